Source: an optimization exercise on an open RTL-to-GDS flow (aim: small area, a short achievable clock period and few clock cycles per item). Production flows keep margins and buffers that such runs may drop. Where RTL was checked, it was by simulation tests only, not by an equivalence proof against the original. Order is by start time. A run may have started before the one above it ended, and the first run may already hold edits. The series may have gaps, and a smaller design here may also do less where the tests do not look. The RTL of run 17 was laid out without a check of its function. Power figures rest on the tool's default switching activity, not on a simulated workload.

==> design.v <==
module exp_gain_rom (
    input  wire [9:0] addr,
    output reg  [11:0] data
);
    always @(*) begin
        case (addr)
            10'd0: data = 12'd0;
            10'd1: data = 12'd0;
            10'd2: data = 12'd0;
            10'd3: data = 12'd0;
            10'd4: data = 12'd0;
            10'd5: data = 12'd0;
            10'd6: data = 12'd0;
            10'd7: data = 12'd0;
            10'd8: data = 12'd0;
            10'd9: data = 12'd0;
            10'd10: data = 12'd0;
            10'd11: data = 12'd0;
            10'd12: data = 12'd0;
            10'd13: data = 12'd0;
            10'd14: data = 12'd0;
            10'd15: data = 12'd0;
            10'd16: data = 12'd0;
            10'd17: data = 12'd0;
            10'd18: data = 12'd0;
            10'd19: data = 12'd0;
            10'd20: data = 12'd0;
            10'd21: data = 12'd0;
            10'd22: data = 12'd0;
            10'd23: data = 12'd0;
            10'd24: data = 12'd0;
            10'd25: data = 12'd0;
            10'd26: data = 12'd0;
            10'd27: data = 12'd0;
            10'd28: data = 12'd0;
            10'd29: data = 12'd0;
            10'd30: data = 12'd0;
            10'd31: data = 12'd0;
            10'd32: data = 12'd0;
            10'd33: data = 12'd0;
            10'd34: data = 12'd0;
            10'd35: data = 12'd0;
            10'd36: data = 12'd0;
            10'd37: data = 12'd0;
            10'd38: data = 12'd0;
            10'd39: data = 12'd0;
            10'd40: data = 12'd0;
            10'd41: data = 12'd0;
            10'd42: data = 12'd0;
            10'd43: data = 12'd0;
            10'd44: data = 12'd0;
            10'd45: data = 12'd0;
            10'd46: data = 12'd0;
            10'd47: data = 12'd0;
            10'd48: data = 12'd0;
            10'd49: data = 12'd0;
            10'd50: data = 12'd0;
            10'd51: data = 12'd0;
            10'd52: data = 12'd0;
            10'd53: data = 12'd0;
            10'd54: data = 12'd0;
            10'd55: data = 12'd0;
            10'd56: data = 12'd0;
            10'd57: data = 12'd0;
            10'd58: data = 12'd0;
            10'd59: data = 12'd0;
            10'd60: data = 12'd0;
            10'd61: data = 12'd0;
            10'd62: data = 12'd0;
            10'd63: data = 12'd0;
            10'd64: data = 12'd0;
            10'd65: data = 12'd0;
            10'd66: data = 12'd0;
            10'd67: data = 12'd0;
            10'd68: data = 12'd0;
            10'd69: data = 12'd0;
            10'd70: data = 12'd0;
            10'd71: data = 12'd0;
            10'd72: data = 12'd0;
            10'd73: data = 12'd0;
            10'd74: data = 12'd0;
            10'd75: data = 12'd0;
            10'd76: data = 12'd0;
            10'd77: data = 12'd0;
            10'd78: data = 12'd0;
            10'd79: data = 12'd0;
            10'd80: data = 12'd0;
            10'd81: data = 12'd0;
            10'd82: data = 12'd0;
            10'd83: data = 12'd0;
            10'd84: data = 12'd0;
            10'd85: data = 12'd0;
            10'd86: data = 12'd0;
            10'd87: data = 12'd0;
            10'd88: data = 12'd0;
            10'd89: data = 12'd0;
            10'd90: data = 12'd0;
            10'd91: data = 12'd0;
            10'd92: data = 12'd0;
            10'd93: data = 12'd0;
            10'd94: data = 12'd0;
            10'd95: data = 12'd0;
            10'd96: data = 12'd0;
            10'd97: data = 12'd0;
            10'd98: data = 12'd0;
            10'd99: data = 12'd0;
            10'd100: data = 12'd0;
            10'd101: data = 12'd0;
            10'd102: data = 12'd0;
            10'd103: data = 12'd0;
            10'd104: data = 12'd0;
            10'd105: data = 12'd0;
            10'd106: data = 12'd0;
            10'd107: data = 12'd0;
            10'd108: data = 12'd0;
            10'd109: data = 12'd0;
            10'd110: data = 12'd0;
            10'd111: data = 12'd0;
            10'd112: data = 12'd0;
            10'd113: data = 12'd0;
            10'd114: data = 12'd0;
            10'd115: data = 12'd0;
            10'd116: data = 12'd0;
            10'd117: data = 12'd0;
            10'd118: data = 12'd0;
            10'd119: data = 12'd0;
            10'd120: data = 12'd0;
            10'd121: data = 12'd0;
            10'd122: data = 12'd0;
            10'd123: data = 12'd0;
            10'd124: data = 12'd0;
            10'd125: data = 12'd0;
            10'd126: data = 12'd0;
            10'd127: data = 12'd0;
            10'd128: data = 12'd0;
            10'd129: data = 12'd0;
            10'd130: data = 12'd0;
            10'd131: data = 12'd0;
            10'd132: data = 12'd0;
            10'd133: data = 12'd0;
            10'd134: data = 12'd0;
            10'd135: data = 12'd0;
            10'd136: data = 12'd0;
            10'd137: data = 12'd0;
            10'd138: data = 12'd0;
            10'd139: data = 12'd0;
            10'd140: data = 12'd0;
            10'd141: data = 12'd0;
            10'd142: data = 12'd0;
            10'd143: data = 12'd0;
            10'd144: data = 12'd0;
            10'd145: data = 12'd0;
            10'd146: data = 12'd0;
            10'd147: data = 12'd0;
            10'd148: data = 12'd0;
            10'd149: data = 12'd0;
            10'd150: data = 12'd0;
            10'd151: data = 12'd0;
            10'd152: data = 12'd0;
            10'd153: data = 12'd0;
            10'd154: data = 12'd0;
            10'd155: data = 12'd0;
            10'd156: data = 12'd0;
            10'd157: data = 12'd0;
            10'd158: data = 12'd0;
            10'd159: data = 12'd0;
            10'd160: data = 12'd0;
            10'd161: data = 12'd0;
            10'd162: data = 12'd0;
            10'd163: data = 12'd0;
            10'd164: data = 12'd0;
            10'd165: data = 12'd0;
            10'd166: data = 12'd0;
            10'd167: data = 12'd0;
            10'd168: data = 12'd0;
            10'd169: data = 12'd0;
            10'd170: data = 12'd0;
            10'd171: data = 12'd0;
            10'd172: data = 12'd0;
            10'd173: data = 12'd0;
            10'd174: data = 12'd0;
            10'd175: data = 12'd0;
            10'd176: data = 12'd0;
            10'd177: data = 12'd0;
            10'd178: data = 12'd0;
            10'd179: data = 12'd0;
            10'd180: data = 12'd0;
            10'd181: data = 12'd0;
            10'd182: data = 12'd0;
            10'd183: data = 12'd0;
            10'd184: data = 12'd0;
            10'd185: data = 12'd0;
            10'd186: data = 12'd0;
            10'd187: data = 12'd0;
            10'd188: data = 12'd0;
            10'd189: data = 12'd0;
            10'd190: data = 12'd0;
            10'd191: data = 12'd0;
            10'd192: data = 12'd0;
            10'd193: data = 12'd0;
            10'd194: data = 12'd0;
            10'd195: data = 12'd0;
            10'd196: data = 12'd0;
            10'd197: data = 12'd0;
            10'd198: data = 12'd0;
            10'd199: data = 12'd0;
            10'd200: data = 12'd0;
            10'd201: data = 12'd0;
            10'd202: data = 12'd0;
            10'd203: data = 12'd0;
            10'd204: data = 12'd0;
            10'd205: data = 12'd0;
            10'd206: data = 12'd0;
            10'd207: data = 12'd0;
            10'd208: data = 12'd0;
            10'd209: data = 12'd0;
            10'd210: data = 12'd0;
            10'd211: data = 12'd0;
            10'd212: data = 12'd0;
            10'd213: data = 12'd0;
            10'd214: data = 12'd0;
            10'd215: data = 12'd0;
            10'd216: data = 12'd0;
            10'd217: data = 12'd0;
            10'd218: data = 12'd0;
            10'd219: data = 12'd0;
            10'd220: data = 12'd0;
            10'd221: data = 12'd0;
            10'd222: data = 12'd0;
            10'd223: data = 12'd0;
            10'd224: data = 12'd0;
            10'd225: data = 12'd0;
            10'd226: data = 12'd0;
            10'd227: data = 12'd0;
            10'd228: data = 12'd0;
            10'd229: data = 12'd0;
            10'd230: data = 12'd0;
            10'd231: data = 12'd0;
            10'd232: data = 12'd0;
            10'd233: data = 12'd0;
            10'd234: data = 12'd0;
            10'd235: data = 12'd0;
            10'd236: data = 12'd0;
            10'd237: data = 12'd0;
            10'd238: data = 12'd0;
            10'd239: data = 12'd0;
            10'd240: data = 12'd0;
            10'd241: data = 12'd0;
            10'd242: data = 12'd0;
            10'd243: data = 12'd0;
            10'd244: data = 12'd0;
            10'd245: data = 12'd0;
            10'd246: data = 12'd0;
            10'd247: data = 12'd0;
            10'd248: data = 12'd0;
            10'd249: data = 12'd0;
            10'd250: data = 12'd0;
            10'd251: data = 12'd0;
            10'd252: data = 12'd0;
            10'd253: data = 12'd0;
            10'd254: data = 12'd1;
            10'd255: data = 12'd1;
            10'd256: data = 12'd1;
            10'd257: data = 12'd1;
            10'd258: data = 12'd1;
            10'd259: data = 12'd1;
            10'd260: data = 12'd1;
            10'd261: data = 12'd1;
            10'd262: data = 12'd1;
            10'd263: data = 12'd1;
            10'd264: data = 12'd1;
            10'd265: data = 12'd1;
            10'd266: data = 12'd1;
            10'd267: data = 12'd1;
            10'd268: data = 12'd1;
            10'd269: data = 12'd1;
            10'd270: data = 12'd1;
            10'd271: data = 12'd1;
            10'd272: data = 12'd1;
            10'd273: data = 12'd1;
            10'd274: data = 12'd1;
            10'd275: data = 12'd1;
            10'd276: data = 12'd1;
            10'd277: data = 12'd1;
            10'd278: data = 12'd1;
            10'd279: data = 12'd1;
            10'd280: data = 12'd1;
            10'd281: data = 12'd1;
            10'd282: data = 12'd1;
            10'd283: data = 12'd1;
            10'd284: data = 12'd1;
            10'd285: data = 12'd1;
            10'd286: data = 12'd1;
            10'd287: data = 12'd1;
            10'd288: data = 12'd1;
            10'd289: data = 12'd1;
            10'd290: data = 12'd1;
            10'd291: data = 12'd1;
            10'd292: data = 12'd1;
            10'd293: data = 12'd1;
            10'd294: data = 12'd1;
            10'd295: data = 12'd1;
            10'd296: data = 12'd1;
            10'd297: data = 12'd1;
            10'd298: data = 12'd1;
            10'd299: data = 12'd1;
            10'd300: data = 12'd1;
            10'd301: data = 12'd1;
            10'd302: data = 12'd1;
            10'd303: data = 12'd1;
            10'd304: data = 12'd1;
            10'd305: data = 12'd1;
            10'd306: data = 12'd1;
            10'd307: data = 12'd1;
            10'd308: data = 12'd1;
            10'd309: data = 12'd1;
            10'd310: data = 12'd1;
            10'd311: data = 12'd1;
            10'd312: data = 12'd1;
            10'd313: data = 12'd1;
            10'd314: data = 12'd1;
            10'd315: data = 12'd1;
            10'd316: data = 12'd1;
            10'd317: data = 12'd1;
            10'd318: data = 12'd2;
            10'd319: data = 12'd2;
            10'd320: data = 12'd2;
            10'd321: data = 12'd2;
            10'd322: data = 12'd2;
            10'd323: data = 12'd2;
            10'd324: data = 12'd2;
            10'd325: data = 12'd2;
            10'd326: data = 12'd2;
            10'd327: data = 12'd2;
            10'd328: data = 12'd2;
            10'd329: data = 12'd2;
            10'd330: data = 12'd2;
            10'd331: data = 12'd2;
            10'd332: data = 12'd2;
            10'd333: data = 12'd2;
            10'd334: data = 12'd2;
            10'd335: data = 12'd2;
            10'd336: data = 12'd2;
            10'd337: data = 12'd2;
            10'd338: data = 12'd2;
            10'd339: data = 12'd2;
            10'd340: data = 12'd2;
            10'd341: data = 12'd2;
            10'd342: data = 12'd2;
            10'd343: data = 12'd2;
            10'd344: data = 12'd2;
            10'd345: data = 12'd2;
            10'd346: data = 12'd2;
            10'd347: data = 12'd2;
            10'd348: data = 12'd2;
            10'd349: data = 12'd2;
            10'd350: data = 12'd2;
            10'd351: data = 12'd2;
            10'd352: data = 12'd2;
            10'd353: data = 12'd2;
            10'd354: data = 12'd2;
            10'd355: data = 12'd2;
            10'd356: data = 12'd3;
            10'd357: data = 12'd3;
            10'd358: data = 12'd3;
            10'd359: data = 12'd3;
            10'd360: data = 12'd3;
            10'd361: data = 12'd3;
            10'd362: data = 12'd3;
            10'd363: data = 12'd3;
            10'd364: data = 12'd3;
            10'd365: data = 12'd3;
            10'd366: data = 12'd3;
            10'd367: data = 12'd3;
            10'd368: data = 12'd3;
            10'd369: data = 12'd3;
            10'd370: data = 12'd3;
            10'd371: data = 12'd3;
            10'd372: data = 12'd3;
            10'd373: data = 12'd3;
            10'd374: data = 12'd3;
            10'd375: data = 12'd3;
            10'd376: data = 12'd3;
            10'd377: data = 12'd3;
            10'd378: data = 12'd3;
            10'd379: data = 12'd3;
            10'd380: data = 12'd3;
            10'd381: data = 12'd3;
            10'd382: data = 12'd4;
            10'd383: data = 12'd4;
            10'd384: data = 12'd4;
            10'd385: data = 12'd4;
            10'd386: data = 12'd4;
            10'd387: data = 12'd4;
            10'd388: data = 12'd4;
            10'd389: data = 12'd4;
            10'd390: data = 12'd4;
            10'd391: data = 12'd4;
            10'd392: data = 12'd4;
            10'd393: data = 12'd4;
            10'd394: data = 12'd4;
            10'd395: data = 12'd4;
            10'd396: data = 12'd4;
            10'd397: data = 12'd4;
            10'd398: data = 12'd4;
            10'd399: data = 12'd4;
            10'd400: data = 12'd4;
            10'd401: data = 12'd4;
            10'd402: data = 12'd4;
            10'd403: data = 12'd5;
            10'd404: data = 12'd5;
            10'd405: data = 12'd5;
            10'd406: data = 12'd5;
            10'd407: data = 12'd5;
            10'd408: data = 12'd5;
            10'd409: data = 12'd5;
            10'd410: data = 12'd5;
            10'd411: data = 12'd5;
            10'd412: data = 12'd5;
            10'd413: data = 12'd5;
            10'd414: data = 12'd5;
            10'd415: data = 12'd5;
            10'd416: data = 12'd5;
            10'd417: data = 12'd5;
            10'd418: data = 12'd5;
            10'd419: data = 12'd5;
            10'd420: data = 12'd6;
            10'd421: data = 12'd6;
            10'd422: data = 12'd6;
            10'd423: data = 12'd6;
            10'd424: data = 12'd6;
            10'd425: data = 12'd6;
            10'd426: data = 12'd6;
            10'd427: data = 12'd6;
            10'd428: data = 12'd6;
            10'd429: data = 12'd6;
            10'd430: data = 12'd6;
            10'd431: data = 12'd6;
            10'd432: data = 12'd6;
            10'd433: data = 12'd6;
            10'd434: data = 12'd7;
            10'd435: data = 12'd7;
            10'd436: data = 12'd7;
            10'd437: data = 12'd7;
            10'd438: data = 12'd7;
            10'd439: data = 12'd7;
            10'd440: data = 12'd7;
            10'd441: data = 12'd7;
            10'd442: data = 12'd7;
            10'd443: data = 12'd7;
            10'd444: data = 12'd7;
            10'd445: data = 12'd7;
            10'd446: data = 12'd7;
            10'd447: data = 12'd8;
            10'd448: data = 12'd8;
            10'd449: data = 12'd8;
            10'd450: data = 12'd8;
            10'd451: data = 12'd8;
            10'd452: data = 12'd8;
            10'd453: data = 12'd8;
            10'd454: data = 12'd8;
            10'd455: data = 12'd8;
            10'd456: data = 12'd8;
            10'd457: data = 12'd9;
            10'd458: data = 12'd9;
            10'd459: data = 12'd9;
            10'd460: data = 12'd9;
            10'd461: data = 12'd9;
            10'd462: data = 12'd9;
            10'd463: data = 12'd9;
            10'd464: data = 12'd9;
            10'd465: data = 12'd9;
            10'd466: data = 12'd9;
            10'd467: data = 12'd10;
            10'd468: data = 12'd10;
            10'd469: data = 12'd10;
            10'd470: data = 12'd10;
            10'd471: data = 12'd10;
            10'd472: data = 12'd10;
            10'd473: data = 12'd10;
            10'd474: data = 12'd10;
            10'd475: data = 12'd10;
            10'd476: data = 12'd11;
            10'd477: data = 12'd11;
            10'd478: data = 12'd11;
            10'd479: data = 12'd11;
            10'd480: data = 12'd11;
            10'd481: data = 12'd11;
            10'd482: data = 12'd11;
            10'd483: data = 12'd11;
            10'd484: data = 12'd12;
            10'd485: data = 12'd12;
            10'd486: data = 12'd12;
            10'd487: data = 12'd12;
            10'd488: data = 12'd12;
            10'd489: data = 12'd12;
            10'd490: data = 12'd12;
            10'd491: data = 12'd12;
            10'd492: data = 12'd13;
            10'd493: data = 12'd13;
            10'd494: data = 12'd13;
            10'd495: data = 12'd13;
            10'd496: data = 12'd13;
            10'd497: data = 12'd13;
            10'd498: data = 12'd14;
            10'd499: data = 12'd14;
            10'd500: data = 12'd14;
            10'd501: data = 12'd14;
            10'd502: data = 12'd14;
            10'd503: data = 12'd14;
            10'd504: data = 12'd14;
            10'd505: data = 12'd15;
            10'd506: data = 12'd15;
            10'd507: data = 12'd15;
            10'd508: data = 12'd15;
            10'd509: data = 12'd15;
            10'd510: data = 12'd15;
            10'd511: data = 12'd16;
            10'd512: data = 12'd16;
            10'd513: data = 12'd16;
            10'd514: data = 12'd16;
            10'd515: data = 12'd16;
            10'd516: data = 12'd17;
            10'd517: data = 12'd17;
            10'd518: data = 12'd17;
            10'd519: data = 12'd17;
            10'd520: data = 12'd17;
            10'd521: data = 12'd17;
            10'd522: data = 12'd18;
            10'd523: data = 12'd18;
            10'd524: data = 12'd18;
            10'd525: data = 12'd18;
            10'd526: data = 12'd18;
            10'd527: data = 12'd19;
            10'd528: data = 12'd19;
            10'd529: data = 12'd19;
            10'd530: data = 12'd19;
            10'd531: data = 12'd20;
            10'd532: data = 12'd20;
            10'd533: data = 12'd20;
            10'd534: data = 12'd20;
            10'd535: data = 12'd20;
            10'd536: data = 12'd21;
            10'd537: data = 12'd21;
            10'd538: data = 12'd21;
            10'd539: data = 12'd21;
            10'd540: data = 12'd22;
            10'd541: data = 12'd22;
            10'd542: data = 12'd22;
            10'd543: data = 12'd22;
            10'd544: data = 12'd23;
            10'd545: data = 12'd23;
            10'd546: data = 12'd23;
            10'd547: data = 12'd23;
            10'd548: data = 12'd24;
            10'd549: data = 12'd24;
            10'd550: data = 12'd24;
            10'd551: data = 12'd24;
            10'd552: data = 12'd25;
            10'd553: data = 12'd25;
            10'd554: data = 12'd25;
            10'd555: data = 12'd25;
            10'd556: data = 12'd26;
            10'd557: data = 12'd26;
            10'd558: data = 12'd26;
            10'd559: data = 12'd27;
            10'd560: data = 12'd27;
            10'd561: data = 12'd27;
            10'd562: data = 12'd27;
            10'd563: data = 12'd28;
            10'd564: data = 12'd28;
            10'd565: data = 12'd28;
            10'd566: data = 12'd29;
            10'd567: data = 12'd29;
            10'd568: data = 12'd29;
            10'd569: data = 12'd30;
            10'd570: data = 12'd30;
            10'd571: data = 12'd30;
            10'd572: data = 12'd31;
            10'd573: data = 12'd31;
            10'd574: data = 12'd31;
            10'd575: data = 12'd32;
            10'd576: data = 12'd32;
            10'd577: data = 12'd32;
            10'd578: data = 12'd33;
            10'd579: data = 12'd33;
            10'd580: data = 12'd33;
            10'd581: data = 12'd34;
            10'd582: data = 12'd34;
            10'd583: data = 12'd35;
            10'd584: data = 12'd35;
            10'd585: data = 12'd35;
            10'd586: data = 12'd36;
            10'd587: data = 12'd36;
            10'd588: data = 12'd37;
            10'd589: data = 12'd37;
            10'd590: data = 12'd37;
            10'd591: data = 12'd38;
            10'd592: data = 12'd38;
            10'd593: data = 12'd39;
            10'd594: data = 12'd39;
            10'd595: data = 12'd39;
            10'd596: data = 12'd40;
            10'd597: data = 12'd40;
            10'd598: data = 12'd41;
            10'd599: data = 12'd41;
            10'd600: data = 12'd42;
            10'd601: data = 12'd42;
            10'd602: data = 12'd43;
            10'd603: data = 12'd43;
            10'd604: data = 12'd44;
            10'd605: data = 12'd44;
            10'd606: data = 12'd44;
            10'd607: data = 12'd45;
            10'd608: data = 12'd45;
            10'd609: data = 12'd46;
            10'd610: data = 12'd46;
            10'd611: data = 12'd47;
            10'd612: data = 12'd47;
            10'd613: data = 12'd48;
            10'd614: data = 12'd49;
            10'd615: data = 12'd49;
            10'd616: data = 12'd50;
            10'd617: data = 12'd50;
            10'd618: data = 12'd51;
            10'd619: data = 12'd51;
            10'd620: data = 12'd52;
            10'd621: data = 12'd52;
            10'd622: data = 12'd53;
            10'd623: data = 12'd54;
            10'd624: data = 12'd54;
            10'd625: data = 12'd55;
            10'd626: data = 12'd55;
            10'd627: data = 12'd56;
            10'd628: data = 12'd57;
            10'd629: data = 12'd57;
            10'd630: data = 12'd58;
            10'd631: data = 12'd58;
            10'd632: data = 12'd59;
            10'd633: data = 12'd60;
            10'd634: data = 12'd60;
            10'd635: data = 12'd61;
            10'd636: data = 12'd62;
            10'd637: data = 12'd62;
            10'd638: data = 12'd63;
            10'd639: data = 12'd64;
            10'd640: data = 12'd64;
            10'd641: data = 12'd65;
            10'd642: data = 12'd66;
            10'd643: data = 12'd67;
            10'd644: data = 12'd67;
            10'd645: data = 12'd68;
            10'd646: data = 12'd69;
            10'd647: data = 12'd70;
            10'd648: data = 12'd70;
            10'd649: data = 12'd71;
            10'd650: data = 12'd72;
            10'd651: data = 12'd73;
            10'd652: data = 12'd73;
            10'd653: data = 12'd74;
            10'd654: data = 12'd75;
            10'd655: data = 12'd76;
            10'd656: data = 12'd77;
            10'd657: data = 12'd77;
            10'd658: data = 12'd78;
            10'd659: data = 12'd79;
            10'd660: data = 12'd80;
            10'd661: data = 12'd81;
            10'd662: data = 12'd82;
            10'd663: data = 12'd83;
            10'd664: data = 12'd84;
            10'd665: data = 12'd85;
            10'd666: data = 12'd85;
            10'd667: data = 12'd86;
            10'd668: data = 12'd87;
            10'd669: data = 12'd88;
            10'd670: data = 12'd89;
            10'd671: data = 12'd90;
            10'd672: data = 12'd91;
            10'd673: data = 12'd92;
            10'd674: data = 12'd93;
            10'd675: data = 12'd94;
            10'd676: data = 12'd95;
            10'd677: data = 12'd96;
            10'd678: data = 12'd97;
            10'd679: data = 12'd98;
            10'd680: data = 12'd99;
            10'd681: data = 12'd101;
            10'd682: data = 12'd102;
            10'd683: data = 12'd103;
            10'd684: data = 12'd104;
            10'd685: data = 12'd105;
            10'd686: data = 12'd106;
            10'd687: data = 12'd107;
            10'd688: data = 12'd108;
            10'd689: data = 12'd110;
            10'd690: data = 12'd111;
            10'd691: data = 12'd112;
            10'd692: data = 12'd113;
            10'd693: data = 12'd115;
            10'd694: data = 12'd116;
            10'd695: data = 12'd117;
            10'd696: data = 12'd118;
            10'd697: data = 12'd120;
            10'd698: data = 12'd121;
            10'd699: data = 12'd122;
            10'd700: data = 12'd124;
            10'd701: data = 12'd125;
            10'd702: data = 12'd126;
            10'd703: data = 12'd128;
            10'd704: data = 12'd129;
            10'd705: data = 12'd130;
            10'd706: data = 12'd132;
            10'd707: data = 12'd133;
            10'd708: data = 12'd135;
            10'd709: data = 12'd136;
            10'd710: data = 12'd138;
            10'd711: data = 12'd139;
            10'd712: data = 12'd141;
            10'd713: data = 12'd142;
            10'd714: data = 12'd144;
            10'd715: data = 12'd145;
            10'd716: data = 12'd147;
            10'd717: data = 12'd149;
            10'd718: data = 12'd150;
            10'd719: data = 12'd152;
            10'd720: data = 12'd153;
            10'd721: data = 12'd155;
            10'd722: data = 12'd157;
            10'd723: data = 12'd159;
            10'd724: data = 12'd160;
            10'd725: data = 12'd162;
            10'd726: data = 12'd164;
            10'd727: data = 12'd166;
            10'd728: data = 12'd167;
            10'd729: data = 12'd169;
            10'd730: data = 12'd171;
            10'd731: data = 12'd173;
            10'd732: data = 12'd175;
            10'd733: data = 12'd177;
            10'd734: data = 12'd179;
            10'd735: data = 12'd180;
            10'd736: data = 12'd182;
            10'd737: data = 12'd184;
            10'd738: data = 12'd186;
            10'd739: data = 12'd188;
            10'd740: data = 12'd191;
            10'd741: data = 12'd193;
            10'd742: data = 12'd195;
            10'd743: data = 12'd197;
            10'd744: data = 12'd199;
            10'd745: data = 12'd201;
            10'd746: data = 12'd203;
            10'd747: data = 12'd206;
            10'd748: data = 12'd208;
            10'd749: data = 12'd210;
            10'd750: data = 12'd212;
            10'd751: data = 12'd215;
            10'd752: data = 12'd217;
            10'd753: data = 12'd219;
            10'd754: data = 12'd222;
            10'd755: data = 12'd224;
            10'd756: data = 12'd227;
            10'd757: data = 12'd229;
            10'd758: data = 12'd231;
            10'd759: data = 12'd234;
            10'd760: data = 12'd237;
            10'd761: data = 12'd239;
            10'd762: data = 12'd242;
            10'd763: data = 12'd244;
            10'd764: data = 12'd247;
            10'd765: data = 12'd250;
            10'd766: data = 12'd252;
            10'd767: data = 12'd255;
            10'd768: data = 12'd258;
            10'd769: data = 12'd261;
            10'd770: data = 12'd264;
            10'd771: data = 12'd266;
            10'd772: data = 12'd269;
            10'd773: data = 12'd272;
            10'd774: data = 12'd275;
            10'd775: data = 12'd278;
            10'd776: data = 12'd281;
            10'd777: data = 12'd284;
            10'd778: data = 12'd287;
            10'd779: data = 12'd291;
            10'd780: data = 12'd294;
            10'd781: data = 12'd297;
            10'd782: data = 12'd300;
            10'd783: data = 12'd303;
            10'd784: data = 12'd307;
            10'd785: data = 12'd310;
            10'd786: data = 12'd313;
            10'd787: data = 12'd317;
            10'd788: data = 12'd320;
            10'd789: data = 12'd324;
            10'd790: data = 12'd327;
            10'd791: data = 12'd331;
            10'd792: data = 12'd334;
            10'd793: data = 12'd338;
            10'd794: data = 12'd342;
            10'd795: data = 12'd345;
            10'd796: data = 12'd349;
            10'd797: data = 12'd353;
            10'd798: data = 12'd357;
            10'd799: data = 12'd361;
            10'd800: data = 12'd365;
            10'd801: data = 12'd369;
            10'd802: data = 12'd373;
            10'd803: data = 12'd377;
            10'd804: data = 12'd381;
            10'd805: data = 12'd385;
            10'd806: data = 12'd389;
            10'd807: data = 12'd393;
            10'd808: data = 12'd397;
            10'd809: data = 12'd402;
            10'd810: data = 12'd406;
            10'd811: data = 12'd411;
            10'd812: data = 12'd415;
            10'd813: data = 12'd420;
            10'd814: data = 12'd424;
            10'd815: data = 12'd429;
            10'd816: data = 12'd433;
            10'd817: data = 12'd438;
            10'd818: data = 12'd443;
            10'd819: data = 12'd448;
            10'd820: data = 12'd453;
            10'd821: data = 12'd457;
            10'd822: data = 12'd462;
            10'd823: data = 12'd467;
            10'd824: data = 12'd472;
            10'd825: data = 12'd478;
            10'd826: data = 12'd483;
            10'd827: data = 12'd488;
            10'd828: data = 12'd493;
            10'd829: data = 12'd499;
            10'd830: data = 12'd504;
            10'd831: data = 12'd510;
            10'd832: data = 12'd515;
            10'd833: data = 12'd521;
            10'd834: data = 12'd526;
            10'd835: data = 12'd532;
            10'd836: data = 12'd538;
            10'd837: data = 12'd544;
            10'd838: data = 12'd550;
            10'd839: data = 12'd556;
            10'd840: data = 12'd562;
            10'd841: data = 12'd568;
            10'd842: data = 12'd574;
            10'd843: data = 12'd580;
            10'd844: data = 12'd586;
            10'd845: data = 12'd593;
            10'd846: data = 12'd599;
            10'd847: data = 12'd606;
            10'd848: data = 12'd612;
            10'd849: data = 12'd619;
            10'd850: data = 12'd626;
            10'd851: data = 12'd633;
            10'd852: data = 12'd639;
            10'd853: data = 12'd646;
            10'd854: data = 12'd653;
            10'd855: data = 12'd660;
            10'd856: data = 12'd668;
            10'd857: data = 12'd675;
            10'd858: data = 12'd682;
            10'd859: data = 12'd690;
            10'd860: data = 12'd697;
            10'd861: data = 12'd705;
            10'd862: data = 12'd712;
            10'd863: data = 12'd720;
            10'd864: data = 12'd728;
            10'd865: data = 12'd736;
            10'd866: data = 12'd744;
            10'd867: data = 12'd752;
            10'd868: data = 12'd760;
            10'd869: data = 12'd768;
            10'd870: data = 12'd777;
            10'd871: data = 12'd785;
            10'd872: data = 12'd794;
            10'd873: data = 12'd802;
            10'd874: data = 12'd811;
            10'd875: data = 12'd820;
            10'd876: data = 12'd829;
            10'd877: data = 12'd838;
            10'd878: data = 12'd847;
            10'd879: data = 12'd856;
            10'd880: data = 12'd865;
            10'd881: data = 12'd875;
            10'd882: data = 12'd884;
            10'd883: data = 12'd894;
            10'd884: data = 12'd903;
            10'd885: data = 12'd913;
            10'd886: data = 12'd923;
            10'd887: data = 12'd933;
            10'd888: data = 12'd943;
            10'd889: data = 12'd953;
            10'd890: data = 12'd964;
            10'd891: data = 12'd974;
            10'd892: data = 12'd985;
            10'd893: data = 12'd996;
            10'd894: data = 12'd1006;
            10'd895: data = 12'd1017;
            10'd896: data = 12'd1028;
            10'd897: data = 12'd1040;
            10'd898: data = 12'd1051;
            10'd899: data = 12'd1062;
            10'd900: data = 12'd1074;
            10'd901: data = 12'd1085;
            10'd902: data = 12'd1097;
            10'd903: data = 12'd1109;
            10'd904: data = 12'd1121;
            10'd905: data = 12'd1133;
            10'd906: data = 12'd1146;
            10'd907: data = 12'd1158;
            10'd908: data = 12'd1171;
            10'd909: data = 12'd1183;
            10'd910: data = 12'd1196;
            10'd911: data = 12'd1209;
            10'd912: data = 12'd1222;
            10'd913: data = 12'd1236;
            10'd914: data = 12'd1249;
            10'd915: data = 12'd1263;
            10'd916: data = 12'd1276;
            10'd917: data = 12'd1290;
            10'd918: data = 12'd1304;
            10'd919: data = 12'd1318;
            10'd920: data = 12'd1333;
            10'd921: data = 12'd1347;
            10'd922: data = 12'd1362;
            10'd923: data = 12'd1376;
            10'd924: data = 12'd1391;
            10'd925: data = 12'd1407;
            10'd926: data = 12'd1422;
            10'd927: data = 12'd1437;
            10'd928: data = 12'd1453;
            10'd929: data = 12'd1469;
            10'd930: data = 12'd1485;
            10'd931: data = 12'd1501;
            10'd932: data = 12'd1517;
            10'd933: data = 12'd1533;
            10'd934: data = 12'd1550;
            10'd935: data = 12'd1567;
            10'd936: data = 12'd1584;
            10'd937: data = 12'd1601;
            10'd938: data = 12'd1618;
            10'd939: data = 12'd1636;
            10'd940: data = 12'd1654;
            10'd941: data = 12'd1672;
            10'd942: data = 12'd1690;
            10'd943: data = 12'd1708;
            10'd944: data = 12'd1727;
            10'd945: data = 12'd1746;
            10'd946: data = 12'd1764;
            10'd947: data = 12'd1784;
            10'd948: data = 12'd1803;
            10'd949: data = 12'd1823;
            10'd950: data = 12'd1842;
            10'd951: data = 12'd1862;
            10'd952: data = 12'd1883;
            10'd953: data = 12'd1903;
            10'd954: data = 12'd1924;
            10'd955: data = 12'd1945;
            10'd956: data = 12'd1966;
            10'd957: data = 12'd1987;
            10'd958: data = 12'd2009;
            10'd959: data = 12'd2030;
            10'd960: data = 12'd2052;
            10'd961: data = 12'd2075;
            10'd962: data = 12'd2097;
            10'd963: data = 12'd2120;
            10'd964: data = 12'd2143;
            10'd965: data = 12'd2166;
            10'd966: data = 12'd2190;
            10'd967: data = 12'd2213;
            10'd968: data = 12'd2237;
            10'd969: data = 12'd2262;
            10'd970: data = 12'd2286;
            10'd971: data = 12'd2311;
            10'd972: data = 12'd2336;
            10'd973: data = 12'd2362;
            10'd974: data = 12'd2387;
            10'd975: data = 12'd2413;
            10'd976: data = 12'd2439;
            10'd977: data = 12'd2466;
            10'd978: data = 12'd2493;
            10'd979: data = 12'd2520;
            10'd980: data = 12'd2547;
            10'd981: data = 12'd2575;
            10'd982: data = 12'd2603;
            10'd983: data = 12'd2631;
            10'd984: data = 12'd2659;
            10'd985: data = 12'd2688;
            10'd986: data = 12'd2717;
            10'd987: data = 12'd2747;
            10'd988: data = 12'd2777;
            10'd989: data = 12'd2807;
            10'd990: data = 12'd2837;
            10'd991: data = 12'd2868;
            10'd992: data = 12'd2899;
            10'd993: data = 12'd2931;
            10'd994: data = 12'd2963;
            10'd995: data = 12'd2995;
            10'd996: data = 12'd3027;
            10'd997: data = 12'd3060;
            10'd998: data = 12'd3093;
            10'd999: data = 12'd3127;
            10'd1000: data = 12'd3161;
            10'd1001: data = 12'd3195;
            10'd1002: data = 12'd3230;
            10'd1003: data = 12'd3265;
            10'd1004: data = 12'd3300;
            10'd1005: data = 12'd3336;
            10'd1006: data = 12'd3372;
            10'd1007: data = 12'd3409;
            10'd1008: data = 12'd3446;
            10'd1009: data = 12'd3483;
            10'd1010: data = 12'd3521;
            10'd1011: data = 12'd3559;
            10'd1012: data = 12'd3598;
            10'd1013: data = 12'd3637;
            10'd1014: data = 12'd3676;
            10'd1015: data = 12'd3716;
            10'd1016: data = 12'd3757;
            10'd1017: data = 12'd3797;
            10'd1018: data = 12'd3839;
            10'd1019: data = 12'd3880;
            10'd1020: data = 12'd3922;
            10'd1021: data = 12'd3965;
            10'd1022: data = 12'd4008;
            10'd1023: data = 12'd4052;
            default: data = 12'd0;
        endcase
    end
endmodule
module ascale_rom (
    input  wire [10:0] addr,
    output reg  [8:0] data
);
    always @(*) begin
        case (addr)
            11'd0: data = 9'd256;
            11'd1: data = 9'd256;
            11'd2: data = 9'd256;
            11'd3: data = 9'd256;
            11'd4: data = 9'd256;
            11'd5: data = 9'd256;
            11'd6: data = 9'd256;
            11'd7: data = 9'd256;
            11'd8: data = 9'd256;
            11'd9: data = 9'd256;
            11'd10: data = 9'd256;
            11'd11: data = 9'd256;
            11'd12: data = 9'd256;
            11'd13: data = 9'd256;
            11'd14: data = 9'd256;
            11'd15: data = 9'd256;
            11'd16: data = 9'd256;
            11'd17: data = 9'd256;
            11'd18: data = 9'd256;
            11'd19: data = 9'd256;
            11'd20: data = 9'd256;
            11'd21: data = 9'd256;
            11'd22: data = 9'd256;
            11'd23: data = 9'd256;
            11'd24: data = 9'd256;
            11'd25: data = 9'd256;
            11'd26: data = 9'd256;
            11'd27: data = 9'd256;
            11'd28: data = 9'd256;
            11'd29: data = 9'd256;
            11'd30: data = 9'd256;
            11'd31: data = 9'd256;
            11'd32: data = 9'd256;
            11'd33: data = 9'd256;
            11'd34: data = 9'd256;
            11'd35: data = 9'd256;
            11'd36: data = 9'd256;
            11'd37: data = 9'd256;
            11'd38: data = 9'd256;
            11'd39: data = 9'd256;
            11'd40: data = 9'd256;
            11'd41: data = 9'd256;
            11'd42: data = 9'd256;
            11'd43: data = 9'd256;
            11'd44: data = 9'd256;
            11'd45: data = 9'd256;
            11'd46: data = 9'd256;
            11'd47: data = 9'd256;
            11'd48: data = 9'd256;
            11'd49: data = 9'd256;
            11'd50: data = 9'd256;
            11'd51: data = 9'd256;
            11'd52: data = 9'd256;
            11'd53: data = 9'd256;
            11'd54: data = 9'd256;
            11'd55: data = 9'd256;
            11'd56: data = 9'd256;
            11'd57: data = 9'd256;
            11'd58: data = 9'd256;
            11'd59: data = 9'd256;
            11'd60: data = 9'd256;
            11'd61: data = 9'd256;
            11'd62: data = 9'd256;
            11'd63: data = 9'd256;
            11'd64: data = 9'd256;
            11'd65: data = 9'd256;
            11'd66: data = 9'd256;
            11'd67: data = 9'd256;
            11'd68: data = 9'd256;
            11'd69: data = 9'd256;
            11'd70: data = 9'd256;
            11'd71: data = 9'd256;
            11'd72: data = 9'd256;
            11'd73: data = 9'd256;
            11'd74: data = 9'd256;
            11'd75: data = 9'd256;
            11'd76: data = 9'd256;
            11'd77: data = 9'd256;
            11'd78: data = 9'd256;
            11'd79: data = 9'd256;
            11'd80: data = 9'd256;
            11'd81: data = 9'd256;
            11'd82: data = 9'd256;
            11'd83: data = 9'd256;
            11'd84: data = 9'd256;
            11'd85: data = 9'd256;
            11'd86: data = 9'd256;
            11'd87: data = 9'd256;
            11'd88: data = 9'd256;
            11'd89: data = 9'd256;
            11'd90: data = 9'd256;
            11'd91: data = 9'd256;
            11'd92: data = 9'd256;
            11'd93: data = 9'd256;
            11'd94: data = 9'd256;
            11'd95: data = 9'd256;
            11'd96: data = 9'd256;
            11'd97: data = 9'd256;
            11'd98: data = 9'd256;
            11'd99: data = 9'd256;
            11'd100: data = 9'd256;
            11'd101: data = 9'd256;
            11'd102: data = 9'd256;
            11'd103: data = 9'd256;
            11'd104: data = 9'd256;
            11'd105: data = 9'd256;
            11'd106: data = 9'd256;
            11'd107: data = 9'd256;
            11'd108: data = 9'd256;
            11'd109: data = 9'd256;
            11'd110: data = 9'd256;
            11'd111: data = 9'd256;
            11'd112: data = 9'd256;
            11'd113: data = 9'd256;
            11'd114: data = 9'd256;
            11'd115: data = 9'd256;
            11'd116: data = 9'd256;
            11'd117: data = 9'd256;
            11'd118: data = 9'd256;
            11'd119: data = 9'd256;
            11'd120: data = 9'd256;
            11'd121: data = 9'd256;
            11'd122: data = 9'd256;
            11'd123: data = 9'd256;
            11'd124: data = 9'd256;
            11'd125: data = 9'd256;
            11'd126: data = 9'd256;
            11'd127: data = 9'd256;
            11'd128: data = 9'd256;
            11'd129: data = 9'd256;
            11'd130: data = 9'd256;
            11'd131: data = 9'd256;
            11'd132: data = 9'd256;
            11'd133: data = 9'd256;
            11'd134: data = 9'd256;
            11'd135: data = 9'd256;
            11'd136: data = 9'd256;
            11'd137: data = 9'd256;
            11'd138: data = 9'd256;
            11'd139: data = 9'd256;
            11'd140: data = 9'd256;
            11'd141: data = 9'd256;
            11'd142: data = 9'd256;
            11'd143: data = 9'd256;
            11'd144: data = 9'd256;
            11'd145: data = 9'd256;
            11'd146: data = 9'd256;
            11'd147: data = 9'd256;
            11'd148: data = 9'd256;
            11'd149: data = 9'd256;
            11'd150: data = 9'd256;
            11'd151: data = 9'd256;
            11'd152: data = 9'd256;
            11'd153: data = 9'd256;
            11'd154: data = 9'd256;
            11'd155: data = 9'd256;
            11'd156: data = 9'd256;
            11'd157: data = 9'd256;
            11'd158: data = 9'd256;
            11'd159: data = 9'd256;
            11'd160: data = 9'd256;
            11'd161: data = 9'd256;
            11'd162: data = 9'd256;
            11'd163: data = 9'd256;
            11'd164: data = 9'd256;
            11'd165: data = 9'd256;
            11'd166: data = 9'd256;
            11'd167: data = 9'd256;
            11'd168: data = 9'd256;
            11'd169: data = 9'd256;
            11'd170: data = 9'd256;
            11'd171: data = 9'd256;
            11'd172: data = 9'd256;
            11'd173: data = 9'd256;
            11'd174: data = 9'd256;
            11'd175: data = 9'd256;
            11'd176: data = 9'd256;
            11'd177: data = 9'd256;
            11'd178: data = 9'd256;
            11'd179: data = 9'd256;
            11'd180: data = 9'd256;
            11'd181: data = 9'd256;
            11'd182: data = 9'd256;
            11'd183: data = 9'd256;
            11'd184: data = 9'd256;
            11'd185: data = 9'd256;
            11'd186: data = 9'd256;
            11'd187: data = 9'd256;
            11'd188: data = 9'd256;
            11'd189: data = 9'd256;
            11'd190: data = 9'd256;
            11'd191: data = 9'd256;
            11'd192: data = 9'd256;
            11'd193: data = 9'd256;
            11'd194: data = 9'd256;
            11'd195: data = 9'd256;
            11'd196: data = 9'd256;
            11'd197: data = 9'd256;
            11'd198: data = 9'd256;
            11'd199: data = 9'd256;
            11'd200: data = 9'd256;
            11'd201: data = 9'd256;
            11'd202: data = 9'd256;
            11'd203: data = 9'd256;
            11'd204: data = 9'd256;
            11'd205: data = 9'd256;
            11'd206: data = 9'd256;
            11'd207: data = 9'd256;
            11'd208: data = 9'd256;
            11'd209: data = 9'd256;
            11'd210: data = 9'd256;
            11'd211: data = 9'd256;
            11'd212: data = 9'd256;
            11'd213: data = 9'd256;
            11'd214: data = 9'd256;
            11'd215: data = 9'd256;
            11'd216: data = 9'd256;
            11'd217: data = 9'd256;
            11'd218: data = 9'd256;
            11'd219: data = 9'd256;
            11'd220: data = 9'd256;
            11'd221: data = 9'd256;
            11'd222: data = 9'd256;
            11'd223: data = 9'd256;
            11'd224: data = 9'd256;
            11'd225: data = 9'd256;
            11'd226: data = 9'd256;
            11'd227: data = 9'd256;
            11'd228: data = 9'd256;
            11'd229: data = 9'd256;
            11'd230: data = 9'd256;
            11'd231: data = 9'd256;
            11'd232: data = 9'd256;
            11'd233: data = 9'd256;
            11'd234: data = 9'd256;
            11'd235: data = 9'd256;
            11'd236: data = 9'd256;
            11'd237: data = 9'd256;
            11'd238: data = 9'd256;
            11'd239: data = 9'd256;
            11'd240: data = 9'd256;
            11'd241: data = 9'd256;
            11'd242: data = 9'd256;
            11'd243: data = 9'd256;
            11'd244: data = 9'd256;
            11'd245: data = 9'd256;
            11'd246: data = 9'd256;
            11'd247: data = 9'd256;
            11'd248: data = 9'd256;
            11'd249: data = 9'd256;
            11'd250: data = 9'd256;
            11'd251: data = 9'd256;
            11'd252: data = 9'd256;
            11'd253: data = 9'd256;
            11'd254: data = 9'd256;
            11'd255: data = 9'd256;
            11'd256: data = 9'd256;
            11'd257: data = 9'd255;
            11'd258: data = 9'd255;
            11'd259: data = 9'd255;
            11'd260: data = 9'd255;
            11'd261: data = 9'd255;
            11'd262: data = 9'd255;
            11'd263: data = 9'd255;
            11'd264: data = 9'd255;
            11'd265: data = 9'd255;
            11'd266: data = 9'd255;
            11'd267: data = 9'd255;
            11'd268: data = 9'd255;
            11'd269: data = 9'd255;
            11'd270: data = 9'd255;
            11'd271: data = 9'd255;
            11'd272: data = 9'd255;
            11'd273: data = 9'd255;
            11'd274: data = 9'd255;
            11'd275: data = 9'd255;
            11'd276: data = 9'd255;
            11'd277: data = 9'd255;
            11'd278: data = 9'd254;
            11'd279: data = 9'd254;
            11'd280: data = 9'd254;
            11'd281: data = 9'd254;
            11'd282: data = 9'd254;
            11'd283: data = 9'd254;
            11'd284: data = 9'd254;
            11'd285: data = 9'd254;
            11'd286: data = 9'd254;
            11'd287: data = 9'd254;
            11'd288: data = 9'd254;
            11'd289: data = 9'd254;
            11'd290: data = 9'd254;
            11'd291: data = 9'd254;
            11'd292: data = 9'd254;
            11'd293: data = 9'd254;
            11'd294: data = 9'd254;
            11'd295: data = 9'd254;
            11'd296: data = 9'd254;
            11'd297: data = 9'd254;
            11'd298: data = 9'd254;
            11'd299: data = 9'd254;
            11'd300: data = 9'd253;
            11'd301: data = 9'd253;
            11'd302: data = 9'd253;
            11'd303: data = 9'd253;
            11'd304: data = 9'd253;
            11'd305: data = 9'd253;
            11'd306: data = 9'd253;
            11'd307: data = 9'd253;
            11'd308: data = 9'd253;
            11'd309: data = 9'd253;
            11'd310: data = 9'd253;
            11'd311: data = 9'd253;
            11'd312: data = 9'd253;
            11'd313: data = 9'd253;
            11'd314: data = 9'd253;
            11'd315: data = 9'd253;
            11'd316: data = 9'd253;
            11'd317: data = 9'd253;
            11'd318: data = 9'd253;
            11'd319: data = 9'd253;
            11'd320: data = 9'd253;
            11'd321: data = 9'd253;
            11'd322: data = 9'd252;
            11'd323: data = 9'd252;
            11'd324: data = 9'd252;
            11'd325: data = 9'd252;
            11'd326: data = 9'd252;
            11'd327: data = 9'd252;
            11'd328: data = 9'd252;
            11'd329: data = 9'd252;
            11'd330: data = 9'd252;
            11'd331: data = 9'd252;
            11'd332: data = 9'd252;
            11'd333: data = 9'd252;
            11'd334: data = 9'd252;
            11'd335: data = 9'd252;
            11'd336: data = 9'd252;
            11'd337: data = 9'd252;
            11'd338: data = 9'd252;
            11'd339: data = 9'd252;
            11'd340: data = 9'd252;
            11'd341: data = 9'd252;
            11'd342: data = 9'd252;
            11'd343: data = 9'd252;
            11'd344: data = 9'd251;
            11'd345: data = 9'd251;
            11'd346: data = 9'd251;
            11'd347: data = 9'd251;
            11'd348: data = 9'd251;
            11'd349: data = 9'd251;
            11'd350: data = 9'd251;
            11'd351: data = 9'd251;
            11'd352: data = 9'd251;
            11'd353: data = 9'd251;
            11'd354: data = 9'd251;
            11'd355: data = 9'd251;
            11'd356: data = 9'd251;
            11'd357: data = 9'd251;
            11'd358: data = 9'd251;
            11'd359: data = 9'd251;
            11'd360: data = 9'd251;
            11'd361: data = 9'd251;
            11'd362: data = 9'd251;
            11'd363: data = 9'd251;
            11'd364: data = 9'd251;
            11'd365: data = 9'd251;
            11'd366: data = 9'd250;
            11'd367: data = 9'd250;
            11'd368: data = 9'd250;
            11'd369: data = 9'd250;
            11'd370: data = 9'd250;
            11'd371: data = 9'd250;
            11'd372: data = 9'd250;
            11'd373: data = 9'd250;
            11'd374: data = 9'd250;
            11'd375: data = 9'd250;
            11'd376: data = 9'd250;
            11'd377: data = 9'd250;
            11'd378: data = 9'd250;
            11'd379: data = 9'd250;
            11'd380: data = 9'd250;
            11'd381: data = 9'd250;
            11'd382: data = 9'd250;
            11'd383: data = 9'd250;
            11'd384: data = 9'd250;
            11'd385: data = 9'd250;
            11'd386: data = 9'd250;
            11'd387: data = 9'd250;
            11'd388: data = 9'd249;
            11'd389: data = 9'd249;
            11'd390: data = 9'd249;
            11'd391: data = 9'd249;
            11'd392: data = 9'd249;
            11'd393: data = 9'd249;
            11'd394: data = 9'd249;
            11'd395: data = 9'd249;
            11'd396: data = 9'd249;
            11'd397: data = 9'd249;
            11'd398: data = 9'd249;
            11'd399: data = 9'd249;
            11'd400: data = 9'd249;
            11'd401: data = 9'd249;
            11'd402: data = 9'd249;
            11'd403: data = 9'd249;
            11'd404: data = 9'd249;
            11'd405: data = 9'd249;
            11'd406: data = 9'd249;
            11'd407: data = 9'd249;
            11'd408: data = 9'd249;
            11'd409: data = 9'd249;
            11'd410: data = 9'd249;
            11'd411: data = 9'd248;
            11'd412: data = 9'd248;
            11'd413: data = 9'd248;
            11'd414: data = 9'd248;
            11'd415: data = 9'd248;
            11'd416: data = 9'd248;
            11'd417: data = 9'd248;
            11'd418: data = 9'd248;
            11'd419: data = 9'd248;
            11'd420: data = 9'd248;
            11'd421: data = 9'd248;
            11'd422: data = 9'd248;
            11'd423: data = 9'd248;
            11'd424: data = 9'd248;
            11'd425: data = 9'd248;
            11'd426: data = 9'd248;
            11'd427: data = 9'd248;
            11'd428: data = 9'd248;
            11'd429: data = 9'd248;
            11'd430: data = 9'd248;
            11'd431: data = 9'd248;
            11'd432: data = 9'd248;
            11'd433: data = 9'd247;
            11'd434: data = 9'd247;
            11'd435: data = 9'd247;
            11'd436: data = 9'd247;
            11'd437: data = 9'd247;
            11'd438: data = 9'd247;
            11'd439: data = 9'd247;
            11'd440: data = 9'd247;
            11'd441: data = 9'd247;
            11'd442: data = 9'd247;
            11'd443: data = 9'd247;
            11'd444: data = 9'd247;
            11'd445: data = 9'd247;
            11'd446: data = 9'd247;
            11'd447: data = 9'd247;
            11'd448: data = 9'd247;
            11'd449: data = 9'd247;
            11'd450: data = 9'd247;
            11'd451: data = 9'd247;
            11'd452: data = 9'd247;
            11'd453: data = 9'd247;
            11'd454: data = 9'd247;
            11'd455: data = 9'd246;
            11'd456: data = 9'd246;
            11'd457: data = 9'd246;
            11'd458: data = 9'd246;
            11'd459: data = 9'd246;
            11'd460: data = 9'd246;
            11'd461: data = 9'd246;
            11'd462: data = 9'd246;
            11'd463: data = 9'd246;
            11'd464: data = 9'd246;
            11'd465: data = 9'd246;
            11'd466: data = 9'd246;
            11'd467: data = 9'd246;
            11'd468: data = 9'd246;
            11'd469: data = 9'd246;
            11'd470: data = 9'd246;
            11'd471: data = 9'd246;
            11'd472: data = 9'd246;
            11'd473: data = 9'd246;
            11'd474: data = 9'd246;
            11'd475: data = 9'd246;
            11'd476: data = 9'd246;
            11'd477: data = 9'd246;
            11'd478: data = 9'd245;
            11'd479: data = 9'd245;
            11'd480: data = 9'd245;
            11'd481: data = 9'd245;
            11'd482: data = 9'd245;
            11'd483: data = 9'd245;
            11'd484: data = 9'd245;
            11'd485: data = 9'd245;
            11'd486: data = 9'd245;
            11'd487: data = 9'd245;
            11'd488: data = 9'd245;
            11'd489: data = 9'd245;
            11'd490: data = 9'd245;
            11'd491: data = 9'd245;
            11'd492: data = 9'd245;
            11'd493: data = 9'd245;
            11'd494: data = 9'd245;
            11'd495: data = 9'd245;
            11'd496: data = 9'd245;
            11'd497: data = 9'd245;
            11'd498: data = 9'd245;
            11'd499: data = 9'd245;
            11'd500: data = 9'd245;
            11'd501: data = 9'd244;
            11'd502: data = 9'd244;
            11'd503: data = 9'd244;
            11'd504: data = 9'd244;
            11'd505: data = 9'd244;
            11'd506: data = 9'd244;
            11'd507: data = 9'd244;
            11'd508: data = 9'd244;
            11'd509: data = 9'd244;
            11'd510: data = 9'd244;
            11'd511: data = 9'd244;
            11'd512: data = 9'd256;
            11'd513: data = 9'd255;
            11'd514: data = 9'd255;
            11'd515: data = 9'd255;
            11'd516: data = 9'd255;
            11'd517: data = 9'd255;
            11'd518: data = 9'd255;
            11'd519: data = 9'd255;
            11'd520: data = 9'd255;
            11'd521: data = 9'd255;
            11'd522: data = 9'd255;
            11'd523: data = 9'd254;
            11'd524: data = 9'd254;
            11'd525: data = 9'd254;
            11'd526: data = 9'd254;
            11'd527: data = 9'd254;
            11'd528: data = 9'd254;
            11'd529: data = 9'd254;
            11'd530: data = 9'd254;
            11'd531: data = 9'd254;
            11'd532: data = 9'd254;
            11'd533: data = 9'd254;
            11'd534: data = 9'd253;
            11'd535: data = 9'd253;
            11'd536: data = 9'd253;
            11'd537: data = 9'd253;
            11'd538: data = 9'd253;
            11'd539: data = 9'd253;
            11'd540: data = 9'd253;
            11'd541: data = 9'd253;
            11'd542: data = 9'd253;
            11'd543: data = 9'd253;
            11'd544: data = 9'd253;
            11'd545: data = 9'd252;
            11'd546: data = 9'd252;
            11'd547: data = 9'd252;
            11'd548: data = 9'd252;
            11'd549: data = 9'd252;
            11'd550: data = 9'd252;
            11'd551: data = 9'd252;
            11'd552: data = 9'd252;
            11'd553: data = 9'd252;
            11'd554: data = 9'd252;
            11'd555: data = 9'd252;
            11'd556: data = 9'd251;
            11'd557: data = 9'd251;
            11'd558: data = 9'd251;
            11'd559: data = 9'd251;
            11'd560: data = 9'd251;
            11'd561: data = 9'd251;
            11'd562: data = 9'd251;
            11'd563: data = 9'd251;
            11'd564: data = 9'd251;
            11'd565: data = 9'd251;
            11'd566: data = 9'd251;
            11'd567: data = 9'd250;
            11'd568: data = 9'd250;
            11'd569: data = 9'd250;
            11'd570: data = 9'd250;
            11'd571: data = 9'd250;
            11'd572: data = 9'd250;
            11'd573: data = 9'd250;
            11'd574: data = 9'd250;
            11'd575: data = 9'd250;
            11'd576: data = 9'd250;
            11'd577: data = 9'd250;
            11'd578: data = 9'd249;
            11'd579: data = 9'd249;
            11'd580: data = 9'd249;
            11'd581: data = 9'd249;
            11'd582: data = 9'd249;
            11'd583: data = 9'd249;
            11'd584: data = 9'd249;
            11'd585: data = 9'd249;
            11'd586: data = 9'd249;
            11'd587: data = 9'd249;
            11'd588: data = 9'd249;
            11'd589: data = 9'd249;
            11'd590: data = 9'd248;
            11'd591: data = 9'd248;
            11'd592: data = 9'd248;
            11'd593: data = 9'd248;
            11'd594: data = 9'd248;
            11'd595: data = 9'd248;
            11'd596: data = 9'd248;
            11'd597: data = 9'd248;
            11'd598: data = 9'd248;
            11'd599: data = 9'd248;
            11'd600: data = 9'd248;
            11'd601: data = 9'd247;
            11'd602: data = 9'd247;
            11'd603: data = 9'd247;
            11'd604: data = 9'd247;
            11'd605: data = 9'd247;
            11'd606: data = 9'd247;
            11'd607: data = 9'd247;
            11'd608: data = 9'd247;
            11'd609: data = 9'd247;
            11'd610: data = 9'd247;
            11'd611: data = 9'd247;
            11'd612: data = 9'd246;
            11'd613: data = 9'd246;
            11'd614: data = 9'd246;
            11'd615: data = 9'd246;
            11'd616: data = 9'd246;
            11'd617: data = 9'd246;
            11'd618: data = 9'd246;
            11'd619: data = 9'd246;
            11'd620: data = 9'd246;
            11'd621: data = 9'd246;
            11'd622: data = 9'd246;
            11'd623: data = 9'd245;
            11'd624: data = 9'd245;
            11'd625: data = 9'd245;
            11'd626: data = 9'd245;
            11'd627: data = 9'd245;
            11'd628: data = 9'd245;
            11'd629: data = 9'd245;
            11'd630: data = 9'd245;
            11'd631: data = 9'd245;
            11'd632: data = 9'd245;
            11'd633: data = 9'd245;
            11'd634: data = 9'd245;
            11'd635: data = 9'd244;
            11'd636: data = 9'd244;
            11'd637: data = 9'd244;
            11'd638: data = 9'd244;
            11'd639: data = 9'd244;
            11'd640: data = 9'd244;
            11'd641: data = 9'd244;
            11'd642: data = 9'd244;
            11'd643: data = 9'd244;
            11'd644: data = 9'd244;
            11'd645: data = 9'd244;
            11'd646: data = 9'd243;
            11'd647: data = 9'd243;
            11'd648: data = 9'd243;
            11'd649: data = 9'd243;
            11'd650: data = 9'd243;
            11'd651: data = 9'd243;
            11'd652: data = 9'd243;
            11'd653: data = 9'd243;
            11'd654: data = 9'd243;
            11'd655: data = 9'd243;
            11'd656: data = 9'd243;
            11'd657: data = 9'd242;
            11'd658: data = 9'd242;
            11'd659: data = 9'd242;
            11'd660: data = 9'd242;
            11'd661: data = 9'd242;
            11'd662: data = 9'd242;
            11'd663: data = 9'd242;
            11'd664: data = 9'd242;
            11'd665: data = 9'd242;
            11'd666: data = 9'd242;
            11'd667: data = 9'd242;
            11'd668: data = 9'd242;
            11'd669: data = 9'd241;
            11'd670: data = 9'd241;
            11'd671: data = 9'd241;
            11'd672: data = 9'd241;
            11'd673: data = 9'd241;
            11'd674: data = 9'd241;
            11'd675: data = 9'd241;
            11'd676: data = 9'd241;
            11'd677: data = 9'd241;
            11'd678: data = 9'd241;
            11'd679: data = 9'd241;
            11'd680: data = 9'd240;
            11'd681: data = 9'd240;
            11'd682: data = 9'd240;
            11'd683: data = 9'd240;
            11'd684: data = 9'd240;
            11'd685: data = 9'd240;
            11'd686: data = 9'd240;
            11'd687: data = 9'd240;
            11'd688: data = 9'd240;
            11'd689: data = 9'd240;
            11'd690: data = 9'd240;
            11'd691: data = 9'd240;
            11'd692: data = 9'd239;
            11'd693: data = 9'd239;
            11'd694: data = 9'd239;
            11'd695: data = 9'd239;
            11'd696: data = 9'd239;
            11'd697: data = 9'd239;
            11'd698: data = 9'd239;
            11'd699: data = 9'd239;
            11'd700: data = 9'd239;
            11'd701: data = 9'd239;
            11'd702: data = 9'd239;
            11'd703: data = 9'd238;
            11'd704: data = 9'd238;
            11'd705: data = 9'd238;
            11'd706: data = 9'd238;
            11'd707: data = 9'd238;
            11'd708: data = 9'd238;
            11'd709: data = 9'd238;
            11'd710: data = 9'd238;
            11'd711: data = 9'd238;
            11'd712: data = 9'd238;
            11'd713: data = 9'd238;
            11'd714: data = 9'd238;
            11'd715: data = 9'd237;
            11'd716: data = 9'd237;
            11'd717: data = 9'd237;
            11'd718: data = 9'd237;
            11'd719: data = 9'd237;
            11'd720: data = 9'd237;
            11'd721: data = 9'd237;
            11'd722: data = 9'd237;
            11'd723: data = 9'd237;
            11'd724: data = 9'd237;
            11'd725: data = 9'd237;
            11'd726: data = 9'd237;
            11'd727: data = 9'd236;
            11'd728: data = 9'd236;
            11'd729: data = 9'd236;
            11'd730: data = 9'd236;
            11'd731: data = 9'd236;
            11'd732: data = 9'd236;
            11'd733: data = 9'd236;
            11'd734: data = 9'd236;
            11'd735: data = 9'd236;
            11'd736: data = 9'd236;
            11'd737: data = 9'd236;
            11'd738: data = 9'd236;
            11'd739: data = 9'd235;
            11'd740: data = 9'd235;
            11'd741: data = 9'd235;
            11'd742: data = 9'd235;
            11'd743: data = 9'd235;
            11'd744: data = 9'd235;
            11'd745: data = 9'd235;
            11'd746: data = 9'd235;
            11'd747: data = 9'd235;
            11'd748: data = 9'd235;
            11'd749: data = 9'd235;
            11'd750: data = 9'd234;
            11'd751: data = 9'd234;
            11'd752: data = 9'd234;
            11'd753: data = 9'd234;
            11'd754: data = 9'd234;
            11'd755: data = 9'd234;
            11'd756: data = 9'd234;
            11'd757: data = 9'd234;
            11'd758: data = 9'd234;
            11'd759: data = 9'd234;
            11'd760: data = 9'd234;
            11'd761: data = 9'd234;
            11'd762: data = 9'd233;
            11'd763: data = 9'd233;
            11'd764: data = 9'd233;
            11'd765: data = 9'd233;
            11'd766: data = 9'd233;
            11'd767: data = 9'd233;
            11'd768: data = 9'd256;
            11'd769: data = 9'd255;
            11'd770: data = 9'd255;
            11'd771: data = 9'd255;
            11'd772: data = 9'd255;
            11'd773: data = 9'd255;
            11'd774: data = 9'd254;
            11'd775: data = 9'd254;
            11'd776: data = 9'd254;
            11'd777: data = 9'd254;
            11'd778: data = 9'd254;
            11'd779: data = 9'd254;
            11'd780: data = 9'd253;
            11'd781: data = 9'd253;
            11'd782: data = 9'd253;
            11'd783: data = 9'd253;
            11'd784: data = 9'd253;
            11'd785: data = 9'd253;
            11'd786: data = 9'd252;
            11'd787: data = 9'd252;
            11'd788: data = 9'd252;
            11'd789: data = 9'd252;
            11'd790: data = 9'd252;
            11'd791: data = 9'd252;
            11'd792: data = 9'd251;
            11'd793: data = 9'd251;
            11'd794: data = 9'd251;
            11'd795: data = 9'd251;
            11'd796: data = 9'd251;
            11'd797: data = 9'd251;
            11'd798: data = 9'd250;
            11'd799: data = 9'd250;
            11'd800: data = 9'd250;
            11'd801: data = 9'd250;
            11'd802: data = 9'd250;
            11'd803: data = 9'd250;
            11'd804: data = 9'd249;
            11'd805: data = 9'd249;
            11'd806: data = 9'd249;
            11'd807: data = 9'd249;
            11'd808: data = 9'd249;
            11'd809: data = 9'd249;
            11'd810: data = 9'd248;
            11'd811: data = 9'd248;
            11'd812: data = 9'd248;
            11'd813: data = 9'd248;
            11'd814: data = 9'd248;
            11'd815: data = 9'd248;
            11'd816: data = 9'd247;
            11'd817: data = 9'd247;
            11'd818: data = 9'd247;
            11'd819: data = 9'd247;
            11'd820: data = 9'd247;
            11'd821: data = 9'd247;
            11'd822: data = 9'd246;
            11'd823: data = 9'd246;
            11'd824: data = 9'd246;
            11'd825: data = 9'd246;
            11'd826: data = 9'd246;
            11'd827: data = 9'd246;
            11'd828: data = 9'd245;
            11'd829: data = 9'd245;
            11'd830: data = 9'd245;
            11'd831: data = 9'd245;
            11'd832: data = 9'd245;
            11'd833: data = 9'd245;
            11'd834: data = 9'd244;
            11'd835: data = 9'd244;
            11'd836: data = 9'd244;
            11'd837: data = 9'd244;
            11'd838: data = 9'd244;
            11'd839: data = 9'd244;
            11'd840: data = 9'd243;
            11'd841: data = 9'd243;
            11'd842: data = 9'd243;
            11'd843: data = 9'd243;
            11'd844: data = 9'd243;
            11'd845: data = 9'd243;
            11'd846: data = 9'd242;
            11'd847: data = 9'd242;
            11'd848: data = 9'd242;
            11'd849: data = 9'd242;
            11'd850: data = 9'd242;
            11'd851: data = 9'd242;
            11'd852: data = 9'd241;
            11'd853: data = 9'd241;
            11'd854: data = 9'd241;
            11'd855: data = 9'd241;
            11'd856: data = 9'd241;
            11'd857: data = 9'd241;
            11'd858: data = 9'd240;
            11'd859: data = 9'd240;
            11'd860: data = 9'd240;
            11'd861: data = 9'd240;
            11'd862: data = 9'd240;
            11'd863: data = 9'd240;
            11'd864: data = 9'd239;
            11'd865: data = 9'd239;
            11'd866: data = 9'd239;
            11'd867: data = 9'd239;
            11'd868: data = 9'd239;
            11'd869: data = 9'd239;
            11'd870: data = 9'd238;
            11'd871: data = 9'd238;
            11'd872: data = 9'd238;
            11'd873: data = 9'd238;
            11'd874: data = 9'd238;
            11'd875: data = 9'd238;
            11'd876: data = 9'd238;
            11'd877: data = 9'd237;
            11'd878: data = 9'd237;
            11'd879: data = 9'd237;
            11'd880: data = 9'd237;
            11'd881: data = 9'd237;
            11'd882: data = 9'd237;
            11'd883: data = 9'd236;
            11'd884: data = 9'd236;
            11'd885: data = 9'd236;
            11'd886: data = 9'd236;
            11'd887: data = 9'd236;
            11'd888: data = 9'd236;
            11'd889: data = 9'd235;
            11'd890: data = 9'd235;
            11'd891: data = 9'd235;
            11'd892: data = 9'd235;
            11'd893: data = 9'd235;
            11'd894: data = 9'd235;
            11'd895: data = 9'd234;
            11'd896: data = 9'd234;
            11'd897: data = 9'd234;
            11'd898: data = 9'd234;
            11'd899: data = 9'd234;
            11'd900: data = 9'd234;
            11'd901: data = 9'd234;
            11'd902: data = 9'd233;
            11'd903: data = 9'd233;
            11'd904: data = 9'd233;
            11'd905: data = 9'd233;
            11'd906: data = 9'd233;
            11'd907: data = 9'd233;
            11'd908: data = 9'd232;
            11'd909: data = 9'd232;
            11'd910: data = 9'd232;
            11'd911: data = 9'd232;
            11'd912: data = 9'd232;
            11'd913: data = 9'd232;
            11'd914: data = 9'd231;
            11'd915: data = 9'd231;
            11'd916: data = 9'd231;
            11'd917: data = 9'd231;
            11'd918: data = 9'd231;
            11'd919: data = 9'd231;
            11'd920: data = 9'd231;
            11'd921: data = 9'd230;
            11'd922: data = 9'd230;
            11'd923: data = 9'd230;
            11'd924: data = 9'd230;
            11'd925: data = 9'd230;
            11'd926: data = 9'd230;
            11'd927: data = 9'd229;
            11'd928: data = 9'd229;
            11'd929: data = 9'd229;
            11'd930: data = 9'd229;
            11'd931: data = 9'd229;
            11'd932: data = 9'd229;
            11'd933: data = 9'd229;
            11'd934: data = 9'd228;
            11'd935: data = 9'd228;
            11'd936: data = 9'd228;
            11'd937: data = 9'd228;
            11'd938: data = 9'd228;
            11'd939: data = 9'd228;
            11'd940: data = 9'd227;
            11'd941: data = 9'd227;
            11'd942: data = 9'd227;
            11'd943: data = 9'd227;
            11'd944: data = 9'd227;
            11'd945: data = 9'd227;
            11'd946: data = 9'd227;
            11'd947: data = 9'd226;
            11'd948: data = 9'd226;
            11'd949: data = 9'd226;
            11'd950: data = 9'd226;
            11'd951: data = 9'd226;
            11'd952: data = 9'd226;
            11'd953: data = 9'd225;
            11'd954: data = 9'd225;
            11'd955: data = 9'd225;
            11'd956: data = 9'd225;
            11'd957: data = 9'd225;
            11'd958: data = 9'd225;
            11'd959: data = 9'd225;
            11'd960: data = 9'd224;
            11'd961: data = 9'd224;
            11'd962: data = 9'd224;
            11'd963: data = 9'd224;
            11'd964: data = 9'd224;
            11'd965: data = 9'd224;
            11'd966: data = 9'd223;
            11'd967: data = 9'd223;
            11'd968: data = 9'd223;
            11'd969: data = 9'd223;
            11'd970: data = 9'd223;
            11'd971: data = 9'd223;
            11'd972: data = 9'd223;
            11'd973: data = 9'd222;
            11'd974: data = 9'd222;
            11'd975: data = 9'd222;
            11'd976: data = 9'd222;
            11'd977: data = 9'd222;
            11'd978: data = 9'd222;
            11'd979: data = 9'd222;
            11'd980: data = 9'd221;
            11'd981: data = 9'd221;
            11'd982: data = 9'd221;
            11'd983: data = 9'd221;
            11'd984: data = 9'd221;
            11'd985: data = 9'd221;
            11'd986: data = 9'd220;
            11'd987: data = 9'd220;
            11'd988: data = 9'd220;
            11'd989: data = 9'd220;
            11'd990: data = 9'd220;
            11'd991: data = 9'd220;
            11'd992: data = 9'd220;
            11'd993: data = 9'd219;
            11'd994: data = 9'd219;
            11'd995: data = 9'd219;
            11'd996: data = 9'd219;
            11'd997: data = 9'd219;
            11'd998: data = 9'd219;
            11'd999: data = 9'd219;
            11'd1000: data = 9'd218;
            11'd1001: data = 9'd218;
            11'd1002: data = 9'd218;
            11'd1003: data = 9'd218;
            11'd1004: data = 9'd218;
            11'd1005: data = 9'd218;
            11'd1006: data = 9'd218;
            11'd1007: data = 9'd217;
            11'd1008: data = 9'd217;
            11'd1009: data = 9'd217;
            11'd1010: data = 9'd217;
            11'd1011: data = 9'd217;
            11'd1012: data = 9'd217;
            11'd1013: data = 9'd217;
            11'd1014: data = 9'd216;
            11'd1015: data = 9'd216;
            11'd1016: data = 9'd216;
            11'd1017: data = 9'd216;
            11'd1018: data = 9'd216;
            11'd1019: data = 9'd216;
            11'd1020: data = 9'd215;
            11'd1021: data = 9'd215;
            11'd1022: data = 9'd215;
            11'd1023: data = 9'd215;
            11'd1024: data = 9'd256;
            11'd1025: data = 9'd255;
            11'd1026: data = 9'd255;
            11'd1027: data = 9'd254;
            11'd1028: data = 9'd254;
            11'd1029: data = 9'd254;
            11'd1030: data = 9'd253;
            11'd1031: data = 9'd253;
            11'd1032: data = 9'd253;
            11'd1033: data = 9'd252;
            11'd1034: data = 9'd252;
            11'd1035: data = 9'd252;
            11'd1036: data = 9'd251;
            11'd1037: data = 9'd251;
            11'd1038: data = 9'd251;
            11'd1039: data = 9'd250;
            11'd1040: data = 9'd250;
            11'd1041: data = 9'd250;
            11'd1042: data = 9'd249;
            11'd1043: data = 9'd249;
            11'd1044: data = 9'd249;
            11'd1045: data = 9'd248;
            11'd1046: data = 9'd248;
            11'd1047: data = 9'd248;
            11'd1048: data = 9'd247;
            11'd1049: data = 9'd247;
            11'd1050: data = 9'd247;
            11'd1051: data = 9'd246;
            11'd1052: data = 9'd246;
            11'd1053: data = 9'd246;
            11'd1054: data = 9'd245;
            11'd1055: data = 9'd245;
            11'd1056: data = 9'd245;
            11'd1057: data = 9'd244;
            11'd1058: data = 9'd244;
            11'd1059: data = 9'd244;
            11'd1060: data = 9'd243;
            11'd1061: data = 9'd243;
            11'd1062: data = 9'd243;
            11'd1063: data = 9'd242;
            11'd1064: data = 9'd242;
            11'd1065: data = 9'd242;
            11'd1066: data = 9'd241;
            11'd1067: data = 9'd241;
            11'd1068: data = 9'd241;
            11'd1069: data = 9'd240;
            11'd1070: data = 9'd240;
            11'd1071: data = 9'd240;
            11'd1072: data = 9'd239;
            11'd1073: data = 9'd239;
            11'd1074: data = 9'd239;
            11'd1075: data = 9'd238;
            11'd1076: data = 9'd238;
            11'd1077: data = 9'd238;
            11'd1078: data = 9'd238;
            11'd1079: data = 9'd237;
            11'd1080: data = 9'd237;
            11'd1081: data = 9'd237;
            11'd1082: data = 9'd236;
            11'd1083: data = 9'd236;
            11'd1084: data = 9'd236;
            11'd1085: data = 9'd235;
            11'd1086: data = 9'd235;
            11'd1087: data = 9'd235;
            11'd1088: data = 9'd234;
            11'd1089: data = 9'd234;
            11'd1090: data = 9'd234;
            11'd1091: data = 9'd233;
            11'd1092: data = 9'd233;
            11'd1093: data = 9'd233;
            11'd1094: data = 9'd232;
            11'd1095: data = 9'd232;
            11'd1096: data = 9'd232;
            11'd1097: data = 9'd231;
            11'd1098: data = 9'd231;
            11'd1099: data = 9'd231;
            11'd1100: data = 9'd231;
            11'd1101: data = 9'd230;
            11'd1102: data = 9'd230;
            11'd1103: data = 9'd230;
            11'd1104: data = 9'd229;
            11'd1105: data = 9'd229;
            11'd1106: data = 9'd229;
            11'd1107: data = 9'd228;
            11'd1108: data = 9'd228;
            11'd1109: data = 9'd228;
            11'd1110: data = 9'd227;
            11'd1111: data = 9'd227;
            11'd1112: data = 9'd227;
            11'd1113: data = 9'd227;
            11'd1114: data = 9'd226;
            11'd1115: data = 9'd226;
            11'd1116: data = 9'd226;
            11'd1117: data = 9'd225;
            11'd1118: data = 9'd225;
            11'd1119: data = 9'd225;
            11'd1120: data = 9'd224;
            11'd1121: data = 9'd224;
            11'd1122: data = 9'd224;
            11'd1123: data = 9'd223;
            11'd1124: data = 9'd223;
            11'd1125: data = 9'd223;
            11'd1126: data = 9'd223;
            11'd1127: data = 9'd222;
            11'd1128: data = 9'd222;
            11'd1129: data = 9'd222;
            11'd1130: data = 9'd221;
            11'd1131: data = 9'd221;
            11'd1132: data = 9'd221;
            11'd1133: data = 9'd220;
            11'd1134: data = 9'd220;
            11'd1135: data = 9'd220;
            11'd1136: data = 9'd220;
            11'd1137: data = 9'd219;
            11'd1138: data = 9'd219;
            11'd1139: data = 9'd219;
            11'd1140: data = 9'd218;
            11'd1141: data = 9'd218;
            11'd1142: data = 9'd218;
            11'd1143: data = 9'd218;
            11'd1144: data = 9'd217;
            11'd1145: data = 9'd217;
            11'd1146: data = 9'd217;
            11'd1147: data = 9'd216;
            11'd1148: data = 9'd216;
            11'd1149: data = 9'd216;
            11'd1150: data = 9'd215;
            11'd1151: data = 9'd215;
            11'd1152: data = 9'd215;
            11'd1153: data = 9'd215;
            11'd1154: data = 9'd214;
            11'd1155: data = 9'd214;
            11'd1156: data = 9'd214;
            11'd1157: data = 9'd213;
            11'd1158: data = 9'd213;
            11'd1159: data = 9'd213;
            11'd1160: data = 9'd213;
            11'd1161: data = 9'd212;
            11'd1162: data = 9'd212;
            11'd1163: data = 9'd212;
            11'd1164: data = 9'd211;
            11'd1165: data = 9'd211;
            11'd1166: data = 9'd211;
            11'd1167: data = 9'd211;
            11'd1168: data = 9'd210;
            11'd1169: data = 9'd210;
            11'd1170: data = 9'd210;
            11'd1171: data = 9'd209;
            11'd1172: data = 9'd209;
            11'd1173: data = 9'd209;
            11'd1174: data = 9'd209;
            11'd1175: data = 9'd208;
            11'd1176: data = 9'd208;
            11'd1177: data = 9'd208;
            11'd1178: data = 9'd207;
            11'd1179: data = 9'd207;
            11'd1180: data = 9'd207;
            11'd1181: data = 9'd207;
            11'd1182: data = 9'd206;
            11'd1183: data = 9'd206;
            11'd1184: data = 9'd206;
            11'd1185: data = 9'd206;
            11'd1186: data = 9'd205;
            11'd1187: data = 9'd205;
            11'd1188: data = 9'd205;
            11'd1189: data = 9'd204;
            11'd1190: data = 9'd204;
            11'd1191: data = 9'd204;
            11'd1192: data = 9'd204;
            11'd1193: data = 9'd203;
            11'd1194: data = 9'd203;
            11'd1195: data = 9'd203;
            11'd1196: data = 9'd202;
            11'd1197: data = 9'd202;
            11'd1198: data = 9'd202;
            11'd1199: data = 9'd202;
            11'd1200: data = 9'd201;
            11'd1201: data = 9'd201;
            11'd1202: data = 9'd201;
            11'd1203: data = 9'd201;
            11'd1204: data = 9'd200;
            11'd1205: data = 9'd200;
            11'd1206: data = 9'd200;
            11'd1207: data = 9'd199;
            11'd1208: data = 9'd199;
            11'd1209: data = 9'd199;
            11'd1210: data = 9'd199;
            11'd1211: data = 9'd198;
            11'd1212: data = 9'd198;
            11'd1213: data = 9'd198;
            11'd1214: data = 9'd198;
            11'd1215: data = 9'd197;
            11'd1216: data = 9'd197;
            11'd1217: data = 9'd197;
            11'd1218: data = 9'd197;
            11'd1219: data = 9'd196;
            11'd1220: data = 9'd196;
            11'd1221: data = 9'd196;
            11'd1222: data = 9'd195;
            11'd1223: data = 9'd195;
            11'd1224: data = 9'd195;
            11'd1225: data = 9'd195;
            11'd1226: data = 9'd194;
            11'd1227: data = 9'd194;
            11'd1228: data = 9'd194;
            11'd1229: data = 9'd194;
            11'd1230: data = 9'd193;
            11'd1231: data = 9'd193;
            11'd1232: data = 9'd193;
            11'd1233: data = 9'd193;
            11'd1234: data = 9'd192;
            11'd1235: data = 9'd192;
            11'd1236: data = 9'd192;
            11'd1237: data = 9'd192;
            11'd1238: data = 9'd191;
            11'd1239: data = 9'd191;
            11'd1240: data = 9'd191;
            11'd1241: data = 9'd191;
            11'd1242: data = 9'd190;
            11'd1243: data = 9'd190;
            11'd1244: data = 9'd190;
            11'd1245: data = 9'd189;
            11'd1246: data = 9'd189;
            11'd1247: data = 9'd189;
            11'd1248: data = 9'd189;
            11'd1249: data = 9'd188;
            11'd1250: data = 9'd188;
            11'd1251: data = 9'd188;
            11'd1252: data = 9'd188;
            11'd1253: data = 9'd187;
            11'd1254: data = 9'd187;
            11'd1255: data = 9'd187;
            11'd1256: data = 9'd187;
            11'd1257: data = 9'd186;
            11'd1258: data = 9'd186;
            11'd1259: data = 9'd186;
            11'd1260: data = 9'd186;
            11'd1261: data = 9'd185;
            11'd1262: data = 9'd185;
            11'd1263: data = 9'd185;
            11'd1264: data = 9'd185;
            11'd1265: data = 9'd184;
            11'd1266: data = 9'd184;
            11'd1267: data = 9'd184;
            11'd1268: data = 9'd184;
            11'd1269: data = 9'd183;
            11'd1270: data = 9'd183;
            11'd1271: data = 9'd183;
            11'd1272: data = 9'd183;
            11'd1273: data = 9'd182;
            11'd1274: data = 9'd182;
            11'd1275: data = 9'd182;
            11'd1276: data = 9'd182;
            11'd1277: data = 9'd181;
            11'd1278: data = 9'd181;
            11'd1279: data = 9'd181;
            11'd1280: data = 9'd256;
            11'd1281: data = 9'd255;
            11'd1282: data = 9'd254;
            11'd1283: data = 9'd253;
            11'd1284: data = 9'd253;
            11'd1285: data = 9'd252;
            11'd1286: data = 9'd251;
            11'd1287: data = 9'd251;
            11'd1288: data = 9'd250;
            11'd1289: data = 9'd249;
            11'd1290: data = 9'd249;
            11'd1291: data = 9'd248;
            11'd1292: data = 9'd247;
            11'd1293: data = 9'd247;
            11'd1294: data = 9'd246;
            11'd1295: data = 9'd245;
            11'd1296: data = 9'd245;
            11'd1297: data = 9'd244;
            11'd1298: data = 9'd243;
            11'd1299: data = 9'd243;
            11'd1300: data = 9'd242;
            11'd1301: data = 9'd241;
            11'd1302: data = 9'd241;
            11'd1303: data = 9'd240;
            11'd1304: data = 9'd239;
            11'd1305: data = 9'd239;
            11'd1306: data = 9'd238;
            11'd1307: data = 9'd238;
            11'd1308: data = 9'd237;
            11'd1309: data = 9'd236;
            11'd1310: data = 9'd236;
            11'd1311: data = 9'd235;
            11'd1312: data = 9'd234;
            11'd1313: data = 9'd234;
            11'd1314: data = 9'd233;
            11'd1315: data = 9'd232;
            11'd1316: data = 9'd232;
            11'd1317: data = 9'd231;
            11'd1318: data = 9'd231;
            11'd1319: data = 9'd230;
            11'd1320: data = 9'd229;
            11'd1321: data = 9'd229;
            11'd1322: data = 9'd228;
            11'd1323: data = 9'd227;
            11'd1324: data = 9'd227;
            11'd1325: data = 9'd226;
            11'd1326: data = 9'd226;
            11'd1327: data = 9'd225;
            11'd1328: data = 9'd224;
            11'd1329: data = 9'd224;
            11'd1330: data = 9'd223;
            11'd1331: data = 9'd223;
            11'd1332: data = 9'd222;
            11'd1333: data = 9'd221;
            11'd1334: data = 9'd221;
            11'd1335: data = 9'd220;
            11'd1336: data = 9'd220;
            11'd1337: data = 9'd219;
            11'd1338: data = 9'd218;
            11'd1339: data = 9'd218;
            11'd1340: data = 9'd217;
            11'd1341: data = 9'd217;
            11'd1342: data = 9'd216;
            11'd1343: data = 9'd215;
            11'd1344: data = 9'd215;
            11'd1345: data = 9'd214;
            11'd1346: data = 9'd214;
            11'd1347: data = 9'd213;
            11'd1348: data = 9'd213;
            11'd1349: data = 9'd212;
            11'd1350: data = 9'd211;
            11'd1351: data = 9'd211;
            11'd1352: data = 9'd210;
            11'd1353: data = 9'd210;
            11'd1354: data = 9'd209;
            11'd1355: data = 9'd209;
            11'd1356: data = 9'd208;
            11'd1357: data = 9'd207;
            11'd1358: data = 9'd207;
            11'd1359: data = 9'd206;
            11'd1360: data = 9'd206;
            11'd1361: data = 9'd205;
            11'd1362: data = 9'd205;
            11'd1363: data = 9'd204;
            11'd1364: data = 9'd204;
            11'd1365: data = 9'd203;
            11'd1366: data = 9'd202;
            11'd1367: data = 9'd202;
            11'd1368: data = 9'd201;
            11'd1369: data = 9'd201;
            11'd1370: data = 9'd200;
            11'd1371: data = 9'd200;
            11'd1372: data = 9'd199;
            11'd1373: data = 9'd199;
            11'd1374: data = 9'd198;
            11'd1375: data = 9'd198;
            11'd1376: data = 9'd197;
            11'd1377: data = 9'd197;
            11'd1378: data = 9'd196;
            11'd1379: data = 9'd195;
            11'd1380: data = 9'd195;
            11'd1381: data = 9'd194;
            11'd1382: data = 9'd194;
            11'd1383: data = 9'd193;
            11'd1384: data = 9'd193;
            11'd1385: data = 9'd192;
            11'd1386: data = 9'd192;
            11'd1387: data = 9'd191;
            11'd1388: data = 9'd191;
            11'd1389: data = 9'd190;
            11'd1390: data = 9'd190;
            11'd1391: data = 9'd189;
            11'd1392: data = 9'd189;
            11'd1393: data = 9'd188;
            11'd1394: data = 9'd188;
            11'd1395: data = 9'd187;
            11'd1396: data = 9'd187;
            11'd1397: data = 9'd186;
            11'd1398: data = 9'd186;
            11'd1399: data = 9'd185;
            11'd1400: data = 9'd185;
            11'd1401: data = 9'd184;
            11'd1402: data = 9'd184;
            11'd1403: data = 9'd183;
            11'd1404: data = 9'd183;
            11'd1405: data = 9'd182;
            11'd1406: data = 9'd182;
            11'd1407: data = 9'd181;
            11'd1408: data = 9'd181;
            11'd1409: data = 9'd180;
            11'd1410: data = 9'd180;
            11'd1411: data = 9'd179;
            11'd1412: data = 9'd179;
            11'd1413: data = 9'd178;
            11'd1414: data = 9'd178;
            11'd1415: data = 9'd177;
            11'd1416: data = 9'd177;
            11'd1417: data = 9'd176;
            11'd1418: data = 9'd176;
            11'd1419: data = 9'd175;
            11'd1420: data = 9'd175;
            11'd1421: data = 9'd174;
            11'd1422: data = 9'd174;
            11'd1423: data = 9'd174;
            11'd1424: data = 9'd173;
            11'd1425: data = 9'd173;
            11'd1426: data = 9'd172;
            11'd1427: data = 9'd172;
            11'd1428: data = 9'd171;
            11'd1429: data = 9'd171;
            11'd1430: data = 9'd170;
            11'd1431: data = 9'd170;
            11'd1432: data = 9'd169;
            11'd1433: data = 9'd169;
            11'd1434: data = 9'd168;
            11'd1435: data = 9'd168;
            11'd1436: data = 9'd168;
            11'd1437: data = 9'd167;
            11'd1438: data = 9'd167;
            11'd1439: data = 9'd166;
            11'd1440: data = 9'd166;
            11'd1441: data = 9'd165;
            11'd1442: data = 9'd165;
            11'd1443: data = 9'd164;
            11'd1444: data = 9'd164;
            11'd1445: data = 9'd164;
            11'd1446: data = 9'd163;
            11'd1447: data = 9'd163;
            11'd1448: data = 9'd162;
            11'd1449: data = 9'd162;
            11'd1450: data = 9'd161;
            11'd1451: data = 9'd161;
            11'd1452: data = 9'd160;
            11'd1453: data = 9'd160;
            11'd1454: data = 9'd160;
            11'd1455: data = 9'd159;
            11'd1456: data = 9'd159;
            11'd1457: data = 9'd158;
            11'd1458: data = 9'd158;
            11'd1459: data = 9'd157;
            11'd1460: data = 9'd157;
            11'd1461: data = 9'd157;
            11'd1462: data = 9'd156;
            11'd1463: data = 9'd156;
            11'd1464: data = 9'd155;
            11'd1465: data = 9'd155;
            11'd1466: data = 9'd154;
            11'd1467: data = 9'd154;
            11'd1468: data = 9'd154;
            11'd1469: data = 9'd153;
            11'd1470: data = 9'd153;
            11'd1471: data = 9'd152;
            11'd1472: data = 9'd152;
            11'd1473: data = 9'd152;
            11'd1474: data = 9'd151;
            11'd1475: data = 9'd151;
            11'd1476: data = 9'd150;
            11'd1477: data = 9'd150;
            11'd1478: data = 9'd150;
            11'd1479: data = 9'd149;
            11'd1480: data = 9'd149;
            11'd1481: data = 9'd148;
            11'd1482: data = 9'd148;
            11'd1483: data = 9'd148;
            11'd1484: data = 9'd147;
            11'd1485: data = 9'd147;
            11'd1486: data = 9'd146;
            11'd1487: data = 9'd146;
            11'd1488: data = 9'd146;
            11'd1489: data = 9'd145;
            11'd1490: data = 9'd145;
            11'd1491: data = 9'd144;
            11'd1492: data = 9'd144;
            11'd1493: data = 9'd144;
            11'd1494: data = 9'd143;
            11'd1495: data = 9'd143;
            11'd1496: data = 9'd142;
            11'd1497: data = 9'd142;
            11'd1498: data = 9'd142;
            11'd1499: data = 9'd141;
            11'd1500: data = 9'd141;
            11'd1501: data = 9'd141;
            11'd1502: data = 9'd140;
            11'd1503: data = 9'd140;
            11'd1504: data = 9'd139;
            11'd1505: data = 9'd139;
            11'd1506: data = 9'd139;
            11'd1507: data = 9'd138;
            11'd1508: data = 9'd138;
            11'd1509: data = 9'd138;
            11'd1510: data = 9'd137;
            11'd1511: data = 9'd137;
            11'd1512: data = 9'd136;
            11'd1513: data = 9'd136;
            11'd1514: data = 9'd136;
            11'd1515: data = 9'd135;
            11'd1516: data = 9'd135;
            11'd1517: data = 9'd135;
            11'd1518: data = 9'd134;
            11'd1519: data = 9'd134;
            11'd1520: data = 9'd133;
            11'd1521: data = 9'd133;
            11'd1522: data = 9'd133;
            11'd1523: data = 9'd132;
            11'd1524: data = 9'd132;
            11'd1525: data = 9'd132;
            11'd1526: data = 9'd131;
            11'd1527: data = 9'd131;
            11'd1528: data = 9'd131;
            11'd1529: data = 9'd130;
            11'd1530: data = 9'd130;
            11'd1531: data = 9'd130;
            11'd1532: data = 9'd129;
            11'd1533: data = 9'd129;
            11'd1534: data = 9'd128;
            11'd1535: data = 9'd128;
            11'd1536: data = 9'd256;
            11'd1537: data = 9'd254;
            11'd1538: data = 9'd253;
            11'd1539: data = 9'd251;
            11'd1540: data = 9'd250;
            11'd1541: data = 9'd249;
            11'd1542: data = 9'd247;
            11'd1543: data = 9'd246;
            11'd1544: data = 9'd245;
            11'd1545: data = 9'd243;
            11'd1546: data = 9'd242;
            11'd1547: data = 9'd241;
            11'd1548: data = 9'd239;
            11'd1549: data = 9'd238;
            11'd1550: data = 9'd237;
            11'd1551: data = 9'd236;
            11'd1552: data = 9'd234;
            11'd1553: data = 9'd233;
            11'd1554: data = 9'd232;
            11'd1555: data = 9'd231;
            11'd1556: data = 9'd229;
            11'd1557: data = 9'd228;
            11'd1558: data = 9'd227;
            11'd1559: data = 9'd226;
            11'd1560: data = 9'd224;
            11'd1561: data = 9'd223;
            11'd1562: data = 9'd222;
            11'd1563: data = 9'd221;
            11'd1564: data = 9'd220;
            11'd1565: data = 9'd218;
            11'd1566: data = 9'd217;
            11'd1567: data = 9'd216;
            11'd1568: data = 9'd215;
            11'd1569: data = 9'd214;
            11'd1570: data = 9'd213;
            11'd1571: data = 9'd211;
            11'd1572: data = 9'd210;
            11'd1573: data = 9'd209;
            11'd1574: data = 9'd208;
            11'd1575: data = 9'd207;
            11'd1576: data = 9'd206;
            11'd1577: data = 9'd205;
            11'd1578: data = 9'd204;
            11'd1579: data = 9'd202;
            11'd1580: data = 9'd201;
            11'd1581: data = 9'd200;
            11'd1582: data = 9'd199;
            11'd1583: data = 9'd198;
            11'd1584: data = 9'd197;
            11'd1585: data = 9'd196;
            11'd1586: data = 9'd195;
            11'd1587: data = 9'd194;
            11'd1588: data = 9'd193;
            11'd1589: data = 9'd192;
            11'd1590: data = 9'd191;
            11'd1591: data = 9'd190;
            11'd1592: data = 9'd189;
            11'd1593: data = 9'd188;
            11'd1594: data = 9'd187;
            11'd1595: data = 9'd186;
            11'd1596: data = 9'd185;
            11'd1597: data = 9'd184;
            11'd1598: data = 9'd183;
            11'd1599: data = 9'd182;
            11'd1600: data = 9'd181;
            11'd1601: data = 9'd180;
            11'd1602: data = 9'd179;
            11'd1603: data = 9'd178;
            11'd1604: data = 9'd177;
            11'd1605: data = 9'd176;
            11'd1606: data = 9'd175;
            11'd1607: data = 9'd174;
            11'd1608: data = 9'd173;
            11'd1609: data = 9'd172;
            11'd1610: data = 9'd171;
            11'd1611: data = 9'd170;
            11'd1612: data = 9'd169;
            11'd1613: data = 9'd168;
            11'd1614: data = 9'd168;
            11'd1615: data = 9'd167;
            11'd1616: data = 9'd166;
            11'd1617: data = 9'd165;
            11'd1618: data = 9'd164;
            11'd1619: data = 9'd163;
            11'd1620: data = 9'd162;
            11'd1621: data = 9'd161;
            11'd1622: data = 9'd160;
            11'd1623: data = 9'd160;
            11'd1624: data = 9'd159;
            11'd1625: data = 9'd158;
            11'd1626: data = 9'd157;
            11'd1627: data = 9'd156;
            11'd1628: data = 9'd155;
            11'd1629: data = 9'd154;
            11'd1630: data = 9'd154;
            11'd1631: data = 9'd153;
            11'd1632: data = 9'd152;
            11'd1633: data = 9'd151;
            11'd1634: data = 9'd150;
            11'd1635: data = 9'd150;
            11'd1636: data = 9'd149;
            11'd1637: data = 9'd148;
            11'd1638: data = 9'd147;
            11'd1639: data = 9'd146;
            11'd1640: data = 9'd146;
            11'd1641: data = 9'd145;
            11'd1642: data = 9'd144;
            11'd1643: data = 9'd143;
            11'd1644: data = 9'd142;
            11'd1645: data = 9'd142;
            11'd1646: data = 9'd141;
            11'd1647: data = 9'd140;
            11'd1648: data = 9'd139;
            11'd1649: data = 9'd139;
            11'd1650: data = 9'd138;
            11'd1651: data = 9'd137;
            11'd1652: data = 9'd136;
            11'd1653: data = 9'd136;
            11'd1654: data = 9'd135;
            11'd1655: data = 9'd134;
            11'd1656: data = 9'd133;
            11'd1657: data = 9'd133;
            11'd1658: data = 9'd132;
            11'd1659: data = 9'd131;
            11'd1660: data = 9'd131;
            11'd1661: data = 9'd130;
            11'd1662: data = 9'd129;
            11'd1663: data = 9'd128;
            11'd1664: data = 9'd128;
            11'd1665: data = 9'd127;
            11'd1666: data = 9'd126;
            11'd1667: data = 9'd126;
            11'd1668: data = 9'd125;
            11'd1669: data = 9'd124;
            11'd1670: data = 9'd124;
            11'd1671: data = 9'd123;
            11'd1672: data = 9'd122;
            11'd1673: data = 9'd122;
            11'd1674: data = 9'd121;
            11'd1675: data = 9'd120;
            11'd1676: data = 9'd120;
            11'd1677: data = 9'd119;
            11'd1678: data = 9'd118;
            11'd1679: data = 9'd118;
            11'd1680: data = 9'd117;
            11'd1681: data = 9'd117;
            11'd1682: data = 9'd116;
            11'd1683: data = 9'd115;
            11'd1684: data = 9'd115;
            11'd1685: data = 9'd114;
            11'd1686: data = 9'd113;
            11'd1687: data = 9'd113;
            11'd1688: data = 9'd112;
            11'd1689: data = 9'd112;
            11'd1690: data = 9'd111;
            11'd1691: data = 9'd110;
            11'd1692: data = 9'd110;
            11'd1693: data = 9'd109;
            11'd1694: data = 9'd109;
            11'd1695: data = 9'd108;
            11'd1696: data = 9'd107;
            11'd1697: data = 9'd107;
            11'd1698: data = 9'd106;
            11'd1699: data = 9'd106;
            11'd1700: data = 9'd105;
            11'd1701: data = 9'd105;
            11'd1702: data = 9'd104;
            11'd1703: data = 9'd103;
            11'd1704: data = 9'd103;
            11'd1705: data = 9'd102;
            11'd1706: data = 9'd102;
            11'd1707: data = 9'd101;
            11'd1708: data = 9'd101;
            11'd1709: data = 9'd100;
            11'd1710: data = 9'd100;
            11'd1711: data = 9'd99;
            11'd1712: data = 9'd99;
            11'd1713: data = 9'd98;
            11'd1714: data = 9'd97;
            11'd1715: data = 9'd97;
            11'd1716: data = 9'd96;
            11'd1717: data = 9'd96;
            11'd1718: data = 9'd95;
            11'd1719: data = 9'd95;
            11'd1720: data = 9'd94;
            11'd1721: data = 9'd94;
            11'd1722: data = 9'd93;
            11'd1723: data = 9'd93;
            11'd1724: data = 9'd92;
            11'd1725: data = 9'd92;
            11'd1726: data = 9'd91;
            11'd1727: data = 9'd91;
            11'd1728: data = 9'd90;
            11'd1729: data = 9'd90;
            11'd1730: data = 9'd89;
            11'd1731: data = 9'd89;
            11'd1732: data = 9'd88;
            11'd1733: data = 9'd88;
            11'd1734: data = 9'd87;
            11'd1735: data = 9'd87;
            11'd1736: data = 9'd86;
            11'd1737: data = 9'd86;
            11'd1738: data = 9'd86;
            11'd1739: data = 9'd85;
            11'd1740: data = 9'd85;
            11'd1741: data = 9'd84;
            11'd1742: data = 9'd84;
            11'd1743: data = 9'd83;
            11'd1744: data = 9'd83;
            11'd1745: data = 9'd82;
            11'd1746: data = 9'd82;
            11'd1747: data = 9'd81;
            11'd1748: data = 9'd81;
            11'd1749: data = 9'd81;
            11'd1750: data = 9'd80;
            11'd1751: data = 9'd80;
            11'd1752: data = 9'd79;
            11'd1753: data = 9'd79;
            11'd1754: data = 9'd78;
            11'd1755: data = 9'd78;
            11'd1756: data = 9'd78;
            11'd1757: data = 9'd77;
            11'd1758: data = 9'd77;
            11'd1759: data = 9'd76;
            11'd1760: data = 9'd76;
            11'd1761: data = 9'd76;
            11'd1762: data = 9'd75;
            11'd1763: data = 9'd75;
            11'd1764: data = 9'd74;
            11'd1765: data = 9'd74;
            11'd1766: data = 9'd73;
            11'd1767: data = 9'd73;
            11'd1768: data = 9'd73;
            11'd1769: data = 9'd72;
            11'd1770: data = 9'd72;
            11'd1771: data = 9'd72;
            11'd1772: data = 9'd71;
            11'd1773: data = 9'd71;
            11'd1774: data = 9'd70;
            11'd1775: data = 9'd70;
            11'd1776: data = 9'd70;
            11'd1777: data = 9'd69;
            11'd1778: data = 9'd69;
            11'd1779: data = 9'd68;
            11'd1780: data = 9'd68;
            11'd1781: data = 9'd68;
            11'd1782: data = 9'd67;
            11'd1783: data = 9'd67;
            11'd1784: data = 9'd67;
            11'd1785: data = 9'd66;
            11'd1786: data = 9'd66;
            11'd1787: data = 9'd66;
            11'd1788: data = 9'd65;
            11'd1789: data = 9'd65;
            11'd1790: data = 9'd65;
            11'd1791: data = 9'd64;
            11'd1792: data = 9'd256;
            11'd1793: data = 9'd253;
            11'd1794: data = 9'd250;
            11'd1795: data = 9'd247;
            11'd1796: data = 9'd245;
            11'd1797: data = 9'd242;
            11'd1798: data = 9'd239;
            11'd1799: data = 9'd237;
            11'd1800: data = 9'd234;
            11'd1801: data = 9'd232;
            11'd1802: data = 9'd229;
            11'd1803: data = 9'd227;
            11'd1804: data = 9'd224;
            11'd1805: data = 9'd222;
            11'd1806: data = 9'd220;
            11'd1807: data = 9'd217;
            11'd1808: data = 9'd215;
            11'd1809: data = 9'd213;
            11'd1810: data = 9'd210;
            11'd1811: data = 9'd208;
            11'd1812: data = 9'd206;
            11'd1813: data = 9'd204;
            11'd1814: data = 9'd201;
            11'd1815: data = 9'd199;
            11'd1816: data = 9'd197;
            11'd1817: data = 9'd195;
            11'd1818: data = 9'd193;
            11'd1819: data = 9'd191;
            11'd1820: data = 9'd189;
            11'd1821: data = 9'd187;
            11'd1822: data = 9'd185;
            11'd1823: data = 9'd183;
            11'd1824: data = 9'd181;
            11'd1825: data = 9'd179;
            11'd1826: data = 9'd177;
            11'd1827: data = 9'd175;
            11'd1828: data = 9'd173;
            11'd1829: data = 9'd171;
            11'd1830: data = 9'd169;
            11'd1831: data = 9'd168;
            11'd1832: data = 9'd166;
            11'd1833: data = 9'd164;
            11'd1834: data = 9'd162;
            11'd1835: data = 9'd160;
            11'd1836: data = 9'd159;
            11'd1837: data = 9'd157;
            11'd1838: data = 9'd155;
            11'd1839: data = 9'd154;
            11'd1840: data = 9'd152;
            11'd1841: data = 9'd150;
            11'd1842: data = 9'd149;
            11'd1843: data = 9'd147;
            11'd1844: data = 9'd146;
            11'd1845: data = 9'd144;
            11'd1846: data = 9'd142;
            11'd1847: data = 9'd141;
            11'd1848: data = 9'd139;
            11'd1849: data = 9'd138;
            11'd1850: data = 9'd136;
            11'd1851: data = 9'd135;
            11'd1852: data = 9'd133;
            11'd1853: data = 9'd132;
            11'd1854: data = 9'd131;
            11'd1855: data = 9'd129;
            11'd1856: data = 9'd128;
            11'd1857: data = 9'd126;
            11'd1858: data = 9'd125;
            11'd1859: data = 9'd124;
            11'd1860: data = 9'd122;
            11'd1861: data = 9'd121;
            11'd1862: data = 9'd120;
            11'd1863: data = 9'd118;
            11'd1864: data = 9'd117;
            11'd1865: data = 9'd116;
            11'd1866: data = 9'd115;
            11'd1867: data = 9'd113;
            11'd1868: data = 9'd112;
            11'd1869: data = 9'd111;
            11'd1870: data = 9'd110;
            11'd1871: data = 9'd109;
            11'd1872: data = 9'd107;
            11'd1873: data = 9'd106;
            11'd1874: data = 9'd105;
            11'd1875: data = 9'd104;
            11'd1876: data = 9'd103;
            11'd1877: data = 9'd102;
            11'd1878: data = 9'd101;
            11'd1879: data = 9'd100;
            11'd1880: data = 9'd99;
            11'd1881: data = 9'd97;
            11'd1882: data = 9'd96;
            11'd1883: data = 9'd95;
            11'd1884: data = 9'd94;
            11'd1885: data = 9'd93;
            11'd1886: data = 9'd92;
            11'd1887: data = 9'd91;
            11'd1888: data = 9'd90;
            11'd1889: data = 9'd89;
            11'd1890: data = 9'd88;
            11'd1891: data = 9'd87;
            11'd1892: data = 9'd86;
            11'd1893: data = 9'd86;
            11'd1894: data = 9'd85;
            11'd1895: data = 9'd84;
            11'd1896: data = 9'd83;
            11'd1897: data = 9'd82;
            11'd1898: data = 9'd81;
            11'd1899: data = 9'd80;
            11'd1900: data = 9'd79;
            11'd1901: data = 9'd78;
            11'd1902: data = 9'd78;
            11'd1903: data = 9'd77;
            11'd1904: data = 9'd76;
            11'd1905: data = 9'd75;
            11'd1906: data = 9'd74;
            11'd1907: data = 9'd73;
            11'd1908: data = 9'd73;
            11'd1909: data = 9'd72;
            11'd1910: data = 9'd71;
            11'd1911: data = 9'd70;
            11'd1912: data = 9'd70;
            11'd1913: data = 9'd69;
            11'd1914: data = 9'd68;
            11'd1915: data = 9'd67;
            11'd1916: data = 9'd67;
            11'd1917: data = 9'd66;
            11'd1918: data = 9'd65;
            11'd1919: data = 9'd65;
            11'd1920: data = 9'd64;
            11'd1921: data = 9'd63;
            11'd1922: data = 9'd62;
            11'd1923: data = 9'd62;
            11'd1924: data = 9'd61;
            11'd1925: data = 9'd60;
            11'd1926: data = 9'd60;
            11'd1927: data = 9'd59;
            11'd1928: data = 9'd58;
            11'd1929: data = 9'd58;
            11'd1930: data = 9'd57;
            11'd1931: data = 9'd57;
            11'd1932: data = 9'd56;
            11'd1933: data = 9'd55;
            11'd1934: data = 9'd55;
            11'd1935: data = 9'd54;
            11'd1936: data = 9'd54;
            11'd1937: data = 9'd53;
            11'd1938: data = 9'd52;
            11'd1939: data = 9'd52;
            11'd1940: data = 9'd51;
            11'd1941: data = 9'd51;
            11'd1942: data = 9'd50;
            11'd1943: data = 9'd50;
            11'd1944: data = 9'd49;
            11'd1945: data = 9'd49;
            11'd1946: data = 9'd48;
            11'd1947: data = 9'd48;
            11'd1948: data = 9'd47;
            11'd1949: data = 9'd47;
            11'd1950: data = 9'd46;
            11'd1951: data = 9'd46;
            11'd1952: data = 9'd45;
            11'd1953: data = 9'd45;
            11'd1954: data = 9'd44;
            11'd1955: data = 9'd44;
            11'd1956: data = 9'd43;
            11'd1957: data = 9'd43;
            11'd1958: data = 9'd42;
            11'd1959: data = 9'd42;
            11'd1960: data = 9'd41;
            11'd1961: data = 9'd41;
            11'd1962: data = 9'd40;
            11'd1963: data = 9'd40;
            11'd1964: data = 9'd39;
            11'd1965: data = 9'd39;
            11'd1966: data = 9'd39;
            11'd1967: data = 9'd38;
            11'd1968: data = 9'd38;
            11'd1969: data = 9'd37;
            11'd1970: data = 9'd37;
            11'd1971: data = 9'd37;
            11'd1972: data = 9'd36;
            11'd1973: data = 9'd36;
            11'd1974: data = 9'd35;
            11'd1975: data = 9'd35;
            11'd1976: data = 9'd35;
            11'd1977: data = 9'd34;
            11'd1978: data = 9'd34;
            11'd1979: data = 9'd34;
            11'd1980: data = 9'd33;
            11'd1981: data = 9'd33;
            11'd1982: data = 9'd32;
            11'd1983: data = 9'd32;
            11'd1984: data = 9'd32;
            11'd1985: data = 9'd31;
            11'd1986: data = 9'd31;
            11'd1987: data = 9'd31;
            11'd1988: data = 9'd30;
            11'd1989: data = 9'd30;
            11'd1990: data = 9'd30;
            11'd1991: data = 9'd29;
            11'd1992: data = 9'd29;
            11'd1993: data = 9'd29;
            11'd1994: data = 9'd28;
            11'd1995: data = 9'd28;
            11'd1996: data = 9'd28;
            11'd1997: data = 9'd28;
            11'd1998: data = 9'd27;
            11'd1999: data = 9'd27;
            11'd2000: data = 9'd27;
            11'd2001: data = 9'd26;
            11'd2002: data = 9'd26;
            11'd2003: data = 9'd26;
            11'd2004: data = 9'd25;
            11'd2005: data = 9'd25;
            11'd2006: data = 9'd25;
            11'd2007: data = 9'd25;
            11'd2008: data = 9'd24;
            11'd2009: data = 9'd24;
            11'd2010: data = 9'd24;
            11'd2011: data = 9'd24;
            11'd2012: data = 9'd23;
            11'd2013: data = 9'd23;
            11'd2014: data = 9'd23;
            11'd2015: data = 9'd23;
            11'd2016: data = 9'd22;
            11'd2017: data = 9'd22;
            11'd2018: data = 9'd22;
            11'd2019: data = 9'd22;
            11'd2020: data = 9'd21;
            11'd2021: data = 9'd21;
            11'd2022: data = 9'd21;
            11'd2023: data = 9'd21;
            11'd2024: data = 9'd20;
            11'd2025: data = 9'd20;
            11'd2026: data = 9'd20;
            11'd2027: data = 9'd20;
            11'd2028: data = 9'd20;
            11'd2029: data = 9'd19;
            11'd2030: data = 9'd19;
            11'd2031: data = 9'd19;
            11'd2032: data = 9'd19;
            11'd2033: data = 9'd18;
            11'd2034: data = 9'd18;
            11'd2035: data = 9'd18;
            11'd2036: data = 9'd18;
            11'd2037: data = 9'd18;
            11'd2038: data = 9'd17;
            11'd2039: data = 9'd17;
            11'd2040: data = 9'd17;
            11'd2041: data = 9'd17;
            11'd2042: data = 9'd17;
            11'd2043: data = 9'd17;
            11'd2044: data = 9'd16;
            11'd2045: data = 9'd16;
            11'd2046: data = 9'd16;
            11'd2047: data = 9'd16;
            default: data = 9'd0;
        endcase
    end
endmodule
module pan_l_rom (
    input  wire [10:0] addr,
    output reg  [10:0] data
);
    always @(*) begin
        case (addr)
            11'd0: data = 11'd1024;
            11'd1: data = 11'd980;
            11'd2: data = 11'd939;
            11'd3: data = 11'd899;
            11'd4: data = 11'd861;
            11'd5: data = 11'd825;
            11'd6: data = 11'd790;
            11'd7: data = 11'd756;
            11'd8: data = 11'd724;
            11'd9: data = 11'd694;
            11'd10: data = 11'd664;
            11'd11: data = 11'd636;
            11'd12: data = 11'd609;
            11'd13: data = 11'd584;
            11'd14: data = 11'd559;
            11'd15: data = 11'd535;
            11'd16: data = 11'd513;
            11'd17: data = 11'd491;
            11'd18: data = 11'd470;
            11'd19: data = 11'd450;
            11'd20: data = 11'd431;
            11'd21: data = 11'd413;
            11'd22: data = 11'd396;
            11'd23: data = 11'd379;
            11'd24: data = 11'd363;
            11'd25: data = 11'd347;
            11'd26: data = 11'd333;
            11'd27: data = 11'd319;
            11'd28: data = 11'd305;
            11'd29: data = 11'd292;
            11'd30: data = 11'd280;
            11'd31: data = 11'd268;
            11'd32: data = 11'd257;
            11'd33: data = 11'd246;
            11'd34: data = 11'd235;
            11'd35: data = 11'd225;
            11'd36: data = 11'd216;
            11'd37: data = 11'd207;
            11'd38: data = 11'd198;
            11'd39: data = 11'd190;
            11'd40: data = 11'd182;
            11'd41: data = 11'd174;
            11'd42: data = 11'd167;
            11'd43: data = 11'd159;
            11'd44: data = 11'd153;
            11'd45: data = 11'd146;
            11'd46: data = 11'd140;
            11'd47: data = 11'd134;
            11'd48: data = 11'd128;
            11'd49: data = 11'd123;
            11'd50: data = 11'd118;
            11'd51: data = 11'd113;
            11'd52: data = 11'd108;
            11'd53: data = 11'd103;
            11'd54: data = 11'd99;
            11'd55: data = 11'd95;
            11'd56: data = 11'd91;
            11'd57: data = 11'd87;
            11'd58: data = 11'd83;
            11'd59: data = 11'd80;
            11'd60: data = 11'd76;
            11'd61: data = 11'd73;
            11'd62: data = 11'd70;
            11'd63: data = 11'd67;
            11'd64: data = 11'd64;
            11'd65: data = 11'd61;
            11'd66: data = 11'd59;
            11'd67: data = 11'd56;
            11'd68: data = 11'd54;
            11'd69: data = 11'd52;
            11'd70: data = 11'd49;
            11'd71: data = 11'd47;
            11'd72: data = 11'd45;
            11'd73: data = 11'd43;
            11'd74: data = 11'd41;
            11'd75: data = 11'd40;
            11'd76: data = 11'd38;
            11'd77: data = 11'd36;
            11'd78: data = 11'd35;
            11'd79: data = 11'd33;
            11'd80: data = 11'd32;
            11'd81: data = 11'd31;
            11'd82: data = 11'd29;
            11'd83: data = 11'd28;
            11'd84: data = 11'd27;
            11'd85: data = 11'd26;
            11'd86: data = 11'd24;
            11'd87: data = 11'd23;
            11'd88: data = 11'd22;
            11'd89: data = 11'd21;
            11'd90: data = 11'd21;
            11'd91: data = 11'd20;
            11'd92: data = 11'd19;
            11'd93: data = 11'd18;
            11'd94: data = 11'd17;
            11'd95: data = 11'd16;
            11'd96: data = 11'd16;
            11'd97: data = 11'd15;
            11'd98: data = 11'd14;
            11'd99: data = 11'd14;
            11'd100: data = 11'd13;
            11'd101: data = 11'd13;
            11'd102: data = 11'd12;
            11'd103: data = 11'd11;
            11'd104: data = 11'd11;
            11'd105: data = 11'd11;
            11'd106: data = 11'd10;
            11'd107: data = 11'd10;
            11'd108: data = 11'd9;
            11'd109: data = 11'd9;
            11'd110: data = 11'd8;
            11'd111: data = 11'd8;
            11'd112: data = 11'd8;
            11'd113: data = 11'd7;
            11'd114: data = 11'd7;
            11'd115: data = 11'd7;
            11'd116: data = 11'd6;
            11'd117: data = 11'd6;
            11'd118: data = 11'd6;
            11'd119: data = 11'd6;
            11'd120: data = 11'd5;
            11'd121: data = 11'd5;
            11'd122: data = 11'd5;
            11'd123: data = 11'd5;
            11'd124: data = 11'd4;
            11'd125: data = 11'd4;
            11'd126: data = 11'd4;
            11'd127: data = 11'd4;
            11'd128: data = 11'd724;
            11'd129: data = 11'd694;
            11'd130: data = 11'd664;
            11'd131: data = 11'd636;
            11'd132: data = 11'd609;
            11'd133: data = 11'd584;
            11'd134: data = 11'd559;
            11'd135: data = 11'd535;
            11'd136: data = 11'd513;
            11'd137: data = 11'd491;
            11'd138: data = 11'd470;
            11'd139: data = 11'd450;
            11'd140: data = 11'd431;
            11'd141: data = 11'd413;
            11'd142: data = 11'd396;
            11'd143: data = 11'd379;
            11'd144: data = 11'd363;
            11'd145: data = 11'd347;
            11'd146: data = 11'd333;
            11'd147: data = 11'd319;
            11'd148: data = 11'd305;
            11'd149: data = 11'd292;
            11'd150: data = 11'd280;
            11'd151: data = 11'd268;
            11'd152: data = 11'd257;
            11'd153: data = 11'd246;
            11'd154: data = 11'd235;
            11'd155: data = 11'd225;
            11'd156: data = 11'd216;
            11'd157: data = 11'd207;
            11'd158: data = 11'd198;
            11'd159: data = 11'd190;
            11'd160: data = 11'd182;
            11'd161: data = 11'd174;
            11'd162: data = 11'd167;
            11'd163: data = 11'd159;
            11'd164: data = 11'd153;
            11'd165: data = 11'd146;
            11'd166: data = 11'd140;
            11'd167: data = 11'd134;
            11'd168: data = 11'd128;
            11'd169: data = 11'd123;
            11'd170: data = 11'd118;
            11'd171: data = 11'd113;
            11'd172: data = 11'd108;
            11'd173: data = 11'd103;
            11'd174: data = 11'd99;
            11'd175: data = 11'd95;
            11'd176: data = 11'd91;
            11'd177: data = 11'd87;
            11'd178: data = 11'd83;
            11'd179: data = 11'd80;
            11'd180: data = 11'd76;
            11'd181: data = 11'd73;
            11'd182: data = 11'd70;
            11'd183: data = 11'd67;
            11'd184: data = 11'd64;
            11'd185: data = 11'd61;
            11'd186: data = 11'd59;
            11'd187: data = 11'd56;
            11'd188: data = 11'd54;
            11'd189: data = 11'd52;
            11'd190: data = 11'd49;
            11'd191: data = 11'd47;
            11'd192: data = 11'd45;
            11'd193: data = 11'd43;
            11'd194: data = 11'd41;
            11'd195: data = 11'd40;
            11'd196: data = 11'd38;
            11'd197: data = 11'd36;
            11'd198: data = 11'd35;
            11'd199: data = 11'd33;
            11'd200: data = 11'd32;
            11'd201: data = 11'd31;
            11'd202: data = 11'd29;
            11'd203: data = 11'd28;
            11'd204: data = 11'd27;
            11'd205: data = 11'd26;
            11'd206: data = 11'd24;
            11'd207: data = 11'd23;
            11'd208: data = 11'd22;
            11'd209: data = 11'd21;
            11'd210: data = 11'd21;
            11'd211: data = 11'd20;
            11'd212: data = 11'd19;
            11'd213: data = 11'd18;
            11'd214: data = 11'd17;
            11'd215: data = 11'd16;
            11'd216: data = 11'd16;
            11'd217: data = 11'd15;
            11'd218: data = 11'd14;
            11'd219: data = 11'd14;
            11'd220: data = 11'd13;
            11'd221: data = 11'd13;
            11'd222: data = 11'd12;
            11'd223: data = 11'd11;
            11'd224: data = 11'd11;
            11'd225: data = 11'd11;
            11'd226: data = 11'd10;
            11'd227: data = 11'd10;
            11'd228: data = 11'd9;
            11'd229: data = 11'd9;
            11'd230: data = 11'd8;
            11'd231: data = 11'd8;
            11'd232: data = 11'd8;
            11'd233: data = 11'd7;
            11'd234: data = 11'd7;
            11'd235: data = 11'd7;
            11'd236: data = 11'd6;
            11'd237: data = 11'd6;
            11'd238: data = 11'd6;
            11'd239: data = 11'd6;
            11'd240: data = 11'd5;
            11'd241: data = 11'd5;
            11'd242: data = 11'd5;
            11'd243: data = 11'd5;
            11'd244: data = 11'd4;
            11'd245: data = 11'd4;
            11'd246: data = 11'd4;
            11'd247: data = 11'd4;
            11'd248: data = 11'd4;
            11'd249: data = 11'd3;
            11'd250: data = 11'd3;
            11'd251: data = 11'd3;
            11'd252: data = 11'd3;
            11'd253: data = 11'd3;
            11'd254: data = 11'd3;
            11'd255: data = 11'd3;
            11'd256: data = 11'd513;
            11'd257: data = 11'd491;
            11'd258: data = 11'd470;
            11'd259: data = 11'd450;
            11'd260: data = 11'd431;
            11'd261: data = 11'd413;
            11'd262: data = 11'd396;
            11'd263: data = 11'd379;
            11'd264: data = 11'd363;
            11'd265: data = 11'd347;
            11'd266: data = 11'd333;
            11'd267: data = 11'd319;
            11'd268: data = 11'd305;
            11'd269: data = 11'd292;
            11'd270: data = 11'd280;
            11'd271: data = 11'd268;
            11'd272: data = 11'd257;
            11'd273: data = 11'd246;
            11'd274: data = 11'd235;
            11'd275: data = 11'd225;
            11'd276: data = 11'd216;
            11'd277: data = 11'd207;
            11'd278: data = 11'd198;
            11'd279: data = 11'd190;
            11'd280: data = 11'd182;
            11'd281: data = 11'd174;
            11'd282: data = 11'd167;
            11'd283: data = 11'd159;
            11'd284: data = 11'd153;
            11'd285: data = 11'd146;
            11'd286: data = 11'd140;
            11'd287: data = 11'd134;
            11'd288: data = 11'd128;
            11'd289: data = 11'd123;
            11'd290: data = 11'd118;
            11'd291: data = 11'd113;
            11'd292: data = 11'd108;
            11'd293: data = 11'd103;
            11'd294: data = 11'd99;
            11'd295: data = 11'd95;
            11'd296: data = 11'd91;
            11'd297: data = 11'd87;
            11'd298: data = 11'd83;
            11'd299: data = 11'd80;
            11'd300: data = 11'd76;
            11'd301: data = 11'd73;
            11'd302: data = 11'd70;
            11'd303: data = 11'd67;
            11'd304: data = 11'd64;
            11'd305: data = 11'd61;
            11'd306: data = 11'd59;
            11'd307: data = 11'd56;
            11'd308: data = 11'd54;
            11'd309: data = 11'd52;
            11'd310: data = 11'd49;
            11'd311: data = 11'd47;
            11'd312: data = 11'd45;
            11'd313: data = 11'd43;
            11'd314: data = 11'd41;
            11'd315: data = 11'd40;
            11'd316: data = 11'd38;
            11'd317: data = 11'd36;
            11'd318: data = 11'd35;
            11'd319: data = 11'd33;
            11'd320: data = 11'd32;
            11'd321: data = 11'd31;
            11'd322: data = 11'd29;
            11'd323: data = 11'd28;
            11'd324: data = 11'd27;
            11'd325: data = 11'd26;
            11'd326: data = 11'd24;
            11'd327: data = 11'd23;
            11'd328: data = 11'd22;
            11'd329: data = 11'd21;
            11'd330: data = 11'd21;
            11'd331: data = 11'd20;
            11'd332: data = 11'd19;
            11'd333: data = 11'd18;
            11'd334: data = 11'd17;
            11'd335: data = 11'd16;
            11'd336: data = 11'd16;
            11'd337: data = 11'd15;
            11'd338: data = 11'd14;
            11'd339: data = 11'd14;
            11'd340: data = 11'd13;
            11'd341: data = 11'd13;
            11'd342: data = 11'd12;
            11'd343: data = 11'd11;
            11'd344: data = 11'd11;
            11'd345: data = 11'd11;
            11'd346: data = 11'd10;
            11'd347: data = 11'd10;
            11'd348: data = 11'd9;
            11'd349: data = 11'd9;
            11'd350: data = 11'd8;
            11'd351: data = 11'd8;
            11'd352: data = 11'd8;
            11'd353: data = 11'd7;
            11'd354: data = 11'd7;
            11'd355: data = 11'd7;
            11'd356: data = 11'd6;
            11'd357: data = 11'd6;
            11'd358: data = 11'd6;
            11'd359: data = 11'd6;
            11'd360: data = 11'd5;
            11'd361: data = 11'd5;
            11'd362: data = 11'd5;
            11'd363: data = 11'd5;
            11'd364: data = 11'd4;
            11'd365: data = 11'd4;
            11'd366: data = 11'd4;
            11'd367: data = 11'd4;
            11'd368: data = 11'd4;
            11'd369: data = 11'd3;
            11'd370: data = 11'd3;
            11'd371: data = 11'd3;
            11'd372: data = 11'd3;
            11'd373: data = 11'd3;
            11'd374: data = 11'd3;
            11'd375: data = 11'd3;
            11'd376: data = 11'd2;
            11'd377: data = 11'd2;
            11'd378: data = 11'd2;
            11'd379: data = 11'd2;
            11'd380: data = 11'd2;
            11'd381: data = 11'd2;
            11'd382: data = 11'd2;
            11'd383: data = 11'd2;
            11'd384: data = 11'd363;
            11'd385: data = 11'd347;
            11'd386: data = 11'd333;
            11'd387: data = 11'd319;
            11'd388: data = 11'd305;
            11'd389: data = 11'd292;
            11'd390: data = 11'd280;
            11'd391: data = 11'd268;
            11'd392: data = 11'd257;
            11'd393: data = 11'd246;
            11'd394: data = 11'd235;
            11'd395: data = 11'd225;
            11'd396: data = 11'd216;
            11'd397: data = 11'd207;
            11'd398: data = 11'd198;
            11'd399: data = 11'd190;
            11'd400: data = 11'd182;
            11'd401: data = 11'd174;
            11'd402: data = 11'd167;
            11'd403: data = 11'd159;
            11'd404: data = 11'd153;
            11'd405: data = 11'd146;
            11'd406: data = 11'd140;
            11'd407: data = 11'd134;
            11'd408: data = 11'd128;
            11'd409: data = 11'd123;
            11'd410: data = 11'd118;
            11'd411: data = 11'd113;
            11'd412: data = 11'd108;
            11'd413: data = 11'd103;
            11'd414: data = 11'd99;
            11'd415: data = 11'd95;
            11'd416: data = 11'd91;
            11'd417: data = 11'd87;
            11'd418: data = 11'd83;
            11'd419: data = 11'd80;
            11'd420: data = 11'd76;
            11'd421: data = 11'd73;
            11'd422: data = 11'd70;
            11'd423: data = 11'd67;
            11'd424: data = 11'd64;
            11'd425: data = 11'd61;
            11'd426: data = 11'd59;
            11'd427: data = 11'd56;
            11'd428: data = 11'd54;
            11'd429: data = 11'd52;
            11'd430: data = 11'd49;
            11'd431: data = 11'd47;
            11'd432: data = 11'd45;
            11'd433: data = 11'd43;
            11'd434: data = 11'd41;
            11'd435: data = 11'd40;
            11'd436: data = 11'd38;
            11'd437: data = 11'd36;
            11'd438: data = 11'd35;
            11'd439: data = 11'd33;
            11'd440: data = 11'd32;
            11'd441: data = 11'd31;
            11'd442: data = 11'd29;
            11'd443: data = 11'd28;
            11'd444: data = 11'd27;
            11'd445: data = 11'd26;
            11'd446: data = 11'd24;
            11'd447: data = 11'd23;
            11'd448: data = 11'd22;
            11'd449: data = 11'd21;
            11'd450: data = 11'd21;
            11'd451: data = 11'd20;
            11'd452: data = 11'd19;
            11'd453: data = 11'd18;
            11'd454: data = 11'd17;
            11'd455: data = 11'd16;
            11'd456: data = 11'd16;
            11'd457: data = 11'd15;
            11'd458: data = 11'd14;
            11'd459: data = 11'd14;
            11'd460: data = 11'd13;
            11'd461: data = 11'd13;
            11'd462: data = 11'd12;
            11'd463: data = 11'd11;
            11'd464: data = 11'd11;
            11'd465: data = 11'd11;
            11'd466: data = 11'd10;
            11'd467: data = 11'd10;
            11'd468: data = 11'd9;
            11'd469: data = 11'd9;
            11'd470: data = 11'd8;
            11'd471: data = 11'd8;
            11'd472: data = 11'd8;
            11'd473: data = 11'd7;
            11'd474: data = 11'd7;
            11'd475: data = 11'd7;
            11'd476: data = 11'd6;
            11'd477: data = 11'd6;
            11'd478: data = 11'd6;
            11'd479: data = 11'd6;
            11'd480: data = 11'd5;
            11'd481: data = 11'd5;
            11'd482: data = 11'd5;
            11'd483: data = 11'd5;
            11'd484: data = 11'd4;
            11'd485: data = 11'd4;
            11'd486: data = 11'd4;
            11'd487: data = 11'd4;
            11'd488: data = 11'd4;
            11'd489: data = 11'd3;
            11'd490: data = 11'd3;
            11'd491: data = 11'd3;
            11'd492: data = 11'd3;
            11'd493: data = 11'd3;
            11'd494: data = 11'd3;
            11'd495: data = 11'd3;
            11'd496: data = 11'd2;
            11'd497: data = 11'd2;
            11'd498: data = 11'd2;
            11'd499: data = 11'd2;
            11'd500: data = 11'd2;
            11'd501: data = 11'd2;
            11'd502: data = 11'd2;
            11'd503: data = 11'd2;
            11'd504: data = 11'd2;
            11'd505: data = 11'd1;
            11'd506: data = 11'd1;
            11'd507: data = 11'd1;
            11'd508: data = 11'd1;
            11'd509: data = 11'd1;
            11'd510: data = 11'd1;
            11'd511: data = 11'd1;
            11'd512: data = 11'd257;
            11'd513: data = 11'd246;
            11'd514: data = 11'd235;
            11'd515: data = 11'd225;
            11'd516: data = 11'd216;
            11'd517: data = 11'd207;
            11'd518: data = 11'd198;
            11'd519: data = 11'd190;
            11'd520: data = 11'd182;
            11'd521: data = 11'd174;
            11'd522: data = 11'd167;
            11'd523: data = 11'd159;
            11'd524: data = 11'd153;
            11'd525: data = 11'd146;
            11'd526: data = 11'd140;
            11'd527: data = 11'd134;
            11'd528: data = 11'd128;
            11'd529: data = 11'd123;
            11'd530: data = 11'd118;
            11'd531: data = 11'd113;
            11'd532: data = 11'd108;
            11'd533: data = 11'd103;
            11'd534: data = 11'd99;
            11'd535: data = 11'd95;
            11'd536: data = 11'd91;
            11'd537: data = 11'd87;
            11'd538: data = 11'd83;
            11'd539: data = 11'd80;
            11'd540: data = 11'd76;
            11'd541: data = 11'd73;
            11'd542: data = 11'd70;
            11'd543: data = 11'd67;
            11'd544: data = 11'd64;
            11'd545: data = 11'd61;
            11'd546: data = 11'd59;
            11'd547: data = 11'd56;
            11'd548: data = 11'd54;
            11'd549: data = 11'd52;
            11'd550: data = 11'd49;
            11'd551: data = 11'd47;
            11'd552: data = 11'd45;
            11'd553: data = 11'd43;
            11'd554: data = 11'd41;
            11'd555: data = 11'd40;
            11'd556: data = 11'd38;
            11'd557: data = 11'd36;
            11'd558: data = 11'd35;
            11'd559: data = 11'd33;
            11'd560: data = 11'd32;
            11'd561: data = 11'd31;
            11'd562: data = 11'd29;
            11'd563: data = 11'd28;
            11'd564: data = 11'd27;
            11'd565: data = 11'd26;
            11'd566: data = 11'd24;
            11'd567: data = 11'd23;
            11'd568: data = 11'd22;
            11'd569: data = 11'd21;
            11'd570: data = 11'd21;
            11'd571: data = 11'd20;
            11'd572: data = 11'd19;
            11'd573: data = 11'd18;
            11'd574: data = 11'd17;
            11'd575: data = 11'd16;
            11'd576: data = 11'd16;
            11'd577: data = 11'd15;
            11'd578: data = 11'd14;
            11'd579: data = 11'd14;
            11'd580: data = 11'd13;
            11'd581: data = 11'd13;
            11'd582: data = 11'd12;
            11'd583: data = 11'd11;
            11'd584: data = 11'd11;
            11'd585: data = 11'd11;
            11'd586: data = 11'd10;
            11'd587: data = 11'd10;
            11'd588: data = 11'd9;
            11'd589: data = 11'd9;
            11'd590: data = 11'd8;
            11'd591: data = 11'd8;
            11'd592: data = 11'd8;
            11'd593: data = 11'd7;
            11'd594: data = 11'd7;
            11'd595: data = 11'd7;
            11'd596: data = 11'd6;
            11'd597: data = 11'd6;
            11'd598: data = 11'd6;
            11'd599: data = 11'd6;
            11'd600: data = 11'd5;
            11'd601: data = 11'd5;
            11'd602: data = 11'd5;
            11'd603: data = 11'd5;
            11'd604: data = 11'd4;
            11'd605: data = 11'd4;
            11'd606: data = 11'd4;
            11'd607: data = 11'd4;
            11'd608: data = 11'd4;
            11'd609: data = 11'd3;
            11'd610: data = 11'd3;
            11'd611: data = 11'd3;
            11'd612: data = 11'd3;
            11'd613: data = 11'd3;
            11'd614: data = 11'd3;
            11'd615: data = 11'd3;
            11'd616: data = 11'd2;
            11'd617: data = 11'd2;
            11'd618: data = 11'd2;
            11'd619: data = 11'd2;
            11'd620: data = 11'd2;
            11'd621: data = 11'd2;
            11'd622: data = 11'd2;
            11'd623: data = 11'd2;
            11'd624: data = 11'd2;
            11'd625: data = 11'd1;
            11'd626: data = 11'd1;
            11'd627: data = 11'd1;
            11'd628: data = 11'd1;
            11'd629: data = 11'd1;
            11'd630: data = 11'd1;
            11'd631: data = 11'd1;
            11'd632: data = 11'd1;
            11'd633: data = 11'd1;
            11'd634: data = 11'd1;
            11'd635: data = 11'd1;
            11'd636: data = 11'd1;
            11'd637: data = 11'd1;
            11'd638: data = 11'd1;
            11'd639: data = 11'd1;
            11'd640: data = 11'd182;
            11'd641: data = 11'd174;
            11'd642: data = 11'd167;
            11'd643: data = 11'd159;
            11'd644: data = 11'd153;
            11'd645: data = 11'd146;
            11'd646: data = 11'd140;
            11'd647: data = 11'd134;
            11'd648: data = 11'd128;
            11'd649: data = 11'd123;
            11'd650: data = 11'd118;
            11'd651: data = 11'd113;
            11'd652: data = 11'd108;
            11'd653: data = 11'd103;
            11'd654: data = 11'd99;
            11'd655: data = 11'd95;
            11'd656: data = 11'd91;
            11'd657: data = 11'd87;
            11'd658: data = 11'd83;
            11'd659: data = 11'd80;
            11'd660: data = 11'd76;
            11'd661: data = 11'd73;
            11'd662: data = 11'd70;
            11'd663: data = 11'd67;
            11'd664: data = 11'd64;
            11'd665: data = 11'd61;
            11'd666: data = 11'd59;
            11'd667: data = 11'd56;
            11'd668: data = 11'd54;
            11'd669: data = 11'd52;
            11'd670: data = 11'd49;
            11'd671: data = 11'd47;
            11'd672: data = 11'd45;
            11'd673: data = 11'd43;
            11'd674: data = 11'd41;
            11'd675: data = 11'd40;
            11'd676: data = 11'd38;
            11'd677: data = 11'd36;
            11'd678: data = 11'd35;
            11'd679: data = 11'd33;
            11'd680: data = 11'd32;
            11'd681: data = 11'd31;
            11'd682: data = 11'd29;
            11'd683: data = 11'd28;
            11'd684: data = 11'd27;
            11'd685: data = 11'd26;
            11'd686: data = 11'd24;
            11'd687: data = 11'd23;
            11'd688: data = 11'd22;
            11'd689: data = 11'd21;
            11'd690: data = 11'd21;
            11'd691: data = 11'd20;
            11'd692: data = 11'd19;
            11'd693: data = 11'd18;
            11'd694: data = 11'd17;
            11'd695: data = 11'd16;
            11'd696: data = 11'd16;
            11'd697: data = 11'd15;
            11'd698: data = 11'd14;
            11'd699: data = 11'd14;
            11'd700: data = 11'd13;
            11'd701: data = 11'd13;
            11'd702: data = 11'd12;
            11'd703: data = 11'd11;
            11'd704: data = 11'd11;
            11'd705: data = 11'd11;
            11'd706: data = 11'd10;
            11'd707: data = 11'd10;
            11'd708: data = 11'd9;
            11'd709: data = 11'd9;
            11'd710: data = 11'd8;
            11'd711: data = 11'd8;
            11'd712: data = 11'd8;
            11'd713: data = 11'd7;
            11'd714: data = 11'd7;
            11'd715: data = 11'd7;
            11'd716: data = 11'd6;
            11'd717: data = 11'd6;
            11'd718: data = 11'd6;
            11'd719: data = 11'd6;
            11'd720: data = 11'd5;
            11'd721: data = 11'd5;
            11'd722: data = 11'd5;
            11'd723: data = 11'd5;
            11'd724: data = 11'd4;
            11'd725: data = 11'd4;
            11'd726: data = 11'd4;
            11'd727: data = 11'd4;
            11'd728: data = 11'd4;
            11'd729: data = 11'd3;
            11'd730: data = 11'd3;
            11'd731: data = 11'd3;
            11'd732: data = 11'd3;
            11'd733: data = 11'd3;
            11'd734: data = 11'd3;
            11'd735: data = 11'd3;
            11'd736: data = 11'd2;
            11'd737: data = 11'd2;
            11'd738: data = 11'd2;
            11'd739: data = 11'd2;
            11'd740: data = 11'd2;
            11'd741: data = 11'd2;
            11'd742: data = 11'd2;
            11'd743: data = 11'd2;
            11'd744: data = 11'd2;
            11'd745: data = 11'd1;
            11'd746: data = 11'd1;
            11'd747: data = 11'd1;
            11'd748: data = 11'd1;
            11'd749: data = 11'd1;
            11'd750: data = 11'd1;
            11'd751: data = 11'd1;
            11'd752: data = 11'd1;
            11'd753: data = 11'd1;
            11'd754: data = 11'd1;
            11'd755: data = 11'd1;
            11'd756: data = 11'd1;
            11'd757: data = 11'd1;
            11'd758: data = 11'd1;
            11'd759: data = 11'd1;
            11'd760: data = 11'd1;
            11'd761: data = 11'd0;
            11'd762: data = 11'd0;
            11'd763: data = 11'd0;
            11'd764: data = 11'd0;
            11'd765: data = 11'd0;
            11'd766: data = 11'd0;
            11'd767: data = 11'd0;
            11'd768: data = 11'd128;
            11'd769: data = 11'd123;
            11'd770: data = 11'd118;
            11'd771: data = 11'd113;
            11'd772: data = 11'd108;
            11'd773: data = 11'd103;
            11'd774: data = 11'd99;
            11'd775: data = 11'd95;
            11'd776: data = 11'd91;
            11'd777: data = 11'd87;
            11'd778: data = 11'd83;
            11'd779: data = 11'd80;
            11'd780: data = 11'd76;
            11'd781: data = 11'd73;
            11'd782: data = 11'd70;
            11'd783: data = 11'd67;
            11'd784: data = 11'd64;
            11'd785: data = 11'd61;
            11'd786: data = 11'd59;
            11'd787: data = 11'd56;
            11'd788: data = 11'd54;
            11'd789: data = 11'd52;
            11'd790: data = 11'd49;
            11'd791: data = 11'd47;
            11'd792: data = 11'd45;
            11'd793: data = 11'd43;
            11'd794: data = 11'd41;
            11'd795: data = 11'd40;
            11'd796: data = 11'd38;
            11'd797: data = 11'd36;
            11'd798: data = 11'd35;
            11'd799: data = 11'd33;
            11'd800: data = 11'd32;
            11'd801: data = 11'd31;
            11'd802: data = 11'd29;
            11'd803: data = 11'd28;
            11'd804: data = 11'd27;
            11'd805: data = 11'd26;
            11'd806: data = 11'd24;
            11'd807: data = 11'd23;
            11'd808: data = 11'd22;
            11'd809: data = 11'd21;
            11'd810: data = 11'd21;
            11'd811: data = 11'd20;
            11'd812: data = 11'd19;
            11'd813: data = 11'd18;
            11'd814: data = 11'd17;
            11'd815: data = 11'd16;
            11'd816: data = 11'd16;
            11'd817: data = 11'd15;
            11'd818: data = 11'd14;
            11'd819: data = 11'd14;
            11'd820: data = 11'd13;
            11'd821: data = 11'd13;
            11'd822: data = 11'd12;
            11'd823: data = 11'd11;
            11'd824: data = 11'd11;
            11'd825: data = 11'd11;
            11'd826: data = 11'd10;
            11'd827: data = 11'd10;
            11'd828: data = 11'd9;
            11'd829: data = 11'd9;
            11'd830: data = 11'd8;
            11'd831: data = 11'd8;
            11'd832: data = 11'd8;
            11'd833: data = 11'd7;
            11'd834: data = 11'd7;
            11'd835: data = 11'd7;
            11'd836: data = 11'd6;
            11'd837: data = 11'd6;
            11'd838: data = 11'd6;
            11'd839: data = 11'd6;
            11'd840: data = 11'd5;
            11'd841: data = 11'd5;
            11'd842: data = 11'd5;
            11'd843: data = 11'd5;
            11'd844: data = 11'd4;
            11'd845: data = 11'd4;
            11'd846: data = 11'd4;
            11'd847: data = 11'd4;
            11'd848: data = 11'd4;
            11'd849: data = 11'd3;
            11'd850: data = 11'd3;
            11'd851: data = 11'd3;
            11'd852: data = 11'd3;
            11'd853: data = 11'd3;
            11'd854: data = 11'd3;
            11'd855: data = 11'd3;
            11'd856: data = 11'd2;
            11'd857: data = 11'd2;
            11'd858: data = 11'd2;
            11'd859: data = 11'd2;
            11'd860: data = 11'd2;
            11'd861: data = 11'd2;
            11'd862: data = 11'd2;
            11'd863: data = 11'd2;
            11'd864: data = 11'd2;
            11'd865: data = 11'd1;
            11'd866: data = 11'd1;
            11'd867: data = 11'd1;
            11'd868: data = 11'd1;
            11'd869: data = 11'd1;
            11'd870: data = 11'd1;
            11'd871: data = 11'd1;
            11'd872: data = 11'd1;
            11'd873: data = 11'd1;
            11'd874: data = 11'd1;
            11'd875: data = 11'd1;
            11'd876: data = 11'd1;
            11'd877: data = 11'd1;
            11'd878: data = 11'd1;
            11'd879: data = 11'd1;
            11'd880: data = 11'd1;
            11'd881: data = 11'd0;
            11'd882: data = 11'd0;
            11'd883: data = 11'd0;
            11'd884: data = 11'd0;
            11'd885: data = 11'd0;
            11'd886: data = 11'd0;
            11'd887: data = 11'd0;
            11'd888: data = 11'd0;
            11'd889: data = 11'd0;
            11'd890: data = 11'd0;
            11'd891: data = 11'd0;
            11'd892: data = 11'd0;
            11'd893: data = 11'd0;
            11'd894: data = 11'd0;
            11'd895: data = 11'd0;
            11'd896: data = 11'd0;
            11'd897: data = 11'd0;
            11'd898: data = 11'd0;
            11'd899: data = 11'd0;
            11'd900: data = 11'd0;
            11'd901: data = 11'd0;
            11'd902: data = 11'd0;
            11'd903: data = 11'd0;
            11'd904: data = 11'd0;
            11'd905: data = 11'd0;
            11'd906: data = 11'd0;
            11'd907: data = 11'd0;
            11'd908: data = 11'd0;
            11'd909: data = 11'd0;
            11'd910: data = 11'd0;
            11'd911: data = 11'd0;
            11'd912: data = 11'd0;
            11'd913: data = 11'd0;
            11'd914: data = 11'd0;
            11'd915: data = 11'd0;
            11'd916: data = 11'd0;
            11'd917: data = 11'd0;
            11'd918: data = 11'd0;
            11'd919: data = 11'd0;
            11'd920: data = 11'd0;
            11'd921: data = 11'd0;
            11'd922: data = 11'd0;
            11'd923: data = 11'd0;
            11'd924: data = 11'd0;
            11'd925: data = 11'd0;
            11'd926: data = 11'd0;
            11'd927: data = 11'd0;
            11'd928: data = 11'd0;
            11'd929: data = 11'd0;
            11'd930: data = 11'd0;
            11'd931: data = 11'd0;
            11'd932: data = 11'd0;
            11'd933: data = 11'd0;
            11'd934: data = 11'd0;
            11'd935: data = 11'd0;
            11'd936: data = 11'd0;
            11'd937: data = 11'd0;
            11'd938: data = 11'd0;
            11'd939: data = 11'd0;
            11'd940: data = 11'd0;
            11'd941: data = 11'd0;
            11'd942: data = 11'd0;
            11'd943: data = 11'd0;
            11'd944: data = 11'd0;
            11'd945: data = 11'd0;
            11'd946: data = 11'd0;
            11'd947: data = 11'd0;
            11'd948: data = 11'd0;
            11'd949: data = 11'd0;
            11'd950: data = 11'd0;
            11'd951: data = 11'd0;
            11'd952: data = 11'd0;
            11'd953: data = 11'd0;
            11'd954: data = 11'd0;
            11'd955: data = 11'd0;
            11'd956: data = 11'd0;
            11'd957: data = 11'd0;
            11'd958: data = 11'd0;
            11'd959: data = 11'd0;
            11'd960: data = 11'd0;
            11'd961: data = 11'd0;
            11'd962: data = 11'd0;
            11'd963: data = 11'd0;
            11'd964: data = 11'd0;
            11'd965: data = 11'd0;
            11'd966: data = 11'd0;
            11'd967: data = 11'd0;
            11'd968: data = 11'd0;
            11'd969: data = 11'd0;
            11'd970: data = 11'd0;
            11'd971: data = 11'd0;
            11'd972: data = 11'd0;
            11'd973: data = 11'd0;
            11'd974: data = 11'd0;
            11'd975: data = 11'd0;
            11'd976: data = 11'd0;
            11'd977: data = 11'd0;
            11'd978: data = 11'd0;
            11'd979: data = 11'd0;
            11'd980: data = 11'd0;
            11'd981: data = 11'd0;
            11'd982: data = 11'd0;
            11'd983: data = 11'd0;
            11'd984: data = 11'd0;
            11'd985: data = 11'd0;
            11'd986: data = 11'd0;
            11'd987: data = 11'd0;
            11'd988: data = 11'd0;
            11'd989: data = 11'd0;
            11'd990: data = 11'd0;
            11'd991: data = 11'd0;
            11'd992: data = 11'd0;
            11'd993: data = 11'd0;
            11'd994: data = 11'd0;
            11'd995: data = 11'd0;
            11'd996: data = 11'd0;
            11'd997: data = 11'd0;
            11'd998: data = 11'd0;
            11'd999: data = 11'd0;
            11'd1000: data = 11'd0;
            11'd1001: data = 11'd0;
            11'd1002: data = 11'd0;
            11'd1003: data = 11'd0;
            11'd1004: data = 11'd0;
            11'd1005: data = 11'd0;
            11'd1006: data = 11'd0;
            11'd1007: data = 11'd0;
            11'd1008: data = 11'd0;
            11'd1009: data = 11'd0;
            11'd1010: data = 11'd0;
            11'd1011: data = 11'd0;
            11'd1012: data = 11'd0;
            11'd1013: data = 11'd0;
            11'd1014: data = 11'd0;
            11'd1015: data = 11'd0;
            11'd1016: data = 11'd0;
            11'd1017: data = 11'd0;
            11'd1018: data = 11'd0;
            11'd1019: data = 11'd0;
            11'd1020: data = 11'd0;
            11'd1021: data = 11'd0;
            11'd1022: data = 11'd0;
            11'd1023: data = 11'd0;
            11'd1024: data = 11'd0;
            11'd1025: data = 11'd0;
            11'd1026: data = 11'd0;
            11'd1027: data = 11'd0;
            11'd1028: data = 11'd0;
            11'd1029: data = 11'd0;
            11'd1030: data = 11'd0;
            11'd1031: data = 11'd0;
            11'd1032: data = 11'd0;
            11'd1033: data = 11'd0;
            11'd1034: data = 11'd0;
            11'd1035: data = 11'd0;
            11'd1036: data = 11'd0;
            11'd1037: data = 11'd0;
            11'd1038: data = 11'd0;
            11'd1039: data = 11'd0;
            11'd1040: data = 11'd0;
            11'd1041: data = 11'd0;
            11'd1042: data = 11'd0;
            11'd1043: data = 11'd0;
            11'd1044: data = 11'd0;
            11'd1045: data = 11'd0;
            11'd1046: data = 11'd0;
            11'd1047: data = 11'd0;
            11'd1048: data = 11'd0;
            11'd1049: data = 11'd0;
            11'd1050: data = 11'd0;
            11'd1051: data = 11'd0;
            11'd1052: data = 11'd0;
            11'd1053: data = 11'd0;
            11'd1054: data = 11'd0;
            11'd1055: data = 11'd0;
            11'd1056: data = 11'd0;
            11'd1057: data = 11'd0;
            11'd1058: data = 11'd0;
            11'd1059: data = 11'd0;
            11'd1060: data = 11'd0;
            11'd1061: data = 11'd0;
            11'd1062: data = 11'd0;
            11'd1063: data = 11'd0;
            11'd1064: data = 11'd0;
            11'd1065: data = 11'd0;
            11'd1066: data = 11'd0;
            11'd1067: data = 11'd0;
            11'd1068: data = 11'd0;
            11'd1069: data = 11'd0;
            11'd1070: data = 11'd0;
            11'd1071: data = 11'd0;
            11'd1072: data = 11'd0;
            11'd1073: data = 11'd0;
            11'd1074: data = 11'd0;
            11'd1075: data = 11'd0;
            11'd1076: data = 11'd0;
            11'd1077: data = 11'd0;
            11'd1078: data = 11'd0;
            11'd1079: data = 11'd0;
            11'd1080: data = 11'd0;
            11'd1081: data = 11'd0;
            11'd1082: data = 11'd0;
            11'd1083: data = 11'd0;
            11'd1084: data = 11'd0;
            11'd1085: data = 11'd0;
            11'd1086: data = 11'd0;
            11'd1087: data = 11'd0;
            11'd1088: data = 11'd0;
            11'd1089: data = 11'd0;
            11'd1090: data = 11'd0;
            11'd1091: data = 11'd0;
            11'd1092: data = 11'd0;
            11'd1093: data = 11'd0;
            11'd1094: data = 11'd0;
            11'd1095: data = 11'd0;
            11'd1096: data = 11'd0;
            11'd1097: data = 11'd0;
            11'd1098: data = 11'd0;
            11'd1099: data = 11'd0;
            11'd1100: data = 11'd0;
            11'd1101: data = 11'd0;
            11'd1102: data = 11'd0;
            11'd1103: data = 11'd0;
            11'd1104: data = 11'd0;
            11'd1105: data = 11'd0;
            11'd1106: data = 11'd0;
            11'd1107: data = 11'd0;
            11'd1108: data = 11'd0;
            11'd1109: data = 11'd0;
            11'd1110: data = 11'd0;
            11'd1111: data = 11'd0;
            11'd1112: data = 11'd0;
            11'd1113: data = 11'd0;
            11'd1114: data = 11'd0;
            11'd1115: data = 11'd0;
            11'd1116: data = 11'd0;
            11'd1117: data = 11'd0;
            11'd1118: data = 11'd0;
            11'd1119: data = 11'd0;
            11'd1120: data = 11'd0;
            11'd1121: data = 11'd0;
            11'd1122: data = 11'd0;
            11'd1123: data = 11'd0;
            11'd1124: data = 11'd0;
            11'd1125: data = 11'd0;
            11'd1126: data = 11'd0;
            11'd1127: data = 11'd0;
            11'd1128: data = 11'd0;
            11'd1129: data = 11'd0;
            11'd1130: data = 11'd0;
            11'd1131: data = 11'd0;
            11'd1132: data = 11'd0;
            11'd1133: data = 11'd0;
            11'd1134: data = 11'd0;
            11'd1135: data = 11'd0;
            11'd1136: data = 11'd0;
            11'd1137: data = 11'd0;
            11'd1138: data = 11'd0;
            11'd1139: data = 11'd0;
            11'd1140: data = 11'd0;
            11'd1141: data = 11'd0;
            11'd1142: data = 11'd0;
            11'd1143: data = 11'd0;
            11'd1144: data = 11'd0;
            11'd1145: data = 11'd0;
            11'd1146: data = 11'd0;
            11'd1147: data = 11'd0;
            11'd1148: data = 11'd0;
            11'd1149: data = 11'd0;
            11'd1150: data = 11'd0;
            11'd1151: data = 11'd0;
            11'd1152: data = 11'd1024;
            11'd1153: data = 11'd980;
            11'd1154: data = 11'd939;
            11'd1155: data = 11'd899;
            11'd1156: data = 11'd861;
            11'd1157: data = 11'd825;
            11'd1158: data = 11'd790;
            11'd1159: data = 11'd756;
            11'd1160: data = 11'd724;
            11'd1161: data = 11'd694;
            11'd1162: data = 11'd664;
            11'd1163: data = 11'd636;
            11'd1164: data = 11'd609;
            11'd1165: data = 11'd584;
            11'd1166: data = 11'd559;
            11'd1167: data = 11'd535;
            11'd1168: data = 11'd513;
            11'd1169: data = 11'd491;
            11'd1170: data = 11'd470;
            11'd1171: data = 11'd450;
            11'd1172: data = 11'd431;
            11'd1173: data = 11'd413;
            11'd1174: data = 11'd396;
            11'd1175: data = 11'd379;
            11'd1176: data = 11'd363;
            11'd1177: data = 11'd347;
            11'd1178: data = 11'd333;
            11'd1179: data = 11'd319;
            11'd1180: data = 11'd305;
            11'd1181: data = 11'd292;
            11'd1182: data = 11'd280;
            11'd1183: data = 11'd268;
            11'd1184: data = 11'd257;
            11'd1185: data = 11'd246;
            11'd1186: data = 11'd235;
            11'd1187: data = 11'd225;
            11'd1188: data = 11'd216;
            11'd1189: data = 11'd207;
            11'd1190: data = 11'd198;
            11'd1191: data = 11'd190;
            11'd1192: data = 11'd182;
            11'd1193: data = 11'd174;
            11'd1194: data = 11'd167;
            11'd1195: data = 11'd159;
            11'd1196: data = 11'd153;
            11'd1197: data = 11'd146;
            11'd1198: data = 11'd140;
            11'd1199: data = 11'd134;
            11'd1200: data = 11'd128;
            11'd1201: data = 11'd123;
            11'd1202: data = 11'd118;
            11'd1203: data = 11'd113;
            11'd1204: data = 11'd108;
            11'd1205: data = 11'd103;
            11'd1206: data = 11'd99;
            11'd1207: data = 11'd95;
            11'd1208: data = 11'd91;
            11'd1209: data = 11'd87;
            11'd1210: data = 11'd83;
            11'd1211: data = 11'd80;
            11'd1212: data = 11'd76;
            11'd1213: data = 11'd73;
            11'd1214: data = 11'd70;
            11'd1215: data = 11'd67;
            11'd1216: data = 11'd64;
            11'd1217: data = 11'd61;
            11'd1218: data = 11'd59;
            11'd1219: data = 11'd56;
            11'd1220: data = 11'd54;
            11'd1221: data = 11'd52;
            11'd1222: data = 11'd49;
            11'd1223: data = 11'd47;
            11'd1224: data = 11'd45;
            11'd1225: data = 11'd43;
            11'd1226: data = 11'd41;
            11'd1227: data = 11'd40;
            11'd1228: data = 11'd38;
            11'd1229: data = 11'd36;
            11'd1230: data = 11'd35;
            11'd1231: data = 11'd33;
            11'd1232: data = 11'd32;
            11'd1233: data = 11'd31;
            11'd1234: data = 11'd29;
            11'd1235: data = 11'd28;
            11'd1236: data = 11'd27;
            11'd1237: data = 11'd26;
            11'd1238: data = 11'd24;
            11'd1239: data = 11'd23;
            11'd1240: data = 11'd22;
            11'd1241: data = 11'd21;
            11'd1242: data = 11'd21;
            11'd1243: data = 11'd20;
            11'd1244: data = 11'd19;
            11'd1245: data = 11'd18;
            11'd1246: data = 11'd17;
            11'd1247: data = 11'd16;
            11'd1248: data = 11'd16;
            11'd1249: data = 11'd15;
            11'd1250: data = 11'd14;
            11'd1251: data = 11'd14;
            11'd1252: data = 11'd13;
            11'd1253: data = 11'd13;
            11'd1254: data = 11'd12;
            11'd1255: data = 11'd11;
            11'd1256: data = 11'd11;
            11'd1257: data = 11'd11;
            11'd1258: data = 11'd10;
            11'd1259: data = 11'd10;
            11'd1260: data = 11'd9;
            11'd1261: data = 11'd9;
            11'd1262: data = 11'd8;
            11'd1263: data = 11'd8;
            11'd1264: data = 11'd8;
            11'd1265: data = 11'd7;
            11'd1266: data = 11'd7;
            11'd1267: data = 11'd7;
            11'd1268: data = 11'd6;
            11'd1269: data = 11'd6;
            11'd1270: data = 11'd6;
            11'd1271: data = 11'd6;
            11'd1272: data = 11'd5;
            11'd1273: data = 11'd5;
            11'd1274: data = 11'd5;
            11'd1275: data = 11'd5;
            11'd1276: data = 11'd4;
            11'd1277: data = 11'd4;
            11'd1278: data = 11'd4;
            11'd1279: data = 11'd4;
            11'd1280: data = 11'd1024;
            11'd1281: data = 11'd980;
            11'd1282: data = 11'd939;
            11'd1283: data = 11'd899;
            11'd1284: data = 11'd861;
            11'd1285: data = 11'd825;
            11'd1286: data = 11'd790;
            11'd1287: data = 11'd756;
            11'd1288: data = 11'd724;
            11'd1289: data = 11'd694;
            11'd1290: data = 11'd664;
            11'd1291: data = 11'd636;
            11'd1292: data = 11'd609;
            11'd1293: data = 11'd584;
            11'd1294: data = 11'd559;
            11'd1295: data = 11'd535;
            11'd1296: data = 11'd513;
            11'd1297: data = 11'd491;
            11'd1298: data = 11'd470;
            11'd1299: data = 11'd450;
            11'd1300: data = 11'd431;
            11'd1301: data = 11'd413;
            11'd1302: data = 11'd396;
            11'd1303: data = 11'd379;
            11'd1304: data = 11'd363;
            11'd1305: data = 11'd347;
            11'd1306: data = 11'd333;
            11'd1307: data = 11'd319;
            11'd1308: data = 11'd305;
            11'd1309: data = 11'd292;
            11'd1310: data = 11'd280;
            11'd1311: data = 11'd268;
            11'd1312: data = 11'd257;
            11'd1313: data = 11'd246;
            11'd1314: data = 11'd235;
            11'd1315: data = 11'd225;
            11'd1316: data = 11'd216;
            11'd1317: data = 11'd207;
            11'd1318: data = 11'd198;
            11'd1319: data = 11'd190;
            11'd1320: data = 11'd182;
            11'd1321: data = 11'd174;
            11'd1322: data = 11'd167;
            11'd1323: data = 11'd159;
            11'd1324: data = 11'd153;
            11'd1325: data = 11'd146;
            11'd1326: data = 11'd140;
            11'd1327: data = 11'd134;
            11'd1328: data = 11'd128;
            11'd1329: data = 11'd123;
            11'd1330: data = 11'd118;
            11'd1331: data = 11'd113;
            11'd1332: data = 11'd108;
            11'd1333: data = 11'd103;
            11'd1334: data = 11'd99;
            11'd1335: data = 11'd95;
            11'd1336: data = 11'd91;
            11'd1337: data = 11'd87;
            11'd1338: data = 11'd83;
            11'd1339: data = 11'd80;
            11'd1340: data = 11'd76;
            11'd1341: data = 11'd73;
            11'd1342: data = 11'd70;
            11'd1343: data = 11'd67;
            11'd1344: data = 11'd64;
            11'd1345: data = 11'd61;
            11'd1346: data = 11'd59;
            11'd1347: data = 11'd56;
            11'd1348: data = 11'd54;
            11'd1349: data = 11'd52;
            11'd1350: data = 11'd49;
            11'd1351: data = 11'd47;
            11'd1352: data = 11'd45;
            11'd1353: data = 11'd43;
            11'd1354: data = 11'd41;
            11'd1355: data = 11'd40;
            11'd1356: data = 11'd38;
            11'd1357: data = 11'd36;
            11'd1358: data = 11'd35;
            11'd1359: data = 11'd33;
            11'd1360: data = 11'd32;
            11'd1361: data = 11'd31;
            11'd1362: data = 11'd29;
            11'd1363: data = 11'd28;
            11'd1364: data = 11'd27;
            11'd1365: data = 11'd26;
            11'd1366: data = 11'd24;
            11'd1367: data = 11'd23;
            11'd1368: data = 11'd22;
            11'd1369: data = 11'd21;
            11'd1370: data = 11'd21;
            11'd1371: data = 11'd20;
            11'd1372: data = 11'd19;
            11'd1373: data = 11'd18;
            11'd1374: data = 11'd17;
            11'd1375: data = 11'd16;
            11'd1376: data = 11'd16;
            11'd1377: data = 11'd15;
            11'd1378: data = 11'd14;
            11'd1379: data = 11'd14;
            11'd1380: data = 11'd13;
            11'd1381: data = 11'd13;
            11'd1382: data = 11'd12;
            11'd1383: data = 11'd11;
            11'd1384: data = 11'd11;
            11'd1385: data = 11'd11;
            11'd1386: data = 11'd10;
            11'd1387: data = 11'd10;
            11'd1388: data = 11'd9;
            11'd1389: data = 11'd9;
            11'd1390: data = 11'd8;
            11'd1391: data = 11'd8;
            11'd1392: data = 11'd8;
            11'd1393: data = 11'd7;
            11'd1394: data = 11'd7;
            11'd1395: data = 11'd7;
            11'd1396: data = 11'd6;
            11'd1397: data = 11'd6;
            11'd1398: data = 11'd6;
            11'd1399: data = 11'd6;
            11'd1400: data = 11'd5;
            11'd1401: data = 11'd5;
            11'd1402: data = 11'd5;
            11'd1403: data = 11'd5;
            11'd1404: data = 11'd4;
            11'd1405: data = 11'd4;
            11'd1406: data = 11'd4;
            11'd1407: data = 11'd4;
            11'd1408: data = 11'd1024;
            11'd1409: data = 11'd980;
            11'd1410: data = 11'd939;
            11'd1411: data = 11'd899;
            11'd1412: data = 11'd861;
            11'd1413: data = 11'd825;
            11'd1414: data = 11'd790;
            11'd1415: data = 11'd756;
            11'd1416: data = 11'd724;
            11'd1417: data = 11'd694;
            11'd1418: data = 11'd664;
            11'd1419: data = 11'd636;
            11'd1420: data = 11'd609;
            11'd1421: data = 11'd584;
            11'd1422: data = 11'd559;
            11'd1423: data = 11'd535;
            11'd1424: data = 11'd513;
            11'd1425: data = 11'd491;
            11'd1426: data = 11'd470;
            11'd1427: data = 11'd450;
            11'd1428: data = 11'd431;
            11'd1429: data = 11'd413;
            11'd1430: data = 11'd396;
            11'd1431: data = 11'd379;
            11'd1432: data = 11'd363;
            11'd1433: data = 11'd347;
            11'd1434: data = 11'd333;
            11'd1435: data = 11'd319;
            11'd1436: data = 11'd305;
            11'd1437: data = 11'd292;
            11'd1438: data = 11'd280;
            11'd1439: data = 11'd268;
            11'd1440: data = 11'd257;
            11'd1441: data = 11'd246;
            11'd1442: data = 11'd235;
            11'd1443: data = 11'd225;
            11'd1444: data = 11'd216;
            11'd1445: data = 11'd207;
            11'd1446: data = 11'd198;
            11'd1447: data = 11'd190;
            11'd1448: data = 11'd182;
            11'd1449: data = 11'd174;
            11'd1450: data = 11'd167;
            11'd1451: data = 11'd159;
            11'd1452: data = 11'd153;
            11'd1453: data = 11'd146;
            11'd1454: data = 11'd140;
            11'd1455: data = 11'd134;
            11'd1456: data = 11'd128;
            11'd1457: data = 11'd123;
            11'd1458: data = 11'd118;
            11'd1459: data = 11'd113;
            11'd1460: data = 11'd108;
            11'd1461: data = 11'd103;
            11'd1462: data = 11'd99;
            11'd1463: data = 11'd95;
            11'd1464: data = 11'd91;
            11'd1465: data = 11'd87;
            11'd1466: data = 11'd83;
            11'd1467: data = 11'd80;
            11'd1468: data = 11'd76;
            11'd1469: data = 11'd73;
            11'd1470: data = 11'd70;
            11'd1471: data = 11'd67;
            11'd1472: data = 11'd64;
            11'd1473: data = 11'd61;
            11'd1474: data = 11'd59;
            11'd1475: data = 11'd56;
            11'd1476: data = 11'd54;
            11'd1477: data = 11'd52;
            11'd1478: data = 11'd49;
            11'd1479: data = 11'd47;
            11'd1480: data = 11'd45;
            11'd1481: data = 11'd43;
            11'd1482: data = 11'd41;
            11'd1483: data = 11'd40;
            11'd1484: data = 11'd38;
            11'd1485: data = 11'd36;
            11'd1486: data = 11'd35;
            11'd1487: data = 11'd33;
            11'd1488: data = 11'd32;
            11'd1489: data = 11'd31;
            11'd1490: data = 11'd29;
            11'd1491: data = 11'd28;
            11'd1492: data = 11'd27;
            11'd1493: data = 11'd26;
            11'd1494: data = 11'd24;
            11'd1495: data = 11'd23;
            11'd1496: data = 11'd22;
            11'd1497: data = 11'd21;
            11'd1498: data = 11'd21;
            11'd1499: data = 11'd20;
            11'd1500: data = 11'd19;
            11'd1501: data = 11'd18;
            11'd1502: data = 11'd17;
            11'd1503: data = 11'd16;
            11'd1504: data = 11'd16;
            11'd1505: data = 11'd15;
            11'd1506: data = 11'd14;
            11'd1507: data = 11'd14;
            11'd1508: data = 11'd13;
            11'd1509: data = 11'd13;
            11'd1510: data = 11'd12;
            11'd1511: data = 11'd11;
            11'd1512: data = 11'd11;
            11'd1513: data = 11'd11;
            11'd1514: data = 11'd10;
            11'd1515: data = 11'd10;
            11'd1516: data = 11'd9;
            11'd1517: data = 11'd9;
            11'd1518: data = 11'd8;
            11'd1519: data = 11'd8;
            11'd1520: data = 11'd8;
            11'd1521: data = 11'd7;
            11'd1522: data = 11'd7;
            11'd1523: data = 11'd7;
            11'd1524: data = 11'd6;
            11'd1525: data = 11'd6;
            11'd1526: data = 11'd6;
            11'd1527: data = 11'd6;
            11'd1528: data = 11'd5;
            11'd1529: data = 11'd5;
            11'd1530: data = 11'd5;
            11'd1531: data = 11'd5;
            11'd1532: data = 11'd4;
            11'd1533: data = 11'd4;
            11'd1534: data = 11'd4;
            11'd1535: data = 11'd4;
            11'd1536: data = 11'd1024;
            11'd1537: data = 11'd980;
            11'd1538: data = 11'd939;
            11'd1539: data = 11'd899;
            11'd1540: data = 11'd861;
            11'd1541: data = 11'd825;
            11'd1542: data = 11'd790;
            11'd1543: data = 11'd756;
            11'd1544: data = 11'd724;
            11'd1545: data = 11'd694;
            11'd1546: data = 11'd664;
            11'd1547: data = 11'd636;
            11'd1548: data = 11'd609;
            11'd1549: data = 11'd584;
            11'd1550: data = 11'd559;
            11'd1551: data = 11'd535;
            11'd1552: data = 11'd513;
            11'd1553: data = 11'd491;
            11'd1554: data = 11'd470;
            11'd1555: data = 11'd450;
            11'd1556: data = 11'd431;
            11'd1557: data = 11'd413;
            11'd1558: data = 11'd396;
            11'd1559: data = 11'd379;
            11'd1560: data = 11'd363;
            11'd1561: data = 11'd347;
            11'd1562: data = 11'd333;
            11'd1563: data = 11'd319;
            11'd1564: data = 11'd305;
            11'd1565: data = 11'd292;
            11'd1566: data = 11'd280;
            11'd1567: data = 11'd268;
            11'd1568: data = 11'd257;
            11'd1569: data = 11'd246;
            11'd1570: data = 11'd235;
            11'd1571: data = 11'd225;
            11'd1572: data = 11'd216;
            11'd1573: data = 11'd207;
            11'd1574: data = 11'd198;
            11'd1575: data = 11'd190;
            11'd1576: data = 11'd182;
            11'd1577: data = 11'd174;
            11'd1578: data = 11'd167;
            11'd1579: data = 11'd159;
            11'd1580: data = 11'd153;
            11'd1581: data = 11'd146;
            11'd1582: data = 11'd140;
            11'd1583: data = 11'd134;
            11'd1584: data = 11'd128;
            11'd1585: data = 11'd123;
            11'd1586: data = 11'd118;
            11'd1587: data = 11'd113;
            11'd1588: data = 11'd108;
            11'd1589: data = 11'd103;
            11'd1590: data = 11'd99;
            11'd1591: data = 11'd95;
            11'd1592: data = 11'd91;
            11'd1593: data = 11'd87;
            11'd1594: data = 11'd83;
            11'd1595: data = 11'd80;
            11'd1596: data = 11'd76;
            11'd1597: data = 11'd73;
            11'd1598: data = 11'd70;
            11'd1599: data = 11'd67;
            11'd1600: data = 11'd64;
            11'd1601: data = 11'd61;
            11'd1602: data = 11'd59;
            11'd1603: data = 11'd56;
            11'd1604: data = 11'd54;
            11'd1605: data = 11'd52;
            11'd1606: data = 11'd49;
            11'd1607: data = 11'd47;
            11'd1608: data = 11'd45;
            11'd1609: data = 11'd43;
            11'd1610: data = 11'd41;
            11'd1611: data = 11'd40;
            11'd1612: data = 11'd38;
            11'd1613: data = 11'd36;
            11'd1614: data = 11'd35;
            11'd1615: data = 11'd33;
            11'd1616: data = 11'd32;
            11'd1617: data = 11'd31;
            11'd1618: data = 11'd29;
            11'd1619: data = 11'd28;
            11'd1620: data = 11'd27;
            11'd1621: data = 11'd26;
            11'd1622: data = 11'd24;
            11'd1623: data = 11'd23;
            11'd1624: data = 11'd22;
            11'd1625: data = 11'd21;
            11'd1626: data = 11'd21;
            11'd1627: data = 11'd20;
            11'd1628: data = 11'd19;
            11'd1629: data = 11'd18;
            11'd1630: data = 11'd17;
            11'd1631: data = 11'd16;
            11'd1632: data = 11'd16;
            11'd1633: data = 11'd15;
            11'd1634: data = 11'd14;
            11'd1635: data = 11'd14;
            11'd1636: data = 11'd13;
            11'd1637: data = 11'd13;
            11'd1638: data = 11'd12;
            11'd1639: data = 11'd11;
            11'd1640: data = 11'd11;
            11'd1641: data = 11'd11;
            11'd1642: data = 11'd10;
            11'd1643: data = 11'd10;
            11'd1644: data = 11'd9;
            11'd1645: data = 11'd9;
            11'd1646: data = 11'd8;
            11'd1647: data = 11'd8;
            11'd1648: data = 11'd8;
            11'd1649: data = 11'd7;
            11'd1650: data = 11'd7;
            11'd1651: data = 11'd7;
            11'd1652: data = 11'd6;
            11'd1653: data = 11'd6;
            11'd1654: data = 11'd6;
            11'd1655: data = 11'd6;
            11'd1656: data = 11'd5;
            11'd1657: data = 11'd5;
            11'd1658: data = 11'd5;
            11'd1659: data = 11'd5;
            11'd1660: data = 11'd4;
            11'd1661: data = 11'd4;
            11'd1662: data = 11'd4;
            11'd1663: data = 11'd4;
            11'd1664: data = 11'd1024;
            11'd1665: data = 11'd980;
            11'd1666: data = 11'd939;
            11'd1667: data = 11'd899;
            11'd1668: data = 11'd861;
            11'd1669: data = 11'd825;
            11'd1670: data = 11'd790;
            11'd1671: data = 11'd756;
            11'd1672: data = 11'd724;
            11'd1673: data = 11'd694;
            11'd1674: data = 11'd664;
            11'd1675: data = 11'd636;
            11'd1676: data = 11'd609;
            11'd1677: data = 11'd584;
            11'd1678: data = 11'd559;
            11'd1679: data = 11'd535;
            11'd1680: data = 11'd513;
            11'd1681: data = 11'd491;
            11'd1682: data = 11'd470;
            11'd1683: data = 11'd450;
            11'd1684: data = 11'd431;
            11'd1685: data = 11'd413;
            11'd1686: data = 11'd396;
            11'd1687: data = 11'd379;
            11'd1688: data = 11'd363;
            11'd1689: data = 11'd347;
            11'd1690: data = 11'd333;
            11'd1691: data = 11'd319;
            11'd1692: data = 11'd305;
            11'd1693: data = 11'd292;
            11'd1694: data = 11'd280;
            11'd1695: data = 11'd268;
            11'd1696: data = 11'd257;
            11'd1697: data = 11'd246;
            11'd1698: data = 11'd235;
            11'd1699: data = 11'd225;
            11'd1700: data = 11'd216;
            11'd1701: data = 11'd207;
            11'd1702: data = 11'd198;
            11'd1703: data = 11'd190;
            11'd1704: data = 11'd182;
            11'd1705: data = 11'd174;
            11'd1706: data = 11'd167;
            11'd1707: data = 11'd159;
            11'd1708: data = 11'd153;
            11'd1709: data = 11'd146;
            11'd1710: data = 11'd140;
            11'd1711: data = 11'd134;
            11'd1712: data = 11'd128;
            11'd1713: data = 11'd123;
            11'd1714: data = 11'd118;
            11'd1715: data = 11'd113;
            11'd1716: data = 11'd108;
            11'd1717: data = 11'd103;
            11'd1718: data = 11'd99;
            11'd1719: data = 11'd95;
            11'd1720: data = 11'd91;
            11'd1721: data = 11'd87;
            11'd1722: data = 11'd83;
            11'd1723: data = 11'd80;
            11'd1724: data = 11'd76;
            11'd1725: data = 11'd73;
            11'd1726: data = 11'd70;
            11'd1727: data = 11'd67;
            11'd1728: data = 11'd64;
            11'd1729: data = 11'd61;
            11'd1730: data = 11'd59;
            11'd1731: data = 11'd56;
            11'd1732: data = 11'd54;
            11'd1733: data = 11'd52;
            11'd1734: data = 11'd49;
            11'd1735: data = 11'd47;
            11'd1736: data = 11'd45;
            11'd1737: data = 11'd43;
            11'd1738: data = 11'd41;
            11'd1739: data = 11'd40;
            11'd1740: data = 11'd38;
            11'd1741: data = 11'd36;
            11'd1742: data = 11'd35;
            11'd1743: data = 11'd33;
            11'd1744: data = 11'd32;
            11'd1745: data = 11'd31;
            11'd1746: data = 11'd29;
            11'd1747: data = 11'd28;
            11'd1748: data = 11'd27;
            11'd1749: data = 11'd26;
            11'd1750: data = 11'd24;
            11'd1751: data = 11'd23;
            11'd1752: data = 11'd22;
            11'd1753: data = 11'd21;
            11'd1754: data = 11'd21;
            11'd1755: data = 11'd20;
            11'd1756: data = 11'd19;
            11'd1757: data = 11'd18;
            11'd1758: data = 11'd17;
            11'd1759: data = 11'd16;
            11'd1760: data = 11'd16;
            11'd1761: data = 11'd15;
            11'd1762: data = 11'd14;
            11'd1763: data = 11'd14;
            11'd1764: data = 11'd13;
            11'd1765: data = 11'd13;
            11'd1766: data = 11'd12;
            11'd1767: data = 11'd11;
            11'd1768: data = 11'd11;
            11'd1769: data = 11'd11;
            11'd1770: data = 11'd10;
            11'd1771: data = 11'd10;
            11'd1772: data = 11'd9;
            11'd1773: data = 11'd9;
            11'd1774: data = 11'd8;
            11'd1775: data = 11'd8;
            11'd1776: data = 11'd8;
            11'd1777: data = 11'd7;
            11'd1778: data = 11'd7;
            11'd1779: data = 11'd7;
            11'd1780: data = 11'd6;
            11'd1781: data = 11'd6;
            11'd1782: data = 11'd6;
            11'd1783: data = 11'd6;
            11'd1784: data = 11'd5;
            11'd1785: data = 11'd5;
            11'd1786: data = 11'd5;
            11'd1787: data = 11'd5;
            11'd1788: data = 11'd4;
            11'd1789: data = 11'd4;
            11'd1790: data = 11'd4;
            11'd1791: data = 11'd4;
            11'd1792: data = 11'd1024;
            11'd1793: data = 11'd980;
            11'd1794: data = 11'd939;
            11'd1795: data = 11'd899;
            11'd1796: data = 11'd861;
            11'd1797: data = 11'd825;
            11'd1798: data = 11'd790;
            11'd1799: data = 11'd756;
            11'd1800: data = 11'd724;
            11'd1801: data = 11'd694;
            11'd1802: data = 11'd664;
            11'd1803: data = 11'd636;
            11'd1804: data = 11'd609;
            11'd1805: data = 11'd584;
            11'd1806: data = 11'd559;
            11'd1807: data = 11'd535;
            11'd1808: data = 11'd513;
            11'd1809: data = 11'd491;
            11'd1810: data = 11'd470;
            11'd1811: data = 11'd450;
            11'd1812: data = 11'd431;
            11'd1813: data = 11'd413;
            11'd1814: data = 11'd396;
            11'd1815: data = 11'd379;
            11'd1816: data = 11'd363;
            11'd1817: data = 11'd347;
            11'd1818: data = 11'd333;
            11'd1819: data = 11'd319;
            11'd1820: data = 11'd305;
            11'd1821: data = 11'd292;
            11'd1822: data = 11'd280;
            11'd1823: data = 11'd268;
            11'd1824: data = 11'd257;
            11'd1825: data = 11'd246;
            11'd1826: data = 11'd235;
            11'd1827: data = 11'd225;
            11'd1828: data = 11'd216;
            11'd1829: data = 11'd207;
            11'd1830: data = 11'd198;
            11'd1831: data = 11'd190;
            11'd1832: data = 11'd182;
            11'd1833: data = 11'd174;
            11'd1834: data = 11'd167;
            11'd1835: data = 11'd159;
            11'd1836: data = 11'd153;
            11'd1837: data = 11'd146;
            11'd1838: data = 11'd140;
            11'd1839: data = 11'd134;
            11'd1840: data = 11'd128;
            11'd1841: data = 11'd123;
            11'd1842: data = 11'd118;
            11'd1843: data = 11'd113;
            11'd1844: data = 11'd108;
            11'd1845: data = 11'd103;
            11'd1846: data = 11'd99;
            11'd1847: data = 11'd95;
            11'd1848: data = 11'd91;
            11'd1849: data = 11'd87;
            11'd1850: data = 11'd83;
            11'd1851: data = 11'd80;
            11'd1852: data = 11'd76;
            11'd1853: data = 11'd73;
            11'd1854: data = 11'd70;
            11'd1855: data = 11'd67;
            11'd1856: data = 11'd64;
            11'd1857: data = 11'd61;
            11'd1858: data = 11'd59;
            11'd1859: data = 11'd56;
            11'd1860: data = 11'd54;
            11'd1861: data = 11'd52;
            11'd1862: data = 11'd49;
            11'd1863: data = 11'd47;
            11'd1864: data = 11'd45;
            11'd1865: data = 11'd43;
            11'd1866: data = 11'd41;
            11'd1867: data = 11'd40;
            11'd1868: data = 11'd38;
            11'd1869: data = 11'd36;
            11'd1870: data = 11'd35;
            11'd1871: data = 11'd33;
            11'd1872: data = 11'd32;
            11'd1873: data = 11'd31;
            11'd1874: data = 11'd29;
            11'd1875: data = 11'd28;
            11'd1876: data = 11'd27;
            11'd1877: data = 11'd26;
            11'd1878: data = 11'd24;
            11'd1879: data = 11'd23;
            11'd1880: data = 11'd22;
            11'd1881: data = 11'd21;
            11'd1882: data = 11'd21;
            11'd1883: data = 11'd20;
            11'd1884: data = 11'd19;
            11'd1885: data = 11'd18;
            11'd1886: data = 11'd17;
            11'd1887: data = 11'd16;
            11'd1888: data = 11'd16;
            11'd1889: data = 11'd15;
            11'd1890: data = 11'd14;
            11'd1891: data = 11'd14;
            11'd1892: data = 11'd13;
            11'd1893: data = 11'd13;
            11'd1894: data = 11'd12;
            11'd1895: data = 11'd11;
            11'd1896: data = 11'd11;
            11'd1897: data = 11'd11;
            11'd1898: data = 11'd10;
            11'd1899: data = 11'd10;
            11'd1900: data = 11'd9;
            11'd1901: data = 11'd9;
            11'd1902: data = 11'd8;
            11'd1903: data = 11'd8;
            11'd1904: data = 11'd8;
            11'd1905: data = 11'd7;
            11'd1906: data = 11'd7;
            11'd1907: data = 11'd7;
            11'd1908: data = 11'd6;
            11'd1909: data = 11'd6;
            11'd1910: data = 11'd6;
            11'd1911: data = 11'd6;
            11'd1912: data = 11'd5;
            11'd1913: data = 11'd5;
            11'd1914: data = 11'd5;
            11'd1915: data = 11'd5;
            11'd1916: data = 11'd4;
            11'd1917: data = 11'd4;
            11'd1918: data = 11'd4;
            11'd1919: data = 11'd4;
            11'd1920: data = 11'd1024;
            11'd1921: data = 11'd980;
            11'd1922: data = 11'd939;
            11'd1923: data = 11'd899;
            11'd1924: data = 11'd861;
            11'd1925: data = 11'd825;
            11'd1926: data = 11'd790;
            11'd1927: data = 11'd756;
            11'd1928: data = 11'd724;
            11'd1929: data = 11'd694;
            11'd1930: data = 11'd664;
            11'd1931: data = 11'd636;
            11'd1932: data = 11'd609;
            11'd1933: data = 11'd584;
            11'd1934: data = 11'd559;
            11'd1935: data = 11'd535;
            11'd1936: data = 11'd513;
            11'd1937: data = 11'd491;
            11'd1938: data = 11'd470;
            11'd1939: data = 11'd450;
            11'd1940: data = 11'd431;
            11'd1941: data = 11'd413;
            11'd1942: data = 11'd396;
            11'd1943: data = 11'd379;
            11'd1944: data = 11'd363;
            11'd1945: data = 11'd347;
            11'd1946: data = 11'd333;
            11'd1947: data = 11'd319;
            11'd1948: data = 11'd305;
            11'd1949: data = 11'd292;
            11'd1950: data = 11'd280;
            11'd1951: data = 11'd268;
            11'd1952: data = 11'd257;
            11'd1953: data = 11'd246;
            11'd1954: data = 11'd235;
            11'd1955: data = 11'd225;
            11'd1956: data = 11'd216;
            11'd1957: data = 11'd207;
            11'd1958: data = 11'd198;
            11'd1959: data = 11'd190;
            11'd1960: data = 11'd182;
            11'd1961: data = 11'd174;
            11'd1962: data = 11'd167;
            11'd1963: data = 11'd159;
            11'd1964: data = 11'd153;
            11'd1965: data = 11'd146;
            11'd1966: data = 11'd140;
            11'd1967: data = 11'd134;
            11'd1968: data = 11'd128;
            11'd1969: data = 11'd123;
            11'd1970: data = 11'd118;
            11'd1971: data = 11'd113;
            11'd1972: data = 11'd108;
            11'd1973: data = 11'd103;
            11'd1974: data = 11'd99;
            11'd1975: data = 11'd95;
            11'd1976: data = 11'd91;
            11'd1977: data = 11'd87;
            11'd1978: data = 11'd83;
            11'd1979: data = 11'd80;
            11'd1980: data = 11'd76;
            11'd1981: data = 11'd73;
            11'd1982: data = 11'd70;
            11'd1983: data = 11'd67;
            11'd1984: data = 11'd64;
            11'd1985: data = 11'd61;
            11'd1986: data = 11'd59;
            11'd1987: data = 11'd56;
            11'd1988: data = 11'd54;
            11'd1989: data = 11'd52;
            11'd1990: data = 11'd49;
            11'd1991: data = 11'd47;
            11'd1992: data = 11'd45;
            11'd1993: data = 11'd43;
            11'd1994: data = 11'd41;
            11'd1995: data = 11'd40;
            11'd1996: data = 11'd38;
            11'd1997: data = 11'd36;
            11'd1998: data = 11'd35;
            11'd1999: data = 11'd33;
            11'd2000: data = 11'd32;
            11'd2001: data = 11'd31;
            11'd2002: data = 11'd29;
            11'd2003: data = 11'd28;
            11'd2004: data = 11'd27;
            11'd2005: data = 11'd26;
            11'd2006: data = 11'd24;
            11'd2007: data = 11'd23;
            11'd2008: data = 11'd22;
            11'd2009: data = 11'd21;
            11'd2010: data = 11'd21;
            11'd2011: data = 11'd20;
            11'd2012: data = 11'd19;
            11'd2013: data = 11'd18;
            11'd2014: data = 11'd17;
            11'd2015: data = 11'd16;
            11'd2016: data = 11'd16;
            11'd2017: data = 11'd15;
            11'd2018: data = 11'd14;
            11'd2019: data = 11'd14;
            11'd2020: data = 11'd13;
            11'd2021: data = 11'd13;
            11'd2022: data = 11'd12;
            11'd2023: data = 11'd11;
            11'd2024: data = 11'd11;
            11'd2025: data = 11'd11;
            11'd2026: data = 11'd10;
            11'd2027: data = 11'd10;
            11'd2028: data = 11'd9;
            11'd2029: data = 11'd9;
            11'd2030: data = 11'd8;
            11'd2031: data = 11'd8;
            11'd2032: data = 11'd8;
            11'd2033: data = 11'd7;
            11'd2034: data = 11'd7;
            11'd2035: data = 11'd7;
            11'd2036: data = 11'd6;
            11'd2037: data = 11'd6;
            11'd2038: data = 11'd6;
            11'd2039: data = 11'd6;
            11'd2040: data = 11'd5;
            11'd2041: data = 11'd5;
            11'd2042: data = 11'd5;
            11'd2043: data = 11'd5;
            11'd2044: data = 11'd4;
            11'd2045: data = 11'd4;
            11'd2046: data = 11'd4;
            11'd2047: data = 11'd4;
            default: data = 11'd0;
        endcase
    end
endmodule
module pan_r_rom (
    input  wire [10:0] addr,
    output reg  [10:0] data
);
    always @(*) begin
        case (addr)
            11'd0: data = 11'd1024;
            11'd1: data = 11'd980;
            11'd2: data = 11'd939;
            11'd3: data = 11'd899;
            11'd4: data = 11'd861;
            11'd5: data = 11'd825;
            11'd6: data = 11'd790;
            11'd7: data = 11'd756;
            11'd8: data = 11'd724;
            11'd9: data = 11'd694;
            11'd10: data = 11'd664;
            11'd11: data = 11'd636;
            11'd12: data = 11'd609;
            11'd13: data = 11'd584;
            11'd14: data = 11'd559;
            11'd15: data = 11'd535;
            11'd16: data = 11'd513;
            11'd17: data = 11'd491;
            11'd18: data = 11'd470;
            11'd19: data = 11'd450;
            11'd20: data = 11'd431;
            11'd21: data = 11'd413;
            11'd22: data = 11'd396;
            11'd23: data = 11'd379;
            11'd24: data = 11'd363;
            11'd25: data = 11'd347;
            11'd26: data = 11'd333;
            11'd27: data = 11'd319;
            11'd28: data = 11'd305;
            11'd29: data = 11'd292;
            11'd30: data = 11'd280;
            11'd31: data = 11'd268;
            11'd32: data = 11'd257;
            11'd33: data = 11'd246;
            11'd34: data = 11'd235;
            11'd35: data = 11'd225;
            11'd36: data = 11'd216;
            11'd37: data = 11'd207;
            11'd38: data = 11'd198;
            11'd39: data = 11'd190;
            11'd40: data = 11'd182;
            11'd41: data = 11'd174;
            11'd42: data = 11'd167;
            11'd43: data = 11'd159;
            11'd44: data = 11'd153;
            11'd45: data = 11'd146;
            11'd46: data = 11'd140;
            11'd47: data = 11'd134;
            11'd48: data = 11'd128;
            11'd49: data = 11'd123;
            11'd50: data = 11'd118;
            11'd51: data = 11'd113;
            11'd52: data = 11'd108;
            11'd53: data = 11'd103;
            11'd54: data = 11'd99;
            11'd55: data = 11'd95;
            11'd56: data = 11'd91;
            11'd57: data = 11'd87;
            11'd58: data = 11'd83;
            11'd59: data = 11'd80;
            11'd60: data = 11'd76;
            11'd61: data = 11'd73;
            11'd62: data = 11'd70;
            11'd63: data = 11'd67;
            11'd64: data = 11'd64;
            11'd65: data = 11'd61;
            11'd66: data = 11'd59;
            11'd67: data = 11'd56;
            11'd68: data = 11'd54;
            11'd69: data = 11'd52;
            11'd70: data = 11'd49;
            11'd71: data = 11'd47;
            11'd72: data = 11'd45;
            11'd73: data = 11'd43;
            11'd74: data = 11'd41;
            11'd75: data = 11'd40;
            11'd76: data = 11'd38;
            11'd77: data = 11'd36;
            11'd78: data = 11'd35;
            11'd79: data = 11'd33;
            11'd80: data = 11'd32;
            11'd81: data = 11'd31;
            11'd82: data = 11'd29;
            11'd83: data = 11'd28;
            11'd84: data = 11'd27;
            11'd85: data = 11'd26;
            11'd86: data = 11'd24;
            11'd87: data = 11'd23;
            11'd88: data = 11'd22;
            11'd89: data = 11'd21;
            11'd90: data = 11'd21;
            11'd91: data = 11'd20;
            11'd92: data = 11'd19;
            11'd93: data = 11'd18;
            11'd94: data = 11'd17;
            11'd95: data = 11'd16;
            11'd96: data = 11'd16;
            11'd97: data = 11'd15;
            11'd98: data = 11'd14;
            11'd99: data = 11'd14;
            11'd100: data = 11'd13;
            11'd101: data = 11'd13;
            11'd102: data = 11'd12;
            11'd103: data = 11'd11;
            11'd104: data = 11'd11;
            11'd105: data = 11'd11;
            11'd106: data = 11'd10;
            11'd107: data = 11'd10;
            11'd108: data = 11'd9;
            11'd109: data = 11'd9;
            11'd110: data = 11'd8;
            11'd111: data = 11'd8;
            11'd112: data = 11'd8;
            11'd113: data = 11'd7;
            11'd114: data = 11'd7;
            11'd115: data = 11'd7;
            11'd116: data = 11'd6;
            11'd117: data = 11'd6;
            11'd118: data = 11'd6;
            11'd119: data = 11'd6;
            11'd120: data = 11'd5;
            11'd121: data = 11'd5;
            11'd122: data = 11'd5;
            11'd123: data = 11'd5;
            11'd124: data = 11'd4;
            11'd125: data = 11'd4;
            11'd126: data = 11'd4;
            11'd127: data = 11'd4;
            11'd128: data = 11'd1024;
            11'd129: data = 11'd980;
            11'd130: data = 11'd939;
            11'd131: data = 11'd899;
            11'd132: data = 11'd861;
            11'd133: data = 11'd825;
            11'd134: data = 11'd790;
            11'd135: data = 11'd756;
            11'd136: data = 11'd724;
            11'd137: data = 11'd694;
            11'd138: data = 11'd664;
            11'd139: data = 11'd636;
            11'd140: data = 11'd609;
            11'd141: data = 11'd584;
            11'd142: data = 11'd559;
            11'd143: data = 11'd535;
            11'd144: data = 11'd513;
            11'd145: data = 11'd491;
            11'd146: data = 11'd470;
            11'd147: data = 11'd450;
            11'd148: data = 11'd431;
            11'd149: data = 11'd413;
            11'd150: data = 11'd396;
            11'd151: data = 11'd379;
            11'd152: data = 11'd363;
            11'd153: data = 11'd347;
            11'd154: data = 11'd333;
            11'd155: data = 11'd319;
            11'd156: data = 11'd305;
            11'd157: data = 11'd292;
            11'd158: data = 11'd280;
            11'd159: data = 11'd268;
            11'd160: data = 11'd257;
            11'd161: data = 11'd246;
            11'd162: data = 11'd235;
            11'd163: data = 11'd225;
            11'd164: data = 11'd216;
            11'd165: data = 11'd207;
            11'd166: data = 11'd198;
            11'd167: data = 11'd190;
            11'd168: data = 11'd182;
            11'd169: data = 11'd174;
            11'd170: data = 11'd167;
            11'd171: data = 11'd159;
            11'd172: data = 11'd153;
            11'd173: data = 11'd146;
            11'd174: data = 11'd140;
            11'd175: data = 11'd134;
            11'd176: data = 11'd128;
            11'd177: data = 11'd123;
            11'd178: data = 11'd118;
            11'd179: data = 11'd113;
            11'd180: data = 11'd108;
            11'd181: data = 11'd103;
            11'd182: data = 11'd99;
            11'd183: data = 11'd95;
            11'd184: data = 11'd91;
            11'd185: data = 11'd87;
            11'd186: data = 11'd83;
            11'd187: data = 11'd80;
            11'd188: data = 11'd76;
            11'd189: data = 11'd73;
            11'd190: data = 11'd70;
            11'd191: data = 11'd67;
            11'd192: data = 11'd64;
            11'd193: data = 11'd61;
            11'd194: data = 11'd59;
            11'd195: data = 11'd56;
            11'd196: data = 11'd54;
            11'd197: data = 11'd52;
            11'd198: data = 11'd49;
            11'd199: data = 11'd47;
            11'd200: data = 11'd45;
            11'd201: data = 11'd43;
            11'd202: data = 11'd41;
            11'd203: data = 11'd40;
            11'd204: data = 11'd38;
            11'd205: data = 11'd36;
            11'd206: data = 11'd35;
            11'd207: data = 11'd33;
            11'd208: data = 11'd32;
            11'd209: data = 11'd31;
            11'd210: data = 11'd29;
            11'd211: data = 11'd28;
            11'd212: data = 11'd27;
            11'd213: data = 11'd26;
            11'd214: data = 11'd24;
            11'd215: data = 11'd23;
            11'd216: data = 11'd22;
            11'd217: data = 11'd21;
            11'd218: data = 11'd21;
            11'd219: data = 11'd20;
            11'd220: data = 11'd19;
            11'd221: data = 11'd18;
            11'd222: data = 11'd17;
            11'd223: data = 11'd16;
            11'd224: data = 11'd16;
            11'd225: data = 11'd15;
            11'd226: data = 11'd14;
            11'd227: data = 11'd14;
            11'd228: data = 11'd13;
            11'd229: data = 11'd13;
            11'd230: data = 11'd12;
            11'd231: data = 11'd11;
            11'd232: data = 11'd11;
            11'd233: data = 11'd11;
            11'd234: data = 11'd10;
            11'd235: data = 11'd10;
            11'd236: data = 11'd9;
            11'd237: data = 11'd9;
            11'd238: data = 11'd8;
            11'd239: data = 11'd8;
            11'd240: data = 11'd8;
            11'd241: data = 11'd7;
            11'd242: data = 11'd7;
            11'd243: data = 11'd7;
            11'd244: data = 11'd6;
            11'd245: data = 11'd6;
            11'd246: data = 11'd6;
            11'd247: data = 11'd6;
            11'd248: data = 11'd5;
            11'd249: data = 11'd5;
            11'd250: data = 11'd5;
            11'd251: data = 11'd5;
            11'd252: data = 11'd4;
            11'd253: data = 11'd4;
            11'd254: data = 11'd4;
            11'd255: data = 11'd4;
            11'd256: data = 11'd1024;
            11'd257: data = 11'd980;
            11'd258: data = 11'd939;
            11'd259: data = 11'd899;
            11'd260: data = 11'd861;
            11'd261: data = 11'd825;
            11'd262: data = 11'd790;
            11'd263: data = 11'd756;
            11'd264: data = 11'd724;
            11'd265: data = 11'd694;
            11'd266: data = 11'd664;
            11'd267: data = 11'd636;
            11'd268: data = 11'd609;
            11'd269: data = 11'd584;
            11'd270: data = 11'd559;
            11'd271: data = 11'd535;
            11'd272: data = 11'd513;
            11'd273: data = 11'd491;
            11'd274: data = 11'd470;
            11'd275: data = 11'd450;
            11'd276: data = 11'd431;
            11'd277: data = 11'd413;
            11'd278: data = 11'd396;
            11'd279: data = 11'd379;
            11'd280: data = 11'd363;
            11'd281: data = 11'd347;
            11'd282: data = 11'd333;
            11'd283: data = 11'd319;
            11'd284: data = 11'd305;
            11'd285: data = 11'd292;
            11'd286: data = 11'd280;
            11'd287: data = 11'd268;
            11'd288: data = 11'd257;
            11'd289: data = 11'd246;
            11'd290: data = 11'd235;
            11'd291: data = 11'd225;
            11'd292: data = 11'd216;
            11'd293: data = 11'd207;
            11'd294: data = 11'd198;
            11'd295: data = 11'd190;
            11'd296: data = 11'd182;
            11'd297: data = 11'd174;
            11'd298: data = 11'd167;
            11'd299: data = 11'd159;
            11'd300: data = 11'd153;
            11'd301: data = 11'd146;
            11'd302: data = 11'd140;
            11'd303: data = 11'd134;
            11'd304: data = 11'd128;
            11'd305: data = 11'd123;
            11'd306: data = 11'd118;
            11'd307: data = 11'd113;
            11'd308: data = 11'd108;
            11'd309: data = 11'd103;
            11'd310: data = 11'd99;
            11'd311: data = 11'd95;
            11'd312: data = 11'd91;
            11'd313: data = 11'd87;
            11'd314: data = 11'd83;
            11'd315: data = 11'd80;
            11'd316: data = 11'd76;
            11'd317: data = 11'd73;
            11'd318: data = 11'd70;
            11'd319: data = 11'd67;
            11'd320: data = 11'd64;
            11'd321: data = 11'd61;
            11'd322: data = 11'd59;
            11'd323: data = 11'd56;
            11'd324: data = 11'd54;
            11'd325: data = 11'd52;
            11'd326: data = 11'd49;
            11'd327: data = 11'd47;
            11'd328: data = 11'd45;
            11'd329: data = 11'd43;
            11'd330: data = 11'd41;
            11'd331: data = 11'd40;
            11'd332: data = 11'd38;
            11'd333: data = 11'd36;
            11'd334: data = 11'd35;
            11'd335: data = 11'd33;
            11'd336: data = 11'd32;
            11'd337: data = 11'd31;
            11'd338: data = 11'd29;
            11'd339: data = 11'd28;
            11'd340: data = 11'd27;
            11'd341: data = 11'd26;
            11'd342: data = 11'd24;
            11'd343: data = 11'd23;
            11'd344: data = 11'd22;
            11'd345: data = 11'd21;
            11'd346: data = 11'd21;
            11'd347: data = 11'd20;
            11'd348: data = 11'd19;
            11'd349: data = 11'd18;
            11'd350: data = 11'd17;
            11'd351: data = 11'd16;
            11'd352: data = 11'd16;
            11'd353: data = 11'd15;
            11'd354: data = 11'd14;
            11'd355: data = 11'd14;
            11'd356: data = 11'd13;
            11'd357: data = 11'd13;
            11'd358: data = 11'd12;
            11'd359: data = 11'd11;
            11'd360: data = 11'd11;
            11'd361: data = 11'd11;
            11'd362: data = 11'd10;
            11'd363: data = 11'd10;
            11'd364: data = 11'd9;
            11'd365: data = 11'd9;
            11'd366: data = 11'd8;
            11'd367: data = 11'd8;
            11'd368: data = 11'd8;
            11'd369: data = 11'd7;
            11'd370: data = 11'd7;
            11'd371: data = 11'd7;
            11'd372: data = 11'd6;
            11'd373: data = 11'd6;
            11'd374: data = 11'd6;
            11'd375: data = 11'd6;
            11'd376: data = 11'd5;
            11'd377: data = 11'd5;
            11'd378: data = 11'd5;
            11'd379: data = 11'd5;
            11'd380: data = 11'd4;
            11'd381: data = 11'd4;
            11'd382: data = 11'd4;
            11'd383: data = 11'd4;
            11'd384: data = 11'd1024;
            11'd385: data = 11'd980;
            11'd386: data = 11'd939;
            11'd387: data = 11'd899;
            11'd388: data = 11'd861;
            11'd389: data = 11'd825;
            11'd390: data = 11'd790;
            11'd391: data = 11'd756;
            11'd392: data = 11'd724;
            11'd393: data = 11'd694;
            11'd394: data = 11'd664;
            11'd395: data = 11'd636;
            11'd396: data = 11'd609;
            11'd397: data = 11'd584;
            11'd398: data = 11'd559;
            11'd399: data = 11'd535;
            11'd400: data = 11'd513;
            11'd401: data = 11'd491;
            11'd402: data = 11'd470;
            11'd403: data = 11'd450;
            11'd404: data = 11'd431;
            11'd405: data = 11'd413;
            11'd406: data = 11'd396;
            11'd407: data = 11'd379;
            11'd408: data = 11'd363;
            11'd409: data = 11'd347;
            11'd410: data = 11'd333;
            11'd411: data = 11'd319;
            11'd412: data = 11'd305;
            11'd413: data = 11'd292;
            11'd414: data = 11'd280;
            11'd415: data = 11'd268;
            11'd416: data = 11'd257;
            11'd417: data = 11'd246;
            11'd418: data = 11'd235;
            11'd419: data = 11'd225;
            11'd420: data = 11'd216;
            11'd421: data = 11'd207;
            11'd422: data = 11'd198;
            11'd423: data = 11'd190;
            11'd424: data = 11'd182;
            11'd425: data = 11'd174;
            11'd426: data = 11'd167;
            11'd427: data = 11'd159;
            11'd428: data = 11'd153;
            11'd429: data = 11'd146;
            11'd430: data = 11'd140;
            11'd431: data = 11'd134;
            11'd432: data = 11'd128;
            11'd433: data = 11'd123;
            11'd434: data = 11'd118;
            11'd435: data = 11'd113;
            11'd436: data = 11'd108;
            11'd437: data = 11'd103;
            11'd438: data = 11'd99;
            11'd439: data = 11'd95;
            11'd440: data = 11'd91;
            11'd441: data = 11'd87;
            11'd442: data = 11'd83;
            11'd443: data = 11'd80;
            11'd444: data = 11'd76;
            11'd445: data = 11'd73;
            11'd446: data = 11'd70;
            11'd447: data = 11'd67;
            11'd448: data = 11'd64;
            11'd449: data = 11'd61;
            11'd450: data = 11'd59;
            11'd451: data = 11'd56;
            11'd452: data = 11'd54;
            11'd453: data = 11'd52;
            11'd454: data = 11'd49;
            11'd455: data = 11'd47;
            11'd456: data = 11'd45;
            11'd457: data = 11'd43;
            11'd458: data = 11'd41;
            11'd459: data = 11'd40;
            11'd460: data = 11'd38;
            11'd461: data = 11'd36;
            11'd462: data = 11'd35;
            11'd463: data = 11'd33;
            11'd464: data = 11'd32;
            11'd465: data = 11'd31;
            11'd466: data = 11'd29;
            11'd467: data = 11'd28;
            11'd468: data = 11'd27;
            11'd469: data = 11'd26;
            11'd470: data = 11'd24;
            11'd471: data = 11'd23;
            11'd472: data = 11'd22;
            11'd473: data = 11'd21;
            11'd474: data = 11'd21;
            11'd475: data = 11'd20;
            11'd476: data = 11'd19;
            11'd477: data = 11'd18;
            11'd478: data = 11'd17;
            11'd479: data = 11'd16;
            11'd480: data = 11'd16;
            11'd481: data = 11'd15;
            11'd482: data = 11'd14;
            11'd483: data = 11'd14;
            11'd484: data = 11'd13;
            11'd485: data = 11'd13;
            11'd486: data = 11'd12;
            11'd487: data = 11'd11;
            11'd488: data = 11'd11;
            11'd489: data = 11'd11;
            11'd490: data = 11'd10;
            11'd491: data = 11'd10;
            11'd492: data = 11'd9;
            11'd493: data = 11'd9;
            11'd494: data = 11'd8;
            11'd495: data = 11'd8;
            11'd496: data = 11'd8;
            11'd497: data = 11'd7;
            11'd498: data = 11'd7;
            11'd499: data = 11'd7;
            11'd500: data = 11'd6;
            11'd501: data = 11'd6;
            11'd502: data = 11'd6;
            11'd503: data = 11'd6;
            11'd504: data = 11'd5;
            11'd505: data = 11'd5;
            11'd506: data = 11'd5;
            11'd507: data = 11'd5;
            11'd508: data = 11'd4;
            11'd509: data = 11'd4;
            11'd510: data = 11'd4;
            11'd511: data = 11'd4;
            11'd512: data = 11'd1024;
            11'd513: data = 11'd980;
            11'd514: data = 11'd939;
            11'd515: data = 11'd899;
            11'd516: data = 11'd861;
            11'd517: data = 11'd825;
            11'd518: data = 11'd790;
            11'd519: data = 11'd756;
            11'd520: data = 11'd724;
            11'd521: data = 11'd694;
            11'd522: data = 11'd664;
            11'd523: data = 11'd636;
            11'd524: data = 11'd609;
            11'd525: data = 11'd584;
            11'd526: data = 11'd559;
            11'd527: data = 11'd535;
            11'd528: data = 11'd513;
            11'd529: data = 11'd491;
            11'd530: data = 11'd470;
            11'd531: data = 11'd450;
            11'd532: data = 11'd431;
            11'd533: data = 11'd413;
            11'd534: data = 11'd396;
            11'd535: data = 11'd379;
            11'd536: data = 11'd363;
            11'd537: data = 11'd347;
            11'd538: data = 11'd333;
            11'd539: data = 11'd319;
            11'd540: data = 11'd305;
            11'd541: data = 11'd292;
            11'd542: data = 11'd280;
            11'd543: data = 11'd268;
            11'd544: data = 11'd257;
            11'd545: data = 11'd246;
            11'd546: data = 11'd235;
            11'd547: data = 11'd225;
            11'd548: data = 11'd216;
            11'd549: data = 11'd207;
            11'd550: data = 11'd198;
            11'd551: data = 11'd190;
            11'd552: data = 11'd182;
            11'd553: data = 11'd174;
            11'd554: data = 11'd167;
            11'd555: data = 11'd159;
            11'd556: data = 11'd153;
            11'd557: data = 11'd146;
            11'd558: data = 11'd140;
            11'd559: data = 11'd134;
            11'd560: data = 11'd128;
            11'd561: data = 11'd123;
            11'd562: data = 11'd118;
            11'd563: data = 11'd113;
            11'd564: data = 11'd108;
            11'd565: data = 11'd103;
            11'd566: data = 11'd99;
            11'd567: data = 11'd95;
            11'd568: data = 11'd91;
            11'd569: data = 11'd87;
            11'd570: data = 11'd83;
            11'd571: data = 11'd80;
            11'd572: data = 11'd76;
            11'd573: data = 11'd73;
            11'd574: data = 11'd70;
            11'd575: data = 11'd67;
            11'd576: data = 11'd64;
            11'd577: data = 11'd61;
            11'd578: data = 11'd59;
            11'd579: data = 11'd56;
            11'd580: data = 11'd54;
            11'd581: data = 11'd52;
            11'd582: data = 11'd49;
            11'd583: data = 11'd47;
            11'd584: data = 11'd45;
            11'd585: data = 11'd43;
            11'd586: data = 11'd41;
            11'd587: data = 11'd40;
            11'd588: data = 11'd38;
            11'd589: data = 11'd36;
            11'd590: data = 11'd35;
            11'd591: data = 11'd33;
            11'd592: data = 11'd32;
            11'd593: data = 11'd31;
            11'd594: data = 11'd29;
            11'd595: data = 11'd28;
            11'd596: data = 11'd27;
            11'd597: data = 11'd26;
            11'd598: data = 11'd24;
            11'd599: data = 11'd23;
            11'd600: data = 11'd22;
            11'd601: data = 11'd21;
            11'd602: data = 11'd21;
            11'd603: data = 11'd20;
            11'd604: data = 11'd19;
            11'd605: data = 11'd18;
            11'd606: data = 11'd17;
            11'd607: data = 11'd16;
            11'd608: data = 11'd16;
            11'd609: data = 11'd15;
            11'd610: data = 11'd14;
            11'd611: data = 11'd14;
            11'd612: data = 11'd13;
            11'd613: data = 11'd13;
            11'd614: data = 11'd12;
            11'd615: data = 11'd11;
            11'd616: data = 11'd11;
            11'd617: data = 11'd11;
            11'd618: data = 11'd10;
            11'd619: data = 11'd10;
            11'd620: data = 11'd9;
            11'd621: data = 11'd9;
            11'd622: data = 11'd8;
            11'd623: data = 11'd8;
            11'd624: data = 11'd8;
            11'd625: data = 11'd7;
            11'd626: data = 11'd7;
            11'd627: data = 11'd7;
            11'd628: data = 11'd6;
            11'd629: data = 11'd6;
            11'd630: data = 11'd6;
            11'd631: data = 11'd6;
            11'd632: data = 11'd5;
            11'd633: data = 11'd5;
            11'd634: data = 11'd5;
            11'd635: data = 11'd5;
            11'd636: data = 11'd4;
            11'd637: data = 11'd4;
            11'd638: data = 11'd4;
            11'd639: data = 11'd4;
            11'd640: data = 11'd1024;
            11'd641: data = 11'd980;
            11'd642: data = 11'd939;
            11'd643: data = 11'd899;
            11'd644: data = 11'd861;
            11'd645: data = 11'd825;
            11'd646: data = 11'd790;
            11'd647: data = 11'd756;
            11'd648: data = 11'd724;
            11'd649: data = 11'd694;
            11'd650: data = 11'd664;
            11'd651: data = 11'd636;
            11'd652: data = 11'd609;
            11'd653: data = 11'd584;
            11'd654: data = 11'd559;
            11'd655: data = 11'd535;
            11'd656: data = 11'd513;
            11'd657: data = 11'd491;
            11'd658: data = 11'd470;
            11'd659: data = 11'd450;
            11'd660: data = 11'd431;
            11'd661: data = 11'd413;
            11'd662: data = 11'd396;
            11'd663: data = 11'd379;
            11'd664: data = 11'd363;
            11'd665: data = 11'd347;
            11'd666: data = 11'd333;
            11'd667: data = 11'd319;
            11'd668: data = 11'd305;
            11'd669: data = 11'd292;
            11'd670: data = 11'd280;
            11'd671: data = 11'd268;
            11'd672: data = 11'd257;
            11'd673: data = 11'd246;
            11'd674: data = 11'd235;
            11'd675: data = 11'd225;
            11'd676: data = 11'd216;
            11'd677: data = 11'd207;
            11'd678: data = 11'd198;
            11'd679: data = 11'd190;
            11'd680: data = 11'd182;
            11'd681: data = 11'd174;
            11'd682: data = 11'd167;
            11'd683: data = 11'd159;
            11'd684: data = 11'd153;
            11'd685: data = 11'd146;
            11'd686: data = 11'd140;
            11'd687: data = 11'd134;
            11'd688: data = 11'd128;
            11'd689: data = 11'd123;
            11'd690: data = 11'd118;
            11'd691: data = 11'd113;
            11'd692: data = 11'd108;
            11'd693: data = 11'd103;
            11'd694: data = 11'd99;
            11'd695: data = 11'd95;
            11'd696: data = 11'd91;
            11'd697: data = 11'd87;
            11'd698: data = 11'd83;
            11'd699: data = 11'd80;
            11'd700: data = 11'd76;
            11'd701: data = 11'd73;
            11'd702: data = 11'd70;
            11'd703: data = 11'd67;
            11'd704: data = 11'd64;
            11'd705: data = 11'd61;
            11'd706: data = 11'd59;
            11'd707: data = 11'd56;
            11'd708: data = 11'd54;
            11'd709: data = 11'd52;
            11'd710: data = 11'd49;
            11'd711: data = 11'd47;
            11'd712: data = 11'd45;
            11'd713: data = 11'd43;
            11'd714: data = 11'd41;
            11'd715: data = 11'd40;
            11'd716: data = 11'd38;
            11'd717: data = 11'd36;
            11'd718: data = 11'd35;
            11'd719: data = 11'd33;
            11'd720: data = 11'd32;
            11'd721: data = 11'd31;
            11'd722: data = 11'd29;
            11'd723: data = 11'd28;
            11'd724: data = 11'd27;
            11'd725: data = 11'd26;
            11'd726: data = 11'd24;
            11'd727: data = 11'd23;
            11'd728: data = 11'd22;
            11'd729: data = 11'd21;
            11'd730: data = 11'd21;
            11'd731: data = 11'd20;
            11'd732: data = 11'd19;
            11'd733: data = 11'd18;
            11'd734: data = 11'd17;
            11'd735: data = 11'd16;
            11'd736: data = 11'd16;
            11'd737: data = 11'd15;
            11'd738: data = 11'd14;
            11'd739: data = 11'd14;
            11'd740: data = 11'd13;
            11'd741: data = 11'd13;
            11'd742: data = 11'd12;
            11'd743: data = 11'd11;
            11'd744: data = 11'd11;
            11'd745: data = 11'd11;
            11'd746: data = 11'd10;
            11'd747: data = 11'd10;
            11'd748: data = 11'd9;
            11'd749: data = 11'd9;
            11'd750: data = 11'd8;
            11'd751: data = 11'd8;
            11'd752: data = 11'd8;
            11'd753: data = 11'd7;
            11'd754: data = 11'd7;
            11'd755: data = 11'd7;
            11'd756: data = 11'd6;
            11'd757: data = 11'd6;
            11'd758: data = 11'd6;
            11'd759: data = 11'd6;
            11'd760: data = 11'd5;
            11'd761: data = 11'd5;
            11'd762: data = 11'd5;
            11'd763: data = 11'd5;
            11'd764: data = 11'd4;
            11'd765: data = 11'd4;
            11'd766: data = 11'd4;
            11'd767: data = 11'd4;
            11'd768: data = 11'd1024;
            11'd769: data = 11'd980;
            11'd770: data = 11'd939;
            11'd771: data = 11'd899;
            11'd772: data = 11'd861;
            11'd773: data = 11'd825;
            11'd774: data = 11'd790;
            11'd775: data = 11'd756;
            11'd776: data = 11'd724;
            11'd777: data = 11'd694;
            11'd778: data = 11'd664;
            11'd779: data = 11'd636;
            11'd780: data = 11'd609;
            11'd781: data = 11'd584;
            11'd782: data = 11'd559;
            11'd783: data = 11'd535;
            11'd784: data = 11'd513;
            11'd785: data = 11'd491;
            11'd786: data = 11'd470;
            11'd787: data = 11'd450;
            11'd788: data = 11'd431;
            11'd789: data = 11'd413;
            11'd790: data = 11'd396;
            11'd791: data = 11'd379;
            11'd792: data = 11'd363;
            11'd793: data = 11'd347;
            11'd794: data = 11'd333;
            11'd795: data = 11'd319;
            11'd796: data = 11'd305;
            11'd797: data = 11'd292;
            11'd798: data = 11'd280;
            11'd799: data = 11'd268;
            11'd800: data = 11'd257;
            11'd801: data = 11'd246;
            11'd802: data = 11'd235;
            11'd803: data = 11'd225;
            11'd804: data = 11'd216;
            11'd805: data = 11'd207;
            11'd806: data = 11'd198;
            11'd807: data = 11'd190;
            11'd808: data = 11'd182;
            11'd809: data = 11'd174;
            11'd810: data = 11'd167;
            11'd811: data = 11'd159;
            11'd812: data = 11'd153;
            11'd813: data = 11'd146;
            11'd814: data = 11'd140;
            11'd815: data = 11'd134;
            11'd816: data = 11'd128;
            11'd817: data = 11'd123;
            11'd818: data = 11'd118;
            11'd819: data = 11'd113;
            11'd820: data = 11'd108;
            11'd821: data = 11'd103;
            11'd822: data = 11'd99;
            11'd823: data = 11'd95;
            11'd824: data = 11'd91;
            11'd825: data = 11'd87;
            11'd826: data = 11'd83;
            11'd827: data = 11'd80;
            11'd828: data = 11'd76;
            11'd829: data = 11'd73;
            11'd830: data = 11'd70;
            11'd831: data = 11'd67;
            11'd832: data = 11'd64;
            11'd833: data = 11'd61;
            11'd834: data = 11'd59;
            11'd835: data = 11'd56;
            11'd836: data = 11'd54;
            11'd837: data = 11'd52;
            11'd838: data = 11'd49;
            11'd839: data = 11'd47;
            11'd840: data = 11'd45;
            11'd841: data = 11'd43;
            11'd842: data = 11'd41;
            11'd843: data = 11'd40;
            11'd844: data = 11'd38;
            11'd845: data = 11'd36;
            11'd846: data = 11'd35;
            11'd847: data = 11'd33;
            11'd848: data = 11'd32;
            11'd849: data = 11'd31;
            11'd850: data = 11'd29;
            11'd851: data = 11'd28;
            11'd852: data = 11'd27;
            11'd853: data = 11'd26;
            11'd854: data = 11'd24;
            11'd855: data = 11'd23;
            11'd856: data = 11'd22;
            11'd857: data = 11'd21;
            11'd858: data = 11'd21;
            11'd859: data = 11'd20;
            11'd860: data = 11'd19;
            11'd861: data = 11'd18;
            11'd862: data = 11'd17;
            11'd863: data = 11'd16;
            11'd864: data = 11'd16;
            11'd865: data = 11'd15;
            11'd866: data = 11'd14;
            11'd867: data = 11'd14;
            11'd868: data = 11'd13;
            11'd869: data = 11'd13;
            11'd870: data = 11'd12;
            11'd871: data = 11'd11;
            11'd872: data = 11'd11;
            11'd873: data = 11'd11;
            11'd874: data = 11'd10;
            11'd875: data = 11'd10;
            11'd876: data = 11'd9;
            11'd877: data = 11'd9;
            11'd878: data = 11'd8;
            11'd879: data = 11'd8;
            11'd880: data = 11'd8;
            11'd881: data = 11'd7;
            11'd882: data = 11'd7;
            11'd883: data = 11'd7;
            11'd884: data = 11'd6;
            11'd885: data = 11'd6;
            11'd886: data = 11'd6;
            11'd887: data = 11'd6;
            11'd888: data = 11'd5;
            11'd889: data = 11'd5;
            11'd890: data = 11'd5;
            11'd891: data = 11'd5;
            11'd892: data = 11'd4;
            11'd893: data = 11'd4;
            11'd894: data = 11'd4;
            11'd895: data = 11'd4;
            11'd896: data = 11'd1024;
            11'd897: data = 11'd980;
            11'd898: data = 11'd939;
            11'd899: data = 11'd899;
            11'd900: data = 11'd861;
            11'd901: data = 11'd825;
            11'd902: data = 11'd790;
            11'd903: data = 11'd756;
            11'd904: data = 11'd724;
            11'd905: data = 11'd694;
            11'd906: data = 11'd664;
            11'd907: data = 11'd636;
            11'd908: data = 11'd609;
            11'd909: data = 11'd584;
            11'd910: data = 11'd559;
            11'd911: data = 11'd535;
            11'd912: data = 11'd513;
            11'd913: data = 11'd491;
            11'd914: data = 11'd470;
            11'd915: data = 11'd450;
            11'd916: data = 11'd431;
            11'd917: data = 11'd413;
            11'd918: data = 11'd396;
            11'd919: data = 11'd379;
            11'd920: data = 11'd363;
            11'd921: data = 11'd347;
            11'd922: data = 11'd333;
            11'd923: data = 11'd319;
            11'd924: data = 11'd305;
            11'd925: data = 11'd292;
            11'd926: data = 11'd280;
            11'd927: data = 11'd268;
            11'd928: data = 11'd257;
            11'd929: data = 11'd246;
            11'd930: data = 11'd235;
            11'd931: data = 11'd225;
            11'd932: data = 11'd216;
            11'd933: data = 11'd207;
            11'd934: data = 11'd198;
            11'd935: data = 11'd190;
            11'd936: data = 11'd182;
            11'd937: data = 11'd174;
            11'd938: data = 11'd167;
            11'd939: data = 11'd159;
            11'd940: data = 11'd153;
            11'd941: data = 11'd146;
            11'd942: data = 11'd140;
            11'd943: data = 11'd134;
            11'd944: data = 11'd128;
            11'd945: data = 11'd123;
            11'd946: data = 11'd118;
            11'd947: data = 11'd113;
            11'd948: data = 11'd108;
            11'd949: data = 11'd103;
            11'd950: data = 11'd99;
            11'd951: data = 11'd95;
            11'd952: data = 11'd91;
            11'd953: data = 11'd87;
            11'd954: data = 11'd83;
            11'd955: data = 11'd80;
            11'd956: data = 11'd76;
            11'd957: data = 11'd73;
            11'd958: data = 11'd70;
            11'd959: data = 11'd67;
            11'd960: data = 11'd64;
            11'd961: data = 11'd61;
            11'd962: data = 11'd59;
            11'd963: data = 11'd56;
            11'd964: data = 11'd54;
            11'd965: data = 11'd52;
            11'd966: data = 11'd49;
            11'd967: data = 11'd47;
            11'd968: data = 11'd45;
            11'd969: data = 11'd43;
            11'd970: data = 11'd41;
            11'd971: data = 11'd40;
            11'd972: data = 11'd38;
            11'd973: data = 11'd36;
            11'd974: data = 11'd35;
            11'd975: data = 11'd33;
            11'd976: data = 11'd32;
            11'd977: data = 11'd31;
            11'd978: data = 11'd29;
            11'd979: data = 11'd28;
            11'd980: data = 11'd27;
            11'd981: data = 11'd26;
            11'd982: data = 11'd24;
            11'd983: data = 11'd23;
            11'd984: data = 11'd22;
            11'd985: data = 11'd21;
            11'd986: data = 11'd21;
            11'd987: data = 11'd20;
            11'd988: data = 11'd19;
            11'd989: data = 11'd18;
            11'd990: data = 11'd17;
            11'd991: data = 11'd16;
            11'd992: data = 11'd16;
            11'd993: data = 11'd15;
            11'd994: data = 11'd14;
            11'd995: data = 11'd14;
            11'd996: data = 11'd13;
            11'd997: data = 11'd13;
            11'd998: data = 11'd12;
            11'd999: data = 11'd11;
            11'd1000: data = 11'd11;
            11'd1001: data = 11'd11;
            11'd1002: data = 11'd10;
            11'd1003: data = 11'd10;
            11'd1004: data = 11'd9;
            11'd1005: data = 11'd9;
            11'd1006: data = 11'd8;
            11'd1007: data = 11'd8;
            11'd1008: data = 11'd8;
            11'd1009: data = 11'd7;
            11'd1010: data = 11'd7;
            11'd1011: data = 11'd7;
            11'd1012: data = 11'd6;
            11'd1013: data = 11'd6;
            11'd1014: data = 11'd6;
            11'd1015: data = 11'd6;
            11'd1016: data = 11'd5;
            11'd1017: data = 11'd5;
            11'd1018: data = 11'd5;
            11'd1019: data = 11'd5;
            11'd1020: data = 11'd4;
            11'd1021: data = 11'd4;
            11'd1022: data = 11'd4;
            11'd1023: data = 11'd4;
            11'd1024: data = 11'd0;
            11'd1025: data = 11'd0;
            11'd1026: data = 11'd0;
            11'd1027: data = 11'd0;
            11'd1028: data = 11'd0;
            11'd1029: data = 11'd0;
            11'd1030: data = 11'd0;
            11'd1031: data = 11'd0;
            11'd1032: data = 11'd0;
            11'd1033: data = 11'd0;
            11'd1034: data = 11'd0;
            11'd1035: data = 11'd0;
            11'd1036: data = 11'd0;
            11'd1037: data = 11'd0;
            11'd1038: data = 11'd0;
            11'd1039: data = 11'd0;
            11'd1040: data = 11'd0;
            11'd1041: data = 11'd0;
            11'd1042: data = 11'd0;
            11'd1043: data = 11'd0;
            11'd1044: data = 11'd0;
            11'd1045: data = 11'd0;
            11'd1046: data = 11'd0;
            11'd1047: data = 11'd0;
            11'd1048: data = 11'd0;
            11'd1049: data = 11'd0;
            11'd1050: data = 11'd0;
            11'd1051: data = 11'd0;
            11'd1052: data = 11'd0;
            11'd1053: data = 11'd0;
            11'd1054: data = 11'd0;
            11'd1055: data = 11'd0;
            11'd1056: data = 11'd0;
            11'd1057: data = 11'd0;
            11'd1058: data = 11'd0;
            11'd1059: data = 11'd0;
            11'd1060: data = 11'd0;
            11'd1061: data = 11'd0;
            11'd1062: data = 11'd0;
            11'd1063: data = 11'd0;
            11'd1064: data = 11'd0;
            11'd1065: data = 11'd0;
            11'd1066: data = 11'd0;
            11'd1067: data = 11'd0;
            11'd1068: data = 11'd0;
            11'd1069: data = 11'd0;
            11'd1070: data = 11'd0;
            11'd1071: data = 11'd0;
            11'd1072: data = 11'd0;
            11'd1073: data = 11'd0;
            11'd1074: data = 11'd0;
            11'd1075: data = 11'd0;
            11'd1076: data = 11'd0;
            11'd1077: data = 11'd0;
            11'd1078: data = 11'd0;
            11'd1079: data = 11'd0;
            11'd1080: data = 11'd0;
            11'd1081: data = 11'd0;
            11'd1082: data = 11'd0;
            11'd1083: data = 11'd0;
            11'd1084: data = 11'd0;
            11'd1085: data = 11'd0;
            11'd1086: data = 11'd0;
            11'd1087: data = 11'd0;
            11'd1088: data = 11'd0;
            11'd1089: data = 11'd0;
            11'd1090: data = 11'd0;
            11'd1091: data = 11'd0;
            11'd1092: data = 11'd0;
            11'd1093: data = 11'd0;
            11'd1094: data = 11'd0;
            11'd1095: data = 11'd0;
            11'd1096: data = 11'd0;
            11'd1097: data = 11'd0;
            11'd1098: data = 11'd0;
            11'd1099: data = 11'd0;
            11'd1100: data = 11'd0;
            11'd1101: data = 11'd0;
            11'd1102: data = 11'd0;
            11'd1103: data = 11'd0;
            11'd1104: data = 11'd0;
            11'd1105: data = 11'd0;
            11'd1106: data = 11'd0;
            11'd1107: data = 11'd0;
            11'd1108: data = 11'd0;
            11'd1109: data = 11'd0;
            11'd1110: data = 11'd0;
            11'd1111: data = 11'd0;
            11'd1112: data = 11'd0;
            11'd1113: data = 11'd0;
            11'd1114: data = 11'd0;
            11'd1115: data = 11'd0;
            11'd1116: data = 11'd0;
            11'd1117: data = 11'd0;
            11'd1118: data = 11'd0;
            11'd1119: data = 11'd0;
            11'd1120: data = 11'd0;
            11'd1121: data = 11'd0;
            11'd1122: data = 11'd0;
            11'd1123: data = 11'd0;
            11'd1124: data = 11'd0;
            11'd1125: data = 11'd0;
            11'd1126: data = 11'd0;
            11'd1127: data = 11'd0;
            11'd1128: data = 11'd0;
            11'd1129: data = 11'd0;
            11'd1130: data = 11'd0;
            11'd1131: data = 11'd0;
            11'd1132: data = 11'd0;
            11'd1133: data = 11'd0;
            11'd1134: data = 11'd0;
            11'd1135: data = 11'd0;
            11'd1136: data = 11'd0;
            11'd1137: data = 11'd0;
            11'd1138: data = 11'd0;
            11'd1139: data = 11'd0;
            11'd1140: data = 11'd0;
            11'd1141: data = 11'd0;
            11'd1142: data = 11'd0;
            11'd1143: data = 11'd0;
            11'd1144: data = 11'd0;
            11'd1145: data = 11'd0;
            11'd1146: data = 11'd0;
            11'd1147: data = 11'd0;
            11'd1148: data = 11'd0;
            11'd1149: data = 11'd0;
            11'd1150: data = 11'd0;
            11'd1151: data = 11'd0;
            11'd1152: data = 11'd0;
            11'd1153: data = 11'd0;
            11'd1154: data = 11'd0;
            11'd1155: data = 11'd0;
            11'd1156: data = 11'd0;
            11'd1157: data = 11'd0;
            11'd1158: data = 11'd0;
            11'd1159: data = 11'd0;
            11'd1160: data = 11'd0;
            11'd1161: data = 11'd0;
            11'd1162: data = 11'd0;
            11'd1163: data = 11'd0;
            11'd1164: data = 11'd0;
            11'd1165: data = 11'd0;
            11'd1166: data = 11'd0;
            11'd1167: data = 11'd0;
            11'd1168: data = 11'd0;
            11'd1169: data = 11'd0;
            11'd1170: data = 11'd0;
            11'd1171: data = 11'd0;
            11'd1172: data = 11'd0;
            11'd1173: data = 11'd0;
            11'd1174: data = 11'd0;
            11'd1175: data = 11'd0;
            11'd1176: data = 11'd0;
            11'd1177: data = 11'd0;
            11'd1178: data = 11'd0;
            11'd1179: data = 11'd0;
            11'd1180: data = 11'd0;
            11'd1181: data = 11'd0;
            11'd1182: data = 11'd0;
            11'd1183: data = 11'd0;
            11'd1184: data = 11'd0;
            11'd1185: data = 11'd0;
            11'd1186: data = 11'd0;
            11'd1187: data = 11'd0;
            11'd1188: data = 11'd0;
            11'd1189: data = 11'd0;
            11'd1190: data = 11'd0;
            11'd1191: data = 11'd0;
            11'd1192: data = 11'd0;
            11'd1193: data = 11'd0;
            11'd1194: data = 11'd0;
            11'd1195: data = 11'd0;
            11'd1196: data = 11'd0;
            11'd1197: data = 11'd0;
            11'd1198: data = 11'd0;
            11'd1199: data = 11'd0;
            11'd1200: data = 11'd0;
            11'd1201: data = 11'd0;
            11'd1202: data = 11'd0;
            11'd1203: data = 11'd0;
            11'd1204: data = 11'd0;
            11'd1205: data = 11'd0;
            11'd1206: data = 11'd0;
            11'd1207: data = 11'd0;
            11'd1208: data = 11'd0;
            11'd1209: data = 11'd0;
            11'd1210: data = 11'd0;
            11'd1211: data = 11'd0;
            11'd1212: data = 11'd0;
            11'd1213: data = 11'd0;
            11'd1214: data = 11'd0;
            11'd1215: data = 11'd0;
            11'd1216: data = 11'd0;
            11'd1217: data = 11'd0;
            11'd1218: data = 11'd0;
            11'd1219: data = 11'd0;
            11'd1220: data = 11'd0;
            11'd1221: data = 11'd0;
            11'd1222: data = 11'd0;
            11'd1223: data = 11'd0;
            11'd1224: data = 11'd0;
            11'd1225: data = 11'd0;
            11'd1226: data = 11'd0;
            11'd1227: data = 11'd0;
            11'd1228: data = 11'd0;
            11'd1229: data = 11'd0;
            11'd1230: data = 11'd0;
            11'd1231: data = 11'd0;
            11'd1232: data = 11'd0;
            11'd1233: data = 11'd0;
            11'd1234: data = 11'd0;
            11'd1235: data = 11'd0;
            11'd1236: data = 11'd0;
            11'd1237: data = 11'd0;
            11'd1238: data = 11'd0;
            11'd1239: data = 11'd0;
            11'd1240: data = 11'd0;
            11'd1241: data = 11'd0;
            11'd1242: data = 11'd0;
            11'd1243: data = 11'd0;
            11'd1244: data = 11'd0;
            11'd1245: data = 11'd0;
            11'd1246: data = 11'd0;
            11'd1247: data = 11'd0;
            11'd1248: data = 11'd0;
            11'd1249: data = 11'd0;
            11'd1250: data = 11'd0;
            11'd1251: data = 11'd0;
            11'd1252: data = 11'd0;
            11'd1253: data = 11'd0;
            11'd1254: data = 11'd0;
            11'd1255: data = 11'd0;
            11'd1256: data = 11'd0;
            11'd1257: data = 11'd0;
            11'd1258: data = 11'd0;
            11'd1259: data = 11'd0;
            11'd1260: data = 11'd0;
            11'd1261: data = 11'd0;
            11'd1262: data = 11'd0;
            11'd1263: data = 11'd0;
            11'd1264: data = 11'd0;
            11'd1265: data = 11'd0;
            11'd1266: data = 11'd0;
            11'd1267: data = 11'd0;
            11'd1268: data = 11'd0;
            11'd1269: data = 11'd0;
            11'd1270: data = 11'd0;
            11'd1271: data = 11'd0;
            11'd1272: data = 11'd0;
            11'd1273: data = 11'd0;
            11'd1274: data = 11'd0;
            11'd1275: data = 11'd0;
            11'd1276: data = 11'd0;
            11'd1277: data = 11'd0;
            11'd1278: data = 11'd0;
            11'd1279: data = 11'd0;
            11'd1280: data = 11'd128;
            11'd1281: data = 11'd123;
            11'd1282: data = 11'd118;
            11'd1283: data = 11'd113;
            11'd1284: data = 11'd108;
            11'd1285: data = 11'd103;
            11'd1286: data = 11'd99;
            11'd1287: data = 11'd95;
            11'd1288: data = 11'd91;
            11'd1289: data = 11'd87;
            11'd1290: data = 11'd83;
            11'd1291: data = 11'd80;
            11'd1292: data = 11'd76;
            11'd1293: data = 11'd73;
            11'd1294: data = 11'd70;
            11'd1295: data = 11'd67;
            11'd1296: data = 11'd64;
            11'd1297: data = 11'd61;
            11'd1298: data = 11'd59;
            11'd1299: data = 11'd56;
            11'd1300: data = 11'd54;
            11'd1301: data = 11'd52;
            11'd1302: data = 11'd49;
            11'd1303: data = 11'd47;
            11'd1304: data = 11'd45;
            11'd1305: data = 11'd43;
            11'd1306: data = 11'd41;
            11'd1307: data = 11'd40;
            11'd1308: data = 11'd38;
            11'd1309: data = 11'd36;
            11'd1310: data = 11'd35;
            11'd1311: data = 11'd33;
            11'd1312: data = 11'd32;
            11'd1313: data = 11'd31;
            11'd1314: data = 11'd29;
            11'd1315: data = 11'd28;
            11'd1316: data = 11'd27;
            11'd1317: data = 11'd26;
            11'd1318: data = 11'd24;
            11'd1319: data = 11'd23;
            11'd1320: data = 11'd22;
            11'd1321: data = 11'd21;
            11'd1322: data = 11'd21;
            11'd1323: data = 11'd20;
            11'd1324: data = 11'd19;
            11'd1325: data = 11'd18;
            11'd1326: data = 11'd17;
            11'd1327: data = 11'd16;
            11'd1328: data = 11'd16;
            11'd1329: data = 11'd15;
            11'd1330: data = 11'd14;
            11'd1331: data = 11'd14;
            11'd1332: data = 11'd13;
            11'd1333: data = 11'd13;
            11'd1334: data = 11'd12;
            11'd1335: data = 11'd11;
            11'd1336: data = 11'd11;
            11'd1337: data = 11'd11;
            11'd1338: data = 11'd10;
            11'd1339: data = 11'd10;
            11'd1340: data = 11'd9;
            11'd1341: data = 11'd9;
            11'd1342: data = 11'd8;
            11'd1343: data = 11'd8;
            11'd1344: data = 11'd8;
            11'd1345: data = 11'd7;
            11'd1346: data = 11'd7;
            11'd1347: data = 11'd7;
            11'd1348: data = 11'd6;
            11'd1349: data = 11'd6;
            11'd1350: data = 11'd6;
            11'd1351: data = 11'd6;
            11'd1352: data = 11'd5;
            11'd1353: data = 11'd5;
            11'd1354: data = 11'd5;
            11'd1355: data = 11'd5;
            11'd1356: data = 11'd4;
            11'd1357: data = 11'd4;
            11'd1358: data = 11'd4;
            11'd1359: data = 11'd4;
            11'd1360: data = 11'd4;
            11'd1361: data = 11'd3;
            11'd1362: data = 11'd3;
            11'd1363: data = 11'd3;
            11'd1364: data = 11'd3;
            11'd1365: data = 11'd3;
            11'd1366: data = 11'd3;
            11'd1367: data = 11'd3;
            11'd1368: data = 11'd2;
            11'd1369: data = 11'd2;
            11'd1370: data = 11'd2;
            11'd1371: data = 11'd2;
            11'd1372: data = 11'd2;
            11'd1373: data = 11'd2;
            11'd1374: data = 11'd2;
            11'd1375: data = 11'd2;
            11'd1376: data = 11'd2;
            11'd1377: data = 11'd1;
            11'd1378: data = 11'd1;
            11'd1379: data = 11'd1;
            11'd1380: data = 11'd1;
            11'd1381: data = 11'd1;
            11'd1382: data = 11'd1;
            11'd1383: data = 11'd1;
            11'd1384: data = 11'd1;
            11'd1385: data = 11'd1;
            11'd1386: data = 11'd1;
            11'd1387: data = 11'd1;
            11'd1388: data = 11'd1;
            11'd1389: data = 11'd1;
            11'd1390: data = 11'd1;
            11'd1391: data = 11'd1;
            11'd1392: data = 11'd1;
            11'd1393: data = 11'd0;
            11'd1394: data = 11'd0;
            11'd1395: data = 11'd0;
            11'd1396: data = 11'd0;
            11'd1397: data = 11'd0;
            11'd1398: data = 11'd0;
            11'd1399: data = 11'd0;
            11'd1400: data = 11'd0;
            11'd1401: data = 11'd0;
            11'd1402: data = 11'd0;
            11'd1403: data = 11'd0;
            11'd1404: data = 11'd0;
            11'd1405: data = 11'd0;
            11'd1406: data = 11'd0;
            11'd1407: data = 11'd0;
            11'd1408: data = 11'd182;
            11'd1409: data = 11'd174;
            11'd1410: data = 11'd167;
            11'd1411: data = 11'd159;
            11'd1412: data = 11'd153;
            11'd1413: data = 11'd146;
            11'd1414: data = 11'd140;
            11'd1415: data = 11'd134;
            11'd1416: data = 11'd128;
            11'd1417: data = 11'd123;
            11'd1418: data = 11'd118;
            11'd1419: data = 11'd113;
            11'd1420: data = 11'd108;
            11'd1421: data = 11'd103;
            11'd1422: data = 11'd99;
            11'd1423: data = 11'd95;
            11'd1424: data = 11'd91;
            11'd1425: data = 11'd87;
            11'd1426: data = 11'd83;
            11'd1427: data = 11'd80;
            11'd1428: data = 11'd76;
            11'd1429: data = 11'd73;
            11'd1430: data = 11'd70;
            11'd1431: data = 11'd67;
            11'd1432: data = 11'd64;
            11'd1433: data = 11'd61;
            11'd1434: data = 11'd59;
            11'd1435: data = 11'd56;
            11'd1436: data = 11'd54;
            11'd1437: data = 11'd52;
            11'd1438: data = 11'd49;
            11'd1439: data = 11'd47;
            11'd1440: data = 11'd45;
            11'd1441: data = 11'd43;
            11'd1442: data = 11'd41;
            11'd1443: data = 11'd40;
            11'd1444: data = 11'd38;
            11'd1445: data = 11'd36;
            11'd1446: data = 11'd35;
            11'd1447: data = 11'd33;
            11'd1448: data = 11'd32;
            11'd1449: data = 11'd31;
            11'd1450: data = 11'd29;
            11'd1451: data = 11'd28;
            11'd1452: data = 11'd27;
            11'd1453: data = 11'd26;
            11'd1454: data = 11'd24;
            11'd1455: data = 11'd23;
            11'd1456: data = 11'd22;
            11'd1457: data = 11'd21;
            11'd1458: data = 11'd21;
            11'd1459: data = 11'd20;
            11'd1460: data = 11'd19;
            11'd1461: data = 11'd18;
            11'd1462: data = 11'd17;
            11'd1463: data = 11'd16;
            11'd1464: data = 11'd16;
            11'd1465: data = 11'd15;
            11'd1466: data = 11'd14;
            11'd1467: data = 11'd14;
            11'd1468: data = 11'd13;
            11'd1469: data = 11'd13;
            11'd1470: data = 11'd12;
            11'd1471: data = 11'd11;
            11'd1472: data = 11'd11;
            11'd1473: data = 11'd11;
            11'd1474: data = 11'd10;
            11'd1475: data = 11'd10;
            11'd1476: data = 11'd9;
            11'd1477: data = 11'd9;
            11'd1478: data = 11'd8;
            11'd1479: data = 11'd8;
            11'd1480: data = 11'd8;
            11'd1481: data = 11'd7;
            11'd1482: data = 11'd7;
            11'd1483: data = 11'd7;
            11'd1484: data = 11'd6;
            11'd1485: data = 11'd6;
            11'd1486: data = 11'd6;
            11'd1487: data = 11'd6;
            11'd1488: data = 11'd5;
            11'd1489: data = 11'd5;
            11'd1490: data = 11'd5;
            11'd1491: data = 11'd5;
            11'd1492: data = 11'd4;
            11'd1493: data = 11'd4;
            11'd1494: data = 11'd4;
            11'd1495: data = 11'd4;
            11'd1496: data = 11'd4;
            11'd1497: data = 11'd3;
            11'd1498: data = 11'd3;
            11'd1499: data = 11'd3;
            11'd1500: data = 11'd3;
            11'd1501: data = 11'd3;
            11'd1502: data = 11'd3;
            11'd1503: data = 11'd3;
            11'd1504: data = 11'd2;
            11'd1505: data = 11'd2;
            11'd1506: data = 11'd2;
            11'd1507: data = 11'd2;
            11'd1508: data = 11'd2;
            11'd1509: data = 11'd2;
            11'd1510: data = 11'd2;
            11'd1511: data = 11'd2;
            11'd1512: data = 11'd2;
            11'd1513: data = 11'd1;
            11'd1514: data = 11'd1;
            11'd1515: data = 11'd1;
            11'd1516: data = 11'd1;
            11'd1517: data = 11'd1;
            11'd1518: data = 11'd1;
            11'd1519: data = 11'd1;
            11'd1520: data = 11'd1;
            11'd1521: data = 11'd1;
            11'd1522: data = 11'd1;
            11'd1523: data = 11'd1;
            11'd1524: data = 11'd1;
            11'd1525: data = 11'd1;
            11'd1526: data = 11'd1;
            11'd1527: data = 11'd1;
            11'd1528: data = 11'd1;
            11'd1529: data = 11'd0;
            11'd1530: data = 11'd0;
            11'd1531: data = 11'd0;
            11'd1532: data = 11'd0;
            11'd1533: data = 11'd0;
            11'd1534: data = 11'd0;
            11'd1535: data = 11'd0;
            11'd1536: data = 11'd257;
            11'd1537: data = 11'd246;
            11'd1538: data = 11'd235;
            11'd1539: data = 11'd225;
            11'd1540: data = 11'd216;
            11'd1541: data = 11'd207;
            11'd1542: data = 11'd198;
            11'd1543: data = 11'd190;
            11'd1544: data = 11'd182;
            11'd1545: data = 11'd174;
            11'd1546: data = 11'd167;
            11'd1547: data = 11'd159;
            11'd1548: data = 11'd153;
            11'd1549: data = 11'd146;
            11'd1550: data = 11'd140;
            11'd1551: data = 11'd134;
            11'd1552: data = 11'd128;
            11'd1553: data = 11'd123;
            11'd1554: data = 11'd118;
            11'd1555: data = 11'd113;
            11'd1556: data = 11'd108;
            11'd1557: data = 11'd103;
            11'd1558: data = 11'd99;
            11'd1559: data = 11'd95;
            11'd1560: data = 11'd91;
            11'd1561: data = 11'd87;
            11'd1562: data = 11'd83;
            11'd1563: data = 11'd80;
            11'd1564: data = 11'd76;
            11'd1565: data = 11'd73;
            11'd1566: data = 11'd70;
            11'd1567: data = 11'd67;
            11'd1568: data = 11'd64;
            11'd1569: data = 11'd61;
            11'd1570: data = 11'd59;
            11'd1571: data = 11'd56;
            11'd1572: data = 11'd54;
            11'd1573: data = 11'd52;
            11'd1574: data = 11'd49;
            11'd1575: data = 11'd47;
            11'd1576: data = 11'd45;
            11'd1577: data = 11'd43;
            11'd1578: data = 11'd41;
            11'd1579: data = 11'd40;
            11'd1580: data = 11'd38;
            11'd1581: data = 11'd36;
            11'd1582: data = 11'd35;
            11'd1583: data = 11'd33;
            11'd1584: data = 11'd32;
            11'd1585: data = 11'd31;
            11'd1586: data = 11'd29;
            11'd1587: data = 11'd28;
            11'd1588: data = 11'd27;
            11'd1589: data = 11'd26;
            11'd1590: data = 11'd24;
            11'd1591: data = 11'd23;
            11'd1592: data = 11'd22;
            11'd1593: data = 11'd21;
            11'd1594: data = 11'd21;
            11'd1595: data = 11'd20;
            11'd1596: data = 11'd19;
            11'd1597: data = 11'd18;
            11'd1598: data = 11'd17;
            11'd1599: data = 11'd16;
            11'd1600: data = 11'd16;
            11'd1601: data = 11'd15;
            11'd1602: data = 11'd14;
            11'd1603: data = 11'd14;
            11'd1604: data = 11'd13;
            11'd1605: data = 11'd13;
            11'd1606: data = 11'd12;
            11'd1607: data = 11'd11;
            11'd1608: data = 11'd11;
            11'd1609: data = 11'd11;
            11'd1610: data = 11'd10;
            11'd1611: data = 11'd10;
            11'd1612: data = 11'd9;
            11'd1613: data = 11'd9;
            11'd1614: data = 11'd8;
            11'd1615: data = 11'd8;
            11'd1616: data = 11'd8;
            11'd1617: data = 11'd7;
            11'd1618: data = 11'd7;
            11'd1619: data = 11'd7;
            11'd1620: data = 11'd6;
            11'd1621: data = 11'd6;
            11'd1622: data = 11'd6;
            11'd1623: data = 11'd6;
            11'd1624: data = 11'd5;
            11'd1625: data = 11'd5;
            11'd1626: data = 11'd5;
            11'd1627: data = 11'd5;
            11'd1628: data = 11'd4;
            11'd1629: data = 11'd4;
            11'd1630: data = 11'd4;
            11'd1631: data = 11'd4;
            11'd1632: data = 11'd4;
            11'd1633: data = 11'd3;
            11'd1634: data = 11'd3;
            11'd1635: data = 11'd3;
            11'd1636: data = 11'd3;
            11'd1637: data = 11'd3;
            11'd1638: data = 11'd3;
            11'd1639: data = 11'd3;
            11'd1640: data = 11'd2;
            11'd1641: data = 11'd2;
            11'd1642: data = 11'd2;
            11'd1643: data = 11'd2;
            11'd1644: data = 11'd2;
            11'd1645: data = 11'd2;
            11'd1646: data = 11'd2;
            11'd1647: data = 11'd2;
            11'd1648: data = 11'd2;
            11'd1649: data = 11'd1;
            11'd1650: data = 11'd1;
            11'd1651: data = 11'd1;
            11'd1652: data = 11'd1;
            11'd1653: data = 11'd1;
            11'd1654: data = 11'd1;
            11'd1655: data = 11'd1;
            11'd1656: data = 11'd1;
            11'd1657: data = 11'd1;
            11'd1658: data = 11'd1;
            11'd1659: data = 11'd1;
            11'd1660: data = 11'd1;
            11'd1661: data = 11'd1;
            11'd1662: data = 11'd1;
            11'd1663: data = 11'd1;
            11'd1664: data = 11'd363;
            11'd1665: data = 11'd347;
            11'd1666: data = 11'd333;
            11'd1667: data = 11'd319;
            11'd1668: data = 11'd305;
            11'd1669: data = 11'd292;
            11'd1670: data = 11'd280;
            11'd1671: data = 11'd268;
            11'd1672: data = 11'd257;
            11'd1673: data = 11'd246;
            11'd1674: data = 11'd235;
            11'd1675: data = 11'd225;
            11'd1676: data = 11'd216;
            11'd1677: data = 11'd207;
            11'd1678: data = 11'd198;
            11'd1679: data = 11'd190;
            11'd1680: data = 11'd182;
            11'd1681: data = 11'd174;
            11'd1682: data = 11'd167;
            11'd1683: data = 11'd159;
            11'd1684: data = 11'd153;
            11'd1685: data = 11'd146;
            11'd1686: data = 11'd140;
            11'd1687: data = 11'd134;
            11'd1688: data = 11'd128;
            11'd1689: data = 11'd123;
            11'd1690: data = 11'd118;
            11'd1691: data = 11'd113;
            11'd1692: data = 11'd108;
            11'd1693: data = 11'd103;
            11'd1694: data = 11'd99;
            11'd1695: data = 11'd95;
            11'd1696: data = 11'd91;
            11'd1697: data = 11'd87;
            11'd1698: data = 11'd83;
            11'd1699: data = 11'd80;
            11'd1700: data = 11'd76;
            11'd1701: data = 11'd73;
            11'd1702: data = 11'd70;
            11'd1703: data = 11'd67;
            11'd1704: data = 11'd64;
            11'd1705: data = 11'd61;
            11'd1706: data = 11'd59;
            11'd1707: data = 11'd56;
            11'd1708: data = 11'd54;
            11'd1709: data = 11'd52;
            11'd1710: data = 11'd49;
            11'd1711: data = 11'd47;
            11'd1712: data = 11'd45;
            11'd1713: data = 11'd43;
            11'd1714: data = 11'd41;
            11'd1715: data = 11'd40;
            11'd1716: data = 11'd38;
            11'd1717: data = 11'd36;
            11'd1718: data = 11'd35;
            11'd1719: data = 11'd33;
            11'd1720: data = 11'd32;
            11'd1721: data = 11'd31;
            11'd1722: data = 11'd29;
            11'd1723: data = 11'd28;
            11'd1724: data = 11'd27;
            11'd1725: data = 11'd26;
            11'd1726: data = 11'd24;
            11'd1727: data = 11'd23;
            11'd1728: data = 11'd22;
            11'd1729: data = 11'd21;
            11'd1730: data = 11'd21;
            11'd1731: data = 11'd20;
            11'd1732: data = 11'd19;
            11'd1733: data = 11'd18;
            11'd1734: data = 11'd17;
            11'd1735: data = 11'd16;
            11'd1736: data = 11'd16;
            11'd1737: data = 11'd15;
            11'd1738: data = 11'd14;
            11'd1739: data = 11'd14;
            11'd1740: data = 11'd13;
            11'd1741: data = 11'd13;
            11'd1742: data = 11'd12;
            11'd1743: data = 11'd11;
            11'd1744: data = 11'd11;
            11'd1745: data = 11'd11;
            11'd1746: data = 11'd10;
            11'd1747: data = 11'd10;
            11'd1748: data = 11'd9;
            11'd1749: data = 11'd9;
            11'd1750: data = 11'd8;
            11'd1751: data = 11'd8;
            11'd1752: data = 11'd8;
            11'd1753: data = 11'd7;
            11'd1754: data = 11'd7;
            11'd1755: data = 11'd7;
            11'd1756: data = 11'd6;
            11'd1757: data = 11'd6;
            11'd1758: data = 11'd6;
            11'd1759: data = 11'd6;
            11'd1760: data = 11'd5;
            11'd1761: data = 11'd5;
            11'd1762: data = 11'd5;
            11'd1763: data = 11'd5;
            11'd1764: data = 11'd4;
            11'd1765: data = 11'd4;
            11'd1766: data = 11'd4;
            11'd1767: data = 11'd4;
            11'd1768: data = 11'd4;
            11'd1769: data = 11'd3;
            11'd1770: data = 11'd3;
            11'd1771: data = 11'd3;
            11'd1772: data = 11'd3;
            11'd1773: data = 11'd3;
            11'd1774: data = 11'd3;
            11'd1775: data = 11'd3;
            11'd1776: data = 11'd2;
            11'd1777: data = 11'd2;
            11'd1778: data = 11'd2;
            11'd1779: data = 11'd2;
            11'd1780: data = 11'd2;
            11'd1781: data = 11'd2;
            11'd1782: data = 11'd2;
            11'd1783: data = 11'd2;
            11'd1784: data = 11'd2;
            11'd1785: data = 11'd1;
            11'd1786: data = 11'd1;
            11'd1787: data = 11'd1;
            11'd1788: data = 11'd1;
            11'd1789: data = 11'd1;
            11'd1790: data = 11'd1;
            11'd1791: data = 11'd1;
            11'd1792: data = 11'd513;
            11'd1793: data = 11'd491;
            11'd1794: data = 11'd470;
            11'd1795: data = 11'd450;
            11'd1796: data = 11'd431;
            11'd1797: data = 11'd413;
            11'd1798: data = 11'd396;
            11'd1799: data = 11'd379;
            11'd1800: data = 11'd363;
            11'd1801: data = 11'd347;
            11'd1802: data = 11'd333;
            11'd1803: data = 11'd319;
            11'd1804: data = 11'd305;
            11'd1805: data = 11'd292;
            11'd1806: data = 11'd280;
            11'd1807: data = 11'd268;
            11'd1808: data = 11'd257;
            11'd1809: data = 11'd246;
            11'd1810: data = 11'd235;
            11'd1811: data = 11'd225;
            11'd1812: data = 11'd216;
            11'd1813: data = 11'd207;
            11'd1814: data = 11'd198;
            11'd1815: data = 11'd190;
            11'd1816: data = 11'd182;
            11'd1817: data = 11'd174;
            11'd1818: data = 11'd167;
            11'd1819: data = 11'd159;
            11'd1820: data = 11'd153;
            11'd1821: data = 11'd146;
            11'd1822: data = 11'd140;
            11'd1823: data = 11'd134;
            11'd1824: data = 11'd128;
            11'd1825: data = 11'd123;
            11'd1826: data = 11'd118;
            11'd1827: data = 11'd113;
            11'd1828: data = 11'd108;
            11'd1829: data = 11'd103;
            11'd1830: data = 11'd99;
            11'd1831: data = 11'd95;
            11'd1832: data = 11'd91;
            11'd1833: data = 11'd87;
            11'd1834: data = 11'd83;
            11'd1835: data = 11'd80;
            11'd1836: data = 11'd76;
            11'd1837: data = 11'd73;
            11'd1838: data = 11'd70;
            11'd1839: data = 11'd67;
            11'd1840: data = 11'd64;
            11'd1841: data = 11'd61;
            11'd1842: data = 11'd59;
            11'd1843: data = 11'd56;
            11'd1844: data = 11'd54;
            11'd1845: data = 11'd52;
            11'd1846: data = 11'd49;
            11'd1847: data = 11'd47;
            11'd1848: data = 11'd45;
            11'd1849: data = 11'd43;
            11'd1850: data = 11'd41;
            11'd1851: data = 11'd40;
            11'd1852: data = 11'd38;
            11'd1853: data = 11'd36;
            11'd1854: data = 11'd35;
            11'd1855: data = 11'd33;
            11'd1856: data = 11'd32;
            11'd1857: data = 11'd31;
            11'd1858: data = 11'd29;
            11'd1859: data = 11'd28;
            11'd1860: data = 11'd27;
            11'd1861: data = 11'd26;
            11'd1862: data = 11'd24;
            11'd1863: data = 11'd23;
            11'd1864: data = 11'd22;
            11'd1865: data = 11'd21;
            11'd1866: data = 11'd21;
            11'd1867: data = 11'd20;
            11'd1868: data = 11'd19;
            11'd1869: data = 11'd18;
            11'd1870: data = 11'd17;
            11'd1871: data = 11'd16;
            11'd1872: data = 11'd16;
            11'd1873: data = 11'd15;
            11'd1874: data = 11'd14;
            11'd1875: data = 11'd14;
            11'd1876: data = 11'd13;
            11'd1877: data = 11'd13;
            11'd1878: data = 11'd12;
            11'd1879: data = 11'd11;
            11'd1880: data = 11'd11;
            11'd1881: data = 11'd11;
            11'd1882: data = 11'd10;
            11'd1883: data = 11'd10;
            11'd1884: data = 11'd9;
            11'd1885: data = 11'd9;
            11'd1886: data = 11'd8;
            11'd1887: data = 11'd8;
            11'd1888: data = 11'd8;
            11'd1889: data = 11'd7;
            11'd1890: data = 11'd7;
            11'd1891: data = 11'd7;
            11'd1892: data = 11'd6;
            11'd1893: data = 11'd6;
            11'd1894: data = 11'd6;
            11'd1895: data = 11'd6;
            11'd1896: data = 11'd5;
            11'd1897: data = 11'd5;
            11'd1898: data = 11'd5;
            11'd1899: data = 11'd5;
            11'd1900: data = 11'd4;
            11'd1901: data = 11'd4;
            11'd1902: data = 11'd4;
            11'd1903: data = 11'd4;
            11'd1904: data = 11'd4;
            11'd1905: data = 11'd3;
            11'd1906: data = 11'd3;
            11'd1907: data = 11'd3;
            11'd1908: data = 11'd3;
            11'd1909: data = 11'd3;
            11'd1910: data = 11'd3;
            11'd1911: data = 11'd3;
            11'd1912: data = 11'd2;
            11'd1913: data = 11'd2;
            11'd1914: data = 11'd2;
            11'd1915: data = 11'd2;
            11'd1916: data = 11'd2;
            11'd1917: data = 11'd2;
            11'd1918: data = 11'd2;
            11'd1919: data = 11'd2;
            11'd1920: data = 11'd724;
            11'd1921: data = 11'd694;
            11'd1922: data = 11'd664;
            11'd1923: data = 11'd636;
            11'd1924: data = 11'd609;
            11'd1925: data = 11'd584;
            11'd1926: data = 11'd559;
            11'd1927: data = 11'd535;
            11'd1928: data = 11'd513;
            11'd1929: data = 11'd491;
            11'd1930: data = 11'd470;
            11'd1931: data = 11'd450;
            11'd1932: data = 11'd431;
            11'd1933: data = 11'd413;
            11'd1934: data = 11'd396;
            11'd1935: data = 11'd379;
            11'd1936: data = 11'd363;
            11'd1937: data = 11'd347;
            11'd1938: data = 11'd333;
            11'd1939: data = 11'd319;
            11'd1940: data = 11'd305;
            11'd1941: data = 11'd292;
            11'd1942: data = 11'd280;
            11'd1943: data = 11'd268;
            11'd1944: data = 11'd257;
            11'd1945: data = 11'd246;
            11'd1946: data = 11'd235;
            11'd1947: data = 11'd225;
            11'd1948: data = 11'd216;
            11'd1949: data = 11'd207;
            11'd1950: data = 11'd198;
            11'd1951: data = 11'd190;
            11'd1952: data = 11'd182;
            11'd1953: data = 11'd174;
            11'd1954: data = 11'd167;
            11'd1955: data = 11'd159;
            11'd1956: data = 11'd153;
            11'd1957: data = 11'd146;
            11'd1958: data = 11'd140;
            11'd1959: data = 11'd134;
            11'd1960: data = 11'd128;
            11'd1961: data = 11'd123;
            11'd1962: data = 11'd118;
            11'd1963: data = 11'd113;
            11'd1964: data = 11'd108;
            11'd1965: data = 11'd103;
            11'd1966: data = 11'd99;
            11'd1967: data = 11'd95;
            11'd1968: data = 11'd91;
            11'd1969: data = 11'd87;
            11'd1970: data = 11'd83;
            11'd1971: data = 11'd80;
            11'd1972: data = 11'd76;
            11'd1973: data = 11'd73;
            11'd1974: data = 11'd70;
            11'd1975: data = 11'd67;
            11'd1976: data = 11'd64;
            11'd1977: data = 11'd61;
            11'd1978: data = 11'd59;
            11'd1979: data = 11'd56;
            11'd1980: data = 11'd54;
            11'd1981: data = 11'd52;
            11'd1982: data = 11'd49;
            11'd1983: data = 11'd47;
            11'd1984: data = 11'd45;
            11'd1985: data = 11'd43;
            11'd1986: data = 11'd41;
            11'd1987: data = 11'd40;
            11'd1988: data = 11'd38;
            11'd1989: data = 11'd36;
            11'd1990: data = 11'd35;
            11'd1991: data = 11'd33;
            11'd1992: data = 11'd32;
            11'd1993: data = 11'd31;
            11'd1994: data = 11'd29;
            11'd1995: data = 11'd28;
            11'd1996: data = 11'd27;
            11'd1997: data = 11'd26;
            11'd1998: data = 11'd24;
            11'd1999: data = 11'd23;
            11'd2000: data = 11'd22;
            11'd2001: data = 11'd21;
            11'd2002: data = 11'd21;
            11'd2003: data = 11'd20;
            11'd2004: data = 11'd19;
            11'd2005: data = 11'd18;
            11'd2006: data = 11'd17;
            11'd2007: data = 11'd16;
            11'd2008: data = 11'd16;
            11'd2009: data = 11'd15;
            11'd2010: data = 11'd14;
            11'd2011: data = 11'd14;
            11'd2012: data = 11'd13;
            11'd2013: data = 11'd13;
            11'd2014: data = 11'd12;
            11'd2015: data = 11'd11;
            11'd2016: data = 11'd11;
            11'd2017: data = 11'd11;
            11'd2018: data = 11'd10;
            11'd2019: data = 11'd10;
            11'd2020: data = 11'd9;
            11'd2021: data = 11'd9;
            11'd2022: data = 11'd8;
            11'd2023: data = 11'd8;
            11'd2024: data = 11'd8;
            11'd2025: data = 11'd7;
            11'd2026: data = 11'd7;
            11'd2027: data = 11'd7;
            11'd2028: data = 11'd6;
            11'd2029: data = 11'd6;
            11'd2030: data = 11'd6;
            11'd2031: data = 11'd6;
            11'd2032: data = 11'd5;
            11'd2033: data = 11'd5;
            11'd2034: data = 11'd5;
            11'd2035: data = 11'd5;
            11'd2036: data = 11'd4;
            11'd2037: data = 11'd4;
            11'd2038: data = 11'd4;
            11'd2039: data = 11'd4;
            11'd2040: data = 11'd4;
            11'd2041: data = 11'd3;
            11'd2042: data = 11'd3;
            11'd2043: data = 11'd3;
            11'd2044: data = 11'd3;
            11'd2045: data = 11'd3;
            11'd2046: data = 11'd3;
            11'd2047: data = 11'd3;
            default: data = 11'd0;
        endcase
    end
endmodule
module pan_volume_mixer (
    input  wire               clk,
    input  wire               rst,           
    input  wire               in_valid,
    output wire               in_ready,
    input  wire               in_play,       
    input  wire signed [15:0] in_sample,     
    input  wire               in_am_en,      
    input  wire        [2:0]  in_am_depth,   
    input  wire        [7:0]  in_am_phase,   
    input  wire        [9:0]  in_eg_level,   
    input  wire        [3:0]  in_pan,        
    input  wire        [6:0]  in_tl,         
    output reg                out_valid,
    output reg  signed [15:0] out_l,
    output reg  signed [15:0] out_r
);
    localparam NUM_VOICES = 28;
    localparam GAIN_BITS  = 10;
    localparam PAN_BITS   = 12;
    localparam ASC_SHIFT  = 8;    
    assign in_ready = 1'b1;
    wire accept = in_valid && in_ready;
    wire [7:0] alfo_wave = in_am_phase[7] ? {in_am_phase[6:0], 1'b0}
                                          : ~{in_am_phase[6:0], 1'b0};
    wire [8:0] ascale;
    ascale_rom u_ascale (.addr({in_am_depth, alfo_wave}), .data(ascale));
    wire signed [25:0] s_am_prod = in_sample * $signed({1'b0, ascale});
    wire signed [16:0] s_am_lfo  = s_am_prod >>> ASC_SHIFT;
    wire signed [16:0] s_am      = in_am_en ? s_am_lfo : in_sample;
    wire [11:0] gain;
    exp_gain_rom u_gain (.addr(in_eg_level), .data(gain));
    wire signed [29:0] s_eg_prod = s_am * $signed({1'b0, gain});
    wire signed [17:0] s_eg      = s_eg_prod >>> GAIN_BITS;
    wire [10:0] key = {in_pan, in_tl};
    wire [10:0] pan_l, pan_r;
    pan_l_rom u_pan_l (.addr(key), .data(pan_l));
    pan_r_rom u_pan_r (.addr(key), .data(pan_r));
    wire signed [29:0] l_prod = s_eg * $signed({1'b0, pan_l});
    wire signed [29:0] r_prod = s_eg * $signed({1'b0, pan_r});
    wire signed [17:0] l_pan     = l_prod >>> PAN_BITS;
    wire signed [17:0] r_pan     = r_prod >>> PAN_BITS;
    wire signed [17:0] l_contrib = in_play ? l_pan : 18'sd0;
    wire signed [17:0] r_contrib = in_play ? r_pan : 18'sd0;
    reg         [4:0]  slot;
    reg  signed [20:0] acc_l, acc_r;
    wire signed [20:0] sum_l = acc_l + l_contrib;
    wire signed [20:0] sum_r = acc_r + r_contrib;
    wire               last  = (slot == NUM_VOICES - 1);
    function automatic signed [15:0] sat16(input signed [20:0] v);
        if (v > 21'sd32767)
            sat16 = 16'sd32767;
        else if (v < -21'sd32768)
            sat16 = -16'sd32768;
        else
            sat16 = v[15:0];
    endfunction
    always @(posedge clk) begin
        if (rst) begin
            slot      <= 5'd0;
            acc_l     <= 21'sd0;
            acc_r     <= 21'sd0;
            out_valid <= 1'b0;
            out_l     <= 16'sd0;
            out_r     <= 16'sd0;
        end else begin
            out_valid <= 1'b0;
            if (accept) begin
                if (last) begin
                    slot      <= 5'd0;
                    acc_l     <= 21'sd0;
                    acc_r     <= 21'sd0;
                    out_valid <= 1'b1;
                    out_l     <= sat16(sum_l);
                    out_r     <= sat16(sum_r);
                end else begin
                    slot  <= slot + 5'd1;
                    acc_l <= sum_l;
                    acc_r <= sum_r;
                end
            end
        end
    end
endmodule
==> run.sh <==
#!/bin/bash
# synth_recipe.tcl (not shown) runs the flow's synth.tcl, then flattens the netlist and writes it again
# the make line also repeats each setting of config.mk as NAME=value (left out here)
make -C /OpenROAD-flow-scripts/flow DESIGN_CONFIG=/design/flow/config.mk WORK_HOME=/design/flow/orfs CLKGATE_MAP_FILE= SYNTH_SCRIPT=/design/flow/synth_recipe.tcl finish
==> config.mk <==
export PLATFORM = sky130hd
export DESIGN_NAME = pan_volume_mixer
export DESIGN_NICKNAME = pan_volume_mixer
export VERILOG_FILES = /design/flow/design.v
export SDC_FILE = /design/flow/constraint.sdc
export NUM_CORES = 4
export LEC_CHECK = 0
export CAP_MARGIN = 20
export CORE_MARGIN = 2
export CORE_UTILIZATION = 40
export SLEW_MARGIN = 20
export SYNTH_MEMORY_MAX_BITS = 65536
==> constraint.sdc <==
create_clock -name core_clock -period 30.0 [get_ports {clk}]
set_input_delay 6.0000 -clock core_clock [delete_from_list [all_inputs] [get_ports {clk}]]
set_output_delay 6.0000 -clock core_clock [all_outputs]
set_load 0.01 [all_outputs]
==> reports/qor.csv, run 1 <==
stage,metric,value,unit
critical_path,type of destination of the critical path,flop,
timing,fin. max-slew vios,0,
layout,P&R area growth vs syn,8.71,%
yosys,fraction of the yosys area taken by sequential cells,3.38,%
critical_path,type of the worst setup path,in2reg,
yosys,netlist area before placement,47400,um^2
critical_path,critical path required time,30.19,ns
floorplan,number of rows in the core area,126,
layout,Nets,7505,
layout,fraction of final layout cells sized beyond drive strength 1,9.01,%
yosys,Cell variety after synth,106,
yosys,average size of a mapped cell,7.30,um^2
grt,vias in the first global route,48277,
grt,total overflow reported by the global router,0,
critical_path,Critical Path Fanout Max,34,
cts,sink count of the clock tree,80,
route,TritonRoute pass-1 iters,7,
floorplan,Die Span X,348,um
critical_path,flop2flop setup slack,25.47,ns
yosys,ranking of synthesized cells by area,"fa_1 (27%), ha_1 (8.2%), inv_1 (7.4%)",
floorplan,I/O Pins,87,
cts,number of buffers on the longest clock path,2,
placement,Placed Cells incl. Taps,8014,
grt,maximum number of pins on one net before global-route repair,92,
yosys,most frequently used cell type in the post-synthesis netlist,inv_1,
yosys,gate count of the mapped netlist,6489,
cts,clock insertion delay at the later pin of the skew report,0.34,ns
critical_path,"most used cell, CP",fa_1,
yosys,post-synth top area cell,fa_1,
yosys,number of warnings printed during yosys synthesis,5,
hold_path,worst hold path depth,2,
timing,clock tree skew after final layout,0.00571,ns
route,total via count in the routed design,49034,
yosys,commonest register cell after synthesis,dfxtp_1,
route,overall routed net length,196,mm
critical_path,data arrival time of the critical path,28.86,ns
critical_path,Worst path slowest cell,a41oi_1,
floorplan,placeable core area,118000,um^2
cts,CTS tree,built,
timing,final hold violation count,0,
timing,crit path time final,28.67,ns
grt,global-route usage over all layers,31.8,%
timing,endpoints failing setup,0,
status,outcome,no timing/DRC/antenna violations,
yosys,Async SR Flop Fraction,0,%
floorplan,initial cell density of the core,40.2,%
yosys,portion of synthesized cell area occupied by the leading cell type,27.5,%
cts,clock input transition at the sequential cells of the worst setup and hold paths,0.06,ns
placement,half-perimeter wire length after detailed placement,152,mm
hold_path,Worst Hold Class,reg2reg,
yosys,leading post-synthesis cells by instance count,"inv_1 (932), nand2_1 (772), fa_1 (650)",
placement,Buffers on Ports,85,
timing,period utilisation layout,95.6,%
run,Max-cap violations,0,
critical_path,Startpoint Class,input port,
yosys,number of storage elements in the synthesis netlist,80,
grt,antenna violations before repair,5,
timing,worst max-slew margin expressed relative to the limit,15.2,%
route,Via-to-Cell Ratio,6.10,
cts,number of CTS-inserted buffers,9,
critical_path,Worst Reg-to-Reg Cells,20,
cts,H-tree depth reported by CTS,3,
grt,global-route wire length before repair,300,mm
cts,Clock Root Buffer,clkbuf_16,
critical_path,delay of the slowest cell on the worst path,0.59,ns
route,number of antenna-violating nets in the routed design,0,
cts,Post-CTS Hold Fix Bufs,0,
route,DRC violations left,0,
timing,worst-margin pin slew,1.26,ns
floorplan,die area,121000,um^2
layout,number of fill cells in the layout,12172,
timing,Highest Clock Rate,34.9,MHz
route,violation count after the first detailed-route iteration,5677,
timing,unrepaired setup endpoints after global routing,false,
layout,post-route non-filler standard cell count,8034,
timing,hold slack,0.470,ns
route,mean routed wirelength per cell,24.4,um
floorplan,die outline height,348,um
placement,GP Congestion,1.11,
yosys,number of flops mapped to enable cells by yosys,0,
final cells by class:
class	count	area [um^2]	share of cell area, %
multi-input combinational	4998	40400	78.5
clock inverter	5	78.8	0.153
sequential	80	1600	3.11
inverter	943	3540	6.87
clock buffer	11	253	0.491
timing repair buffer	458	3670	7.13
tap	1536	1920	3.73
antenna	3	7.51	0.0146
cells in the final DEF (no fill, tap or decap), types with 94 or more instances in the layout:
cell type  netlist  routed
a21oi_1        388     386
and2_1          98      98
buf_4           19     368
fa_1           650     650
ha_1           312     308
inv_1          932     932
nand2_1        772     771
nand2b_1        95      94
nand3_1        109     109
nor2_1         618     612
nor2b_1        119     115
nor3_1         139     138
o21ai_0        346     338
xnor2_1        115     112
metal layers:
layer  part of all wire [%]  GRT usage [%]  vias up
li1                       -              -    21761
met1                     41           43.3    24061
met2                     44           49.5     2654
met3                    9.7           6.02      556
met4                    5.1           13.1        2
met5                 0.0056              0        -
metrics by stage:
stage / setup TNS, ns / util, % / instance area (um^2) / setup slack (ns)
after global placement: -21.76 / 43.3 / 51000 / -0.853
final: 0 / 43.7 / 51500 / 1.33
after CTS: 0 / 43.6 / 51400 / 0.0693
after detailed placement: -2.29 / 43.4 / 51100 / -0.180
after floorplan: 0 / - / 47400 / 1.73
after global routing: 0 / 43.7 / 51500 / 0.0551
what timing repair did:
| action | CTS | global route |
|---|---|---|
| gates resized for setup | 0 | 35 |
| setup buffers | 0 | 1 |
| endpoints found under the setup margin | 0 | 44 |
kinds of logic after synthesis:
| group | count (synthesis) | synth area share (%) |
|---|---|---|
| other | 1 | 0.00791 |
| adder cells (fa/ha/maj) | 964 | 35.7 |
| multiplexers | 94 | 2.60 |
| buffers and inverters | 1411 | 11.8 |
| AO/OA/AOI/OAI | 1599 | 22.3 |
| flip-flops | 80 | 3.38 |
| AND/OR/NAND/NOR | 2172 | 21.0 |
| XOR/XNOR | 168 | 3.16 |
state kept, by name, summed over array words and instances, names as in the netlist:
signal and flops:
out_valid 1, acc_r 21, slot 5, acc_l 21, out_l 16, out_r 16
worst paths after layout:
check                      start       end
hold / removal          acc_r[0]  acc_r[0]
setup reg to reg        acc_r[0]  out_r[3]
setup / recovery  in_am_phase[0]  out_r[3]
hold reg to reg         acc_r[0]  acc_r[0]
worst max-delay path, delay by kind of cell:
| family | cells | cell delay [ns] |
|---|---|---|
| buffers and inverters | 18 | 2.53 |
| muxes | 2 | 0.35 |
| xor gates and xnor gates | 2 | 0.41 |
| AOI/OAI and AO/OA | 23 | 6.40 |
| adders and majority gates | 19 | 8.71 |
| and+or+nand+nor | 23 | 4.43 |
Testbench counts, summed over its fixed seeds: cycles 35,848, slots 35,840.
Power of run 1 is not shown: default switching activity piles up to over one toggle a cycle in this logic, so the estimate is an artifact.
==> run 2: too many edits to list; what changed since run 1 <==
design.v: 7292 -> 3400 lines; modules unchanged: 1
  ascale_rom: edited, 2058 -> 2058 lines, shown in part
  pan_att_rom: new, 186 lines
  pan_volume_mixer: edited, 84 -> 122 lines
  removed: pan_l_rom, pan_r_rom
==> module ascale_rom as of run 2, first 54 of 2058 lines <==
module ascale_rom (
    input  wire [10:0] addr,
    output reg  [8:0] data
);
    always @(*) begin
        case (addr)
            11'd0: data = 9'd256;
            11'd1: data = 9'd256;
            11'd2: data = 9'd256;
            11'd3: data = 9'd256;
            11'd4: data = 9'd256;
            11'd5: data = 9'd256;
            11'd6: data = 9'd256;
            11'd7: data = 9'd256;
            11'd8: data = 9'd256;
            11'd9: data = 9'd256;
            11'd10: data = 9'd256;
            11'd11: data = 9'd256;
            11'd12: data = 9'd256;
            11'd13: data = 9'd256;
            11'd14: data = 9'd256;
            11'd15: data = 9'd256;
            11'd16: data = 9'd256;
            11'd17: data = 9'd256;
            11'd18: data = 9'd256;
            11'd19: data = 9'd256;
            11'd20: data = 9'd256;
            11'd21: data = 9'd256;
            11'd22: data = 9'd256;
            11'd23: data = 9'd256;
            11'd24: data = 9'd256;
            11'd25: data = 9'd256;
            11'd26: data = 9'd256;
            11'd27: data = 9'd256;
            11'd28: data = 9'd256;
            11'd29: data = 9'd256;
            11'd30: data = 9'd256;
            11'd31: data = 9'd256;
            11'd32: data = 9'd256;
            11'd33: data = 9'd256;
            11'd34: data = 9'd256;
            11'd35: data = 9'd256;
            11'd36: data = 9'd256;
            11'd37: data = 9'd256;
            11'd38: data = 9'd256;
            11'd39: data = 9'd256;
            11'd40: data = 9'd256;
            11'd41: data = 9'd256;
            11'd42: data = 9'd256;
            11'd43: data = 9'd256;
            11'd44: data = 9'd256;
            11'd45: data = 9'd256;
            11'd46: data = 9'd256;
            11'd47: data = 9'd256;
==> module pan_att_rom as of run 2 <==
module pan_att_rom (
    input  wire [7:0] addr,
    output reg  [10:0] data
);
    always @(*) begin
        case (addr)
            8'd0: data = 11'd1024;
            8'd1: data = 11'd980;
            8'd2: data = 11'd939;
            8'd3: data = 11'd899;
            8'd4: data = 11'd861;
            8'd5: data = 11'd825;
            8'd6: data = 11'd790;
            8'd7: data = 11'd756;
            8'd8: data = 11'd724;
            8'd9: data = 11'd694;
            8'd10: data = 11'd664;
            8'd11: data = 11'd636;
            8'd12: data = 11'd609;
            8'd13: data = 11'd584;
            8'd14: data = 11'd559;
            8'd15: data = 11'd535;
            8'd16: data = 11'd513;
            8'd17: data = 11'd491;
            8'd18: data = 11'd470;
            8'd19: data = 11'd450;
            8'd20: data = 11'd431;
            8'd21: data = 11'd413;
            8'd22: data = 11'd396;
            8'd23: data = 11'd379;
            8'd24: data = 11'd363;
            8'd25: data = 11'd347;
            8'd26: data = 11'd333;
            8'd27: data = 11'd319;
            8'd28: data = 11'd305;
            8'd29: data = 11'd292;
            8'd30: data = 11'd280;
            8'd31: data = 11'd268;
            8'd32: data = 11'd257;
            8'd33: data = 11'd246;
            8'd34: data = 11'd235;
            8'd35: data = 11'd225;
            8'd36: data = 11'd216;
            8'd37: data = 11'd207;
            8'd38: data = 11'd198;
            8'd39: data = 11'd190;
            8'd40: data = 11'd182;
            8'd41: data = 11'd174;
            8'd42: data = 11'd167;
            8'd43: data = 11'd159;
            8'd44: data = 11'd153;
            8'd45: data = 11'd146;
            8'd46: data = 11'd140;
            8'd47: data = 11'd134;
            8'd48: data = 11'd128;
            8'd49: data = 11'd123;
            8'd50: data = 11'd118;
            8'd51: data = 11'd113;
            8'd52: data = 11'd108;
            8'd53: data = 11'd103;
            8'd54: data = 11'd99;
            8'd55: data = 11'd95;
            8'd56: data = 11'd91;
            8'd57: data = 11'd87;
            8'd58: data = 11'd83;
            8'd59: data = 11'd80;
            8'd60: data = 11'd76;
            8'd61: data = 11'd73;
            8'd62: data = 11'd70;
            8'd63: data = 11'd67;
            8'd64: data = 11'd64;
            8'd65: data = 11'd61;
            8'd66: data = 11'd59;
            8'd67: data = 11'd56;
            8'd68: data = 11'd54;
            8'd69: data = 11'd52;
            8'd70: data = 11'd49;
            8'd71: data = 11'd47;
            8'd72: data = 11'd45;
            8'd73: data = 11'd43;
            8'd74: data = 11'd41;
            8'd75: data = 11'd40;
            8'd76: data = 11'd38;
            8'd77: data = 11'd36;
            8'd78: data = 11'd35;
            8'd79: data = 11'd33;
            8'd80: data = 11'd32;
            8'd81: data = 11'd31;
            8'd82: data = 11'd29;
            8'd83: data = 11'd28;
            8'd84: data = 11'd27;
            8'd85: data = 11'd26;
            8'd86: data = 11'd24;
            8'd87: data = 11'd23;
            8'd88: data = 11'd22;
            8'd89: data = 11'd21;
            8'd90: data = 11'd21;
            8'd91: data = 11'd20;
            8'd92: data = 11'd19;
            8'd93: data = 11'd18;
            8'd94: data = 11'd17;
            8'd95: data = 11'd16;
            8'd96: data = 11'd16;
            8'd97: data = 11'd15;
            8'd98: data = 11'd14;
            8'd99: data = 11'd14;
            8'd100: data = 11'd13;
            8'd101: data = 11'd13;
            8'd102: data = 11'd12;
            8'd103: data = 11'd11;
            8'd104: data = 11'd11;
            8'd105: data = 11'd11;
            8'd106: data = 11'd10;
            8'd107: data = 11'd10;
            8'd108: data = 11'd9;
            8'd109: data = 11'd9;
            8'd110: data = 11'd8;
            8'd111: data = 11'd8;
            8'd112: data = 11'd8;
            8'd113: data = 11'd7;
            8'd114: data = 11'd7;
            8'd115: data = 11'd7;
            8'd116: data = 11'd6;
            8'd117: data = 11'd6;
            8'd118: data = 11'd6;
            8'd119: data = 11'd6;
            8'd120: data = 11'd5;
            8'd121: data = 11'd5;
            8'd122: data = 11'd5;
            8'd123: data = 11'd5;
            8'd124: data = 11'd4;
            8'd125: data = 11'd4;
            8'd126: data = 11'd4;
            8'd127: data = 11'd4;
            8'd128: data = 11'd4;
            8'd129: data = 11'd3;
            8'd130: data = 11'd3;
            8'd131: data = 11'd3;
            8'd132: data = 11'd3;
            8'd133: data = 11'd3;
            8'd134: data = 11'd3;
            8'd135: data = 11'd3;
            8'd136: data = 11'd2;
            8'd137: data = 11'd2;
            8'd138: data = 11'd2;
            8'd139: data = 11'd2;
            8'd140: data = 11'd2;
            8'd141: data = 11'd2;
            8'd142: data = 11'd2;
            8'd143: data = 11'd2;
            8'd144: data = 11'd2;
            8'd145: data = 11'd1;
            8'd146: data = 11'd1;
            8'd147: data = 11'd1;
            8'd148: data = 11'd1;
            8'd149: data = 11'd1;
            8'd150: data = 11'd1;
            8'd151: data = 11'd1;
            8'd152: data = 11'd1;
            8'd153: data = 11'd1;
            8'd154: data = 11'd1;
            8'd155: data = 11'd1;
            8'd156: data = 11'd1;
            8'd157: data = 11'd1;
            8'd158: data = 11'd1;
            8'd159: data = 11'd1;
            8'd160: data = 11'd1;
            8'd161: data = 11'd0;
            8'd162: data = 11'd0;
            8'd163: data = 11'd0;
            8'd164: data = 11'd0;
            8'd165: data = 11'd0;
            8'd166: data = 11'd0;
            8'd167: data = 11'd0;
            8'd168: data = 11'd0;
            8'd169: data = 11'd0;
            8'd170: data = 11'd0;
            8'd171: data = 11'd0;
            8'd172: data = 11'd0;
            8'd173: data = 11'd0;
            8'd174: data = 11'd0;
            8'd175: data = 11'd0;
            default: data = 11'd0;
        endcase
    end
endmodule
==> module pan_volume_mixer as of run 2 <==
module pan_volume_mixer (
    input  wire               clk,
    input  wire               rst,           
    input  wire               in_valid,
    output wire               in_ready,
    input  wire               in_play,       
    input  wire signed [15:0] in_sample,     
    input  wire               in_am_en,      
    input  wire        [2:0]  in_am_depth,   
    input  wire        [7:0]  in_am_phase,   
    input  wire        [9:0]  in_eg_level,   
    input  wire        [3:0]  in_pan,        
    input  wire        [6:0]  in_tl,         
    output reg                out_valid,
    output reg  signed [15:0] out_l,
    output reg  signed [15:0] out_r
);
    localparam NUM_VOICES = 28;
    assign in_ready = 1'b1;
    reg               v0;
    reg               play0;
    reg signed [15:0] smp0;
    reg               am_en0;
    reg        [2:0]  depth0;
    reg        [7:0]  phase0;
    reg        [9:0]  eg0;
    reg        [3:0]  pan0;
    reg        [6:0]  tl0;
    always @(posedge clk) begin
        v0     <= in_valid && !rst;
        play0  <= in_play;
        smp0   <= in_sample;
        am_en0 <= in_am_en;
        depth0 <= in_am_depth;
        phase0 <= in_am_phase;
        eg0    <= in_eg_level;
        pan0   <= in_pan;
        tl0    <= in_tl;
    end
    wire [8:0] ascale;
    ascale_rom u_ascale (.addr({am_en0 ? depth0 : 3'd0, phase0}), .data(ascale));
    wire signed [25:0] s_am_prod = smp0 * $signed({1'b0, ascale});
    reg               v1;
    reg               play1;
    reg signed [15:0] s_am1;     
    reg        [9:0]  eg1;
    reg        [3:0]  pan1;
    reg        [6:0]  tl1;
    always @(posedge clk) begin
        v1    <= v0 && !rst;
        play1 <= play0;
        s_am1 <= s_am_prod[23:8];
        eg1   <= eg0;
        pan1  <= pan0;
        tl1   <= tl0;
    end
    wire [11:0] gain;
    exp_gain_rom u_gain (.addr(eg1), .data(gain));
    wire signed [28:0] s_eg_prod = s_am1 * $signed({1'b0, gain});
    reg               v2;
    reg               play2;
    reg signed [17:0] s_eg2;
    reg        [3:0]  pan2;
    reg        [6:0]  tl2;
    always @(posedge clk) begin
        v2    <= v1 && !rst;
        play2 <= play1;
        s_eg2 <= s_eg_prod[27:10];
        pan2  <= pan1;
        tl2   <= tl1;
    end
    wire [2:0] att_l = (pan2 >= 4'd1 && pan2 <= 4'd6) ? pan2[2:0] : 3'd0;
    wire [2:0] att_r = (pan2 >= 4'd10) ? 3'd0 - pan2[2:0] : 3'd0;    
    wire       mute_l = !play2 || pan2 == 4'd7 || pan2 == 4'd8;
    wire       mute_r = !play2 || pan2 == 4'd8 || pan2 == 4'd9;
    wire [7:0]  idx_l = {1'b0, tl2} + {2'b0, att_l, 3'b0};
    wire [7:0]  idx_r = {1'b0, tl2} + {2'b0, att_r, 3'b0};
    wire [10:0] tab_l, tab_r;
    pan_att_rom u_pan_l (.addr(idx_l), .data(tab_l));
    pan_att_rom u_pan_r (.addr(idx_r), .data(tab_r));
    wire [10:0] pan_l = mute_l ? 11'd0 : tab_l;
    wire [10:0] pan_r = mute_r ? 11'd0 : tab_r;
    wire signed [29:0] l_prod = s_eg2 * $signed({1'b0, pan_l});
    wire signed [29:0] r_prod = s_eg2 * $signed({1'b0, pan_r});
    reg         [4:0]  slot;
    reg  signed [20:0] acc_l, acc_r;
    wire signed [20:0] sum_l = acc_l + $signed(l_prod[29:12]);
    wire signed [20:0] sum_r = acc_r + $signed(r_prod[29:12]);
    wire               last  = (slot == NUM_VOICES - 1);
    function automatic signed [15:0] sat16(input signed [20:0] v);
        if (v > 21'sd32767)
            sat16 = 16'sd32767;
        else if (v < -21'sd32768)
            sat16 = -16'sd32768;
        else
            sat16 = v[15:0];
    endfunction
    always @(posedge clk) begin
        if (rst) begin
            slot      <= 5'd0;
            acc_l     <= 21'sd0;
            acc_r     <= 21'sd0;
            out_valid <= 1'b0;
        end else begin
            out_valid <= 1'b0;
            if (v2) begin
                if (last) begin
                    slot      <= 5'd0;
                    acc_l     <= 21'sd0;
                    acc_r     <= 21'sd0;
                    out_valid <= 1'b1;
                    out_l     <= sat16(sum_l);
                    out_r     <= sat16(sum_r);
                end else begin
                    slot  <= slot + 5'd1;
                    acc_l <= sum_l;
                    acc_r <= sum_r;
                end
            end
        end
    end
endmodule
==> run 2 against run 1 <==
Sequential share of layout area up 5.9 points. First-iteration DRC count down 20%. Via count down 14%. Worst hold slack worse by 0.14 ns. Setup slack better by 16 ns. Wire length down 24%. Global-route usage down 6.7 points. Register-to-register slack worse by 8.0 ns. Critical endpoint is now out_l[2]. Critical path depth down 40. Sequential cell count up 123. Fmax up 130%.
==> reports/qor.csv, run 2 <==
stage,metric,value,unit
placement,Buffers on Ports,85,
cts,Clock Root Buffer,clkbuf_16,
placement,half-perimeter wire length after detailed placement,108,mm
cts,clock input transition at the sequential cells of the worst setup and hold paths,0.06,ns
yosys,fraction of the yosys area taken by sequential cells,9.48,%
route,violation count after the first detailed-route iteration,4562,
cts,clock insertion delay at the later pin of the skew report,0.61,ns
critical_path,Critical Path Fanout Max,35,
floorplan,initial cell density of the core,40.4,%
timing,worst max-slew margin expressed relative to the limit,22.2,%
timing,Highest Clock Rate,79.6,MHz
timing,hold slack,0.325,ns
floorplan,placeable core area,115000,um^2
layout,post-route standard cell area excluding fillers,49100,um^2
critical_path,data arrival time of the critical path,12.87,ns
yosys,commonest register cell after synthesis,dfxtp_1,
yosys,portion of synthesized cell area occupied by the leading cell type,28.0,%
critical_path,"most used cell, CP",fa_1,
route,TritonRoute pass-1 iters,9,
route,overall routed net length,148,mm
timing,unrepaired setup endpoints after global routing,false,
critical_path,Worst path slowest cell,o21ai_2,
hold_path,Worst Hold Class,reg2reg,
layout,fraction of final layout cells sized beyond drive strength 1,4.87,%
floorplan,Die Span X,344,um
cts,CTS tree,built,
power,internal power consumption,2.45,mW
critical_path,type of destination of the critical path,flop,
yosys,number of storage elements in the synthesis netlist,203,
layout,Nets,6704,
power,P_sw,2.89,mW
critical_path,delay of the slowest cell on the worst path,0.68,ns
layout,most frequent standard cell in the layout excluding fill and tap cells,inv_1,
power,switching share of power,54.1,%
run,Max-cap violations,0,
power,areal power density over the cells,109,nW/um^2
cts,number of CTS-inserted buffers,28,
cts,number of buffers on the longest clock path,3,
placement,placed standard-cell area,48100,um^2
placement,GP Congestion,1.00,
yosys,gate count of the mapped netlist,5860,
yosys,average size of a mapped cell,7.89,um^2
cts,cells resized by post-CTS repair,0,
power,proportion of power drawn by combinational gates,83.9,%
timing,Sum Neg Setup Slack,0,ns
power,clock group share of total power,6.5,%
grt,global-route usage over all layers,25.1,%
layout,most frequent cells in the layout,"inv_1 (835), nand2_1 (753), fa_1 (648), nor2_1 (348), a21oi_1 (345)",
cts,sink count of the clock tree,203,
critical_path,critical path required time,30.32,ns
placement,Placed Cells incl. Taps,7147,
route,mean routed wirelength per cell,20.6,um
timing,fin worst setup slack,17.44,ns
yosys,ranking of synthesized cells by area,"fa_1 (28%), ha_1 (9.1%), dfxtp_1 (7.4%)",
timing,worst-margin pin slew,1.16,ns
power,leak pwr,22.4,nW
placement,Post-Place Setup Slack,17.63,ns
yosys,Async SR Flop Fraction,0,%
critical_path,Startpoint Class,flop,
route,number of antenna-violating nets in the routed design,0,
timing,final hold violation count,0,
timing,crit path time final,12.56,ns
yosys,Cell variety after synth,104,
timing,clock tree skew after final layout,0.0307,ns
floorplan,number of rows in the core area,124,
route,DRC violations left,0,
floorplan,I/O Pins,87,
cts,Post-CTS Hold Fix Bufs,0,
cts,H-tree depth reported by CTS,1,
floorplan,die outline height,344,um
layout,P&R area growth vs syn,6.20,%
power,Peak supply drop,0.000107,V
timing,fin. max-slew vios,0,
yosys,number of flops mapped to enable cells by yosys,32,
yosys,number of warnings printed during yosys synthesis,4,
route,Via-to-Cell Ratio,5.83,
timing,endpoints failing setup,0,
grt,total overflow reported by the global router,0,
yosys,leading post-synthesis cells by instance count,"inv_1 (837), nand2_1 (753), fa_1 (648)",
critical_path,type of the worst setup path,reg2reg,
route,total via count in the routed design,42007,
layout,registers with the most flip-flops,"acc_l: 21 flops, acc_r: 21 flops, s_eg2: 18 flops",
yosys,most frequently used cell type in the post-synthesis netlist,inv_1,
cts,Post CTS Setup Buffer Count,0,
yosys,post-synth top area cell,fa_1,
grt,vias in the first global route,41873,
grt,maximum number of pins on one net before global-route repair,77,
status,outcome,no timing/DRC/antenna violations,
floorplan,die area,118000,um^2
power,Seq pwr share,9.7,%
grt,antenna violations before repair,2,
timing,period utilisation layout,41.9,%
layout,post-route non-filler standard cell count,7202,
grt,global-route wire length before repair,237,mm
yosys,netlist area before placement,46200,um^2
run 2: changes by cell type after synthesis, moves of 32 or more:
cell	delta
edfxtp_1	+32
o21ai_0	-37
a22oi_1	-43
a21oi_1	-43
nor2_1	-265
and2_1	+196
inv_1	-95
nor3_1	-36
clkbuf_1	-38
dfxtp_1	+91
run 2: layer usage:
metal  vias to the layer above  global-route usage [%]  wire, um
met5                         -                       0         0
met1                     20573                    33.9     62400
met2                      1974                    40.0     66900
met4                         0                    10.2      6470
met3                       428                    3.97     12600
li1                      19032                       -         -
run 2: path summary, 6_finish.rpt:
| check | startpoint | to | slack, ns | cells past startpoint |
|---|---|---|---|---|
| max | pan2[1] | out_l[2] | 17.44 | 47 |
| min | tl1[6] | tl2[6] | 0.33 | 0 |
| max reg2reg | pan2[1] | out_l[2] | 17.44 | 47 |
| min reg2reg | tl1[6] | tl2[6] | 0.33 | 0 |
run 2: cells by family (layout without fill, tap and decap cells):
family / count (synthesis) / in the layout / synth area share [%]
DFF: 203 / 203 / 9.48
adders and majority gates: 984 / 984 / 37.1
buffers and inverters: 1248 / 1077 / 10.5
xor gates and xnor gates: 139 / 139 / 2.68
other: 1 / 2 / 0.00811
and+or+nand+nor: 1869 / 1869 / 19.0
muxes: 67 / 67 / 2.10
AOI/OAI and AO/OA: 1349 / 1349 / 19.1
run 2: power groups by stage:
| stage | clock network, mW | logic, mW | registers, mW |
|---|---|---|---|
| final | 0.345 | 4.47 | 0.516 |
| after global routing | 0.368 | 5.13 | 0.524 |
| after CTS | 0.358 | 4.52 | 0.514 |
| after detailed placement | 0 | 4.48 | 0.520 |
| after global placement | 0 | 4.43 | 0.520 |
| after floorplan | 0 | 3.54 | 0.456 |
run 2: per-stage QoR:
stage	total power [mW]	utilization [%]
6_report	5.34	42.9
5_1_grt	6.02	42.9
4_1_cts	5.40	42.9
3_5_place_dp	5.00	42.0
3_3_place_gp	4.95	42.0
2_1_floorplan	4.00	-
run 2: final cells by class:
type                            instances  area, um^2
Antenna cell                            1        2.50
Clock buffer                           36         803
Clock inverter                         16         154
Fill cell                           11781       65400
Inverter                              840        3150
Multi-Input combinational cell       4409       37100
Sequential cell                       203        4410
Tap cell                             1512        1890
Timing Repair Buffer                  185        1610
run 2: critical path, delay by kind of cell, from the launching register on:
| family | cells | cell delay [ns] |
|---|---|---|
| simple gates | 9 | 2.19 |
| fa+ha+maj | 10 | 4.03 |
| xor+xnor | 2 | 0.48 |
| compound gates | 19 | 4.21 |
| buf+inv | 7 | 1.01 |
| flops | 1 | 0.35 |
Testbench counts for the RTL of run 2, summed over its fixed seeds: cycles 35,872, slots 35,840.
==> run 3: too many edits to list; what changed since run 2 <==
design.v: 3400 -> 3395 lines; modules unchanged: 2
  ascale_rom: edited, 2058 -> 2058 lines, shown in part
  pan_volume_mixer: edited, 122 -> 117 lines
==> module ascale_rom as of run 3, first 54 of 2058 lines <==
module ascale_rom (
    input  wire [10:0] addr,
    output reg  [8:0] data
);
    always @(*) begin
        case (addr)
            11'd0: data = 9'd256;
            11'd1: data = 9'd256;
            11'd2: data = 9'd256;
            11'd3: data = 9'd256;
            11'd4: data = 9'd256;
            11'd5: data = 9'd256;
            11'd6: data = 9'd256;
            11'd7: data = 9'd256;
            11'd8: data = 9'd256;
            11'd9: data = 9'd256;
            11'd10: data = 9'd256;
            11'd11: data = 9'd256;
            11'd12: data = 9'd256;
            11'd13: data = 9'd256;
            11'd14: data = 9'd256;
            11'd15: data = 9'd256;
            11'd16: data = 9'd256;
            11'd17: data = 9'd256;
            11'd18: data = 9'd256;
            11'd19: data = 9'd256;
            11'd20: data = 9'd256;
            11'd21: data = 9'd256;
            11'd22: data = 9'd256;
            11'd23: data = 9'd256;
            11'd24: data = 9'd256;
            11'd25: data = 9'd256;
            11'd26: data = 9'd256;
            11'd27: data = 9'd256;
            11'd28: data = 9'd256;
            11'd29: data = 9'd256;
            11'd30: data = 9'd256;
            11'd31: data = 9'd256;
            11'd32: data = 9'd256;
            11'd33: data = 9'd256;
            11'd34: data = 9'd256;
            11'd35: data = 9'd256;
            11'd36: data = 9'd256;
            11'd37: data = 9'd256;
            11'd38: data = 9'd256;
            11'd39: data = 9'd256;
            11'd40: data = 9'd256;
            11'd41: data = 9'd256;
            11'd42: data = 9'd256;
            11'd43: data = 9'd256;
            11'd44: data = 9'd256;
            11'd45: data = 9'd256;
            11'd46: data = 9'd256;
            11'd47: data = 9'd256;
==> module pan_volume_mixer as of run 3 <==
module pan_volume_mixer (
    input  wire               clk,
    input  wire               rst,           
    input  wire               in_valid,
    output wire               in_ready,
    input  wire               in_play,       
    input  wire signed [15:0] in_sample,     
    input  wire               in_am_en,      
    input  wire        [2:0]  in_am_depth,   
    input  wire        [7:0]  in_am_phase,   
    input  wire        [9:0]  in_eg_level,   
    input  wire        [3:0]  in_pan,        
    input  wire        [6:0]  in_tl,         
    output reg                out_valid,
    output reg  signed [15:0] out_l,
    output reg  signed [15:0] out_r
);
    localparam NUM_VOICES = 28;
    assign in_ready = 1'b1;
    reg               v0;
    reg               play0;
    reg signed [15:0] smp0;
    reg        [2:0]  depth0;
    reg        [7:0]  wave0;      
    reg        [9:0]  eg0;
    reg        [3:0]  pan0;
    reg        [6:0]  tl0;
    always @(posedge clk) begin
        v0     <= in_valid && !rst;
        play0  <= in_play;
        smp0   <= in_sample;
        depth0 <= in_am_en ? in_am_depth : 3'd0;
        wave0  <= in_am_phase[7] ? {in_am_phase[6:0], 1'b0} : ~{in_am_phase[6:0], 1'b0};
        eg0    <= in_eg_level;
        pan0   <= in_pan;
        tl0    <= in_tl;
    end
    wire [8:0]  ascale;
    wire [11:0] gain;
    ascale_rom   u_ascale (.addr({depth0, wave0}), .data(ascale));
    exp_gain_rom u_gain   (.addr(eg0), .data(gain));
    wire [24:0] s_am_prod = {~smp0[15], smp0[14:0]} * ascale - {ascale, 15'd0};
    reg               v1;
    reg               play1;
    reg signed [15:0] s_am1;     
    reg        [11:0] gain1;
    reg        [3:0]  pan1;
    reg        [6:0]  tl1;
    always @(posedge clk) begin
        v1    <= v0 && !rst;
        play1 <= play0;
        s_am1 <= s_am_prod[23:8];
        gain1 <= gain;
        pan1  <= pan0;
        tl1   <= tl0;
    end
    wire [27:0] s_eg_prod = {~s_am1[15], s_am1[14:0]} * gain1 - {gain1, 15'd0};
    wire [2:0] att_l  = (pan1 >= 4'd1 && pan1 <= 4'd6) ? pan1[2:0] : 3'd0;
    wire [2:0] att_r  = (pan1 >= 4'd10) ? 3'd0 - pan1[2:0] : 3'd0;    
    wire       mute_l = !play1 || pan1 == 4'd7 || pan1 == 4'd8;
    wire       mute_r = !play1 || pan1 == 4'd8 || pan1 == 4'd9;
    wire [7:0]  idx_l = {1'b0, tl1} + {2'b0, att_l, 3'b0};
    wire [7:0]  idx_r = {1'b0, tl1} + {2'b0, att_r, 3'b0};
    wire [10:0] tab_l, tab_r;
    pan_att_rom u_pan_l (.addr(idx_l), .data(tab_l));
    pan_att_rom u_pan_r (.addr(idx_r), .data(tab_r));
    reg               v2;
    reg signed [17:0] s_eg2;
    reg        [10:0] pan_l2, pan_r2;
    always @(posedge clk) begin
        v2     <= v1 && !rst;
        s_eg2  <= s_eg_prod[27:10];
        pan_l2 <= mute_l ? 11'd0 : tab_l;
        pan_r2 <= mute_r ? 11'd0 : tab_r;
    end
    reg         [4:0]  slot;
    reg                first;     
    reg  signed [20:0] acc_l, acc_r;
    reg                done3;
    wire [20:0] base_l = first ? 21'd0 : acc_l;
    wire [20:0] base_r = first ? 21'd0 : acc_r;
    wire [16:0] mag2   = s_eg2[16:0];
    wire [32:0] sum_l  = {base_l, 12'd0} + {~s_eg2[17], mag2} * pan_l2 - {pan_l2, 17'd0};
    wire [32:0] sum_r  = {base_r, 12'd0} + {~s_eg2[17], mag2} * pan_r2 - {pan_r2, 17'd0};
    always @(posedge clk) begin
        if (v2) begin
            acc_l <= sum_l[32:12];
            acc_r <= sum_r[32:12];
        end
    end
    always @(posedge clk) begin
        if (rst) begin
            slot  <= 5'd0;
            first <= 1'b1;
            done3 <= 1'b0;
        end else begin
            done3 <= v2 && slot == NUM_VOICES - 1;
            if (v2) begin
                first <= slot == NUM_VOICES - 1;
                slot  <= (slot == NUM_VOICES - 1) ? 5'd0 : slot + 5'd1;
            end
        end
    end
    function automatic signed [15:0] sat16(input signed [20:0] v);
        if (v > 21'sd32767)
            sat16 = 16'sd32767;
        else if (v < -21'sd32768)
            sat16 = -16'sd32768;
        else
            sat16 = v[15:0];
    endfunction
    always @(posedge clk) begin
        out_valid <= done3 && !rst;
        out_l     <= sat16(acc_l);
        out_r     <= sat16(acc_r);
    end
endmodule
==> run 3 against run 2 <==
Still clean on timing, DRC and antenna. Setup slack better by 2.8 ns. Global-route usage down 1.5 points. Sequential cell count up 11. Register-to-register slack better by 2.8 ns. Utilization about the same. Non-clock buffer count down 32. Fmax up 28%. Wire length down 14%. Critical path type unchanged.
==> reports/qor.csv, run 3 <==
stage,metric,value,unit
floorplan,die outline height,328,um
yosys,number of storage elements in the synthesis netlist,214,
critical_path,Worst path slowest cell,nor2b_1,
grt,antenna violations before repair,1,
layout,fraction of final layout cells sized beyond drive strength 1,4.74,%
yosys,portion of synthesized cell area occupied by the leading cell type,29.5,%
yosys,post-synth top area cell,fa_1,
critical_path,type of destination of the critical path,flop,
yosys,average size of a mapped cell,8.15,um^2
critical_path,Startpoint Class,flop,
critical_path,Critical Path Fanout Max,24,
layout,Nets,5936,
yosys,leading post-synthesis cells by instance count,"nand2_1 (767), inv_1 (649), fa_1 (618)",
cts,clock insertion delay at the later pin of the skew report,0.63,ns
floorplan,die area,108000,um^2
layout,registers with the most flip-flops,"acc_l: 21 flops, acc_r: 21 flops, s_eg2: 18 flops",
cts,number of buffers on the longest clock path,3,
yosys,most frequently used cell type in the post-synthesis netlist,nand2_1,
placement,GP Congestion,0.993,
run,Max-cap violations,0,
hold_path,Worst Hold Class,reg2reg,
yosys,gate count of the mapped netlist,5151,
yosys,commonest register cell after synthesis,dfxtp_1,
critical_path,"most used cell, CP",fa_1,
status,outcome,no timing/DRC/antenna violations,
route,DRC violations left,0,
route,TritonRoute pass-1 iters,7,
floorplan,initial cell density of the core,40.4,%
yosys,netlist area before placement,42000,um^2
placement,half-perimeter wire length after detailed placement,93.4,mm
yosys,Cell variety after synth,108,
floorplan,placeable core area,104000,um^2
timing,Sum Neg Setup Slack,0,ns
layout,sequential cell area in the final layout,4730,um^2
grt,global-route wire length before repair,205,mm
timing,endpoints failing setup,0,
layout,post-route non-filler standard cell count,6360,
yosys,Async SR Flop Fraction,0,%
yosys,fraction of the yosys area taken by sequential cells,11.2,%
layout,most frequent standard cell in the layout excluding fill and tap cells,nand2_1,
cts,number of CTS-inserted buffers,30,
route,number of antenna-violating nets in the routed design,0,
yosys,number of flops mapped to enable cells by yosys,42,
timing,final hold violation count,0,
critical_path,type of the worst setup path,reg2reg,
placement,Buffers on Ports,85,
timing,worst-margin pin slew,1.04,ns
critical_path,flop2flop setup slack,20.20,ns
cts,clock input transition at the sequential cells of the worst setup and hold paths,0.06,ns
yosys,ranking of synthesized cells by area,"fa_1 (29%), ha_1 (9.2%), dfxtp_1 (8.2%)",
layout,number of fill cells in the layout,10483,
route,total via count in the routed design,36643,
grt,maximum number of pins on one net before global-route repair,91,
layout,ant diodes,0,
critical_path,data arrival time of the critical path,10.29,ns
cts,sink count of the clock tree,214,
timing,worst max-slew margin expressed relative to the limit,30.5,%
route,mean routed wirelength per cell,20.1,um
grt,vias in the first global route,36834,
timing,period utilisation layout,32.7,%
floorplan,number of rows in the core area,118,
grt,total overflow reported by the global router,0,
timing,unrepaired setup endpoints after global routing,false,
timing,crit path time final,9.80,ns
timing,Highest Clock Rate,102,MHz
yosys,number of warnings printed during yosys synthesis,4,
cts,CTS tree,built,
route,Via-to-Cell Ratio,5.76,
floorplan,Die Span X,328,um
cts,Clock Root Buffer,clkbuf_16,
critical_path,delay of the slowest cell on the worst path,0.93,ns
cts,Post CTS Setup Buffer Count,0,
grt,global-route usage over all layers,23.6,%
cts,Post-CTS Hold Fix Bufs,0,
layout,P&R area growth vs syn,6.15,%
floorplan,I/O Pins,87,
timing,fin. max-slew vios,0,
cts,cells resized by post-CTS repair,0,
timing,clock tree skew after final layout,0.0565,ns
route,violation count after the first detailed-route iteration,4242,
placement,Placed Cells incl. Taps,6304,
route,overall routed net length,128,mm
critical_path,critical path required time,30.49,ns
cts,H-tree depth reported by CTS,1,
layout,Multi-input gate area,33100,um^2
layout,most frequent cells in the layout,"nand2_1 (767), inv_1 (648), fa_1 (618), ha_1 (309), nor2_1 (287)",
run 3: cell type report:
class,instances,share of cell area [%]
flip-flops and latches,214,10.6
clock buffers,39,2.07
multi-input cells,3901,74.4
repair buffers,153,3.06
well taps,1380,3.88
clock inverters,17,0.480
inverters,656,5.53
run 3: final timing paths:
check	cells after the start	start	to
setup / recovery	28	wave0[1]	s_am1[10]
setup reg to reg	28	wave0[1]	s_am1[10]
hold / removal	0	tl0[6]	tl1[6]
hold reg to reg	0	tl0[6]	tl1[6]
run 3: cell families after synthesis:
| logic type | after synthesis | synth area share (%) |
|---|---|---|
| buffers and inverters | 1042 | 10.0 |
| AO/OA/AOI/OAI | 1100 | 17.2 |
| AND/OR/NAND/NOR | 1734 | 19.4 |
| multiplexers | 38 | 1.56 |
| XOR/XNOR | 94 | 1.96 |
| adder cells (fa/ha/maj) | 928 | 38.7 |
| flip-flops | 214 | 11.2 |
| other | 1 | 0.00894 |
run 3: layer usage:
layer  global-route usage, %  vias to the layer above  share of wire, %
li1                        -                    16583                 -
met5                       0                        -             0.010
met1                    31.7                    18030                42
met4                    8.53                        2               3.8
met2                    39.1                     1684                47
met3                    2.98                      344               7.9
run 3: stage by stage:
step	utilization, %	hold WS, ns	worst slack [ns]	instance area [um^2]
global placement	41.8	0.314	20.56	43400
detailed placement	41.8	0.314	20.49	43400
global route	42.9	0.331	19.79	44500
floorplan	-	0.310	22.32	42000
finish	42.9	0.326	20.20	44500
CTS	42.9	0.327	20.39	44500
run 3: critical path: cells and delay by family, from the launching register on:
| kind | cells | cell delay, ns |
|---|---|---|
| compound gates | 9 | 2.10 |
| fa+ha+maj | 7 | 3.44 |
| buf+inv | 4 | 0.53 |
| flops | 1 | 0.91 |
| mux | 1 | 0.53 |
| simple gates | 7 | 2.14 |
Testbench counts for the RTL of run 3, summed over its fixed seeds: cycles 35,880, slots 35,840.
Power of run 3 is not shown: the default activity estimate is doubtful for this run.
--- run 4: outline of the changes from run 3 ---
design.v: 3395 -> 4330 lines; modules unchanged: 3
  mul_am: new, 238 lines, not shown
  mul_eg: new, 342 lines, not shown
  mul_pan: new, 353 lines, shown in part
  pan_volume_mixer: edited, 117 -> 119 lines
==> module mul_pan as of run 4, first 41 of 353 lines <==
module mul_pan (
    input  wire [17:0] s,
    input  wire [10:0] b,
    input  wire [20:0] c,
    output wire [20:0] y
);
    wire t0 = b[1];
    wire t1 = b[0] ^ 1'b0;
    wire t2 = (b[1] & ~b[0] & ~1'b0) | (~b[1] & b[0] & 1'b0);
    wire t3 = (t1 & s[0]) ^ t0;
    wire t4 = ((t1 & s[1]) | (t2 & s[0])) ^ t0;
    wire t5 = ((t1 & s[2]) | (t2 & s[1])) ^ t0;
    wire t6 = ((t1 & s[3]) | (t2 & s[2])) ^ t0;
    wire t7 = ((t1 & s[4]) | (t2 & s[3])) ^ t0;
    wire t8 = ((t1 & s[5]) | (t2 & s[4])) ^ t0;
    wire t9 = ((t1 & s[6]) | (t2 & s[5])) ^ t0;
    wire t10 = ((t1 & s[7]) | (t2 & s[6])) ^ t0;
    wire t11 = ((t1 & s[8]) | (t2 & s[7])) ^ t0;
    wire t12 = ((t1 & s[9]) | (t2 & s[8])) ^ t0;
    wire t13 = ((t1 & s[10]) | (t2 & s[9])) ^ t0;
    wire t14 = ((t1 & s[11]) | (t2 & s[10])) ^ t0;
    wire t15 = ((t1 & s[12]) | (t2 & s[11])) ^ t0;
    wire t16 = ((t1 & s[13]) | (t2 & s[12])) ^ t0;
    wire t17 = ((t1 & s[14]) | (t2 & s[13])) ^ t0;
    wire t18 = ((t1 & s[15]) | (t2 & s[14])) ^ t0;
    wire t19 = ((t1 & s[16]) | (t2 & s[15])) ^ t0;
    wire t20 = ((t1 & s[17]) | (t2 & s[16])) ^ t0;
    wire t21 = ~(((t1 & s[17]) | (t2 & s[17])) ^ t0);
    wire t22 = b[3];
    wire t23 = b[2] ^ b[1];
    wire t24 = (b[3] & ~b[2] & ~b[1]) | (~b[3] & b[2] & b[1]);
    wire t25 = (t23 & s[0]) ^ t22;
    wire t26 = ((t23 & s[1]) | (t24 & s[0])) ^ t22;
    wire t27 = ((t23 & s[2]) | (t24 & s[1])) ^ t22;
    wire t28 = ((t23 & s[3]) | (t24 & s[2])) ^ t22;
    wire t29 = ((t23 & s[4]) | (t24 & s[3])) ^ t22;
    wire t30 = ((t23 & s[5]) | (t24 & s[4])) ^ t22;
    wire t31 = ((t23 & s[6]) | (t24 & s[5])) ^ t22;
    wire t32 = ((t23 & s[7]) | (t24 & s[6])) ^ t22;
    wire t33 = ((t23 & s[8]) | (t24 & s[7])) ^ t22;
    wire t34 = ((t23 & s[9]) | (t24 & s[8])) ^ t22;
==> module pan_volume_mixer, changes in run 4 <==
@@ -41,3 +41,4 @@
     exp_gain_rom u_gain   (.addr(eg0), .data(gain));
-    wire [24:0] s_am_prod = {~smp0[15], smp0[14:0]} * ascale - {ascale, 15'd0};
+    wire [15:0] s_am;
+    mul_am u_mul_am (.s(smp0), .b(ascale), .y(s_am));
     reg               v1;
@@ -51,3 +52,3 @@
         play1 <= play0;
-        s_am1 <= s_am_prod[23:8];
+        s_am1 <= s_am;
         gain1 <= gain;
@@ -56,3 +57,4 @@
     end
-    wire [27:0] s_eg_prod = {~s_am1[15], s_am1[14:0]} * gain1 - {gain1, 15'd0};
+    wire [17:0] s_eg;
+    mul_eg u_mul_eg (.s(s_am1), .b(gain1), .y(s_eg));
     wire [2:0] att_l  = (pan1 >= 4'd1 && pan1 <= 4'd6) ? pan1[2:0] : 3'd0;
@@ -71,3 +73,3 @@
         v2     <= v1 && !rst;
-        s_eg2  <= s_eg_prod[27:10];
+        s_eg2  <= s_eg;
         pan_l2 <= mute_l ? 11'd0 : tab_l;
@@ -81,9 +83,9 @@
     wire [20:0] base_r = first ? 21'd0 : acc_r;
-    wire [16:0] mag2   = s_eg2[16:0];
-    wire [32:0] sum_l  = {base_l, 12'd0} + {~s_eg2[17], mag2} * pan_l2 - {pan_l2, 17'd0};
-    wire [32:0] sum_r  = {base_r, 12'd0} + {~s_eg2[17], mag2} * pan_r2 - {pan_r2, 17'd0};
+    wire [20:0] sum_l, sum_r;
+    mul_pan u_mul_l (.s(s_eg2), .b(pan_l2), .c(base_l), .y(sum_l));
+    mul_pan u_mul_r (.s(s_eg2), .b(pan_r2), .c(base_r), .y(sum_r));
     always @(posedge clk) begin
         if (v2) begin
-            acc_l <= sum_l[32:12];
-            acc_r <= sum_r[32:12];
+            acc_l <= sum_l;
+            acc_r <= sum_r;
         end
removed: run.sh
==> flow/run.sh (new file) <==
#!/bin/bash
# Own flow: the standard layout (standard.sh), with the synthesis run
# through flow/synth_wrap.tcl, which only swaps the ABC mapping script.
set -euo pipefail
W=$(pwd)
export FLOW_WORK=$W
export FLOW_ABC_SCRIPT=$W/flow/area.abc
bash standard.sh SYNTH_SCRIPT=$W/flow/synth_wrap.tcl finish > $W/flow_make.log 2>&1
==> flow/area.abc (new file) <==
strash
dc2
strash
&get -n
&dch -f
&nf {D}
&put
==> flow/synth_wrap.tcl (new file) <==
# The standard synthesis (synth_recipe.tcl, unchanged), with one difference:
# the final ABC mapping runs the area-oriented script in flow/area.abc
# instead of ORFS's delay-oriented one. Registers are mapped before ABC and
# are left exactly as the standard synthesis makes them.
proc abc {args} {
  set i [lsearch -exact $args -script]
  if {$i >= 0} {
    set args [lreplace $args $i [expr {$i + 1}] -script $::env(FLOW_ABC_SCRIPT)]
  }
  yosys abc {*}$args
}
source $::env(FLOW_WORK)/synth_recipe.tcl
==> standard.sh (new file) <==
#!/bin/bash
# synth_recipe.tcl (not shown) runs the flow's synth.tcl, then flattens the netlist and writes it again
# the make line also repeats each setting of config.mk as NAME=value (left out here)
make -C /OpenROAD-flow-scripts/flow DESIGN_CONFIG=/design/flow/config.mk WORK_HOME=/design/flow/orfs CLKGATE_MAP_FILE= SYNTH_SCRIPT=/design/flow/synth_recipe.tcl "${@:-finish}"
==> run 4 against run 3 <==
Utilization grew 2.5 points. Still clean on timing, DRC and antenna. Setup slack gained 0.40 ns. First-iteration DRC count shrank 8.1%.
==> reports/qor.csv, run 4 <==
stage,metric,value,unit
yosys,portion of synthesized cell area occupied by the leading cell type,16.1,%
cts,number of buffers on the longest clock path,3,
yosys,Cell variety after synth,64,
critical_path,type of destination of the critical path,flop,
yosys,gate count of the mapped netlist,4123,
timing,clock tree skew after final layout,0.0208,ns
timing,crit path time final,9.40,ns
timing,worst max-slew margin expressed relative to the limit,16.6,%
cts,sink count of the clock tree,214,
floorplan,number of rows in the core area,104,
floorplan,Die Span X,290,um
cts,cells resized by post-CTS repair,0,
yosys,number of storage elements in the synthesis netlist,214,
layout,fraction of final layout cells sized beyond drive strength 1,3.85,%
critical_path,Worst path slowest cell,nor2b_1,
grt,antenna violations before repair,1,
floorplan,die area,84000,um^2
yosys,fraction of the yosys area taken by sequential cells,14.4,%
floorplan,I/O Pins,87,
timing,fin. max-slew vios,0,
grt,vias in the first global route,31871,
yosys,mux contribution to synthesized area,0.820,%
yosys,netlist area before placement,32700,um^2
hold_path,worst hold path depth,0,
floorplan,initial cell density of the core,40.5,%
cts,Post CTS Setup Buffer Count,0,
status,outcome,no timing/DRC/antenna violations,
yosys,post-synthesis simple-gate area fraction,16.4,%
grt,maximum number of pins on one net before global-route repair,69,
timing,Highest Clock Rate,106,MHz
critical_path,flop2flop setup slack,20.60,ns
route,routed length on met1,48.6,mm
critical_path,type of the worst setup path,reg2reg,
yosys,Async SR Flop Fraction,0,%
grt,global-route wire length before repair,181,mm
route,DRC violations left,0,
placement,GP Congestion,1.02,
critical_path,critical path required time,30.53,ns
layout,P&R area growth vs syn,12.3,%
timing,unrepaired setup endpoints after global routing,false,
cts,Post-CTS Hold Fix Bufs,0,
cts,number of CTS-inserted buffers,30,
route,overall routed net length,115,mm
yosys,commonest register cell after synthesis,dfxtp_1,
yosys,ranking of synthesized cells by area,"fa_1 (16%), dfxtp_1 (11%), ha_1 (9.3%)",
critical_path,Worst Reg-to-Reg Cells,28,
placement,half-perimeter wire length after detailed placement,82.8,mm
yosys,average size of a mapped cell,7.92,um^2
floorplan,die outline height,290,um
yosys,number of warnings printed during yosys synthesis,4,
yosys,post-synthesis xor/xnor area fraction,10.0,%
layout,most frequent standard cell in the layout excluding fill and tap cells,clkinv_1,
grt,global-route usage over all layers,26.8,%
route,TritonRoute pass-1 iters,7,
run,Max-cap violations,0,
critical_path,Startpoint Class,flop,
timing,endpoints failing setup,0,
yosys,synthesized-area fraction occupied by adder cells,25.4,%
route,routed length on met2,51.8,mm
cts,Clock Root Buffer,clkbuf_16,
yosys,post-synth top area cell,fa_1,
layout,registers with the most flip-flops,"acc_l: 21 flops, acc_r: 21 flops, s_eg2: 18 flops",
yosys,"synthesized-area fraction occupied by ao, oa, aoi and oai cells",28.4,%
cts,H-tree depth reported by CTS,1,
route,Via-to-Cell Ratio,6.14,
yosys,number of flops mapped to enable cells by yosys,42,
route,total via count in the routed design,33310,
layout,Nets,4900,
cts,clock input transition at the sequential cells of the worst setup and hold paths,0.06,ns
timing,worst-margin pin slew,1.25,ns
route,number of antenna-violating nets in the routed design,0,
route,highest routing layer actually used,met4,
cts,clock insertion delay at the later pin of the skew report,0.61,ns
hold_path,Worst Hold Class,reg2reg,
timing,Sum Neg Setup Slack,0,ns
route,DR WL met3,10.1,mm
critical_path,Critical Path Fanout Max,16,
yosys,most frequently used cell type in the post-synthesis netlist,clkinv_1,
layout,most frequent cells in the layout,"clkinv_1 (403), nand2_1 (381), a21oi_1 (337), o21ai_0 (321), nor2_1 (306)",
timing,period utilisation layout,31.3,%
route,violation count after the first detailed-route iteration,3898,
placement,Buffers on Ports,85,
floorplan,placeable core area,80700,um^2
timing,final hold violation count,0,
grt,total overflow reported by the global router,0,
route,mean routed wirelength per cell,21.1,um
critical_path,delay of the slowest cell on the worst path,0.83,ns
critical_path,data arrival time of the critical path,9.93,ns
yosys,largest family of logic cells by synthesized area,compound AO/OA/AOI/OAI gates,
cts,CTS tree,built,
yosys,leading post-synthesis cells by instance count,"clkinv_1 (398), nand2_1 (381), a21oi_1 (338)",
[run 4: cell count changes in the layout (fill, tap and decap cells not counted), moves of 224 or more]
cell / previous run / this run
xnor2_1: 59 / 283
clkinv_1: 5 / 403
fa_1: 618 / 263
inv_1: 648 / 0
and2_1: 226 / 0
a22oi_1: 16 / 277
nand2_1: 767 / 381
[run 4: kinds of logic (layout without fill, tap and decap cells)]
group / count (synthesis) / count (layout)
compound gates: 1443 / 1443
xor+xnor: 373 / 373
fa+ha+maj: 505 / 505
buf+inv: 401 / 644
flops: 214 / 214
mux: 25 / 25
other cells: 1 / 4
simple gates: 1161 / 1161
[run 4: layout make-up]
cell class / count / area [um^2]
antenna: 3 / 7.51
clock buffer: 36 / 815
clock inverter: 20 / 199
fill: 8245 / 44000
inverter: 398 / 1490
multi-input combinational: 3508 / 26500
sequential: 214 / 4720
tap: 1060 / 1330
timing repair buffer: 190 / 1640
[run 4: worst paths after layout]
path	start	endpoint
worst max-delay path	wave0[1]	s_am1[14]
worst min-delay path	pan0[0]	pan1[0]
worst min register to register	pan0[0]	pan1[0]
worst max register to register	wave0[1]	s_am1[14]
[run 4: worst max-delay path: cells and delay by family, from the launching register on]
| family | cells | cell delay (ns) |
|---|---|---|
| XOR/XNOR | 2 | 0.37 |
| adder cells (fa/ha/maj) | 5 | 2.25 |
| AND/OR/NAND/NOR | 7 | 1.84 |
| buffers and inverters | 2 | 0.55 |
| flip-flops | 1 | 0.71 |
| AO/OA/AOI/OAI | 12 | 3.61 |
[run 4: metrics by stage]
| step | hold slack (ns) | setup WS [ns] | cells | util (%) | cell area, um^2 |
|---|---|---|---|---|---|
| floorplan | 0.310 | 19.20 | 4123 | - | 32700 |
| global placement | 0.312 | 21.12 | 5370 | 44.2 | 35700 |
| detailed placement | 0.313 | 20.90 | 5370 | 44.2 | 35700 |
| CTS | 0.326 | 20.86 | 5426 | 45.4 | 36700 |
| global route | 0.331 | 20.03 | 5426 | 45.4 | 36700 |
| finish | 0.323 | 20.60 | 5429 | 45.5 | 36700 |
[run 4: routing by layer]
| layer | GRT usage [%] | vias up |
|---|---|---|
| li1 | - | 15332 |
| met2 | 43.0 | 1741 |
| met1 | 36.3 | 15881 |
| met5 | 0 | - |
| met3 | 4.43 | 356 |
| met4 | 9.62 | 0 |
Testbench counts for the RTL of run 4, summed over its fixed seeds: cycles 35,880, slots 35,840.
Power of run 4 is not shown: the default activity estimate is doubtful for this run.
==> run 5: changes to the inputs <==
--- a/design.v
+++ b/design.v
@@ -4240,3 +4240,3 @@
         v0     <= in_valid && !rst;
-        play0  <= in_play;
+        play0  <= in_play && in_valid;
         smp0   <= in_sample;
@@ -4248,12 +4248,9 @@
     end
-    wire [8:0]  ascale;
-    wire [11:0] gain;
-    ascale_rom   u_ascale (.addr({depth0, wave0}), .data(ascale));
-    exp_gain_rom u_gain   (.addr(eg0), .data(gain));
-    wire [15:0] s_am;
-    mul_am u_mul_am (.s(smp0), .b(ascale), .y(s_am));
+    wire [8:0] ascale;
+    ascale_rom u_ascale (.addr({depth0, wave0}), .data(ascale));
     reg               v1;
     reg               play1;
-    reg signed [15:0] s_am1;     
-    reg        [11:0] gain1;
+    reg signed [15:0] smp1;
+    reg        [8:0]  ascale1;
+    reg        [9:0]  eg1;
     reg        [3:0]  pan1;
@@ -4261,17 +4258,36 @@
     always @(posedge clk) begin
-        v1    <= v0 && !rst;
-        play1 <= play0;
-        s_am1 <= s_am;
-        gain1 <= gain;
-        pan1  <= pan0;
-        tl1   <= tl0;
+        v1      <= v0 && !rst;
+        play1   <= play0;
+        smp1    <= smp0;
+        ascale1 <= ascale;
+        eg1     <= eg0;
+        pan1    <= pan0;
+        tl1     <= tl0;
+    end
+    wire [15:0] s_am;            
+    mul_am u_mul_am (.s(smp1), .b(ascale1), .y(s_am));
+    wire [11:0] gain;
+    exp_gain_rom u_gain (.addr(eg1), .data(gain));
+    reg               v2;
+    reg               play2;
+    reg        [15:0] s_am2;
+    reg        [11:0] gain2;
+    reg        [3:0]  pan2;
+    reg        [6:0]  tl2;
+    always @(posedge clk) begin
+        v2    <= v1 && !rst;
+        play2 <= play1;
+        s_am2 <= s_am;
+        gain2 <= gain;
+        pan2  <= pan1;
+        tl2   <= tl1;
     end
     wire [17:0] s_eg;
-    mul_eg u_mul_eg (.s(s_am1), .b(gain1), .y(s_eg));
-    wire [2:0] att_l  = (pan1 >= 4'd1 && pan1 <= 4'd6) ? pan1[2:0] : 3'd0;
-    wire [2:0] att_r  = (pan1 >= 4'd10) ? 3'd0 - pan1[2:0] : 3'd0;    
-    wire       mute_l = !play1 || pan1 == 4'd7 || pan1 == 4'd8;
-    wire       mute_r = !play1 || pan1 == 4'd8 || pan1 == 4'd9;
-    wire [7:0]  idx_l = {1'b0, tl1} + {2'b0, att_l, 3'b0};
-    wire [7:0]  idx_r = {1'b0, tl1} + {2'b0, att_r, 3'b0};
+    mul_eg u_mul_eg (.s(s_am2), .b(gain2), .y(s_eg));
+    wire [2:0] att_l  = (pan2 >= 4'd1 && pan2 <= 4'd6) ? pan2[2:0] : 3'd0;
+    wire [2:0] att_r  = (pan2 >= 4'd10) ? 3'd0 - pan2[2:0] : 3'd0;    
+    wire       mute_l = !play2 || pan2 == 4'd7 || pan2 == 4'd8;
+    wire       mute_r = !play2 || pan2 == 4'd8 || pan2 == 4'd9;
+    wire [7:0]  idx_l = {1'b0, tl2} + {2'b0, att_l, 3'b0};
+    wire [7:0]  idx_r = {1'b0, tl2} + {2'b0, att_r, 3'b0};
     wire [10:0] tab_l, tab_r;
@@ -4279,10 +4295,10 @@
     pan_att_rom u_pan_r (.addr(idx_r), .data(tab_r));
-    reg               v2;
-    reg signed [17:0] s_eg2;
-    reg        [10:0] pan_l2, pan_r2;
+    reg               v3;
+    reg        [17:0] s_eg3;
+    reg        [10:0] pan_l3, pan_r3;
     always @(posedge clk) begin
-        v2     <= v1 && !rst;
-        s_eg2  <= s_eg;
-        pan_l2 <= mute_l ? 11'd0 : tab_l;
-        pan_r2 <= mute_r ? 11'd0 : tab_r;
+        v3     <= v2 && !rst;
+        s_eg3  <= s_eg;
+        pan_l3 <= mute_l ? 11'd0 : tab_l;
+        pan_r3 <= mute_r ? 11'd0 : tab_r;
     end
@@ -4290,4 +4306,4 @@
     reg                first;     
-    reg  signed [20:0] acc_l, acc_r;
-    reg                done3;
+    reg         [20:0] acc_l, acc_r;
+    reg                done4;
     wire [20:0] base_l = first ? 21'd0 : acc_l;
@@ -4295,9 +4311,7 @@
     wire [20:0] sum_l, sum_r;
-    mul_pan u_mul_l (.s(s_eg2), .b(pan_l2), .c(base_l), .y(sum_l));
-    mul_pan u_mul_r (.s(s_eg2), .b(pan_r2), .c(base_r), .y(sum_r));
+    mul_pan u_mul_l (.s(s_eg3), .b(pan_l3), .c(base_l), .y(sum_l));
+    mul_pan u_mul_r (.s(s_eg3), .b(pan_r3), .c(base_r), .y(sum_r));
     always @(posedge clk) begin
-        if (v2) begin
-            acc_l <= sum_l;
-            acc_r <= sum_r;
-        end
+        acc_l <= sum_l;
+        acc_r <= sum_r;
     end
@@ -4307,6 +4321,6 @@
             first <= 1'b1;
-            done3 <= 1'b0;
+            done4 <= 1'b0;
         end else begin
-            done3 <= v2 && slot == NUM_VOICES - 1;
-            if (v2) begin
+            done4 <= v3 && slot == NUM_VOICES - 1;
+            if (v3) begin
                 first <= slot == NUM_VOICES - 1;
@@ -4316,7 +4330,7 @@
     end
-    function automatic signed [15:0] sat16(input signed [20:0] v);
-        if (v > 21'sd32767)
-            sat16 = 16'sd32767;
-        else if (v < -21'sd32768)
-            sat16 = -16'sd32768;
+    function automatic [15:0] sat16(input [20:0] v);
+        if (!v[20] && v[19:15] != 5'd0)
+            sat16 = 16'h7fff;
+        else if (v[20] && v[19:15] != 5'h1f)
+            sat16 = 16'h8000;
         else
@@ -4325,3 +4339,3 @@
     always @(posedge clk) begin
-        out_valid <= done3 && !rst;
+        out_valid <= done4 && !rst;
         out_l     <= sat16(acc_l);
==> run.sh (new file) <==
#!/bin/bash
# synth_recipe.tcl (not shown) runs the flow's synth.tcl, then flattens the netlist and writes it again
# the make line also repeats each setting of config.mk as NAME=value (left out here)
make -C /OpenROAD-flow-scripts/flow DESIGN_CONFIG=/design/flow/config.mk WORK_HOME=/design/flow/orfs CLKGATE_MAP_FILE= SYNTH_SCRIPT=/design/flow/synth_recipe.tcl finish
removed: flow/run.sh
removed: flow/area.abc
removed: flow/synth_wrap.tcl
removed: standard.sh
==> run 5 against run 4 <==
Global-route usage down 2.3 points. Register-to-register slack improved by 3.0 ns. Setup slack better by 1.9 ns. Synthesized cell count rose by 41%. Critical path depth fell by 27. Critical endpoint is now out_l[8]. First-iteration DRC count rose by 26%. Largest cell class unchanged. Highest routed layer unchanged. Non-clock buffer count increased by 5. Via count up 25%. Cell area up 19%. Critical path type is now reg2out.
==> reports/qor.csv, run 5 <==
stage,metric,value,unit
yosys,fraction of the yosys area taken by sequential cells,12.6,%
grt,global-route wire length before repair,217,mm
yosys,number of flops mapped to enable cells by yosys,0,
yosys,Cell variety after synth,96,
power,leak pwr,17.7,nW
cts,Clock Root Buffer,clkbuf_16,
cts,sink count of the clock tree,262,
grt,antenna violations before repair,0,
timing,fin worst setup slack,22.54,ns
hold_path,Worst Hold Class,reg2reg,
route,mean routed wirelength per cell,19.7,um
yosys,most frequently used cell type in the post-synthesis netlist,nor2_1,
route,violation count after the first detailed-route iteration,4913,
timing,worst-margin pin slew,1.09,ns
cts,CTS tree,built,
route,Via-to-Cell Ratio,6.11,
timing,clock tree skew after final layout,0.0227,ns
power,internal power consumption,1.98,mW
critical_path,Critical Path Fanout Max,1,
critical_path,delay of the slowest cell on the worst path,0.53,ns
floorplan,initial cell density of the core,40.2,%
power,overall power of the completed layout,4.06,mW
yosys,netlist area before placement,41600,um^2
critical_path,"CP delay by family, top",buffers and inverters,
placement,GP Congestion,0.988,
timing,fin. max-slew vios,0,
yosys,number of warnings printed during yosys synthesis,4,
timing,Sum Neg Setup Slack,0,ns
grt,vias in the first global route,38927,
yosys,leading post-synthesis cells by instance count,"nor2_1 (601), a21oi_1 (579), nand2_1 (564)",
floorplan,die area,107000,um^2
yosys,ranking of synthesized cells by area,"fa_1 (13%), dfxtp_1 (13%), ha_1 (7.4%)",
yosys,post-synth top area cell,fa_1,
route,overall routed net length,135,mm
power,P_sw,2.07,mW
critical_path,buffering stage count on the worst path with inverters included,1,
floorplan,I/O Pins,87,
cts,Post-CTS Hold Fix Bufs,0,
floorplan,Die Span X,326,um
critical_path,Startpoint Class,flop,
route,total via count in the routed design,41768,
power,switching share of power,51.1,%
critical_path,critical path required time,24.00,ns
floorplan,placeable core area,103000,um^2
timing,Highest Clock Rate,134,MHz
cts,Post CTS Setup Buffer Count,0,
cts,clock insertion delay at the later pin of the skew report,0.61,ns
placement,half-perimeter wire length after detailed placement,92.4,mm
grt,maximum number of pins on one net before global-route repair,92,
grt,global-route usage over all layers,24.5,%
critical_path,data arrival time of the critical path,1.46,ns
timing,unrepaired setup endpoints after global routing,false,
cts,number of CTS-inserted buffers,35,
layout,ant diodes,0,
timing,worst max-slew margin expressed relative to the limit,25.3,%
route,number of antenna-violating nets in the routed design,0,
critical_path,Worst path slowest cell,clkdlybuf4s50_1,
yosys,portion of synthesized cell area occupied by the leading cell type,12.7,%
timing,endpoints failing setup,0,
route,TritonRoute pass-1 iters,8,
layout,number of fill cells in the layout,10760,
power,clock group share of total power,10.6,%
yosys,commonest register cell after synthesis,dfxtp_1,
cts,clock input transition at the sequential cells of the worst setup and hold paths,0.06,ns
status,outcome,no timing/DRC/antenna violations,
route,DRC violations left,0,
timing,period utilisation layout,24.9,%
yosys,gate count of the mapped netlist,5833,
power,Peak supply drop,0.0000840,V
run,Max-cap violations,0,
cts,H-tree depth reported by CTS,2,
critical_path,type of the worst setup path,reg2out,
layout,most frequent cells in the layout,"nor2_1 (597), a21oi_1 (578), nand2_1 (564), inv_1 (428), o21ai_0 (357)",
power,areal power density over the cells,93.1,nW/um^2
cts,cells resized by post-CTS repair,0,
placement,Post-Place Setup Slack,22.81,ns
critical_path,type of destination of the critical path,primary output,
placement,Buffers on Ports,85,
grt,total overflow reported by the global router,0,
floorplan,number of rows in the core area,118,
timing,crit path time final,7.46,ns
critical_path,ordered cell list for the critical path,clkdlybuf4s50_1,
yosys,Async SR Flop Fraction,0,%
cts,number of buffers on the longest clock path,3,
layout,fraction of final layout cells sized beyond drive strength 1,5.12,%
power,Seq pwr share,13.4,%
layout,registers with the most flip-flops,"acc_l: 21 flops, acc_r: 21 flops, s_eg3: 18 flops",
layout,Nets,5988,
floorplan,die outline height,326,um
power,proportion of power drawn by combinational gates,76.0,%
layout,P&R area growth vs syn,4.83,%
timing,final hold violation count,0,
yosys,average size of a mapped cell,7.13,um^2
layout,most frequent standard cell in the layout excluding fill and tap cells,nor2_1,
yosys,number of storage elements in the synthesis netlist,262,
## run 5: metrics by stage
| stage | hold slack, ns | cells | util (%) | area [um^2] |
|---|---|---|---|---|
| 3_5_place_dp | 0.312 | 6768 | 41.0 | 42400 |
| 2_1_floorplan | 0.310 | 5833 | - | 41600 |
| 3_3_place_gp | 0.312 | 6768 | 41.0 | 42400 |
| 6_report | 0.318 | 6832 | 42.2 | 43600 |
| 4_1_cts | 0.319 | 6831 | 42.2 | 43600 |
| 5_1_grt | 0.327 | 6832 | 42.2 | 43600 |
## run 5: cells by family after synthesis
logic type / count (synthesis) / synth area share, %
multiplexers: 121 / 3.87
buffers and inverters: 1083 / 10.3
AO/OA/AOI/OAI: 2012 / 31.7
XOR/XNOR: 144 / 3.03
adder cells (fa/ha/maj): 528 / 20.5
AND/OR/NAND/NOR: 1682 / 18.0
flip-flops: 262 / 12.6
other: 1 / 0.00902
## run 5: area by class of cell
cell class                      count  area, um^2  area share [%]
Clock buffer                       40         915            2.10
Clock inverter                     23         249           0.571
Inverter                          444        1670            3.82
Multi-Input combinational cell   4488       32100            73.6
Sequential cell                   262        5270            12.1
Tap cell                         1380        1730            3.96
Timing Repair Buffer              195        1680            3.85
## run 5: final timing paths
check	from	end	slack [ns]	cells past startpoint
worst max-delay path	out_l[8]	out_l[8]	22.54	1
worst min-delay path	pan1[3]	pan2[3]	0.32	0
worst max register to register	pan_l3[2]	acc_l[19]	23.55	17
worst min register to register	pan1[3]	pan2[3]	0.32	0
## run 5: power groups by stage
stage | combinational, mW | clock [mW] | sequential (mW)
global placement | 3.03 | 0 | 0.548
floorplan | 2.38 | 0 | 0.522
CTS | 3.08 | 0.447 | 0.544
finish | 3.08 | 0.429 | 0.544
global route | 3.48 | 0.458 | 0.554
detailed placement | 3.05 | 0 | 0.550
## run 5: per-layer routing
layer	wire length, um	GRT usage (%)	part of all wire [%]
met1	57300	33.1	43
met2	60600	38.7	45
met3	11300	3.83	8.4
met4	5630	10.4	4.2
met5	0	0	0
Testbench counts for the RTL of run 5, summed over its fixed seeds: cycles 35,888, slots 35,840.
==> run 6: changes to the inputs <==
==> flow/run.sh (new file) <==
#!/bin/bash
# Own flow: the standard layout (standard.sh), with
#  - the synthesis run through flow/synth_wrap.tcl, which only swaps the ABC
#    mapping script for the area-oriented flow/area.abc (registers are mapped
#    before ABC and stay exactly as the standard synthesis makes them);
#  - Yosys's synth without its internal quick ABC pass (-noabc), so that the
#    adder extraction sees the multiplier trees' full adders as written;
#  - the port buffers as plain buf_2 cells.
set -euo pipefail
W=$(pwd)
export FLOW_WORK=$W
export FLOW_ABC_SCRIPT=$W/flow/area.abc
bash standard.sh SYNTH_SCRIPT=$W/flow/synth_wrap.tcl SYNTH_ARGS=-noabc \
  "BUFFER_PORTS_ARGS=-buffer_cell sky130_fd_sc_hd__buf_2" finish > $W/flow_make.log 2>&1
==> flow/area.abc (new file) <==
strash
dc2
strash
&get -n
&dch -f
&nf {D}
&put
==> flow/synth_wrap.tcl (new file) <==
# The standard synthesis (synth_recipe.tcl, unchanged), with one difference:
# the final ABC mapping runs the area-oriented script in flow/area.abc
# instead of ORFS's delay-oriented one. Registers are mapped before ABC and
# are left exactly as the standard synthesis makes them.
proc abc {args} {
  set i [lsearch -exact $args -script]
  if {$i >= 0} {
    set args [lreplace $args $i [expr {$i + 1}] -script $::env(FLOW_ABC_SCRIPT)]
  }
  yosys abc {*}$args
}
source $::env(FLOW_WORK)/synth_recipe.tcl
==> standard.sh (new file) <==
#!/bin/bash
# synth_recipe.tcl (not shown) runs the flow's synth.tcl, then flattens the netlist and writes it again
# the make line also repeats each setting of config.mk as NAME=value (left out here)
make -C /OpenROAD-flow-scripts/flow DESIGN_CONFIG=/design/flow/config.mk WORK_HOME=/design/flow/orfs CLKGATE_MAP_FILE= SYNTH_SCRIPT=/design/flow/synth_recipe.tcl "${@:-finish}"
removed: run.sh
==> run 6 against run 5 <==
Clock power is 4.7% higher. Synthesized cell count is 34% lower. Largest cell class unchanged. Power increased by 2.9%. Area after synthesis shrank 24%. Cell area fell by 19%. Register-to-register slack worse by 0.94 ns. Still clean on timing, DRC and antenna.
==> reports/qor.csv, run 6 <==
stage,metric,value,unit
yosys,most frequently used cell type in the post-synthesis netlist,nand2_1,
yosys,post-synth top area cell,fa_1,
timing,final hold violation count,0,
cts,number of CTS-inserted buffers,36,
critical_path,Startpoint Class,flop,
floorplan,die outline height,285,um
floorplan,Die Span X,285,um
cts,clock insertion delay at the later pin of the skew report,0.58,ns
yosys,Cell variety after synth,66,
timing,period utilisation layout,24.6,%
cts,cells resized by post-CTS repair,0,
power,Peak supply drop,0.000121,V
floorplan,initial cell density of the core,40.5,%
grt,global-route usage over all layers,25.3,%
timing,fin. max-slew vios,0,
critical_path,flop2flop setup slack,22.61,ns
yosys,number of flops mapped to enable cells by yosys,0,
route,overall routed net length,106,mm
yosys,fraction of the yosys area taken by sequential cells,16.7,%
cts,sink count of the clock tree,262,
critical_path,data arrival time of the critical path,7.84,ns
yosys,commonest register cell after synthesis,dfxtp_1,
placement,half-perimeter wire length after detailed placement,75.6,mm
route,violation count after the first detailed-route iteration,3662,
route,number of antenna-violating nets in the routed design,0,
route,TritonRoute pass-1 iters,6,
yosys,ranking of synthesized cells by area,"fa_1 (17%), dfxtp_1 (17%), ha_1 (8.7%)",
yosys,leading post-synthesis cells by instance count,"nand2_1 (452), a21oi_1 (345), xnor2_1 (293)",
timing,clock tree skew after final layout,0.0329,ns
layout,P&R area growth vs syn,12.0,%
layout,registers with the most flip-flops,"acc_l: 21 flops, acc_r: 21 flops, s_eg3: 18 flops",
floorplan,I/O Pins,87,
yosys,number of storage elements in the synthesis netlist,262,
route,DRC violations left,0,
layout,Nets,4603,
timing,Sum Neg Setup Slack,0,ns
route,mean routed wirelength per cell,20.6,um
run,Max-cap violations,0,
layout,number of fill cells in the layout,7712,
yosys,portion of synthesized cell area occupied by the leading cell type,17.3,%
timing,Highest Clock Rate,135,MHz
cts,Clock Root Buffer,clkbuf_16,
grt,antenna violations before repair,0,
placement,GP Congestion,1.01,
timing,crit path time final,7.39,ns
critical_path,type of destination of the critical path,flop,
layout,most frequent cells in the layout,"nand2_1 (452), a21oi_1 (344), xnor2_1 (293), o21ai_0 (285), a22oi_1 (276)",
cts,H-tree depth reported by CTS,2,
floorplan,die area,81000,um^2
hold_path,Worst Hold Class,reg2reg,
power,areal power density over the cells,118,nW/um^2
layout,sequential cell area in the final layout,5260,um^2
yosys,netlist area before placement,31500,um^2
cts,CTS tree,built,
yosys,number of warnings printed during yosys synthesis,4,
route,total via count in the routed design,31557,
layout,post-route non-filler standard cell count,5129,
layout,fraction of final layout cells sized beyond drive strength 1,6.38,%
timing,endpoints failing setup,0,
critical_path,critical path required time,30.46,ns
grt,maximum number of pins on one net before global-route repair,84,
grt,global-route wire length before repair,168,mm
grt,total overflow reported by the global router,0,
critical_path,type of the worst setup path,reg2reg,
floorplan,placeable core area,77700,um^2
yosys,average size of a mapped cell,8.22,um^2
timing,worst-margin pin slew,1.15,ns
critical_path,Critical Path Fanout Max,35,
cts,number of buffers on the longest clock path,3,
floorplan,number of rows in the core area,102,
power,leak pwr,14.0,nW
timing,unrepaired setup endpoints after global routing,false,
cts,clock input transition at the sequential cells of the worst setup and hold paths,0.06,ns
route,Via-to-Cell Ratio,6.15,
layout,Multi-input gate area,25700,um^2
yosys,Async SR Flop Fraction,0,%
layout,most frequent standard cell in the layout excluding fill and tap cells,nand2_1,
placement,Placed Cells incl. Taps,5062,
yosys,gate count of the mapped netlist,3833,
status,outcome,no timing/DRC/antenna violations,
placement,Buffers on Ports,85,
grt,vias in the first global route,30247,
cts,Post-CTS Hold Fix Bufs,0,
cts,Post CTS Setup Buffer Count,0,
timing,worst max-slew margin expressed relative to the limit,22.9,%
run 6: cell count changes after synthesis, sizes merged, moves of 95 or more:
cell    change
clkbuf    -438
inv       -431
nor2      -332
a21oi     -234
xnor2     +222
buf       -198
a22oi     +164
a221oi    -160
clkinv    +130
nand2     -113
o22ai      -95
run 6: kinds of logic (layout without fill, tap and decap cells):
| kind of cell | after synthesis | after routing | share of synthesized area (%) |
|---|---|---|---|
| AO/OA/AOI/OAI | 1345 | 1345 | 27.5 |
| XOR/XNOR | 365 | 365 | 10.2 |
| adder cells (fa/ha/maj) | 490 | 490 | 26.0 |
| buffers and inverters | 146 | 401 | 1.75 |
| flip-flops | 262 | 262 | 16.7 |
| multiplexers | 9 | 9 | 0.314 |
| other | 1 | 2 | 0.0119 |
| AND/OR/NAND/NOR | 1215 | 1215 | 17.7 |
run 6: metal layers:
metal,vias up,GRT usage [%],routed length [um]
met5,-,0,0
met4,0,11.1,4900
met3,385,4.11,9230
met2,1715,39.2,46900
met1,14914,34.7,44700
li1,14543,-,-
run 6: per-stage QoR:
step / hold WS (ns) / total power, mW / worst slack (ns) / area, um^2 / util (%)
global placement: 0.311 / 3.70 / 22.67 / 34000 / 43.8
global route: 0.332 / 4.67 / 21.97 / 35300 / 45.4
finish: 0.325 / 4.18 / 22.61 / 35300 / 45.4
floorplan: 0.310 / 3.04 / 22.89 / 31500 / -
detailed placement: 0.312 / 3.74 / 22.57 / 34000 / 43.8
CTS: 0.325 / 4.22 / 22.59 / 35300 / 45.4
run 6: critical path, stage by stage, from the launching register on:
cell and delay, ns:
dfxtp_1 0.95, or2_0 0.25, and2_0 0.69, a22oi_1 0.22, xnor2_1 0.23, fa_1 0.47
fa_1 0.52, fa_1 0.49, ha_1 0.34, a21o_1 0.16, a31o_1 0.21, a31o_1 0.24
a21oi_1 0.23, o21bai_1 0.14, a21oi_1 0.23, o21bai_1 0.12, a21oi_1 0.22, o21bai_1 0.12
a21oi_1 0.23, o21bai_1 0.12, a21oi_1 0.24, o21bai_1 0.12, a21o_1 0.22, a21oi_1 0.21
o21ai_0 0.14, xor2_1 0.15
run 6: layout make-up:
class | count | area share, %
Multi-Input combinational cell | 3425 | 72.9
Antenna cell | 1 | 0.00709
Clock inverter | 20 | 0.734
Inverter | 143 | 1.52
Tap cell | 1040 | 3.69
Sequential cell | 262 | 14.9
Clock buffer | 46 | 2.81
Timing Repair Buffer | 192 | 3.48
run 6: report_power, final:
part / leakage [nW] / internal [mW] / switching [mW]
Clock: 0.610 / 0.266 / 0.183
Combinational: 11.2 / 1.40 / 1.72
Sequential: 2.19 / 0.498 / 0.113
run 6: worst paths after layout:
check                start   endpoint  depth (start not counted)
setup / recovery  gain2[1]  s_eg3[16]                         25
hold / removal    smp0[10]   smp1[10]                          0
setup reg to reg  gain2[1]  s_eg3[16]                         25
hold reg to reg   smp0[10]   smp1[10]                          0
==> run 7: changes to the inputs <==
--- a/flow/run.sh
+++ b/flow/run.sh
@@ -12,3 +12,3 @@
 export FLOW_ABC_SCRIPT=$W/flow/area.abc
-bash standard.sh SYNTH_SCRIPT=$W/flow/synth_wrap.tcl SYNTH_ARGS=-noabc \
+bash standard.sh SYNTH_SCRIPT=$W/flow/synth_wrap.tcl SYNTH_ARGS=-noabc SETUP_SLACK_MARGIN=22.8 \
   "BUFFER_PORTS_ARGS=-buffer_cell sky130_fd_sc_hd__buf_2" finish > $W/flow_make.log 2>&1
==> run 7 against run 6 <==
Global-route usage is the same. Sequential cell count is the same. Non-clock buffer count unchanged. Wire length about the same. Largest power group unchanged.
==> reports/qor.csv, run 7 <==
stage,metric,value,unit
status,outcome,no timing/DRC/antenna violations,
grt,total overflow reported by the global router,0,
yosys,netlist area before placement,31500,um^2
cts,clock insertion delay at the later pin of the skew report,0.58,ns
placement,Buffers on Ports,85,
hold_path,Worst Hold Class,reg2reg,
critical_path,type of destination of the critical path,primary output,
grt,global-route usage over all layers,25.3,%
floorplan,placeable core area,77700,um^2
yosys,number of warnings printed during yosys synthesis,4,
grt,antenna violations before repair,0,
floorplan,Die Span X,285,um
critical_path,worst reg2reg startpoint,gain2[5],
yosys,Async SR Flop Fraction,0,%
cts,sink count of the clock tree,262,
hold_path,hold path endpoint,smp1[10],
yosys,portion of synthesized cell area occupied by the leading cell type,17.3,%
timing,worst max-slew margin expressed relative to the limit,22.7,%
floorplan,die outline height,285,um
yosys,average size of a mapped cell,8.22,um^2
timing,Highest Clock Rate,140,MHz
yosys,number of storage elements in the synthesis netlist,262,
power,leak pwr,14.0,nW
route,overall routed net length,106,mm
placement,Placed Cells incl. Taps,5062,
cts,Clock Root Buffer,clkbuf_16,
yosys,Cell variety after synth,66,
yosys,ranking of synthesized cells by area,"fa_1 (17%), dfxtp_1 (17%), ha_1 (8.7%)",
critical_path,capture instance of the worst register-to-register path,s_eg3[16],
hold_path,worst hold path startpoint,smp0[10],
critical_path,data arrival time of the critical path,1.13,ns
power,Peak supply drop,0.000121,V
yosys,commonest register cell after synthesis,dfxtp_1,
yosys,most frequently used cell type in the post-synthesis netlist,nand2_1,
critical_path,buffering stage count on the worst path with inverters included,1,
hold_path,worst hold path depth,0,
floorplan,die area,81000,um^2
critical_path,"CP delay by family, top",flip-flops,
layout,sequential cell area in the final layout,5260,um^2
grt,maximum number of pins on one net before global-route repair,84,
cts,number of buffers on the longest clock path,3,
yosys,number of flops mapped to enable cells by yosys,0,
cts,Post CTS Setup Buffer Count,0,
route,total via count in the routed design,31486,
timing,worst-margin pin slew,1.15,ns
timing,fin. max-slew vios,0,
critical_path,Worst Reg-to-Reg Cells,25,
cts,H-tree depth reported by CTS,2,
yosys,gate count of the mapped netlist,3833,
cts,clock input transition at the sequential cells of the worst setup and hold paths,0.06,ns
run,Max-cap violations,0,
yosys,post-synth top area cell,fa_1,
timing,crit path time final,7.13,ns
cts,number of CTS-inserted buffers,36,
timing,Sum Neg Setup Slack,0,ns
timing,endpoints failing setup,0,
layout,post-route non-filler standard cell count,5128,
floorplan,number of rows in the core area,102,
layout,most frequent cells in the layout,"nand2_1 (452), a21oi_1 (341), xnor2_1 (293), o21ai_0 (285), a22oi_1 (276)",
placement,placed standard-cell area,34000,um^2
timing,clock tree skew after final layout,0.0347,ns
layout,Multi-input gate area,25700,um^2
layout,fraction of final layout cells sized beyond drive strength 1,6.58,%
placement,half-perimeter wire length after detailed placement,75.6,mm
critical_path,Startpoint Class,flop,
layout,registers with the most flip-flops,"acc_l: 21 flops, acc_r: 21 flops, s_eg3: 18 flops",
layout,ant diodes,0,
route,mean routed wirelength per cell,20.6,um
critical_path,flop2flop setup slack,23.37,ns
layout,Nets,4603,
layout,P&R area growth vs syn,12.1,%
yosys,fraction of the yosys area taken by sequential cells,16.7,%
floorplan,initial cell density of the core,40.5,%
grt,global-route wire length before repair,168,mm
route,Via-to-Cell Ratio,6.14,
critical_path,Worst path slowest cell,dfxtp_4,
route,TritonRoute pass-1 iters,8,
floorplan,I/O Pins,87,
route,violation count after the first detailed-route iteration,3874,
layout,post-route standard cell area excluding fillers,35300,um^2
route,number of antenna-violating nets in the routed design,0,
critical_path,delay of the slowest cell on the worst path,0.40,ns
placement,GP Congestion,1.01,
route,DRC violations left,0,
critical_path,ordered cell list for the critical path,buf_2,
yosys,leading post-synthesis cells by instance count,"nand2_1 (452), a21oi_1 (345), xnor2_1 (293)",
timing,final hold violation count,0,
grt,vias in the first global route,30247,
critical_path,Critical Path Fanout Max,1,
timing,unrepaired setup endpoints after global routing,true,
layout,most frequent standard cell in the layout excluding fill and tap cells,nand2_1,
cts,Post-CTS Hold Fix Bufs,0,
cts,CTS tree,built,
critical_path,type of the worst setup path,reg2out,
power,areal power density over the cells,119,nW/um^2
timing,period utilisation layout,23.8,%
critical_path,critical path required time,24.00,ns
layout,number of fill cells in the layout,7704,
==> run 7: changes by cell type in the layout (fill, tap and decap cells not counted), sizes merged <==
cell | previous run | this run
diode | 1 | 0
==> run 7: worst max path at each step <==
stage,from,end,slack [ns],depth (start not counted)
finish,out_r[15],out_r[15],22.87,1
global route,pan_l3[1],acc_l[19],22.77,28
global placement,gain2[1],s_eg3[16],22.67,25
detailed placement,gain2[1],s_eg3[16],22.57,25
CTS,out_r[15],out_r[15],22.83,1
floorplan,gain2[3],s_eg3[16],22.89,25
==> run 7: area by class of cell <==
class | count | share of cell area, %
clock inverter | 20 | 0.733
clock buffer | 46 | 2.80
tap | 1040 | 3.69
inverter | 143 | 1.52
timing repair buffer | 192 | 3.51
multi-input combinational | 3425 | 72.8
sequential | 262 | 14.9
==> run 7: metal layers <==
| layer | GRT usage (%) | up-vias | part of all wire (%) |
|---|---|---|---|
| met5 | 0 | - | 0 |
| met4 | 11.1 | 0 | 4.6 |
| met3 | 4.11 | 385 | 9.2 |
| met2 | 39.2 | 1745 | 44 |
| met1 | 34.7 | 14814 | 42 |
| li1 | - | 14542 | - |
==> run 7: cells by family after synthesis <==
family          after synthesis  synth area share, %
xor+xnor                    365                 10.2
buf+inv                     146                 1.75
other cells                   1               0.0119
fa+ha+maj                   490                 26.0
flops                       262                 16.7
compound gates             1345                 27.5
mux                           9                0.314
simple gates               1215                 17.7
==> run 7: through the flow <==
| step | util (%) | worst slack [ns] | power [mW] | hold slack [ns] |
|---|---|---|---|---|
| after CTS | 45.4 | 22.83 | 4.22 | 0.325 |
| after detailed placement | 43.8 | 22.57 | 3.74 | 0.312 |
| after global routing | 45.4 | 22.77 | 4.68 | 0.332 |
| after global placement | 43.8 | 22.67 | 3.70 | 0.311 |
| after floorplan | - | 22.89 | 3.04 | 0.310 |
| final | 45.4 | 22.87 | 4.19 | 0.325 |
==> run 7: timing repair <==
action | in CTS | in global routing
pin swaps | 0 | 0
gates resized for setup | 3 | 16
gates cloned | 0 | 0
endpoints found under the setup margin | 4 | 21
==> run 7: where the power goes <==
group,internal [mW],switching [mW],leakage [nW],total (mW)
clock,0.266,0.183,0.610,0.449
combinational,1.40,1.73,11.2,3.13
sequential,0.499,0.113,2.20,0.611
total,2.16,2.02,14.0,4.19
==> run 8: changes to the inputs <==
--- a/flow/run.sh
+++ b/flow/run.sh
@@ -12,3 +12,3 @@
 export FLOW_ABC_SCRIPT=$W/flow/area.abc
-bash standard.sh SYNTH_SCRIPT=$W/flow/synth_wrap.tcl SYNTH_ARGS=-noabc SETUP_SLACK_MARGIN=22.8 \
+bash standard.sh SYNTH_SCRIPT=$W/flow/synth_wrap.tcl SYNTH_ARGS=-noabc SETUP_SLACK_MARGIN=23.3 \
   "BUFFER_PORTS_ARGS=-buffer_cell sky130_fd_sc_hd__buf_2" finish > $W/flow_make.log 2>&1
==> run 8 against run 7 <==
Non-clock buffer count increased by 5. Fmax increased by 0.84%. Combinational power increased by 4%. Still clean. Register-to-register slack improved by 0.29 ns. Worst hold slack got worse by 0.0058 ns. Highest routed layer unchanged. Via count decreased by 0.49%. Critical endpoint unchanged.
==> reports/qor.csv, run 8 <==
stage,metric,value,unit
layout,most frequent standard cell in the layout excluding fill and tap cells,nand2_1,
critical_path,data arrival time of the critical path,1.07,ns
cts,clock insertion delay at the later pin of the skew report,0.57,ns
layout,most frequent cells in the layout,"nand2_1 (452), a21oi_1 (331), xnor2_1 (293), o21ai_0 (280), a22oi_1 (276)",
route,mean routed wirelength per cell,20.4,um
route,TritonRoute pass-1 iters,8,
critical_path,critical path required time,24.00,ns
grt,global-route wire length before repair,167,mm
yosys,portion of synthesized cell area occupied by the leading cell type,17.3,%
yosys,Cell variety after synth,66,
timing,endpoints failing setup,0,
layout,post-route standard cell area excluding fillers,35500,um^2
timing,Sum Neg Setup Slack,0,ns
grt,total overflow reported by the global router,0,
critical_path,type of the worst setup path,reg2out,
cts,Clock Root Buffer,clkbuf_16,
critical_path,type of destination of the critical path,primary output,
placement,placed standard-cell area,33900,um^2
yosys,average size of a mapped cell,8.22,um^2
power,Peak supply drop,0.000136,V
critical_path,startpoint of the worst setup timing path,out_r[15],
floorplan,I/O Pins,87,
hold_path,worst hold path startpoint,tl0[5],
power,clock group share of total power,9.9,%
layout,Nets,4606,
floorplan,die area,81000,um^2
grt,global-route usage over all layers,25.1,%
power,proportion of power drawn by combinational gates,75.9,%
power,P_sw,2.07,mW
yosys,most frequently used cell type in the post-synthesis netlist,nand2_1,
critical_path,worst reg2reg startpoint,pan_r3[3],
status,outcome,no timing/DRC/antenna violations,
route,DRC violations left,0,
timing,final hold violation count,0,
power,areal power density over the cells,120,nW/um^2
timing,worst max-slew margin expressed relative to the limit,26.6,%
yosys,commonest register cell after synthesis,dfxtp_1,
grt,maximum number of pins on one net before global-route repair,71,
critical_path,delay of the slowest cell on the worst path,0.38,ns
route,overall routed net length,105,mm
yosys,gate count of the mapped netlist,3833,
layout,Multi-input gate area,25800,um^2
placement,GP Congestion,0.995,
power,leak pwr,14.1,nW
critical_path,Critical Path Fanout Max,1,
placement,half-perimeter wire length after detailed placement,75.5,mm
cts,clock input transition at the sequential cells of the worst setup and hold paths,0.06,ns
power,internal power consumption,2.20,mW
yosys,number of warnings printed during yosys synthesis,4,
critical_path,Startpoint Class,flop,
power,switching share of power,48.4,%
timing,crit path time final,7.07,ns
grt,antenna violations before repair,0,
layout,number of fill cells in the layout,7722,
yosys,Async SR Flop Fraction,0,%
cts,number of CTS-inserted buffers,34,
yosys,ranking of synthesized cells by area,"fa_1 (17%), dfxtp_1 (17%), ha_1 (8.7%)",
cts,number of buffers on the longest clock path,3,
critical_path,buffering stage count on the worst path with inverters included,1,
timing,unrepaired setup endpoints after global routing,true,
placement,Buffers on Ports,85,
timing,period utilisation layout,23.6,%
critical_path,"CP delay by family, top",flip-flops,
power,Seq pwr share,14.3,%
timing,fin. max-slew vios,0,
route,total via count in the routed design,31331,
floorplan,number of rows in the core area,102,
critical_path,ordered cell list for the critical path,buf_6,
cts,sink count of the clock tree,262,
yosys,leading post-synthesis cells by instance count,"nand2_1 (452), a21oi_1 (345), xnor2_1 (293)",
yosys,number of flops mapped to enable cells by yosys,0,
timing,clock tree skew after final layout,0.0395,ns
run,Max-cap violations,0,
yosys,netlist area before placement,31500,um^2
floorplan,die outline height,285,um
cts,Post-CTS Hold Fix Bufs,0,
route,Via-to-Cell Ratio,6.11,
layout,registers with the most flip-flops,"acc_l: 21 flops, acc_r: 21 flops, s_eg3: 18 flops",
layout,sequential cell area in the final layout,5300,um^2
yosys,number of storage elements in the synthesis netlist,262,
floorplan,placeable core area,77700,um^2
yosys,post-synth top area cell,fa_1,
route,violation count after the first detailed-route iteration,3598,
cts,CTS tree,built,
layout,P&R area growth vs syn,12.8,%
timing,Highest Clock Rate,141,MHz
route,number of antenna-violating nets in the routed design,0,
floorplan,initial cell density of the core,40.5,%
cts,H-tree depth reported by CTS,2,
grt,vias in the first global route,29776,
layout,ant diodes,0,
yosys,fraction of the yosys area taken by sequential cells,16.7,%
floorplan,Die Span X,285,um
layout,fraction of final layout cells sized beyond drive strength 1,7.41,%
hold_path,Worst Hold Class,reg2reg,
timing,worst-margin pin slew,1.10,ns
critical_path,Worst path slowest cell,dfxtp_4,
==> run 8: changes by cell type in the layout (fill, tap and decap cells not counted), sizes merged <==
cell / previous run / this run
buf: 192 / 196
bufinv: 3 / 2
clkbuf: 46 / 45
clkinv: 152 / 151
clkinvlp: 1 / 3
inv: 7 / 4
==> run 8: path summary, 6_finish.rpt <==
path                     to  slack, ns  cells after the start
hold / removal       tl1[5]       0.32                      0
hold reg to reg      tl1[5]       0.32                      0
setup reg to reg  acc_r[20]      23.66                     27
setup / recovery  out_r[15]      22.93                      1
==> run 8: power by group through the flow <==
stage                     sequential (mW)  combinational, mW  clock, mW
after floorplan                     0.659               2.38          0
after global placement              0.614               3.10          0
after detailed placement            0.614               3.13          0
after CTS                           0.609               3.17      0.439
after global routing                0.623               3.71      0.452
final                               0.610               3.24      0.421
==> run 8: cell type report <==
class                   count  area share, %
clock inverters            17          0.603
repair buffers            197           3.86
inverters                 143           1.51
clock buffers              44           2.73
flip-flops and latches    262           14.9
multi-input cells        3425           72.7
well taps                1040           3.66
==> run 8: routing by layer <==
metal | up-vias | wire, um | track usage (%)
li1 | 14551 | - | -
met1 | 14951 | 45000 | 34.3
met2 | 1504 | 47000 | 39.4
met3 | 325 | 8530 | 3.98
met4 | 0 | 4380 | 10.2
met5 | - | 0 | 0
==> run 8: kinds of logic (layout without fill, tap and decap cells) <==
kind of cell               count (synthesis)  in the layout  share of synthesized area [%]
DFF                                      262            262                           16.7
xor gates and xnor gates                 365            365                           10.2
other                                      1              1                         0.0119
buffers and inverters                    146            401                           1.75
muxes                                      9              9                          0.314
and+or+nand+nor                         1215           1215                           17.7
adders and majority gates                490            490                           26.0
AOI/OAI and AO/OA                       1345           1345                           27.5
==> run 8: metrics by stage <==
| step | std cells | power (mW) | util (%) | hold slack (ns) | setup slack [ns] |
|---|---|---|---|---|---|
| after floorplan | 3833 | 3.04 | - | 0.310 | 23.31 |
| after detailed placement | 5044 | 3.74 | 43.6 | 0.312 | 22.42 |
| final | 5128 | 4.27 | 45.7 | 0.319 | 22.93 |
| after CTS | 5112 | 4.22 | 45.4 | 0.317 | 22.87 |
| after global routing | 5128 | 4.79 | 45.7 | 0.331 | 22.88 |
| after global placement | 5044 | 3.71 | 43.6 | 0.310 | 22.54 |
==> run 8: timing repair <==
action	in CTS	in global routing
setup endpoints to repair	62	54
pin swaps	2	8
setup buffers	7	15
endpoints found under the hold margin	0	0
gates cloned	0	0
resized for setup	41	36
==> run 9: changes to the inputs <==
--- a/flow/run.sh
+++ b/flow/run.sh
@@ -12,3 +12,3 @@
 export FLOW_ABC_SCRIPT=$W/flow/area.abc
-bash standard.sh SYNTH_SCRIPT=$W/flow/synth_wrap.tcl SYNTH_ARGS=-noabc SETUP_SLACK_MARGIN=23.3 \
+bash standard.sh SYNTH_SCRIPT=$W/flow/synth_wrap.tcl SYNTH_ARGS=-noabc SETUP_SLACK_MARGIN=23.3 GPL_TIMING_DRIVEN=0 CORE_UTILIZATION=60 \
   "BUFFER_PORTS_ARGS=-buffer_cell sky130_fd_sc_hd__buf_2" finish > $W/flow_make.log 2>&1
==> run 9 against run 8 <==
Non-clock buffer count decreased by 20. Synthesized cell count unchanged. First-iteration DRC count increased by 66%. Register-to-register slack got worse by 0.75 ns. Worst hold slack improved by 0.0057 ns. Sequential share of layout area increased by 0.36 points. Fmax decreased by 0.79%. Critical path depth unchanged. Via count increased by 10%. Sequential cell count unchanged. Clock skew increased by 0.0046 ns. Critical endpoint unchanged. Largest cell class unchanged. Highest routed layer is now met5.
==> reports/qor.csv, run 9 <==
stage,metric,value,unit
layout,registers with the most flip-flops,"acc_l: 21 flops, acc_r: 21 flops, s_eg3: 18 flops",
grt,global-route wire length before repair,182,mm
cts,Clock Root Buffer,clkbuf_16,
critical_path,buffering stage count on the worst path with inverters included,1,
critical_path,data arrival time of the critical path,1.13,ns
route,total via count in the routed design,34609,
timing,clock tree skew after final layout,0.0440,ns
timing,worst max-slew margin expressed relative to the limit,11.2,%
yosys,average size of a mapped cell,8.22,um^2
timing,endpoints failing setup,0,
yosys,leading post-synthesis cells by instance count,"nand2_1 (452), a21oi_1 (345), xnor2_1 (293)",
layout,post-route non-filler standard cell count,4743,
floorplan,die outline height,233,um
critical_path,type of destination of the critical path,primary output,
placement,Buffers on Ports,85,
cts,H-tree depth reported by CTS,1,
route,Via-to-Cell Ratio,7.30,
cts,number of CTS-inserted buffers,30,
grt,vias in the first global route,33246,
floorplan,die area,54300,um^2
yosys,post-synth top area cell,fa_1,
timing,Highest Clock Rate,140,MHz
timing,unrepaired setup endpoints after global routing,true,
floorplan,placeable core area,51600,um^2
timing,crit path time final,7.13,ns
cts,CTS tree,built,
route,number of antenna-violating nets in the routed design,0,
timing,final hold violation count,0,
grt,global-route usage over all layers,42.2,%
layout,P&R area growth vs syn,12.3,%
yosys,gate count of the mapped netlist,3833,
cts,clock input transition at the sequential cells of the worst setup and hold paths,0.07,ns
yosys,number of flops mapped to enable cells by yosys,0,
critical_path,ordered cell list for the critical path,buf_6,
yosys,number of warnings printed during yosys synthesis,4,
run,Max-cap violations,0,
floorplan,I/O Pins,87,
floorplan,initial cell density of the core,61.0,%
critical_path,type of the worst setup path,reg2out,
cts,clock insertion delay at the later pin of the skew report,0.63,ns
grt,antenna violations before repair,2,
critical_path,flop2flop setup slack,22.91,ns
placement,half-perimeter wire length after detailed placement,79.2,mm
floorplan,number of rows in the core area,83,
yosys,portion of synthesized cell area occupied by the leading cell type,17.3,%
layout,most frequent cells in the layout,"nand2_1 (452), a21oi_1 (318), xnor2_1 (291), o21ai_0 (276), a22oi_1 (275)",
yosys,netlist area before placement,31500,um^2
timing,fin. max-slew vios,0,
layout,sequential cell area in the final layout,5410,um^2
status,outcome,no timing/DRC/antenna violations,
yosys,Cell variety after synth,66,
grt,total overflow reported by the global router,0,
yosys,commonest register cell after synthesis,dfxtp_1,
layout,most frequent standard cell in the layout excluding fill and tap cells,nand2_1,
route,overall routed net length,124,mm
timing,period utilisation layout,23.8,%
yosys,fraction of the yosys area taken by sequential cells,16.7,%
grt,maximum number of pins on one net before global-route repair,78,
cts,number of buffers on the longest clock path,3,
critical_path,critical path required time,24.00,ns
layout,Nets,4582,
placement,GP Congestion,1.01,
placement,Placed Cells incl. Taps,4605,
floorplan,Die Span X,233,um
layout,number of fill cells in the layout,3719,
layout,fraction of final layout cells sized beyond drive strength 1,8.96,%
timing,Sum Neg Setup Slack,0,ns
layout,Multi-input gate area,26000,um^2
critical_path,Critical Path Fanout Max,1,
yosys,Async SR Flop Fraction,0,%
route,TritonRoute pass-1 iters,16,
hold_path,Worst Hold Class,reg2reg,
yosys,ranking of synthesized cells by area,"fa_1 (17%), dfxtp_1 (17%), ha_1 (8.7%)",
timing,worst-margin pin slew,1.32,ns
critical_path,delay of the slowest cell on the worst path,0.39,ns
route,DRC violations left,0,
yosys,most frequently used cell type in the post-synthesis netlist,nand2_1,
route,violation count after the first detailed-route iteration,5957,
cts,sink count of the clock tree,262,
yosys,number of storage elements in the synthesis netlist,262,
route,mean routed wirelength per cell,26.0,um
critical_path,"CP delay by family, top",flip-flops,
critical_path,Worst path slowest cell,dfxtp_4,
critical_path,Startpoint Class,flop,
run 9: layout make-up:
| class | instances | area share (%) |
|---|---|---|
| buffer | 3 | 0.0424 |
| clock inverter | 22 | 0.796 |
| multi-input combinational | 3425 | 73.6 |
| clock buffer | 33 | 2.24 |
| antenna | 1 | 0.00707 |
| tap | 680 | 2.41 |
| sequential | 262 | 15.3 |
| inverter | 143 | 1.52 |
| timing repair buffer | 174 | 4.09 |
run 9: through the flow:
step	setup WS (ns)	util, %	instance area (um^2)	hold slack [ns]
after global routing	22.48	68.5	35400	0.328
after CTS	22.88	67.3	34700	0.326
after detailed placement	21.96	63.9	33000	0.312
after floorplan	23.31	-	31500	0.310
after global placement	22.02	63.5	32800	0.310
final	22.87	68.5	35400	0.325
run 9: path summary, 6_finish.rpt:
kind	to	depth (start not counted)	start
worst min register to register	eg1[5]	0	eg0[5]
worst max register to register	acc_r[20]	24	pan_r3[3]
worst max-delay path	out_r[15]	1	out_r[15]
worst min-delay path	eg1[5]	0	eg0[5]
run 9: what timing repair did:
action / 4_1_cts / 5_1_grt
gates resized for setup: 123 / 62
hold buffers: 0 / 0
setup buffers: 39 / 43
gates cloned: 0 / 0
endpoints found under the setup margin: 72 / 57
pin swaps: 12 / 8
run 9: layer usage:
metal  GRT usage [%]  vias to the layer above  routed length, um  share of wire, %
li1                -                    14513                  -                 -
met4            22.9                        4               8760               7.1
met2            66.8                     3094              54200                44
met5           0.551                        -                 55             0.045
met3            10.3                      846              16400                13
met1            52.9                    16152              44100                36
run 9: cell families (layout without fill, tap and decap cells):
kind of cell,Yosys count,count (layout),synth area share (%)
other,1,2,0.0119
multiplexers,9,9,0.314
AO/OA/AOI/OAI,1345,1345,27.5
AND/OR/NAND/NOR,1215,1215,17.7
buffers and inverters,146,375,1.75
flip-flops,262,262,16.7
XOR/XNOR,365,365,10.2
adder cells (fa/ha/maj),490,490,26.0
Power of run 9 is not shown: the default activity estimate is doubtful for this run.
==> run 10: changes to the inputs <==
--- a/flow/run.sh
+++ b/flow/run.sh
@@ -12,3 +12,3 @@
 export FLOW_ABC_SCRIPT=$W/flow/area.abc
-bash standard.sh SYNTH_SCRIPT=$W/flow/synth_wrap.tcl SYNTH_ARGS=-noabc SETUP_SLACK_MARGIN=23.3 GPL_TIMING_DRIVEN=0 CORE_UTILIZATION=60 \
+bash standard.sh SYNTH_SCRIPT=$W/flow/synth_wrap.tcl SYNTH_ARGS=-noabc SETUP_SLACK_MARGIN=23.3 CORE_UTILIZATION=65 \
   "BUFFER_PORTS_ARGS=-buffer_cell sky130_fd_sc_hd__buf_2" finish > $W/flow_make.log 2>&1
==> run 10 against run 9 <==
The flow now stops in global routing. Synthesized cell count is the same. Area after synthesis unchanged.
==> reports/qor.csv, run 10 <==
stage,metric,value,unit
yosys,commonest register cell after synthesis,dfxtp_1,
status,Exit stage,global routing,
yosys,fraction of the yosys area taken by sequential cells,16.7,%
timing,worst endpoint kind after the last repair,output port,
yosys,Cell variety after synth,66,
yosys,average size of a mapped cell,8.22,um^2
floorplan,number of rows in the core area,80,
timing,last worst endpoint in the global-route repair_timing,out_r[14],
status,outcome,did not finish,
yosys,number of warnings printed during yosys synthesis,4,
floorplan,initial cell density of the core,66.0,%
placement,Buffers on Ports,85,
floorplan,Die Span X,224,um
cts,number of buffers on the longest clock path,3,
yosys,gate count of the mapped netlist,3833,
yosys,leading post-synthesis cells by instance count,"nand2_1 (452), a21oi_1 (345), xnor2_1 (293)",
yosys,post-synth top area cell,fa_1,
floorplan,I/O Pins,87,
yosys,portion of synthesized cell area occupied by the leading cell type,17.3,%
yosys,most frequently used cell type in the post-synthesis netlist,nand2_1,
floorplan,die outline height,224,um
grt,maximum number of pins on one net before global-route repair,72,
yosys,netlist area before placement,31500,um^2
yosys,number of flops mapped to enable cells by yosys,0,
cts,Clock Root Buffer,clkbuf_16,
status,error that halted the flow,[ERROR GRT-0232] Routing congestion too high. Check the congestion heatmap in the GUI.,
yosys,ranking of synthesized cells by area,"fa_1 (17%), dfxtp_1 (17%), ha_1 (8.7%)",
placement,GP Congestion,1.03,
yosys,Async SR Flop Fraction,0,%
placement,half-perimeter wire length after detailed placement,84.0,mm
cts,sink count of the clock tree,262,
cts,number of CTS-inserted buffers,29,
yosys,number of storage elements in the synthesis netlist,262,
cts,H-tree depth reported by CTS,1,
-- run 10: how the worst min path moves through the flow --
stage               startpoint  endpoint  slack [ns]  cells past startpoint
CTS                     eg0[0]    eg1[0]        0.33                      0
detailed placement      eg0[4]    eg1[4]        0.31                      0
global placement        eg0[1]    eg1[1]        0.31                      0
floorplan               eg0[0]    eg1[0]        0.31                      0
-- run 10: cell families after synthesis --
logic type	count (synthesis)	synth area share, %
compound gates	1345	27.5
xor+xnor	365	10.2
fa+ha+maj	490	26.0
buf+inv	146	1.75
flops	262	16.7
mux	9	0.314
other cells	1	0.0119
simple gates	1215	17.7
-- run 10: timing repair --
action | 4_1_cts
gates resized for setup | 106
hold buffers | 0
setup endpoints to repair | 72
pin swaps | 7
setup buffers | 29
-- run 10: stage by stage --
step	area (um^2)	worst slack, ns	hold slack (ns)	instances	utilization, %
floorplan	31500	23.31	0.310	3833	-
global placement	33200	22.58	0.310	4596	69.5
detailed placement	33200	21.92	0.312	4596	69.5
CTS	34700	22.96	0.326	4678	72.6
==> run 11: changes to the inputs <==
--- a/flow/run.sh
+++ b/flow/run.sh
@@ -12,3 +12,3 @@
 export FLOW_ABC_SCRIPT=$W/flow/area.abc
-bash standard.sh SYNTH_SCRIPT=$W/flow/synth_wrap.tcl SYNTH_ARGS=-noabc SETUP_SLACK_MARGIN=23.3 CORE_UTILIZATION=65 \
+bash standard.sh SYNTH_SCRIPT=$W/flow/synth_wrap.tcl SYNTH_ARGS=-noabc SETUP_SLACK_MARGIN=23.3 CORE_UTILIZATION=50 CTS_CLUSTER_SIZE=30 CTS_CLUSTER_DIAMETER=100 \
   "BUFFER_PORTS_ARGS=-buffer_cell sky130_fd_sc_hd__buf_2" finish > $W/flow_make.log 2>&1
==> run 11 against run 10 <==
Now clean on timing, DRC and antenna. Area after synthesis unchanged. Synthesized cell count unchanged.
==> reports/qor.csv, run 11 <==
stage,metric,value,unit
critical_path,"CP delay by family, top",flip-flops,
cts,sink count of the clock tree,262,
critical_path,Startpoint Class,flop,
route,mean routed wirelength per cell,21.2,um
timing,Sum Neg Setup Slack,0,ns
hold_path,Worst Hold Class,reg2reg,
critical_path,Worst path slowest cell,dfxtp_2,
critical_path,buffering stage count on the worst path with inverters included,1,
grt,maximum number of pins on one net before global-route repair,72,
yosys,post-synth top area cell,fa_1,
yosys,Cell variety after synth,66,
route,overall routed net length,104,mm
timing,fin. max-slew vios,0,
cts,clock insertion delay at the later pin of the skew report,0.57,ns
power,leak pwr,13.8,nW
critical_path,data arrival time of the critical path,1.03,ns
timing,crit path time final,7.03,ns
cts,number of buffers on the longest clock path,3,
yosys,portion of synthesized cell area occupied by the leading cell type,17.3,%
critical_path,type of destination of the critical path,primary output,
critical_path,ordered cell list for the critical path,buf_6,
yosys,fraction of the yosys area taken by sequential cells,16.7,%
route,total via count in the routed design,31237,
timing,hold slack,0.332,ns
layout,P&R area growth vs syn,10.5,%
timing,worst max-slew margin expressed relative to the limit,22.3,%
yosys,most frequently used cell type in the post-synthesis netlist,nand2_1,
route,DRC violations left,0,
yosys,Async SR Flop Fraction,0,%
route,Via-to-Cell Ratio,6.38,
timing,final hold violation count,0,
cts,Post-CTS Hold Fix Bufs,0,
placement,Buffers on Ports,85,
layout,number of fill cells in the layout,6082,
yosys,leading post-synthesis cells by instance count,"nand2_1 (452), a21oi_1 (345), xnor2_1 (293)",
timing,clock tree skew after final layout,0.0344,ns
timing,worst-margin pin slew,1.16,ns
layout,ant diodes,0,
status,outcome,no timing/DRC/antenna violations,
layout,post-route standard cell area excluding fillers,34800,um^2
yosys,number of warnings printed during yosys synthesis,4,
grt,vias in the first global route,29795,
floorplan,placeable core area,62600,um^2
cts,clock input transition at the sequential cells of the worst setup and hold paths,0.10,ns
critical_path,type of the worst setup path,reg2out,
grt,global-route usage over all layers,31.2,%
timing,unrepaired setup endpoints after global routing,true,
yosys,number of flops mapped to enable cells by yosys,0,
cts,number of CTS-inserted buffers,19,
power,Peak supply drop,0.0000865,V
route,number of antenna-violating nets in the routed design,0,
floorplan,die outline height,255,um
yosys,netlist area before placement,31500,um^2
placement,half-perimeter wire length after detailed placement,74.3,mm
yosys,average size of a mapped cell,8.22,um^2
layout,registers with the most flip-flops,"acc_l: 21 flops, acc_r: 21 flops, s_eg3: 18 flops",
placement,GP Congestion,1.02,
grt,total overflow reported by the global router,0,
yosys,ranking of synthesized cells by area,"fa_1 (17%), dfxtp_1 (17%), ha_1 (8.7%)",
floorplan,Die Span X,255,um
yosys,number of storage elements in the synthesis netlist,262,
power,areal power density over the cells,118,nW/um^2
floorplan,I/O Pins,87,
critical_path,critical path required time,24.00,ns
critical_path,delay of the slowest cell on the worst path,0.38,ns
floorplan,initial cell density of the core,50.3,%
placement,placed standard-cell area,33600,um^2
yosys,commonest register cell after synthesis,dfxtp_1,
cts,H-tree depth reported by CTS,1,
cts,CTS tree,built,
layout,Nets,4583,
layout,most frequent cells in the layout,"nand2_1 (452), a21oi_1 (328), xnor2_1 (293), o21ai_0 (279), a22oi_1 (276)",
grt,antenna violations before repair,0,
floorplan,number of rows in the core area,92,
route,TritonRoute pass-1 iters,9,
yosys,gate count of the mapped netlist,3833,
layout,most frequent standard cell in the layout excluding fill and tap cells,nand2_1,
timing,period utilisation layout,23.4,%
layout,fraction of final layout cells sized beyond drive strength 1,6.86,%
floorplan,die area,65000,um^2
layout,Multi-input gate area,25800,um^2
run,Max-cap violations,0,
timing,Highest Clock Rate,142,MHz
grt,global-route wire length before repair,164,mm
timing,endpoints failing setup,0,
layout,sequential cell area in the final layout,5310,um^2
cts,Clock Root Buffer,clkbuf_16,
critical_path,Critical Path Fanout Max,1,
route,violation count after the first detailed-route iteration,3795,
==> run 11: cell counts after synthesis <==
Identical to the previous run, type by type.
==> run 11: routing by layer <==
layer	track usage, %	vias up	wire [um]
li1	-	14490	-
met1	42.5	14736	43600
met2	49.7	1665	46100
met3	5.36	346	9590
met4	11.6	0	4400
met5	0	-	0
==> run 11: final timing paths <==
check	startpoint	end	slack, ns	cells after the start
max	out_r[13]	out_r[13]	22.97	1
min	eg0[3]	eg1[3]	0.33	0
max reg2reg	pan_l3[7]	acc_l[19]	23.69	24
min reg2reg	eg0[3]	eg1[3]	0.33	0
==> run 11: power by group <==
group | internal [mW] | leakage, nW | total (mW) | switching (mW)
Combinational | 1.43 | 11.3 | 3.17 | 1.74
Clock | 0.134 | 0.336 | 0.291 | 0.157
Sequential | 0.500 | 2.20 | 0.645 | 0.144
==> run 11: cell type report <==
cell class,instances,share of cell area [%]
well taps,846,3.04
multi-input cells,3425,74.1
inverters,143,1.54
clock buffers,21,1.42
clock inverters,12,0.647
repair buffers,189,3.96
flip-flops and latches,262,15.2
==> run 11: cell families (layout without fill, tap and decap cells) <==
group | count (synthesis) | after routing | share of synthesized area [%]
AOI/OAI and AO/OA | 1345 | 1345 | 27.5
and+or+nand+nor | 1215 | 1215 | 17.7
adders and majority gates | 490 | 490 | 26.0
xor gates and xnor gates | 365 | 365 | 10.2
DFF | 262 | 262 | 16.7
buffers and inverters | 146 | 365 | 1.75
muxes | 9 | 9 | 0.314
other | 1 | 1 | 0.0119
==> run 11: stage by stage <==
step | util (%) | std cells | setup WS, ns | total power [mW]
floorplan | - | 3833 | 23.31 | 3.04
global placement | 53.7 | 4846 | 22.54 | 3.69
detailed placement | 53.7 | 4846 | 22.40 | 3.73
CTS | 55.1 | 4889 | 22.96 | 4.06
global route | 55.6 | 4898 | 22.95 | 4.60
finish | 55.6 | 4898 | 22.97 | 4.10
==> run 11: repair_timing <==
item | CTS | global route
resized for setup | 30 | 67
setup buffers | 10 | 9
hold endpoints to repair | 0 | 0
pin swaps | 3 | 6
endpoints found under the setup margin | 62 | 55
==> run 12: changes to the inputs <==
--- a/flow/run.sh
+++ b/flow/run.sh
@@ -7,3 +7,7 @@
 #    adder extraction sees the multiplier trees' full adders as written;
-#  - the port buffers as plain buf_2 cells.
+#  - the port buffers as plain buf_2 cells;
+#  - timing repair asked to reach a setup slack of 23.5 ns at the design's
+#    30 ns clock (the SDC is unchanged), since the area-mapped logic is
+#    otherwise left at whatever delay it has;
+#  - a denser core and larger clock-tree sink clusters.
 set -euo pipefail
@@ -12,3 +16,4 @@
 export FLOW_ABC_SCRIPT=$W/flow/area.abc
-bash standard.sh SYNTH_SCRIPT=$W/flow/synth_wrap.tcl SYNTH_ARGS=-noabc SETUP_SLACK_MARGIN=23.3 CORE_UTILIZATION=50 CTS_CLUSTER_SIZE=30 CTS_CLUSTER_DIAMETER=100 \
+bash standard.sh SYNTH_SCRIPT=$W/flow/synth_wrap.tcl SYNTH_ARGS=-noabc \
+  SETUP_SLACK_MARGIN=23.5 CORE_UTILIZATION=45 CTS_CLUSTER_SIZE=30 CTS_CLUSTER_DIAMETER=100 \
   "BUFFER_PORTS_ARGS=-buffer_cell sky130_fd_sc_hd__buf_2" finish > $W/flow_make.log 2>&1
==> flow/area.abc (replaced) <==
strash
dc2
dch -f
amap
strash
dc2
&get -n
&dch -f
&nf -R 1000
&put
==> run 12 against run 11 <==
Worst hold slack worse by 0.0069 ns. Register-to-register slack worse by 1.3 ns. Via count grew 1.5%. Power increased by 12%. Fmax is 7.7% lower. Clock power decreased by 7.9%. Global-route usage is 1.6 points lower. Largest power group unchanged.
==> reports/qor.csv, run 12 <==
stage,metric,value,unit
status,outcome,no timing/DRC/antenna violations,
floorplan,placeable core area,68500,um^2
route,Via-to-Cell Ratio,6.23,
timing,fin worst setup slack,22.38,ns
timing,worst-margin pin slew,1.26,ns
grt,vias in the first global route,30708,
route,DRC violations left,0,
timing,crit path time final,7.62,ns
yosys,Cell variety after synth,59,
grt,total overflow reported by the global router,0,
cts,clock insertion delay at the later pin of the skew report,0.57,ns
yosys,post-synth top area cell,fa_1,
critical_path,Startpoint Class,flop,
yosys,most frequently used cell type in the post-synthesis netlist,nand2_1,
cts,CTS tree,built,
critical_path,Worst path slowest cell,fa_1,
timing,clock tree skew after final layout,0.0254,ns
yosys,ranking of synthesized cells by area,"fa_1 (18%), dfxtp_1 (17%), ha_1 (8.8%)",
critical_path,"most used cell, CP",o21a_1,
timing,worst max-slew margin expressed relative to the limit,15.6,%
route,mean routed wirelength per cell,21.5,um
layout,fraction of final layout cells sized beyond drive strength 1,15.5,%
hold_path,worst hold path depth,0,
critical_path,data arrival time of the critical path,8.12,ns
route,total via count in the routed design,31707,
power,Peak supply drop,0.000102,V
layout,P&R area growth vs syn,20.7,%
yosys,number of flops mapped to enable cells by yosys,0,
timing,Highest Clock Rate,131,MHz
layout,Layout Utilization,54.7,%
critical_path,Worst Reg-to-Reg Cells,37,
layout,most frequent standard cell in the layout excluding fill and tap cells,nand2_1,
critical_path,Critical Path Fanout Max,6,
timing,endpoints failing setup,0,
floorplan,die outline height,267,um
layout,Nets,4737,
yosys,average size of a mapped cell,8.28,um^2
route,number of antenna-violating nets in the routed design,0,
cts,H-tree depth reported by CTS,1,
placement,half-perimeter wire length after detailed placement,74.0,mm
layout,registers with the most flip-flops,"acc_l: 21 flops, acc_r: 21 flops, s_eg3: 18 flops",
cts,Clock Root Buffer,clkbuf_16,
timing,fin. max-slew vios,0,
yosys,gate count of the mapped netlist,3746,
route,violation count after the first detailed-route iteration,3776,
yosys,fraction of the yosys area taken by sequential cells,16.9,%
critical_path,worst reg2reg startpoint,pan_l3[3],
yosys,portion of synthesized cell area occupied by the leading cell type,17.6,%
yosys,leading post-synthesis cells by instance count,"nand2_1 (375), nor2_1 (322), o21ai_0 (292)",
hold_path,Worst Hold Class,reg2reg,
grt,global-route usage over all layers,29.6,%
floorplan,Die Span X,267,um
layout,most frequent cells in the layout,"nand2_1 (367), nor2_1 (310), a21oi_1 (273), fa_1 (266)",
critical_path,flop2flop setup slack,22.38,ns
critical_path,type of destination of the critical path,flop,
run,Max-cap violations,0,
placement,Placed Cells incl. Taps,4774,
grt,global-route wire length before repair,170,mm
placement,GP Congestion,1.04,
floorplan,die area,71100,um^2
grt,antenna violations before repair,0,
cts,Post-CTS Hold Fix Bufs,0,
power,leak pwr,15.3,nW
cts,clock input transition at the sequential cells of the worst setup and hold paths,0.10,ns
layout,ant diodes,0,
critical_path,delay of the slowest cell on the worst path,0.49,ns
cts,number of CTS-inserted buffers,17,
hold_path,hold path endpoint,eg1[4],
route,overall routed net length,109,mm
floorplan,initial cell density of the core,45.3,%
yosys,Async SR Flop Fraction,0,%
timing,final hold violation count,0,
yosys,netlist area before placement,31000,um^2
hold_path,worst hold path startpoint,eg0[4],
cts,number of buffers on the longest clock path,3,
route,TritonRoute pass-1 iters,8,
grt,maximum number of pins on one net before global-route repair,69,
yosys,commonest register cell after synthesis,dfxtp_1,
yosys,number of warnings printed during yosys synthesis,4,
timing,period utilisation layout,25.4,%
timing,Sum Neg Setup Slack,0,ns
layout,post-route non-filler standard cell count,5086,
critical_path,type of the worst setup path,reg2reg,
critical_path,capture instance of the worst register-to-register path,acc_l[20],
power,areal power density over the cells,123,nW/um^2
layout,number of fill cells in the layout,6405,
cts,sink count of the clock tree,262,
critical_path,critical path required time,30.50,ns
yosys,number of storage elements in the synthesis netlist,262,
floorplan,number of rows in the core area,96,
placement,Post-Place Setup Slack,21.81,ns
placement,Buffers on Ports,85,
floorplan,I/O Pins,87,
timing,unrepaired setup endpoints after global routing,true,
run 12: cell count changes after synthesis, sizes merged, moves of 12 or more:
cell and delta:
nand2 -77, a21oi -57, nor2 +51, o21a +38, nand2b +35, nor3 +27
a21o -22, xnor2 -14, or2 -13, mux2 +12, xor2 -12
run 12: kinds of logic after synthesis:
logic type	share of synthesized area [%]
DFF	16.9
adders and majority gates	26.3
xor gates and xnor gates	9.57
AOI/OAI and AO/OA	26.6
other	0.0121
and+or+nand+nor	18.2
buffers and inverters	1.68
muxes	0.722
run 12: power breakdown:
part	internal [mW]	switching [mW]	total (mW)	leakage, nW
combinational	1.84	1.88	3.72	12.7
clock	0.121	0.147	0.268	0.298
sequential	0.489	0.113	0.602	2.21
total	2.45	2.14	4.59	15.3
run 12: cell type report:
class	count	area [um^2]	area share [%]
Multi-Input combinational cell	3346	26200	69.9
Sequential cell	262	5370	14.3
Tap cell	882	1100	2.95
Clock buffer	19	464	1.24
Clock inverter	10	150	0.401
Inverter	135	512	1.37
Timing Repair Buffer	432	3670	9.81
run 12: worst max path at each step:
stage | startpoint | endpoint | slack (ns)
3_5_place_dp | pan_l3[3] | acc_l[20] | 21.81
2_1_floorplan | pan_l3[3] | acc_l[20] | 22.43
5_1_grt | pan_l3[3] | acc_l[20] | 21.94
4_1_cts | pan_l3[1] | acc_l[20] | 22.52
6_report | pan_l3[3] | acc_l[20] | 22.38
3_3_place_gp | pan_l3[3] | acc_l[20] | 21.89
run 12: worst max-delay path, delay by kind of cell, from the launching register on:
| kind | cells | cell delay (ns) |
|---|---|---|
| buf+inv | 6 | 0.64 |
| fa+ha+maj | 5 | 2.05 |
| compound gates | 20 | 3.66 |
| simple gates | 4 | 0.55 |
| xor+xnor | 2 | 0.29 |
| flops | 1 | 0.40 |
run 12: repair_timing:
item	in CTS	in global routing
pin swaps	88	85
resized for setup	115	146
setup buffers	225	57
setup endpoints to repair	58	58
cloned	1	0
run 12: routing by layer:
layer	global-route usage, %	vias to the layer above	wire length, um
met5	0	-	0
met4	13.2	0	5740
met3	3.96	399	8870
met2	49.1	1635	50600
met1	38.5	15056	44000
li1	-	14617	-
run 12: through the flow:
| stage | cell area [um^2] | hold WS (ns) | power, mW |
|---|---|---|---|
| after floorplan | 31500 | 0.310 | 2.80 |
| after global placement | 33500 | 0.310 | 3.52 |
| after detailed placement | 33500 | 0.312 | 3.54 |
| after CTS | 36400 | 0.322 | 4.32 |
| after global routing | 37400 | 0.333 | 5.07 |
| final | 37400 | 0.325 | 4.59 |
==> run 13: changes to the inputs <==
==> flow/run.sh (replaced) <==
#!/bin/bash
# Own flow: the standard layout (standard.sh), with
#  - the synthesis run through flow/synth_wrap.tcl, which only swaps the ABC
#    mapping script for the area-oriented flow/area.abc (registers are mapped
#    before ABC and stay exactly as the standard synthesis makes them);
#  - Yosys's synth without its internal quick ABC pass (-noabc), so that the
#    adder extraction sees the multiplier trees' full adders as written;
#  - the port buffers as plain buf_2 cells.
set -euo pipefail
W=$(pwd)
export FLOW_WORK=$W
export FLOW_ABC_SCRIPT=$W/flow/area.abc
bash standard.sh SYNTH_SCRIPT=$W/flow/synth_wrap.tcl SYNTH_ARGS=-noabc SETUP_SLACK_MARGIN=23.5 CORE_UTILIZATION=45 CTS_CLUSTER_SIZE=30 CTS_CLUSTER_DIAMETER=100 \
  "BUFFER_PORTS_ARGS=-buffer_cell sky130_fd_sc_hd__buf_2" finish > $W/flow_make.log 2>&1
==> flow/area.abc (replaced) <==
strash
dc2
strash
&get -n
&dch -f
&nf {D}
&put
==> run 13 against run 12 <==
Synthesized cell count increased by 2.3%. Register-to-register slack better by 1.5 ns. Critical path type is now reg2out. Clock-buffer cell count up 2. Area after synthesis up 1.5%. Sequential cell count did not move. First-iteration DRC count decreased by 9.2%.
==> reports/qor.csv, run 13 <==
stage,metric,value,unit
status,outcome,no timing/DRC/antenna violations,
cts,sink count of the clock tree,262,
cts,Clock Root Buffer,clkbuf_16,
route,total via count in the routed design,31332,
route,overall routed net length,106,mm
power,areal power density over the cells,120,nW/um^2
critical_path,Critical Path Fanout Max,1,
floorplan,initial cell density of the core,45.7,%
critical_path,buffering stage count on the worst path with inverters included,1,
critical_path,type of destination of the critical path,primary output,
cts,H-tree depth reported by CTS,1,
layout,P&R area growth vs syn,11.0,%
placement,half-perimeter wire length after detailed placement,75.9,mm
timing,fin worst setup slack,22.99,ns
timing,fin. max-slew vios,0,
layout,fraction of final layout cells sized beyond drive strength 1,7.40,%
cts,number of buffers on the longest clock path,3,
timing,unrepaired setup endpoints after global routing,true,
yosys,Cell variety after synth,66,
timing,worst max-slew margin expressed relative to the limit,18.9,%
cts,clock insertion delay at the later pin of the skew report,0.57,ns
cts,CTS tree,built,
power,leak pwr,13.9,nW
timing,final hold violation count,0,
layout,registers with the most flip-flops,"acc_l: 21 flops, acc_r: 21 flops, s_eg3: 18 flops",
yosys,leading post-synthesis cells by instance count,"nand2_1 (452), a21oi_1 (345), xnor2_1 (293)",
yosys,fraction of the yosys area taken by sequential cells,16.7,%
yosys,commonest register cell after synthesis,dfxtp_1,
yosys,ranking of synthesized cells by area,"fa_1 (17%), dfxtp_1 (17%), ha_1 (8.7%)",
placement,Post-Place Setup Slack,22.48,ns
critical_path,Worst path slowest cell,dfxtp_2,
placement,Buffers on Ports,85,
floorplan,Die Span X,269,um
timing,clock tree skew after final layout,0.0381,ns
floorplan,I/O Pins,87,
route,Via-to-Cell Ratio,6.29,
placement,GP Congestion,1.00,
yosys,post-synth top area cell,fa_1,
critical_path,Startpoint Class,flop,
layout,post-route non-filler standard cell count,4985,
grt,total overflow reported by the global router,0,
grt,maximum number of pins on one net before global-route repair,71,
floorplan,placeable core area,68900,um^2
cts,number of CTS-inserted buffers,18,
grt,antenna violations before repair,0,
layout,most frequent cells in the layout,"nand2_1 (452), a21oi_1 (325), xnor2_1 (293), o21ai_0 (277), a22oi_1 (276)",
critical_path,critical path required time,24.00,ns
critical_path,"CP delay by family, top",flip-flops,
timing,Highest Clock Rate,143,MHz
timing,Sum Neg Setup Slack,0,ns
critical_path,ordered cell list for the critical path,buf_6,
yosys,most frequently used cell type in the post-synthesis netlist,nand2_1,
floorplan,die area,72100,um^2
power,overall power of the completed layout,4.19,mW
power,Peak supply drop,0.000127,V
grt,global-route wire length before repair,166,mm
critical_path,delay of the slowest cell on the worst path,0.34,ns
layout,Nets,4585,
run,Max-cap violations,0,
grt,vias in the first global route,29859,
placement,Placed Cells incl. Taps,4921,
critical_path,type of the worst setup path,reg2out,
layout,most frequent standard cell in the layout excluding fill and tap cells,nand2_1,
yosys,Async SR Flop Fraction,0,%
yosys,number of warnings printed during yosys synthesis,4,
floorplan,die outline height,269,um
yosys,gate count of the mapped netlist,3833,
hold_path,Worst Hold Class,reg2reg,
yosys,number of storage elements in the synthesis netlist,262,
timing,crit path time final,7.01,ns
critical_path,data arrival time of the critical path,1.01,ns
yosys,portion of synthesized cell area occupied by the leading cell type,17.3,%
timing,period utilisation layout,23.4,%
yosys,average size of a mapped cell,8.22,um^2
route,number of antenna-violating nets in the routed design,0,
grt,global-route usage over all layers,28.7,%
cts,clock input transition at the sequential cells of the worst setup and hold paths,0.08,ns
cts,Post-CTS Hold Fix Bufs,0,
floorplan,number of rows in the core area,96,
timing,hold slack,0.329,ns
route,mean routed wirelength per cell,21.3,um
route,TritonRoute pass-1 iters,8,
route,violation count after the first detailed-route iteration,3427,
timing,worst-margin pin slew,1.20,ns
yosys,netlist area before placement,31500,um^2
route,DRC violations left,0,
yosys,number of flops mapped to enable cells by yosys,0,
layout,ant diodes,0,
timing,endpoints failing setup,0,
-- run 13: changes by cell type after synthesis, moves of 9 or more --
cell,delta
nand4_1,+11
mux2_1,-12
nand2_1,+77
xnor2_1,+14
nor2_1,-51
xor2_1,+12
nand2b_1,-35
a21o_1,+22
a21oi_1,+57
o21a_1,-38
o211ai_1,+9
or2_0,+13
nor3_1,-27
-- run 13: report_power, final --
part           switching, mW  internal [mW]  leakage (nW)
Sequential             0.153          0.501          2.21
Clock                  0.147          0.130         0.311
Combinational           1.79           1.47          11.3
-- run 13: repair_timing --
action / in CTS / in global routing
pin swaps: 7 / 10
gates resized for setup: 63 / 56
gates cloned: 0 / 0
setup buffers: 14 / 18
setup endpoints to repair: 63 / 56
-- run 13: logic make-up (layout without fill, tap and decap cells) --
| logic type | after synthesis | in the layout | synth area share, % |
|---|---|---|---|
| AO/OA/AOI/OAI | 1345 | 1345 | 27.5 |
| buffers and inverters | 146 | 367 | 1.75 |
| other | 1 | 1 | 0.0119 |
| AND/OR/NAND/NOR | 1215 | 1215 | 17.7 |
| flip-flops | 262 | 262 | 16.7 |
| multiplexers | 9 | 9 | 0.314 |
| adder cells (fa/ha/maj) | 490 | 490 | 26.0 |
| XOR/XNOR | 365 | 365 | 10.2 |
-- run 13: metrics by stage --
stage / util, % / area [um^2]
finish: 50.7 / 35000
global route: 50.7 / 35000
CTS: 50.2 / 34600
detailed placement: 48.8 / 33700
global placement: 48.8 / 33700
floorplan: - / 31500
-- run 13: area by class of cell --
cell class | instances | area, um^2
Clock buffer | 21 | 504
Clock inverter | 11 | 158
Fill cell | 6839 | 34000
Inverter | 143 | 537
Multi-Input combinational cell | 3425 | 25900
Sequential cell | 262 | 5330
Tap cell | 931 | 1160
Timing Repair Buffer | 192 | 1400
-- run 13: path summary, 6_finish.rpt --
check	start	endpoint	slack, ns	cells after the start
hold / removal	eg0[4]	eg1[4]	0.33	0
setup reg to reg	pan_r3[1]	acc_r[20]	23.87	26
setup / recovery	out_r[15]	out_r[15]	22.99	1
hold reg to reg	eg0[4]	eg1[4]	0.33	0
-- run 13: per-layer routing --
metal  routed length (um)  global-route usage (%)
met5                    0                       0
met4                 4870                    12.6
met3                 8870                    4.14
met2                47800                    45.6
met1                44600                    38.7
==> run 14: changes to the inputs <==
--- a/flow/run.sh
+++ b/flow/run.sh
@@ -12,3 +12,3 @@
 export FLOW_ABC_SCRIPT=$W/flow/area.abc
-bash standard.sh SYNTH_SCRIPT=$W/flow/synth_wrap.tcl SYNTH_ARGS=-noabc SETUP_SLACK_MARGIN=23.5 CORE_UTILIZATION=45 CTS_CLUSTER_SIZE=30 CTS_CLUSTER_DIAMETER=100 \
+bash standard.sh SYNTH_SCRIPT=$W/flow/synth_wrap.tcl SYNTH_ARGS=-noabc SETUP_SLACK_MARGIN=23.5 CAP_MARGIN=5 SLEW_MARGIN=5 CORE_UTILIZATION=45 CTS_CLUSTER_SIZE=30 CTS_CLUSTER_DIAMETER=100 \
   "BUFFER_PORTS_ARGS=-buffer_cell sky130_fd_sc_hd__buf_2" finish > $W/flow_make.log 2>&1
==> run 14 against run 13 <==
Clock power barely moved. Synthesized cell count is the same. Setup slack got worse by 0.025 ns. Via count is essentially flat. Non-clock buffer count rose by 13. First-iteration DRC count is 15% higher. Sequential cell count unchanged. Die area did not move. Highest routed layer unchanged. Critical path type unchanged. Utilization rose by 0.14 points.
==> reports/qor.csv, run 14 <==
stage,metric,value,unit
status,outcome,no timing/DRC/antenna violations,
cts,clock insertion delay at the later pin of the skew report,0.59,ns
timing,Sum Neg Setup Slack,0,ns
route,overall routed net length,106,mm
cts,sink count of the clock tree,262,
layout,most frequent standard cell in the layout excluding fill and tap cells,nand2_1,
yosys,number of warnings printed during yosys synthesis,4,
cts,CTS tree,built,
yosys,fraction of the yosys area taken by sequential cells,16.7,%
cts,clock input transition at the sequential cells of the worst setup and hold paths,0.09,ns
power,areal power density over the cells,120,nW/um^2
route,violation count after the first detailed-route iteration,3930,
critical_path,type of the worst setup path,reg2out,
layout,most frequent cells in the layout,"nand2_1 (452), a21oi_1 (327), xnor2_1 (292), o21ai_0 (278), a22oi_1 (275)",
timing,period utilisation layout,23.4,%
critical_path,critical path required time,24.00,ns
layout,fraction of final layout cells sized beyond drive strength 1,7.70,%
yosys,most frequently used cell type in the post-synthesis netlist,nand2_1,
timing,crit path time final,7.03,ns
grt,maximum number of pins on one net before global-route repair,71,
layout,ant diodes,0,
grt,total overflow reported by the global router,0,
floorplan,die area,72100,um^2
route,total via count in the routed design,31338,
layout,registers with the most flip-flops,"acc_l: 21 flops, acc_r: 21 flops, s_eg3: 18 flops",
timing,endpoints failing setup,0,
timing,Highest Clock Rate,142,MHz
critical_path,"CP delay by family, top",flip-flops,
floorplan,I/O Pins,87,
cts,number of buffers on the longest clock path,3,
yosys,average size of a mapped cell,8.22,um^2
timing,clock tree skew after final layout,0.0674,ns
run,Max-cap violations,0,
layout,Nets,4598,
cts,H-tree depth reported by CTS,1,
critical_path,buffering stage count on the worst path with inverters included,1,
critical_path,Worst path slowest cell,dfxtp_2,
critical_path,delay of the slowest cell on the worst path,0.34,ns
placement,half-perimeter wire length after detailed placement,76.0,mm
yosys,gate count of the mapped netlist,3833,
route,number of antenna-violating nets in the routed design,0,
critical_path,ordered cell list for the critical path,buf_6,
critical_path,type of destination of the critical path,primary output,
grt,global-route usage over all layers,28.7,%
hold_path,Worst Hold Class,reg2reg,
placement,Buffers on Ports,85,
floorplan,number of rows in the core area,96,
layout,post-route non-filler standard cell count,4998,
critical_path,data arrival time of the critical path,1.03,ns
placement,GP Congestion,1.00,
cts,number of CTS-inserted buffers,18,
placement,Post-Place Setup Slack,22.49,ns
yosys,Cell variety after synth,66,
timing,worst max-slew margin expressed relative to the limit,23.1,%
yosys,post-synth top area cell,fa_1,
route,Via-to-Cell Ratio,6.27,
yosys,leading post-synthesis cells by instance count,"nand2_1 (452), a21oi_1 (345), xnor2_1 (293)",
yosys,number of flops mapped to enable cells by yosys,0,
timing,unrepaired setup endpoints after global routing,true,
critical_path,Startpoint Class,flop,
grt,global-route wire length before repair,167,mm
critical_path,Critical Path Fanout Max,1,
grt,antenna violations before repair,0,
yosys,number of storage elements in the synthesis netlist,262,
route,TritonRoute pass-1 iters,10,
grt,vias in the first global route,29885,
timing,final hold violation count,0,
route,mean routed wirelength per cell,21.3,um
yosys,netlist area before placement,31500,um^2
layout,P&R area growth vs syn,11.3,%
yosys,ranking of synthesized cells by area,"fa_1 (17%), dfxtp_1 (17%), ha_1 (8.7%)",
route,DRC violations left,0,
yosys,Async SR Flop Fraction,0,%
timing,worst-margin pin slew,1.14,ns
floorplan,placeable core area,68900,um^2
timing,fin worst setup slack,22.97,ns
power,leak pwr,13.9,nW
floorplan,Die Span X,269,um
yosys,commonest register cell after synthesis,dfxtp_1,
floorplan,initial cell density of the core,45.7,%
placement,Placed Cells incl. Taps,4921,
yosys,portion of synthesized cell area occupied by the leading cell type,17.3,%
timing,fin. max-slew vios,0,
cts,Clock Root Buffer,clkbuf_16,
floorplan,die outline height,269,um
power,Peak supply drop,0.000141,V
==> run 14: power breakdown <==
| group | internal (mW) | switching (mW) | leakage, nW |
|---|---|---|---|
| Combinational | 1.47 | 1.79 | 11.4 |
| Clock | 0.123 | 0.153 | 0.311 |
| Sequential | 0.501 | 0.153 | 2.21 |
==> run 14: worst paths after layout <==
path / start / slack (ns) / cells past startpoint / to
setup / recovery: out_r[15] / 22.97 / 1 / out_r[15]
hold / removal: eg0[4] / 0.32 / 0 / eg1[4]
setup reg to reg: pan_l3[1] / 23.72 / 23 / acc_l[19]
hold reg to reg: eg0[4] / 0.32 / 0 / eg1[4]
==> run 14: routing by layer <==
metal  share of wire [%]  GRT usage (%)
met5                   0              0
met4                 4.6           12.5
met3                 8.5           4.36
met2                  45           45.4
met1                  42           38.9
==> run 14: cell families (layout without fill, tap and decap cells) <==
| family | after synthesis | count (layout) | share of synthesized area (%) |
|---|---|---|---|
| and+or+nand+nor | 1215 | 1215 | 17.7 |
| other | 1 | 1 | 0.0119 |
| muxes | 9 | 9 | 0.314 |
| DFF | 262 | 262 | 16.7 |
| xor gates and xnor gates | 365 | 365 | 10.2 |
| AOI/OAI and AO/OA | 1345 | 1345 | 27.5 |
| buffers and inverters | 146 | 380 | 1.75 |
| adders and majority gates | 490 | 490 | 26.0 |
==> run 14: repair_timing <==
action | CTS | global route
gates resized for setup | 68 | 47
setup endpoints to repair | 62 | 56
endpoints found under the hold margin | 0 | 0
setup buffers | 20 | 25
pin swaps | 7 | 12
hold buffers | 0 | 0
==> run 14: per-stage QoR <==
| stage | util [%] | area [um^2] | hold WS (ns) | power [mW] |
|---|---|---|---|---|
| after global placement | 48.8 | 33700 | 0.310 | 3.73 |
| after floorplan | - | 31500 | 0.310 | 3.04 |
| final | 50.8 | 35100 | 0.321 | 4.19 |
| after global routing | 50.8 | 35100 | 0.328 | 4.68 |
| after CTS | 50.3 | 34700 | 0.320 | 4.12 |
| after detailed placement | 48.8 | 33700 | 0.312 | 3.77 |
==> run 14: worst register-to-register path: cells and delay by family, from the launching register on <==
kind            cells  cell delay [ns]
compound gates     11             2.20
xor+xnor            2             0.36
fa+ha+maj           5             2.25
buf+inv             1             0.21
flops               1             0.42
simple gates        4             0.73
==> run 14: final cells by class <==
| cell class | count | area (um^2) |
|---|---|---|
| clock buffer | 19 | 454 |
| clock inverter | 13 | 188 |
| fill | 6843 | 33900 |
| inverter | 143 | 537 |
| multi-input combinational | 3425 | 25900 |
| sequential | 262 | 5330 |
| tap | 931 | 1160 |
| timing repair buffer | 205 | 1520 |
==> run 15: too many edits to list; what changed since run 14 <==
design.v: 4344 -> 4359 lines; modules unchanged: 4
  mul_am: edited, 238 -> 248 lines, not shown
  mul_eg: edited, 342 -> 358 lines, shown in part
  mul_pan: edited, 353 -> 342 lines, not shown
==> module mul_eg as of run 15, first 41 of 358 lines <==
module mul_eg (
    input  wire [15:0] s,
    input  wire [11:0] b,
    output wire [17:0] y
);
    wire t0 = b[1];
    wire t1 = b[0] ^ 1'b0;
    wire t2 = (b[1] & ~b[0] & ~1'b0) | (~b[1] & b[0] & 1'b0);
    wire t3 = (t1 & s[0]) ^ t0;
    wire t4 = ((t1 & s[1]) | (t2 & s[0])) ^ t0;
    wire t5 = ((t1 & s[2]) | (t2 & s[1])) ^ t0;
    wire t6 = ((t1 & s[3]) | (t2 & s[2])) ^ t0;
    wire t7 = ((t1 & s[4]) | (t2 & s[3])) ^ t0;
    wire t8 = ((t1 & s[5]) | (t2 & s[4])) ^ t0;
    wire t9 = ((t1 & s[6]) | (t2 & s[5])) ^ t0;
    wire t10 = ((t1 & s[7]) | (t2 & s[6])) ^ t0;
    wire t11 = ((t1 & s[8]) | (t2 & s[7])) ^ t0;
    wire t12 = ((t1 & s[9]) | (t2 & s[8])) ^ t0;
    wire t13 = ((t1 & s[10]) | (t2 & s[9])) ^ t0;
    wire t14 = ((t1 & s[11]) | (t2 & s[10])) ^ t0;
    wire t15 = ((t1 & s[12]) | (t2 & s[11])) ^ t0;
    wire t16 = ((t1 & s[13]) | (t2 & s[12])) ^ t0;
    wire t17 = ((t1 & s[14]) | (t2 & s[13])) ^ t0;
    wire t18 = ((t1 & s[15]) | (t2 & s[14])) ^ t0;
    wire t19 = ((t1 & s[15]) | (t2 & s[15])) ^ t0;
    wire t20 = ~t19;
    wire t21 = b[3];
    wire t22 = b[2] ^ b[1];
    wire t23 = (b[3] & ~b[2] & ~b[1]) | (~b[3] & b[2] & b[1]);
    wire t24 = (t22 & s[0]) ^ t21;
    wire t25 = ((t22 & s[1]) | (t23 & s[0])) ^ t21;
    wire t26 = ((t22 & s[2]) | (t23 & s[1])) ^ t21;
    wire t27 = ((t22 & s[3]) | (t23 & s[2])) ^ t21;
    wire t28 = ((t22 & s[4]) | (t23 & s[3])) ^ t21;
    wire t29 = ((t22 & s[5]) | (t23 & s[4])) ^ t21;
    wire t30 = ((t22 & s[6]) | (t23 & s[5])) ^ t21;
    wire t31 = ((t22 & s[7]) | (t23 & s[6])) ^ t21;
    wire t32 = ((t22 & s[8]) | (t23 & s[7])) ^ t21;
    wire t33 = ((t22 & s[9]) | (t23 & s[8])) ^ t21;
    wire t34 = ((t22 & s[10]) | (t23 & s[9])) ^ t21;
    wire t35 = ((t22 & s[11]) | (t23 & s[10])) ^ t21;
--- a/flow/run.sh
+++ b/flow/run.sh
@@ -7,3 +7,5 @@
 #    adder extraction sees the multiplier trees' full adders as written;
-#  - the port buffers as plain buf_2 cells.
+#  - the port buffers as plain buf_2 cells;
+#  - a denser core (45 %) and clock-tree sink clusters of up to 30 flip-flops.
+# make's own output goes to flow_make.log; each ORFS step logs under orfs/logs.
 set -euo pipefail
@@ -12,3 +14,4 @@
 export FLOW_ABC_SCRIPT=$W/flow/area.abc
-bash standard.sh SYNTH_SCRIPT=$W/flow/synth_wrap.tcl SYNTH_ARGS=-noabc SETUP_SLACK_MARGIN=23.5 CAP_MARGIN=5 SLEW_MARGIN=5 CORE_UTILIZATION=45 CTS_CLUSTER_SIZE=30 CTS_CLUSTER_DIAMETER=100 \
+bash standard.sh SYNTH_SCRIPT=$W/flow/synth_wrap.tcl SYNTH_ARGS=-noabc \
+  SETUP_SLACK_MARGIN=23.5 CORE_UTILIZATION=45 CTS_CLUSTER_SIZE=30 CTS_CLUSTER_DIAMETER=100 \
   "BUFFER_PORTS_ARGS=-buffer_cell sky130_fd_sc_hd__buf_2" finish > $W/flow_make.log 2>&1
==> run 15 against run 14 <==
Wire length grew 0.37%. Non-clock buffer count grew 2. Register-to-register slack improved by 0.05 ns. Largest cell class unchanged. Final cell count fell by 1.3%. Largest power group unchanged. Global-route usage is 0.13 points higher. Die area is 0.22% lower. Area after synthesis is 0.22% lower. Cell area rose by 0.39%.
==> reports/qor.csv, run 15 <==
stage,metric,value,unit
critical_path,capture instance of the worst register-to-register path,acc_r[20],
critical_path,Startpoint Class,flop,
timing,fin. max-slew vios,0,
timing,Highest Clock Rate,142,MHz
critical_path,Critical Path Fanout Max,1,
cts,Post-CTS Hold Fix Bufs,0,
floorplan,initial cell density of the core,45.7,%
hold_path,worst hold path depth,0,
route,total via count in the routed design,30896,
cts,Clock Root Buffer,clkbuf_16,
route,Via-to-Cell Ratio,6.26,
critical_path,type of destination of the critical path,primary output,
timing,Sum Neg Setup Slack,0,ns
layout,post-route non-filler standard cell count,4932,
critical_path,Worst path slowest cell,dfxtp_4,
layout,most frequent cells in the layout,"nand2_1 (428), a21oi_1 (326), xnor2_1 (299), o21ai_0 (292), fa_1 (288)",
cts,clock input transition at the sequential cells of the worst setup and hold paths,0.09,ns
route,number of antenna-violating nets in the routed design,0,
critical_path,"CP delay by family, top",flip-flops,
critical_path,buffering stage count on the worst path with inverters included,1,
grt,global-route wire length before repair,167,mm
power,P_sw,1.94,mW
cts,CTS tree,built,
yosys,commonest register cell after synthesis,dfxtp_1,
run,Max-cap violations,0,
critical_path,Worst Reg-to-Reg Cells,21,
floorplan,die area,72000,um^2
critical_path,ordered cell list for the critical path,buf_6,
power,areal power density over the cells,112,nW/um^2
yosys,Cell variety after synth,66,
yosys,ranking of synthesized cells by area,"fa_1 (18%), dfxtp_1 (17%), xnor2_1 (8.4%)",
floorplan,Die Span X,268,um
route,TritonRoute pass-1 iters,6,
timing,final hold violation count,0,
yosys,average size of a mapped cell,8.35,um^2
placement,Post-Place Setup Slack,22.46,ns
power,clock group share of total power,8.0,%
floorplan,placeable core area,68800,um^2
grt,maximum number of pins on one net before global-route repair,70,
route,mean routed wirelength per cell,21.6,um
floorplan,number of rows in the core area,96,
power,proportion of power drawn by combinational gates,76.6,%
power,Seq pwr share,15.3,%
critical_path,type of the worst setup path,reg2out,
yosys,netlist area before placement,31400,um^2
critical_path,flop2flop setup slack,23.77,ns
cts,sink count of the clock tree,262,
layout,P&R area growth vs syn,12.0,%
critical_path,data arrival time of the critical path,1.06,ns
yosys,portion of synthesized cell area occupied by the leading cell type,18.3,%
yosys,post-synth top area cell,fa_1,
hold_path,worst hold path startpoint,eg0[5],
grt,vias in the first global route,29304,
critical_path,total number of cells along the worst setup path,1,
power,internal power consumption,2.02,mW
grt,total overflow reported by the global router,0,
timing,clock tree skew after final layout,0.0306,ns
layout,most frequent standard cell in the layout excluding fill and tap cells,nand2_1,
cts,number of CTS-inserted buffers,20,
critical_path,last element of the critical path,out_l[7],
power,switching share of power,49.0,%
placement,half-perimeter wire length after detailed placement,76.6,mm
yosys,leading post-synthesis cells by instance count,"nand2_1 (428), a21oi_1 (344), o21ai_0 (305)",
power,leak pwr,14.0,nW
yosys,most frequently used cell type in the post-synthesis netlist,nand2_1,
grt,antenna violations before repair,4,
yosys,number of flops mapped to enable cells by yosys,0,
power,Peak supply drop,0.0000769,V
layout,registers with the most flip-flops,"acc_l: 21 flops, acc_r: 21 flops, s_eg3: 18 flops",
yosys,number of warnings printed during yosys synthesis,4,
timing,fin worst setup slack,22.94,ns
floorplan,die outline height,268,um
yosys,number of storage elements in the synthesis netlist,262,
placement,GP Congestion,1.03,
floorplan,I/O Pins,87,
timing,worst-margin pin slew,1.12,ns
layout,Nets,4533,
timing,worst max-slew margin expressed relative to the limit,23.4,%
status,outcome,no timing/DRC/antenna violations,
timing,period utilisation layout,23.5,%
placement,Buffers on Ports,85,
timing,endpoints failing setup,0,
grt,global-route usage over all layers,28.9,%
hold_path,Worst Hold Class,reg2reg,
placement,placed standard-cell area,33700,um^2
cts,number of buffers on the longest clock path,3,
layout,post-route standard cell area excluding fillers,35200,um^2
critical_path,startpoint of the worst setup timing path,out_l[7],
critical_path,worst reg2reg startpoint,pan_r3[1],
critical_path,critical path required time,24.00,ns
placement,Placed Cells incl. Taps,4861,
cts,H-tree depth reported by CTS,1,
route,overall routed net length,107,mm
yosys,gate count of the mapped netlist,3761,
route,DRC violations left,0,
layout,fraction of final layout cells sized beyond drive strength 1,8.05,%
yosys,fraction of the yosys area taken by sequential cells,16.7,%
critical_path,delay of the slowest cell on the worst path,0.37,ns
power,overall power of the completed layout,3.95,mW
timing,crit path time final,7.06,ns
timing,unrepaired setup endpoints after global routing,true,
cts,clock insertion delay at the later pin of the skew report,0.59,ns
route,violation count after the first detailed-route iteration,3705,
yosys,Async SR Flop Fraction,0,%
-- run 15: repair_timing --
| action | 4_1_cts | 5_1_grt |
|---|---|---|
| pin swaps | 8 | 12 |
| hold endpoints to repair | 0 | 0 |
| resized for setup | 56 | 55 |
| setup buffers | 26 | 9 |
| endpoints found under the setup margin | 58 | 51 |
-- run 15: logic make-up after synthesis --
group | after synthesis | share of synthesized area, %
compound gates | 1360 | 27.7
simple gates | 1173 | 17.3
fa+ha+maj | 493 | 26.5
xor+xnor | 369 | 10.3
flops | 262 | 16.7
buf+inv | 92 | 1.11
mux | 11 | 0.378
other cells | 1 | 0.0119
-- run 15: metrics by stage --
step	utilization, %	hold slack [ns]
after global routing	51.1	0.337
after CTS	50.7	0.329
final	51.1	0.327
after detailed placement	49.0	0.312
after floorplan	-	0.310
after global placement	49.0	0.309
-- run 15: power groups by stage --
stage                     clock [mW]  sequential, mW  combinational (mW)
after floorplan                    0           0.653                2.22
after global placement             0           0.616                2.87
after detailed placement           0           0.615                2.90
after CTS                      0.329           0.606                2.95
after global routing           0.342           0.620                3.44
final                          0.317           0.606                3.03
-- run 15: routing by layer --
metal / part of all wire, % / vias up / global-route usage (%)
met3: 8.5 / 328 / 4.92
met4: 4.0 / 0 / 9.63
met2: 45 / 1558 / 46.0
met5: 0 / - / 0
met1: 43 / 14690 / 39.6
li1: - / 14320 / -
-- run 15: worst min-delay path by stage --
| stage | end | slack [ns] |
|---|---|---|
| 5_1_grt | eg1[5] | 0.34 |
| 3_5_place_dp | pan1[0] | 0.31 |
| 2_1_floorplan | eg1[0] | 0.31 |
| 6_report | eg1[5] | 0.33 |
| 4_1_cts | eg1[5] | 0.33 |
| 3_3_place_gp | eg1[5] | 0.31 |
-- run 15: layout make-up --
type	count	area [um^2]
clock inverters	13	248
clock buffers	22	539
fillers	6734	33600
inverters	89	334
diodes	1	2.50
multi-input cells	3407	26100
flip-flops and latches	262	5340
well taps	931	1160
repair buffers	207	1520
Testbench counts for the RTL of run 15, summed over its fixed seeds: cycles 35,888, slots 35,840.
==> run 16: changes to the inputs <==
--- a/flow/run.sh
+++ b/flow/run.sh
@@ -15,3 +15,3 @@
 bash standard.sh SYNTH_SCRIPT=$W/flow/synth_wrap.tcl SYNTH_ARGS=-noabc \
-  SETUP_SLACK_MARGIN=23.5 CORE_UTILIZATION=45 CTS_CLUSTER_SIZE=30 CTS_CLUSTER_DIAMETER=100 \
+  SETUP_SLACK_MARGIN=23.5 CORE_UTILIZATION=45 GPL_TIMING_DRIVEN=0 CTS_CLUSTER_SIZE=30 CTS_CLUSTER_DIAMETER=100 \
   "BUFFER_PORTS_ARGS=-buffer_cell sky130_fd_sc_hd__buf_2" finish > $W/flow_make.log 2>&1
==> run 16 against run 15 <==
Fmax is 0.12% lower. Final cell count fell by 0.51%. Largest power group unchanged. Worst hold slack got worse by 0.0035 ns. Still clean on timing, DRC and antenna.
==> reports/qor.csv, run 16 <==
stage,metric,value,unit
status,outcome,no timing/DRC/antenna violations,
run,Max-cap violations,0,
route,DRC violations left,0,
route,overall routed net length,107,mm
cts,clock insertion delay at the later pin of the skew report,0.57,ns
route,total via count in the routed design,30751,
grt,maximum number of pins on one net before global-route repair,77,
yosys,commonest register cell after synthesis,dfxtp_1,
yosys,leading post-synthesis cells by instance count,"nand2_1 (428), a21oi_1 (344), o21ai_0 (305)",
layout,most frequent standard cell in the layout excluding fill and tap cells,nand2_1,
timing,Sum Neg Setup Slack,0,ns
floorplan,placeable core area,68800,um^2
timing,crit path time final,7.07,ns
yosys,number of storage elements in the synthesis netlist,262,
critical_path,last element of the critical path,out_l[15],
yosys,fraction of the yosys area taken by sequential cells,16.7,%
layout,fraction of final layout cells sized beyond drive strength 1,8.68,%
timing,fin. max-slew vios,0,
cts,Post-CTS Hold Fix Bufs,0,
floorplan,die outline height,268,um
critical_path,Worst Reg-to-Reg Cells,27,
cts,number of CTS-inserted buffers,18,
hold_path,Worst Hold Class,reg2reg,
floorplan,I/O Pins,87,
critical_path,type of destination of the critical path,primary output,
layout,Nets,4508,
critical_path,buffering stage count on the worst path with inverters included,1,
route,Via-to-Cell Ratio,6.27,
cts,number of buffers on the longest clock path,3,
cts,H-tree depth reported by CTS,1,
placement,GP Congestion,0.970,
timing,worst max-slew margin expressed relative to the limit,16.7,%
critical_path,ordered cell list for the critical path,buf_6,
placement,Buffers on Ports,85,
cts,CTS tree,built,
yosys,number of warnings printed during yosys synthesis,4,
yosys,netlist area before placement,31400,um^2
timing,period utilisation layout,23.6,%
critical_path,total number of cells along the worst setup path,1,
power,leak pwr,13.9,nW
critical_path,Startpoint Class,flop,
route,TritonRoute pass-1 iters,8,
route,number of antenna-violating nets in the routed design,0,
critical_path,Worst path slowest cell,dfxtp_4,
layout,Layout Utilization,51.3,%
route,violation count after the first detailed-route iteration,3601,
critical_path,type of the worst setup path,reg2out,
layout,most frequent cells in the layout,"nand2_1 (428), a21oi_1 (323), xnor2_1 (298), o21ai_0 (290), fa_1 (288)",
yosys,portion of synthesized cell area occupied by the leading cell type,18.3,%
yosys,number of flops mapped to enable cells by yosys,0,
yosys,ranking of synthesized cells by area,"fa_1 (18%), dfxtp_1 (17%), xnor2_1 (8.4%)",
cts,sink count of the clock tree,262,
grt,global-route wire length before repair,168,mm
cts,Clock Root Buffer,clkbuf_16,
floorplan,number of rows in the core area,96,
timing,unrepaired setup endpoints after global routing,true,
yosys,gate count of the mapped netlist,3761,
critical_path,capture instance of the worst register-to-register path,acc_l[20],
critical_path,worst reg2reg startpoint,pan_l3[1],
timing,clock tree skew after final layout,0.0212,ns
route,mean routed wirelength per cell,21.8,um
yosys,most frequently used cell type in the post-synthesis netlist,nand2_1,
yosys,post-synth top area cell,fa_1,
yosys,average size of a mapped cell,8.35,um^2
timing,Highest Clock Rate,142,MHz
power,Peak supply drop,0.0000932,V
power,areal power density over the cells,112,nW/um^2
timing,endpoints failing setup,0,
layout,P&R area growth vs syn,12.4,%
layout,registers with the most flip-flops,"acc_l: 21 flops, acc_r: 21 flops, s_eg3: 18 flops",
yosys,Async SR Flop Fraction,0,%
grt,antenna violations before repair,1,
critical_path,Critical Path Fanout Max,1,
grt,vias in the first global route,29558,
floorplan,initial cell density of the core,45.7,%
critical_path,flop2flop setup slack,23.83,ns
floorplan,die area,72000,um^2
cts,clock input transition at the sequential cells of the worst setup and hold paths,0.11,ns
critical_path,"CP delay by family, top",flip-flops,
grt,global-route usage over all layers,29.1,%
grt,total overflow reported by the global router,0,
critical_path,delay of the slowest cell on the worst path,0.37,ns
timing,worst-margin pin slew,1.25,ns
critical_path,critical path required time,24.00,ns
critical_path,startpoint of the worst setup timing path,out_l[15],
floorplan,Die Span X,268,um
yosys,Cell variety after synth,66,
placement,half-perimeter wire length after detailed placement,75.2,mm
timing,hold slack,0.323,ns
critical_path,data arrival time of the critical path,1.07,ns
timing,final hold violation count,0,
placement,Post-Place Setup Slack,22.26,ns
timing,fin worst setup slack,22.93,ns
run 16: cell families after synthesis:
group	after synthesis	share of synthesized area (%)
compound gates	1360	27.7
other cells	1	0.0119
fa+ha+maj	493	26.5
xor+xnor	369	10.3
flops	262	16.7
buf+inv	92	1.11
simple gates	1173	17.3
mux	11	0.378
run 16: per-layer routing:
metal	up-vias	wire length (um)	global-route usage, %
met1	14642	45800	40.2
li1	14285	-	-
met3	298	8610	4.02
met4	0	4690	11.7
met2	1526	47800	46.0
met5	-	0	0
run 16: where the power goes:
group          switching, mW  internal [mW]  total [mW]
combinational           1.54           1.38        2.92
clock                  0.160          0.134       0.294
sequential             0.244          0.496       0.740
run 16: cell type report:
type | count | area [um^2]
plain buffers | 3 | 15.0
diodes | 2 | 5.00
multi-input cells | 3407 | 26300
clock buffers | 20 | 489
fillers | 6716 | 33500
repair buffers | 181 | 1450
flip-flops and latches | 262 | 5390
inverters | 89 | 334
well taps | 931 | 1160
clock inverters | 12 | 220
run 16: worst min-delay path by stage:
stage,start,end,slack (ns),depth (start not counted)
floorplan,eg0[0],eg1[0],0.31,0
global placement,smp0[8],smp1[8],0.31,0
detailed placement,pan0[2],pan1[2],0.31,0
CTS,play0,play1,0.32,0
global route,eg0[5],eg1[5],0.33,0
finish,play0,play1,0.32,0
run 16: what timing repair did:
item / 4_1_cts / 5_1_grt
resized for setup: 94 / 65
pin swaps: 15 / 14
setup buffers: 55 / 30
setup endpoints to repair: 70 / 48
hold endpoints to repair: 0 / 0
run 16: per-stage QoR:
step                      instance area (um^2)  instances  power, mW
after global routing                     35300       4905       4.40
after detailed placement                 33300       4787       3.50
after global placement                   33100       4777       3.44
after floorplan                          31500       3761       2.87
final                                    35300       4907       3.95
after CTS                                34800       4874       3.85
==> run 17: changes to the inputs <==
--- a/design.v
+++ b/design.v
@@ -4322,3 +4322,3 @@
     reg         [20:0] acc_l, acc_r;
-    reg                done4;
+    wire        last   = v3 && slot == NUM_VOICES - 1;
     wire [20:0] base_l = first ? 21'd0 : acc_l;
@@ -4328,5 +4328,13 @@
     mul_pan u_mul_r (.s(s_eg3), .b(pan_r3), .c(base_r), .y(sum_r));
+    function automatic [15:0] sat16(input [20:0] v);
+        if (!v[20] && v[19:15] != 5'd0)
+            sat16 = 16'h7fff;
+        else if (v[20] && v[19:15] != 5'h1f)
+            sat16 = 16'h8000;
+        else
+            sat16 = v[15:0];
+    endfunction
     always @(posedge clk) begin
-        acc_l <= sum_l;
-        acc_r <= sum_r;
+        acc_l <= last ? {sum_l[20:16], sat16(sum_l)} : sum_l;
+        acc_r <= last ? {sum_r[20:16], sat16(sum_r)} : sum_r;
     end
@@ -4334,7 +4342,7 @@
         if (rst) begin
-            slot  <= 5'd0;
-            first <= 1'b1;
-            done4 <= 1'b0;
+            slot      <= 5'd0;
+            first     <= 1'b1;
+            out_valid <= 1'b0;
         end else begin
-            done4 <= v3 && slot == NUM_VOICES - 1;
+            out_valid <= last;
             if (v3) begin
@@ -4345,14 +4353,5 @@
     end
-    function automatic [15:0] sat16(input [20:0] v);
-        if (!v[20] && v[19:15] != 5'd0)
-            sat16 = 16'h7fff;
-        else if (v[20] && v[19:15] != 5'h1f)
-            sat16 = 16'h8000;
-        else
-            sat16 = v[15:0];
-    endfunction
-    always @(posedge clk) begin
-        out_valid <= done4 && !rst;
-        out_l     <= sat16(acc_l);
-        out_r     <= sat16(acc_r);
+    always @(*) begin
+        out_l = acc_l[15:0];
+        out_r = acc_r[15:0];
     end
--- a/flow/run.sh
+++ b/flow/run.sh
@@ -15,3 +15,3 @@
 bash standard.sh SYNTH_SCRIPT=$W/flow/synth_wrap.tcl SYNTH_ARGS=-noabc \
-  SETUP_SLACK_MARGIN=23.5 CORE_UTILIZATION=45 GPL_TIMING_DRIVEN=0 CTS_CLUSTER_SIZE=30 CTS_CLUSTER_DIAMETER=100 \
+  SETUP_SLACK_MARGIN=23.5 CORE_UTILIZATION=45 CTS_CLUSTER_SIZE=30 CTS_CLUSTER_DIAMETER=100 \
   "BUFFER_PORTS_ARGS=-buffer_cell sky130_fd_sc_hd__buf_2" finish > $W/flow_make.log 2>&1
==> flow/area.abc (replaced) <==
strash
dc2
strash
&get -n
&dch -f
&nf
&put
==> run 17 against run 16 <==
Wire length up 2.3%. Clock skew shrank 0.0014 ns. Largest power group unchanged. Synthesized cell count up 1.4%. Power grew 9.7%. Utilization increased by 0.55 points. Register-to-register slack got worse by 0.15 ns. Sequential cell count decreased by 33. Sequential share of layout area fell by 2.0 points. Global-route usage is 0.47 points higher. Die area down 0.87%.
==> reports/qor.csv, run 17 <==
stage,metric,value,unit
critical_path,Worst Reg-to-Reg Cells,28,
yosys,gate count of the mapped netlist,3814,
critical_path,"CP delay by family, top",flip-flops,
timing,Sum Neg Setup Slack,0,ns
floorplan,initial cell density of the core,45.4,%
yosys,number of warnings printed during yosys synthesis,4,
floorplan,placeable core area,68600,um^2
critical_path,delay of the slowest cell on the worst path,0.44,ns
placement,Buffers on Ports,85,
grt,global-route wire length before repair,169,mm
critical_path,data arrival time of the critical path,1.13,ns
hold_path,worst hold path depth,0,
route,overall routed net length,109,mm
timing,endpoints failing setup,0,
cts,clock insertion delay at the later pin of the skew report,0.55,ns
grt,vias in the first global route,29789,
floorplan,die outline height,267,um
grt,maximum number of pins on one net before global-route repair,88,
grt,met2 Resource Use GR,47.8,%
route,DRC violations left,0,
timing,period utilisation layout,23.8,%
grt,antenna violations before repair,0,
route,total via count in the routed design,31649,
power,Peak supply drop,0.000143,V
power,overall power of the completed layout,4.33,mW
critical_path,capture instance of the worst register-to-register path,acc_l[10],
yosys,ranking of synthesized cells by area,"fa_1 (19%), dfxtp_1 (15%), xnor2_1 (8.7%)",
yosys,number of storage elements in the synthesis netlist,229,
critical_path,flop2flop setup slack,23.68,ns
cts,number of buffers on the longest clock path,3,
timing,final hold violation count,0,
layout,P&R area growth vs syn,14.3,%
critical_path,Critical Path Fanout Max,2,
route,number of antenna-violating nets in the routed design,0,
yosys,portion of synthesized cell area occupied by the leading cell type,18.5,%
timing,fin. max-slew vios,0,
yosys,Async SR Flop Fraction,0,%
yosys,number of flops mapped to enable cells by yosys,0,
critical_path,type of destination of the critical path,primary output,
route,Via-to-Cell Ratio,6.32,
floorplan,I/O Pins,87,
critical_path,buffering stage count on the worst path with inverters included,1,
yosys,fraction of the yosys area taken by sequential cells,14.7,%
placement,GP Congestion,1.01,
critical_path,critical path required time,24.00,ns
timing,unrepaired setup endpoints after global routing,true,
yosys,average size of a mapped cell,8.16,um^2
yosys,most frequently used cell type in the post-synthesis netlist,nand2_1,
critical_path,Worst path slowest cell,dfxtp_4,
critical_path,type of the worst setup path,reg2out,
layout,most frequent standard cell in the layout excluding fill and tap cells,nand2_1,
cts,CTS tree,built,
floorplan,die area,71300,um^2
yosys,netlist area before placement,31100,um^2
cts,clock input transition at the sequential cells of the worst setup and hold paths,0.10,ns
grt,global-route usage over all layers,29.6,%
yosys,Cell variety after synth,66,
hold_path,Worst Hold Class,reg2reg,
critical_path,Startpoint Class,flop,
floorplan,Die Span X,267,um
yosys,commonest register cell after synthesis,dfxtp_1,
hold_path,worst hold path startpoint,eg0[2],
run,Max-cap violations,0,
hold_path,hold path endpoint,eg1[2],
layout,registers with the most flip-flops,"acc_l: 21 flops, acc_r: 21 flops, s_eg3: 18 flops",
timing,worst-margin pin slew,1.14,ns
cts,sink count of the clock tree,229,
grt,met1 Resource Use GR,39.7,%
cts,H-tree depth reported by CTS,1,
cts,Clock Root Buffer,clkbuf_16,
route,mean routed wirelength per cell,21.9,um
route,violation count after the first detailed-route iteration,4267,
timing,Highest Clock Rate,140,MHz
timing,crit path time final,7.13,ns
placement,half-perimeter wire length after detailed placement,78.3,mm
route,TritonRoute pass-1 iters,8,
cts,number of CTS-inserted buffers,17,
timing,clock tree skew after final layout,0.0198,ns
layout,ant diodes,0,
critical_path,ordered cell list for the critical path,buf_6,
power,leak pwr,14.2,nW
timing,worst max-slew margin expressed relative to the limit,23.9,%
yosys,post-synth top area cell,fa_1,
grt,GRT Max-Usage Layer,met2,
floorplan,number of rows in the core area,96,
layout,Nets,4609,
grt,total overflow reported by the global router,0,
yosys,leading post-synthesis cells by instance count,"nand2_1 (460), a21oi_1 (308), xnor2_1 (308)",
status,outcome,no timing/DRC/antenna violations,
layout,most frequent cells in the layout,"nand2_1 (458), xnor2_1 (303), nor2_1 (301), a21oi_1 (289), o21ai_0 (285)",
layout,fraction of final layout cells sized beyond drive strength 1,11.4,%
layout,Layout Utilization,51.9,%
power,areal power density over the cells,122,nW/um^2
critical_path,worst reg2reg startpoint,pan_l3[1],
grt,GR Layer Usage met3,3.94,%
run 17: cell count changes after synthesis, sizes merged, moves of 11 or more:
cell and change:
o21a -33, nand2b -20, a31oi -11, nor2 +43, nor3 +33, dfxtp -33
buf +30, nand2 +32, a21oi -36, a21o +25
run 17: layer usage:
metal / wire [um] / vias up
met4: 5570 / 0
met2: 49700 / 1723
met3: 9310 / 388
met1: 44900 / 15058
li1: - / 14480
met5: 0 / -
run 17: what timing repair did:
item / CTS / global route
resized for setup: 123 / 72
pin swaps: 29 / 74
endpoints found under the setup margin: 77 / 74
setup buffers: 73 / 39
hold buffers: 0 / 0
cloned: 0 / 2
run 17: kinds of logic after synthesis:
kind of cell	Yosys count	share of synthesized area, %
AO/OA/AOI/OAI	1312	27.2
XOR/XNOR	368	10.3
adder cells (fa/ha/maj)	493	26.8
buffers and inverters	127	1.93
flip-flops	229	14.7
multiplexers	12	0.418
other	1	0.0120
AND/OR/NAND/NOR	1272	18.7
run 17: cell type report:
cell class | count | area, um^2
well taps | 931 | 1160
flip-flops and latches | 229 | 4730
fillers | 6573 | 33000
clock buffers | 18 | 429
repair buffers | 262 | 2080
clock inverters | 12 | 186
inverters | 94 | 353
multi-input cells | 3459 | 26600
run 17: worst max path at each step:
stage | from | end | cells past startpoint
final | acc_r[15] | out_r[15] | 1
after global routing | acc_r[15] | out_r[15] | 1
after CTS | acc_r[15] | out_r[15] | 1
after detailed placement | pan_l3[1] | acc_l[15] | 26
after global placement | pan_l3[1] | acc_l[15] | 26
after floorplan | pan_r3[3] | acc_r[0] | 26
run 17: report_power, final:
part	switching [mW]	internal [mW]
combinational	1.88	1.59
sequential	0.166	0.439
clock	0.137	0.123
run 17: metrics by stage:
stage,instance area [um^2],instances,worst slack (ns),hold WS (ns)
detailed placement,33300,4860,22.71,0.312
CTS,34900,4963,22.83,0.329
global route,35600,5005,22.85,0.333
global placement,33300,4860,22.80,0.310
floorplan,31400,3814,23.50,0.310
finish,35600,5005,22.87,0.324
==> run 18: changes to the inputs <==
--- a/design.v
+++ b/design.v
@@ -4322,3 +4322,3 @@
     reg         [20:0] acc_l, acc_r;
-    wire        last   = v3 && slot == NUM_VOICES - 1;
+    reg                done4;
     wire [20:0] base_l = first ? 21'd0 : acc_l;
@@ -4328,13 +4328,5 @@
     mul_pan u_mul_r (.s(s_eg3), .b(pan_r3), .c(base_r), .y(sum_r));
-    function automatic [15:0] sat16(input [20:0] v);
-        if (!v[20] && v[19:15] != 5'd0)
-            sat16 = 16'h7fff;
-        else if (v[20] && v[19:15] != 5'h1f)
-            sat16 = 16'h8000;
-        else
-            sat16 = v[15:0];
-    endfunction
     always @(posedge clk) begin
-        acc_l <= last ? {sum_l[20:16], sat16(sum_l)} : sum_l;
-        acc_r <= last ? {sum_r[20:16], sat16(sum_r)} : sum_r;
+        acc_l <= sum_l;
+        acc_r <= sum_r;
     end
@@ -4342,7 +4334,7 @@
         if (rst) begin
-            slot      <= 5'd0;
-            first     <= 1'b1;
-            out_valid <= 1'b0;
+            slot  <= 5'd0;
+            first <= 1'b1;
+            done4 <= 1'b0;
         end else begin
-            out_valid <= last;
+            done4 <= v3 && slot == NUM_VOICES - 1;
             if (v3) begin
@@ -4353,5 +4345,14 @@
     end
-    always @(*) begin
-        out_l = acc_l[15:0];
-        out_r = acc_r[15:0];
+    function automatic [15:0] sat16(input [20:0] v);
+        if (!v[20] && v[19:15] != 5'd0)
+            sat16 = 16'h7fff;
+        else if (v[20] && v[19:15] != 5'h1f)
+            sat16 = 16'h8000;
+        else
+            sat16 = v[15:0];
+    endfunction
+    always @(posedge clk) begin
+        out_valid <= done4 && !rst;
+        out_l     <= sat16(acc_l);
+        out_r     <= sat16(acc_r);
     end
--- a/flow/run.sh
+++ b/flow/run.sh
@@ -15,3 +15,3 @@
 bash standard.sh SYNTH_SCRIPT=$W/flow/synth_wrap.tcl SYNTH_ARGS=-noabc \
-  SETUP_SLACK_MARGIN=23.5 CORE_UTILIZATION=45 CTS_CLUSTER_SIZE=30 CTS_CLUSTER_DIAMETER=100 \
+  SETUP_SLACK_MARGIN=23.1 CORE_UTILIZATION=45 CTS_CLUSTER_SIZE=30 CTS_CLUSTER_DIAMETER=100 \
   "BUFFER_PORTS_ARGS=-buffer_cell sky130_fd_sc_hd__buf_2" finish > $W/flow_make.log 2>&1
==> flow/area.abc (replaced) <==
strash
dc2
strash
&get -n
&dch -f
&nf {D}
&put
==> run 18 against run 17 <==
Still clean on timing, DRC and antenna. First-iteration DRC count decreased by 6.1%. Clock skew increased by 0.025 ns. Cell area decreased by 1.4%. Final cell count decreased by 1.4%. Register-to-register slack got worse by 0.14 ns. Global-route usage decreased by 1.2 points. Via count decreased by 2.3%. Area after synthesis increased by 0.90%. Die area increased by 0.88%. Clock-buffer cell count increased by 4. Critical path depth unchanged. Critical endpoint is now out_l[15].
==> reports/qor.csv, run 18 <==
stage,metric,value,unit
yosys,number of flops mapped to enable cells by yosys,0,
critical_path,total number of cells along the worst setup path,1,
placement,GP Congestion,1.02,
cts,Post-CTS Hold Fix Bufs,0,
yosys,netlist area before placement,31400,um^2
cts,clock input transition at the sequential cells of the worst setup and hold paths,0.11,ns
power,areal power density over the cells,111,nW/um^2
cts,sink count of the clock tree,262,
layout,P&R area growth vs syn,11.7,%
hold_path,Worst Hold Class,reg2reg,
layout,most frequent standard cell in the layout excluding fill and tap cells,nand2_1,
timing,fin. max-slew vios,0,
layout,Nets,4537,
route,TritonRoute pass-1 iters,10,
timing,worst max-slew margin expressed relative to the limit,26.3,%
layout,fraction of final layout cells sized beyond drive strength 1,7.49,%
critical_path,worst reg2reg startpoint,pan_r3[5],
grt,vias in the first global route,29433,
yosys,commonest register cell after synthesis,dfxtp_1,
grt,antenna violations before repair,3,
critical_path,type of the worst setup path,reg2out,
timing,final hold violation count,0,
critical_path,critical path required time,24.00,ns
yosys,gate count of the mapped netlist,3761,
critical_path,buffering stage count on the worst path with inverters included,1,
grt,global-route wire length before repair,165,mm
yosys,average size of a mapped cell,8.35,um^2
yosys,number of storage elements in the synthesis netlist,262,
critical_path,Startpoint Class,flop,
route,mean routed wirelength per cell,21.2,um
route,overall routed net length,105,mm
yosys,number of warnings printed during yosys synthesis,4,
critical_path,Worst path slowest cell,dfxtp_4,
route,violation count after the first detailed-route iteration,4005,
floorplan,number of rows in the core area,96,
placement,Post-Place Setup Slack,22.18,ns
critical_path,startpoint of the worst setup timing path,out_l[15],
critical_path,type of destination of the critical path,primary output,
status,outcome,no timing/DRC/antenna violations,
floorplan,I/O Pins,87,
timing,unrepaired setup endpoints after global routing,true,
yosys,most frequently used cell type in the post-synthesis netlist,nand2_1,
cts,Clock Root Buffer,clkbuf_16,
critical_path,last element of the critical path,out_l[15],
grt,global-route usage over all layers,28.4,%
floorplan,die outline height,268,um
floorplan,die area,72000,um^2
grt,total overflow reported by the global router,0,
critical_path,Critical Path Fanout Max,1,
route,total via count in the routed design,30915,
critical_path,flop2flop setup slack,23.54,ns
timing,clock tree skew after final layout,0.0444,ns
critical_path,"CP delay by family, top",flip-flops,
placement,half-perimeter wire length after detailed placement,75.1,mm
timing,period utilisation layout,23.6,%
yosys,leading post-synthesis cells by instance count,"nand2_1 (428), a21oi_1 (344), o21ai_0 (305)",
layout,most frequent cells in the layout,"nand2_1 (427), a21oi_1 (336), xnor2_1 (300), o21ai_0 (299), fa_1 (288)",
cts,H-tree depth reported by CTS,1,
floorplan,initial cell density of the core,45.7,%
layout,registers with the most flip-flops,"acc_l: 21 flops, acc_r: 21 flops, s_eg3: 18 flops",
critical_path,capture instance of the worst register-to-register path,acc_r[20],
timing,Sum Neg Setup Slack,0,ns
yosys,portion of synthesized cell area occupied by the leading cell type,18.3,%
route,Via-to-Cell Ratio,6.26,
placement,Buffers on Ports,85,
floorplan,Die Span X,268,um
route,DRC violations left,0,
critical_path,data arrival time of the critical path,1.07,ns
timing,crit path time final,7.07,ns
floorplan,placeable core area,68800,um^2
cts,number of buffers on the longest clock path,3,
yosys,ranking of synthesized cells by area,"fa_1 (18%), dfxtp_1 (17%), xnor2_1 (8.4%)",
timing,fin worst setup slack,22.93,ns
route,number of antenna-violating nets in the routed design,0,
critical_path,Worst Reg-to-Reg Cells,25,
timing,Highest Clock Rate,142,MHz
yosys,post-synth top area cell,fa_1,
timing,worst-margin pin slew,1.10,ns
yosys,Async SR Flop Fraction,0,%
grt,maximum number of pins on one net before global-route repair,77,
yosys,fraction of the yosys area taken by sequential cells,16.7,%
yosys,Cell variety after synth,66,
cts,clock insertion delay at the later pin of the skew report,0.59,ns
cts,number of CTS-inserted buffers,20,
power,leak pwr,13.9,nW
critical_path,ordered cell list for the critical path,buf_6,
cts,CTS tree,built,
run,Max-cap violations,0,
timing,endpoints failing setup,0,
critical_path,delay of the slowest cell on the worst path,0.38,ns
power,Peak supply drop,0.0000809,V
[run 18: cell types whose count changed after synthesis, moves of 8 or more]
cell	delta
nor3_1	-33
xnor2_1	-8
a31oi_1	+11
o211ai_1	-9
nand2_1	-32
nand2b_1	+20
a21o_1	-25
nor2_1	-43
a21oi_1	+36
o21a_1	+33
xor2_1	+9
buf_4	-32
dfxtp_1	+33
[run 18: kinds of logic (layout without fill, tap and decap cells)]
kind of cell / Yosys count / in the layout / share of synthesized area (%)
flops: 262 / 262 / 16.7
mux: 11 / 11 / 0.378
buf+inv: 92 / 334 / 1.11
fa+ha+maj: 493 / 493 / 26.5
compound gates: 1360 / 1361 / 27.7
xor+xnor: 369 / 369 / 10.3
simple gates: 1173 / 1174 / 17.3
other cells: 1 / 2 / 0.0119
[run 18: through the flow]
step / hold WS [ns] / area (um^2) / util, % / power [mW] / std cells
after floorplan: 0.310 / 31400 / - / 2.87 / 3761
after global placement: 0.310 / 33800 / 49.1 / 3.49 / 4877
after detailed placement: 0.312 / 33800 / 49.1 / 3.54 / 4877
after CTS: 0.301 / 34700 / 50.5 / 3.90 / 4917
after global routing: 0.297 / 35100 / 51.0 / 4.36 / 4937
final: 0.298 / 35100 / 51.0 / 3.91 / 4937
[run 18: area by class of cell]
cell class,count,area (um^2)
timing repair buffer,209,1520
inverter,89,334
clock buffer,22,529
multi-input combinational,3409,26000
tap,931,1160
clock inverter,14,287
fill,6700,33700
antenna,1,2.50
sequential,262,5300
[run 18: how the worst min path moves through the flow]
stage                       start      end  slack [ns]  cells past startpoint
after floorplan            eg0[0]   eg1[0]        0.31                      0
after global placement    smp0[9]  smp1[9]        0.31                      0
after detailed placement   eg0[9]   eg1[9]        0.31                      0
after CTS                  eg0[0]   eg1[0]        0.30                      0
after global routing       eg0[0]   eg1[0]        0.30                      0
final                      eg0[0]   eg1[0]        0.30                      0
[run 18: where the power goes]
part	total, mW	internal [mW]	leakage (nW)	switching (mW)
combinational	2.99	1.35	11.4	1.64
clock	0.321	0.147	0.382	0.174
sequential	0.602	0.494	2.20	0.108
total	3.91	1.99	13.9	1.92
[run 18: what timing repair did]
action | CTS | global route
resized for setup | 34 | 60
gates cloned | 0 | 2
setup endpoints to repair | 58 | 47
setup buffers | 4 | 17
pin swaps | 1 | 5
[run 18: per-layer routing]
layer	GRT usage, %	up-vias	part of all wire [%]
met5	0	-	0
met4	9.50	0	3.9
met3	4.43	337	8.9
met2	45.6	1671	45
met1	38.9	14596	42
li1	-	14311	-
Testbench counts for the RTL of run 18, summed over its fixed seeds: cycles 35,888, slots 35,840.
==> run 19: changes to the inputs <==
==> design.v: back to that of run 5 <==
==> flow/run.sh (replaced) <==
#!/bin/bash
# Own flow: the standard layout (standard.sh), with
#  - the synthesis run through flow/synth_wrap.tcl, which only swaps the ABC
#    mapping script for the area-oriented flow/area.abc (registers are mapped
#    before ABC and stay exactly as the standard synthesis makes them);
#  - Yosys's synth without its internal quick ABC pass (-noabc), so that the
#    adder extraction sees the multiplier trees' full adders as written;
#  - the port buffers as plain buf_2 cells.
set -euo pipefail
W=$(pwd)
export FLOW_WORK=$W
export FLOW_ABC_SCRIPT=$W/flow/area.abc
bash standard.sh SYNTH_SCRIPT=$W/flow/synth_wrap.tcl SYNTH_ARGS=-noabc SETUP_SLACK_MARGIN=23.1 CORE_UTILIZATION=45 CTS_CLUSTER_SIZE=30 CTS_CLUSTER_DIAMETER=100 \
  "BUFFER_PORTS_ARGS=-buffer_cell sky130_fd_sc_hd__buf_2" finish > $W/flow_make.log 2>&1
==> run 19 against run 18 <==
Register-to-register slack got worse by 0.05 ns. Setup slack improved by 0.060 ns. Cell area decreased by 1.4%. Combinational power increased by 6.7%. Largest cell class unchanged. Largest power group unchanged.
==> reports/qor.csv, run 19 <==
stage,metric,value,unit
status,outcome,no timing/DRC/antenna violations,
grt,global-route usage over all layers,27.9,%
cts,sink count of the clock tree,262,
critical_path,ordered cell list for the critical path,buf_6,
placement,Buffers on Ports,85,
power,Peak supply drop,0.000130,V
layout,most frequent cells in the layout,"nand2_1 (452), a21oi_1 (331), xnor2_1 (292), o21ai_0 (281), a22oi_1 (276)",
timing,endpoints failing setup,0,
layout,fraction of final layout cells sized beyond drive strength 1,6.07,%
timing,worst max-slew margin expressed relative to the limit,25.5,%
floorplan,die area,72100,um^2
cts,CTS tree,built,
grt,antenna violations before repair,0,
placement,GP Congestion,1.00,
timing,final hold violation count,0,
yosys,most frequently used cell type in the post-synthesis netlist,nand2_1,
route,number of antenna-violating nets in the routed design,0,
route,violation count after the first detailed-route iteration,3692,
critical_path,type of the worst setup path,reg2out,
power,areal power density over the cells,119,nW/um^2
critical_path,Critical Path Fanout Max,1,
yosys,netlist area before placement,31500,um^2
yosys,Async SR Flop Fraction,0,%
floorplan,Die Span X,269,um
run,Max-cap violations,0,
cts,H-tree depth reported by CTS,1,
route,DRC violations left,0,
floorplan,initial cell density of the core,45.7,%
yosys,leading post-synthesis cells by instance count,"nand2_1 (452), a21oi_1 (345), xnor2_1 (293)",
yosys,number of warnings printed during yosys synthesis,4,
floorplan,I/O Pins,87,
cts,Post-CTS Hold Fix Bufs,0,
floorplan,number of rows in the core area,96,
critical_path,"CP delay by family, top",flip-flops,
power,leak pwr,13.7,nW
grt,vias in the first global route,29074,
route,total via count in the routed design,31151,
route,mean routed wirelength per cell,20.8,um
timing,crit path time final,7.01,ns
layout,most frequent standard cell in the layout excluding fill and tap cells,nand2_1,
cts,Clock Root Buffer,clkbuf_16,
hold_path,Worst Hold Class,reg2reg,
timing,Sum Neg Setup Slack,0,ns
floorplan,placeable core area,68900,um^2
layout,number of fill cells in the layout,6932,
timing,unrepaired setup endpoints after global routing,true,
critical_path,Startpoint Class,flop,
yosys,fraction of the yosys area taken by sequential cells,16.7,%
yosys,ranking of synthesized cells by area,"fa_1 (17%), dfxtp_1 (17%), ha_1 (8.7%)",
timing,Highest Clock Rate,143,MHz
yosys,number of flops mapped to enable cells by yosys,0,
yosys,number of storage elements in the synthesis netlist,262,
critical_path,buffering stage count on the worst path with inverters included,1,
timing,clock tree skew after final layout,0.0359,ns
cts,number of CTS-inserted buffers,18,
timing,period utilisation layout,23.4,%
yosys,gate count of the mapped netlist,3833,
critical_path,delay of the slowest cell on the worst path,0.35,ns
critical_path,critical path required time,24.00,ns
grt,global-route wire length before repair,163,mm
yosys,average size of a mapped cell,8.22,um^2
layout,registers with the most flip-flops,"acc_l: 21 flops, acc_r: 21 flops, s_eg3: 18 flops",
route,TritonRoute pass-1 iters,7,
layout,P&R area growth vs syn,9.87,%
critical_path,Worst path slowest cell,dfxtp_2,
layout,Nets,4569,
yosys,post-synth top area cell,fa_1,
yosys,portion of synthesized cell area occupied by the leading cell type,17.3,%
critical_path,data arrival time of the critical path,1.01,ns
power,overall power of the completed layout,4.12,mW
timing,worst-margin pin slew,1.11,ns
yosys,Cell variety after synth,66,
timing,fin. max-slew vios,0,
cts,number of buffers on the longest clock path,3,
grt,total overflow reported by the global router,0,
yosys,commonest register cell after synthesis,dfxtp_1,
floorplan,die outline height,269,um
layout,ant diodes,0,
placement,half-perimeter wire length after detailed placement,74.9,mm
cts,clock input transition at the sequential cells of the worst setup and hold paths,0.09,ns
critical_path,type of destination of the critical path,primary output,
layout,Layout Utilization,50.2,%
route,Via-to-Cell Ratio,6.27,
route,overall routed net length,103,mm
cts,clock insertion delay at the later pin of the skew report,0.56,ns
grt,maximum number of pins on one net before global-route repair,64,
## run 19: path summary, 6_finish.rpt
path	start	end	slack, ns	depth (start not counted)
hold reg to reg	eg0[4]	eg1[4]	0.33	0
setup reg to reg	pan_r3[3]	acc_r[20]	23.49	27
setup / recovery	out_r[15]	out_r[15]	22.99	1
hold / removal	eg0[4]	eg1[4]	0.33	0
## run 19: logic make-up (layout without fill, tap and decap cells)
kind of cell | count (synthesis) | after routing | synth area share, %
AOI/OAI and AO/OA | 1345 | 1345 | 27.5
and+or+nand+nor | 1215 | 1215 | 17.7
adders and majority gates | 490 | 490 | 26.0
xor gates and xnor gates | 365 | 365 | 10.2
DFF | 262 | 262 | 16.7
buffers and inverters | 146 | 350 | 1.75
muxes | 9 | 9 | 0.314
other | 1 | 1 | 0.0119
## run 19: metal layers
| metal | vias to the layer above | global-route usage (%) | wire [um] |
|---|---|---|---|
| li1 | 14437 | - | - |
| met1 | 14732 | 38.4 | 44300 |
| met2 | 1633 | 44.7 | 46200 |
| met3 | 349 | 3.66 | 8440 |
| met4 | 0 | 10.1 | 4290 |
| met5 | - | 0 | 0 |
## run 19: power breakdown
| part | total, mW | internal [mW] | switching, mW |
|---|---|---|---|
| logic | 3.19 | 1.43 | 1.76 |
| registers | 0.648 | 0.499 | 0.149 |
| clock network | 0.281 | 0.128 | 0.153 |
## run 19: area by class of cell
class	count	area [um^2]	area share, %
repair buffers	176	1200	3.46
multi-input cells	3425	25800	74.5
clock buffers	20	479	1.39
flip-flops and latches	262	5280	15.2
inverters	143	537	1.55
well taps	931	1160	3.37
clock inverters	11	174	0.503
## run 19: what timing repair did
| action | in CTS | in global routing |
|---|---|---|
| setup buffers | 0 | 3 |
| pin swaps | 0 | 5 |
| gates resized for setup | 19 | 37 |
| setup endpoints to repair | 44 | 54 |
## run 19: metrics by stage
step / cells / hold WS, ns / cell area [um^2] / setup slack, ns
3_5_place_dp: 4934 / 0.312 / 33700 / 22.85
6_report: 4968 / 0.331 / 34600 / 22.99
4_1_cts: 4965 / 0.334 / 34400 / 22.95
2_1_floorplan: 3833 / 0.310 / 31500 / 23.13
5_1_grt: 4968 / 0.335 / 34600 / 22.95
3_3_place_gp: 4934 / 0.310 / 33700 / 23.03
Testbench counts for the RTL of run 19, summed over its fixed seeds: cycles 35,888, slots 35,840.
==> run 20: changes to the inputs <==
--- a/flow/run.sh
+++ b/flow/run.sh
@@ -12,3 +12,3 @@
 export FLOW_ABC_SCRIPT=$W/flow/area.abc
-bash standard.sh SYNTH_SCRIPT=$W/flow/synth_wrap.tcl SYNTH_ARGS=-noabc SETUP_SLACK_MARGIN=23.1 CORE_UTILIZATION=45 CTS_CLUSTER_SIZE=30 CTS_CLUSTER_DIAMETER=100 \
+bash standard.sh SYNTH_SCRIPT=$W/flow/synth_wrap.tcl SYNTH_ARGS=-noabc SETUP_SLACK_MARGIN=22.9 CORE_UTILIZATION=45 CTS_CLUSTER_SIZE=30 CTS_CLUSTER_DIAMETER=100 \
   "BUFFER_PORTS_ARGS=-buffer_cell sky130_fd_sc_hd__buf_2" finish > $W/flow_make.log 2>&1
==> run 20 against run 19 <==
Final cell count about the same. Power decreased by 1.1%. Critical path depth unchanged. Still clean. Wire length up 0.19%. Die area is the same. Setup slack got worse by 0.10 ns. Clock power increased by 6%. Utilization hardly changed. Highest routed layer unchanged. Global-route usage grew 0.24 points. Area after synthesis unchanged.
==> reports/qor.csv, run 20 <==
stage,metric,value,unit
yosys,most frequently used cell type in the post-synthesis netlist,nand2_1,
hold_path,Worst Hold Class,reg2reg,
critical_path,delay of the slowest cell on the worst path,0.42,ns
critical_path,worst reg2reg startpoint,s_eg3[6],
route,mean routed wirelength per cell,20.8,um
critical_path,critical path required time,24.00,ns
critical_path,Critical Path Fanout Max,1,
timing,final hold violation count,0,
timing,hold slack,0.329,ns
power,areal power density over the cells,118,nW/um^2
critical_path,"CP delay by family, top",flip-flops,
placement,Buffers on Ports,85,
critical_path,Worst path slowest cell,dfxtp_4,
yosys,average size of a mapped cell,8.22,um^2
critical_path,type of the worst setup path,reg2out,
power,switching share of power,50.0,%
critical_path,ordered cell list for the critical path,buf_6,
layout,number of fill cells in the layout,6810,
run,Max-cap violations,0,
cts,CTS tree,built,
floorplan,I/O Pins,87,
yosys,number of warnings printed during yosys synthesis,4,
timing,unrepaired setup endpoints after global routing,true,
route,Via-to-Cell Ratio,6.30,
power,leak pwr,13.7,nW
critical_path,startpoint of the worst setup timing path,out_r[15],
layout,P&R area growth vs syn,9.81,%
cts,sink count of the clock tree,262,
route,overall routed net length,103,mm
yosys,netlist area before placement,31500,um^2
timing,crit path time final,7.11,ns
placement,placed standard-cell area,33700,um^2
placement,GP Congestion,1.02,
timing,fin. max-slew vios,0,
timing,clock tree skew after final layout,0.0256,ns
yosys,portion of synthesized cell area occupied by the leading cell type,17.3,%
yosys,commonest register cell after synthesis,dfxtp_1,
power,Peak supply drop,0.000102,V
layout,sequential cell area in the final layout,5270,um^2
cts,number of buffers on the longest clock path,3,
critical_path,Startpoint Class,flop,
floorplan,die outline height,269,um
timing,endpoints failing setup,0,
grt,maximum number of pins on one net before global-route repair,84,
cts,number of CTS-inserted buffers,19,
yosys,gate count of the mapped netlist,3833,
placement,Placed Cells incl. Taps,4934,
cts,H-tree depth reported by CTS,1,
power,internal power consumption,2.04,mW
yosys,number of flops mapped to enable cells by yosys,0,
yosys,fraction of the yosys area taken by sequential cells,16.7,%
layout,post-route non-filler standard cell count,4970,
timing,Sum Neg Setup Slack,0,ns
grt,antenna violations before repair,0,
layout,Nets,4568,
yosys,Async SR Flop Fraction,0,%
floorplan,placeable core area,68900,um^2
cts,clock insertion delay at the later pin of the skew report,0.57,ns
route,TritonRoute pass-1 iters,7,
cts,clock input transition at the sequential cells of the worst setup and hold paths,0.11,ns
critical_path,buffering stage count on the worst path with inverters included,1,
timing,worst max-slew margin expressed relative to the limit,22.0,%
floorplan,Die Span X,269,um
floorplan,number of rows in the core area,96,
power,Seq pwr share,16.1,%
power,proportion of power drawn by combinational gates,76.6,%
layout,Multi-input gate area,25700,um^2
timing,period utilisation layout,23.7,%
layout,most frequent cells in the layout,"nand2_1 (452), a21oi_1 (338), xnor2_1 (293), o21ai_0 (284), a22oi_1 (276)",
yosys,leading post-synthesis cells by instance count,"nand2_1 (452), a21oi_1 (345), xnor2_1 (293)",
hold_path,worst hold path startpoint,eg0[4],
critical_path,type of destination of the critical path,primary output,
grt,global-route wire length before repair,165,mm
route,violation count after the first detailed-route iteration,4158,
grt,global-route usage over all layers,28.1,%
placement,half-perimeter wire length after detailed placement,73.7,mm
power,P_sw,2.04,mW
grt,total overflow reported by the global router,0,
power,clock group share of total power,7.3,%
cts,Clock Root Buffer,clkbuf_16,
layout,post-route standard cell area excluding fillers,34600,um^2
layout,registers with the most flip-flops,"acc_l: 21 flops, acc_r: 21 flops, s_eg3: 18 flops",
layout,fraction of final layout cells sized beyond drive strength 1,5.77,%
layout,most frequent standard cell in the layout excluding fill and tap cells,nand2_1,
timing,worst-margin pin slew,1.17,ns
floorplan,die area,72100,um^2
route,DRC violations left,0,
yosys,post-synth top area cell,fa_1,
route,total via count in the routed design,31320,
yosys,number of storage elements in the synthesis netlist,262,
status,outcome,no timing/DRC/antenna violations,
critical_path,data arrival time of the critical path,1.11,ns
yosys,ranking of synthesized cells by area,"fa_1 (17%), dfxtp_1 (17%), ha_1 (8.7%)",
grt,vias in the first global route,29639,
floorplan,initial cell density of the core,45.7,%
yosys,Cell variety after synth,66,
timing,Highest Clock Rate,141,MHz
power,overall power of the completed layout,4.08,mW
route,number of antenna-violating nets in the routed design,0,
## run 20: cell counts after synthesis
Identical to the previous run, type by type.
## run 20: area by class of cell
class,instances,share of cell area [%]
Antenna cell,1,0.00724
Clock buffer,19,1.38
Clock inverter,15,0.774
Inverter,143,1.55
Multi-Input combinational cell,3425,74.4
Sequential cell,262,15.2
Tap cell,931,3.37
Timing Repair Buffer,174,3.24
## run 20: cells by family (layout without fill, tap and decap cells)
| logic type | after synthesis | in the layout | share of synthesized area, % |
|---|---|---|---|
| AO/OA/AOI/OAI | 1345 | 1345 | 27.5 |
| XOR/XNOR | 365 | 365 | 10.2 |
| adder cells (fa/ha/maj) | 490 | 490 | 26.0 |
| buffers and inverters | 146 | 351 | 1.75 |
| flip-flops | 262 | 262 | 16.7 |
| multiplexers | 9 | 9 | 0.314 |
| other | 1 | 2 | 0.0119 |
| AND/OR/NAND/NOR | 1215 | 1215 | 17.7 |
## run 20: repair_timing
item	CTS	global route
setup buffers	0	1
hold buffers	0	0
setup endpoints to repair	16	25
gates resized for setup	9	21
## run 20: layer usage
metal | routed length (um) | track usage [%] | up-vias
met2 | 46000 | 44.1 | 1728
met5 | 0 | 0 | -
li1 | - | - | 14434
met1 | 43500 | 38.6 | 14782
met4 | 4800 | 12.1 | 0
met3 | 9110 | 4.08 | 376
## run 20: stage by stage
step                      util [%]  worst slack [ns]
final                         50.2             22.89
after global placement        48.9             22.53
after CTS                     50.0             22.87
after detailed placement      48.9             22.35
after floorplan                  -             22.99
after global routing          50.1             22.81
## run 20: worst paths after layout
check / depth (start not counted) / slack [ns] / to
min reg2reg: 0 / 0.33 / eg1[4]
max reg2reg: 24 / 23.34 / acc_r[20]
min: 0 / 0.33 / eg1[4]
max: 1 / 22.89 / out_r[15]
## run 20: power groups by stage
| stage | sequential [mW] | combinational, mW | clock (mW) |
|---|---|---|---|
| after floorplan | 0.659 | 2.38 | 0 |
| after global placement | 0.661 | 3.04 | 0 |
| after detailed placement | 0.660 | 3.09 | 0 |
| after CTS | 0.654 | 3.11 | 0.313 |
| after global routing | 0.671 | 3.56 | 0.325 |
| final | 0.656 | 3.12 | 0.299 |
==> run 21: changes to the inputs <==
--- a/flow/run.sh
+++ b/flow/run.sh
@@ -12,3 +12,3 @@
 export FLOW_ABC_SCRIPT=$W/flow/area.abc
-bash standard.sh SYNTH_SCRIPT=$W/flow/synth_wrap.tcl SYNTH_ARGS=-noabc SETUP_SLACK_MARGIN=22.9 CORE_UTILIZATION=45 CTS_CLUSTER_SIZE=30 CTS_CLUSTER_DIAMETER=100 \
+bash standard.sh SYNTH_SCRIPT=$W/flow/synth_wrap.tcl SYNTH_ARGS=-noabc SETUP_SLACK_MARGIN=23.1 CORE_UTILIZATION=45 CTS_CLUSTER_SIZE=20 CTS_CLUSTER_DIAMETER=80 \
   "BUFFER_PORTS_ARGS=-buffer_cell sky130_fd_sc_hd__buf_2" finish > $W/flow_make.log 2>&1
==> run 21 against run 20 <==
Still clean. Register-to-register slack improved by 0.05 ns. Combinational power rose by 3%. Wire length barely moved. Non-clock buffer count rose by 2. Die area did not move. Fmax rose by 0.91%. Critical path depth did not move. Final cell count rose by 0.22%. Sequential cell count did not move. First-iteration DRC count fell by 16%. Sequential power fell by 1%.
==> reports/qor.csv, run 21 <==
stage,metric,value,unit
yosys,netlist area before placement,31500,um^2
yosys,ranking of synthesized cells by area,"fa_1 (17%), dfxtp_1 (17%), ha_1 (8.7%)",
timing,period utilisation layout,23.5,%
critical_path,capture instance of the worst register-to-register path,acc_r[20],
route,total via count in the routed design,31187,
critical_path,critical path required time,24.00,ns
critical_path,type of the worst setup path,reg2out,
power,areal power density over the cells,120,nW/um^2
placement,half-perimeter wire length after detailed placement,74.9,mm
critical_path,Worst Reg-to-Reg Cells,27,
critical_path,buffering stage count on the worst path with inverters included,1,
yosys,most frequently used cell type in the post-synthesis netlist,nand2_1,
layout,post-route non-filler standard cell count,4981,
timing,clock tree skew after final layout,0.0286,ns
status,outcome,no timing/DRC/antenna violations,
timing,endpoints failing setup,0,
placement,GP Congestion,1.00,
hold_path,worst hold path startpoint,eg0[4],
grt,maximum number of pins on one net before global-route repair,64,
timing,unrepaired setup endpoints after global routing,true,
route,Via-to-Cell Ratio,6.26,
cts,clock input transition at the sequential cells of the worst setup and hold paths,0.07,ns
yosys,leading post-synthesis cells by instance count,"nand2_1 (452), a21oi_1 (345), xnor2_1 (293)",
cts,Clock Root Buffer,clkbuf_16,
timing,worst-margin pin slew,1.11,ns
floorplan,Die Span X,269,um
yosys,average size of a mapped cell,8.22,um^2
critical_path,worst reg2reg startpoint,pan_r3[3],
layout,number of fill cells in the layout,6928,
grt,global-route usage over all layers,28.0,%
hold_path,hold path endpoint,eg1[4],
power,leak pwr,13.8,nW
yosys,Cell variety after synth,66,
critical_path,Startpoint Class,flop,
placement,Buffers on Ports,85,
critical_path,ordered cell list for the critical path,buf_6,
critical_path,delay of the slowest cell on the worst path,0.35,ns
layout,most frequent standard cell in the layout excluding fill and tap cells,nand2_1,
placement,Placed Cells incl. Taps,4934,
yosys,post-synth top area cell,fa_1,
route,TritonRoute pass-1 iters,7,
route,number of antenna-violating nets in the routed design,0,
critical_path,"CP delay by family, top",flip-flops,
timing,Sum Neg Setup Slack,0,ns
floorplan,die outline height,269,um
cts,sink count of the clock tree,262,
grt,global-route wire length before repair,163,mm
route,mean routed wirelength per cell,20.8,um
route,DRC violations left,0,
critical_path,Critical Path Fanout Max,1,
route,violation count after the first detailed-route iteration,3472,
floorplan,number of rows in the core area,96,
cts,Post-CTS Hold Fix Bufs,0,
grt,total overflow reported by the global router,0,
layout,fraction of final layout cells sized beyond drive strength 1,6.40,%
critical_path,flop2flop setup slack,23.39,ns
layout,most frequent cells in the layout,"nand2_1 (452), a21oi_1 (330), xnor2_1 (292), o21ai_0 (282), a22oi_1 (276)",
timing,crit path time final,7.04,ns
power,Peak supply drop,0.000131,V
cts,number of buffers on the longest clock path,3,
yosys,number of warnings printed during yosys synthesis,4,
floorplan,die area,72100,um^2
floorplan,initial cell density of the core,45.7,%
layout,Nets,4575,
hold_path,Worst Hold Class,reg2reg,
route,overall routed net length,103,mm
floorplan,I/O Pins,87,
yosys,gate count of the mapped netlist,3833,
grt,antenna violations before repair,0,
yosys,Async SR Flop Fraction,0,%
layout,P&R area growth vs syn,10.5,%
timing,Highest Clock Rate,142,MHz
yosys,fraction of the yosys area taken by sequential cells,16.7,%
critical_path,Worst path slowest cell,dfxtp_2,
run,Max-cap violations,0,
cts,clock insertion delay at the later pin of the skew report,0.59,ns
timing,final hold violation count,0,
yosys,number of flops mapped to enable cells by yosys,0,
yosys,commonest register cell after synthesis,dfxtp_1,
floorplan,placeable core area,68900,um^2
cts,CTS tree,built,
critical_path,data arrival time of the critical path,1.04,ns
critical_path,type of destination of the critical path,primary output,
cts,number of CTS-inserted buffers,24,
layout,ant diodes,0,
yosys,number of storage elements in the synthesis netlist,262,
timing,worst max-slew margin expressed relative to the limit,25.6,%
hold_path,worst hold path depth,0,
layout,registers with the most flip-flops,"acc_l: 21 flops, acc_r: 21 flops, s_eg3: 18 flops",
cts,H-tree depth reported by CTS,1,
timing,fin. max-slew vios,0,
grt,vias in the first global route,29219,
yosys,portion of synthesized cell area occupied by the leading cell type,17.3,%
-- run 21: cell types whose count changed in the layout (fill, tap and decap cells not counted), sizes merged --
| cell | delta |
|---|---|
| inv | +1 |
| buf | +2 |
| clkinvlp | +1 |
| clkbuf | +7 |
| diode | -1 |
| clkinv | +1 |
-- run 21: final cells by class --
cell class / instances / area [um^2] / area share [%]
tap: 931 / 1160 / 3.35
sequential: 262 / 5280 / 15.2
multi-input combinational: 3425 / 25800 / 74.1
timing repair buffer: 176 / 1200 / 3.46
inverter: 143 / 537 / 1.54
clock inverter: 18 / 213 / 0.611
clock buffer: 26 / 618 / 1.78
-- run 21: cells by family (layout without fill, tap and decap cells) --
group           Yosys count  count (layout)  synth area share (%)
mux                       9               9                 0.314
xor+xnor                365             365                  10.2
other cells               1               1                0.0119
simple gates           1215            1215                  17.7
compound gates         1345            1345                  27.5
fa+ha+maj               490             490                  26.0
flops                   262             262                  16.7
buf+inv                 146             363                  1.75
-- run 21: worst max path at each step --
stage | slack, ns | cells after the start | to | from
after floorplan | 23.13 | 25 | s_eg3[16] | gain2[3]
final | 22.96 | 1 | out_r[15] | out_r[15]
after global placement | 23.03 | 24 | acc_l[18] | pan_l3[1]
after detailed placement | 22.85 | 27 | acc_r[20] | pan_r3[3]
after CTS | 22.91 | 1 | out_r[15] | out_r[15]
after global routing | 22.91 | 28 | acc_r[20] | pan_r3[1]
-- run 21: power by group --
part           switching [mW]  leakage (nW)  total, mW  internal [mW]
Combinational            1.77          11.2       3.20           1.43
Sequential              0.149          2.20      0.648          0.499
Clock                   0.164         0.404      0.324          0.160
-- run 21: layer usage --
layer	up-vias	wire length, um	track usage [%]
met5	-	0	0
met4	0	4290	9.89
met3	348	8360	4.02
met2	1566	46400	44.9
met1	14800	44300	38.4
li1	14473	-	-
-- run 21: per-stage QoR --
step	cell area, um^2	setup slack, ns	hold WS [ns]	power [mW]	utilization (%)
after floorplan	31500	23.13	0.310	3.04	-
after global placement	33700	23.03	0.310	3.72	48.9
final	34800	22.96	0.326	4.17	50.5
after global routing	34800	22.91	0.330	4.66	50.5
after detailed placement	33700	22.85	0.312	3.76	48.9
after CTS	34600	22.91	0.329	4.12	50.2
-- run 21: what timing repair did --
action	4_1_cts	5_1_grt
resized for setup	19	38
pin swaps	0	5
setup buffers	0	3
endpoints found under the setup margin	44	54
==> run 22: changes to the inputs <==
--- a/flow/run.sh
+++ b/flow/run.sh
@@ -12,3 +12,3 @@
 export FLOW_ABC_SCRIPT=$W/flow/area.abc
-bash standard.sh SYNTH_SCRIPT=$W/flow/synth_wrap.tcl SYNTH_ARGS=-noabc SETUP_SLACK_MARGIN=23.1 CORE_UTILIZATION=45 CTS_CLUSTER_SIZE=20 CTS_CLUSTER_DIAMETER=80 \
+bash standard.sh SYNTH_SCRIPT=$W/flow/synth_wrap.tcl SYNTH_ARGS=-noabc SETUP_SLACK_MARGIN=23.1 CORE_UTILIZATION=45 PLACE_DENSITY=0.5 CTS_CLUSTER_SIZE=30 CTS_CLUSTER_DIAMETER=100 \
   "BUFFER_PORTS_ARGS=-buffer_cell sky130_fd_sc_hd__buf_2" finish > $W/flow_make.log 2>&1
==> run 22 against run 21 <==
Synthesized cell count stayed put. Largest power group unchanged. Non-clock buffer count grew 9. Clock-buffer cell count decreased by 6. Area after synthesis did not move. Global-route usage increased by 2.8 points. Via count up 1.8%.
==> reports/qor.csv, run 22 <==
stage,metric,value,unit
grt,total overflow reported by the global router,0,
floorplan,initial cell density of the core,45.7,%
yosys,post-synth top area cell,fa_1,
run,Max-cap violations,0,
critical_path,delay of the slowest cell on the worst path,0.40,ns
timing,Sum Neg Setup Slack,0,ns
yosys,Async SR Flop Fraction,0,%
cts,number of CTS-inserted buffers,19,
cts,number of buffers on the longest clock path,3,
grt,global-route wire length before repair,177,mm
layout,post-route standard cell area excluding fillers,34800,um^2
floorplan,number of rows in the core area,96,
placement,Buffers on Ports,85,
yosys,Cell variety after synth,66,
layout,most frequent cells in the layout,"nand2_1 (452), a21oi_1 (334), xnor2_1 (292), o21ai_0 (284), a22oi_1 (276)",
yosys,fraction of the yosys area taken by sequential cells,16.7,%
power,areal power density over the cells,119,nW/um^2
yosys,gate count of the mapped netlist,3833,
timing,endpoints failing setup,0,
layout,fraction of final layout cells sized beyond drive strength 1,6.69,%
timing,worst max-slew margin expressed relative to the limit,15.1,%
power,Seq pwr share,14.9,%
placement,Post-Place Setup Slack,22.21,ns
route,mean routed wirelength per cell,22.7,um
placement,GP Congestion,1.00,
power,clock group share of total power,6.8,%
cts,CTS tree,built,
cts,H-tree depth reported by CTS,1,
power,P_sw,2.09,mW
placement,placed standard-cell area,33800,um^2
critical_path,type of the worst setup path,reg2out,
timing,hold slack,0.331,ns
placement,Placed Cells incl. Taps,4940,
yosys,most frequently used cell type in the post-synthesis netlist,nand2_1,
critical_path,Worst path slowest cell,dfxtp_4,
grt,antenna violations before repair,3,
floorplan,I/O Pins,87,
route,Via-to-Cell Ratio,6.38,
layout,registers with the most flip-flops,"acc_l: 21 flops, acc_r: 21 flops, s_eg3: 18 flops",
yosys,number of flops mapped to enable cells by yosys,0,
power,internal power consumption,2.07,mW
placement,half-perimeter wire length after detailed placement,82.1,mm
cts,clock insertion delay at the later pin of the skew report,0.57,ns
timing,worst-margin pin slew,1.24,ns
cts,Clock Root Buffer,clkbuf_16,
critical_path,Critical Path Fanout Max,1,
timing,fin worst setup slack,22.94,ns
route,overall routed net length,113,mm
critical_path,type of destination of the critical path,primary output,
floorplan,placeable core area,68900,um^2
power,overall power of the completed layout,4.16,mW
layout,P&R area growth vs syn,10.5,%
layout,Layout Utilization,50.5,%
timing,period utilisation layout,23.5,%
layout,most frequent standard cell in the layout excluding fill and tap cells,nand2_1,
yosys,portion of synthesized cell area occupied by the leading cell type,17.3,%
floorplan,die area,72100,um^2
route,DRC violations left,0,
route,total via count in the routed design,31751,
yosys,number of storage elements in the synthesis netlist,262,
timing,unrepaired setup endpoints after global routing,true,
floorplan,Die Span X,269,um
power,proportion of power drawn by combinational gates,78.3,%
yosys,number of warnings printed during yosys synthesis,4,
status,outcome,no timing/DRC/antenna violations,
route,TritonRoute pass-1 iters,8,
layout,post-route non-filler standard cell count,4980,
power,Peak supply drop,0.0000947,V
timing,fin. max-slew vios,0,
critical_path,data arrival time of the critical path,1.06,ns
power,leak pwr,13.8,nW
yosys,leading post-synthesis cells by instance count,"nand2_1 (452), a21oi_1 (345), xnor2_1 (293)",
yosys,ranking of synthesized cells by area,"fa_1 (17%), dfxtp_1 (17%), ha_1 (8.7%)",
yosys,commonest register cell after synthesis,dfxtp_1,
timing,final hold violation count,0,
critical_path,ordered cell list for the critical path,buf_6,
timing,crit path time final,7.06,ns
cts,clock input transition at the sequential cells of the worst setup and hold paths,0.09,ns
cts,sink count of the clock tree,262,
route,violation count after the first detailed-route iteration,3530,
yosys,average size of a mapped cell,8.22,um^2
critical_path,critical path required time,24.00,ns
floorplan,die outline height,269,um
grt,maximum number of pins on one net before global-route repair,71,
power,switching share of power,50.3,%
critical_path,Startpoint Class,flop,
critical_path,buffering stage count on the worst path with inverters included,1,
yosys,netlist area before placement,31500,um^2
timing,clock tree skew after final layout,0.0360,ns
critical_path,"CP delay by family, top",flip-flops,
hold_path,Worst Hold Class,reg2reg,
cts,Post-CTS Hold Fix Bufs,0,
layout,Nets,4579,
grt,global-route usage over all layers,30.8,%
grt,vias in the first global route,31416,
timing,Highest Clock Rate,142,MHz
route,number of antenna-violating nets in the routed design,0,
[run 22: cell count changes in the layout (fill, tap and decap cells not counted), moves of 5 or more]
cell | before | now
buf_4 | 87 | 92
clkbuf_16 | 24 | 19
dfxtp_2 | 19 | 26
and2_0 | 48 | 42
buf_6 | 15 | 22
dfxtp_4 | 2 | 7
dfxtp_1 | 241 | 229
[run 22: metal layers]
| metal | wire [um] | vias up | global-route usage, % | share of wire [%] |
|---|---|---|---|---|
| met5 | 10 | - | 0 | 0.0088 |
| met4 | 5020 | 2 | 12.8 | 4.4 |
| met3 | 9020 | 353 | 3.95 | 8.0 |
| met1 | 47600 | 15219 | 41.3 | 42 |
| li1 | - | 14500 | - | - |
| met2 | 51500 | 1677 | 50.2 | 46 |
[run 22: path summary, 6_finish.rpt]
kind	startpoint	to	slack [ns]	cells past startpoint
hold / removal	eg0[3]	eg1[3]	0.33	0
setup reg to reg	pan_r3[1]	acc_r[20]	23.46	27
hold reg to reg	eg0[3]	eg1[3]	0.33	0
setup / recovery	out_r[15]	out_r[15]	22.94	1
[run 22: cells by family (layout without fill, tap and decap cells)]
| family | Yosys count | count (layout) | share of synthesized area [%] |
|---|---|---|---|
| AO/OA/AOI/OAI | 1345 | 1345 | 27.5 |
| XOR/XNOR | 365 | 365 | 10.2 |
| adder cells (fa/ha/maj) | 490 | 490 | 26.0 |
| buffers and inverters | 146 | 361 | 1.75 |
| flip-flops | 262 | 262 | 16.7 |
| multiplexers | 9 | 9 | 0.314 |
| other | 1 | 2 | 0.0119 |
| AND/OR/NAND/NOR | 1215 | 1215 | 17.7 |
[run 22: final cells by class]
| cell class | instances | area [um^2] |
|---|---|---|
| inverters | 143 | 537 |
| multi-input cells | 3425 | 25800 |
| repair buffers | 185 | 1310 |
| clock inverters | 13 | 205 |
| fillers | 6793 | 34200 |
| well taps | 931 | 1160 |
| flip-flops and latches | 262 | 5300 |
| clock buffers | 20 | 479 |
| diodes | 1 | 2.50 |
[run 22: what timing repair did]
item | in CTS | in global routing
resized for setup | 39 | 49
pin swaps | 0 | 3
setup buffers | 0 | 6
endpoints found under the setup margin | 61 | 57
[run 22: power by group through the flow]
stage / Clock (mW) / Combinational (mW) / Sequential, mW
floorplan: 0 / 2.38 / 0.659
global placement: 0 / 3.10 / 0.617
detailed placement: 0 / 3.18 / 0.619
CTS: 0.297 / 3.21 / 0.614
global route: 0.309 / 3.67 / 0.629
finish: 0.284 / 3.25 / 0.618
==> run 23: changes to the inputs <==
--- a/flow/run.sh
+++ b/flow/run.sh
@@ -12,3 +12,3 @@
 export FLOW_ABC_SCRIPT=$W/flow/area.abc
-bash standard.sh SYNTH_SCRIPT=$W/flow/synth_wrap.tcl SYNTH_ARGS=-noabc SETUP_SLACK_MARGIN=23.1 CORE_UTILIZATION=45 PLACE_DENSITY=0.5 CTS_CLUSTER_SIZE=30 CTS_CLUSTER_DIAMETER=100 \
+bash standard.sh SYNTH_SCRIPT=$W/flow/synth_wrap.tcl SYNTH_ARGS=-noabc SETUP_SLACK_MARGIN=23.1 CORE_UTILIZATION=45 PLACE_DENSITY=0.75 CTS_CLUSTER_SIZE=30 CTS_CLUSTER_DIAMETER=100 \
   "BUFFER_PORTS_ARGS=-buffer_cell sky130_fd_sc_hd__buf_2" finish > $W/flow_make.log 2>&1
==> run 23 against run 22 <==
Area after synthesis stayed put. First-iteration DRC count is 23% higher. Sequential cell count stayed put. Clock power is 5% higher. Cell area is 0.26% higher. Final cell count is 0.18% higher. Sequential power hardly changed. Sequential share of layout area is 0.069 points lower. Clock skew is 0.0036 ns lower. Setup slack better by 0.033 ns. Wire length is 8.9% lower. Largest power group unchanged.
==> reports/qor.csv, run 23 <==
stage,metric,value,unit
timing,clock tree skew after final layout,0.0324,ns
grt,antenna violations before repair,1,
route,Via-to-Cell Ratio,6.40,
critical_path,buffering stage count on the worst path with inverters included,1,
status,outcome,no timing/DRC/antenna violations,
critical_path,flop2flop setup slack,23.51,ns
critical_path,critical path required time,24.00,ns
floorplan,die outline height,269,um
layout,ant diodes,0,
power,leak pwr,13.9,nW
hold_path,Worst Hold Class,reg2reg,
route,total via count in the routed design,31912,
critical_path,"CP delay by family, top",flip-flops,
cts,Clock Root Buffer,clkbuf_16,
yosys,ranking of synthesized cells by area,"fa_1 (17%), dfxtp_1 (17%), ha_1 (8.7%)",
cts,clock insertion delay at the later pin of the skew report,0.55,ns
route,TritonRoute pass-1 iters,10,
yosys,Cell variety after synth,66,
yosys,portion of synthesized cell area occupied by the leading cell type,17.3,%
layout,post-route standard cell area excluding fillers,34900,um^2
critical_path,type of destination of the critical path,primary output,
grt,global-route usage over all layers,27.8,%
layout,registers with the most flip-flops,"acc_l: 21 flops, acc_r: 21 flops, s_eg3: 18 flops",
critical_path,ordered cell list for the critical path,buf_6,
critical_path,delay of the slowest cell on the worst path,0.35,ns
timing,crit path time final,7.02,ns
yosys,post-synth top area cell,fa_1,
cts,clock input transition at the sequential cells of the worst setup and hold paths,0.09,ns
layout,P&R area growth vs syn,10.8,%
yosys,netlist area before placement,31500,um^2
floorplan,placeable core area,68900,um^2
floorplan,Die Span X,269,um
yosys,commonest register cell after synthesis,dfxtp_1,
route,number of antenna-violating nets in the routed design,0,
timing,final hold violation count,0,
route,mean routed wirelength per cell,20.7,um
yosys,average size of a mapped cell,8.22,um^2
yosys,leading post-synthesis cells by instance count,"nand2_1 (452), a21oi_1 (345), xnor2_1 (293)",
floorplan,I/O Pins,87,
placement,half-perimeter wire length after detailed placement,73.3,mm
timing,worst max-slew margin expressed relative to the limit,25.7,%
run,Max-cap violations,0,
route,overall routed net length,103,mm
grt,total overflow reported by the global router,0,
yosys,number of storage elements in the synthesis netlist,262,
cts,number of CTS-inserted buffers,18,
route,violation count after the first detailed-route iteration,4335,
layout,most frequent standard cell in the layout excluding fill and tap cells,nand2_1,
cts,CTS tree,built,
timing,endpoints failing setup,0,
cts,number of buffers on the longest clock path,3,
yosys,number of warnings printed during yosys synthesis,4,
placement,GP Congestion,1.03,
timing,Sum Neg Setup Slack,0,ns
yosys,gate count of the mapped netlist,3833,
placement,placed standard-cell area,33800,um^2
power,areal power density over the cells,119,nW/um^2
timing,period utilisation layout,23.4,%
yosys,fraction of the yosys area taken by sequential cells,16.7,%
route,DRC violations left,0,
critical_path,Startpoint Class,flop,
grt,global-route wire length before repair,163,mm
placement,Buffers on Ports,85,
timing,Highest Clock Rate,142,MHz
cts,H-tree depth reported by CTS,1,
yosys,Async SR Flop Fraction,0,%
layout,fraction of final layout cells sized beyond drive strength 1,6.80,%
cts,Post-CTS Hold Fix Bufs,0,
timing,fin. max-slew vios,0,
grt,maximum number of pins on one net before global-route repair,84,
floorplan,number of rows in the core area,96,
yosys,number of flops mapped to enable cells by yosys,0,
critical_path,Critical Path Fanout Max,1,
grt,vias in the first global route,30031,
layout,most frequent cells in the layout,"nand2_1 (452), a21oi_1 (334), xnor2_1 (293), o21ai_0 (284), a22oi_1 (276)",
critical_path,type of the worst setup path,reg2out,
timing,worst-margin pin slew,1.11,ns
floorplan,die area,72100,um^2
cts,sink count of the clock tree,262,
floorplan,initial cell density of the core,45.7,%
layout,Nets,4590,
timing,unrepaired setup endpoints after global routing,true,
critical_path,data arrival time of the critical path,1.02,ns
power,Peak supply drop,0.000141,V
yosys,most frequently used cell type in the post-synthesis netlist,nand2_1,
critical_path,Worst path slowest cell,dfxtp_2,
==> run 23: worst paths after layout <==
path              from   endpoint  cells past startpoint
max          out_r[15]  out_r[15]                      1
min             eg0[4]     eg1[4]                      0
max reg2reg  pan_r3[1]  acc_r[20]                     27
min reg2reg     eg0[4]     eg1[4]                      0
==> run 23: cell type report <==
type | instances | area (um^2)
fillers | 6555 | 34100
multi-input cells | 3425 | 25800
well taps | 931 | 1160
clock inverters | 11 | 235
flip-flops and latches | 262 | 5290
clock buffers | 20 | 479
repair buffers | 197 | 1390
inverters | 143 | 537
==> run 23: kinds of logic after synthesis <==
logic type,after synthesis,synth area share (%)
DFF,262,16.7
other,1,0.0119
muxes,9,0.314
buffers and inverters,146,1.75
AOI/OAI and AO/OA,1345,27.5
adders and majority gates,490,26.0
and+or+nand+nor,1215,17.7
xor gates and xnor gates,365,10.2
==> run 23: stage by stage <==
| stage | std cells | hold WS [ns] | power (mW) | utilization, % | setup WS, ns |
|---|---|---|---|---|---|
| detailed placement | 4938 | 0.312 | 3.75 | 49.0 | 22.21 |
| global route | 4989 | 0.336 | 4.60 | 50.6 | 22.91 |
| CTS | 4969 | 0.334 | 4.08 | 50.1 | 22.91 |
| floorplan | 3833 | 0.310 | 3.04 | - | 23.13 |
| finish | 4989 | 0.333 | 4.14 | 50.6 | 22.98 |
| global placement | 4938 | 0.311 | 3.65 | 49.0 | 22.36 |
==> run 23: worst register-to-register path, stage by stage (launching register included) <==
cell and delay (ns):
dfxtp_4 0.46, or2_0 0.29, a21oi_1 0.16, buf_4 0.24, a22oi_1 0.12, xnor2_1 0.22, fa_1 0.47, fa_1 0.52
fa_1 0.49, ha_1 0.33, a21o_1 0.17, a31o_1 0.21, a21oi_1 0.14, o21ai_0 0.15, a21oi_1 0.21, nor2b_1 0.08
nor2_1 0.16, o21ai_0 0.19, a21oi_2 0.21, o21bai_1 0.11, a21o_1 0.22, a21oi_2 0.21, clkinv_1 0.11, a21oi_2 0.21
o21ai_0 0.19, a21oi_2 0.20, o211ai_1 0.15, xnor2_1 0.15
==> run 23: what timing repair did <==
action	4_1_cts	5_1_grt
endpoints found under the setup margin	57	54
gates cloned	0	0
setup buffers	0	20
resized for setup	26	51
pin swaps	0	7
==> run 23: routing by layer <==
| metal | share of wire, % | track usage [%] | vias up | routed length, um |
|---|---|---|---|---|
| li1 | - | - | 14513 | - |
| met5 | 0.013 | 0 | - | 13 |
| met3 | 9.6 | 4.20 | 439 | 9870 |
| met2 | 44 | 43.5 | 2000 | 45800 |
| met1 | 41 | 38.0 | 14958 | 42300 |
| met4 | 4.9 | 12.0 | 2 | 5060 |
==> run 23: power by group <==
part           internal (mW)  total, mW  switching [mW]
registers              0.499      0.616           0.117
logic                   1.44       3.23            1.79
clock network          0.146      0.298           0.152

==> static timing again, ports no longer ideal <==
Ports are ideal in the flow. The routed layouts listed here were re-timed in OpenROAD. Step 1 (the two cells are an assumption about what drives the block):
set clk [get_ports {clk}]
set_driving_cell -lib_cell sky130_fd_sc_hd__clkbuf_16 $clk
set_driving_cell -lib_cell sky130_fd_sc_hd__buf_2 [delete_from_list [all_inputs] $clk]
Step 2 moves the port delays by t, midway between the first and last clock arrival at a register: inputs arrive t later, outputs are due t later. That takes back most of the time a late clock gives input paths. Slacks: no drivers / after step 1 / after step 2; pairs: no drivers / after step 1.
run | shift t [ns] | setup WS [ns] | clock arrival spread, ns | slew at the worst register clock pin (ns) | worst slew at a driven data input, ns
run 1 | 0.381 | 1.332 / 1.343 / 0.962 | 0.005 / 0.006 | 0.06 / 0.06 | 0.07
run 2 | 0.674 | 17.443 / 17.443 / 17.443 | 0.030 / 0.031 | 0.08 / 0.08 | 0.07
run 3 | 0.672 | 20.197 / 20.197 / 20.197 | 0.056 / 0.056 | 0.07 / 0.07 | 0.05
run 4 | 0.673 | 20.596 / 20.596 / 20.596 | 0.023 / 0.023 | 0.06 / 0.06 | 0.05
run 5 | 0.663 | 22.537 / 22.470 / 22.823 | 0.023 / 0.022 | 0.07 / 0.07 | 0.04
run 6 | 0.634 | 22.615 / 22.615 / 22.615 | 0.033 / 0.034 | 0.06 / 0.06 | 0.06
run 7 | 0.634 | 22.871 / 22.804 / 23.365 | 0.035 / 0.036 | 0.06 / 0.06 | 0.06
run 8 | 0.620 | 22.931 / 22.862 / 23.322 | 0.040 / 0.040 | 0.07 / 0.07 | 0.06
run 9 | 0.682 | 22.875 / 22.807 / 22.909 | 0.048 / 0.048 | 0.09 / 0.09 | 0.04
run 11 | 0.619 | 22.966 / 22.898 / 23.357 | 0.037 / 0.037 | 0.10 / 0.10 | 0.05
run 12 | 0.623 | 22.378 / 22.378 / 22.378 | 0.029 / 0.029 | 0.11 / 0.11 | 0.07
run 13 | 0.615 | 22.993 / 22.926 / 23.357 | 0.040 / 0.040 | 0.10 / 0.10 | 0.06
run 14 | 0.630 | 22.968 / 22.897 / 23.375 | 0.068 / 0.068 | 0.11 / 0.11 | 0.07
run 15 | 0.654 | 22.943 / 22.871 / 23.338 | 0.041 / 0.042 | 0.11 / 0.11 | 0.11
run 16 | 0.635 | 22.935 / 22.866 / 23.344 | 0.033 / 0.033 | 0.11 / 0.11 | 0.07
run 17 | 0.612 | 22.874 / 22.805 / 23.278 | 0.024 / 0.024 | 0.11 / 0.11 | 0.05
run 18 | 0.637 | 22.934 / 22.865 / 23.329 | 0.045 / 0.045 | 0.11 / 0.11 | 0.14
run 19 | 0.609 | 22.994 / 22.929 / 23.379 | 0.037 / 0.037 | 0.11 / 0.11 | 0.06
run 20 | 0.622 | 22.894 / 22.827 / 23.337 | 0.030 / 0.030 | 0.11 / 0.11 | 0.04
run 21 | 0.641 | 22.958 / 22.893 / 23.366 | 0.029 / 0.029 | 0.08 / 0.08 | 0.04
run 22 | 0.622 | 22.943 / 22.873 / 23.328 | 0.050 / 0.050 | 0.10 / 0.10 | 0.03
run 23 | 0.607 | 22.976 / 22.910 / 23.366 | 0.044 / 0.045 | 0.11 / 0.11 | 0.06
After both steps setup and hold are still met in every run listed. For run 1, which loses most, drivers alone change the setup slack by +0.011 ns; drivers and shift together by -0.370 ns.
